From an optimization exercise on the open Yosys and OpenROAD flow, aimed at small area, a short achievable clock period and few clock cycles; shortcuts taken in it are not production practice. Where RTL was checked, it was by simulation tests only, not by an equivalence proof against the original. Order is by start time. A run may have started before the one above it ended, and the first run may already hold edits. Not every run is shown, and edits may drop behaviour that the tests do not exercise. Function not checked in runs 3 to 12, 16, 17, 20, 21 and 26 to 29: the RTL went through the layout flow alone.

`design.v`:
```
module dither_core (
    input  wire        clk,
    input  wire        rst,             
    input  wire        start,
    input  wire [1:0]  cfg_mode,        
    input  wire        cfg_invert,
    input  wire        cfg_frame,
    input  wire        cfg_pack,        
    input  wire [7:0]  cfg_threshold,
    input  wire [15:0] cfg_width,
    input  wire [15:0] cfg_height,
    output wire        busy,
    output reg         done,
    output reg         error,
    input  wire        in_valid,
    output wire        in_ready,
    input  wire [15:0] in_data,
    output reg         out_valid,
    input  wire        out_ready,
    output reg  [7:0]  out_data,
    output reg         out_last
);
    localparam MAX_DOTS = 64;
    localparam [16:0] FULL = 17'd65280;
    localparam [2:0] S_IDLE  = 3'd0,
                     S_HDR   = 3'd1,
                     S_PIX   = 3'd2,
                     S_TRL   = 3'd3,
                     S_DRAIN = 3'd4,
                     S_ERR   = 3'd5;
    localparam [383:0] BAYER = {
        6'd21, 6'd53, 6'd29, 6'd61, 6'd23, 6'd55, 6'd31, 6'd63,
        6'd37, 6'd5,  6'd45, 6'd13, 6'd39, 6'd7,  6'd47, 6'd15,
        6'd25, 6'd57, 6'd17, 6'd49, 6'd27, 6'd59, 6'd19, 6'd51,
        6'd41, 6'd9,  6'd33, 6'd1,  6'd43, 6'd11, 6'd35, 6'd3,
        6'd22, 6'd54, 6'd30, 6'd62, 6'd20, 6'd52, 6'd28, 6'd60,
        6'd38, 6'd6,  6'd46, 6'd14, 6'd36, 6'd4,  6'd44, 6'd12,
        6'd26, 6'd58, 6'd18, 6'd50, 6'd24, 6'd56, 6'd16, 6'd48,
        6'd42, 6'd10, 6'd34, 6'd2,  6'd40, 6'd8,  6'd32, 6'd0
    };
    reg [2:0]  state;
    reg [1:0]  mode;
    reg        invert;
    reg        frame;
    reg        pack;
    reg [7:0]  thr;
    reg [6:0]  wsrc;       
    reg [6:0]  wpad;       
    reg [15:0] height;
    reg [5:0]  x;
    reg [15:0] y;
    reg [3:0]  hdr_idx;
    reg [2:0]  trl_idx;
    reg [6:0]  bits;       
    reg signed [17:0] r1;
    reg signed [17:0] r2;
    assign busy = (state != S_IDLE);
    wire out_free  = !out_valid || out_ready;
    wire padding   = ({1'b0, x} >= wsrc);
    wire byte_end  = (x[2:0] == 3'd7);
    wire row_end   = ({1'b0, x} == wpad - 7'd1);
    wire last_row  = (y == height - 16'd1);
    wire pix_go    = (state == S_PIX) && (padding || in_valid) && (!byte_end || out_free);
    assign in_ready = (state == S_PIX) && !padding && (!byte_end || out_free);
    wire diffuse   = !pack && (mode == 2'd0 || mode == 2'd1);
    wire signed [17:0] cur_w [0:MAX_DOTS-1];
    reg signed [17:0] c_left;     
    reg signed [17:0] c_mid;      
    reg signed [17:0] c_right;    
    reg signed [17:0] c_down2;    
    reg signed [17:0] c_r1;       
    reg signed [17:0] c_r2;       
    wire clear_bufs = (state == S_IDLE) && start;
    wire step_bufs  = pix_go;
    genvar gi;
    generate
        for (gi = 0; gi < MAX_DOTS; gi = gi + 1) begin : g_col
            reg signed [17:0] cur_r;
            reg signed [17:0] nxt_r;
            reg signed [17:0] nn_r;
            reg signed [17:0] nxt_add;
            reg signed [17:0] nn_add;
            always @(*) begin
                nxt_add = 18'sd0;
                nn_add  = 18'sd0;
                if (diffuse) begin
                    if (x == gi + 1)                     nxt_add = c_left;
                    if (x == gi)                         nxt_add = c_mid;
                    if (x + 1 == gi && gi < wpad)        nxt_add = c_right;
                    if (x == gi)                         nn_add  = c_down2;
                end
            end
            always @(posedge clk) begin
                if (clear_bufs) begin
                    cur_r <= 18'sd0;
                    nxt_r <= 18'sd0;
                    nn_r  <= 18'sd0;
                end else if (step_bufs) begin
                    if (row_end) begin
                        cur_r <= nxt_r + nxt_add;
                        nxt_r <= nn_r + nn_add;
                        nn_r  <= 18'sd0;
                    end else begin
                        nxt_r <= nxt_r + nxt_add;
                        nn_r  <= nn_r + nn_add;
                    end
                end
            end
            assign cur_w[gi] = cur_r;
        end
    endgenerate
    wire [15:0] s_clamped = (in_data > FULL[15:0]) ? FULL[15:0] : in_data;
    wire [15:0] sample    = padding ? FULL[15:0] : s_clamped;
    wire signed [19:0] v   = $signed({4'b0, sample}) + cur_w[x] + r1;
    wire signed [19:0] T   = $signed({4'b0, thr, 8'b0});
    wire               q_black = (v < T);
    wire signed [19:0] e   = q_black ? v : v - $signed({3'b0, FULL});
    wire signed [23:0] e7  = e * 7;
    wire signed [23:0] e5  = e * 5;
    wire signed [23:0] e3  = e * 3;
    wire signed [23:0] e1  = e;
    wire signed [23:0] fs7 = (e7 + (e7 < 0 ? 24'sd15 : 24'sd0)) >>> 4;
    wire signed [23:0] fs5 = (e5 + (e5 < 0 ? 24'sd15 : 24'sd0)) >>> 4;
    wire signed [23:0] fs3 = (e3 + (e3 < 0 ? 24'sd15 : 24'sd0)) >>> 4;
    wire signed [23:0] fs1 = (e1 + (e1 < 0 ? 24'sd15 : 24'sd0)) >>> 4;
    wire signed [19:0] atk = (e  + (e  < 0 ? 20'sd7  : 20'sd0)) >>> 3;
    wire [5:0]         m      = BAYER[6 * {y[2:0], x[2:0]} +: 6];
    wire [15:0]        o_thr  = {m, 2'b10, 8'b0};
    wire signed [19:0] offset = $signed({12'd128, 8'b0}) - $signed({12'b0, thr} << 8);
    wire signed [19:0] o_sum  = $signed({4'b0, sample}) + offset;
    wire [15:0]        o_adj  = (o_sum < 0) ? 16'd0 :
                                (o_sum > $signed({3'b0, FULL})) ? FULL[15:0] : o_sum[15:0];
    wire               o_black = (o_adj < o_thr);
    wire               n_black = ({4'b0, sample} < {4'b0, thr, 8'b0});
    wire               p_black = !padding && (in_data != 16'd0);
    reg black;
    always @(*) begin
        if (pack)
            black = p_black;
        else case (mode)
            2'd0, 2'd1: black = q_black;
            2'd2:       black = o_black;
            default:    black = n_black;
        endcase
    end
    wire pix_bit = pack ? black : (black ^ invert);
    always @(*) begin
        c_left  = 18'sd0;
        c_mid   = 18'sd0;
        c_right = 18'sd0;
        c_down2 = 18'sd0;
        c_r1    = 18'sd0;
        c_r2    = 18'sd0;
        if (mode == 2'd0) begin
            c_r1    = fs7[17:0];
            c_left  = fs3[17:0];
            c_mid   = fs5[17:0];
            c_right = fs1[17:0];
        end else begin
            c_r1    = atk[17:0];
            c_r2    = atk[17:0];
            c_left  = atk[17:0];
            c_mid   = atk[17:0];
            c_right = atk[17:0];
            c_down2 = atk[17:0];
        end
    end
    reg [7:0] hdr_byte;
    always @(*) begin
        case (hdr_idx)
            4'd0:  hdr_byte = 8'h1B;
            4'd1:  hdr_byte = 8'h40;
            4'd2:  hdr_byte = 8'h1B;
            4'd3:  hdr_byte = 8'h61;
            4'd4:  hdr_byte = 8'h01;
            4'd5:  hdr_byte = 8'h1D;
            4'd6:  hdr_byte = 8'h76;
            4'd7:  hdr_byte = 8'h30;
            4'd8:  hdr_byte = 8'h00;
            4'd9:  hdr_byte = {4'b0, wpad[6:3]};
            4'd10: hdr_byte = 8'h00;
            4'd11: hdr_byte = height[7:0];
            default: hdr_byte = height[15:8];
        endcase
    end
    reg [7:0] trl_byte;
    always @(*) begin
        case (trl_idx)
            3'd0, 3'd3: trl_byte = 8'h1B;
            3'd1, 3'd4: trl_byte = 8'h64;
            default:    trl_byte = 8'h02;
        endcase
    end
    wire geom_bad = (cfg_width == 16'd0) || (cfg_width > MAX_DOTS) || (cfg_height == 16'd0);
    wire [6:0] cfg_wpad = (cfg_width[6:0] + 7'd7) & 7'h78;
    always @(posedge clk) begin
        if (rst) begin
            state     <= S_IDLE;
            done      <= 1'b0;
            error     <= 1'b0;
            out_valid <= 1'b0;
            out_last  <= 1'b0;
            out_data  <= 8'd0;
        end else begin
            done <= 1'b0;
            if (out_valid && out_ready)
                out_valid <= 1'b0;
            case (state)
                S_IDLE: begin
                    if (start) begin
                        mode    <= cfg_mode;
                        invert  <= cfg_invert;
                        frame   <= cfg_frame;
                        pack    <= cfg_pack;
                        thr     <= cfg_threshold;
                        wsrc    <= cfg_width[6:0];
                        wpad    <= cfg_wpad;
                        height  <= cfg_height;
                        x       <= 6'd0;
                        y       <= 16'd0;
                        hdr_idx <= 4'd0;
                        trl_idx <= 3'd0;
                        bits    <= 7'd0;
                        r1      <= 18'sd0;
                        r2      <= 18'sd0;
                        if (geom_bad)
                            state <= S_ERR;
                        else if (cfg_frame)
                            state <= S_HDR;
                        else
                            state <= S_PIX;
                    end
                end
                S_ERR: begin
                    done  <= 1'b1;
                    error <= 1'b1;
                    state <= S_IDLE;
                end
                S_HDR: begin
                    if (out_free) begin
                        out_valid <= 1'b1;
                        out_data  <= hdr_byte;
                        out_last  <= 1'b0;
                        hdr_idx   <= hdr_idx + 4'd1;
                        if (hdr_idx == 4'd12)
                            state <= S_PIX;
                    end
                end
                S_PIX: begin
                    if (pix_go) begin
                        if (byte_end) begin
                            out_valid <= 1'b1;
                            out_data  <= {bits, pix_bit};
                            out_last  <= !frame && row_end && last_row;
                        end else begin
                            bits <= {bits[5:0], pix_bit};
                        end
                        if (row_end) begin
                            x  <= 6'd0;
                            y  <= y + 16'd1;
                            r1 <= 18'sd0;
                            r2 <= 18'sd0;
                            if (last_row)
                                state <= frame ? S_TRL : S_DRAIN;
                        end else begin
                            x <= x + 6'd1;
                            if (diffuse) begin
                                r1 <= r2 + c_r1;
                                r2 <= (mode == 2'd1) ? c_r2 : 18'sd0;
                            end
                        end
                    end
                end
                S_TRL: begin
                    if (out_free) begin
                        out_valid <= 1'b1;
                        out_data  <= trl_byte;
                        out_last  <= (trl_idx == 3'd5);
                        trl_idx   <= trl_idx + 3'd1;
                        if (trl_idx == 3'd5)
                            state <= S_DRAIN;
                    end
                end
                S_DRAIN: begin
                    if (out_free) begin
                        done  <= 1'b1;
                        error <= 1'b0;
                        state <= S_IDLE;
                    end
                end
                default: state <= S_IDLE;
            endcase
        end
    end
endmodule
```
`run.sh`:
```
#!/bin/bash
# synth_recipe.tcl (not shown) runs the flow's synth.tcl, then flattens the netlist and writes it again
# the make line also repeats each setting of config.mk as NAME=value (left out here)
make -C /OpenROAD-flow-scripts/flow DESIGN_CONFIG=/design/flow/config.mk WORK_HOME=/design/flow/orfs CLKGATE_MAP_FILE= SYNTH_SCRIPT=/design/flow/synth_recipe.tcl finish
```
`config.mk`:
```
export PLATFORM = sky130hd
export DESIGN_NAME = dither_core
export DESIGN_NICKNAME = dither_core
export VERILOG_FILES = /design/flow/design.v
export SDC_FILE = /design/flow/constraint.sdc
export NUM_CORES = 8
export LEC_CHECK = 0
export CAP_MARGIN = 20
export CORE_MARGIN = 2
export CORE_UTILIZATION = 25
export PLACE_DENSITY = 0.4
export SLEW_MARGIN = 20
```
`constraint.sdc`:
```
create_clock -name core_clock -period 24.0 [get_ports {clk}]
set_input_delay 4.8000 -clock core_clock [delete_from_list [all_inputs] [get_ports {clk}]]
set_output_delay 4.8000 -clock core_clock [all_outputs]
set_load 0.01 [all_outputs]
```
==> results.txt, run 1 <==
Clock network
After clock tree synthesis, the clock-pin slew on the worst setup and hold paths is 0.06 ns. The depth of the CTS H-tree is 6. The CTS buffer count is 534. The post-CTS repair timing setup buffer count is 0. TritonCTS built the clock tree.

The total number of clock tree sinks is 3582. The quantity of gates resized following cts is 0. The clock tree buffer depth is 5.

The post-cts hold buffer count is 0. The source-to-sink clock delay at the later pin of the worst-skew pair is around 1.2 ns. Clock tree synthesis selected as its root buffer the cell sky130_fd_sc_hd__clkbuf_16.

Drt
The wire length on met3 is slightly below 200000 um. The routed length per placed instance is approximately 40 um. The number of DRC markers in iteration 0 is about 43000. The routed metal-1 wire length is just under 800000 um. After detailed routing, the number of vias per cell comes to 5.95. The routed layout has just under 300k vias.

The detailed router used layers up to and including met5. Once detail routing completed, the nets flagged for antenna violations numbered 0. The routed design has 1920000 um of wire. The post-route DRC violation count is 0. After detailed routing, the met2 layer carries slightly below 800000 um of wire. The number of detailed-routing iterations run before antenna repair is 27.

Flow run
The tool flagged a number of max-cap violations equal to 0.

STA
The final clock period utilization by the worst path is 89.9%. The maximum operating frequency is 46.3 MHz. The transition at the pin with the smallest max-transition slack is between 1 and 1.5 ns. The final number of max-transition violations is 0.

The worst clock skew on the final layout is 0.0992 ns. The post-layout minimum cycle time is 21.58 ns. The final hold violation count is 0. The minimum setup slack in the final design is 2.42 ns. The count of endpoints failing setup in the final report is 0. Headroom to the max-slew limit came out at between 7 and 8%.

Summed over all failing endpoints, the final setup total negative slack is 0 ns. Setup repair after global routing left no endpoint under its margin.

Cells and area
The fraction of final layout cells sized beyond drive strength 1 is 6.58%. Compared with the post-synthesis result, the final layout area differs by 14.3%. In the layout the commonest cells are 5698 x sky130_fd_sc_hd__nor2_1, 3750 x sky130_fd_sc_hd__nand2_1, 3556 x sky130_fd_sc_hd__a21oi_1. The final layout contains around 37000 nets. The leading cell type in the layout, fill and taps excluded is sky130_fd_sc_hd__nor2_1. The post-route core utilization is 28.6%.

Yosys
Yosys mapped a number of flops with a built-in enable equal to 111. The share of Yosys cell area claimed by the top area cell type is a little over a quarter. The count of synthesis-stage warnings from yosys is 1. The mapped netlist covers 266000 um2. The cell taking the most area after synthesis is sky130_fd_sc_hd__dfxtp_1. After synthesis, the share of flip-flops with an asynchronous set or reset is 0%. The number of nets produced by synthesis is approximately 38000. The most used flip-flop cell after synthesis is sky130_fd_sc_hd__dfxtp_1. The number of synthesized register bits is roughly 3600. The per-instance average area after synthesis is 7.43 um2. For this run, the register share of the synthesized area comes to 27.4%. The number of distinct library cells after synthesis is 117.

By area the synthesized netlist is led by sky130_fd_sc_hd__dfxtp_1 26%, sky130_fd_sc_hd__ha_1 11%, sky130_fd_sc_hd__nor2_1 8.2%. The number of cells produced by synthesis is between 30000 and 40000.

Worst setup path
Data arrives at the worst endpoint at 22.61 ns. The largest single stage delay on the critical path is ~0.97 ns. The standard cell with the maximum stage delay on the critical path is sky130_fd_sc_hd__nor2_4. The type of the worst setup path is flip-flop to flip-flop.

The critical path endpoint category is a flip-flop. Among the stages of the critical path, the cell type that occurs most often is sky130_fd_sc_hd__o21ai_0. The worst setup path is launched from a flip-flop. Data on the critical path is required at its endpoint by 25.03 ns. Of all nets on the critical path, the largest fanout is 26.

Floorplanning
The number of placement rows is 379. From left edge to right edge, the die measures between 1000 and 1500 um. The initial cell density of the core is between 20% and 30%. The die covers roughly 1100000 um2. The total area inside the core boundary comes to 1060000 um2.

Measured along the y axis, the die boundary spans 1040 um. The top-level I/O count is 80.

Place
The post-detailed-placement half-perimeter wirelength is 1430000 um. The congestion estimate from routability-driven global placement came to 1.08. Port buffering added around 80 buffers.

OpenSTA, run right after detailed placement, puts the worst setup slack at 2.81 ns.

Outcome
The flow ran to the end and the layout has no timing, DRC or antenna violations.

Global routing
The via count of the first global-routing pass is 267477. The global-route wire length before repair is ~2500000 um. The number of antenna violations at the first check in global routing is 313. Entering global routing, the biggest net connects 162 pins. Summed over all layers, the global routing overflow is 0. Global routing consumed, over all layers together, around a third of the routing resources.

Min path
The tightest min-delay check is of the flip-flop to flip-flop type.
stage by stage:
step                      hold WS [ns]  cells  instance area, um2
after floorplan                  0.431  35824              266000
after global placement           0.442  48410              286000
after detailed placement         0.447  48420              286000
after CTS                        0.455  49350              304000
after global routing             0.469  49367              304000
final                            0.455  49502              304000
area by class of cell:
| class | instances | area (um2) |
|---|---|---|
| inverters | 1217 | 4570 |
| flip-flops and latches | 3582 | 72800 |
| repair buffers | 1139 | 10500 |
| well taps | 14097 | 17600 |
| fillers | 115590 | 759000 |
| multi-input cells | 28390 | 181000 |
| diodes | 147 | 368 |
| clock buffers | 757 | 15500 |
| clock inverters | 173 | 2290 |
logic make-up (layout without fill, tap and decap cells):
kind of cell    count (synthesis)  count (layout)  share of synthesized area, %
mux                           340             340                          1.29
xor+xnor                     2132            2132                          7.03
other cells                     0             147                             0
simple gates                12744           12744                          20.0
buf+inv                      3852            3286                          5.47
fa+ha+maj                    2526            2526                          12.3
compound gates              10648           10648                          26.5
flops                        3582            3582                          27.4
sequential cells by signal, indices dropped and copies added, names as in the netlist, 16 cells and up:
register / cells
y: 16
r1: 18
r2: 17
g_col.nn_r: 1152
g_col.nxt_r: 1152
height: 16
g_col.cur_r: 1152
routing by layer:
metal | GRT usage, % | up-vias
met1 | 44.4 | 146700
met5 | 0.0706 | -
met2 | 48.9 | 17346
li1 | - | 126519
met3 | 8.80 | 4059
met4 | 24.1 | 94
path summary, 6_finish.rpt:
kind	startpoint	endpoint	slack (ns)	cells past startpoint
worst min-delay path	g_col[40].cur_r[0]	g_col[40].cur_r[0]	0.45	2
worst max-delay path	x[1]	g_col[31].nxt_r[17]	2.42	68
worst min register to register	g_col[40].cur_r[0]	g_col[40].cur_r[0]	0.45	2
worst max register to register	x[1]	g_col[31].nxt_r[17]	2.42	68
Yosys cell counts (119+ instances only):
| cell | count |
|---|---|
| sky130_fd_sc_hd__a21boi_0 | 180 |
| sky130_fd_sc_hd__a221oi_1 | 968 |
| sky130_fd_sc_hd__and3_1 | 178 |
| sky130_fd_sc_hd__o21ai_0 | 1352 |
| sky130_fd_sc_hd__inv_1 | 1208 |
| sky130_fd_sc_hd__fa_1 | 167 |
| sky130_fd_sc_hd__dfxtp_1 | 3471 |
| sky130_fd_sc_hd__xor2_1 | 511 |
| sky130_fd_sc_hd__clkbuf_1 | 2458 |
| sky130_fd_sc_hd__nand4_1 | 126 |
| sky130_fd_sc_hd__o22ai_1 | 132 |
| sky130_fd_sc_hd__a211oi_1 | 1044 |
| sky130_fd_sc_hd__buf_1 | 137 |
| sky130_fd_sc_hd__nor2b_1 | 174 |
| sky130_fd_sc_hd__nor3_1 | 1592 |
| sky130_fd_sc_hd__a21o_1 | 405 |
| sky130_fd_sc_hd__a311oi_1 | 346 |
| sky130_fd_sc_hd__mux2i_1 | 333 |
| sky130_fd_sc_hd__o211ai_1 | 161 |
| sky130_fd_sc_hd__xnor2_1 | 1617 |
| sky130_fd_sc_hd__a31oi_1 | 171 |
| sky130_fd_sc_hd__a22oi_1 | 756 |
| sky130_fd_sc_hd__a222oi_1 | 119 |
| sky130_fd_sc_hd__nand3_1 | 569 |
| sky130_fd_sc_hd__a21oi_1 | 3566 |
| sky130_fd_sc_hd__o21bai_1 | 492 |
| sky130_fd_sc_hd__nand2_1 | 3771 |
| sky130_fd_sc_hd__a22o_1 | 231 |
| sky130_fd_sc_hd__nor2_1 | 5838 |
| sky130_fd_sc_hd__nand2b_1 | 119 |
| sky130_fd_sc_hd__ha_1 | 2359 |
critical path, delay by kind of cell (launching register included):
kind | cells | cell delay (ns)
flops | 1 | 0.63
buf+inv | 11 | 2.83
xor+xnor | 5 | 1.62
fa+ha+maj | 7 | 2.71
mux | 1 | 0.55
simple gates | 16 | 4.82
compound gates | 28 | 8.06
Testbench counts, summed over its fixed seeds: cycles 112,230.
Power of run 1 is not shown: the default activity estimate is doubtful for this run.
==> run 2: changes to the inputs <==
==> design.v (replaced) <==
module dither_core (
    input  wire        clk,
    input  wire        rst,             
    input  wire        start,
    input  wire [1:0]  cfg_mode,        
    input  wire        cfg_invert,
    input  wire        cfg_frame,
    input  wire        cfg_pack,        
    input  wire [7:0]  cfg_threshold,
    input  wire [15:0] cfg_width,
    input  wire [15:0] cfg_height,
    output reg         busy,
    output reg         done,
    output reg         error,
    input  wire        in_valid,
    output reg         in_ready,
    input  wire [15:0] in_data,
    output reg         out_valid,
    input  wire        out_ready,
    output reg  [7:0]  out_data,
    output reg         out_last
);
    localparam [15:0] FULL = 16'd65280;
    localparam        RW   = 28;           
    localparam        NV   = 60;           
    reg        fs;           
    reg        atk;          
    reg        ord;          
    reg        pack;
    reg        invert;
    reg        frame;
    reg [7:0]  thr;
    reg [6:0]  wsrc;         
    reg [2:0]  wsel;         
    reg [15:0] height;
    wire [5:0] wm1 = {wsel, 3'b111};       
    reg        run;          
    reg        err_st;       
    reg        hdr_act;      
    reg [3:0]  hdr_idx;
    reg        trl_act;      
    reg [2:0]  trl_idx;
    reg        pend_full;    
    reg [7:0]  pend_data;
    reg        pend_last;
    reg [5:0]  x;            
    reg [5:0]  p;            
    reg [15:0] rl;           
    reg        row0, row1;   
    reg [2:0]  ym;           
    reg        vq;           
    reg [15:0] dq;
    reg [6:0]  bits;
    wire start_ok = start && !busy && !rst;
    wire geom_bad = (cfg_width == 16'd0) || (cfg_width > 16'd64) || (cfg_height == 16'd0);
    wire al      = (p == x);
    wire be      = (x[2:0] == 3'd7);
    wire lastcol = (x == wm1);
    wire real_px = ({1'b0, x} < wsrc);
    wire lastrow = (rl == 16'd1);
    wire proc    = run && al && (real_px ? vq : (!be || !pend_full));
    wire [5:0] x_inc = lastcol ? 6'd0 : x + 6'd1;
    wire [5:0] p_inc = (p == wm1 || p == 6'd63) ? 6'd0 : p + 6'd1;
    wire [5:0] x1    = proc ? x_inc : x;
    wire       rowst = proc && lastcol;           
    wire       run1  = run && !(rowst && lastrow);
    wire       row0_1 = rowst ? 1'b0 : row0;
    wire       row1_1 = rowst ? row0 : row1;
    wire [15:0] rl1  = rowst ? rl - 16'd1 : rl;
    wire       lastrow1 = (rl1 == 16'd1);
    wire out_free  = !out_valid || out_ready;
    wire pend_take = out_free && !hdr_act && pend_full;
    wire push      = proc && be;
    wire pend_full1 = push || (pend_full && !pend_take);
    wire [5:0] p1      = p_inc;
    wire       al1     = (p1 == x1);
    wire       be1     = (x1[2:0] == 3'd7);
    wire       lastcol1 = (x1 == wm1);
    wire       real1   = ({1'b0, x1} < wsrc);
    wire [5:0] x1_inc  = lastcol1 ? 6'd0 : x1 + 6'd1;
    wire [5:0] p1_inc  = (p1 == wm1) ? 6'd0 : p1 + 6'd1;
    wire       runA    = run1 && !(lastcol1 && lastrow1);
    wire       rdyA    = runA && ({1'b0, x1_inc} < wsrc) && (x1_inc[2:0] != 3'd7 || !pend_full1);
    wire       rdyB    = run1 && (p1_inc == x1) && real1 && (!be1 || !pend_full1);
    wire       padproc1 = run1 && al1 && !real1 && (!be1 || !pend_full1);
    wire       realgo1  = run1 && al1 && real1;
    wire       vq1      = in_valid && in_ready;
    wire       in_ready_nx = realgo1 ? (vq1 ? rdyA : rdyB) : (padproc1 ? rdyA : rdyB);
    reg  [RW-1:0] vr [0:NV-1];
    reg  [RW-1:0] e1, e2, e3, e4;
    reg  [RW-1:0] tap;
    always @(*) begin
        case (wsel)
            3'd0: tap = vr[3];
            3'd1: tap = vr[11];
            3'd2: tap = vr[19];
            3'd3: tap = vr[27];
            3'd4: tap = vr[35];
            3'd5: tap = vr[43];
            3'd6: tap = vr[51];
            default: tap = vr[59];
        endcase
    end
    reg signed [18:0] vreg;      
    reg               wreg;      
    reg               creg;      
    reg signed [13:0] aprev;     
    reg               first;     
    reg               second;    
    reg signed [16:0] creg_c;    
    reg               wb;        
    reg               wb_x0;     
    reg signed [15:0] pa;        
    reg signed [12:0] pb;        
    wire signed [13:0] a_cur = (vreg >>> 3) - (wreg ? 14'sd8160 : 14'sd0) + $signed({13'd0, creg});
    wire signed [19:0] v3   = vreg * 3;
    wire signed [19:0] v5   = vreg * 5;
    wire signed [12:0] t1   = (vreg >>> 4) - (wreg ? 13'sd4080 : 13'sd0) + $signed({12'd0, creg});
    wire signed [14:0] t3   = (v3 >>> 4)   - (wreg ? 15'sd12240 : 15'sd0) + $signed({14'd0, creg});
    wire signed [15:0] t5   = (v5 >>> 4)   - (wreg ? 16'sd20400 : 16'sd0) + $signed({15'd0, creg});
    wire signed [16:0] pa_x  = {pa[15], pa};
    wire signed [16:0] fs_fin = wb_x0 ? pa_x : pa_x + t3;
    wire signed [13:0] a_l  = proc ? e3[13:0] : e3[27:14];    
    wire signed [13:0] a_c  = e2[13:0];                       
    wire signed [13:0] a_r  = e1[13:0];                       
    wire signed [13:0] a_d  = e2[27:14];                      
    wire signed [15:0] atk_c = ((row0_1 || x1 == 6'd0) ? 16'sd0 : a_l)
                             + (row0_1 ? 16'sd0 : a_c)
                             + ((row0_1 || lastcol1) ? 16'sd0 : a_r)
                             + ((row0_1 || row1_1) ? 16'sd0 : a_d);
    wire signed [16:0] c_nx = atk ? {atk_c[15], atk_c} : (row0_1 ? 17'sd0 : e2[16:0]);
    wire        dq_big = (dq[15:8] == 8'hFF) && (dq[7:0] != 8'd0);
    wire [15:0] fval   = (!real_px || dq_big) ? FULL : dq;
    wire signed [21:0] v8    = {vreg, 3'b000};
    wire signed [21:0] v7    = v8 - vreg;
    wire signed [17:0] q7    = v7 >>> 4;
    wire signed [18:0] q7x   = {q7[17], q7};
    wire signed [18:0] rbase = fs ? q7x : (vreg >>> 3);
    wire signed [18:0] rk    = wreg ? (fs ? -19'sd28560 : -19'sd8160) : 19'sd0;
    wire signed [18:0] r1    = first ? 19'sd0 : rbase + rk + $signed({18'd0, creg});
    wire signed [18:0] r2    = (atk && !first && !second) ? {{5{aprev[13]}}, aprev} : 19'sd0;
    wire signed [18:0] v     = $signed({3'b000, fval}) + creg_c + r1 + r2;
    wire signed [18:0] tt    = $signed({3'b000, thr, 8'd0});
    wire        d_black = (v < tt);
    wire        e_neg   = d_black ? v[18] : (v < $signed({3'b000, FULL}));
    wire        c_nx_bit = e_neg && (fs ? (v[3:0] != 4'd0) : (v[2:0] != 3'd0));
    wire [7:0]  fh    = fval[15:8];
    wire [5:0]  bm    = {x[0] ^ ym[0], ym[0], x[1] ^ ym[1], ym[1], x[2] ^ ym[2], ym[2]};
    wire        o_black = ({2'b00, fh} + 10'd126) < ({2'b00, bm, 2'b00} + {2'b00, thr});
    wire        n_black = (fh < thr);
    wire        p_black = real_px && (dq != 16'd0);
    wire        black   = pack ? p_black : (fs || atk) ? d_black : ord ? o_black : n_black;
    wire        pix_bit = pack ? black : (black ^ invert);
    reg [7:0] hdr_byte;
    always @(*) begin
        case (hdr_idx)
            4'd0:  hdr_byte = 8'h1B;
            4'd1:  hdr_byte = 8'h40;
            4'd2:  hdr_byte = 8'h1B;
            4'd3:  hdr_byte = 8'h61;
            4'd4:  hdr_byte = 8'h01;
            4'd5:  hdr_byte = 8'h1D;
            4'd6:  hdr_byte = 8'h76;
            4'd7:  hdr_byte = 8'h30;
            4'd8:  hdr_byte = 8'h00;
            4'd9:  hdr_byte = {4'b0, wsel + 4'd1};
            4'd10: hdr_byte = 8'h00;
            4'd11: hdr_byte = height[7:0];
            default: hdr_byte = height[15:8];
        endcase
    end
    reg [7:0] trl_byte;
    always @(*) begin
        case (trl_idx)
            3'd0, 3'd3: trl_byte = 8'h1B;
            3'd1, 3'd4: trl_byte = 8'h64;
            default:    trl_byte = 8'h02;
        endcase
    end
    wire [2:0] cfg_wsel = cfg_width[6:3] - {3'b0, cfg_width[2:0] == 3'd0};
    integer i;
    always @(posedge clk) begin
        if (wb && atk)
            vr[0] <= {e4[13:0], a_cur};
        else
            vr[0] <= e4;
        if (wb && fs)
            vr[1] <= {{(RW-17){fs_fin[16]}}, fs_fin};
        else
            vr[1] <= vr[0];
        for (i = 2; i < NV; i = i + 1)
            vr[i] <= vr[i-1];
        e1 <= tap;
        e2 <= e1;
        e3 <= e2;
        e4 <= e3;
        creg_c <= c_nx;
        dq     <= in_data;
        if (proc) begin
            vreg  <= v;
            wreg  <= !d_black;
            creg  <= c_nx_bit;
            aprev <= first ? 14'sd0 : a_cur;
            first <= lastcol;
            second <= first;
            if (be)
                pend_data <= {bits, pix_bit};
            else
                bits <= {bits[5:0], pix_bit};
            if (be)
                pend_last <= lastcol && lastrow && !frame;
        end
        wb    <= proc;
        wb_x0 <= proc && first;
        if (wb) begin
            pa <= (wb_x0 ? 16'sd0 : $signed({{3{pb[12]}}, pb})) + t5;
            pb <= t1;
        end
        if (start_ok) begin
            first  <= 1'b1;
            second <= 1'b0;
        end
    end
    always @(posedge clk) begin
        if (rst) begin
            busy      <= 1'b0;
            done      <= 1'b0;
            error     <= 1'b0;
            in_ready  <= 1'b0;
            out_valid <= 1'b0;
            out_last  <= 1'b0;
            run       <= 1'b0;
            err_st    <= 1'b0;
            hdr_act   <= 1'b0;
            trl_act   <= 1'b0;
            pend_full <= 1'b0;
            vq        <= 1'b0;
        end else begin
            done  <= 1'b0;
            error <= 1'b0;
            vq    <= in_valid && in_ready;
            if (start_ok) begin
                fs      <= !cfg_pack && cfg_mode == 2'd0;
                atk     <= !cfg_pack && cfg_mode == 2'd1;
                ord     <= cfg_mode == 2'd2;
                pack    <= cfg_pack;
                invert  <= cfg_invert;
                frame   <= cfg_frame;
                thr     <= cfg_threshold;
                wsrc    <= cfg_width[6:0];
                wsel    <= cfg_wsel;
                height  <= cfg_height;
                rl      <= cfg_height;
                x       <= 6'd0;
                p       <= 6'd63;
                row0    <= 1'b1;
                row1    <= 1'b0;
                ym      <= 3'd0;
                hdr_idx <= 4'd0;
                trl_idx <= 3'd0;
                busy    <= 1'b1;
                if (geom_bad) begin
                    err_st   <= 1'b1;
                    in_ready <= 1'b0;
                end else begin
                    run      <= 1'b1;
                    hdr_act  <= cfg_frame;
                    in_ready <= 1'b1;
                end
            end else begin
                in_ready <= in_ready_nx;
                x  <= x1;
                p  <= p_inc;
                rl <= rl1;
                row0 <= row0_1;
                row1 <= row1_1;
                if (rowst)
                    ym <= ym + 3'd1;
                run <= run1;
                if (rowst && lastrow)
                    trl_act <= frame;
                if (err_st) begin
                    err_st <= 1'b0;
                    busy   <= 1'b0;
                    done   <= 1'b1;
                    error  <= 1'b1;
                end
                pend_full <= pend_full1;
                if (out_free) begin
                    if (hdr_act) begin
                        out_valid <= 1'b1;
                        out_data  <= hdr_byte;
                        out_last  <= 1'b0;
                        hdr_idx   <= hdr_idx + 4'd1;
                        if (hdr_idx == 4'd12)
                            hdr_act <= 1'b0;
                    end else if (pend_full) begin
                        out_valid <= 1'b1;
                        out_data  <= pend_data;
                        out_last  <= pend_last;
                    end else if (trl_act && !run) begin
                        out_valid <= 1'b1;
                        out_data  <= trl_byte;
                        out_last  <= (trl_idx == 3'd5);
                        trl_idx   <= trl_idx + 3'd1;
                        if (trl_idx == 3'd5)
                            trl_act <= 1'b0;
                    end else begin
                        out_valid <= 1'b0;
                        if (busy && !run && !err_st && !trl_act && !hdr_act) begin
                            busy <= 1'b0;
                            done <= 1'b1;
                        end
                    end
                end
            end
        end
    end
endmodule
==> run 2 against run 1 <==
  * Critical path depth down 28
  * Flip-flop and latch count down 1573
  * Clock-buffer cell count down 481
  * Sequential share of layout area up 36 points
  * Area after synthesis down 78%
  * Critical path type unchanged
==> results.txt, run 2 <==
Yosys
The number of cells produced by synthesis came to 4446 (-88%). The count of synthesis-stage warnings from yosys was 2 (+1). The dominant register cell in the synthesized netlist is sky130_fd_sc_hd__dfxtp_1.

The number of synthesized register bits came to 2009 (-44%). The mapped cell area came to 59000 um2 (-78%). The sequential cell area fraction in the yosys report is 71.0% (+44 points).

The share of Yosys cell area claimed by the top area cell type was 62.4% (+36 points). The cell taking the most area after synthesis is sky130_fd_sc_hd__dfxtp_1. By count the netlist is led by 1841 x sky130_fd_sc_hd__dfxtp_1, 286 x sky130_fd_sc_hd__ha_1, 233 x sky130_fd_sc_hd__nand2_1, 226 x sky130_fd_sc_hd__inv_1, 198 x sky130_fd_sc_hd__nor2_1.

The async set-or-reset flop fraction in the synthesized netlist is 0% (unchanged). The number of distinct library cells after synthesis was 91 (-22%). The per-instance average area after synthesis is 13.3 um2 (+79%). The most used standard cell by instance count after synthesis is sky130_fd_sc_hd__dfxtp_1. The number of nets produced by synthesis is 4873 (-87%).

The count of flip-flops with a built-in enable after synthesis is 168 (+51%). By area the synthesized netlist is led by sky130_fd_sc_hd__dfxtp_1 62%, sky130_fd_sc_hd__edfxtp_1 8.5%, sky130_fd_sc_hd__ha_1 6.1%.

STA
The transition at the pin with the smallest max-transition slack is 1.09 ns (-0.306 ns). Setup repair after global routing left no endpoint under its margin. The total negative slack for setup checks was 0 ns (unchanged).

The final number of max-transition violations is 0 (unchanged). The final clock period utilization by the worst path is 37.1% (-53 points). The worst slew margin relative to its limit is 27.0% (+20 points).

The final hold violation count is 0 (unchanged). The maximum operating frequency is 112 MHz (+140%). The post-layout minimum cycle time was 8.92 ns (-12.66 ns). The count of endpoints failing setup in the final report is 0 (unchanged). The worst clock skew on the final layout is 0.0585 ns (-0.0407 ns).

Drt
The per-cell via count in the routed design was 3.92 (-34%). The total number of vias came to 31232 (-89%). The post-route antenna net violation count came to 0 (unchanged). The number of detailed-routing iterations run before antenna repair is 5 (-81%). The routed length per placed instance came to 16.1 um (-59%). The post-route DRC violation count is 0 (unchanged). The total length of routed wires is 128000 um (-93%).

The number of DRC markers in iteration 0 is 1835 (-96%).

Cells and area
In the layout the commonest cells are 1841 x sky130_fd_sc_hd__dfxtp_1, 282 x sky130_fd_sc_hd__ha_1, 233 x sky130_fd_sc_hd__nand2_1. The post-route core utilization is 30.0% (+1.4 points). Leaving out fill and tap cells, the most frequent cell in the layout is sky130_fd_sc_hd__dfxtp_1. The fraction of final layout cells sized beyond drive strength 1 came to 8.69% (+2.1 points). From synthesis to final layout, the design area changed by 19.4%.

The register with the most flip-flops in the final layout is vr. The number of flip-flops in the largest register is 1680. The count of filler cells inserted in the layout is 23615 (-80%). The net count of the finished layout came to 5068 (-86%).

Clock network
TritonCTS built the clock tree. The tree is rooted in a sky130_fd_sc_hd__clkbuf_16. The source-to-sink clock delay at the later pin of the worst-skew pair is 0.83 ns (-0.35 ns).

The depth of the CTS H-tree is 4 (-2). The post-cts hold buffer count is 0 (unchanged). The clock-pin slew reported for the worst setup and hold paths after clock tree synthesis is 0.06 ns (about the same). The quantity of gates resized following cts is 0 (unchanged). The total number of clock tree sinks was 2009 (-44%). The post-CTS repair timing setup buffer count is 0 (unchanged).

The clock tree buffer depth is 3 (-2). The CTS buffer count is 191 (-64%).

Floorplanning
The top-level I/O count came to 80 (unchanged). The height of the die is 490 um (-53%). The area of the core came to 235000 um2 (-78%). The initial cell density of the core came to 25.1% (+0.085 points).

The overall die area was 240000 um2 (-78%). The number of placement rows was 178 (-53%). The overall die width is 490 um (-53%).

Worst setup path
The endpoint of the worst register-to-register path is bits[0]. The data required time at the worst endpoint is 24.56 ns (-0.47 ns). The start point of the critical path is vreg[5]. The maximum net fanout on the critical path is 11 (-58%). The critical path is of the flip-flop to flip-flop type. The timing endpoint of the critical path is bits[0].

The worst setup path is launched from a flip-flop. STA classifies the critical path endpoint as a flip-flop. The worst-case register-to-register setup slack was 15.08 ns (+12.66 ns).

The largest stage delay on the critical path is 0.62 ns (-0.35 ns). The cell count of the worst reg-to-reg path came to 40 (-41%). The critical path arrival is 9.48 ns (-13.13 ns). The worst register-to-register path begins at vreg[5]. The slowest stage of the critical path belongs to the cell sky130_fd_sc_hd__edfxtp_1.

Place
The post-detailed-placement half-perimeter wirelength is 85100 um (-94%). The global placement routability congestion is 0.819 (-24%). The total of buffers placed on input and output ports is 79 (unchanged).

Flow run
The max-capacitance violation count came to 0 (unchanged).

Min path
The class of the worst hold path is flip-flop to flip-flop.

Global routing
The number of antenna violations at the first check in global routing is 8 (-97%). The via count of the first global-routing pass came to 31266 (-88%). The largest net degree at the start of global routing is 67 (-59%).

The total global-route track usage was 10.7% (-23 points). The global-route wire length before repair came to 194000 um (-92%). The total grt overflow is 0 (unchanged).

Outcome
The flow ran to the end and the layout has no timing, DRC or antenna violations.
==> run 2: cell types whose count changed in the layout (fill, tap and decap cells not counted), sizes merged, moves of 1264 or more <==
cell,change
a21oi,-3384
dfxtp,-1630
nand2,-3538
nor2,-5641
xnor2,-1480
nor3,-1532
o21ai,-1264
ha,-2073
==> run 2: layout make-up <==
| type | instances | area, um2 | share of cell area [%] |
|---|---|---|---|
| clock inverters | 77 | 1280 | 1.82 |
| repair buffers | 109 | 1020 | 1.44 |
| well taps | 3150 | 3940 | 5.59 |
| flip-flops and latches | 2009 | 41900 | 59.4 |
| clock buffers | 276 | 5550 | 7.87 |
| inverters | 227 | 853 | 1.21 |
| multi-input cells | 2103 | 15900 | 22.6 |
| diodes | 11 | 27.5 | 0.0390 |
==> run 2: routing by layer <==
metal	vias up	track usage, %	share of wire [%]
li1	15531	-	-
met1	15013	15.3	51
met2	488	15.7	42
met3	198	2.23	4.0
met4	2	3.55	2.6
met5	-	0	0.010
==> run 2: worst max-delay path: cells and delay by family (launching register included) <==
kind,cells,cell delay [ns]
adder cells (fa/ha/maj),6,2.14
flip-flops,1,0.62
buffers and inverters,3,0.26
AND/OR/NAND/NOR,11,1.81
XOR/XNOR,3,0.44
AO/OA/AOI/OAI,17,3.38
==> run 2: how the worst min path moves through the flow <==
| stage | from | endpoint | slack (ns) | cells after the start |
|---|---|---|---|---|
| after floorplan | e1[14] | e2[14] | 0.31 | 0 |
| after global placement | vr[10][11] | vr[11][11] | 0.31 | 0 |
| after detailed placement | vr[12][8] | vr[13][8] | 0.31 | 0 |
| after CTS | vr[7][1] | vr[8][1] | 0.26 | 0 |
| after global routing | vr[34][3] | vr[35][3] | 0.27 | 0 |
| final | vr[7][1] | vr[8][1] | 0.27 | 0 |
==> run 2: cells by family (layout without fill, tap and decap cells) <==
logic type,after synthesis,count (layout),synth area share [%]
xor gates and xnor gates,193,193,2.86
muxes,63,63,1.12
adders and majority gates,361,361,8.61
and+or+nand+nor,805,805,6.65
DFF,2009,2009,71.0
buffers and inverters,334,689,2.15
AOI/OAI and AO/OA,681,681,7.63
other,0,11,0
==> run 2: per-stage QoR <==
step,setup slack [ns],hold WS [ns],std cells,instance area [um2]
after floorplan,16.27,0.310,4446,59000
after global placement,15.34,0.310,7598,63600
after detailed placement,15.22,0.312,7598,63600
after CTS,15.15,0.264,7951,70500
after global routing,14.36,0.272,7956,70500
final,15.08,0.268,7962,70500
Testbench counts for the RTL of run 2, summed over its fixed seeds: cycles 111,596.
Power of run 2 is not shown: the default activity estimate is doubtful for this run.
==> run 3: changes to the inputs <==
==> design.v (replaced) <==
module dither_core (
    input  wire        clk,
    input  wire        rst,             
    input  wire        start,
    input  wire [1:0]  cfg_mode,        
    input  wire        cfg_invert,
    input  wire        cfg_frame,
    input  wire        cfg_pack,        
    input  wire [7:0]  cfg_threshold,
    input  wire [15:0] cfg_width,
    input  wire [15:0] cfg_height,
    output reg         busy,
    output reg         done,
    output reg         error,
    input  wire        in_valid,
    output reg         in_ready,
    input  wire [15:0] in_data,
    output reg         out_valid,
    input  wire        out_ready,
    output reg  [7:0]  out_data,
    output reg         out_last
);
    localparam [15:0] FULL = 16'd65280;
    localparam        RW   = 28;           
    localparam        NV   = 60;           
    reg        idle;         
    reg [1:0]  mode;
    reg        pack;
    reg        invert;
    reg        frame;
    reg [7:0]  thr;
    reg [6:0]  wsrc;         
    reg [2:0]  wsel;         
    reg [15:0] rl;           
    wire fs  = !pack && mode == 2'd0;
    wire atk = !pack && mode == 2'd1;
    wire ord = mode == 2'd2;
    wire [5:0] wm1 = {wsel, 3'b111};       
    reg        run;          
    reg        err_st;       
    reg        hdr_act;      
    reg [3:0]  hdr_idx;
    reg        trl_act;      
    reg [2:0]  trl_idx;
    reg        pend_full;    
    reg [7:0]  pend_data;
    reg        pend_last;
    reg [5:0]  x;            
    reg [5:0]  p;            
    reg        row0, row1;   
    reg [2:0]  ym;           
    reg        vq;           
    reg [15:0] dq;
    reg        first;        
    reg        second;       
    reg [6:0]  bits;
    wire start_ok = start && !busy && !rst;
    wire geom_bad = (cfg_width == 16'd0) || (cfg_width > 16'd64) || (cfg_height == 16'd0);
    wire al      = (p == x);
    wire be      = (x[2:0] == 3'd7);
    wire lastcol = (x == wm1);
    wire real_px = ({1'b0, x} < wsrc);
    wire lastrow = (rl == 16'd1);
    wire padok   = (!be || !pend_full) && !(lastcol && row0 && hdr_act);
    wire proc    = run && al && (real_px ? vq : padok);
    wire [5:0] x_inc = lastcol ? 6'd0 : x + 6'd1;
    wire [5:0] p_inc = (p == wm1 || p == 6'd63) ? 6'd0 : p + 6'd1;
    wire [5:0] x1     = proc ? x_inc : x;
    wire       rowst  = proc && lastcol;          
    wire       run1   = run && !(rowst && lastrow);
    wire       row0_1 = rowst ? 1'b0 : row0;
    wire       row1_1 = rowst ? row0 : row1;
    wire [15:0] rl1   = rowst ? rl - 16'd1 : rl;
    wire       lastrow1 = (rl1 == 16'd1);
    wire out_free   = !out_valid || out_ready;
    wire hdr_load   = out_free && hdr_act;
    wire hdr_act1   = hdr_act && !(hdr_load && hdr_idx == 4'd12);
    wire pend_take  = out_free && !hdr_act && pend_full;
    wire push       = proc && be;
    wire pend_full1 = push || (pend_full && !pend_take);
    wire [5:0] p1       = p_inc;
    wire       al1      = (p1 == x1);
    wire       be1      = (x1[2:0] == 3'd7);
    wire       lastcol1 = (x1 == wm1);
    wire       real1    = ({1'b0, x1} < wsrc);
    wire [5:0] x1_inc   = lastcol1 ? 6'd0 : x1 + 6'd1;
    wire [5:0] p1_inc   = (p1 == wm1) ? 6'd0 : p1 + 6'd1;
    function ok2;
        input [5:0] xx;
        input       r0;
        ok2 = (xx[2:0] != 3'd7 || !pend_full1) && !(xx == wm1 && r0 && hdr_act);
    endfunction
    wire       rdyA = run1 && !(lastcol1 && lastrow1) && ({1'b0, x1_inc} < wsrc)
                      && ok2(x1_inc, row0_1 && !lastcol1);
    wire       rdyB = run1 && (p1_inc == x1) && real1 && ok2(x1, row0_1);
    wire       padproc1 = run1 && al1 && !real1 && (!be1 || !pend_full1)
                          && !(lastcol1 && row0_1 && hdr_act1);
    wire       realgo1  = run1 && al1 && real1;
    wire       vq1      = in_valid && in_ready;
    wire       in_ready_nx = (realgo1 ? vq1 : padproc1) ? rdyA : rdyB;
    reg  [RW-1:0] vr [0:NV-1];
    reg  [RW-1:0] e1, e2, e3, e4;
    reg  [RW-1:0] tap;
    always @(*) begin
        case (wsel)
            3'd0: tap = vr[3];
            3'd1: tap = vr[11];
            3'd2: tap = vr[19];
            3'd3: tap = vr[27];
            3'd4: tap = vr[35];
            3'd5: tap = vr[43];
            3'd6: tap = vr[51];
            default: tap = vr[59];
        endcase
    end
    reg  signed [16:0] ea, eb, ec;
    reg  signed [16:0] cc;        
    reg               wb;        
    reg               wb_x0;     
    reg               wb_x1;     
    function signed [13:0] atk_a;
        input signed [16:0] e;
        atk_a = (e >>> 3) + $signed({13'd0, e[16] && e[2:0] != 3'd0});
    endfunction
    function rnd16;
        input signed [16:0] e;
        rnd16 = e[16] && e[3:0] != 4'd0;
    endfunction
    function [1:0] l3;
        input [3:0] r;
        l3 = (r >= 4'd11) ? 2'd2 : (r >= 4'd6) ? 2'd1 : 2'd0;
    endfunction
    function [2:0] l5;
        input [3:0] r;
        l5 = (r >= 4'd13) ? 3'd4 : (r >= 4'd10) ? 3'd3 : (r >= 4'd7) ? 3'd2 : (r >= 4'd4) ? 3'd1 : 3'd0;
    endfunction
    function [2:0] l7;
        input [3:0] r;
        l7 = (r >= 4'd14) ? 3'd6 : (r >= 4'd12) ? 3'd5 : (r >= 4'd10) ? 3'd4 : (r >= 4'd7) ? 3'd3 :
             (r >= 4'd5) ? 3'd2 : (r >= 4'd3) ? 3'd1 : 3'd0;
    endfunction
    wire signed [12:0] za = ea >>> 4;
    wire signed [12:0] zb = eb >>> 4;
    wire signed [12:0] zc = ec >>> 4;
    wire signed [16:0] fs_t1 = wb_x1 ? 17'sd0 : zc + $signed({16'd0, rnd16(ec)});
    wire signed [16:0] fs_t5 = (zb <<< 2) + zb + $signed({14'd0, l5(eb[3:0])}) + $signed({16'd0, rnd16(eb)});
    wire signed [16:0] fs_t3 = wb_x0 ? 17'sd0 : (za <<< 1) + za + $signed({15'd0, l3(ea[3:0])}) + $signed({16'd0, rnd16(ea)});
    wire signed [16:0] fs_fin = fs_t1 + fs_t5 + fs_t3;
    wire signed [13:0] a_l  = proc ? e3[13:0] : e3[27:14];    
    wire signed [13:0] a_c  = e2[13:0];                       
    wire signed [13:0] a_r  = e1[13:0];                       
    wire signed [13:0] a_d  = e2[27:14];                      
    wire signed [15:0] atk_c = ((row0_1 || x1 == 6'd0) ? 16'sd0 : a_l)
                             + (row0_1 ? 16'sd0 : a_c)
                             + ((row0_1 || lastcol1) ? 16'sd0 : a_r)
                             + ((row0_1 || row1_1) ? 16'sd0 : a_d);
    wire signed [16:0] c_nx = atk ? atk_c : (row0_1 ? 17'sd0 : $signed(e2[16:0]));
    wire        dq_big = (dq[15:8] == 8'hFF) && (dq[7:0] != 8'd0);
    wire [15:0] fval   = (!real_px || dq_big) ? FULL : dq;
    wire signed [18:0] za19 = {{6{za[12]}}, za};
    wire signed [18:0] ea19 = {{5{ea[16]}}, ea[16:3]};
    wire signed [18:0] eb19 = {{5{eb[16]}}, eb[16:3]};
    wire signed [18:0] op1  = first ? 19'sd0 : fs ? (za19 <<< 3) : ea19;
    wire signed [18:0] op2  = first ? 19'sd0 : fs ? ~za19 : (second ? 19'sd0 : eb19);
    wire        [3:0]  op3  = first ? 4'd0 :
                          fs ? {1'b0, l7(ea[3:0])} + 4'd1 + {3'd0, rnd16(ea)} :
                          {3'd0, ea[16] && ea[2:0] != 3'd0} + {3'd0, !second && eb[16] && eb[2:0] != 3'd0};
    wire signed [18:0] v    = $signed({3'b000, fval}) + cc + op1 + op2 + $signed({15'd0, op3});
    wire        d_white = ($signed(v[18:8]) >= $signed({3'b000, thr}));
    wire signed [16:0] e_new = d_white ? v[16:0] - 17'sd65280 : v[16:0];
    wire [7:0]  fh    = fval[15:8];
    wire [5:0]  bm    = {x[0] ^ ym[0], ym[0], x[1] ^ ym[1], ym[1], x[2] ^ ym[2], ym[2]};
    wire        o_black = ({2'b00, fh} + 10'd126) < ({2'b00, bm, 2'b00} + {2'b00, thr});
    wire        n_black = (fh < thr);
    wire        p_black = real_px && (dq != 16'd0);
    wire        black   = pack ? p_black : (fs || atk) ? !d_white : ord ? o_black : n_black;
    wire        pix_bit = pack ? black : (black ^ invert);
    reg [7:0] hdr_byte;
    always @(*) begin
        case (hdr_idx)
            4'd0:  hdr_byte = 8'h1B;
            4'd1:  hdr_byte = 8'h40;
            4'd2:  hdr_byte = 8'h1B;
            4'd3:  hdr_byte = 8'h61;
            4'd4:  hdr_byte = 8'h01;
            4'd5:  hdr_byte = 8'h1D;
            4'd6:  hdr_byte = 8'h76;
            4'd7:  hdr_byte = 8'h30;
            4'd8:  hdr_byte = 8'h00;
            4'd9:  hdr_byte = {4'b0, 1'b0, wsel} + 8'd1;
            4'd10: hdr_byte = 8'h00;
            4'd11: hdr_byte = rl[7:0];
            default: hdr_byte = rl[15:8];
        endcase
    end
    reg [7:0] trl_byte;
    always @(*) begin
        case (trl_idx)
            3'd0, 3'd3: trl_byte = 8'h1B;
            3'd1, 3'd4: trl_byte = 8'h64;
            default:    trl_byte = 8'h02;
        endcase
    end
    wire [2:0] cfg_wsel = cfg_width[5:3] - {2'b0, cfg_width[2:0] == 3'd0};
    integer i;
    always @(posedge clk) begin
        if (wb && atk)
            vr[0] <= {e4[13:0], atk_a(ea)};
        else
            vr[0] <= e4;
        if (wb && fs)
            vr[1] <= {{(RW-17){fs_fin[16]}}, fs_fin};
        else
            vr[1] <= vr[0];
        for (i = 2; i < NV; i = i + 1)
            vr[i] <= vr[i-1];
        e1 <= tap;
        e2 <= e1;
        e3 <= e2;
        e4 <= e3;
        cc <= c_nx;
        dq <= in_data;
        if (idle) begin
            mode   <= cfg_mode;
            pack   <= cfg_pack;
            invert <= cfg_invert;
            frame  <= cfg_frame;
            thr    <= cfg_threshold;
            wsrc   <= cfg_width[6:0];
            wsel   <= cfg_wsel;
            rl     <= cfg_height;
            x      <= 6'd0;
            p      <= 6'd63;
            row0   <= 1'b1;
            row1   <= 1'b0;
            ym     <= 3'd0;
            first  <= 1'b1;
            second <= 1'b0;
        end else begin
            x  <= x1;
            p  <= p_inc;
            rl <= rl1;
            row0 <= row0_1;
            row1 <= row1_1;
            if (rowst)
                ym <= ym + 3'd1;
            if (proc) begin
                first  <= lastcol;
                second <= first;
            end
        end
        if (proc) begin
            ea <= e_new;
            eb <= ea;
            ec <= eb;
            if (be)
                pend_data <= {bits, pix_bit};
            else
                bits <= {bits[5:0], pix_bit};
            if (be)
                pend_last <= lastcol && lastrow && !frame;
        end
        wb    <= proc;
        wb_x0 <= proc && first;
        wb_x1 <= proc && second;
    end
    always @(posedge clk) begin
        if (rst) begin
            busy      <= 1'b0;
            idle      <= 1'b1;
            done      <= 1'b0;
            error     <= 1'b0;
            in_ready  <= 1'b0;
            out_valid <= 1'b0;
            out_last  <= 1'b0;
            run       <= 1'b0;
            err_st    <= 1'b0;
            hdr_act   <= 1'b0;
            trl_act   <= 1'b0;
            pend_full <= 1'b0;
            vq        <= 1'b0;
        end else begin
            done  <= 1'b0;
            error <= 1'b0;
            vq    <= in_valid && in_ready;
            if (start_ok) begin
                busy    <= 1'b1;
                idle    <= 1'b0;
                hdr_idx <= 4'd0;
                trl_idx <= 3'd0;
                if (geom_bad) begin
                    err_st   <= 1'b1;
                    in_ready <= 1'b0;
                end else begin
                    run      <= 1'b1;
                    hdr_act  <= cfg_frame;
                    in_ready <= 1'b1;
                end
            end else begin
                in_ready <= in_ready_nx;
                run      <= run1;
                if (rowst && lastrow)
                    trl_act <= frame;
                if (err_st) begin
                    err_st <= 1'b0;
                    busy   <= 1'b0;
                    idle   <= 1'b1;
                    done   <= 1'b1;
                    error  <= 1'b1;
                end
                pend_full <= pend_full1;
                if (out_free) begin
                    if (hdr_act) begin
                        out_valid <= 1'b1;
                        out_data  <= hdr_byte;
                        out_last  <= 1'b0;
                        hdr_idx   <= hdr_idx + 4'd1;
                        if (hdr_idx == 4'd12)
                            hdr_act <= 1'b0;
                    end else if (pend_full) begin
                        out_valid <= 1'b1;
                        out_data  <= pend_data;
                        out_last  <= pend_last;
                    end else if (trl_act && !run) begin
                        out_valid <= 1'b1;
                        out_data  <= trl_byte;
                        out_last  <= (trl_idx == 3'd5);
                        trl_idx   <= trl_idx + 3'd1;
                        if (trl_idx == 3'd5)
                            trl_act <= 1'b0;
                    end else begin
                        out_valid <= 1'b0;
                        if (busy && !run && !err_st && !trl_act) begin
                            busy <= 1'b0;
                            idle <= 1'b1;
                            done <= 1'b1;
                        end
                    end
                end
            end
        end
    end
endmodule
==> run 3 against run 2 <==
  * Setup slack better by 0.54 ns
  * Clock-buffer cell count is 2 higher
  * Fmax is 6.5% higher
  * Wire length is 12% lower
  * Register-to-register slack better by 0.54 ns
  * Largest cell class unchanged
  * Die area is 7.4% lower
  * Still clean
  * Via count is 12% lower
  * Non-clock buffer count is 5 higher
==> results.txt, run 3 <==
Clock network
The total number of clock tree sinks came to 1981 (-1.4%). Clock tree synthesis selected as its root buffer the cell sky130_fd_sc_hd__clkbuf_16. The clock-pin slew reported for the worst setup and hold paths after clock tree synthesis is 0.07 ns (about the same). The quantity of gates resized following cts was 0 (unchanged). The clock tree buffer depth is 3 (unchanged). The depth of the CTS H-tree is 4 (unchanged). The CTS buffer count is 192 (+0.52%). The post-CTS repair timing setup buffer count is 0 (unchanged). The source-to-sink clock delay at the later pin of the worst-skew pair was 0.84 ns (about the same). TritonCTS built the clock tree. The post-cts hold buffer count came to 0 (unchanged).

Worst setup path
In this design, the critical path's most frequently occurring cell is sky130_fd_sc_hd__fa_1. The standard cell with the maximum stage delay on the critical path is sky130_fd_sc_hd__dfxtp_1. The largest stage delay on the critical path is 0.62 ns (about the same). The cell count of the worst reg-to-reg path was 30 (-25%).

The origin of the critical flop-to-flop path is x[2]. The maximum net fanout on the critical path is 11 (unchanged). The worst-case register-to-register setup slack came to 15.63 ns (+0.54 ns). The critical path arrival is 8.93 ns (-0.55 ns). The worst setup path is captured at a flip-flop. The startpoint type of the worst setup path is a flip-flop. The endpoint identified for the worst register-to-register timing path is pend_data[0]. The data required time at the worst endpoint is 24.56 ns (about the same).

The type of the worst setup path is flip-flop to flip-flop.

Yosys
The synthesized-area fraction occupied by and/or/nand/nor cells is 5.79% (-0.85 points). The number of distinct library cells after synthesis is 88 (-3.3%). The share of cell area taken by muxes after synthesis was 0.772% (-0.34 points). Yosys attributes the largest share of cell area to sky130_fd_sc_hd__dfxtp_1 69%, sky130_fd_sc_hd__edfxtp_1 5.8%, sky130_fd_sc_hd__ha_1 4.3%. The per-instance average area after synthesis is 13.9 um2 (+5.0%). The mapped cell area is 54600 um2 (-7.4%). The number of synthesized register bits is 1981 (-1.4%).

Yosys instantiated no cell more often than sky130_fd_sc_hd__dfxtp_1. The number of nets produced by synthesis is 4272 (-12%). The post-synthesis adder-cell area fraction is 7.92% (-0.68 points).

The number of cells produced by synthesis is 3920 (-12%). The cell taking the most area after synthesis is sky130_fd_sc_hd__dfxtp_1. The area fraction in compound gates after synthesis was 6.60% (-1.0 points).

In the synthesized netlist the dominant register cell turns out to be sky130_fd_sc_hd__dfxtp_1. The count of flip-flops with a built-in enable after synthesis came to 105 (-38%). The count of synthesis-stage warnings from yosys is 2 (unchanged).

The sequential cell area fraction in the yosys report was 74.5% (+3.5 points). The fraction of synthesized cell area in xor and xnor cells is 2.49% (-0.38 points). The main combinational cell family by area after synthesis is adder cells.

The async set-or-reset flop fraction in the synthesized netlist is 0% (unchanged). The share of Yosys cell area claimed by the top area cell type is 68.7% (+6.3 points). Sorting the synthesized cells by how often they occur yields 1876 x sky130_fd_sc_hd__dfxtp_1, 221 x sky130_fd_sc_hd__nand2_1, 186 x sky130_fd_sc_hd__ha_1, 173 x sky130_fd_sc_hd__nor2_1, 161 x sky130_fd_sc_hd__inv_1.

Min path
For hold timing, the worst endpoint is vr[16][16]. The start point of the worst min-delay path is vr[15][16]. The class of the worst hold path is flip-flop to flip-flop. The cell depth of the worst min-delay path is 0 (unchanged).

STA
The total negative slack for setup checks is 0 ns (unchanged). The maximum operating frequency is 119 MHz (+6.5%). Setup repair after global routing left no endpoint under its margin. The worst clock skew on the final layout is 0.0446 ns (-0.0139 ns). The final number of max-transition violations is 0 (unchanged). The worst slew margin relative to its limit is 34.5% (+7.5 points). The post-layout minimum cycle time was 8.37 ns (-0.544 ns). The final clock period utilization by the worst path came to 34.9% (-2.3 points). The transition at the pin with the smallest max-transition slack is 0.980 ns (-0.109 ns). The final hold violation count is 0 (unchanged). The count of endpoints failing setup in the final report was 0 (unchanged).

Cells and area
The net count of the finished layout came to 4473 (-12%). The register with the highest flop count is vr. The top cell types in the final layout, fill and taps aside, are 1875 x sky130_fd_sc_hd__dfxtp_1, 221 x sky130_fd_sc_hd__nand2_1, 195 x sky130_fd_sc_hd__clkbuf_16.

The fraction of final layout cells sized beyond drive strength 1 is 9.54% (+0.85 points). From synthesis to final layout, the design area changed by 19.8%. The count of filler cells inserted in the layout is 21609 (-8.5%).

The non-filler instance count after layout is 7134 (-10%). Leaving out fill and tap cells, the most frequent cell in the layout is sky130_fd_sc_hd__dfxtp_1. The number of flip-flops in the largest register is 1680 (unchanged).

Global routing
The global-route wire length before repair is 173000 um (-11%). The largest net degree at the start of global routing is 55 (-18%). The via count of the first global-routing pass is 27904 (-11%). The total grt overflow is 0 (unchanged). The number of antenna violations at the first check in global routing is 4 (-4). The total global-route track usage is 10.2% (-0.44 points).

Place
The global placement routability congestion was 0.799 (-2.4%). The post-detailed-placement half-perimeter wirelength was 74800 um (-12%). The number of cells in the design after placement is 6781 (-11%). The total of buffers placed on input and output ports is 79 (unchanged).

Floorplanning
The height of the die is 472 um (-3.8%). The overall die width came to 472 um (-3.8%). The number of placement rows is 171 (-3.9%).

The area of the core is 217000 um2 (-7.6%). The initial cell density of the core is 25.2% (+0.040 points). The top-level I/O count is 80 (unchanged). The overall die area came to 222000 um2 (-7.4%).

Flow run
The max-capacitance violation count was 0 (unchanged).

Outcome
The flow ran to the end and the layout has no timing, DRC or antenna violations.

Drt
The total number of vias is 27391 (-12%). The per-cell via count in the routed design was 3.84 (-2.1%). The total length of routed wires is 113000 um (-12%). The number of DRC markers in iteration 0 was 1455 (-21%). The post-route DRC violation count is 0 (unchanged).

The number of detailed-routing iterations run before antenna repair came to 5 (unchanged). The routed length per placed instance was 15.8 um (-1.8%). The post-route antenna net violation count came to 0 (unchanged).
[run 3: kinds of logic (layout without fill, tap and decap cells)]
| logic type | after synthesis | after routing |
|---|---|---|
| fa+ha+maj | 286 | 286 |
| flops | 1981 | 1981 |
| compound gates | 525 | 525 |
| mux | 37 | 37 |
| buf+inv | 270 | 628 |
| xor+xnor | 151 | 151 |
| other cells | 0 | 2 |
| simple gates | 670 | 670 |
[run 3: critical path, delay by kind of cell (launching register included)]
kind	cells	cell delay, ns
compound gates	14	3.58
fa+ha+maj	7	2.78
flops	1	0.62
simple gates	4	0.52
xor+xnor	2	0.37
mux	1	0.10
buf+inv	2	0.09
[run 3: cell type report]
cell class	count	area (um2)	share of cell area [%]
Antenna cell	2	5.00	0.00765
Clock buffer	278	5630	8.60
Clock inverter	73	933	1.43
Multi-Input combinational cell	1669	12900	19.8
Timing Repair Buffer	114	1050	1.61
Inverter	163	612	0.935
Sequential cell	1981	40700	62.2
Tap cell	2854	3570	5.46
[run 3: worst max path at each step]
stage | startpoint | end | slack [ns] | depth (start not counted)
floorplan | wsrc[5] | bits[0] | 16.80 | 31
global placement | x[5] | bits[0] | 15.71 | 30
detailed placement | x[5] | bits[0] | 15.63 | 28
CTS | x[5] | bits[0] | 15.62 | 28
global route | x[2] | pend_data[0] | 15.03 | 30
finish | x[2] | pend_data[0] | 15.63 | 30
[run 3: routing by layer]
| layer | vias to the layer above | global-route usage, % | share of wire (%) |
|---|---|---|---|
| met5 | - | 0 | 0 |
| met4 | 0 | 4.28 | 3.2 |
| met3 | 191 | 2.22 | 3.9 |
| met2 | 448 | 15.0 | 42 |
| met1 | 13189 | 14.4 | 51 |
| li1 | 13563 | - | - |
[run 3: through the flow]
stage,hold WS (ns),area [um2],utilization [%],worst slack [ns]
global route,0.306,65400,30.1,15.03
global placement,0.310,58900,27.1,15.71
finish,0.293,65400,30.1,15.63
detailed placement,0.312,58900,27.1,15.63
floorplan,0.310,54600,-,16.80
CTS,0.286,65400,30.1,15.62
Power of run 3 is not shown: the default activity estimate is doubtful for this run.
==> run 4: changes to the inputs <==
==> flow/run.sh (new file) <==
#!/bin/bash
# Own layout flow: the standard synthesis and ORFS steps, with the timing
# repair asked to keep a setup margin (the clock and constraints are the standard flow's).
set -euo pipefail
bash standard.sh synth > synth.log 2>&1
bash standard.sh SETUP_SLACK_MARGIN=18 "BUFFER_PORTS_ARGS=-buffer_cell sky130_fd_sc_hd__buf_2" finish > layout.log 2>&1
==> standard.sh (new file) <==
#!/bin/bash
# synth_recipe.tcl (not shown) runs the flow's synth.tcl, then flattens the netlist and writes it again
# the make line also repeats each setting of config.mk as NAME=value (left out here)
make -C /OpenROAD-flow-scripts/flow DESIGN_CONFIG=/design/flow/config.mk WORK_HOME=/design/flow/orfs CLKGATE_MAP_FILE= SYNTH_SCRIPT=/design/flow/synth_recipe.tcl "${@:-finish}"
removed: run.sh
==> run 4 against run 3 <==
  * First-iteration DRC count increased by 8.7%
  * Design area grew 2.0%
  * Hold slack better by 0.0058 ns
  * Clock skew rose by 0.0073 ns
  * Still clean on timing, DRC and antenna
  * Via count increased by 2.6%
  * Setup slack gained 1.6 ns
  * Critical path depth increased by 2
  * Largest cell class unchanged
  * Cell count increased by 1.5%
  * Synthesized cell count unchanged
  * Non-clock buffer count increased by 95
==> results.txt, run 4 <==
Cells and area
The number of flip-flops in the largest register came to 1680 (unchanged). The leading cell type in the layout, fill and taps excluded is sky130_fd_sc_hd__dfxtp_1. The fraction of final layout cells sized beyond drive strength 1 is 16.6% (+7.1 points). The net count of the finished layout was 4571 (+2.2%). The library cells used most frequently in the layout, excluding fill and tap cells, are 1862 x sky130_fd_sc_hd__dfxtp_1, 214 x sky130_fd_sc_hd__nand2_1, 193 x sky130_fd_sc_hd__clkbuf_16. The register with the highest flop count is vr. The count of filler cells inserted in the layout was 21633 (+0.11%). Relative to the synthesized area, the layout overhead comes to 22.2%.

Worst setup path
The type of the worst setup path is flip-flop to flip-flop. The slowest stage of the critical path belongs to the cell sky130_fd_sc_hd__fa_1. The worst setup path is captured at a flip-flop.

The critical path arrival was 7.31 ns (-1.62 ns). The worst setup path is launched from a flip-flop. The maximum net fanout on the critical path came to 5 (-6). The data required time at the worst endpoint was 24.53 ns (-0.03 ns).

The largest stage delay on the critical path is 0.51 ns (-0.11 ns).

Drt
The total length of routed wires is 117000 um (+3.6%). The total number of vias came to 28092 (+2.6%). The post-route DRC violation count came to 0 (unchanged). The routed length per placed instance came to 16.1 um (+2.1%).

The per-cell via count in the routed design is 3.88 (+1.1%). The number of detailed-routing iterations run before antenna repair is 5 (unchanged). The post-route antenna net violation count is 0 (unchanged). The number of DRC markers in iteration 0 is 1582 (+8.7%).

Yosys
The count of flip-flops with a built-in enable after synthesis was 105 (unchanged). The sequential cell area fraction in the yosys report came to 74.5% (unchanged). The count of synthesis-stage warnings from yosys came to 2 (unchanged). The async set-or-reset flop fraction in the synthesized netlist is 0% (unchanged). The share of Yosys cell area claimed by the top area cell type is 68.7% (unchanged). The number of nets produced by synthesis is 4272 (unchanged). Yosys attributes the largest share of cell area to sky130_fd_sc_hd__dfxtp_1 69%, sky130_fd_sc_hd__edfxtp_1 5.8%, sky130_fd_sc_hd__ha_1 4.3%. The number of distinct library cells after synthesis is 88 (unchanged).

The per-instance average area after synthesis is 13.9 um2 (unchanged). By count the netlist is led by 1876 x sky130_fd_sc_hd__dfxtp_1, 221 x sky130_fd_sc_hd__nand2_1, 186 x sky130_fd_sc_hd__ha_1, 173 x sky130_fd_sc_hd__nor2_1, 161 x sky130_fd_sc_hd__inv_1. The most used standard cell by instance count after synthesis is sky130_fd_sc_hd__dfxtp_1. The dominant register cell in the synthesized netlist is sky130_fd_sc_hd__dfxtp_1. The number of cells produced by synthesis is 3920 (unchanged).

The number of synthesized register bits came to 1981 (unchanged). The mapped cell area is 54600 um2 (unchanged). sky130_fd_sc_hd__dfxtp_1 takes more of the synthesized area than any other cell.

Clock network
The clock-pin slew reported for the worst setup and hold paths after clock tree synthesis came to 0.06 ns (about the same). The post-cts hold buffer count is 0 (unchanged). The total number of clock tree sinks is 1981 (unchanged). TritonCTS built the clock tree. The clock tree buffer depth is 3 (unchanged). The root buffer cell chosen for the clock tree is sky130_fd_sc_hd__clkbuf_16. The CTS buffer count is 192 (unchanged). The depth of the CTS H-tree is 4 (unchanged). The source-to-sink clock delay at the later pin of the worst-skew pair is 0.82 ns (-0.02 ns).

STA
The final hold violation count came to 0 (unchanged). The worst slew margin relative to its limit was 35.1% (+0.54 points). The count of endpoints failing setup in the final report is 0 (unchanged). The final clock period utilization by the worst path is 28.3% (-6.6 points).

The maximum operating frequency came to 147 MHz (+23%). The final number of max-transition violations is 0 (unchanged). The transition at the pin with the smallest max-transition slack came to 0.974 ns (-0.00576 ns). The worst clock skew on the final layout is 0.0519 ns (+0.00728 ns). Setup repair after global routing could not meet its margin everywhere. The total negative slack for setup checks is 0 ns (unchanged). The post-layout minimum cycle time is 6.78 ns (-1.59 ns).

Floorplanning
The initial cell density of the core is 25.2% (unchanged). The number of placement rows is 171 (unchanged). The overall die area is 222000 um2 (unchanged). The overall die width is 472 um (unchanged). The height of the die is 472 um (unchanged). The top-level I/O count is 80 (unchanged). The area of the core came to 217000 um2 (unchanged).

Place
The post-detailed-placement half-perimeter wirelength is 76700 um (+2.6%). The total of buffers placed on input and output ports is 79 (unchanged). The global placement routability congestion is 0.793 (-0.76%).

Outcome
The flow ran to the end and the layout has no timing, DRC or antenna violations.

Global routing
The global-route wire length before repair was 178000 um (+3.2%). The via count of the first global-routing pass is 28733 (+3.0%). The total global-route track usage is 10.5% (+0.32 points). The largest net degree at the start of global routing was 73 (+33%). The number of antenna violations at the first check in global routing is 4 (unchanged). The total grt overflow is 0 (unchanged).

Min path
In this run the worst hold path is classified as flip-flop to flip-flop.

Flow run
The max-capacitance violation count is 0 (unchanged).
-- run 4: through the flow --
step	cell area (um2)	instances	worst slack [ns]	hold WS [ns]	utilization, %
final	66800	7240	17.22	0.299	30.7
after global routing	66700	7237	16.89	0.294	30.7
after CTS	66300	7211	17.09	0.284	30.6
after detailed placement	58600	6775	15.69	0.312	27.0
after global placement	58600	6775	15.71	0.310	27.0
after floorplan	54800	3920	17.46	0.310	-
-- run 4: final timing paths --
kind | startpoint | end | slack [ns] | depth (start not counted)
setup / recovery | wsrc[5] | ea[8] | 17.22 | 32
hold / removal | vr[30][15] | vr[31][15] | 0.30 | 0
setup reg to reg | wsrc[5] | ea[8] | 17.22 | 32
hold reg to reg | vr[30][15] | vr[31][15] | 0.30 | 0
-- run 4: cell families (layout without fill, tap and decap cells) --
| kind of cell | Yosys count | count (layout) | synth area share [%] |
|---|---|---|---|
| adders and majority gates | 286 | 286 | 7.92 |
| buffers and inverters | 270 | 730 | 1.92 |
| AOI/OAI and AO/OA | 525 | 526 | 6.60 |
| muxes | 37 | 37 | 0.772 |
| other | 0 | 4 | 0 |
| xor gates and xnor gates | 151 | 151 | 2.49 |
| and+or+nand+nor | 670 | 671 | 5.79 |
| DFF | 1981 | 1981 | 74.5 |
-- run 4: repair_timing --
action / CTS / global route
setup buffers: 73 / 25
gates resized for setup: 129 / 49
endpoints found under the setup margin: 66 / 58
cloned: 6 / 0
pin swaps: 66 / 58
-- run 4: critical path: cells and delay by family (launching register included) --
kind,cells,cell delay (ns)
AOI/OAI and AO/OA,13,2.40
and+or+nand+nor,4,0.37
xor gates and xnor gates,2,0.20
DFF,1,0.38
adders and majority gates,7,2.49
buffers and inverters,6,0.64
-- run 4: metal layers --
metal	vias up	wire length, um	track usage [%]
met5	-	0	0
met4	0	3970	4.42
met3	217	4380	1.95
met2	483	51100	16.0
met1	13594	57400	14.6
li1	13798	-	-
-- run 4: layout make-up --
type	count	area, um2	share of cell area (%)
repair buffers	209	1560	2.34
diodes	4	10.0	0.0150
inverters	163	628	0.941
multi-input cells	1671	13700	20.5
repair inverters	1	8.76	0.0131
clock inverters	92	1130	1.69
well taps	2854	3570	5.35
flip-flops and latches	1981	40700	61.0
clock buffers	265	5440	8.15
Power of run 4 is not shown: the default activity estimate is doubtful for this run.
==> run 5: changes to the inputs <==
--- a/design.v
+++ b/design.v
@@ -53,15 +53,17 @@
     reg [15:0] dq;
     reg        first;        
     reg        second;       
+    reg        al;           
+    reg        be;           
+    reg        lastcol;      
+    reg        real_px;      
+    reg        hdr_lag;      
+    reg        pe_lag;       
     reg [6:0]  bits;
     wire start_ok = start && !busy && !rst;
     wire geom_bad = (cfg_width == 16'd0) || (cfg_width > 16'd64) || (cfg_height == 16'd0);
-    wire al      = (p == x);
-    wire be      = (x[2:0] == 3'd7);
-    wire lastcol = (x == wm1);
-    wire real_px = ({1'b0, x} < wsrc);
     wire lastrow = (rl == 16'd1);
-    wire padok   = (!be || !pend_full) && !(lastcol && row0 && hdr_act);
+    wire padok   = (!be || pe_lag) && !(lastcol && row0 && hdr_lag);
     wire proc    = run && al && (real_px ? vq : padok);
     wire [5:0] x_inc = lastcol ? 6'd0 : x + 6'd1;
     wire [5:0] p_inc = (p == wm1 || p == 6'd63) ? 6'd0 : p + 6'd1;
@@ -85,16 +87,17 @@
     wire       real1    = ({1'b0, x1} < wsrc);
     wire [5:0] x1_inc   = lastcol1 ? 6'd0 : x1 + 6'd1;
     wire [5:0] p1_inc   = (p1 == wm1) ? 6'd0 : p1 + 6'd1;
+    wire       pe_lag1 = !pend_full && !push;
     function ok2;
         input [5:0] xx;
         input       r0;
-        ok2 = (xx[2:0] != 3'd7 || !pend_full1) && !(xx == wm1 && r0 && hdr_act);
+        ok2 = (xx[2:0] != 3'd7 || pe_lag1) && !(xx == wm1 && r0 && hdr_act);
     endfunction
     wire       rdyA = run1 && !(lastcol1 && lastrow1) && ({1'b0, x1_inc} < wsrc)
                       && ok2(x1_inc, row0_1 && !lastcol1);
     wire       rdyB = run1 && (p1_inc == x1) && real1 && ok2(x1, row0_1);
-    wire       padproc1 = run1 && al1 && !real1 && (!be1 || !pend_full1)
-                          && !(lastcol1 && row0_1 && hdr_act1);
+    wire       padproc1 = run1 && al1 && !real1 && (!be1 || pe_lag1)
+                          && !(lastcol1 && row0_1 && hdr_act);
     wire       realgo1  = run1 && al1 && real1;
     wire       vq1      = in_valid && in_ready;
     wire       in_ready_nx = (realgo1 ? vq1 : padproc1) ? rdyA : rdyB;
@@ -154,20 +157,25 @@
                              + (row0_1 ? 16'sd0 : a_c)
                              + ((row0_1 || lastcol1) ? 16'sd0 : a_r)
                              + ((row0_1 || row1_1) ? 16'sd0 : a_d);
-    wire signed [16:0] c_nx = atk ? atk_c : (row0_1 ? 17'sd0 : $signed(e2[16:0]));
+    wire signed [16:0] e_m2  = proc ? ea : eb;
+    wire               m2_ok = !(x1 == 6'd0 || x1 == 6'd1);
+    wire signed [15:0] a_m2  = m2_ok ? {{2{e_m2[16]}}, e_m2[16:3]} : 16'sd0;
+    wire               a_m2c = m2_ok && e_m2[16] && e_m2[2:0] != 3'd0;
+    wire signed [16:0] c_nx = atk ? atk_c + a_m2 + $signed({16'd0, a_m2c})
+                                  : (row0_1 ? 17'sd0 : $signed(e2[16:0]));
     wire        dq_big = (dq[15:8] == 8'hFF) && (dq[7:0] != 8'd0);
     wire [15:0] fval   = (!real_px || dq_big) ? FULL : dq;
     wire signed [18:0] za19 = {{6{za[12]}}, za};
     wire signed [18:0] ea19 = {{5{ea[16]}}, ea[16:3]};
-    wire signed [18:0] eb19 = {{5{eb[16]}}, eb[16:3]};
     wire signed [18:0] op1  = first ? 19'sd0 : fs ? (za19 <<< 3) : ea19;
-    wire signed [18:0] op2  = first ? 19'sd0 : fs ? ~za19 : (second ? 19'sd0 : eb19);
+    wire signed [18:0] op2  = (first || !fs) ? 19'sd0 : ~za19;
     wire        [3:0]  op3  = first ? 4'd0 :
                           fs ? {1'b0, l7(ea[3:0])} + 4'd1 + {3'd0, rnd16(ea)} :
-                          {3'd0, ea[16] && ea[2:0] != 3'd0} + {3'd0, !second && eb[16] && eb[2:0] != 3'd0};
+                          {3'd0, ea[16] && ea[2:0] != 3'd0};
     wire signed [18:0] v    = $signed({3'b000, fval}) + cc + op1 + op2 + $signed({15'd0, op3});
     wire        d_white = ($signed(v[18:8]) >= $signed({3'b000, thr}));
-    wire signed [16:0] e_new = d_white ? v[16:0] - 17'sd65280 : v[16:0];
+    wire [8:0]  vh_inc  = v[16:8] + 9'd1;
+    wire signed [16:0] e_new = d_white ? {~vh_inc[8], vh_inc[7:0], v[7:0]} : v[16:0];
     wire [7:0]  fh    = fval[15:8];
     wire [5:0]  bm    = {x[0] ^ ym[0], ym[0], x[1] ^ ym[1], ym[1], x[2] ^ ym[2], ym[2]};
     wire        o_black = ({2'b00, fh} + 10'd126) < ({2'b00, bm, 2'b00} + {2'b00, thr});
@@ -236,7 +244,15 @@
             ym     <= 3'd0;
             first  <= 1'b1;
             second <= 1'b0;
+            al      <= 1'b0;
+            be      <= 1'b0;
+            lastcol <= 1'b0;
+            real_px <= 1'b1;
         end else begin
+            al      <= al1;
+            be      <= be1;
+            lastcol <= lastcol1;
+            real_px <= real1;
             x  <= x1;
             p  <= p_inc;
             rl <= rl1;
@@ -260,6 +276,8 @@
             if (be)
                 pend_last <= lastcol && lastrow && !frame;
         end
+        hdr_lag <= hdr_act;
+        pe_lag  <= pe_lag1;
         wb    <= proc;
         wb_x0 <= proc && first;
         wb_x1 <= proc && second;
==> run 5 against run 4 <==
  * Register-to-register slack worse by 0.04 ns
  * Hold slack better by 0.0068 ns
  * Non-clock buffer count is 24 lower
  * Setup slack worse by 0.040 ns
  * Synthesized cell count up 4.4%
  * Still clean
  * Clock skew is 0.011 ns lower
  * First-iteration DRC count decreased by 10%
  * Flip-flop and latch count up 6
  * Clock-buffer cell count up 15
==> results.txt, run 5 <==
Outcome
The run finished with no timing, DRC or antenna violations.

Yosys
The count of synthesis-stage warnings from yosys is 2 (unchanged). The dominant register cell in the synthesized netlist is sky130_fd_sc_hd__dfxtp_1. Yosys attributes the largest share of cell area to sky130_fd_sc_hd__dfxtp_1 68%, sky130_fd_sc_hd__edfxtp_1 4.8%, sky130_fd_sc_hd__ha_1 4.4%. The count of flip-flops with a built-in enable after synthesis was 88 (-16%). The number of nets produced by synthesis is 4456 (+4.3%). The number of distinct library cells after synthesis was 98 (+11%). The sequential cell area fraction in the yosys report came to 73.1% (-1.4 points).

The async set-or-reset flop fraction in the synthesized netlist was 0% (unchanged). The share of Yosys cell area claimed by the top area cell type is 68.3% (-0.40 points). The cell taking the most area after synthesis is sky130_fd_sc_hd__dfxtp_1. The most used standard cell by instance count after synthesis is sky130_fd_sc_hd__dfxtp_1. The number of synthesized register bits is 1987 (+0.30%). The mapped cell area is 55600 um2 (+1.8%). The number of cells produced by synthesis is 4093 (+4.4%).

The per-instance average area after synthesis was 13.6 um2 (-2.5%). By count the netlist is led by 1899 x sky130_fd_sc_hd__dfxtp_1, 268 x sky130_fd_sc_hd__nand2_1, 195 x sky130_fd_sc_hd__ha_1, 193 x sky130_fd_sc_hd__nor2_1, 180 x sky130_fd_sc_hd__a21oi_1.

STA
The transition at the pin with the smallest max-transition slack is 0.907 ns (-0.0672 ns). The worst clock skew on the final layout was 0.0408 ns (-0.0111 ns). The final clock period utilization by the worst path came to 28.4% (+0.17 points).

The post-layout minimum cycle time is 6.82 ns (+0.0397 ns). Setup repair after global routing could not meet its margin everywhere. The worst slew margin relative to its limit is 39.5% (+4.4 points). The maximum operating frequency is 147 MHz (-0.58%).

The count of endpoints failing setup in the final report was 0 (unchanged). The final number of max-transition violations is 0 (unchanged). The final hold violation count is 0 (unchanged). The total negative slack for setup checks is 0 ns (unchanged).

Clock network
The CTS buffer count is 196 (+2.1%). The depth of the CTS H-tree is 4 (unchanged). TritonCTS built the clock tree. The clock-pin slew reported for the worst setup and hold paths after clock tree synthesis is 0.06 ns (about the same). The source-to-sink clock delay at the later pin of the worst-skew pair was 0.83 ns (about the same). The clock tree buffer depth is 3 (unchanged). The library cell used as clock root buffer is sky130_fd_sc_hd__clkbuf_16. The total number of clock tree sinks is 1987 (+0.30%).

Drt
The post-route antenna net violation count is 0 (unchanged). The total length of routed wires is 116000 um (-0.74%). The routed length per placed instance is 15.4 um (-4.4%). The number of detailed-routing iterations run before antenna repair is 8 (+3). The number of DRC markers in iteration 0 came to 1419 (-10%). The per-cell via count in the routed design is 3.87 (-0.24%). The total number of vias is 29089 (+3.5%). The post-route DRC violation count is 0 (unchanged).

Place
The post-detailed-placement half-perimeter wirelength is 74800 um (-2.6%). The total of buffers placed on input and output ports was 79 (unchanged). The global placement routability congestion is 0.785 (-1.0%).

Min path
In this run the worst hold path is classified as flip-flop to flip-flop.

Worst setup path
The critical path arrival is 7.52 ns (+0.21 ns). The startpoint type of the worst setup path is a flip-flop. The cell seen most often among critical-path stages is sky130_fd_sc_hd__a21oi_2. The data required time at the worst endpoint is 24.70 ns (+0.17 ns). The maximum net fanout on the critical path is 6 (+1). The critical path endpoint category is a flip-flop. The standard cell with the maximum stage delay on the critical path is sky130_fd_sc_hd__or4_4. The largest stage delay on the critical path was 0.52 ns (about the same). The worst setup path is of the flip-flop to flip-flop kind.

Cells and area
The fraction of final layout cells sized beyond drive strength 1 is 16.3% (-0.31 points). The register with the highest flop count is vr. The count of filler cells inserted in the layout is 22423 (+3.7%). In the layout the commonest cells are 1886 x sky130_fd_sc_hd__dfxtp_1, 259 x sky130_fd_sc_hd__nand2_1, 199 x sky130_fd_sc_hd__clkbuf_16. Leaving out fill and tap cells, the most frequent cell in the layout is sky130_fd_sc_hd__dfxtp_1.

The relative area change from synthesis to final layout is 22.2% (about the same). The net count of the finished layout is 4736 (+3.6%). The number of flip-flops in the largest register is 1680 (unchanged).

Global routing
The total grt overflow is 0 (unchanged). The largest net degree at the start of global routing came to 41 (-44%). The via count of the first global-routing pass is 29506 (+2.7%).

The number of antenna violations at the first check in global routing is 4 (unchanged). The total global-route track usage is 10.4% (-0.16 points). The global-route wire length before repair came to 179000 um (+0.72%).

Floorplanning
The area of the core is 222000 um2 (+2.1%). The number of placement rows was 173 (+1.2%). The top-level I/O count was 80 (unchanged).

The overall die area is 226000 um2 (+1.8%). The initial cell density of the core came to 25.1% (-0.063 points). The height of the die is 476 um (+0.89%). The overall die width is 476 um (+0.89%).

Flow run
The max-capacitance violation count is 0 (unchanged).
-- run 5: changes by cell type after synthesis, moves of 20 or more --
| cell | previous run | this run |
|---|---|---|
| sky130_fd_sc_hd__o21ai_0 | 104 | 78 |
| sky130_fd_sc_hd__mux2i_1 | 10 | 34 |
| sky130_fd_sc_hd__nor2_1 | 173 | 193 |
| sky130_fd_sc_hd__a222oi_1 | 30 | 56 |
| sky130_fd_sc_hd__nand2_1 | 221 | 268 |
| sky130_fd_sc_hd__dfxtp_1 | 1876 | 1899 |
| sky130_fd_sc_hd__a22oi_1 | 38 | 3 |
| sky130_fd_sc_hd__a21oi_1 | 121 | 180 |
-- run 5: cell type report --
cell class | count | area, um2 | share of cell area, %
clock inverters | 84 | 982 | 1.45
repair buffers | 185 | 1260 | 1.86
inverters | 182 | 693 | 1.02
multi-input cells | 1821 | 14900 | 21.9
diodes | 1 | 2.50 | 0.00368
flip-flops and latches | 1987 | 40700 | 59.9
clock buffers | 280 | 5700 | 8.39
well taps | 2975 | 3720 | 5.48
-- run 5: worst max-delay path: cells and delay by family, from the launching register on --
family	cells	cell delay [ns]
xor gates and xnor gates	2	0.27
adders and majority gates	6	1.86
and+or+nand+nor	11	2.27
buffers and inverters	5	0.29
AOI/OAI and AO/OA	10	1.64
DFF	1	0.34
-- run 5: cells by family (layout without fill, tap and decap cells) --
group	count (synthesis)	count (layout)	synth area share (%)
multiplexers	58	58	1.10
buffers and inverters	285	731	1.97
XOR/XNOR	144	144	2.27
AND/OR/NAND/NOR	786	786	6.79
flip-flops	1987	1987	73.1
adder cells (fa/ha/maj)	297	297	8.06
other	0	1	0
AO/OA/AOI/OAI	536	536	6.73
-- run 5: stage by stage --
step / std cells / utilization, % / worst slack (ns) / hold WS (ns) / cell area [um2]
3_5_place_dp: 7066 / 26.9 / 15.59 / 0.312 / 59700
4_1_cts: 7486 / 30.4 / 17.01 / 0.303 / 67400
6_report: 7515 / 30.7 / 17.18 / 0.305 / 68000
3_3_place_gp: 7066 / 26.9 / 15.70 / 0.310 / 59700
5_1_grt: 7515 / 30.7 / 16.83 / 0.311 / 68000
2_1_floorplan: 4093 / - / 17.34 / 0.310 / 55800
-- run 5: final timing paths --
check	from	to	slack [ns]	depth (start not counted)
worst min register to register	vr[5][27]	vr[6][27]	0.31	0
worst max-delay path	lastcol	cc[14]	17.18	34
worst max register to register	lastcol	cc[14]	17.18	34
worst min-delay path	vr[5][27]	vr[6][27]	0.31	0
-- run 5: per-layer routing --
layer / track usage, % / vias to the layer above / part of all wire, %
met1: 14.5 / 14097 / 50
met2: 15.5 / 425 / 43
met3: 2.30 / 207 / 3.9
li1: - / 14360 / -
met5: 0 / - / 0
met4: 3.77 / 0 / 2.9
-- run 5: what timing repair did --
item                                    CTS  global route
hold buffers                              0             0
setup buffers                            55            28
gates resized for setup                 122            74
endpoints found under the setup margin   59            52
gates cloned                              1             0
pin swaps                                60            92
Power of run 5 is not shown: the default activity estimate is doubtful for this run.
==> run 6: changes to the inputs <==
--- a/design.v
+++ b/design.v
@@ -56,6 +56,7 @@
     reg        al;           
     reg        be;           
     reg        lastcol;      
+    reg        penult;       
     reg        real_px;      
     reg        hdr_lag;      
     reg        pe_lag;       
@@ -83,7 +84,7 @@
     wire [5:0] p1       = p_inc;
     wire       al1      = (p1 == x1);
     wire       be1      = (x1[2:0] == 3'd7);
-    wire       lastcol1 = (x1 == wm1);
+    wire       lastcol1 = proc ? penult : lastcol;
     wire       real1    = ({1'b0, x1} < wsrc);
     wire [5:0] x1_inc   = lastcol1 ? 6'd0 : x1 + 6'd1;
     wire [5:0] p1_inc   = (p1 == wm1) ? 6'd0 : p1 + 6'd1;
@@ -153,27 +154,34 @@
     wire signed [13:0] a_c  = e2[13:0];                       
     wire signed [13:0] a_r  = e1[13:0];                       
     wire signed [13:0] a_d  = e2[27:14];                      
-    wire signed [15:0] atk_c = ((row0_1 || x1 == 6'd0) ? 16'sd0 : a_l)
+    wire               x1_0 = proc ? lastcol : first;     
+    wire signed [15:0] atk_c = ((row0_1 || x1_0) ? 16'sd0 : a_l)
                              + (row0_1 ? 16'sd0 : a_c)
                              + ((row0_1 || lastcol1) ? 16'sd0 : a_r)
                              + ((row0_1 || row1_1) ? 16'sd0 : a_d);
-    wire signed [16:0] e_m2  = proc ? ea : eb;
-    wire               m2_ok = !(x1 == 6'd0 || x1 == 6'd1);
-    wire signed [15:0] a_m2  = m2_ok ? {{2{e_m2[16]}}, e_m2[16:3]} : 16'sd0;
-    wire               a_m2c = m2_ok && e_m2[16] && e_m2[2:0] != 3'd0;
-    wire signed [16:0] c_nx = atk ? atk_c + a_m2 + $signed({16'd0, a_m2c})
-                                  : (row0_1 ? 17'sd0 : $signed(e2[16:0]));
-    wire        dq_big = (dq[15:8] == 8'hFF) && (dq[7:0] != 8'd0);
-    wire [15:0] fval   = (!real_px || dq_big) ? FULL : dq;
+    wire signed [16:0] c_nx = atk ? atk_c : (row0_1 ? 17'sd0 : $signed(e2[16:0]));
+    wire        in_big = (in_data[15:8] == 8'hFF) && (in_data[7:0] != 8'd0);
+    wire [15:0] dq_nx  = (!real1 || in_big) ? FULL : in_data;
+    wire [15:0] fval   = dq;
     wire signed [18:0] za19 = {{6{za[12]}}, za};
     wire signed [18:0] ea19 = {{5{ea[16]}}, ea[16:3]};
-    wire signed [18:0] op1  = first ? 19'sd0 : fs ? (za19 <<< 3) : ea19;
-    wire signed [18:0] op2  = (first || !fs) ? 19'sd0 : ~za19;
-    wire        [3:0]  op3  = first ? 4'd0 :
-                          fs ? {1'b0, l7(ea[3:0])} + 4'd1 + {3'd0, rnd16(ea)} :
-                          {3'd0, ea[16] && ea[2:0] != 3'd0};
-    wire signed [18:0] v    = $signed({3'b000, fval}) + cc + op1 + op2 + $signed({15'd0, op3});
-    wire        d_white = ($signed(v[18:8]) >= $signed({3'b000, thr}));
+    wire signed [18:0] eb19 = {{5{eb[16]}}, eb[16:3]};
+    wire        [2:0]  lr   = l7(ea[3:0]) + {2'd0, rnd16(ea)};
+    wire        c8a = ea[16] && ea[2:0] != 3'd0;
+    wire        c8b = eb[16] && eb[2:0] != 3'd0;
+    wire [18:0] op0 = {3'b000, fval};
+    wire [18:0] op1 = cc;
+    wire [18:0] op2 = first ? 19'd0 : fs ? {za19[15:0], lr} : ea19;
+    wire [18:0] op3 = (first || (!fs && second)) ? 19'd0 : fs ? ~za19 : eb19;
+    wire        b1  = !first && (fs || c8a);
+    wire        b2  = !first && !fs && !second && c8b;
+    wire [18:0] s1  = op0 ^ op1 ^ op2;
+    wire [18:0] k1  = {(op0[17:0] & op1[17:0]) | (op0[17:0] & op2[17:0]) | (op1[17:0] & op2[17:0]), b1};
+    wire [18:0] s2  = s1 ^ k1 ^ op3;
+    wire [18:0] k2  = {(s1[17:0] & k1[17:0]) | (s1[17:0] & op3[17:0]) | (k1[17:0] & op3[17:0]), b2};
+    wire signed [18:0] v  = s2 + k2;
+    wire signed [18:0] vt = s2 + k2 - {3'b000, thr, 8'd0};
+    wire        d_white = !vt[18];
     wire [8:0]  vh_inc  = v[16:8] + 9'd1;
     wire signed [16:0] e_new = d_white ? {~vh_inc[8], vh_inc[7:0], v[7:0]} : v[16:0];
     wire [7:0]  fh    = fval[15:8];
@@ -227,7 +235,7 @@
         e3 <= e2;
         e4 <= e3;
         cc <= c_nx;
-        dq <= in_data;
+        dq <= dq_nx;
         if (idle) begin
             mode   <= cfg_mode;
             pack   <= cfg_pack;
@@ -247,11 +255,13 @@
             al      <= 1'b0;
             be      <= 1'b0;
             lastcol <= 1'b0;
+            penult  <= 1'b0;
             real_px <= 1'b1;
         end else begin
             al      <= al1;
             be      <= be1;
             lastcol <= lastcol1;
+            penult  <= (x1 == wm1 - 6'd1);
             real_px <= real1;
             x  <= x1;
             p  <= p_inc;
==> run 6 against run 5 <==
  * Critical path depth unchanged
  * Wire length down 3.4%
  * Synthesized cell count down 4.2%
  * Design area down 2.4%
  * Die area down 2.1%
  * Highest routed layer unchanged
==> results.txt, run 6 <==
Place
The total of buffers placed on input and output ports is 79 (unchanged). The post-detailed-placement half-perimeter wirelength is 71300 um (-4.6%). The global placement routability congestion is 0.784 (about the same).

STA
The final number of max-transition violations is 0 (unchanged). The final clock period utilization by the worst path is 25.9% (-2.5 points). The worst slew margin relative to its limit is 29.5% (-9.9 points). The count of endpoints failing setup in the final report is 0 (unchanged). The maximum operating frequency came to 161 MHz (+9.7%).

The worst clock skew on the final layout was 0.0531 ns (+0.0123 ns). The post-layout minimum cycle time is 6.22 ns (-0.604 ns). Setup repair after global routing could not meet its margin everywhere. The final hold violation count is 0 (unchanged). The total negative slack for setup checks is 0 ns (unchanged). The transition at the pin with the smallest max-transition slack is 1.06 ns (+0.149 ns).

Yosys
After synthesis, the cell types taking the most area are sky130_fd_sc_hd__dfxtp_1 69%, sky130_fd_sc_hd__edfxtp_1 5.8%, sky130_fd_sc_hd__ha_1 3.8%. The mapped cell area was 54400 um2 (-2.2%). sky130_fd_sc_hd__dfxtp_1 takes more of the synthesized area than any other cell. The share of Yosys cell area claimed by the top area cell type is 69.3% (+0.92 points). The async set-or-reset flop fraction in the synthesized netlist came to 0% (unchanged).

The sequential cell area fraction in the yosys report is 75.1% (+2.0 points). In the post-synthesis netlist, the cell with the most instances is sky130_fd_sc_hd__dfxtp_1. The number of synthesized register bits was 1988 (+0.050%). The per-instance average area after synthesis came to 13.9 um2 (+2.1%). The number of cells produced by synthesis is 3922 (-4.2%).

The count of flip-flops with a built-in enable after synthesis is 105 (+19%). For this run, the leading register cell type out of synthesis is sky130_fd_sc_hd__dfxtp_1. The count of synthesis-stage warnings from yosys is 2 (unchanged). The number of distinct library cells after synthesis is 85 (-13%). Counting instances in the post-synthesis netlist gives the leading cell types as 1883 x sky130_fd_sc_hd__dfxtp_1, 266 x sky130_fd_sc_hd__nand2_1, 164 x sky130_fd_sc_hd__ha_1, 162 x sky130_fd_sc_hd__a21oi_1, 159 x sky130_fd_sc_hd__inv_1. The number of nets produced by synthesis was 4249 (-4.6%).

Cells and area
Compared with the post-synthesis result, the final layout area differs by 21.9%. The fraction of final layout cells sized beyond drive strength 1 came to 14.8% (-1.6 points). The register with the highest flop count is vr. The number of flip-flops in the largest register is 1680 (unchanged). In the layout the commonest cells are 1875 x sky130_fd_sc_hd__dfxtp_1, 261 x sky130_fd_sc_hd__nand2_1, 201 x sky130_fd_sc_hd__clkbuf_16. The net count of the finished layout is 4529 (-4.4%).

The library cell used most frequently in the layout, excluding fill and tap cells, is sky130_fd_sc_hd__dfxtp_1.

Flow run
The max-capacitance violation count came to 0 (unchanged).

Worst setup path
The type of the worst setup path is flip-flop to flip-flop. The worst setup path is captured at a flip-flop. The data required time at the worst endpoint is 24.56 ns (-0.14 ns). The timing endpoint of the critical path is ea[14]. The worst register-to-register path ends at ea[14]. The cell count of the worst reg-to-reg path came to 34 (unchanged). The critical path arrival is 6.78 ns (-0.74 ns).

The worst setup path is launched from a flip-flop. The worst-case register-to-register setup slack is 17.78 ns (+0.60 ns). The largest individual stage delay along the critical path comes from the cell sky130_fd_sc_hd__fa_1.

The start point of the critical path is ea[1]. The origin of the critical flop-to-flop path is ea[1]. The maximum net fanout on the critical path came to 6 (unchanged).

The largest stage delay on the critical path is 0.57 ns (+0.05 ns). The cell that appears most often on the critical path is sky130_fd_sc_hd__buf_4.

Clock network
The clock tree buffer depth was 3 (unchanged). The depth of the CTS H-tree is 4 (unchanged). TritonCTS built the clock tree. The library cell used as clock root buffer is sky130_fd_sc_hd__clkbuf_16.

The total number of clock tree sinks is 1988 (+0.050%). The source-to-sink clock delay at the later pin of the worst-skew pair was 0.84 ns (about the same). The clock-pin slew reported for the worst setup and hold paths after clock tree synthesis is 0.06 ns (about the same). The CTS buffer count is 194 (-1.0%).

Floorplanning
The overall die width is 471 um (-1.1%). The initial cell density of the core is 25.1% (about the same). The height of the die is 471 um (-1.1%).

The top-level I/O count came to 80 (unchanged). The area of the core was 217000 um2 (-2.2%). The number of placement rows was 171 (-1.2%). The overall die area is 221000 um2 (-2.1%).

Drt
The total number of vias is 27822 (-4.4%). The number of detailed-routing iterations run before antenna repair is 5 (-3). The post-route DRC violation count was 0 (unchanged). The total length of routed wires was 112000 um (-3.4%). The number of DRC markers in iteration 0 is 1560 (+9.9%). The post-route antenna net violation count is 0 (unchanged).

The per-cell via count in the routed design is 3.86 (-0.36%). The routed length per placed instance is 15.5 um (+0.59%).

Global routing
The via count of the first global-routing pass is 28341 (-3.9%). The global-route wire length before repair is 173000 um (-3.4%). The number of antenna violations at the first check in global routing is 5 (+1). The largest net degree at the start of global routing is 62 (+51%). The total grt overflow is 0 (unchanged).

The total global-route track usage is 10.2% (-0.19 points).

Min path
The class of the worst hold path is flip-flop to flip-flop.

Outcome
The flow ran to the end and the layout has no timing, DRC or antenna violations.
[run 6: cell count changes in the layout (fill, tap and decap cells not counted), moves of 12 or more]
cell / delta
sky130_fd_sc_hd__edfxtp_1: +17
sky130_fd_sc_hd__nor2_1: -34
sky130_fd_sc_hd__inv_1: -13
sky130_fd_sc_hd__a21oi_1: -13
sky130_fd_sc_hd__nor3_1: +12
sky130_fd_sc_hd__ha_1: -35
sky130_fd_sc_hd__clkbuf_8: -12
sky130_fd_sc_hd__or3_1: +18
sky130_fd_sc_hd__nand3_1: -15
sky130_fd_sc_hd__o21ai_0: +26
[run 6: kinds of logic (layout without fill, tap and decap cells)]
| logic type | Yosys count | in the layout | synth area share [%] |
|---|---|---|---|
| AO/OA/AOI/OAI | 502 | 502 | 6.22 |
| multiplexers | 61 | 61 | 1.19 |
| flip-flops | 1988 | 1988 | 75.1 |
| buffers and inverters | 256 | 693 | 1.79 |
| adder cells (fa/ha/maj) | 261 | 261 | 7.34 |
| other | 0 | 1 | 0 |
| AND/OR/NAND/NOR | 715 | 715 | 6.17 |
| XOR/XNOR | 139 | 139 | 2.24 |
[run 6: timing repair]
| action | CTS | global route |
|---|---|---|
| hold buffers | 0 | 0 |
| resized for setup | 119 | 35 |
| setup buffers | 56 | 10 |
| pin swaps | 57 | 32 |
| cloned | 4 | 0 |
| setup endpoints to repair | 48 | 43 |
[run 6: worst min path at each step]
| stage | depth (start not counted) | slack (ns) | start | to |
|---|---|---|---|---|
| finish | 0 | 0.28 | vr[7][3] | vr[8][3] |
| global route | 0 | 0.27 | vr[55][0] | vr[56][0] |
| CTS | 0 | 0.27 | vr[12][11] | vr[13][11] |
| detailed placement | 0 | 0.31 | vr[36][0] | vr[37][0] |
| global placement | 0 | 0.31 | vr[58][1] | vr[59][1] |
| floorplan | 0 | 0.31 | e1[14] | e2[14] |
[run 6: worst max-delay path, delay by kind of cell, from the launching register on]
kind / cells / cell delay, ns
AO/OA/AOI/OAI: 9 / 1.38
buffers and inverters: 10 / 1.17
XOR/XNOR: 3 / 0.50
adder cells (fa/ha/maj): 5 / 1.95
flip-flops: 1 / 0.37
AND/OR/NAND/NOR: 7 / 0.57
[run 6: metrics by stage]
step           setup WS, ns  instances  hold slack (ns)  util (%)  area [um2]
2_1_floorplan         17.92       3922            0.310         -       54500
3_3_place_gp          16.75       6790            0.310      26.9       58400
3_5_place_dp          16.74       6790            0.312      26.9       58400
4_1_cts               17.71       7203            0.275      30.5       66100
5_1_grt               17.44       7214            0.273      30.6       66300
6_report              17.78       7214            0.278      30.6       66300
[run 6: final cells by class]
type / instances / area, um2
fill: 21570 / 150000
sequential: 1988 / 40900
multi-input combinational: 1678 / 13400
clock buffer: 281 / 5630
tap: 2854 / 3570
timing repair buffer: 178 / 1270
clock inverter: 72 / 1040
inverter: 162 / 616
antenna: 1 / 2.50
[run 6: metal layers]
layer | vias to the layer above | track usage, % | share of wire (%)
met5 | - | 0 | 0
li1 | 13721 | - | -
met1 | 13489 | 14.7 | 51
met3 | 169 | 2.17 | 3.9
met4 | 0 | 3.31 | 2.2
met2 | 443 | 15.0 | 43
Power of run 6 is not shown: the default activity estimate is doubtful for this run.
==> run 7: changes to the inputs <==
--- a/config.mk
+++ b/config.mk
@@ -7,6 +7,6 @@
 export LEC_CHECK = 0
 export CAP_MARGIN = 20
 export CORE_MARGIN = 2
-export CORE_UTILIZATION = 25
-export PLACE_DENSITY = 0.4
+export CORE_UTILIZATION = 50
+export PLACE_DENSITY = 0.65
 export SLEW_MARGIN = 20
==> run 7 against run 6 <==
  * Design area down 4.0%
  * Hold slack better by 0.029 ns
  * Flip-flop and latch count unchanged
  * Critical path depth down 9
  * Fmax down 1.4%
  * Clock-buffer cell count down 32
  * First-iteration DRC count up 25%
  * Via count up 0.58%
  * Wire length down 9.9%
  * Critical path type unchanged
==> results.txt, run 7 <==
Cells and area
The leading cell type in the layout, fill and taps excluded is sky130_fd_sc_hd__dfxtp_1. The number of flip-flops in the largest register was 1680 (unchanged). The net count of the finished layout is 4486 (-0.95%). The fraction of final layout cells sized beyond drive strength 1 was 13.9% (-0.88 points).

The number of diodes added for antenna fixing is 0 (-1). Leaving out fill and tap cells, the most frequent cells in the layout are 1876 x sky130_fd_sc_hd__dfxtp_1, 260 x sky130_fd_sc_hd__nand2_1, 177 x sky130_fd_sc_hd__clkbuf_16. The register with the most flip-flops in the final layout is vr.

The count of filler cells inserted in the layout is 8389 (-61%). The area growth from synthesis to layout is 17.1%.

Clock network
The CTS buffer count is 173 (-11%). The library cell used as clock root buffer is sky130_fd_sc_hd__clkbuf_16. The clock-pin slew reported for the worst setup and hold paths after clock tree synthesis came to 0.07 ns (about the same). The post-cts hold buffer count is 0 (unchanged). The clock tree buffer depth came to 3 (unchanged). The total number of clock tree sinks is 1988 (unchanged).

The TritonCTS clock tree is done. The depth of the CTS H-tree is 4 (unchanged). The source-to-sink clock delay at the later pin of the worst-skew pair is 0.77 ns (-0.07 ns).

Place
The post-detailed-placement half-perimeter wirelength is 62600 um (-12%). The global placement routability congestion was 0.866 (+10%). The total of buffers placed on input and output ports is 79 (unchanged).

Global routing
The total global-route track usage is 18.1% (+7.9 points). The total grt overflow is 0 (unchanged). The largest net degree at the start of global routing is 61 (-1.6%).

The global-route wire length before repair is 156000 um (-9.9%). The via count of the first global-routing pass is 27465 (-3.1%). The number of antenna violations at the first check in global routing came to 5 (unchanged).

Yosys
The number of distinct library cells after synthesis is 85 (unchanged). By area the synthesized netlist is led by sky130_fd_sc_hd__dfxtp_1 69%, sky130_fd_sc_hd__edfxtp_1 5.8%, sky130_fd_sc_hd__ha_1 3.8%. The cell taking the most area after synthesis is sky130_fd_sc_hd__dfxtp_1. The share of Yosys cell area claimed by the top area cell type came to 69.3% (unchanged). The count of flip-flops with a built-in enable after synthesis is 105 (unchanged).

For this run, the leading register cell type out of synthesis is sky130_fd_sc_hd__dfxtp_1. The number of cells produced by synthesis was 3922 (unchanged). The count of synthesis-stage warnings from yosys is 2 (unchanged). The sequential cell area fraction in the yosys report was 75.1% (unchanged). The async set-or-reset flop fraction in the synthesized netlist is 0% (unchanged). The mapped cell area is 54400 um2 (unchanged). The commonest cells after synthesis are 1883 x sky130_fd_sc_hd__dfxtp_1, 266 x sky130_fd_sc_hd__nand2_1, 164 x sky130_fd_sc_hd__ha_1, 162 x sky130_fd_sc_hd__a21oi_1, 159 x sky130_fd_sc_hd__inv_1. The number of synthesized register bits is 1988 (unchanged). The number of nets produced by synthesis came to 4249 (unchanged). The most used standard cell by instance count after synthesis is sky130_fd_sc_hd__dfxtp_1. The per-instance average area after synthesis is 13.9 um2 (unchanged).

Worst setup path
The critical path starts at mode[0]. The critical path arrival is 6.80 ns (+0.02 ns). The cell count of the worst reg-to-reg path is 25 (-26%). The worst setup path is launched from a flip-flop.

The worst-case register-to-register setup slack came to 17.70 ns (-0.09 ns). The maximum net fanout on the critical path came to 8 (+2). The critical path endpoint category is a flip-flop. The endpoint of the worst register-to-register path is bits[0]. The type of the worst setup path is flip-flop to flip-flop.

Following the worst setup path forward leads to its endpoint at bits[0]. The data required time at the worst endpoint is 24.49 ns (-0.07 ns). The origin of the critical flop-to-flop path is mode[0].

STA
The final number of max-transition violations came to 0 (unchanged). The worst clock skew on the final layout is 0.0286 ns (-0.0245 ns). The maximum operating frequency was 159 MHz (-1.4%). The post-layout minimum cycle time is 6.31 ns (+0.0880 ns). The final hold violation count came to 0 (unchanged). Setup repair after global routing could not meet its margin everywhere. The transition at the pin with the smallest max-transition slack is 1.04 ns (-0.0144 ns).

The count of endpoints failing setup in the final report was 0 (unchanged). The final clock period utilization by the worst path is 26.3% (+0.37 points). The total negative slack for setup checks was 0 ns (unchanged). The worst slew margin relative to its limit is 30.5% (+0.96 points).

Drt
The number of detailed-routing iterations run before antenna repair came to 6 (+1). The total number of vias is 27984 (+0.58%). The per-cell via count in the routed design is 4.89 (+27%). The routed length per placed instance is 17.6 um (+14%).

The post-route antenna net violation count came to 0 (unchanged). The post-route DRC violation count is 0 (unchanged). The total length of routed wires was 101000 um (-9.9%). The number of DRC markers in iteration 0 is 1951 (+25%).

Flow run
The max-capacitance violation count was 0 (unchanged).

Floorplanning
The area of the core was 108000 um2 (-50%). The height of the die came to 334 um (-29%). The overall die width came to 334 um (-29%).

The initial cell density of the core came to 50.2% (+25 points). The overall die area came to 112000 um2 (-50%). The number of placement rows was 121 (-29%). The top-level I/O count came to 80 (unchanged).

Min path
The class of the worst hold path is flip-flop to flip-flop. In this run the most critical hold path is launched from vr[26][16].

Outcome
The flow ran to the end and the layout has no timing, DRC or antenna violations.
run 7: worst min-delay path by stage:
stage | to | slack (ns) | cells past startpoint
4_1_cts | vr[8][25] | 0.31 | 0
3_3_place_gp | vr[45][17] | 0.31 | 0
6_report | vr[27][16] | 0.31 | 0
3_5_place_dp | vr[23][0] | 0.31 | 0
2_1_floorplan | e2[14] | 0.31 | 0
5_1_grt | vr[6][19] | 0.32 | 0
run 7: final cells by class:
cell class                      instances  area, um2  area share, %
Tap cell                             1414       1770           2.78
Sequential cell                      1988      40900           64.1
Inverter                              162        616          0.966
Clock inverter                         71        916           1.44
Clock buffer                          249       5040           7.91
Timing Repair Buffer                  156       1160           1.81
Multi-Input combinational cell       1678      13400           21.0
run 7: repair_timing:
action / in CTS / in global routing
setup buffers: 33 / 21
endpoints found under the setup margin: 48 / 43
hold endpoints to repair: 0 / 0
pin swaps: 34 / 48
cloned: 4 / 0
resized for setup: 101 / 51
run 7: metrics by stage:
stage / instance area (um2) / utilization [%] / setup WS [ns] / hold WS [ns] / instances
6_report: 63700 / 58.8 / 17.70 / 0.307 / 5718
5_1_grt: 63700 / 58.8 / 17.39 / 0.318 / 5718
4_1_cts: 63300 / 58.4 / 17.74 / 0.310 / 5697
3_5_place_dp: 56500 / 52.1 / 16.79 / 0.312 / 5340
3_3_place_gp: 56500 / 52.1 / 16.93 / 0.310 / 5340
2_1_floorplan: 54500 / - / 17.92 / 0.310 / 3922
run 7: cells by family (layout without fill, tap and decap cells):
kind of cell,after synthesis,in the layout,share of synthesized area (%)
flip-flops,1988,1988,75.1
multiplexers,61,61,1.19
buffers and inverters,256,638,1.79
AO/OA/AOI/OAI,502,502,6.22
AND/OR/NAND/NOR,715,715,6.17
adder cells (fa/ha/maj),261,261,7.34
XOR/XNOR,139,139,2.24
run 7: critical path, cell delays in order, from the launching register on:
cell	delay, ns
sky130_fd_sc_hd__edfxtp_1	0.45
sky130_fd_sc_hd__or3_4	0.44
sky130_fd_sc_hd__buf_12	0.15
sky130_fd_sc_hd__nand2_1	0.06
sky130_fd_sc_hd__a21oi_1	0.09
sky130_fd_sc_hd__fa_1	0.54
sky130_fd_sc_hd__inv_1	0.06
sky130_fd_sc_hd__fa_1	0.56
sky130_fd_sc_hd__inv_1	0.05
sky130_fd_sc_hd__ha_2	0.19
sky130_fd_sc_hd__or4_1	0.51
sky130_fd_sc_hd__or3_1	0.31
sky130_fd_sc_hd__o211ai_1	0.28
sky130_fd_sc_hd__inv_1	0.10
sky130_fd_sc_hd__a21oi_2	0.19
sky130_fd_sc_hd__xnor2_2	0.17
sky130_fd_sc_hd__ha_1	0.29
sky130_fd_sc_hd__o21ai_1	0.08
sky130_fd_sc_hd__nand2b_1	0.07
sky130_fd_sc_hd__a221o_1	0.31
sky130_fd_sc_hd__a211oi_2	0.20
sky130_fd_sc_hd__o311ai_2	0.17
sky130_fd_sc_hd__xnor2_2	0.21
sky130_fd_sc_hd__clkbuf_16	0.19
sky130_fd_sc_hd__o211ai_1	0.24
sky130_fd_sc_hd__a31oi_2	0.14
run 7: layer usage:
layer	track usage (%)	wire, um	part of all wire (%)	up-vias
met5	0	0	0	-
met4	6.28	2530	2.5	0
met3	3.42	4930	4.9	179
met2	27.2	44000	44	618
met1	26.2	49400	49	13543
li1	-	-	-	13644
Power of run 7 is not shown: the default activity estimate is doubtful for this run.
==> run 8: changes to the inputs <==
--- a/config.mk
+++ b/config.mk
@@ -8,5 +8,7 @@
 export CAP_MARGIN = 20
 export CORE_MARGIN = 2
 export CORE_UTILIZATION = 50
+export CTS_CLUSTER_DIAMETER = 50
+export CTS_CLUSTER_SIZE = 32
 export PLACE_DENSITY = 0.65
 export SLEW_MARGIN = 20
==> run 8 against run 7 <==
  * Still clean
  * Wire length is 1.7% lower
  * Fmax is 1.6% higher
  * Area after synthesis stayed put
  * Largest cell class unchanged
  * Flip-flop and latch count stayed put
  * Highest routed layer unchanged
==> results.txt, run 8 <==
Worst setup path
The maximum net fanout on the critical path is 6 (-2). For this design, the slowest cell found on the critical path is sky130_fd_sc_hd__fa_1. The worst register-to-register path ends at ea[14]. The worst-case register-to-register setup slack is 17.80 ns (+0.10 ns).

The worst register-to-register path begins at ea[2]. The type of the worst setup path is flip-flop to flip-flop. The data required time at the worst endpoint is 24.45 ns (-0.04 ns).

The startpoint type of the worst setup path is a flip-flop. STA classifies the critical path endpoint as a flip-flop. The largest stage delay on the critical path is 0.58 ns (+0.02 ns). In this run the worst setup path begins at ea[2]. Following the worst setup path forward leads to its endpoint at ea[14].

The cell count of the worst reg-to-reg path is 29 (+16%). The critical path arrival came to 6.65 ns (-0.15 ns).

STA
The count of endpoints failing setup in the final report came to 0 (unchanged). The maximum operating frequency was 161 MHz (+1.6%). The total negative slack for setup checks is 0 ns (unchanged). The post-layout minimum cycle time is 6.20 ns (-0.100 ns). The final clock period utilization by the worst path is 25.9% (-0.42 points). The transition at the pin with the smallest max-transition slack is 0.985 ns (-0.0564 ns). Setup repair after global routing could not meet its margin everywhere. The worst slew margin relative to its limit is 34.3% (+3.9 points). The worst clock skew on the final layout is 0.0493 ns (+0.0207 ns).

The final hold violation count was 0 (unchanged). The worst slack on hold paths is 0.312 ns (+0.00431 ns). The final number of max-transition violations is 0 (unchanged).

Min path
The tightest min-delay check is of the flip-flop to flip-flop type. The startpoint identified for the worst hold timing path is vr[14][24].

Cells and area
The relative area change from synthesis to final layout is 13.9%. The leading cell type in the layout, fill and taps excluded is sky130_fd_sc_hd__dfxtp_1. The non-filler instance count after layout is 5612 (-1.9%). The number of flip-flops in the largest register is 1680 (unchanged). The net count of the finished layout is 4424 (-1.4%). In the layout the commonest cells are 1875 x sky130_fd_sc_hd__dfxtp_1, 263 x sky130_fd_sc_hd__nand2_1, 157 x sky130_fd_sc_hd__inv_1. The register cell area after layout is 40900 um2 (about the same). The count of filler cells inserted in the layout came to 8598 (+2.5%). The fraction of final layout cells sized beyond drive strength 1 is 12.0% (-1.9 points). The post-route core utilization is 57.2% (-1.6 points). The multi-input combinational cell area is 13200 um2 (-0.87%). The register with the highest flop count is vr.

Clock network
The depth of the CTS H-tree is 3 (-1). The clock tree buffer depth was 3 (unchanged). The total number of clock tree sinks is 1988 (unchanged). The post-cts hold buffer count came to 0 (unchanged).

The CTS buffer count came to 112 (-35%). The library cell used as clock root buffer is sky130_fd_sc_hd__clkbuf_16. The source-to-sink clock delay at the later pin of the worst-skew pair was 0.73 ns (-0.04 ns). The clock-pin slew reported for the worst setup and hold paths after clock tree synthesis came to 0.11 ns (+0.04 ns). The TritonCTS clock tree is done.

Floorplanning
The overall die area is 112000 um2 (unchanged). The initial cell density of the core is 50.2% (unchanged). The number of placement rows was 121 (unchanged).

The top-level I/O count is 80 (unchanged). The area of the core is 108000 um2 (unchanged). The overall die width is 334 um (unchanged). The height of the die is 334 um (unchanged).

Global routing
The total global-route track usage is 17.6% (-0.48 points). The global-route wire length before repair is 153000 um (-2.2%). The largest net degree at the start of global routing is 61 (unchanged). The number of antenna violations at the first check in global routing is 4 (-1). The via count of the first global-routing pass is 26609 (-3.1%). The total grt overflow is 0 (unchanged).

Yosys
The per-instance average area after synthesis was 13.9 um2 (unchanged). The most used standard cell by instance count after synthesis is sky130_fd_sc_hd__dfxtp_1. The sequential cell area fraction in the yosys report is 75.1% (unchanged).

The async set-or-reset flop fraction in the synthesized netlist is 0% (unchanged). The mapped cell area is 54400 um2 (unchanged). The share of Yosys cell area claimed by the top area cell type is 69.3% (unchanged). For this run, the leading register cell type out of synthesis is sky130_fd_sc_hd__dfxtp_1. The number of nets produced by synthesis was 4249 (unchanged). The count of synthesis-stage warnings from yosys is 2 (unchanged). Yosys attributes the largest share of cell area to sky130_fd_sc_hd__dfxtp_1 69%, sky130_fd_sc_hd__edfxtp_1 5.8%, sky130_fd_sc_hd__ha_1 3.8%.

The number of synthesized register bits is 1988 (unchanged). The number of distinct library cells after synthesis is 85 (unchanged). Summed over all instances, the cell type with the most area after synthesis is sky130_fd_sc_hd__dfxtp_1. The commonest cells after synthesis are 1883 x sky130_fd_sc_hd__dfxtp_1, 266 x sky130_fd_sc_hd__nand2_1, 164 x sky130_fd_sc_hd__ha_1, 162 x sky130_fd_sc_hd__a21oi_1, 159 x sky130_fd_sc_hd__inv_1. The number of cells produced by synthesis is 3922 (unchanged). The count of flip-flops with a built-in enable after synthesis is 105 (unchanged).

Outcome
The run finished with no timing, DRC or antenna violations.

Drt
The routed length per placed instance is 17.7 um (+0.14%). The per-cell via count in the routed design is 4.91 (+0.23%). The number of DRC markers in iteration 0 came to 2027 (+3.9%).

The total number of vias is 27528 (-1.6%). The number of detailed-routing iterations run before antenna repair is 6 (unchanged). The post-route antenna net violation count is 0 (unchanged). The post-route DRC violation count is 0 (unchanged). The total length of routed wires is 99100 um (-1.7%).

Flow run
The max-capacitance violation count is 0 (unchanged).

Place
The total of buffers placed on input and output ports is 79 (unchanged). The post-detailed-placement half-perimeter wirelength is 62600 um (unchanged). The global placement routability congestion is 0.866 (unchanged). The number of cells in the design after placement is 5340 (unchanged).
## run 8: cell count changes in the layout (fill, tap and decap cells not counted), moves of 4 or more
| cell | before | now |
|---|---|---|
| sky130_fd_sc_hd__clkinv_2 | 25 | 3 |
| sky130_fd_sc_hd__bufinv_16 | 15 | 9 |
| sky130_fd_sc_hd__clkinv_16 | 2 | 9 |
| sky130_fd_sc_hd__clkinv_8 | 1 | 18 |
| sky130_fd_sc_hd__a21oi_2 | 9 | 5 |
| sky130_fd_sc_hd__clkbuf_1 | 37 | 4 |
| sky130_fd_sc_hd__ha_1 | 138 | 143 |
| sky130_fd_sc_hd__clkbuf_8 | 36 | 1 |
| sky130_fd_sc_hd__clkbuf_16 | 177 | 115 |
| sky130_fd_sc_hd__clkinvlp_4 | 10 | 5 |
| sky130_fd_sc_hd__inv_8 | 2 | 13 |
| sky130_fd_sc_hd__clkinv_4 | 2 | 6 |
| sky130_fd_sc_hd__inv_12 | 0 | 12 |
## run 8: logic make-up after synthesis
logic type / synth area share (%)
flip-flops: 75.1
AND/OR/NAND/NOR: 6.17
multiplexers: 1.19
buffers and inverters: 1.79
AO/OA/AOI/OAI: 6.22
XOR/XNOR: 2.24
adder cells (fa/ha/maj): 7.34
## run 8: repair_timing
action,4_1_cts,5_1_grt
pin swaps,39,57
cloned,3,2
gates resized for setup,83,44
setup buffers,32,20
endpoints found under the hold margin,0,0
endpoints found under the setup margin,48,43
## run 8: critical path, delay by kind of cell (launching register included)
family          cells  cell delay, ns
fa+ha+maj           6            1.90
compound gates      8            1.75
xor+xnor            4            0.66
simple gates        6            0.63
buf+inv             5            0.61
flops               1            0.40
## run 8: metrics by stage
| step | area (um2) | setup WS [ns] |
|---|---|---|
| finish | 62000 | 17.80 |
| global route | 62000 | 17.51 |
| CTS | 61600 | 17.76 |
| detailed placement | 56500 | 16.79 |
| global placement | 56500 | 16.93 |
| floorplan | 54500 | 17.92 |
## run 8: layer usage
layer / up-vias / track usage [%] / share of wire, %
li1: 13483 / - / -
met1: 13267 / 26.5 / 49
met2: 592 / 26.1 / 42
met3: 186 / 2.66 / 5.1
met4: 0 / 5.56 / 3.0
met5: - / 0 / 0
## run 8: area by class of cell
class	count	area share, %
timing repair buffer	155	1.78
clock inverter	94	2.43
antenna	2	0.00807
tap	1414	2.85
clock buffer	119	4.65
inverter	162	0.993
sequential	1988	65.9
multi-input combinational	1678	21.4
## run 8: worst min-delay path by stage
stage,end,slack (ns),cells past startpoint
final,vr[15][24],0.31,0
after global routing,vr[9][12],0.31,0
after CTS,vr[9][12],0.31,0
after detailed placement,vr[23][0],0.31,0
after global placement,vr[45][17],0.31,0
after floorplan,e2[14],0.31,0
Power of run 8 is not shown: the default activity estimate is doubtful for this run.
==> run 9: changes to the inputs <==
--- a/config.mk
+++ b/config.mk
@@ -8,7 +8,7 @@
 export CAP_MARGIN = 20
 export CORE_MARGIN = 2
 export CORE_UTILIZATION = 50
-export CTS_CLUSTER_DIAMETER = 50
-export CTS_CLUSTER_SIZE = 32
+export CTS_CLUSTER_DIAMETER = 80
+export CTS_CLUSTER_SIZE = 25
 export PLACE_DENSITY = 0.65
 export SLEW_MARGIN = 20
==> run 9 against run 8 <==
  * Die area unchanged
  * Design area is 2.7% lower
  * Non-clock buffer count unchanged
  * Register-to-register slack worse by 0.05 ns
  * Via count fell by 0.88%
  * Utilization down 1.5 points
  * Fmax down 0.79%
  * Setup slack worse by 0.049 ns
  * Cell count decreased by 1.7%
  * Area after synthesis unchanged
  * Critical path type unchanged
==> results.txt, run 9 <==
STA
The count of endpoints failing setup in the final report is 0 (unchanged). The transition at the pin with the smallest max-transition slack is 0.982 ns (-0.00316 ns). The worst slew margin relative to its limit was 34.6% (+0.21 points). The total negative slack for setup checks is 0 ns (unchanged). The final clock period utilization by the worst path was 26.1% (+0.21 points). The final hold violation count is 0 (unchanged).

The maximum operating frequency came to 160 MHz (-0.79%). The worst clock skew on the final layout is 0.0427 ns (-0.00652 ns). The final number of max-transition violations came to 0 (unchanged). Setup repair after global routing could not meet its margin everywhere. The minimum setup slack in the final design is 17.75 ns (-0.0493 ns). The post-layout minimum cycle time is 6.25 ns (+0.0493 ns).

Worst setup path
The cell count of the worst reg-to-reg path came to 26 (-10%). The type of the worst setup path is flip-flop to flip-flop. In this run the critical register-to-register path is captured at pend_data[0]. STA classifies the critical path endpoint as a flip-flop. The worst-case register-to-register setup slack is 17.75 ns (-0.05 ns). For this design, the slowest cell found on the critical path is sky130_fd_sc_hd__fa_1.

The data required time at the worst endpoint is 24.56 ns (+0.11 ns). STA classifies the critical path startpoint as a flip-flop. In this run the critical register-to-register path is launched from mode[0]. The largest stage delay on the critical path is 0.56 ns (-0.02 ns). The maximum net fanout on the critical path is 16 (+10). By instance count, the cell type seen most on the critical path is sky130_fd_sc_hd__inv_1. The critical path arrival was 6.81 ns (+0.16 ns).

Drt
The number of DRC markers in iteration 0 is 2063 (+1.8%). The total number of vias came to 27286 (-0.88%). The per-cell via count in the routed design is 4.95 (+0.88%). The post-route antenna net violation count is 0 (unchanged). The routed length per placed instance is 17.9 um (+1.2%).

The total length of routed wires was 98600 um (-0.55%). The post-route DRC violation count is 0 (unchanged). The number of detailed-routing iterations run before antenna repair is 6 (unchanged).

Cells and area
In the layout the commonest cells are 1876 x sky130_fd_sc_hd__dfxtp_1, 261 x sky130_fd_sc_hd__nand2_1, 157 x sky130_fd_sc_hd__inv_1. The leading cell type in the layout, fill and taps excluded is sky130_fd_sc_hd__dfxtp_1. The net count of the finished layout was 4404 (-0.45%). The multi-input combinational cell area is 13300 um2 (+0.33%).

The number of flip-flops in the largest register came to 1680 (unchanged). The fraction of final layout cells sized beyond drive strength 1 is 10.1% (-1.9 points). The count of filler cells inserted in the layout is 8749 (+1.8%). vr holds more flip-flops than any other register. The post-route cell area is 60300 um2 (-2.7%). The area growth from synthesis to layout is 10.8%. The register cell area after layout is 40900 um2 (about the same). The non-filler instance count after layout was 5514 (-1.7%).

Floorplanning
The initial cell density of the core is 50.2% (unchanged). The number of placement rows is 121 (unchanged). The height of the die came to 334 um (unchanged). The top-level I/O count is 80 (unchanged). The overall die width is 334 um (unchanged). The area of the core is 108000 um2 (unchanged). The overall die area was 112000 um2 (unchanged).

Global routing
The met2 capacity usage during global routing was 26.3% (+0.19 points). The layer with the highest usage is met1. The via count of the first global-routing pass is 26346 (-0.99%). The total grt overflow is 0 (unchanged). The total global-route track usage was 17.6% (-0.039 points). The largest net degree at the start of global routing is 61 (unchanged). The met1 routing resource usage after global routing is 26.4% (-0.13 points). The number of antenna violations at the first check in global routing is 6 (+2). The global-route met3 utilization is 2.74% (+0.081 points). The global-route wire length before repair is 152000 um (-0.34%).

Yosys
The sequential cell area fraction in the yosys report is 75.1% (unchanged). The main combinational cell family by area after synthesis is adder cells. The count of flip-flops with a built-in enable after synthesis is 105 (unchanged).

The number of cells produced by synthesis is 3922 (unchanged). The share of Yosys cell area claimed by the top area cell type is 69.3% (unchanged). The share of cell area taken by muxes after synthesis is 1.19% (unchanged). The most used standard cell by instance count after synthesis is sky130_fd_sc_hd__dfxtp_1. The per-instance average area after synthesis is 13.9 um2 (unchanged). By area the synthesized netlist is led by sky130_fd_sc_hd__dfxtp_1 69%, sky130_fd_sc_hd__edfxtp_1 5.8%, sky130_fd_sc_hd__ha_1 3.8%. The area fraction in compound gates after synthesis is 6.22% (unchanged). The number of synthesized register bits is 1988 (unchanged). Summed over all instances, the cell type with the most area after synthesis is sky130_fd_sc_hd__dfxtp_1. The post-synthesis adder-cell area fraction is 7.34% (unchanged). The mapped cell area is 54400 um2 (unchanged). The count of synthesis-stage warnings from yosys came to 2 (unchanged). Among all flip-flop cells after synthesis, the most frequent one is sky130_fd_sc_hd__dfxtp_1. The synthesized-area fraction occupied by and/or/nand/nor cells is 6.17% (unchanged). The number of nets produced by synthesis is 4249 (unchanged). The fraction of synthesized cell area in xor and xnor cells is 2.24% (unchanged). The async set-or-reset flop fraction in the synthesized netlist came to 0% (unchanged).

The number of distinct library cells after synthesis came to 85 (unchanged). After synthesis, the most frequently instantiated cells are 1883 x sky130_fd_sc_hd__dfxtp_1, 266 x sky130_fd_sc_hd__nand2_1, 164 x sky130_fd_sc_hd__ha_1, 162 x sky130_fd_sc_hd__a21oi_1, 159 x sky130_fd_sc_hd__inv_1.

Min path
The start point of the worst min-delay path is vr[50][16]. The class of the worst hold path is flip-flop to flip-flop. For hold timing, the worst endpoint is vr[51][16]. The cell depth of the worst min-delay path is 0 (unchanged).

Clock network
The clock tree buffer depth is 3 (unchanged). The post-cts hold buffer count is 0 (unchanged). TritonCTS built the clock tree. The source-to-sink clock delay at the later pin of the worst-skew pair was 0.71 ns (-0.02 ns).

The depth of the CTS H-tree is 3 (unchanged). The total number of clock tree sinks is 1988 (unchanged). The cell sitting at the root of the clock tree is a sky130_fd_sc_hd__clkbuf_16.

The CTS buffer count is 92 (-18%). The clock-pin slew reported for the worst setup and hold paths after clock tree synthesis came to 0.09 ns (-0.02 ns).

Place
The cell area after placement was 56500 um2 (unchanged). The number of cells in the design after placement is 5340 (unchanged). The total of buffers placed on input and output ports was 79 (unchanged). The post-detailed-placement half-perimeter wirelength is 62600 um (unchanged).

The global placement routability congestion was 0.866 (unchanged). The minimum setup slack after placement came to 16.79 ns (unchanged).

Flow run
The max-capacitance violation count was 0 (unchanged).

Outcome
The run finished with no timing, DRC or antenna violations.
## run 9: cell counts after synthesis
No cell type changed its count.
## run 9: repair_timing
| action | in CTS | in global routing |
|---|---|---|
| setup buffers | 34 | 17 |
| gates cloned | 6 | 0 |
| pin swaps | 36 | 41 |
| setup endpoints to repair | 48 | 45 |
| resized for setup | 94 | 41 |
## run 9: metrics by stage
| stage | utilization, % | hold WS (ns) |
|---|---|---|
| floorplan | - | 0.310 |
| global placement | 52.1 | 0.310 |
| detailed placement | 52.1 | 0.312 |
| CTS | 55.3 | 0.301 |
| global route | 55.6 | 0.320 |
| finish | 55.6 | 0.299 |
## run 9: worst max-delay path by stage
stage | to | slack [ns] | start | cells after the start
2_1_floorplan | hdr_act | 17.92 | cfg_width[13] | 6
3_3_place_gp | ea[9] | 16.93 | ea[1] | 26
3_5_place_dp | ea[14] | 16.79 | ea[1] | 27
4_1_cts | pend_data[0] | 17.73 | ea[1] | 31
5_1_grt | pend_data[0] | 17.45 | mode[0] | 26
6_report | pend_data[0] | 17.75 | mode[0] | 26
## run 9: routing by layer
metal	wire length (um)	share of wire, %
met3	4670	4.7
met4	2480	2.5
met2	42300	43
met1	49200	50
met5	0	0
## run 9: cell type report
class,count,share of cell area [%]
antenna,1,0.00415
clock buffer,101,4.00
clock inverter,15,0.392
inverter,162,1.02
multi-input combinational,1678,22.0
sequential,1988,67.8
tap,1414,2.93
timing repair buffer,155,1.87
## run 9: cell families after synthesis
group                      Yosys count
buffers and inverters              256
and+or+nand+nor                    715
DFF                               1988
adders and majority gates          261
AOI/OAI and AO/OA                  502
muxes                               61
xor gates and xnor gates           139
## run 9: worst max-delay path: cells and delay by family, from the launching register on
family | cells | cell delay, ns
xor+xnor | 2 | 0.35
flops | 1 | 0.44
compound gates | 9 | 1.73
fa+ha+maj | 4 | 1.56
buf+inv | 6 | 0.63
simple gates | 5 | 1.36
Power of run 9 is not shown: the default activity estimate is doubtful for this run.
==> run 10: changes to the inputs <==
--- a/design.v
+++ b/design.v
@@ -32,8 +32,8 @@
     reg [6:0]  wsrc;         
     reg [2:0]  wsel;         
     reg [15:0] rl;           
-    wire fs  = !pack && mode == 2'd0;
-    wire atk = !pack && mode == 2'd1;
+    reg  fs;                 
+    reg  atk;                
     wire ord = mode == 2'd2;
     wire [5:0] wm1 = {wsel, 3'b111};       
     reg        run;          
@@ -117,11 +117,10 @@
             default: tap = vr[59];
         endcase
     end
-    reg  signed [16:0] ea, eb, ec;
+    reg  signed [16:0] ea, eb;
     reg  signed [16:0] cc;        
+    reg         [13:0] lreg;      
     reg               wb;        
-    reg               wb_x0;     
-    reg               wb_x1;     
     function signed [13:0] atk_a;
         input signed [16:0] e;
         atk_a = (e >>> 3) + $signed({13'd0, e[16] && e[2:0] != 3'd0});
@@ -143,26 +142,32 @@
         l7 = (r >= 4'd14) ? 3'd6 : (r >= 4'd12) ? 3'd5 : (r >= 4'd10) ? 3'd4 : (r >= 4'd7) ? 3'd3 :
              (r >= 4'd5) ? 3'd2 : (r >= 4'd3) ? 3'd1 : 3'd0;
     endfunction
-    wire signed [12:0] za = ea >>> 4;
-    wire signed [12:0] zb = eb >>> 4;
-    wire signed [12:0] zc = ec >>> 4;
-    wire signed [16:0] fs_t1 = wb_x1 ? 17'sd0 : zc + $signed({16'd0, rnd16(ec)});
-    wire signed [16:0] fs_t5 = (zb <<< 2) + zb + $signed({14'd0, l5(eb[3:0])}) + $signed({16'd0, rnd16(eb)});
-    wire signed [16:0] fs_t3 = wb_x0 ? 17'sd0 : (za <<< 1) + za + $signed({15'd0, l3(ea[3:0])}) + $signed({16'd0, rnd16(ea)});
-    wire signed [16:0] fs_fin = fs_t1 + fs_t5 + fs_t3;
-    wire signed [13:0] a_l  = proc ? e3[13:0] : e3[27:14];    
-    wire signed [13:0] a_c  = e2[13:0];                       
-    wire signed [13:0] a_r  = e1[13:0];                       
-    wire signed [13:0] a_d  = e2[27:14];                      
+    wire signed [16:0] ew3 = e3[16:0];
+    wire signed [16:0] ew2 = e2[16:0];
+    wire signed [16:0] ew1 = e1[16:0];
+    wire signed [12:0] zl  = proc ? (ew3 >>> 4) : lreg[13:1];
+    wire               rl_ = proc ? rnd16(ew3) : lreg[0];
+    wire signed [12:0] zm  = ew2 >>> 4;
+    wire signed [12:0] zr  = ew1 >>> 4;
     wire               x1_0 = proc ? lastcol : first;     
-    wire signed [15:0] atk_c = ((row0_1 || x1_0) ? 16'sd0 : a_l)
-                             + (row0_1 ? 16'sd0 : a_c)
-                             + ((row0_1 || lastcol1) ? 16'sd0 : a_r)
-                             + ((row0_1 || row1_1) ? 16'sd0 : a_d);
-    wire signed [16:0] c_nx = atk ? atk_c : (row0_1 ? 17'sd0 : $signed(e2[16:0]));
+    wire               m_l  = !row0_1 && !x1_0;
+    wire               m_m  = !row0_1;
+    wire               m_r  = !row0_1 && !lastcol1;
+    wire               m_d  = !row0_1 && !row1_1;
+    wire signed [13:0] a_l  = proc ? e3[13:0] : e3[27:14];    
+    wire signed [16:0] u1 = !m_l ? 17'sd0 : fs ? zl : a_l;
+    wire signed [16:0] u2 = !m_m ? 17'sd0 : fs ? (zm <<< 2) : $signed(e2[13:0]);
+    wire signed [16:0] u3 = !m_m ? 17'sd0 : fs ? zm : (m_r ? $signed(e1[13:0]) : 17'sd0);
+    wire signed [16:0] u4 = fs ? (m_r ? (zr <<< 1) : 17'sd0) : (m_d ? $signed(e2[27:14]) : 17'sd0);
+    wire signed [16:0] u5 = (fs && m_r) ? zr : 17'sd0;
+    wire        [3:0]  ps = !fs ? 4'd0 :
+                        {3'd0, m_l && rl_} + (m_m ? {1'b0, l5(ew2[3:0])} + {3'd0, rnd16(ew2)} : 4'd0)
+                        + (m_r ? {2'b0, l3(ew1[3:0])} + {3'd0, rnd16(ew1)} : 4'd0);
+    wire signed [16:0] c_nx = u1 + u2 + u3 + u4 + u5 + $signed({13'd0, ps});
     wire        in_big = (in_data[15:8] == 8'hFF) && (in_data[7:0] != 8'd0);
     wire [15:0] dq_nx  = (!real1 || in_big) ? FULL : in_data;
     wire [15:0] fval   = dq;
+    wire signed [12:0] za   = ea >>> 4;
     wire signed [18:0] za19 = {{6{za[12]}}, za};
     wire signed [18:0] ea19 = {{5{ea[16]}}, ea[16:3]};
     wire signed [18:0] eb19 = {{5{eb[16]}}, eb[16:3]};
@@ -220,15 +225,11 @@
     wire [2:0] cfg_wsel = cfg_width[5:3] - {2'b0, cfg_width[2:0] == 3'd0};
     integer i;
     always @(posedge clk) begin
-        if (wb && atk)
-            vr[0] <= {e4[13:0], atk_a(ea)};
+        if (wb)
+            vr[0] <= atk ? {e4[13:0], atk_a(ea)} : {{(RW-17){ea[16]}}, ea};
         else
             vr[0] <= e4;
-        if (wb && fs)
-            vr[1] <= {{(RW-17){fs_fin[16]}}, fs_fin};
-        else
-            vr[1] <= vr[0];
-        for (i = 2; i < NV; i = i + 1)
+        for (i = 1; i < NV; i = i + 1)
             vr[i] <= vr[i-1];
         e1 <= tap;
         e2 <= e1;
@@ -239,6 +240,8 @@
         if (idle) begin
             mode   <= cfg_mode;
             pack   <= cfg_pack;
+            fs     <= !cfg_pack && cfg_mode == 2'd0;
+            atk    <= !cfg_pack && cfg_mode == 2'd1;
             invert <= cfg_invert;
             frame  <= cfg_frame;
             thr    <= cfg_threshold;
@@ -276,9 +279,9 @@
             end
         end
         if (proc) begin
+            lreg <= {ew3[16:4], rnd16(ew3)};
             ea <= e_new;
             eb <= ea;
-            ec <= eb;
             if (be)
                 pend_data <= {bits, pix_bit};
             else
@@ -289,8 +292,6 @@
         hdr_lag <= hdr_act;
         pe_lag  <= pe_lag1;
         wb    <= proc;
-        wb_x0 <= proc && first;
-        wb_x1 <= proc && second;
     end
     always @(posedge clk) begin
         if (rst) begin
==> run 10 against run 9 <==
  * Largest cell class unchanged
  * Design area decreased by 2.5%
  * Die area shrank 2.0%
  * Critical endpoint is now ea[9]
  * Register-to-register slack improved by 0.05 ns
  * Sequential share of layout area rose by 1.7 points
  * Hold slack improved by 0.013 ns
  * Clock-buffer cell count is 7 higher
  * Cell count down 3.9%
  * Highest routed layer is now met5
  * Non-clock buffer count shrank 10
  * Flip-flop and latch count is 3 lower
==> results.txt, run 10 <==
Outcome
The run finished with no timing, DRC or antenna violations.

Yosys
The mapped cell area is 53300 um2 (-2.0%). By count the netlist is led by 1881 x sky130_fd_sc_hd__dfxtp_1, 171 x sky130_fd_sc_hd__nor2_1, 158 x sky130_fd_sc_hd__nand2_1, 157 x sky130_fd_sc_hd__inv_1, 145 x sky130_fd_sc_hd__a21oi_1. The fraction of synthesized cell area in xor and xnor cells is 1.81% (-0.43 points).

The post-synthesis adder-cell area fraction is 6.06% (-1.3 points). The synthesized-area fraction occupied by and/or/nand/nor cells is 5.86% (-0.31 points). The sequential cell area fraction in the yosys report is 76.5% (+1.4 points). The async set-or-reset flop fraction in the synthesized netlist was 0% (unchanged). The number of distinct library cells after synthesis is 84 (-1.2%). The number of synthesized register bits is 1985 (-0.15%).

The count of flip-flops with a built-in enable after synthesis was 104 (-0.95%). The share of cell area taken by muxes after synthesis was 2.39% (+1.2 points). The most used standard cell by instance count after synthesis is sky130_fd_sc_hd__dfxtp_1. The per-instance average area after synthesis came to 14.3 um2 (+2.8%). The number of nets produced by synthesis is 4008 (-5.7%). By area, the combinational part of the netlist is dominated by adder cells. The most used flip-flop cell after synthesis is sky130_fd_sc_hd__dfxtp_1. The number of cells produced by synthesis is 3736 (-4.7%). The area fraction in compound gates after synthesis is 5.55% (-0.67 points).

In the post-synthesis netlist, the biggest area contributors are sky130_fd_sc_hd__dfxtp_1 71%, sky130_fd_sc_hd__edfxtp_1 5.9%, sky130_fd_sc_hd__fa_1 3.3%. The cell taking the most area after synthesis is sky130_fd_sc_hd__dfxtp_1. The count of synthesis-stage warnings from yosys is 2 (unchanged). The share of Yosys cell area claimed by the top area cell type was 70.6% (+1.4 points).

Floorplanning
The top-level I/O count is 80 (unchanged). The overall die width is 331 um (-1.0%). The area of the core is 106000 um2 (-2.6%).

The number of placement rows is 119 (-1.7%). The height of the die was 331 um (-1.0%). The initial cell density of the core is 50.5% (+0.30 points). The overall die area came to 109000 um2 (-2.0%).

Min path
The cell depth of the worst min-delay path is 0 (unchanged). For hold timing, the worst endpoint is vr[33][9]. The class of the worst hold path is flip-flop to flip-flop. The startpoint identified for the worst hold timing path is vr[32][9].

Clock network
The depth of the CTS H-tree came to 3 (unchanged). The TritonCTS clock tree is done. The clock-pin slew reported for the worst setup and hold paths after clock tree synthesis was 0.09 ns (about the same). The total number of clock tree sinks is 1985 (-0.15%). The root buffer cell chosen for the clock tree is sky130_fd_sc_hd__clkbuf_16. The CTS buffer count is 93 (+1.1%). The post-cts hold buffer count came to 0 (unchanged). The source-to-sink clock delay at the later pin of the worst-skew pair is 0.71 ns (about the same).

The clock tree buffer depth is 3 (unchanged).

Place
The post-detailed-placement half-perimeter wirelength is 62000 um (-0.85%). The global placement routability congestion is 0.891 (+2.9%). The total of buffers placed on input and output ports was 79 (unchanged).

The minimum setup slack after placement is 16.39 ns (-0.402 ns).

STA
Setup repair after global routing could not meet its margin everywhere. The worst clock skew on the final layout is 0.0355 ns (-0.00725 ns). The count of endpoints failing setup in the final report was 0 (unchanged).

The worst slew margin relative to its limit was 30.3% (-4.2 points). The minimum setup slack in the final design is 17.80 ns (+0.0538 ns). The final hold violation count is 0 (unchanged). The transition at the pin with the smallest max-transition slack is 1.04 ns (+0.0612 ns). The final number of max-transition violations was 0 (unchanged). The post-layout minimum cycle time is 6.20 ns (-0.0538 ns).

The total negative slack for setup checks is 0 ns (unchanged). The final clock period utilization by the worst path is 25.8% (-0.22 points). The maximum operating frequency is 161 MHz (+0.87%).

Drt
The routed length per placed instance is 17.8 um (-0.38%). The post-route DRC violation count is 0 (unchanged). The post-route antenna net violation count is 0 (unchanged). The total length of routed wires is 94400 um (-4.2%). The per-cell via count in the routed design is 4.86 (-1.8%).

The number of DRC markers in iteration 0 is 1822 (-12%). The total number of vias came to 25747 (-5.6%). The number of detailed-routing iterations run before antenna repair is 7 (+1).

Cells and area
The relative area change from synthesis to final layout is 10.2%. The fraction of final layout cells sized beyond drive strength 1 came to 12.0% (+1.9 points). The number of flip-flops in the largest register is 1680 (unchanged). The register with the highest flop count is vr. The net count of the finished layout is 4155 (-5.7%). In the layout the commonest cells are 1867 x sky130_fd_sc_hd__dfxtp_1, 164 x sky130_fd_sc_hd__nor2_1, 154 x sky130_fd_sc_hd__inv_1.

The leading cell type in the layout, fill and taps excluded is sky130_fd_sc_hd__dfxtp_1. The number of diodes added for antenna fixing came to 0 (-1).

Worst setup path
The worst-case register-to-register setup slack is 17.80 ns (+0.05 ns). The largest stage delay on the critical path was 0.60 ns (+0.04 ns). The maximum net fanout on the critical path came to 5 (-11).

The critical path arrival is 6.65 ns (-0.16 ns). The worst setup path is of the flip-flop to flip-flop kind. The worst register-to-register path begins at ea[0]. The data required time at the worst endpoint is 24.45 ns (-0.11 ns). The standard cell with the maximum stage delay on the critical path is sky130_fd_sc_hd__fa_1. The cell count along the critical path is 24 (-7.7%). The signal on the critical path passes through o41a_1 > ha_2 > ha_2 > mux2i_1 > nor2_1 > fa_1 > inv_1 > fa_1 > inv_1 > ha_1 > a211oi_2 > o21ai_2 > nand2_1 > o21ai_2 > a21o_1 > a21oi_2 > xnor2_1 > ha_1 > o2111ai_1 > or3b_4 > nand4_1 > mux2i_4 > buf_6 > mux2_4.

The startpoint type of the worst setup path is a flip-flop. The critical path buffer and inverter count was 3 (-3). The critical path endpoint category is a flip-flop. The cell count of the worst reg-to-reg path is 24 (-7.7%). On the critical path the largest part of the delay comes from adder cells. The endpoint of the worst register-to-register path is ea[9].

Global routing
The via count of the first global-routing pass is 25299 (-4.0%). The number of antenna violations at the first check in global routing is 3 (-3). The total grt overflow is 0 (unchanged). The largest net degree at the start of global routing is 82 (+34%). The total global-route track usage is 17.4% (-0.21 points). The global-route wire length before repair was 145000 um (-4.4%).

Flow run
The max-capacitance violation count is 0 (unchanged).
[run 10: cell count changes after synthesis, moves of 17 or more]
cell                       delta
sky130_fd_sc_hd__xnor2_1     -28
sky130_fd_sc_hd__a31oi_1     +24
sky130_fd_sc_hd__a222oi_1    -38
sky130_fd_sc_hd__or2_2       +20
sky130_fd_sc_hd__nor2_1      +19
sky130_fd_sc_hd__o21ai_0     -43
sky130_fd_sc_hd__ha_1        -45
sky130_fd_sc_hd__nand2_1    -108
sky130_fd_sc_hd__a21oi_1     -17
sky130_fd_sc_hd__a22oi_1     +36
sky130_fd_sc_hd__mux2_2      +43
[run 10: cells by family after synthesis]
kind of cell	count (synthesis)
flops	1985
simple gates	633
compound gates	446
buf+inv	254
fa+ha+maj	206
xor+xnor	108
mux	104
[run 10: timing repair]
item,in CTS,in global routing
setup buffers,23,18
cloned,2,2
endpoints found under the setup margin,46,31
pin swaps,18,31
gates resized for setup,60,49
[run 10: worst max path at each step]
stage / startpoint / end
after global placement: lastcol / cc[16]
after floorplan: cfg_width[12] / hdr_act
after global routing: ea[0] / bits[0]
after detailed placement: lastcol / cc[16]
final: ea[0] / ea[9]
after CTS: ea[0] / ea[9]
[run 10: layout make-up]
type | count | area (um2)
Inverter | 158 | 619
Clock inverter | 14 | 198
Timing Repair inverter | 1 | 11.3
Clock buffer | 108 | 2430
Sequential cell | 1985 | 40800
Fill cell | 8422 | 46800
Multi-Input combinational cell | 1499 | 12000
Tap cell | 1391 | 1740
Timing Repair Buffer | 145 | 947
[run 10: worst register-to-register path, cell delays in order, from the launching register on]
cell and delay, ns:
sky130_fd_sc_hd__edfxtp_1 0.46, sky130_fd_sc_hd__o41a_1 0.43, sky130_fd_sc_hd__ha_2 0.18, sky130_fd_sc_hd__ha_2 0.25, sky130_fd_sc_hd__mux2i_1 0.13, sky130_fd_sc_hd__nor2_1 0.07
sky130_fd_sc_hd__fa_1 0.49, sky130_fd_sc_hd__inv_1 0.05, sky130_fd_sc_hd__fa_1 0.60, sky130_fd_sc_hd__inv_1 0.07, sky130_fd_sc_hd__ha_1 0.29, sky130_fd_sc_hd__a211oi_2 0.30
sky130_fd_sc_hd__o21ai_2 0.10, sky130_fd_sc_hd__nand2_1 0.15, sky130_fd_sc_hd__o21ai_2 0.14, sky130_fd_sc_hd__a21o_1 0.22, sky130_fd_sc_hd__a21oi_2 0.16, sky130_fd_sc_hd__xnor2_1 0.14
sky130_fd_sc_hd__ha_1 0.33, sky130_fd_sc_hd__o2111ai_1 0.10, sky130_fd_sc_hd__or3b_4 0.39, sky130_fd_sc_hd__nand4_1 0.14, sky130_fd_sc_hd__mux2i_4 0.30, sky130_fd_sc_hd__buf_6 0.16
sky130_fd_sc_hd__mux2_4 0.29
[run 10: metal layers]
| metal | part of all wire [%] | vias up | GRT usage (%) |
|---|---|---|---|
| met5 | 0.0095 | - | 0 |
| met4 | 3.3 | 2 | 6.34 |
| met3 | 4.8 | 166 | 3.20 |
| met2 | 44 | 517 | 26.6 |
| met1 | 48 | 12368 | 24.7 |
| li1 | - | 12694 | - |
[run 10: through the flow]
stage	instances	hold slack, ns	area [um2]	util, %
after floorplan	3736	0.310	53400	-
after global placement	5134	0.310	55400	52.4
after detailed placement	5134	0.312	55400	52.5
after CTS	5281	0.317	58400	55.3
after global routing	5301	0.324	58800	55.7
final	5301	0.312	58800	55.7
Power of run 10 is not shown: the default activity estimate is doubtful for this run.
==> run 11: changes to the inputs <==
--- a/config.mk
+++ b/config.mk
@@ -5,6 +5,7 @@
 export SDC_FILE = /design/flow/constraint.sdc
 export NUM_CORES = 8
 export LEC_CHECK = 0
+export ABC_CLOCK_PERIOD_IN_PS = 5000
 export CAP_MARGIN = 20
 export CORE_MARGIN = 2
 export CORE_UTILIZATION = 50
==> run 11 against run 10 <==
  * Still clean on timing, DRC and antenna
  * Die area did not move
  * Flip-flop and latch count did not move
  * Via count did not move
  * Non-clock buffer count did not move
  * Clock skew did not move
  * Hold slack did not move
  * Setup slack did not move
  * Utilization did not move
  * Sequential share of layout area did not move
  * Global-route usage did not move
  * Critical path type unchanged
  * Critical endpoint unchanged
  * Largest cell class unchanged
==> results.txt, run 11 <==
Global routing
The via count of the first global-routing pass is 25299 (unchanged). The total grt overflow was 0 (unchanged). The total global-route track usage came to 17.4% (unchanged).

The largest net degree at the start of global routing was 82 (unchanged). The number of antenna violations at the first check in global routing is 3 (unchanged). The global-route wire length before repair is 145000 um (unchanged).

Yosys
The sequential cell area fraction in the yosys report was 76.5% (unchanged). The number of distinct library cells after synthesis is 84 (unchanged). The number of nets produced by synthesis is 4008 (unchanged).

In the post-synthesis netlist, the cell with the most instances is sky130_fd_sc_hd__dfxtp_1. The number of cells produced by synthesis is 3736 (unchanged). sky130_fd_sc_hd__dfxtp_1 takes more of the synthesized area than any other cell. The count of flip-flops with a built-in enable after synthesis is 104 (unchanged). The count of synthesis-stage warnings from yosys was 2 (unchanged).

The mapped cell area is 53300 um2 (unchanged). The async set-or-reset flop fraction in the synthesized netlist is 0% (unchanged). Ranked by instance count, the synthesized netlist is headed by 1881 x sky130_fd_sc_hd__dfxtp_1, 171 x sky130_fd_sc_hd__nor2_1, 158 x sky130_fd_sc_hd__nand2_1, 157 x sky130_fd_sc_hd__inv_1, 145 x sky130_fd_sc_hd__a21oi_1.

The dominant register cell in the synthesized netlist is sky130_fd_sc_hd__dfxtp_1. The share of Yosys cell area claimed by the top area cell type is 70.6% (unchanged). The per-instance average area after synthesis is 14.3 um2 (unchanged). The number of synthesized register bits came to 1985 (unchanged). By area the synthesized netlist is led by sky130_fd_sc_hd__dfxtp_1 71%, sky130_fd_sc_hd__edfxtp_1 5.9%, sky130_fd_sc_hd__fa_1 3.3%.

Cells and area
The register cell area after layout is 40800 um2 (unchanged). The relative area change from synthesis to final layout is 10.2% (unchanged). The number of diodes added for antenna fixing was 0 (unchanged). The fraction of final layout cells sized beyond drive strength 1 is 12.0% (unchanged).

The count of filler cells inserted in the layout is 8422 (unchanged). Leaving out fill and tap cells, the most frequent cell in the layout is sky130_fd_sc_hd__dfxtp_1. The net count of the finished layout is 4155 (unchanged).

Leaving out fill and tap cells, the most frequent cells in the layout are 1867 x sky130_fd_sc_hd__dfxtp_1, 164 x sky130_fd_sc_hd__nor2_1, 154 x sky130_fd_sc_hd__inv_1. vr holds more flip-flops than any other register. The multi-input combinational cell area was 12000 um2 (unchanged). The number of flip-flops in the largest register came to 1680 (unchanged).

Floorplanning
The height of the die was 331 um (unchanged). The overall die area came to 109000 um2 (unchanged). The number of placement rows is 119 (unchanged). The overall die width is 331 um (unchanged).

The initial cell density of the core is 50.5% (unchanged). The area of the core is 106000 um2 (unchanged). The top-level I/O count is 80 (unchanged).

Worst setup path
The critical path buffer and inverter count came to 3 (unchanged). Among cell families on the critical path, the largest total delay comes from adder cells. The largest stage delay on the critical path was 0.60 ns (about the same). The maximum net fanout on the critical path came to 5 (unchanged). The critical path arrival came to 6.65 ns (about the same).

The startpoint type of the worst setup path is a flip-flop. The worst setup path is of the flip-flop to flip-flop kind. The worst-case register-to-register setup slack is 17.80 ns (about the same).

Traced cell by cell, the critical path runs through o41a_1 > ha_2 > ha_2 > mux2i_1 > nor2_1 > fa_1 > inv_1 > fa_1 > inv_1 > ha_1 > a211oi_2 > o21ai_2 > nand2_1 > o21ai_2 > a21o_1 > a21oi_2 > xnor2_1 > ha_1 > o2111ai_1 > or3b_4 > nand4_1 > mux2i_4 > buf_6 > mux2_4. Among all stages on the critical path, the largest delay is contributed by sky130_fd_sc_hd__fa_1. The data required time at the worst endpoint came to 24.45 ns (about the same). The worst setup path is captured at a flip-flop.

Place
The global placement routability congestion is 0.891 (unchanged). The post-detailed-placement half-perimeter wirelength is 62000 um (unchanged). The total of buffers placed on input and output ports was 79 (unchanged).

Clock network
The depth of the CTS H-tree is 3 (unchanged). Clock tree synthesis selected as its root buffer the cell sky130_fd_sc_hd__clkbuf_16. The total number of clock tree sinks is 1985 (unchanged). The CTS buffer count is 93 (unchanged). The source-to-sink clock delay at the later pin of the worst-skew pair is 0.71 ns (about the same). TritonCTS built the clock tree.

The clock tree buffer depth came to 3 (unchanged). The clock-pin slew reported for the worst setup and hold paths after clock tree synthesis is 0.09 ns (about the same).

Drt
The number of DRC markers in iteration 0 is 1822 (unchanged). The post-route DRC violation count was 0 (unchanged). The total length of routed wires came to 94400 um (unchanged).

The number of detailed-routing iterations run before antenna repair is 7 (unchanged). The per-cell via count in the routed design is 4.86 (unchanged). The total number of vias is 25747 (unchanged). The routed length per placed instance is 17.8 um (unchanged). The post-route antenna net violation count is 0 (unchanged).

STA
The worst slew margin relative to its limit is 30.3% (unchanged). The transition at the pin with the smallest max-transition slack is 1.04 ns (unchanged). The final hold violation count is 0 (unchanged). Setup repair after global routing could not meet its margin everywhere. The worst clock skew on the final layout was 0.0355 ns (unchanged). The final number of max-transition violations is 0 (unchanged).

The final clock period utilization by the worst path is 25.8% (unchanged). The total negative slack for setup checks is 0 ns (unchanged). The maximum operating frequency is 161 MHz (unchanged). The count of endpoints failing setup in the final report is 0 (unchanged).

The post-layout minimum cycle time is 6.20 ns (unchanged).

Outcome
The run finished with no timing, DRC or antenna violations.

Min path
The class of the worst hold path is flip-flop to flip-flop.

Flow run
The max-capacitance violation count is 0 (unchanged).
==> run 11: cell counts after synthesis <==
No cell type changed its count.
==> run 11: routing by layer <==
metal | vias up | GRT usage, % | share of wire, %
li1 | 12694 | - | -
met1 | 12368 | 24.7 | 48
met2 | 517 | 26.6 | 44
met3 | 166 | 3.20 | 4.8
met4 | 2 | 6.34 | 3.3
met5 | - | 0 | 0.0095
==> run 11: area by class of cell <==
| cell class | instances | area share, % |
|---|---|---|
| clock buffer | 108 | 4.13 |
| clock inverter | 14 | 0.336 |
| inverter | 158 | 1.05 |
| multi-input combinational | 1499 | 20.5 |
| sequential | 1985 | 69.4 |
| tap | 1391 | 2.96 |
| timing repair buffer | 145 | 1.61 |
| timing repair inverter | 1 | 0.0192 |
==> run 11: per-stage QoR <==
| stage | hold WS [ns] | utilization, % | instance area, um2 | std cells | setup WS (ns) |
|---|---|---|---|---|---|
| final | 0.312 | 55.7 | 58800 | 5301 | 17.80 |
| after global routing | 0.324 | 55.7 | 58800 | 5301 | 17.55 |
| after floorplan | 0.310 | - | 53400 | 3736 | 17.92 |
| after CTS | 0.317 | 55.3 | 58400 | 5281 | 17.76 |
| after detailed placement | 0.312 | 52.5 | 55400 | 5134 | 16.39 |
| after global placement | 0.310 | 52.4 | 55400 | 5134 | 16.52 |
==> run 11: repair_timing <==
| item | CTS | global route |
|---|---|---|
| gates resized for setup | 60 | 49 |
| endpoints found under the setup margin | 46 | 31 |
| pin swaps | 18 | 31 |
| setup buffers | 23 | 18 |
| hold buffers | 0 | 0 |
| cloned | 2 | 2 |
==> run 11: logic make-up after synthesis <==
family / share of synthesized area, %
AO/OA/AOI/OAI: 5.55
XOR/XNOR: 1.81
adder cells (fa/ha/maj): 6.06
buffers and inverters: 1.83
flip-flops: 76.5
multiplexers: 2.39
AND/OR/NAND/NOR: 5.86
==> run 11: final timing paths <==
| kind | startpoint | endpoint | depth (start not counted) |
|---|---|---|---|
| setup reg to reg | ea[0] | ea[9] | 24 |
| hold / removal | vr[32][9] | vr[33][9] | 0 |
| setup / recovery | ea[0] | ea[9] | 24 |
| hold reg to reg | vr[32][9] | vr[33][9] | 0 |
Power of run 11 is not shown: the default activity estimate is doubtful for this run.
==> run 12: changes to the inputs <==
--- a/design.v
+++ b/design.v
@@ -61,7 +61,7 @@
     reg        hdr_lag;      
     reg        pe_lag;       
     reg [6:0]  bits;
-    wire start_ok = start && !busy && !rst;
+    wire start_ok = start && idle;
     wire geom_bad = (cfg_width == 16'd0) || (cfg_width > 16'd64) || (cfg_height == 16'd0);
     wire lastrow = (rl == 16'd1);
     wire padok   = (!be || pe_lag) && !(lastcol && row0 && hdr_lag);
@@ -171,7 +171,19 @@
     wire signed [18:0] za19 = {{6{za[12]}}, za};
     wire signed [18:0] ea19 = {{5{ea[16]}}, ea[16:3]};
     wire signed [18:0] eb19 = {{5{eb[16]}}, eb[16:3]};
-    wire        [2:0]  lr   = l7(ea[3:0]) + {2'd0, rnd16(ea)};
+    reg         [2:0]  lr;
+    always @(*) begin
+        case ({ea[16], ea[3:0]})
+            5'h00, 5'h01, 5'h02, 5'h10:        lr = 3'd0;
+            5'h03, 5'h04, 5'h11, 5'h12:        lr = 3'd1;
+            5'h05, 5'h06, 5'h13, 5'h14:        lr = 3'd2;
+            5'h07, 5'h08, 5'h09, 5'h15, 5'h16: lr = 3'd3;
+            5'h0A, 5'h0B, 5'h17, 5'h18, 5'h19: lr = 3'd4;
+            5'h0C, 5'h0D, 5'h1A, 5'h1B:        lr = 3'd5;
+            5'h0E, 5'h0F, 5'h1C, 5'h1D:        lr = 3'd6;
+            default:                           lr = 3'd7;
+        endcase
+    end
     wire        c8a = ea[16] && ea[2:0] != 3'd0;
     wire        c8b = eb[16] && eb[2:0] != 3'd0;
     wire [18:0] op0 = {3'b000, fval};
@@ -180,12 +192,16 @@
     wire [18:0] op3 = (first || (!fs && second)) ? 19'd0 : fs ? ~za19 : eb19;
     wire        b1  = !first && (fs || c8a);
     wire        b2  = !first && !fs && !second && c8b;
-    wire [18:0] s1  = op0 ^ op1 ^ op2;
-    wire [18:0] k1  = {(op0[17:0] & op1[17:0]) | (op0[17:0] & op2[17:0]) | (op1[17:0] & op2[17:0]), b1};
-    wire [18:0] s2  = s1 ^ k1 ^ op3;
-    wire [18:0] k2  = {(s1[17:0] & k1[17:0]) | (s1[17:0] & op3[17:0]) | (k1[17:0] & op3[17:0]), b2};
+    wire [18:0] s1  = op0 ^ op1 ^ op3;
+    wire [18:0] k1  = {(op0[17:0] & op1[17:0]) | (op0[17:0] & op3[17:0]) | (op1[17:0] & op3[17:0]), b1};
+    wire [18:0] s2  = s1 ^ k1 ^ op2;
+    wire [18:0] k2  = {(s1[17:0] & k1[17:0]) | (s1[17:0] & op2[17:0]) | (k1[17:0] & op2[17:0]), b2};
     wire signed [18:0] v  = s2 + k2;
-    wire signed [18:0] vt = s2 + k2 - {3'b000, thr, 8'd0};
+    wire [10:0] nthr = -{3'b000, thr};
+    wire [18:0] nt  = {nthr, 8'd0};
+    wire [18:0] s3  = s2 ^ k2 ^ nt;
+    wire [18:0] k3  = {(s2[17:0] & k2[17:0]) | (s2[17:0] & nt[17:0]) | (k2[17:0] & nt[17:0]), 1'b0};
+    wire signed [18:0] vt = s3 + k3;
     wire        d_white = !vt[18];
     wire [8:0]  vh_inc  = v[16:8] + 9'd1;
     wire signed [16:0] e_new = d_white ? {~vh_inc[8], vh_inc[7:0], v[7:0]} : v[16:0];
--- a/config.mk
+++ b/config.mk
@@ -5,7 +5,6 @@
 export SDC_FILE = /design/flow/constraint.sdc
 export NUM_CORES = 8
 export LEC_CHECK = 0
-export ABC_CLOCK_PERIOD_IN_PS = 5000
 export CAP_MARGIN = 20
 export CORE_MARGIN = 2
 export CORE_UTILIZATION = 50
==> run 12 against run 11 <==
  * Utilization is 0.12 points lower
  * Global-route usage down 0.47 points
  * Clock skew fell by 0.0024 ns
  * Area after synthesis up 1.6%
  * Wire length decreased by 0.48%
  * Flip-flop and latch count grew 3
  * Critical endpoint is now cc[16]
==> results.txt, run 12 <==
Outcome
The flow ran to the end and the layout has no timing, DRC or antenna violations.

Floorplanning
The overall die area is 111000 um2 (+1.6%). The height of the die is 333 um (+0.79%). The initial cell density of the core is 50.5% (about the same). The number of placement rows is 120 (+0.84%).

The overall die width is 333 um (+0.79%). The top-level I/O count is 80 (unchanged). The area of the core came to 107000 um2 (+1.6%).

Yosys
The share of Yosys cell area claimed by the top area cell type was 69.6% (-1.0 points). The per-instance average area after synthesis is 14.1 um2 (-1.4%). By instance count, the leading cell after synthesis is sky130_fd_sc_hd__dfxtp_1. The count of synthesis-stage warnings from yosys is 2 (unchanged). The number of nets produced by synthesis is 4149 (+3.5%). The async set-or-reset flop fraction in the synthesized netlist was 0% (unchanged). The count of flip-flops with a built-in enable after synthesis is 104 (unchanged). The dominant register cell in the synthesized netlist is sky130_fd_sc_hd__dfxtp_1. After synthesis, the most frequently instantiated cells are 1884 x sky130_fd_sc_hd__dfxtp_1, 197 x sky130_fd_sc_hd__inv_1, 191 x sky130_fd_sc_hd__nor2_1, 190 x sky130_fd_sc_hd__a21oi_1, 151 x sky130_fd_sc_hd__nand2_1. Sorting the synthesized cells by area gives the leading types as sky130_fd_sc_hd__dfxtp_1 70%, sky130_fd_sc_hd__edfxtp_1 5.8%, sky130_fd_sc_hd__fa_1 3.8%. The cell taking the most area after synthesis is sky130_fd_sc_hd__dfxtp_1. The number of distinct library cells after synthesis is 87 (+3.6%).

The number of synthesized register bits is 1988 (+0.15%). The number of cells produced by synthesis came to 3849 (+3.0%). The sequential cell area fraction in the yosys report is 75.4% (-1.1 points). The mapped cell area is 54200 um2 (+1.6%).

Worst setup path
The cell family with the largest share of critical-path delay is adder cells. The type of the worst setup path is flip-flop to flip-flop. The origin of the critical flop-to-flop path is lastcol. The maximum net fanout on the critical path is 10 (+5).

The critical path buffer and inverter count is 7 (+4). The largest stage delay on the critical path came to 0.52 ns (-0.08 ns). The endpoint of the worst register-to-register path is cc[16]. The slowest stage of the critical path belongs to the cell sky130_fd_sc_hd__fa_1. The critical path endpoint category is a flip-flop.

The critical path arrival is 6.68 ns (+0.03 ns). The startpoint type of the worst setup path is a flip-flop. The data required time at the worst endpoint is 24.58 ns (+0.13 ns). The worst-case register-to-register setup slack is 17.90 ns (+0.10 ns). The cell count of the worst reg-to-reg path came to 29 (+21%).

STA
The worst clock skew on the final layout is 0.0331 ns (-0.00240 ns). The final hold violation count was 0 (unchanged). The final clock period utilization by the worst path is 25.4% (-0.43 points). The count of endpoints failing setup in the final report is 0 (unchanged). The transition at the pin with the smallest max-transition slack is 1.06 ns (+0.0126 ns). The maximum operating frequency is 164 MHz (+1.7%). The post-layout minimum cycle time came to 6.10 ns (-0.102 ns). The worst slew margin relative to its limit came to 28.7% (-1.6 points). Setup repair after global routing could not meet its margin everywhere. The final number of max-transition violations is 0 (unchanged). The total negative slack for setup checks is 0 ns (unchanged).

Place
The cell area after placement is 56100 um2 (+1.3%). The global placement routability congestion came to 0.866 (-2.9%). The post-detailed-placement half-perimeter wirelength came to 61700 um (-0.51%).

The total of buffers placed on input and output ports came to 79 (unchanged).

Cells and area
The net count of the finished layout is 4278 (+3.0%). The post-route cell area is 59600 um2 (+1.3%). The count of filler cells inserted in the layout is 8694 (+3.2%). The fraction of final layout cells sized beyond drive strength 1 came to 9.97% (-2.0 points). The number of flip-flops in the largest register is 1680 (unchanged). The library cells used most frequently in the layout, excluding fill and tap cells, are 1873 x sky130_fd_sc_hd__dfxtp_1, 193 x sky130_fd_sc_hd__inv_1, 188 x sky130_fd_sc_hd__nor2_1. The multi-input combinational cell area is 12500 um2 (+4.1%). The register with the highest flop count is vr. The register cell area after layout is 40900 um2 (+0.13%).

The relative area change from synthesis to final layout is 9.94%. The library cell used most frequently in the layout, excluding fill and tap cells, is sky130_fd_sc_hd__dfxtp_1.

Global routing
The largest net degree at the start of global routing was 80 (-2.4%). The total grt overflow was 0 (unchanged). The total global-route track usage is 16.9% (-0.47 points). The via count of the first global-routing pass is 25943 (+2.5%). The global-route wire length before repair is 147000 um (+0.97%). The number of antenna violations at the first check in global routing came to 2 (-1).

Clock network
The clock tree buffer depth was 3 (unchanged). The CTS buffer count came to 93 (unchanged). The post-cts hold buffer count is 0 (unchanged).

The depth of the CTS H-tree came to 3 (unchanged). The TritonCTS clock tree is done. The tree is rooted in a sky130_fd_sc_hd__clkbuf_16. The total number of clock tree sinks was 1988 (+0.15%). The source-to-sink clock delay at the later pin of the worst-skew pair is 0.71 ns (about the same). The clock-pin slew reported for the worst setup and hold paths after clock tree synthesis is 0.09 ns (about the same).

Drt
The per-cell via count in the routed design is 4.90 (+0.81%). The routed length per placed instance came to 17.4 um (-2.5%). The number of detailed-routing iterations run before antenna repair is 6 (-1). The post-route antenna net violation count was 0 (unchanged). The post-route DRC violation count is 0 (unchanged). The number of DRC markers in iteration 0 is 1709 (-6.2%). The total length of routed wires is 94000 um (-0.48%).

The total number of vias is 26479 (+2.8%).

Min path
The worst hold path belongs to the class flip-flop to flip-flop. The worst-case hold path end point is vr[34][26]. The cell depth of the worst min-delay path is 0 (unchanged). The start point of the worst min-delay path is vr[33][26].

Flow run
The max-capacitance violation count is 0 (unchanged).
==> run 12: cell count changes in the layout (fill, tap and decap cells not counted), sizes merged, moves of 20 or more <==
cell,delta
a21oi,+44
a222oi,+36
a22oi,-31
a31oi,-20
inv,+45
mux2,-48
mux2i,+34
nor2,+21
==> run 12: how the worst max path moves through the flow <==
| stage | startpoint | to | slack, ns | cells past startpoint |
|---|---|---|---|---|
| final | lastcol | cc[16] | 17.90 | 29 |
| after global routing | row0 | cc[16] | 17.63 | 30 |
| after CTS | row0 | cc[16] | 17.82 | 29 |
| after detailed placement | lastcol | cc[16] | 16.44 | 30 |
| after global placement | lastcol | cc[16] | 16.57 | 30 |
| after floorplan | cfg_width[12] | hdr_act | 17.85 | 6 |
==> run 12: kinds of logic after synthesis <==
| family | count (synthesis) | share of synthesized area (%) |
|---|---|---|
| AOI/OAI and AO/OA | 484 | 6.00 |
| and+or+nand+nor | 632 | 5.76 |
| buffers and inverters | 309 | 2.21 |
| xor gates and xnor gates | 111 | 1.81 |
| DFF | 1988 | 75.4 |
| muxes | 90 | 1.99 |
| adders and majority gates | 235 | 6.85 |
==> run 12: repair_timing <==
action | 4_1_cts | 5_1_grt
setup buffers | 25 | 17
cloned | 4 | 1
setup endpoints to repair | 43 | 36
gates resized for setup | 54 | 38
pin swaps | 28 | 34
==> run 12: layout make-up <==
type	count	area share (%)
flip-flops and latches	1988	68.6
multi-input cells	1555	21.0
clock buffers	103	4.11
well taps	1403	2.95
repair buffers	141	1.66
inverters	199	1.27
clock inverters	15	0.359
diodes	4	0.0168
==> run 12: metal layers <==
metal	track usage, %	routed length [um]	up-vias
met1	24.9	46500	12791
met2	26.1	41400	544
met4	4.32	1700	0
li1	-	-	13026
met3	2.66	4320	118
met5	0	0	-
==> run 12: through the flow <==
step	util [%]	instances	worst slack, ns	hold slack [ns]
6_report	55.6	5408	17.90	0.320
5_1_grt	55.5	5404	17.63	0.330
4_1_cts	55.3	5386	17.82	0.318
3_5_place_dp	52.3	5239	16.44	0.312
3_3_place_gp	52.3	5239	16.57	0.310
2_1_floorplan	-	3849	17.85	0.310
Power of run 12 is not shown: the default activity estimate is doubtful for this run.
==> run 13: changes to the inputs <==
--- a/design.v
+++ b/design.v
@@ -203,8 +203,11 @@
     wire [18:0] k3  = {(s2[17:0] & k2[17:0]) | (s2[17:0] & nt[17:0]) | (k2[17:0] & nt[17:0]), 1'b0};
     wire signed [18:0] vt = s3 + k3;
     wire        d_white = !vt[18];
-    wire [8:0]  vh_inc  = v[16:8] + 9'd1;
-    wire signed [16:0] e_new = d_white ? {~vh_inc[8], vh_inc[7:0], v[7:0]} : v[16:0];
+    wire [18:0] kw  = 19'h70100;
+    wire [18:0] s4  = s2 ^ k2 ^ kw;
+    wire [18:0] k4  = {(s2[17:0] & k2[17:0]) | (s2[17:0] & kw[17:0]) | (k2[17:0] & kw[17:0]), 1'b0};
+    wire [18:0] vw  = s4 + k4;
+    wire signed [16:0] e_new = d_white ? vw[16:0] : v[16:0];
     wire [7:0]  fh    = fval[15:8];
     wire [5:0]  bm    = {x[0] ^ ym[0], ym[0], x[1] ^ ym[1], ym[1], x[2] ^ ym[2], ym[2]};
     wire        o_black = ({2'b00, fh} + 10'd126) < ({2'b00, bm, 2'b00} + {2'b00, thr});
==> flow/run.sh (replaced) <==
#!/bin/bash
# Own layout flow: the standard synthesis and ORFS steps, with the timing
# repair asked to keep a setup margin (the clock and constraints are the standard flow's).
set -euo pipefail
bash standard.sh synth > synth.log 2>&1
bash standard.sh SETUP_SLACK_MARGIN=18.6 "BUFFER_PORTS_ARGS=-buffer_cell sky130_fd_sc_hd__buf_2" finish > layout.log 2>&1
==> run 13 against run 12 <==
  * Critical endpoint is now out_data[0]
  * Fmax up 0.88%
  * Cell count is 0.89% higher
  * Sequential share of layout area is 1.4 points lower
  * Register-to-register slack improved by 0.09 ns
  * Wire length is 4.2% higher
  * Highest routed layer unchanged
  * Synthesized cell count barely moved
  * Clock-buffer cell count decreased by 1
  * Global-route usage rose by 0.57 points
  * Die area increased by 0.27%
  * Critical path depth shrank 28
  * First-iteration DRC count up 12%
  * Hold slack got worse by 0.012 ns
==> results.txt, run 13 <==
Drt
The post-route antenna net violation count is 0 (unchanged). The total number of vias is 27010 (+2.0%). The post-route DRC violation count is 0 (unchanged). The number of detailed-routing iterations run before antenna repair was 7 (+1). The total length of routed wires was 97900 um (+4.2%). The per-cell via count in the routed design came to 4.95 (+1.1%).

The number of DRC markers in iteration 0 came to 1908 (+12%). The routed length per placed instance is 18.0 um (+3.3%).

Yosys
The number of synthesized register bits came to 1988 (unchanged). The number of distinct library cells after synthesis is 87 (unchanged). Yosys attributes the largest share of cell area to sky130_fd_sc_hd__dfxtp_1 69%, sky130_fd_sc_hd__edfxtp_1 5.7%, sky130_fd_sc_hd__fa_1 4.1%. The area fraction in compound gates after synthesis was 6.12% (+0.12 points).

By count the netlist is led by 1884 x sky130_fd_sc_hd__dfxtp_1, 197 x sky130_fd_sc_hd__inv_1, 186 x sky130_fd_sc_hd__a21oi_1, 179 x sky130_fd_sc_hd__nor2_1, 152 x sky130_fd_sc_hd__nand2_1. The cell taking the most area after synthesis is sky130_fd_sc_hd__dfxtp_1. The synthesized-area fraction occupied by and/or/nand/nor cells came to 5.48% (-0.29 points). The number of nets produced by synthesis is 4164 (+0.36%). The per-instance average area after synthesis is 14.1 um2 (+0.30%). The main combinational cell family by area after synthesis is adder cells.

The sequential cell area fraction in the yosys report is 75.2% (-0.20 points). The async set-or-reset flop fraction in the synthesized netlist is 0% (unchanged). The most common cell in the synthesized netlist is sky130_fd_sc_hd__dfxtp_1. The share of cell area taken by muxes after synthesis was 1.86% (-0.13 points). The count of synthesis-stage warnings from yosys was 2 (unchanged). The count of flip-flops with a built-in enable after synthesis came to 104 (unchanged). The share of Yosys cell area claimed by the top area cell type is 69.4% (-0.19 points). The fraction of synthesized cell area in xor and xnor cells is 1.98% (+0.17 points). The post-synthesis adder-cell area fraction was 7.29% (+0.44 points). The most used flip-flop cell after synthesis is sky130_fd_sc_hd__dfxtp_1. The number of cells produced by synthesis is 3848 (-0.026%).

The mapped cell area is 54300 um2 (+0.27%).

Place
The total of buffers placed on input and output ports is 79 (unchanged). The global placement routability congestion was 0.903 (+4.3%). The post-detailed-placement half-perimeter wirelength is 62600 um (+1.5%).

Floorplanning
The number of placement rows came to 120 (unchanged). The overall die area was 111000 um2 (+0.27%). The height of the die is 334 um (+0.13%). The overall die width is 334 um (+0.13%).

The area of the core is 107000 um2 (+0.14%). The top-level I/O count is 80 (unchanged). The initial cell density of the core is 50.6% (+0.066 points).

Outcome
The flow ran to the end and the layout has no timing, DRC or antenna violations.

Global routing
The via count of the first global-routing pass is 26200 (+0.99%). The total global-route track usage is 17.5% (+0.57 points). The total grt overflow is 0 (unchanged). The global-route wire length before repair came to 151000 um (+2.8%). The largest net degree at the start of global routing came to 66 (-18%). The number of antenna violations at the first check in global routing is 2 (unchanged).

STA
The worst clock skew on the final layout is 0.0400 ns (+0.00688 ns). The count of endpoints failing setup in the final report is 0 (unchanged). The post-layout minimum cycle time was 6.04 ns (-0.0534 ns). The final clock period utilization by the worst path is 25.2% (-0.22 points).

The final number of max-transition violations is 0 (unchanged). Setup repair after global routing could not meet its margin everywhere. The maximum operating frequency came to 165 MHz (+0.88%). The total negative slack for setup checks is 0 ns (unchanged).

The transition at the pin with the smallest max-transition slack is 0.954 ns (-0.102 ns). The final hold violation count was 0 (unchanged). The worst slew margin relative to its limit is 36.3% (+7.6 points).

Worst setup path
The data required time at the worst endpoint is 19.20 ns (-5.38 ns). The cell family with the largest share of critical-path delay is flip-flops. The critical path arrival is 1.24 ns (-5.44 ns). The largest stage delay on the critical path was 0.38 ns (-0.14 ns). The maximum net fanout on the critical path is 1 (-9). The largest individual stage delay along the critical path comes from the cell sky130_fd_sc_hd__edfxtp_1. The startpoint type of the worst setup path is a flip-flop. The worst setup path is captured at a primary output. The critical path goes through buf_2.

The critical path in this run is classified as flip-flop to primary output. The critical path buffer and inverter count is 1 (-6).

Cells and area
The leading cell type in the layout, fill and taps excluded is sky130_fd_sc_hd__dfxtp_1. The fraction of final layout cells sized beyond drive strength 1 is 13.0% (+3.0 points). The net count of the finished layout came to 4344 (+1.5%).

The register with the highest flop count is vr. The library cells used most frequently in the layout, excluding fill and tap cells, are 1873 x sky130_fd_sc_hd__dfxtp_1, 185 x sky130_fd_sc_hd__inv_1, 169 x sky130_fd_sc_hd__a21oi_1. The relative area change from synthesis to final layout is 11.9%. The number of diodes added for antenna fixing is 0 (-4). The number of flip-flops in the largest register is 1680 (unchanged).

Min path
The class of the worst hold path is flip-flop to flip-flop.

Flow run
The max-capacitance violation count is 0 (unchanged).

Clock network
The depth of the CTS H-tree is 3 (unchanged). The clock tree buffer depth came to 3 (unchanged). The clock-pin slew reported for the worst setup and hold paths after clock tree synthesis is 0.09 ns (about the same). The CTS buffer count is 93 (unchanged).

TritonCTS built the clock tree. The library cell used as clock root buffer is sky130_fd_sc_hd__clkbuf_16. The total number of clock tree sinks came to 1988 (unchanged). The source-to-sink clock delay at the later pin of the worst-skew pair is 0.71 ns (about the same).
## run 13: cell types whose count changed after synthesis, moves of 10 or more
cell                       previous run  this run
sky130_fd_sc_hd__a222oi_1            54        44
sky130_fd_sc_hd__mux2i_1             58        48
sky130_fd_sc_hd__nor2b_1             39        24
sky130_fd_sc_hd__and2_1              38        52
sky130_fd_sc_hd__nor2_1             191       179
sky130_fd_sc_hd__a221oi_1             3        23
## run 13: final timing paths
| check | start | endpoint | slack, ns | cells after the start |
|---|---|---|---|---|
| worst min-delay path | vr[1][7] | vr[2][7] | 0.31 | 0 |
| worst min register to register | vr[1][7] | vr[2][7] | 0.31 | 0 |
| worst max-delay path | out_data[0] | out_data[0] | 17.96 | 1 |
| worst max register to register | lastcol | cc[15] | 17.99 | 29 |
## run 13: layout make-up
class	instances	area [um2]
clock inverters	18	308
repair inverters	2	17.5
flip-flops and latches	1988	40900
well taps	1403	1760
repair buffers	182	1390
clock buffers	102	2380
multi-input cells	1560	13300
fillers	8454	46600
inverters	201	779
## run 13: kinds of logic after synthesis
logic type	Yosys count
mux	83
fa+ha+maj	250
compound gates	497
buf+inv	303
simple gates	606
flops	1988
xor+xnor	121
## run 13: stage by stage
stage / util, % / setup WS, ns / instances / instance area, um2 / hold WS, ns
final: 56.6 / 17.96 / 5456 / 60800 / 0.308
after global placement: 52.7 / 16.90 / 5250 / 56600 / 0.310
after detailed placement: 52.7 / 16.82 / 5250 / 56600 / 0.312
after CTS: 56.1 / 17.89 / 5429 / 60300 / 0.295
after floorplan: - / 17.68 / 3848 / 54700 / 0.310
after global routing: 56.6 / 17.75 / 5456 / 60800 / 0.312
## run 13: timing repair
action                                  4_1_cts  5_1_grt
endpoints found under the hold margin         0        0
hold buffers                                  0        0
pin swaps                                    56       34
cloned                                        7        2
endpoints found under the setup margin       61       47
setup buffers                                52       25
gates resized for setup                     109       74
## run 13: layer usage
layer / routed length, um / vias to the layer above / global-route usage [%]
met1: 47500 / 13153 / 25.6
met2: 43600 / 579 / 27.0
met5: 0 / - / 0
li1: - / 13137 / -
met4: 2020 / 0 / 4.56
met3: 4920 / 141 / 2.80
Testbench counts for the RTL of run 13, summed over its fixed seeds: cycles 111,596.
Power of run 13 is not shown: the default activity estimate is doubtful for this run.
==> run 14: changes to the inputs <==
==> flow/run.sh (replaced) <==
#!/bin/bash
# Own layout flow: the standard synthesis and ORFS steps, with the timing
# repair asked to keep a setup margin (the clock and constraints are the standard flow's).
set -euo pipefail
bash standard.sh synth > synth.log 2>&1
bash standard.sh SETUP_SLACK_MARGIN=18 "BUFFER_PORTS_ARGS=-buffer_cell sky130_fd_sc_hd__buf_2" finish > layout.log 2>&1
--- a/config.mk
+++ b/config.mk
@@ -8,7 +8,8 @@
 export CAP_MARGIN = 20
 export CORE_MARGIN = 2
 export CORE_UTILIZATION = 50
-export CTS_CLUSTER_DIAMETER = 80
-export CTS_CLUSTER_SIZE = 25
+export CTS_BUF_LIST = sky130_fd_sc_hd__clkbuf_8 sky130_fd_sc_hd__clkbuf_16
+export CTS_CLUSTER_DIAMETER = 60
+export CTS_CLUSTER_SIZE = 20
 export PLACE_DENSITY = 0.65
 export SLEW_MARGIN = 20
==> run 14 against run 13 <==
  * Synthesized cell count stayed put
  * Setup slack worse by 0.031 ns
  * Design area is 0.34% lower
  * First-iteration DRC count is 2.4% lower
  * Die area stayed put
  * Global-route usage is 0.18 points lower
  * Register-to-register slack better by 0.07 ns
  * Sequential share of layout area is 0.23 points higher
  * Non-clock buffer count is 50 lower
  * Clock skew is 0.0085 ns higher
  * Wire length is 2.7% lower
  * Hold slack worse by 0.0051 ns
  * Critical path type unchanged
==> results.txt, run 14 <==
Floorplanning
The area of the core is 107000 um2 (unchanged). The height of the die is 334 um (unchanged). The number of placement rows is 120 (unchanged). The overall die area is 111000 um2 (unchanged).

The initial cell density of the core came to 50.6% (unchanged). The overall die width was 334 um (unchanged). The top-level I/O count is 80 (unchanged).

Yosys
The sequential cell area fraction in the yosys report is 75.2% (unchanged). In the post-synthesis netlist, the biggest area contributors are sky130_fd_sc_hd__dfxtp_1 69%, sky130_fd_sc_hd__edfxtp_1 5.7%, sky130_fd_sc_hd__fa_1 4.1%. The async set-or-reset flop fraction in the synthesized netlist is 0% (unchanged). The mapped cell area is 54300 um2 (unchanged). The largest total area in the synthesized netlist belongs to sky130_fd_sc_hd__dfxtp_1. The number of cells produced by synthesis is 3848 (unchanged). The share of Yosys cell area claimed by the top area cell type was 69.4% (unchanged).

The number of nets produced by synthesis was 4164 (unchanged). The number of synthesized register bits is 1988 (unchanged). The count of synthesis-stage warnings from yosys is 2 (unchanged). The per-instance average area after synthesis is 14.1 um2 (unchanged). The count of flip-flops with a built-in enable after synthesis is 104 (unchanged). The most used standard cell by instance count after synthesis is sky130_fd_sc_hd__dfxtp_1.

The number of distinct library cells after synthesis was 87 (unchanged). In the synthesized netlist, the cells that appear most often are 1884 x sky130_fd_sc_hd__dfxtp_1, 197 x sky130_fd_sc_hd__inv_1, 186 x sky130_fd_sc_hd__a21oi_1, 179 x sky130_fd_sc_hd__nor2_1, 152 x sky130_fd_sc_hd__nand2_1. The most used flip-flop cell after synthesis is sky130_fd_sc_hd__dfxtp_1.

Drt
The post-route antenna net violation count is 0 (unchanged). The per-cell via count in the routed design was 4.88 (-1.3%). The routed length per placed instance was 17.5 um (-2.5%). The number of DRC markers in iteration 0 is 1863 (-2.4%).

The post-route DRC violation count is 0 (unchanged). The total number of vias is 26589 (-1.6%). The number of detailed-routing iterations run before antenna repair came to 6 (-1). The total length of routed wires was 95300 um (-2.7%).

Flow run
The max-capacitance violation count is 0 (unchanged).

Clock network
The source-to-sink clock delay at the later pin of the worst-skew pair is 0.73 ns (+0.02 ns). The total number of clock tree sinks was 1988 (unchanged). The post-cts hold buffer count is 0 (unchanged). The tree is rooted in a sky130_fd_sc_hd__clkbuf_16. The clock-pin slew reported for the worst setup and hold paths after clock tree synthesis was 0.08 ns (about the same). The depth of the CTS H-tree was 3 (unchanged). The CTS buffer count is 121 (+30%). The TritonCTS clock tree is done. The clock tree buffer depth is 3 (unchanged).

Worst setup path
The slowest stage of the critical path is the sky130_fd_sc_hd__edfxtp_1 cell. The cell family with the largest share of critical-path delay is flip-flops. The signal on the critical path passes through buf_2. The largest stage delay on the critical path was 0.38 ns (about the same). The maximum net fanout on the critical path was 1 (unchanged). The type of the worst setup path is flip-flop to primary output. The data required time at the worst endpoint was 19.20 ns (about the same). The critical path buffer and inverter count is 1 (unchanged). The critical path endpoint category is a primary output. The worst setup path is launched from a flip-flop.

The critical path arrival is 1.28 ns (+0.04 ns).

Min path
The class of the worst hold path is flip-flop to flip-flop.

Cells and area
The number of flip-flops in the largest register is 1680 (unchanged). The fraction of final layout cells sized beyond drive strength 1 is 10.5% (-2.5 points). The net count of the finished layout is 4319 (-0.58%). The count of filler cells inserted in the layout came to 8525 (+0.84%).

The library cells used most frequently in the layout, excluding fill and tap cells, are 1871 x sky130_fd_sc_hd__dfxtp_1, 195 x sky130_fd_sc_hd__inv_1, 179 x sky130_fd_sc_hd__a21oi_1. The register cell area after layout is 40900 um2 (unchanged). Compared with the post-synthesis result, the final layout area differs by 11.5%. The leading cell type in the layout, fill and taps excluded is sky130_fd_sc_hd__dfxtp_1. The post-route core utilization is 56.4% (-0.19 points). The register with the highest flop count is vr. The multi-input combinational cell area is 12600 um2 (-4.9%).

Global routing
The total grt overflow was 0 (unchanged). The total global-route track usage came to 17.3% (-0.18 points). The global-route wire length before repair was 150000 um (-0.84%). The largest net degree at the start of global routing came to 66 (unchanged).

The via count of the first global-routing pass is 26429 (+0.87%). The number of antenna violations at the first check in global routing is 2 (unchanged).

STA
The worst slew margin relative to its limit is 42.4% (+6.1 points). The maximum operating frequency is 165 MHz (-0.51%). The post-layout minimum cycle time is 6.08 ns (+0.0308 ns). Setup repair after global routing could not meet its margin everywhere. The worst clock skew on the final layout came to 0.0485 ns (+0.00853 ns). The final clock period utilization by the worst path is 25.3% (+0.13 points). The count of endpoints failing setup in the final report came to 0 (unchanged). The total negative slack for setup checks came to 0 ns (unchanged). The final hold violation count came to 0 (unchanged). The transition at the pin with the smallest max-transition slack is 0.864 ns (-0.0895 ns). The final number of max-transition violations came to 0 (unchanged).

Place
The post-detailed-placement half-perimeter wirelength is 61800 um (-1.2%). The total of buffers placed on input and output ports was 79 (unchanged). The global placement routability congestion is 0.867 (-4.0%).

Outcome
The run finished with no timing, DRC or antenna violations.
-- run 14: changes by cell type in the layout (fill, tap and decap cells not counted), sizes merged --
cell    delta
diode      +1
inv       +18
clkbuf    +23
bufbuf     -1
buf       -49
xnor3      -1
a21o       -1
a211oi     -1
clkinv     -1
-- run 14: cells by family (layout without fill, tap and decap cells) --
logic type               after synthesis  count (layout)  synth area share [%]
adder cells (fa/ha/maj)              250             250                  7.29
AO/OA/AOI/OAI                        497             497                  6.12
XOR/XNOR                             121             121                  1.98
flip-flops                          1988            1988                  75.2
buffers and inverters                303             495                  2.10
other                                  0               1                     0
AND/OR/NAND/NOR                      606             606                  5.48
multiplexers                          83              83                  1.86
-- run 14: timing repair --
action                                  in CTS  in global routing
gates cloned                                 3                  1
resized for setup                           48                 37
setup buffers                               20                  9
pin swaps                                   11                 11
endpoints found under the hold margin        0                  0
endpoints found under the setup margin      31                 24
-- run 14: per-stage QoR --
stage | worst slack [ns] | cell area (um2) | cells | hold WS, ns
finish | 17.92 | 60600 | 5444 | 0.303
global placement | 17.07 | 56400 | 5250 | 0.310
detailed placement | 16.99 | 56400 | 5250 | 0.312
floorplan | 17.68 | 54500 | 3848 | 0.310
global route | 17.69 | 60600 | 5443 | 0.311
CTS | 17.86 | 60400 | 5433 | 0.301
-- run 14: layer usage --
metal  vias to the layer above  wire length [um]  track usage, %
met3                       161              5360            3.38
met1                     12737             46300            25.3
met5                         -                 0               0
li1                      13088                 -               -
met4                         0              2910            6.01
met2                       603             40800            25.7
-- run 14: final timing paths --
kind / startpoint / to / slack, ns / depth (start not counted)
max: out_data[5] / out_data[5] / 17.92 / 1
min: vr[16][2] / vr[17][2] / 0.30 / 0
max reg2reg: lastcol / cc[16] / 18.06 / 29
min reg2reg: vr[16][2] / vr[17][2] / 0.30 / 0
-- run 14: final cells by class --
class                   count  share of cell area [%]
well taps                1403                    2.90
clock inverters            35                   0.797
flip-flops and latches   1988                    67.5
multi-input cells        1557                    20.9
diodes                      1                 0.00413
inverters                 201                    1.28
repair inverters            2                  0.0289
clock buffers             125                    5.13
repair buffers            132                    1.54
Power of run 14 is not shown: the default activity estimate is doubtful for this run.
==> run 15: changes to the inputs <==
--- a/config.mk
+++ b/config.mk
@@ -8,8 +8,7 @@
 export CAP_MARGIN = 20
 export CORE_MARGIN = 2
 export CORE_UTILIZATION = 50
-export CTS_BUF_LIST = sky130_fd_sc_hd__clkbuf_8 sky130_fd_sc_hd__clkbuf_16
-export CTS_CLUSTER_DIAMETER = 60
-export CTS_CLUSTER_SIZE = 20
+export CTS_CLUSTER_DIAMETER = 80
+export CTS_CLUSTER_SIZE = 25
 export PLACE_DENSITY = 0.65
 export SLEW_MARGIN = 20
==> run 15 against run 14 <==
  * Clock skew increased by 0.0029 ns
  * Global-route usage decreased by 0.20 points
  * Hold slack improved by 0.0071 ns
  * Clock-buffer cell count decreased by 24
  * Flip-flop and latch count unchanged
  * Die area unchanged
  * Synthesized cell count unchanged
  * Area after synthesis unchanged
  * Register-to-register slack improved by 0.03 ns
  * Critical path type unchanged
  * Largest cell class unchanged
  * Highest routed layer unchanged
==> results.txt, run 15 <==
Floorplanning
The area of the core is 107000 um2 (unchanged). The overall die area is 111000 um2 (unchanged). The initial cell density of the core is 50.6% (unchanged). The height of the die is 334 um (unchanged).

The overall die width is 334 um (unchanged). The top-level I/O count is 80 (unchanged). The number of placement rows came to 120 (unchanged).

Global routing
The global-route met3 utilization is 3.02% (-0.37 points). The met1 routing resource usage after global routing was 25.2% (about the same). The via count of the first global-routing pass is 26045 (-1.5%). The largest net degree at the start of global routing is 66 (unchanged). After global routing, the most crowded layer is met2. The global-route wire length before repair came to 148000 um (-1.3%).

The total grt overflow is 0 (unchanged). The number of antenna violations at the first check in global routing is 1 (-1). The total global-route track usage was 17.1% (-0.20 points). The met2 capacity usage during global routing is 25.4% (-0.30 points).

Clock network
The depth of the CTS H-tree is 3 (unchanged). The clock-pin slew reported for the worst setup and hold paths after clock tree synthesis is 0.09 ns (about the same). TritonCTS built the clock tree. The total number of clock tree sinks was 1988 (unchanged).

The clock tree buffer depth is 3 (unchanged). The library cell used as clock root buffer is sky130_fd_sc_hd__clkbuf_16. The post-cts hold buffer count is 0 (unchanged). The CTS buffer count came to 94 (-22%). The source-to-sink clock delay at the later pin of the worst-skew pair is 0.71 ns (-0.02 ns).

Cells and area
The number of flip-flops in the largest register is 1680 (unchanged). The count of filler cells inserted in the layout is 8618 (+1.1%). The register cell area after layout is 40900 um2 (about the same).

Leaving out fill and tap cells, the most frequent cells in the layout are 1872 x sky130_fd_sc_hd__dfxtp_1, 192 x sky130_fd_sc_hd__inv_1, 180 x sky130_fd_sc_hd__a21oi_1. The multi-input combinational cell area is 12700 um2 (about the same). The leading cell type in the layout, fill and taps excluded is sky130_fd_sc_hd__dfxtp_1. The non-filler instance count after layout is 5406 (-0.70%).

The post-route cell area is 59700 um2 (-1.4%). The area growth from synthesis to layout is 9.93%. The number of diodes added for antenna fixing is 0 (-1). The fraction of final layout cells sized beyond drive strength 1 was 9.49% (-0.98 points). The net count of the finished layout is 4294 (-0.58%). The register with the highest flop count is vr.

Yosys
By area the synthesized netlist is led by sky130_fd_sc_hd__dfxtp_1 69%, sky130_fd_sc_hd__edfxtp_1 5.7%, sky130_fd_sc_hd__fa_1 4.1%. The number of cells produced by synthesis is 3848 (unchanged). The count of flip-flops with a built-in enable after synthesis is 104 (unchanged). The number of synthesized register bits was 1988 (unchanged). The share of Yosys cell area claimed by the top area cell type is 69.4% (unchanged). The number of distinct library cells after synthesis is 87 (unchanged). The sequential cell area fraction in the yosys report was 75.2% (unchanged). The cell taking the most area after synthesis is sky130_fd_sc_hd__dfxtp_1. For this run, the leading register cell type out of synthesis is sky130_fd_sc_hd__dfxtp_1. The count of synthesis-stage warnings from yosys is 2 (unchanged). The number of nets produced by synthesis is 4164 (unchanged). The async set-or-reset flop fraction in the synthesized netlist is 0% (unchanged). The per-instance average area after synthesis is 14.1 um2 (unchanged). The mapped cell area is 54300 um2 (unchanged). By instance count, the leading cell after synthesis is sky130_fd_sc_hd__dfxtp_1. Counting instances in the post-synthesis netlist gives the leading cell types as 1884 x sky130_fd_sc_hd__dfxtp_1, 197 x sky130_fd_sc_hd__inv_1, 186 x sky130_fd_sc_hd__a21oi_1, 179 x sky130_fd_sc_hd__nor2_1, 152 x sky130_fd_sc_hd__nand2_1.

STA
The transition at the pin with the smallest max-transition slack is 0.873 ns (+0.00855 ns). The final hold violation count came to 0 (unchanged). The count of endpoints failing setup in the final report is 0 (unchanged). Setup repair after global routing could not meet its margin everywhere. The post-layout minimum cycle time is 6.05 ns (-0.0250 ns). The total negative slack for setup checks is 0 ns (unchanged). The final number of max-transition violations is 0 (unchanged). The worst clock skew on the final layout is 0.0514 ns (+0.00286 ns). The maximum operating frequency is 165 MHz (+0.41%). The final clock period utilization by the worst path is 25.2% (-0.10 points). The minimum setup slack in the final design is 17.95 ns (+0.0250 ns). The worst slew margin relative to its limit is 41.8% (-0.57 points).

Drt
The number of DRC markers in iteration 0 is 1763 (-5.4%). The per-cell via count in the routed design is 4.89 (about the same). The total length of routed wires is 95000 um (-0.39%). The post-route antenna net violation count came to 0 (unchanged). The total number of vias is 26428 (-0.61%). The post-route DRC violation count is 0 (unchanged).

The routed length per placed instance was 17.6 um (+0.31%). The number of detailed-routing iterations run before antenna repair is 7 (+1).

Worst setup path
The start point of the critical path is out_data[5]. The critical path arrival came to 1.25 ns (-0.03 ns). The startpoint type of the worst setup path is a flip-flop. The standard cell with the maximum stage delay on the critical path is sky130_fd_sc_hd__edfxtp_1. The cell family with the largest share of critical-path delay is flip-flops. The type of the worst setup path is flip-flop to primary output.

The worst register-to-register path begins at lastcol. The maximum net fanout on the critical path is 1 (unchanged). The largest stage delay on the critical path came to 0.39 ns (about the same). The worst setup path is captured at a primary output.

The critical path buffer and inverter count was 1 (unchanged). The worst-case register-to-register setup slack is 18.09 ns (+0.03 ns). The data required time at the worst endpoint is 19.20 ns (about the same).

Walking the worst path, the cells encountered are buf_2.

Place
The cell area after placement is 56400 um2 (unchanged). The number of cells in the design after placement is 5250 (unchanged). The total of buffers placed on input and output ports came to 79 (unchanged).

The global placement routability congestion is 0.867 (unchanged). The post-detailed-placement half-perimeter wirelength is 61800 um (unchanged). The minimum setup slack after placement is 16.99 ns (unchanged).

Min path
The start point of the worst min-delay path is e1[22]. The class of the worst hold path is flip-flop to flip-flop.

Outcome
The flow ran to the end and the layout has no timing, DRC or antenna violations.

Flow run
The max-capacitance violation count is 0 (unchanged).
==> run 15: cell counts after synthesis <==
No cell type changed its count.
==> run 15: through the flow <==
| step | util, % | hold WS, ns |
|---|---|---|
| 2_1_floorplan | - | 0.310 |
| 3_3_place_gp | 52.5 | 0.310 |
| 3_5_place_dp | 52.5 | 0.312 |
| 4_1_cts | 55.4 | 0.310 |
| 5_1_grt | 55.6 | 0.311 |
| 6_report | 55.6 | 0.310 |
==> run 15: path summary, 6_finish.rpt <==
check / end / cells past startpoint
setup reg to reg: cc[16] / 29
hold / removal: e2[22] / 0
hold reg to reg: e2[22] / 0
setup / recovery: out_data[5] / 1
==> run 15: cell type report <==
class	count	share of cell area, %
Clock buffer	101	3.98
Clock inverter	20	0.574
Inverter	201	1.29
Multi-Input combinational cell	1558	21.2
Sequential cell	1988	68.4
Tap cell	1403	2.94
Timing Repair Buffer	133	1.57
Timing Repair inverter	2	0.0293
==> run 15: cell families (layout without fill, tap and decap cells) <==
| kind of cell | count (synthesis) | after routing | synth area share (%) |
|---|---|---|---|
| adder cells (fa/ha/maj) | 250 | 250 | 7.29 |
| flip-flops | 1988 | 1988 | 75.2 |
| XOR/XNOR | 121 | 121 | 1.98 |
| AO/OA/AOI/OAI | 497 | 497 | 6.12 |
| buffers and inverters | 303 | 457 | 2.10 |
| AND/OR/NAND/NOR | 606 | 607 | 5.48 |
| multiplexers | 83 | 83 | 1.86 |
==> run 15: routing by layer <==
metal | wire length [um] | up-vias | share of wire [%]
met5 | 0 | - | 0
met2 | 40700 | 526 | 43
met3 | 4460 | 138 | 4.7
met4 | 2830 | 0 | 3.0
met1 | 47000 | 12750 | 50
li1 | - | 13014 | -
==> run 15: repair_timing <==
action,CTS,global route
endpoints found under the setup margin,31,32
cloned,3,2
resized for setup,49,34
hold endpoints to repair,0,0
setup buffers,20,10
pin swaps,13,8
Power of run 15 is not shown: the default activity estimate is doubtful for this run.
==> run 16: changes to the inputs <==
--- a/design.v
+++ b/design.v
@@ -117,10 +117,9 @@
             default: tap = vr[59];
         endcase
     end
-    reg  signed [16:0] ea, eb;
+    reg  signed [16:0] ea;
+    reg         [14:0] eb;        
     reg  signed [16:0] cc;        
-    reg         [13:0] lreg;      
-    reg               wb;        
     function signed [13:0] atk_a;
         input signed [16:0] e;
         atk_a = (e >>> 3) + $signed({13'd0, e[16] && e[2:0] != 3'd0});
@@ -145,8 +144,8 @@
     wire signed [16:0] ew3 = e3[16:0];
     wire signed [16:0] ew2 = e2[16:0];
     wire signed [16:0] ew1 = e1[16:0];
-    wire signed [12:0] zl  = proc ? (ew3 >>> 4) : lreg[13:1];
-    wire               rl_ = proc ? rnd16(ew3) : lreg[0];
+    wire signed [12:0] zl  = ew3 >>> 4;
+    wire               rl_ = rnd16(ew3);
     wire signed [12:0] zm  = ew2 >>> 4;
     wire signed [12:0] zr  = ew1 >>> 4;
     wire               x1_0 = proc ? lastcol : first;     
@@ -154,38 +153,36 @@
     wire               m_m  = !row0_1;
     wire               m_r  = !row0_1 && !lastcol1;
     wire               m_d  = !row0_1 && !row1_1;
-    wire signed [13:0] a_l  = proc ? e3[13:0] : e3[27:14];    
-    wire signed [16:0] u1 = !m_l ? 17'sd0 : fs ? zl : a_l;
-    wire signed [16:0] u2 = !m_m ? 17'sd0 : fs ? (zm <<< 2) : $signed(e2[13:0]);
-    wire signed [16:0] u3 = !m_m ? 17'sd0 : fs ? zm : (m_r ? $signed(e1[13:0]) : 17'sd0);
-    wire signed [16:0] u4 = fs ? (m_r ? (zr <<< 1) : 17'sd0) : (m_d ? $signed(e2[27:14]) : 17'sd0);
-    wire signed [16:0] u5 = (fs && m_r) ? zr : 17'sd0;
-    wire        [3:0]  ps = !fs ? 4'd0 :
-                        {3'd0, m_l && rl_} + (m_m ? {1'b0, l5(ew2[3:0])} + {3'd0, rnd16(ew2)} : 4'd0)
-                        + (m_r ? {2'b0, l3(ew1[3:0])} + {3'd0, rnd16(ew1)} : 4'd0);
-    wire signed [16:0] c_nx = u1 + u2 + u3 + u4 + u5 + $signed({13'd0, ps});
+    wire signed [13:0] a_l  = e3[13:0];                       
+    wire        [2:0]  l5m  = {1'b0, l5(ew2[3:0])} + {2'd0, rnd16(ew2)};
+    wire        [1:0]  l3r  = m_r ? l3(ew1[3:0]) : 2'd0;
+    wire signed [16:0] zlm  = m_l ? {{4{zl[12]}}, zl} : 17'sd0;
+    wire signed [16:0] zmm  = m_m ? {{4{zm[12]}}, zm} : 17'sd0;
+    wire signed [16:0] zrm  = m_r ? {{4{zr[12]}}, zr} : 17'sd0;
+    wire signed [16:0] u1 = fs ? zlm : (m_l ? $signed(a_l) : 17'sd0);
+    wire signed [16:0] u2 = fs ? $signed({zmm[14:0], l3r}) : (m_m ? $signed(e2[13:0]) : 17'sd0);
+    wire signed [16:0] u3 = fs ? zmm : (m_r ? $signed(e1[13:0]) : 17'sd0);
+    wire signed [16:0] u4 = fs ? $signed({zrm[15:0], m_l && rl_}) : (m_d ? $signed(e2[27:14]) : 17'sd0);
+    wire signed [16:0] u5 = fs ? zrm : 17'sd0;
+    wire        [2:0]  u6 = (fs && m_m) ? l5m : 3'd0;
+    wire               u7 = fs && m_r && rnd16(ew1);
+    wire signed [16:0] c_nx = u1 + u2 + u3 + u4 + u5 + $signed({14'd0, u6}) + $signed({16'd0, u7});
     wire        in_big = (in_data[15:8] == 8'hFF) && (in_data[7:0] != 8'd0);
     wire [15:0] dq_nx  = (!real1 || in_big) ? FULL : in_data;
     wire [15:0] fval   = dq;
     wire signed [12:0] za   = ea >>> 4;
     wire signed [18:0] za19 = {{6{za[12]}}, za};
     wire signed [18:0] ea19 = {{5{ea[16]}}, ea[16:3]};
-    wire signed [18:0] eb19 = {{5{eb[16]}}, eb[16:3]};
-    reg         [2:0]  lr;
-    always @(*) begin
-        case ({ea[16], ea[3:0]})
-            5'h00, 5'h01, 5'h02, 5'h10:        lr = 3'd0;
-            5'h03, 5'h04, 5'h11, 5'h12:        lr = 3'd1;
-            5'h05, 5'h06, 5'h13, 5'h14:        lr = 3'd2;
-            5'h07, 5'h08, 5'h09, 5'h15, 5'h16: lr = 3'd3;
-            5'h0A, 5'h0B, 5'h17, 5'h18, 5'h19: lr = 3'd4;
-            5'h0C, 5'h0D, 5'h1A, 5'h1B:        lr = 3'd5;
-            5'h0E, 5'h0F, 5'h1C, 5'h1D:        lr = 3'd6;
-            default:                           lr = 3'd7;
-        endcase
-    end
+    wire signed [18:0] eb19 = {{5{eb[14]}}, eb[14:1]};
+    wire        [3:0]  ra   = ea[3:0];
+    wire        [2:0]  lr   = !ea[16] ?
+                            ((ra >= 4'd14) ? 3'd6 : (ra >= 4'd12) ? 3'd5 : (ra >= 4'd10) ? 3'd4 :
+                             (ra >= 4'd7)  ? 3'd3 : (ra >= 4'd5)  ? 3'd2 : (ra >= 4'd3)  ? 3'd1 : 3'd0) :
+                            ((ra >= 4'd14) ? 3'd7 : (ra >= 4'd12) ? 3'd6 : (ra >= 4'd10) ? 3'd5 :
+                             (ra >= 4'd7)  ? 3'd4 : (ra >= 4'd5)  ? 3'd3 : (ra >= 4'd3)  ? 3'd2 :
+                             (ra >= 4'd1)  ? 3'd1 : 3'd0);
     wire        c8a = ea[16] && ea[2:0] != 3'd0;
-    wire        c8b = eb[16] && eb[2:0] != 3'd0;
+    wire        c8b = eb[0];
     wire [18:0] op0 = {3'b000, fval};
     wire [18:0] op1 = cc;
     wire [18:0] op2 = first ? 19'd0 : fs ? {za19[15:0], lr} : ea19;
@@ -244,7 +241,7 @@
     wire [2:0] cfg_wsel = cfg_width[5:3] - {2'b0, cfg_width[2:0] == 3'd0};
     integer i;
     always @(posedge clk) begin
-        if (wb)
+        if (proc)
             vr[0] <= atk ? {e4[13:0], atk_a(ea)} : {{(RW-17){ea[16]}}, ea};
         else
             vr[0] <= e4;
@@ -298,9 +295,8 @@
             end
         end
         if (proc) begin
-            lreg <= {ew3[16:4], rnd16(ew3)};
             ea <= e_new;
-            eb <= ea;
+            eb <= {ea[16:3], c8a};
             if (be)
                 pend_data <= {bits, pix_bit};
             else
@@ -310,7 +306,6 @@
         end
         hdr_lag <= hdr_act;
         pe_lag  <= pe_lag1;
-        wb    <= proc;
     end
     always @(posedge clk) begin
         if (rst) begin
==> run 16 against run 15 <==
  * Global-route usage is 0.38 points lower
  * First-iteration DRC count up 6.9%
  * Die area fell by 1.6%
  * Critical path depth is the same
  * Fmax up 0.32%
  * Hold slack about the same
  * Flip-flop and latch count shrank 20
  * Clock-buffer cell count down 5
  * Still clean
==> results.txt, run 16 <==
Outcome
The run finished with no timing, DRC or antenna violations.

Yosys
Summed over all instances, the cell type with the most area after synthesis is sky130_fd_sc_hd__dfxtp_1. The async set-or-reset flop fraction in the synthesized netlist is 0% (unchanged). The post-synthesis adder-cell area fraction is 7.17% (-0.12 points). The number of distinct library cells after synthesis was 93 (+6.9%). The count of synthesis-stage warnings from yosys is 2 (unchanged). The number of synthesized register bits is 1968 (-1.0%). The share of cell area taken by muxes after synthesis is 1.34% (-0.52 points). The mapped cell area came to 53400 um2 (-1.6%).

In the post-synthesis netlist, the cell with the most instances is sky130_fd_sc_hd__dfxtp_1. By count the netlist is led by 1880 x sky130_fd_sc_hd__dfxtp_1, 180 x sky130_fd_sc_hd__nand2_1, 171 x sky130_fd_sc_hd__inv_1, 157 x sky130_fd_sc_hd__nor2_1, 153 x sky130_fd_sc_hd__a21oi_1. The dominant register cell in the synthesized netlist is sky130_fd_sc_hd__dfxtp_1. The count of flip-flops with a built-in enable after synthesis is 88 (-15%). The sequential cell area fraction in the yosys report came to 75.4% (+0.20 points). The fraction of synthesized cell area in xor and xnor cells is 2.05% (+0.070 points). The number of cells produced by synthesis came to 3818 (-0.78%). By area, the combinational part of the netlist is dominated by adder cells. The share of Yosys cell area claimed by the top area cell type was 70.4% (+1.0 points). The number of nets produced by synthesis is 4124 (-0.96%).

Ranked by total cell area, the synthesized netlist is headed by sky130_fd_sc_hd__dfxtp_1 70%, sky130_fd_sc_hd__edfxtp_1 4.9%, sky130_fd_sc_hd__fa_1 4.1%. The synthesized-area fraction occupied by and/or/nand/nor cells is 5.64% (+0.16 points). The area fraction in compound gates after synthesis was 6.34% (+0.22 points). The per-instance average area after synthesis came to 14.0 um2 (-0.86%).

STA
The final number of max-transition violations was 0 (unchanged). The total negative slack for setup checks was 0 ns (unchanged). The worst clock skew on the final layout came to 0.0411 ns (-0.0103 ns). The worst slew margin relative to its limit was 37.9% (-3.9 points).

Setup repair after global routing could not meet its margin everywhere. The maximum operating frequency is 166 MHz (+0.32%). The final clock period utilization by the worst path is 25.1% (-0.080 points). The transition at the pin with the smallest max-transition slack is 0.932 ns (+0.0589 ns). The post-layout minimum cycle time was 6.03 ns (-0.0193 ns). The count of endpoints failing setup in the final report is 0 (unchanged). The minimum setup slack in the final design came to 17.97 ns (+0.0193 ns). The final hold violation count is 0 (unchanged).

Worst setup path
The standard cell with the maximum stage delay on the critical path is sky130_fd_sc_hd__edfxtp_1. The critical path endpoint category is a primary output. The critical path buffer and inverter count is 1 (unchanged). The maximum net fanout on the critical path came to 1 (unchanged). The critical path arrival is 1.23 ns (-0.02 ns). The largest stage delay on the critical path is 0.38 ns (about the same). The cell family contributing the most delay on the critical path is flip-flops.

The type of the worst setup path is flip-flop to primary output. The data required time at the worst endpoint was 19.20 ns (about the same). Walking the worst path, the cells encountered are buf_2. The startpoint type of the worst setup path is a flip-flop.

Clock network
The CTS buffer count is 91 (-3.2%). The source-to-sink clock delay at the later pin of the worst-skew pair is 0.70 ns (about the same). The post-cts hold buffer count came to 0 (unchanged). The clock-pin slew reported for the worst setup and hold paths after clock tree synthesis came to 0.10 ns (about the same). The tree is rooted in a sky130_fd_sc_hd__clkbuf_16. The clock tree buffer depth was 3 (unchanged). The total number of clock tree sinks came to 1968 (-1.0%).

The depth of the CTS H-tree is 3 (unchanged). The TritonCTS clock tree is done.

Floorplanning
The overall die area is 109000 um2 (-1.6%). The number of placement rows is 119 (-0.83%). The top-level I/O count is 80 (unchanged).

The area of the core came to 106000 um2 (-1.5%). The overall die width is 331 um (-0.81%). The initial cell density of the core is 50.5% (-0.056 points). The height of the die is 331 um (-0.81%).

Cells and area
The number of diodes added for antenna fixing is 0 (unchanged). The net count of the finished layout is 4226 (-1.6%). The leading cell type in the layout, fill and taps excluded is sky130_fd_sc_hd__dfxtp_1. The relative area change from synthesis to final layout is 8.99%. The library cells used most frequently in the layout, excluding fill and tap cells, are 1870 x sky130_fd_sc_hd__dfxtp_1, 178 x sky130_fd_sc_hd__nand2_1, 170 x sky130_fd_sc_hd__inv_1. The register with the highest flop count is vr. The post-route cell area was 58200 um2 (-2.5%). The count of filler cells inserted in the layout came to 8596 (-0.26%). The number of flip-flops in the largest register came to 1680 (unchanged). The post-route core utilization is 55.1% (-0.54 points). The fraction of final layout cells sized beyond drive strength 1 was 8.18% (-1.3 points).

Place
The total of buffers placed on input and output ports is 79 (unchanged). The post-detailed-placement half-perimeter wirelength is 58800 um (-4.9%). The minimum setup slack after placement is 16.18 ns (-0.804 ns).

The global placement routability congestion came to 0.895 (+3.2%). The cell area after placement came to 55300 um2 (-1.9%).

Drt
The number of DRC markers in iteration 0 is 1885 (+6.9%). The routed length per placed instance is 17.0 um (-3.2%). The total number of vias is 25892 (-2.0%).

The per-cell via count in the routed design came to 4.86 (-0.59%). The post-route antenna net violation count is 0 (unchanged). The total length of routed wires is 90600 um (-4.6%). The post-route DRC violation count came to 0 (unchanged).

The number of detailed-routing iterations run before antenna repair is 5 (-2).

Global routing
The global-route wire length before repair is 142000 um (-4.0%). The number of antenna violations at the first check in global routing is 3 (+2). The total global-route track usage was 16.7% (-0.38 points).

The via count of the first global-routing pass came to 25207 (-3.2%). The total grt overflow was 0 (unchanged). The largest net degree at the start of global routing was 84 (+27%).

Flow run
The max-capacitance violation count was 0 (unchanged).

Min path
The class of the worst hold path is flip-flop to flip-flop.
-- run 16: changes by cell type after synthesis, sizes merged, moves of 11 or more --
cell and change:
nand2 +27, o21ai +55, nor2 -22, a221oi -13, edfxtp -16, and3 +18
a21o -11, inv -25, mux4 -12, a21oi -32, and2 -28, nand3 +11
-- run 16: logic make-up after synthesis --
| kind of cell | Yosys count |
|---|---|
| muxes | 69 |
| adders and majority gates | 241 |
| xor gates and xnor gates | 124 |
| DFF | 1968 |
| buffers and inverters | 290 |
| AOI/OAI and AO/OA | 509 |
| and+or+nand+nor | 617 |
-- run 16: final cells by class --
cell class / instances / area [um2] / share of cell area (%)
repair buffers: 123 / 773 / 1.33
clock inverters: 14 / 176 / 0.303
flip-flops and latches: 1968 / 40300 / 69.2
inverters: 174 / 664 / 1.14
well taps: 1391 / 1740 / 2.99
clock buffers: 96 / 2350 / 4.03
multi-input cells: 1562 / 12200 / 21.0
-- run 16: timing repair --
action                     CTS  global route
gates cloned                 2             0
pin swaps                    3            10
setup buffers                8            13
setup endpoints to repair   44            15
gates resized for setup     35            16
-- run 16: path summary, 6_finish.rpt --
check / slack [ns] / from / cells past startpoint / end
max: 17.97 / out_data[3] / 1 / out_data[3]
min: 0.31 / vr[9][19] / 0 / vr[10][19]
max reg2reg: 18.20 / pe_lag / 24 / cc[16]
min reg2reg: 0.31 / vr[9][19] / 0 / vr[10][19]
-- run 16: per-layer routing --
metal,share of wire [%],vias up,GRT usage [%]
li1,-,12855,-
met1,50,12433,24.5
met2,42,444,24.7
met3,4.3,158,2.83
met4,3.3,2,6.59
met5,0.014,-,0
-- run 16: metrics by stage --
| step | instances | hold slack [ns] |
|---|---|---|
| floorplan | 3818 | 0.310 |
| global placement | 5194 | 0.310 |
| detailed placement | 5194 | 0.312 |
| CTS | 5314 | 0.306 |
| global route | 5328 | 0.315 |
| finish | 5328 | 0.309 |
Power of run 16 is not shown: the default activity estimate is doubtful for this run.
==> run 17: changes to the inputs <==
--- a/design.v
+++ b/design.v
@@ -36,6 +36,8 @@
     reg  atk;                
     wire ord = mode == 2'd2;
     wire [5:0] wm1 = {wsel, 3'b111};       
+    wire [1:0] lsel = wsel[2] ? wsel[1:0] : 2'd0;
+    wire [5:0] lm1  = {1'b1, lsel, 3'b111};    
     reg        run;          
     reg        err_st;       
     reg        hdr_act;      
@@ -67,7 +69,7 @@
     wire padok   = (!be || pe_lag) && !(lastcol && row0 && hdr_lag);
     wire proc    = run && al && (real_px ? vq : padok);
     wire [5:0] x_inc = lastcol ? 6'd0 : x + 6'd1;
-    wire [5:0] p_inc = (p == wm1 || p == 6'd63) ? 6'd0 : p + 6'd1;
+    wire [5:0] p_inc = (p == lm1 || p == 6'd63) ? 6'd0 : p + 6'd1;
     wire [5:0] x1     = proc ? x_inc : x;
     wire       rowst  = proc && lastcol;          
     wire       run1   = run && !(rowst && lastrow);
@@ -87,14 +89,14 @@
     wire       lastcol1 = proc ? penult : lastcol;
     wire       real1    = ({1'b0, x1} < wsrc);
     wire [5:0] x1_inc   = lastcol1 ? 6'd0 : x1 + 6'd1;
-    wire [5:0] p1_inc   = (p1 == wm1) ? 6'd0 : p1 + 6'd1;
+    wire [5:0] p1_inc   = (p1 == lm1) ? 6'd0 : p1 + 6'd1;
     wire       pe_lag1 = !pend_full && !push;
     function ok2;
         input [5:0] xx;
         input       r0;
         ok2 = (xx[2:0] != 3'd7 || pe_lag1) && !(xx == wm1 && r0 && hdr_act);
     endfunction
-    wire       rdyA = run1 && !(lastcol1 && lastrow1) && ({1'b0, x1_inc} < wsrc)
+    wire       rdyA = run1 && !(lastcol1 && lastrow1) && ({1'b0, x1_inc} < wsrc) && (p1_inc == x1_inc)
                       && ok2(x1_inc, row0_1 && !lastcol1);
     wire       rdyB = run1 && (p1_inc == x1) && real1 && ok2(x1, row0_1);
     wire       padproc1 = run1 && al1 && !real1 && (!be1 || pe_lag1)
@@ -106,20 +108,17 @@
     reg  [RW-1:0] e1, e2, e3, e4;
     reg  [RW-1:0] tap;
     always @(*) begin
-        case (wsel)
-            3'd0: tap = vr[3];
-            3'd1: tap = vr[11];
-            3'd2: tap = vr[19];
-            3'd3: tap = vr[27];
-            3'd4: tap = vr[35];
-            3'd5: tap = vr[43];
-            3'd6: tap = vr[51];
+        case (lsel)
+            2'd0: tap = vr[35];
+            2'd1: tap = vr[43];
+            2'd2: tap = vr[51];
             default: tap = vr[59];
         endcase
     end
     reg  signed [16:0] ea;
     reg         [14:0] eb;        
     reg  signed [16:0] cc;        
+    reg                wb_last;   
     function signed [13:0] atk_a;
         input signed [16:0] e;
         atk_a = (e >>> 3) + $signed({13'd0, e[16] && e[2:0] != 3'd0});
@@ -241,7 +240,7 @@
     wire [2:0] cfg_wsel = cfg_width[5:3] - {2'b0, cfg_width[2:0] == 3'd0};
     integer i;
     always @(posedge clk) begin
-        if (proc)
+        if ((proc && !first) || wb_last)
             vr[0] <= atk ? {e4[13:0], atk_a(ea)} : {{(RW-17){ea[16]}}, ea};
         else
             vr[0] <= e4;
@@ -294,6 +293,7 @@
                 second <= first;
             end
         end
+        wb_last <= proc && lastcol;
         if (proc) begin
             ea <= e_new;
             eb <= {ea[16:3], c8a};
==> run 17 against run 16 <==
  * Non-clock buffer count decreased by 12
  * Register-to-register slack improved by 0.06 ns
  * Global-route usage decreased by 0.47 points
  * Fmax decreased by 4.3%
==> results.txt, run 17 <==
Outcome
The flow ran to the end and the layout has no timing, DRC or antenna violations.

Yosys
The share of Yosys cell area claimed by the top area cell type is 70.9% (+0.45 points). The number of cells produced by synthesis is 3783 (-0.92%). For this run, the leading register cell type out of synthesis is sky130_fd_sc_hd__dfxtp_1. By count the netlist is led by 1881 x sky130_fd_sc_hd__dfxtp_1, 198 x sky130_fd_sc_hd__nand2_1, 187 x sky130_fd_sc_hd__inv_1, 137 x sky130_fd_sc_hd__a21oi_1, 127 x sky130_fd_sc_hd__ha_1. The per-instance average area after synthesis came to 14.0 um2 (+0.34%). The number of nets produced by synthesis is 4085 (-0.95%). Yosys attributes the largest share of cell area to sky130_fd_sc_hd__dfxtp_1 71%, sky130_fd_sc_hd__edfxtp_1 5.0%, sky130_fd_sc_hd__fa_1 4.1%.

The async set-or-reset flop fraction in the synthesized netlist is 0% (unchanged). The mapped cell area is 53100 um2 (-0.58%). Of all cell types, the one taking the most synthesized area is sky130_fd_sc_hd__dfxtp_1. The count of flip-flops with a built-in enable after synthesis came to 88 (unchanged).

The count of synthesis-stage warnings from yosys is 2 (unchanged). The number of distinct library cells after synthesis was 90 (-3.2%). The sequential cell area fraction in the yosys report was 75.9% (+0.47 points).

Among all cell types in the netlist, the one instantiated most often is sky130_fd_sc_hd__dfxtp_1. The number of synthesized register bits is 1969 (+0.051%).

Worst setup path
The largest stage delay on the critical path was 0.53 ns (+0.15 ns). The endpoint identified for the worst register-to-register timing path is cc[16]. The start point of the critical path is cfg_width[7]. The type of the worst setup path is input pin to flip-flop.

The origin of the critical flop-to-flop path is lastcol. The cell family with the largest share of critical-path delay is simple AND/OR/NAND/NOR gates. The slowest stage of the critical path belongs to the cell sky130_fd_sc_hd__or4_4. The critical path arrival is 6.92 ns (+5.69 ns). The cell count along the critical path was 10 (+9). The critical path buffer and inverter count is 1 (unchanged).

The data required time at the worst endpoint is 24.62 ns (+5.42 ns). The maximum net fanout on the critical path is 2 (+1). Counting stages on the worst path, the most repeated cell is sky130_fd_sc_hd__o2111ai_1.

The critical path endpoint category is a flip-flop. The worst setup path is launched from an input pin. The timing endpoint of the critical path is in_ready.

The worst-case register-to-register setup slack is 18.26 ns (+0.06 ns). The cell count of the worst reg-to-reg path is 24 (unchanged). Walking the worst path, the cells encountered are buf_6 > or4_4 > nor4_2 > nand4b_1 > a21oi_1 > nor4bb_2 > o2111ai_1 > a2111oi_2 > o2111ai_1 > o22ai_1.

Cells and area
The leading cell type in the layout, fill and taps excluded is sky130_fd_sc_hd__dfxtp_1. The net count of the finished layout was 4191 (-0.83%). The post-route core utilization is 55.0% (about the same). The fraction of final layout cells sized beyond drive strength 1 came to 8.67% (+0.50 points). The relative area change from synthesis to final layout is 9.05% (about the same). The multi-input combinational cell area is 11900 um2 (-3.0%). The count of filler cells inserted in the layout came to 8527 (-0.80%). The register with the highest flop count is vr. The number of flip-flops in the largest register came to 1680 (unchanged). In the layout the commonest cells are 1873 x sky130_fd_sc_hd__dfxtp_1, 195 x sky130_fd_sc_hd__nand2_1, 185 x sky130_fd_sc_hd__inv_1. The register cell area after layout is 40300 um2 (about the same).

Clock network
The CTS buffer count came to 93 (+2.2%). The clock tree buffer depth came to 3 (unchanged). The clock-pin slew reported for the worst setup and hold paths after clock tree synthesis is 0.10 ns (about the same). The root buffer cell chosen for the clock tree is sky130_fd_sc_hd__clkbuf_16. The total number of clock tree sinks is 1969 (+0.051%). The source-to-sink clock delay at the later pin of the worst-skew pair was 0.72 ns (+0.02 ns). The post-cts hold buffer count was 0 (unchanged).

The depth of the CTS H-tree is 3 (unchanged). The TritonCTS clock tree is done.

Drt
The total number of vias is 25538 (-1.4%). The post-route DRC violation count was 0 (unchanged). The number of detailed-routing iterations run before antenna repair is 5 (unchanged). The number of DRC markers in iteration 0 is 1371 (-27%). The per-cell via count in the routed design is 4.82 (-0.88%). The total length of routed wires came to 87700 um (-3.1%). The post-route antenna net violation count is 0 (unchanged). The routed length per placed instance was 16.5 um (-2.7%).

STA
The transition at the pin with the smallest max-transition slack is 1.07 ns (+0.136 ns). The count of endpoints failing setup in the final report was 0 (unchanged). Setup repair after global routing could not meet its margin everywhere.

The final number of max-transition violations was 0 (unchanged). The worst clock skew on the final layout came to 0.0432 ns (+0.00211 ns). The worst slack on hold paths came to 0.310 ns (+0.000807 ns). The final clock period utilization by the worst path is 26.2% (+1.1 points).

The final hold violation count is 0 (unchanged). The post-layout minimum cycle time is 6.30 ns (+0.269 ns). The worst slew margin relative to its limit was 28.7% (-9.2 points). The maximum operating frequency was 159 MHz (-4.3%). The total negative slack for setup checks came to 0 ns (unchanged).

Floorplanning
The top-level I/O count is 80 (unchanged). The height of the die was 330 um (-0.29%). The area of the core is 105000 um2 (-0.42%). The number of placement rows came to 119 (unchanged). The overall die area was 109000 um2 (-0.57%). The overall die width was 330 um (-0.29%). The initial cell density of the core is 50.5% (-0.078 points).

Min path
The tightest min-delay check is of the flip-flop to flip-flop type.

Global routing
The number of antenna violations at the first check in global routing is 4 (+1). The global-route wire length before repair is 137000 um (-3.2%). The total grt overflow is 0 (unchanged). The via count of the first global-routing pass is 24781 (-1.7%). The total global-route track usage was 16.2% (-0.47 points). The largest net degree at the start of global routing is 81 (-3.6%).

Place
The global placement routability congestion is 0.890 (-0.56%). The total of buffers placed on input and output ports was 79 (unchanged). The post-detailed-placement half-perimeter wirelength is 58000 um (-1.3%).

Flow run
The max-capacitance violation count is 0 (unchanged).
-- run 17: cell types whose count changed after synthesis, moves of 21 or more --
cell	delta
sky130_fd_sc_hd__mux2i_1	-21
sky130_fd_sc_hd__mux2_2	+24
sky130_fd_sc_hd__nor2_1	-31
sky130_fd_sc_hd__o22ai_1	+61
sky130_fd_sc_hd__a222oi_1	-52
sky130_fd_sc_hd__xor2_1	-23
-- run 17: through the flow --
step,worst slack [ns],area [um2],instances
2_1_floorplan,17.19,53100,3783
3_3_place_gp,16.86,55000,5172
3_5_place_dp,16.73,55000,5172
4_1_cts,17.72,57800,5293
5_1_grt,17.57,57900,5299
6_report,17.70,57900,5302
-- run 17: worst reg2reg max path, delay by kind of cell (launching register included) --
kind | cells | cell delay [ns]
DFF | 1 | 0.49
AOI/OAI and AO/OA | 9 | 1.78
buffers and inverters | 4 | 0.45
adders and majority gates | 5 | 2.06
and+or+nand+nor | 6 | 0.89
-- run 17: worst min path at each step --
stage | end | start | slack, ns | depth (start not counted)
final | vr[24][26] | vr[23][26] | 0.31 | 0
after global routing | vr[53][4] | vr[52][4] | 0.32 | 0
after CTS | vr[54][3] | vr[53][3] | 0.31 | 0
after detailed placement | e2[24] | e1[24] | 0.31 | 0
after global placement | vr[21][7] | vr[20][7] | 0.31 | 0
after floorplan | e2[17] | e1[17] | 0.31 | 0
-- run 17: what timing repair did --
action | CTS | global route
pin swaps | 7 | 6
gates resized for setup | 29 | 22
endpoints found under the setup margin | 36 | 35
setup buffers | 7 | 6
-- run 17: final cells by class --
type	count	area share [%]
repair buffers	111	1.17
flip-flops and latches	1969	69.6
clock inverters	17	0.434
multi-input cells	1526	20.5
clock buffers	97	4.10
well taps	1391	3.00
inverters	188	1.22
diodes	3	0.0130
-- run 17: metal layers --
layer / wire (um) / GRT usage, % / share of wire (%)
met1: 43100 / 23.7 / 49
met5: 0 / 0 / 0
met3: 4250 / 3.09 / 4.8
met2: 38200 / 24.7 / 44
met4: 2180 / 4.71 / 2.5
-- run 17: cells by family (layout without fill, tap and decap cells) --
kind of cell    after synthesis  in the layout  share of synthesized area (%)
flops                      1969           1969                           75.9
simple gates                605            605                           5.62
compound gates              499            499                           5.92
buf+inv                     288            413                           2.11
fa+ha+maj                   237            237                           7.12
xor+xnor                    112            112                           1.87
mux                          73             73                           1.49
other cells                   0              3                              0
Power of run 17 is not shown: the default activity estimate is doubtful for this run.
==> run 18: changes to the inputs <==
--- a/design.v
+++ b/design.v
@@ -64,7 +64,9 @@
     reg        pe_lag;       
     reg [6:0]  bits;
     wire start_ok = start && idle;
-    wire geom_bad = (cfg_width == 16'd0) || (cfg_width > 16'd64) || (cfg_height == 16'd0);
+    reg        st1;          
+    reg        wbig;         
+    wire geom_bad = wbig || wsrc == 7'd0 || wsrc > 7'd64 || rl == 16'd0;
     wire lastrow = (rl == 16'd1);
     wire padok   = (!be || pe_lag) && !(lastcol && row0 && hdr_lag);
     wire proc    = run && al && (real_px ? vq : padok);
@@ -264,7 +266,8 @@
             wsel   <= cfg_wsel;
             rl     <= cfg_height;
             x      <= 6'd0;
-            p      <= 6'd63;
+            p      <= 6'd62;
+            wbig   <= cfg_width[15:7] != 9'd0;
             row0   <= 1'b1;
             row1   <= 1'b0;
             ym     <= 3'd0;
@@ -318,6 +321,7 @@
             out_last  <= 1'b0;
             run       <= 1'b0;
             err_st    <= 1'b0;
+            st1       <= 1'b0;
             hdr_act   <= 1'b0;
             trl_act   <= 1'b0;
             pend_full <= 1'b0;
@@ -326,20 +330,21 @@
             done  <= 1'b0;
             error <= 1'b0;
             vq    <= in_valid && in_ready;
+            st1 <= start_ok;
             if (start_ok) begin
                 busy    <= 1'b1;
                 idle    <= 1'b0;
                 hdr_idx <= 4'd0;
                 trl_idx <= 3'd0;
-                if (geom_bad) begin
-                    err_st   <= 1'b1;
-                    in_ready <= 1'b0;
-                end else begin
-                    run      <= 1'b1;
-                    hdr_act  <= cfg_frame;
-                    in_ready <= 1'b1;
-                end
+                run     <= 1'b1;
+                in_ready <= 1'b0;
+            end else if (st1 && geom_bad) begin
+                run      <= 1'b0;
+                in_ready <= 1'b0;
+                err_st   <= 1'b1;
             end else begin
+                if (st1)
+                    hdr_act <= frame;
                 in_ready <= in_ready_nx;
                 run      <= run1;
                 if (rowst && lastrow)
==> run 18 against run 17 <==
  * Critical path depth down 9
  * Setup slack better by 0.27 ns
  * Highest routed layer is now met5
  * Via count down 2.9%
  * Cell count down 1.1%
  * Still clean
  * Flip-flop and latch count up 2
  * Non-clock buffer count up 5
  * Design area down 0.44%
  * Register-to-register slack worse by 0.09 ns
  * Clock-buffer cell count unchanged
  * Sequential share of layout area up 0.40 points
  * Wire length down 1.1%
  * Hold slack worse by 0.0029 ns
==> results.txt, run 18 <==
Drt
The routed length per placed instance is 16.5 um (about the same). The number of DRC markers in iteration 0 is 1532 (+12%). The post-route DRC violation count is 0 (unchanged). The total number of vias came to 24802 (-2.9%). The total length of routed wires is 86700 um (-1.1%). The per-cell via count in the routed design is 4.73 (-1.8%). The number of detailed-routing iterations run before antenna repair is 5 (unchanged). The post-route antenna net violation count is 0 (unchanged).

Yosys
Yosys attributes the largest share of cell area to sky130_fd_sc_hd__dfxtp_1 71%, sky130_fd_sc_hd__edfxtp_1 5.1%, sky130_fd_sc_hd__fa_1 4.1%. sky130_fd_sc_hd__dfxtp_1 is the most common cell in the netlist. The per-instance average area after synthesis is 14.2 um2 (+1.1%).

The commonest cells after synthesis are 1882 x sky130_fd_sc_hd__dfxtp_1, 185 x sky130_fd_sc_hd__nand2_1, 167 x sky130_fd_sc_hd__inv_1, 146 x sky130_fd_sc_hd__a21oi_1, 129 x sky130_fd_sc_hd__nor2_1. The count of synthesis-stage warnings from yosys came to 2 (unchanged). For this run, the leading register cell type out of synthesis is sky130_fd_sc_hd__dfxtp_1. The share of Yosys cell area claimed by the top area cell type is 71.5% (+0.61 points). The sequential cell area fraction in the yosys report is 76.6% (+0.70 points). The mapped cell area is 52700 um2 (-0.79%).

The number of distinct library cells after synthesis is 83 (-7.8%). The number of cells produced by synthesis came to 3711 (-1.9%). The number of synthesized register bits is 1971 (+0.10%). The number of nets produced by synthesis is 4013 (-1.8%). The count of flip-flops with a built-in enable after synthesis is 89 (+1.1%). The async set-or-reset flop fraction in the synthesized netlist came to 0% (unchanged). The cell taking the most area after synthesis is sky130_fd_sc_hd__dfxtp_1.

Worst setup path
The data required time at the worst endpoint is 19.20 ns (-5.42 ns). The maximum net fanout on the critical path is 1 (-1). Among cell families on the critical path, the largest total delay comes from flip-flops. The worst setup path is of the flip-flop to primary output kind. The critical path goes through buf_2.

The largest stage delay on the critical path was 0.39 ns (-0.14 ns). The startpoint type of the worst setup path is a flip-flop. The largest individual stage delay along the critical path comes from the cell sky130_fd_sc_hd__edfxtp_1. The critical path arrival is 1.23 ns (-5.69 ns). The critical path buffer and inverter count is 1 (unchanged).

STA classifies the critical path endpoint as a primary output.

Global routing
The via count of the first global-routing pass is 24308 (-1.9%). The number of antenna violations at the first check in global routing is 5 (+1). The total global-route track usage is 16.2% (-0.076 points).

The total grt overflow came to 0 (unchanged). The largest net degree at the start of global routing is 81 (unchanged). The global-route wire length before repair is 135000 um (-1.4%).

Clock network
TritonCTS built the clock tree. The depth of the CTS H-tree came to 3 (unchanged). The source-to-sink clock delay at the later pin of the worst-skew pair was 0.70 ns (-0.02 ns). The total number of clock tree sinks is 1971 (+0.10%). The clock-pin slew reported for the worst setup and hold paths after clock tree synthesis was 0.09 ns (about the same). The tree is rooted in a sky130_fd_sc_hd__clkbuf_16. The clock tree buffer depth is 3 (unchanged). The CTS buffer count is 94 (+1.1%).

STA
The final hold violation count is 0 (unchanged). The maximum operating frequency is 166 MHz (+4.5%). The count of endpoints failing setup in the final report is 0 (unchanged).

The post-layout minimum cycle time is 6.03 ns (-0.270 ns). Setup repair after global routing could not meet its margin everywhere. The worst slew margin relative to its limit is 29.6% (+0.94 points). The final number of max-transition violations was 0 (unchanged). The total negative slack for setup checks is 0 ns (unchanged). The worst clock skew on the final layout is 0.0307 ns (-0.0125 ns).

The final clock period utilization by the worst path is 25.1% (-1.1 points). The transition at the pin with the smallest max-transition slack is 1.05 ns (-0.0141 ns).

Floorplanning
The overall die width came to 329 um (-0.39%). The overall die area was 108000 um2 (-0.78%). The number of placement rows came to 119 (unchanged). The top-level I/O count came to 80 (unchanged). The height of the die is 329 um (-0.39%).

The area of the core came to 105000 um2 (-0.28%). The initial cell density of the core is 50.2% (-0.26 points).

Cells and area
The register with the highest flop count is vr. The net count of the finished layout is 4132 (-1.4%). The register cell area after layout was 40400 um2 (+0.13%). The library cell used most frequently in the layout, excluding fill and tap cells, is sky130_fd_sc_hd__dfxtp_1. The number of flip-flops in the largest register was 1680 (unchanged). The relative area change from synthesis to final layout is 9.44%. In the layout the commonest cells are 1875 x sky130_fd_sc_hd__dfxtp_1, 182 x sky130_fd_sc_hd__nand2_1, 166 x sky130_fd_sc_hd__inv_1. The multi-input combinational cell area came to 11500 um2 (-3.3%). The count of filler cells inserted in the layout was 8561 (+0.40%). The number of diodes added for antenna fixing was 0 (-3).

The fraction of final layout cells sized beyond drive strength 1 came to 8.60% (-0.079 points).

Flow run
The max-capacitance violation count is 0 (unchanged).

Min path
The path class of the tightest hold or removal check is flip-flop to flip-flop.

Place
The global placement routability congestion is 0.870 (-2.3%). The total of buffers placed on input and output ports is 79 (unchanged). The post-detailed-placement half-perimeter wirelength was 56700 um (-2.3%).

Outcome
The run finished with no timing, DRC or antenna violations.
run 18: cell count changes in the layout (fill, tap and decap cells not counted), sizes merged, moves of 7 or more:
| cell | previous run | this run |
|---|---|---|
| inv | 197 | 185 |
| nand2 | 200 | 186 |
| nand2b | 28 | 15 |
| nor3 | 31 | 40 |
| a21oi | 137 | 147 |
| or2 | 19 | 10 |
| nor2b | 17 | 26 |
| a22o | 7 | 16 |
| a211oi | 13 | 6 |
| nor4 | 27 | 16 |
| o211ai | 15 | 2 |
| xor2 | 30 | 44 |
| o21ai | 126 | 108 |
run 18: area by class of cell:
class                   count  area share (%)
repair inverters            2          0.0347
inverters                 171            1.16
clock buffers              97            4.13
clock inverters            20           0.475
multi-input cells        1474            19.9
flip-flops and latches   1971            70.0
well taps                1391            3.02
repair buffers            116            1.31
run 18: per-layer routing:
| layer | global-route usage [%] | routed length (um) | part of all wire [%] | vias up |
|---|---|---|---|---|
| li1 | - | - | - | 12365 |
| met5 | 0 | 13 | 0.015 | - |
| met1 | 24.0 | 43500 | 50 | 11898 |
| met2 | 24.3 | 37300 | 43 | 419 |
| met3 | 2.82 | 4030 | 4.6 | 118 |
| met4 | 4.52 | 1880 | 2.2 | 2 |
run 18: worst paths after layout:
kind	start	endpoint	slack [ns]	cells past startpoint
hold reg to reg	vr[4][12]	vr[5][12]	0.31	0
setup / recovery	out_data[0]	out_data[0]	17.97	1
hold / removal	vr[4][12]	vr[5][12]	0.31	0
setup reg to reg	row0	cc[16]	18.17	25
run 18: worst reg2reg max path, stage by stage, from the launching register on:
cell	delay, ns
sky130_fd_sc_hd__dfxtp_4	0.39
sky130_fd_sc_hd__and3_4	0.19
sky130_fd_sc_hd__o31ai_4	0.41
sky130_fd_sc_hd__nand2_8	0.13
sky130_fd_sc_hd__buf_6	0.19
sky130_fd_sc_hd__a21o_4	0.27
sky130_fd_sc_hd__nor2_1	0.13
sky130_fd_sc_hd__buf_6	0.19
sky130_fd_sc_hd__a22o_1	0.16
sky130_fd_sc_hd__nand2_1	0.07
sky130_fd_sc_hd__fa_1	0.51
sky130_fd_sc_hd__inv_1	0.06
sky130_fd_sc_hd__fa_1	0.50
sky130_fd_sc_hd__fa_1	0.58
sky130_fd_sc_hd__inv_1	0.07
sky130_fd_sc_hd__fa_1	0.46
sky130_fd_sc_hd__nor2b_1	0.15
sky130_fd_sc_hd__o21ai_1	0.09
sky130_fd_sc_hd__a21boi_1	0.17
sky130_fd_sc_hd__o21ai_1	0.11
sky130_fd_sc_hd__a21boi_1	0.23
sky130_fd_sc_hd__o2111ai_2	0.17
sky130_fd_sc_hd__a31oi_2	0.19
sky130_fd_sc_hd__a21o_1	0.14
sky130_fd_sc_hd__a21oi_1	0.07
sky130_fd_sc_hd__xnor2_1	0.13
run 18: through the flow:
stage | util, % | cells | hold WS [ns] | area (um2) | setup WS [ns]
finish | 54.9 | 5242 | 0.307 | 57700 | 17.97
global route | 54.9 | 5242 | 0.318 | 57700 | 17.90
CTS | 54.8 | 5231 | 0.309 | 57500 | 17.92
detailed placement | 52.0 | 5104 | 0.312 | 54600 | 15.80
global placement | 52.0 | 5104 | 0.310 | 54600 | 15.89
floorplan | - | 3711 | 0.310 | 52700 | 17.96
run 18: what timing repair did:
item                       in CTS  in global routing
cloned                          2                  1
setup endpoints to repair      44                 18
resized for setup              31                 20
pin swaps                       3                  6
hold buffers                    0                  0
setup buffers                   8                 10
hold endpoints to repair        0                  0
run 18: cell families (layout without fill, tap and decap cells):
group | after synthesis | in the layout | synth area share [%]
flip-flops | 1971 | 1971 | 76.6
AND/OR/NAND/NOR | 571 | 571 | 5.23
AO/OA/AOI/OAI | 467 | 467 | 5.50
buffers and inverters | 266 | 406 | 1.95
adder cells (fa/ha/maj) | 237 | 237 | 7.17
XOR/XNOR | 128 | 128 | 2.13
multiplexers | 71 | 71 | 1.45
Testbench counts for the RTL of run 18, summed over its fixed seeds: cycles 111,708.
Power of run 18 is not shown: the default activity estimate is doubtful for this run.
==> run 19: changes to the inputs <==
==> flow/run.sh (replaced) <==
#!/bin/bash
# Own layout flow: the standard synthesis and ORFS steps, with the timing
# repair asked to keep a setup margin (the clock and constraints are the standard flow's).
set -euo pipefail
bash standard.sh synth > synth.log 2>&1
bash standard.sh SETUP_SLACK_MARGIN=18 "BUFFER_PORTS_ARGS=-buffer_cell sky130_fd_sc_hd__buf_2" \
  "CTS_ARGS=-sink_clustering_enable -repair_clock_nets -sink_clustering_size 25 -sink_clustering_max_diameter 80 -dont_use_dummy_load" \
  finish > layout.log 2>&1
==> run 19 against run 18 <==
  * Area after synthesis unchanged
  * Wire length down 0.52%
  * Hold slack worse by 0.026 ns
  * Fmax up 0.51%
==> results.txt, run 19 <==
Clock network
The post-cts hold buffer count is 0 (unchanged). The depth of the CTS H-tree is 3 (unchanged). The library cell used as clock root buffer is sky130_fd_sc_hd__clkbuf_16. The clock tree buffer depth was 3 (unchanged).

TritonCTS built the clock tree. The CTS buffer count is 94 (unchanged). The clock-pin slew reported for the worst setup and hold paths after clock tree synthesis is 0.09 ns (about the same). The total number of clock tree sinks is 1971 (unchanged).

The source-to-sink clock delay at the later pin of the worst-skew pair was 0.69 ns (about the same).

Yosys
The share of cell area taken by muxes after synthesis is 1.45% (unchanged). The most used flip-flop cell after synthesis is sky130_fd_sc_hd__dfxtp_1. The number of distinct library cells after synthesis is 83 (unchanged). The per-instance average area after synthesis is 14.2 um2 (unchanged). The count of flip-flops with a built-in enable after synthesis was 89 (unchanged).

The commonest cells after synthesis are 1882 x sky130_fd_sc_hd__dfxtp_1, 185 x sky130_fd_sc_hd__nand2_1, 167 x sky130_fd_sc_hd__inv_1, 146 x sky130_fd_sc_hd__a21oi_1, 129 x sky130_fd_sc_hd__nor2_1. The number of cells produced by synthesis is 3711 (unchanged). The async set-or-reset flop fraction in the synthesized netlist is 0% (unchanged). The area fraction in compound gates after synthesis is 5.50% (unchanged).

The most used standard cell by instance count after synthesis is sky130_fd_sc_hd__dfxtp_1. Sorting the synthesized cells by area gives the leading types as sky130_fd_sc_hd__dfxtp_1 71%, sky130_fd_sc_hd__edfxtp_1 5.1%, sky130_fd_sc_hd__fa_1 4.1%. The mapped cell area was 52700 um2 (unchanged). The share of Yosys cell area claimed by the top area cell type is 71.5% (unchanged). The post-synthesis adder-cell area fraction is 7.17% (unchanged). The main combinational cell family by area after synthesis is adder cells. Of all cell types, the one taking the most synthesized area is sky130_fd_sc_hd__dfxtp_1. The count of synthesis-stage warnings from yosys came to 2 (unchanged). The fraction of synthesized cell area in xor and xnor cells is 2.13% (unchanged). The sequential cell area fraction in the yosys report is 76.6% (unchanged).

The number of synthesized register bits was 1971 (unchanged). The number of nets produced by synthesis was 4013 (unchanged). The synthesized-area fraction occupied by and/or/nand/nor cells is 5.23% (unchanged).

Worst setup path
The worst register-to-register path begins at row0. The cell family with the largest share of critical-path delay is flip-flops. The critical path buffer and inverter count came to 1 (unchanged). The maximum net fanout on the critical path is 1 (unchanged).

The standard cell with the maximum stage delay on the critical path is sky130_fd_sc_hd__edfxtp_1. The startpoint type of the worst setup path is a flip-flop. The critical path arrival is 1.20 ns (-0.03 ns).

The worst setup path is captured at a primary output. The data required time at the worst endpoint was 19.20 ns (about the same). The largest stage delay on the critical path is 0.38 ns (about the same). Walking the worst path, the cells encountered are buf_2. The critical path in this run is classified as flip-flop to primary output. The start point of the critical path is out_data[0].

Drt
The post-route DRC violation count is 0 (unchanged). The total number of vias is 24808 (+0.024%). The routed length per placed instance is 16.5 um (about the same). The post-route antenna net violation count is 0 (unchanged). The number of DRC markers in iteration 0 is 1528 (-0.26%). The total length of routed wires was 86300 um (-0.52%).

The per-cell via count in the routed design is 4.76 (+0.54%). The number of detailed-routing iterations run before antenna repair was 7 (+2).

STA
The final hold violation count came to 0 (unchanged). The final number of max-transition violations is 0 (unchanged). The post-layout minimum cycle time came to 6.00 ns (-0.0303 ns). The final clock period utilization by the worst path was 25.0% (-0.13 points). The transition at the pin with the smallest max-transition slack was 1.05 ns (+0.000448 ns). The total negative slack for setup checks is 0 ns (unchanged).

The maximum operating frequency is 167 MHz (+0.51%). The minimum setup slack in the final design is 18.00 ns (+0.0303 ns). Setup repair after global routing could not meet its margin everywhere. The worst slew margin relative to its limit is 29.6% (-0.030 points). The worst clock skew on the final layout is 0.0689 ns (+0.0382 ns).

The count of endpoints failing setup in the final report came to 0 (unchanged).

Cells and area
Leaving out fill and tap cells, the most frequent cell in the layout is sky130_fd_sc_hd__dfxtp_1. The fraction of final layout cells sized beyond drive strength 1 is 7.98% (-0.62 points). The register with the most flip-flops in the final layout is vr.

The number of flip-flops in the largest register was 1680 (unchanged). The number of diodes added for antenna fixing came to 0 (unchanged). The net count of the finished layout is 4128 (-0.097%).

The relative area change from synthesis to final layout is 8.74%. The post-route core utilization came to 54.6% (-0.35 points). Leaving out fill and tap cells, the most frequent cells in the layout are 1876 x sky130_fd_sc_hd__dfxtp_1, 182 x sky130_fd_sc_hd__nand2_1, 166 x sky130_fd_sc_hd__inv_1.

Floorplanning
The initial cell density of the core is 50.2% (unchanged). The top-level I/O count came to 80 (unchanged). The overall die width is 329 um (unchanged).

The overall die area is 108000 um2 (unchanged). The area of the core is 105000 um2 (unchanged). The height of the die came to 329 um (unchanged).

The number of placement rows is 119 (unchanged).

Global routing
The total grt overflow came to 0 (unchanged). The largest net degree at the start of global routing is 81 (unchanged). The via count of the first global-routing pass is 24227 (-0.33%). The number of antenna violations at the first check in global routing is 5 (unchanged).

The total global-route track usage is 16.1% (-0.037 points). The global-route wire length before repair is 135000 um (-0.21%).

Place
The minimum setup slack after placement was 15.80 ns (unchanged). The global placement routability congestion is 0.870 (unchanged). The total of buffers placed on input and output ports is 79 (unchanged). The post-detailed-placement half-perimeter wirelength is 56700 um (unchanged).

Flow run
The max-capacitance violation count is 0 (unchanged).

Min path
The start point of the worst min-delay path is vr[34][12]. The class of the worst hold path is flip-flop to flip-flop.

Outcome
The run finished with no timing, DRC or antenna violations.
run 19: path summary, 6_finish.rpt:
kind,endpoint,slack [ns],depth (start not counted)
setup / recovery,out_data[0],18.00,1
hold / removal,vr[35][12],0.28,0
setup reg to reg,cc[16],18.20,27
hold reg to reg,vr[35][12],0.28,0
run 19: routing by layer:
layer	track usage (%)	part of all wire, %
met1	24.0	50
met2	24.3	43
met3	2.74	4.7
met4	4.57	2.4
met5	0	0.015
run 19: timing repair:
action                     in CTS  in global routing
cloned                          2                  0
setup buffers                   9                  6
pin swaps                       4                  4
gates resized for setup        27                 19
setup endpoints to repair      40                 19
run 19: cell families after synthesis:
family                     count (synthesis)
AOI/OAI and AO/OA                        467
xor gates and xnor gates                 128
adders and majority gates                237
buffers and inverters                    266
DFF                                     1971
muxes                                     71
and+or+nand+nor                          571
run 19: worst reg2reg max path: stages (launching register included):
cell and delay [ns]:
sky130_fd_sc_hd__dfxtp_2 0.38, sky130_fd_sc_hd__and3_4 0.20, sky130_fd_sc_hd__o31ai_4 0.41, sky130_fd_sc_hd__nand2_8 0.13
sky130_fd_sc_hd__clkinv_16 0.12, sky130_fd_sc_hd__nand2_4 0.12, sky130_fd_sc_hd__and2_4 0.19, sky130_fd_sc_hd__nor3_1 0.16
sky130_fd_sc_hd__buf_4 0.16, sky130_fd_sc_hd__and2_4 0.16, sky130_fd_sc_hd__a21oi_2 0.04, sky130_fd_sc_hd__fa_1 0.56
sky130_fd_sc_hd__fa_1 0.44, sky130_fd_sc_hd__fa_1 0.48, sky130_fd_sc_hd__inv_1 0.07, sky130_fd_sc_hd__ha_1 0.17
sky130_fd_sc_hd__inv_1 0.06, sky130_fd_sc_hd__fa_1 0.41, sky130_fd_sc_hd__nor2b_1 0.15, sky130_fd_sc_hd__o21ai_1 0.09
sky130_fd_sc_hd__a21boi_1 0.17, sky130_fd_sc_hd__o21ai_1 0.11, sky130_fd_sc_hd__a21boi_1 0.23, sky130_fd_sc_hd__o2111ai_2 0.17
sky130_fd_sc_hd__a31oi_2 0.19, sky130_fd_sc_hd__a21o_1 0.14, sky130_fd_sc_hd__a21oi_1 0.08, sky130_fd_sc_hd__xnor2_1 0.13
run 19: stage by stage:
step                      cell area [um2]  std cells  hold slack (ns)
final                               57300       5215            0.282
after global routing                57300       5215            0.275
after CTS                           57200       5209            0.279
after detailed placement            54600       5104            0.312
after global placement              54600       5104            0.310
after floorplan                     52700       3711            0.310
run 19: final cells by class:
class                      count  area, um2
inverter                     171        668
timing repair buffer         113        723
clock buffer                  94       2350
tap                         1391       1740
sequential                  1971      40400
multi-input combinational   1474      11500
fill                        8593      47700
timing repair inverter         1       8.76
Power of run 19 is not shown: the default activity estimate is doubtful for this run.
==> run 20: changes to the inputs <==
--- a/design.v
+++ b/design.v
@@ -142,31 +142,29 @@
         l7 = (r >= 4'd14) ? 3'd6 : (r >= 4'd12) ? 3'd5 : (r >= 4'd10) ? 3'd4 : (r >= 4'd7) ? 3'd3 :
              (r >= 4'd5) ? 3'd2 : (r >= 4'd3) ? 3'd1 : 3'd0;
     endfunction
-    wire signed [16:0] ew3 = e3[16:0];
-    wire signed [16:0] ew2 = e2[16:0];
-    wire signed [16:0] ew1 = e1[16:0];
-    wire signed [12:0] zl  = ew3 >>> 4;
-    wire               rl_ = rnd16(ew3);
-    wire signed [12:0] zm  = ew2 >>> 4;
-    wire signed [12:0] zr  = ew1 >>> 4;
+    wire signed [13:0] zl  = e3[13:0];
+    wire signed [13:0] zm  = e2[13:0];
+    wire signed [13:0] zr  = e1[13:0];
+    wire        [3:0]  rl4 = e3[17:14];
+    wire        [3:0]  rm4 = e2[17:14];
+    wire        [3:0]  rr4 = e1[17:14];
+    wire               rl_ = zl[13] && rl4 != 4'd0;
+    wire               rm_ = zm[13] && rm4 != 4'd0;
+    wire               rr_ = zr[13] && rr4 != 4'd0;
     wire               x1_0 = proc ? lastcol : first;     
     wire               m_l  = !row0_1 && !x1_0;
     wire               m_m  = !row0_1;
     wire               m_r  = !row0_1 && !lastcol1;
     wire               m_d  = !row0_1 && !row1_1;
-    wire signed [13:0] a_l  = e3[13:0];                       
-    wire        [2:0]  l5m  = {1'b0, l5(ew2[3:0])} + {2'd0, rnd16(ew2)};
-    wire        [1:0]  l3r  = m_r ? l3(ew1[3:0]) : 2'd0;
-    wire signed [16:0] zlm  = m_l ? {{4{zl[12]}}, zl} : 17'sd0;
-    wire signed [16:0] zmm  = m_m ? {{4{zm[12]}}, zm} : 17'sd0;
-    wire signed [16:0] zrm  = m_r ? {{4{zr[12]}}, zr} : 17'sd0;
-    wire signed [16:0] u1 = fs ? zlm : (m_l ? $signed(a_l) : 17'sd0);
-    wire signed [16:0] u2 = fs ? $signed({zmm[14:0], l3r}) : (m_m ? $signed(e2[13:0]) : 17'sd0);
-    wire signed [16:0] u3 = fs ? zmm : (m_r ? $signed(e1[13:0]) : 17'sd0);
-    wire signed [16:0] u4 = fs ? $signed({zrm[15:0], m_l && rl_}) : (m_d ? $signed(e2[27:14]) : 17'sd0);
-    wire signed [16:0] u5 = fs ? zrm : 17'sd0;
+    wire        [2:0]  l5m  = {1'b0, l5(rm4)} + {2'd0, rm_};
+    wire        [1:0]  l3r  = m_r ? l3(rr4) : 2'd0;
+    wire signed [16:0] u1 = m_l ? zl : 17'sd0;
+    wire signed [16:0] u3 = m_m ? zm : 17'sd0;
+    wire signed [16:0] u5 = m_r ? zr : 17'sd0;
+    wire signed [16:0] u2 = fs ? $signed({u3[14:0], l3r}) : (m_d ? $signed(e2[27:14]) : 17'sd0);
+    wire signed [16:0] u4 = fs ? $signed({u5[15:0], m_l && rl_}) : 17'sd0;
     wire        [2:0]  u6 = (fs && m_m) ? l5m : 3'd0;
-    wire               u7 = fs && m_r && rnd16(ew1);
+    wire               u7 = fs && m_r && rr_;
     wire signed [16:0] c_nx = u1 + u2 + u3 + u4 + u5 + $signed({14'd0, u6}) + $signed({16'd0, u7});
     wire        in_big = (in_data[15:8] == 8'hFF) && (in_data[7:0] != 8'd0);
     wire [15:0] dq_nx  = (!real1 || in_big) ? FULL : in_data;
@@ -243,7 +241,7 @@
     integer i;
     always @(posedge clk) begin
         if ((proc && !first) || wb_last)
-            vr[0] <= atk ? {e4[13:0], atk_a(ea)} : {{(RW-17){ea[16]}}, ea};
+            vr[0] <= atk ? {e4[13:0], atk_a(ea)} : {{(RW-18){1'b0}}, ea[3:0], ea[16], ea[16:4]};
         else
             vr[0] <= e4;
         for (i = 1; i < NV; i = i + 1)
==> flow/run.sh (replaced) <==
#!/bin/bash
# Own layout flow: the standard synthesis and ORFS steps, with the timing
# repair asked to keep a setup margin (the clock and constraints are the standard flow's).
set -euo pipefail
bash standard.sh synth > synth.log 2>&1
bash standard.sh SETUP_SLACK_MARGIN=18 "BUFFER_PORTS_ARGS=-buffer_cell sky130_fd_sc_hd__buf_2" \
  "CTS_ARGS=-sink_clustering_enable -repair_clock_nets -sink_clustering_size 20 -sink_clustering_max_diameter 60 -dont_use_dummy_load -sink_clustering_buffer sky130_fd_sc_hd__clkbuf_8" \
  finish > layout.log 2>&1
==> run 20 against run 19 <==
  * Setup slack improved by 0.019 ns
  * Clock-buffer cell count up 25
  * Via count fell by 1.2%
  * Design area down 1.1%
  * Global-route usage fell by 0.88 points
  * Critical path type unchanged
==> results.txt, run 20 <==
Drt
The number of DRC markers in iteration 0 is 1505 (-1.5%). The post-route DRC violation count is 0 (unchanged). The number of detailed-routing iterations run before antenna repair is 6 (-1).

The post-route antenna net violation count was 0 (unchanged). The total number of vias was 24518 (-1.2%). The routed length per placed instance was 15.7 um (-4.8%). The total length of routed wires is 81700 um (-5.3%). The per-cell via count in the routed design came to 4.73 (-0.64%).

Floorplanning
The top-level I/O count is 80 (unchanged). The overall die width is 328 um (about the same). The height of the die was 328 um (about the same).

The number of placement rows was 119 (unchanged). The initial cell density of the core is 50.2% (about the same). The overall die area is 108000 um2 (-0.14%).

The area of the core is 105000 um2 (-0.14%).

Global routing
The number of antenna violations at the first check in global routing came to 6 (+1). The global-route wire length before repair is 130000 um (-3.9%). The largest net degree at the start of global routing is 57 (-30%). The total global-route track usage came to 15.2% (-0.88 points).

The total grt overflow is 0 (unchanged). The via count of the first global-routing pass is 24050 (-0.73%).

Yosys
The per-instance average area after synthesis is 14.5 um2 (+1.9%). The synthesized-area fraction occupied by and/or/nand/nor cells is 5.56% (+0.32 points). The mapped cell area is 52600 um2 (-0.14%). Ranked by total cell area, the synthesized netlist is headed by sky130_fd_sc_hd__dfxtp_1 72%, sky130_fd_sc_hd__edfxtp_1 5.1%, sky130_fd_sc_hd__fa_1 4.1%. The count of flip-flops with a built-in enable after synthesis is 89 (unchanged).

The number of nets produced by synthesis was 3938 (-1.9%). The share of cell area taken by muxes after synthesis is 1.25% (-0.20 points). The async set-or-reset flop fraction in the synthesized netlist is 0% (unchanged). The share of Yosys cell area claimed by the top area cell type is 71.6% (+0.10 points). The largest total area in the synthesized netlist belongs to sky130_fd_sc_hd__dfxtp_1. The post-synthesis adder-cell area fraction was 7.19% (+0.020 points). The area fraction in compound gates after synthesis is 5.41% (-0.092 points).

By area, the combinational part of the netlist is dominated by adder cells. The most common cell in the synthesized netlist is sky130_fd_sc_hd__dfxtp_1. The number of cells produced by synthesis is 3635 (-2.0%). The count of synthesis-stage warnings from yosys is 2 (unchanged). Counting instances in the post-synthesis netlist gives the leading cell types as 1882 x sky130_fd_sc_hd__dfxtp_1, 174 x sky130_fd_sc_hd__nand2_1, 154 x sky130_fd_sc_hd__inv_1, 129 x sky130_fd_sc_hd__ha_1, 126 x sky130_fd_sc_hd__nor2_1. The number of synthesized register bits was 1971 (unchanged). In the synthesized netlist the dominant register cell turns out to be sky130_fd_sc_hd__dfxtp_1. The number of distinct library cells after synthesis came to 93 (+12%). The sequential cell area fraction in the yosys report is 76.7% (+0.11 points). The fraction of synthesized cell area in xor and xnor cells is 2.14% (+0.012 points).

Place
The total of buffers placed on input and output ports is 79 (unchanged). The post-detailed-placement half-perimeter wirelength was 53900 um (-4.9%). The global placement routability congestion is 0.850 (-2.2%).

Clock network
The library cell used as clock root buffer is sky130_fd_sc_hd__clkbuf_16. The clock tree buffer depth is 3 (unchanged). The depth of the CTS H-tree is 3 (unchanged).

The CTS buffer count came to 119 (+27%). The post-cts hold buffer count came to 0 (unchanged). The total number of clock tree sinks was 1971 (unchanged).

The TritonCTS clock tree is done. The source-to-sink clock delay at the later pin of the worst-skew pair is 0.67 ns (-0.02 ns). The clock-pin slew reported for the worst setup and hold paths after clock tree synthesis is 0.11 ns (+0.02 ns).

Cells and area
The leading cell type in the layout, fill and taps excluded is sky130_fd_sc_hd__dfxtp_1. The register with the highest flop count is vr. The top cell types in the final layout, fill and taps aside, are 1873 x sky130_fd_sc_hd__dfxtp_1, 171 x sky130_fd_sc_hd__nand2_1, 152 x sky130_fd_sc_hd__inv_1.

The fraction of final layout cells sized beyond drive strength 1 was 9.28% (+1.3 points). The net count of the finished layout was 4099 (-0.70%). The number of flip-flops in the largest register is 1680 (unchanged). From synthesis to final layout, the design area changed by 7.74%. The register cell area after layout is 40400 um2 (about the same). The count of filler cells inserted in the layout is 8704 (+1.3%). The multi-input combinational cell area is 11500 um2 (+0.40%).

Worst setup path
The cell count along the critical path is 1 (unchanged). The critical path arrival came to 1.18 ns (-0.02 ns). For this design, the slowest cell found on the critical path is sky130_fd_sc_hd__edfxtp_1. The maximum net fanout on the critical path was 1 (unchanged). The data required time at the worst endpoint is 19.20 ns (about the same). The largest stage delay on the critical path is 0.37 ns (about the same).

STA classifies the critical path endpoint as a primary output. Traced cell by cell, the critical path runs through buf_2. The type of the worst setup path is flip-flop to primary output. STA classifies the critical path startpoint as a flip-flop. The critical path buffer and inverter count is 1 (unchanged).

The cell family with the largest share of critical-path delay is flip-flops. The cell count of the worst reg-to-reg path is 23 (-15%).

STA
The final hold violation count is 0 (unchanged). The final clock period utilization by the worst path was 24.9% (-0.081 points). The total negative slack for setup checks is 0 ns (unchanged).

The maximum operating frequency is 167 MHz (+0.33%). The post-layout minimum cycle time is 5.98 ns (-0.0194 ns). The count of endpoints failing setup in the final report was 0 (unchanged). The worst clock skew on the final layout came to 0.0865 ns (+0.0176 ns).

The worst slew margin relative to its limit is 39.4% (+9.8 points). Setup repair after global routing could not meet its margin everywhere. The final number of max-transition violations came to 0 (unchanged).

The transition at the pin with the smallest max-transition slack came to 0.905 ns (-0.149 ns).

Min path
The tightest min-delay check is of the flip-flop to flip-flop type. The cell depth of the worst min-delay path is 0 (unchanged).

Flow run
The max-capacitance violation count is 0 (unchanged).

Outcome
The flow ran to the end and the layout has no timing, DRC or antenna violations.
-- run 20: changes by cell type after synthesis, moves of 8 or more --
cell,previous run,this run
sky130_fd_sc_hd__nand2_1,185,174
sky130_fd_sc_hd__mux2_2,44,33
sky130_fd_sc_hd__a21o_1,34,21
sky130_fd_sc_hd__nand3_1,37,29
sky130_fd_sc_hd__a21oi_1,146,81
sky130_fd_sc_hd__and2_1,38,56
sky130_fd_sc_hd__a22o_1,16,67
sky130_fd_sc_hd__and3_1,14,29
sky130_fd_sc_hd__o22ai_1,60,5
sky130_fd_sc_hd__inv_1,167,154
sky130_fd_sc_hd__nor2b_1,26,11
sky130_fd_sc_hd__clkbuf_1,77,65
-- run 20: kinds of logic (layout without fill, tap and decap cells) --
| kind of cell | after synthesis | after routing |
|---|---|---|
| multiplexers | 60 | 60 |
| other | 0 | 2 |
| flip-flops | 1971 | 1971 |
| XOR/XNOR | 127 | 127 |
| AO/OA/AOI/OAI | 412 | 412 |
| buffers and inverters | 243 | 401 |
| AND/OR/NAND/NOR | 584 | 585 |
| adder cells (fa/ha/maj) | 238 | 238 |
-- run 20: metrics by stage --
step           cell area (um2)  hold WS, ns  setup slack [ns]  utilization [%]  cells
6_report                 56700        0.278             18.02             54.1   5187
3_5_place_dp             54600        0.312             17.30             52.1   5038
2_1_floorplan            52700        0.310             17.63                -   3635
3_3_place_gp             54600        0.310             17.35             52.1   5038
4_1_cts                  56400        0.276             17.96             53.8   5161
5_1_grt                  56700        0.276             17.88             54.1   5185
-- run 20: area by class of cell --
cell class / instances / share of cell area [%]
Antenna cell: 2 / 0.00883
Clock buffer: 119 / 3.07
Inverter: 158 / 1.06
Multi-Input combinational cell: 1422 / 20.3
Sequential cell: 1971 / 71.2
Tap cell: 1391 / 3.07
Timing Repair Buffer: 123 / 1.31
Timing Repair inverter: 1 / 0.00883
-- run 20: layer usage --
layer	global-route usage, %	vias to the layer above	part of all wire [%]
met5	0	-	0.013
met4	4.89	2	2.8
met3	2.86	158	4.7
met2	22.3	474	42
met1	22.8	11702	51
li1	-	12182	-
-- run 20: timing repair --
item | CTS | global route
pin swaps | 2 | 9
setup buffers | 2 | 23
endpoints found under the setup margin | 18 | 32
gates cloned | 2 | 1
gates resized for setup | 25 | 21
-- run 20: final timing paths --
kind,end,from,slack (ns)
worst max-delay path,out_data[1],out_data[1],18.02
worst min-delay path,vr[3][13],vr[2][13],0.28
worst max register to register,cc[16],row0,18.22
worst min register to register,vr[3][13],vr[2][13],0.28
Power of run 20 is not shown: the default activity estimate is doubtful for this run.
==> run 21: changes to the inputs <==
==> flow/run.sh (replaced) <==
#!/bin/bash
# Own layout flow: the standard synthesis and ORFS steps, with the timing
# repair asked to keep a setup margin (the clock and constraints are the standard flow's).
set -euo pipefail
bash standard.sh synth > synth.log 2>&1
bash standard.sh SETUP_SLACK_MARGIN=18 "BUFFER_PORTS_ARGS=-buffer_cell sky130_fd_sc_hd__buf_2" \
  "CTS_ARGS=-sink_clustering_enable -repair_clock_nets -sink_clustering_size 25 -sink_clustering_max_diameter 80 -dont_use_dummy_load" \
  finish > layout.log 2>&1
==> run 21 against run 20 <==
  * Global-route usage is essentially flat
  * Utilization grew 0.49 points
  * Fmax shrank 0.49%
  * Area after synthesis is the same
  * Wire length is essentially flat
  * First-iteration DRC count grew 4.3%
  * Sequential share of layout area shrank 0.64 points
  * Flip-flop and latch count is the same
  * Clock skew shrank 0.0023 ns
  * Hold slack gained 0.016 ns
  * Die area is the same
  * Critical path depth grew 6
  * Critical path type is now input pin to flip-flop
==> results.txt, run 21 <==
Outcome
The flow ran to the end and the layout has no timing, DRC or antenna violations.

Floorplanning
The overall die width was 328 um (unchanged). The number of placement rows was 119 (unchanged). The top-level I/O count is 80 (unchanged).

The overall die area is 108000 um2 (unchanged). The initial cell density of the core is 50.2% (unchanged). The area of the core is 105000 um2 (unchanged). The height of the die is 328 um (unchanged).

Worst setup path
The worst-case register-to-register setup slack was 18.22 ns (about the same). STA classifies the critical path endpoint as a flip-flop. The data required time at the worst endpoint came to 24.55 ns (+5.35 ns).

The critical path starts at start. The type of the worst setup path is input pin to flip-flop. The maximum net fanout on the critical path is 4 (+3). The startpoint identified for the worst register-to-register timing path is row0. The cell count of the worst reg-to-reg path is 23 (unchanged). The startpoint type of the worst setup path is an input pin. The critical path arrival was 6.56 ns (+5.38 ns).

Cells and area
The register cell area after layout was 40400 um2 (about the same). The fraction of final layout cells sized beyond drive strength 1 was 8.48% (-0.79 points). The register with the highest flop count is vr. The library cells used most frequently in the layout, excluding fill and tap cells, are 1874 x sky130_fd_sc_hd__dfxtp_1, 171 x sky130_fd_sc_hd__nand2_1, 152 x sky130_fd_sc_hd__inv_1. The multi-input combinational cell area is 11500 um2 (about the same). The library cell used most frequently in the layout, excluding fill and tap cells, is sky130_fd_sc_hd__dfxtp_1. The count of filler cells inserted in the layout is 8669 (-0.40%).

Compared with the post-synthesis result, the final layout area differs by 8.71%. The number of flip-flops in the largest register is 1680 (unchanged). The net count of the finished layout came to 4065 (-0.83%).

Min path
The cell depth of the worst min-delay path was 0 (unchanged). The min-delay analysis places its worst path in the category flip-flop to flip-flop. The start point of the worst min-delay path is vr[39][23].

STA
The final hold violation count is 0 (unchanged). The final number of max-transition violations is 0 (unchanged). The maximum operating frequency is 166 MHz (-0.49%). The worst clock skew on the final layout is 0.0842 ns (-0.00232 ns). The worst slew margin relative to its limit was 36.9% (-2.5 points).

The count of endpoints failing setup in the final report came to 0 (unchanged). The transition at the pin with the smallest max-transition slack came to 0.942 ns (+0.0367 ns). The post-layout minimum cycle time is 6.01 ns (+0.0296 ns). The final clock period utilization by the worst path came to 25.0% (+0.12 points).

Setup repair after global routing could not meet its margin everywhere. The total negative slack for setup checks is 0 ns (unchanged).

Yosys
Sorting the synthesized cells by area gives the leading types as sky130_fd_sc_hd__dfxtp_1 72%, sky130_fd_sc_hd__edfxtp_1 5.1%, sky130_fd_sc_hd__fa_1 4.1%. By count the netlist is led by 1882 x sky130_fd_sc_hd__dfxtp_1, 174 x sky130_fd_sc_hd__nand2_1, 154 x sky130_fd_sc_hd__inv_1, 129 x sky130_fd_sc_hd__ha_1, 126 x sky130_fd_sc_hd__nor2_1. The dominant register cell in the synthesized netlist is sky130_fd_sc_hd__dfxtp_1. The number of distinct library cells after synthesis came to 93 (unchanged).

The share of cell area taken by muxes after synthesis is 1.25% (unchanged). The share of Yosys cell area claimed by the top area cell type came to 71.6% (unchanged). The number of synthesized register bits is 1971 (unchanged). After synthesis, the largest family of logic cells by area is adder cells. The post-synthesis adder-cell area fraction is 7.19% (unchanged). The most used standard cell by instance count after synthesis is sky130_fd_sc_hd__dfxtp_1.

The sequential cell area fraction in the yosys report is 76.7% (unchanged). The count of flip-flops with a built-in enable after synthesis was 89 (unchanged). The synthesized-area fraction occupied by and/or/nand/nor cells is 5.56% (unchanged). The async set-or-reset flop fraction in the synthesized netlist is 0% (unchanged). The fraction of synthesized cell area in xor and xnor cells came to 2.14% (unchanged). The number of cells produced by synthesis is 3635 (unchanged). The number of nets produced by synthesis is 3938 (unchanged). The mapped cell area came to 52600 um2 (unchanged). The count of synthesis-stage warnings from yosys is 2 (unchanged). Summed over all instances, the cell type with the most area after synthesis is sky130_fd_sc_hd__dfxtp_1. The area fraction in compound gates after synthesis came to 5.41% (unchanged). The per-instance average area after synthesis was 14.5 um2 (unchanged).

Global routing
The global-route wire length before repair is 130000 um (-0.14%). The largest net degree at the start of global routing came to 57 (unchanged). The global-route met3 utilization was 2.64% (-0.22 points).

The met1 routing resource usage after global routing is 22.9% (+0.088 points). The met2 capacity usage during global routing is 22.4% (+0.064 points). The total global-route track usage came to 15.3% (+0.023 points). met1 is the most crowded layer.

The total grt overflow is 0 (unchanged). The number of antenna violations at the first check in global routing came to 6 (unchanged). The via count of the first global-routing pass was 23880 (-0.71%).

Drt
The total number of vias is 24460 (-0.24%). The routed length per placed instance was 15.8 um (+0.58%). The number of DRC markers in iteration 0 is 1570 (+4.3%).

The per-cell via count in the routed design is 4.75 (+0.42%). The post-route antenna net violation count is 0 (unchanged). The total length of routed wires was 81600 um (about the same). The number of detailed-routing iterations run before antenna repair is 5 (-1). The post-route DRC violation count is 0 (unchanged).

Clock network
The CTS buffer count came to 92 (-23%). The tree is rooted in a sky130_fd_sc_hd__clkbuf_16. The depth of the CTS H-tree is 3 (unchanged). The clock-pin slew reported for the worst setup and hold paths after clock tree synthesis came to 0.09 ns (-0.02 ns).

The TritonCTS clock tree is done. The total number of clock tree sinks is 1971 (unchanged). The source-to-sink clock delay at the later pin of the worst-skew pair is 0.69 ns (+0.02 ns). The post-cts hold buffer count is 0 (unchanged).

The clock tree buffer depth is 3 (unchanged).

Place
The global placement routability congestion is 0.850 (unchanged). The total of buffers placed on input and output ports was 79 (unchanged). The post-detailed-placement half-perimeter wirelength is 53900 um (unchanged).

Flow run
The max-capacitance violation count came to 0 (unchanged).
[run 21: cell counts after synthesis]
Identical to the previous run, type by type.
[run 21: per-stage QoR]
stage	setup WS, ns	hold WS [ns]	cells	area [um2]	util [%]
2_1_floorplan	17.63	0.310	3635	52700	-
3_3_place_gp	17.35	0.310	5038	54600	52.1
3_5_place_dp	17.30	0.312	5038	54600	52.1
4_1_cts	17.95	0.295	5132	57000	54.4
5_1_grt	17.88	0.292	5151	57200	54.6
6_report	17.99	0.294	5153	57200	54.6
[run 21: layout make-up]
cell class | instances | share of cell area, %
Antenna cell | 2 | 0.00875
Clock buffer | 92 | 4.02
Inverter | 158 | 1.05
Multi-Input combinational cell | 1421 | 20.1
Sequential cell | 1971 | 70.6
Tap cell | 1391 | 3.04
Timing Repair Buffer | 117 | 1.22
Timing Repair inverter | 1 | 0.00875
[run 21: cell families (layout without fill, tap and decap cells)]
logic type,after synthesis,in the layout
XOR/XNOR,127,127
flip-flops,1971,1971
AND/OR/NAND/NOR,584,584
AO/OA/AOI/OAI,412,412
buffers and inverters,243,368
adder cells (fa/ha/maj),238,238
multiplexers,60,60
other,0,2
[run 21: critical path: stages]
cell and delay [ns]:
sky130_fd_sc_hd__buf_2 0.11, sky130_fd_sc_hd__and2_4 0.17, sky130_fd_sc_hd__nor4b_4 0.34, sky130_fd_sc_hd__o311ai_2 0.15
sky130_fd_sc_hd__a211o_1 0.24, sky130_fd_sc_hd__or4_1 0.48, sky130_fd_sc_hd__o31ai_2 0.26
[run 21: repair_timing]
action / 4_1_cts / 5_1_grt
endpoints found under the setup margin: 21 / 21
cloned: 2 / 0
setup buffers: 0 / 19
pin swaps: 0 / 8
gates resized for setup: 25 / 18
[run 21: layer usage]
| metal | vias up | share of wire, % |
|---|---|---|
| met5 | - | 0.011 |
| met4 | 2 | 2.6 |
| met3 | 134 | 4.2 |
| met2 | 417 | 42 |
| met1 | 11752 | 51 |
| li1 | 12155 | - |
[run 21: worst paths after layout]
| check | end |
|---|---|
| max reg2reg | cc[16] |
| min | vr[40][23] |
| min reg2reg | vr[40][23] |
| max | in_ready |
Power of run 21 is not shown: the default activity estimate is doubtful for this run.
==> run 22: changes to the inputs <==
--- a/design.v
+++ b/design.v
@@ -48,7 +48,7 @@
     reg [7:0]  pend_data;
     reg        pend_last;
     reg [5:0]  x;            
-    reg [5:0]  p;            
+    reg [5:0]  dcnt;         
     reg        row0, row1;   
     reg [2:0]  ym;           
     reg        vq;           
@@ -68,39 +68,39 @@
     reg        wbig;         
     wire geom_bad = wbig || wsrc == 7'd0 || wsrc > 7'd64 || rl == 16'd0;
     wire lastrow = (rl == 16'd1);
+    wire lastrow2 = (rl == 16'd2);
     wire padok   = (!be || pe_lag) && !(lastcol && row0 && hdr_lag);
     wire proc    = run && al && (real_px ? vq : padok);
     wire [5:0] x_inc = lastcol ? 6'd0 : x + 6'd1;
-    wire [5:0] p_inc = (p == lm1 || p == 6'd63) ? 6'd0 : p + 6'd1;
     wire [5:0] x1     = proc ? x_inc : x;
     wire       rowst  = proc && lastcol;          
     wire       run1   = run && !(rowst && lastrow);
     wire       row0_1 = rowst ? 1'b0 : row0;
     wire       row1_1 = rowst ? row0 : row1;
     wire [15:0] rl1   = rowst ? rl - 16'd1 : rl;
-    wire       lastrow1 = (rl1 == 16'd1);
+    wire       lastrow1 = rowst ? lastrow2 : lastrow;
     wire out_free   = !out_valid || out_ready;
     wire hdr_load   = out_free && hdr_act;
     wire hdr_act1   = hdr_act && !(hdr_load && hdr_idx == 4'd12);
     wire pend_take  = out_free && !hdr_act && pend_full;
     wire push       = proc && be;
     wire pend_full1 = push || (pend_full && !pend_take);
-    wire [5:0] p1       = p_inc;
-    wire       al1      = (p1 == x1);
+    wire       lwide    = (wsel < 3'd4);                   
+    wire [5:0] lmw      = {3'b101, 3'b000} - {wsel + 3'd1, 3'b000};    
+    wire [5:0] dcnt1    = proc ? ((lastcol && lwide) ? lmw : dcnt)
+                               : ((dcnt == 6'd0) ? lm1 : dcnt - 6'd1);
+    wire       al1      = (dcnt1 == 6'd0);
     wire       be1      = (x1[2:0] == 3'd7);
     wire       lastcol1 = proc ? penult : lastcol;
     wire       real1    = ({1'b0, x1} < wsrc);
-    wire [5:0] x1_inc   = lastcol1 ? 6'd0 : x1 + 6'd1;
-    wire [5:0] p1_inc   = (p1 == lm1) ? 6'd0 : p1 + 6'd1;
     wire       pe_lag1 = !pend_full && !push;
-    function ok2;
-        input [5:0] xx;
-        input       r0;
-        ok2 = (xx[2:0] != 3'd7 || pe_lag1) && !(xx == wm1 && r0 && hdr_act);
-    endfunction
-    wire       rdyA = run1 && !(lastcol1 && lastrow1) && ({1'b0, x1_inc} < wsrc) && (p1_inc == x1_inc)
-                      && ok2(x1_inc, row0_1 && !lastcol1);
-    wire       rdyB = run1 && (p1_inc == x1) && real1 && ok2(x1, row0_1);
+    wire       penult1  = proc ? (x == wm1 - 6'd2) : penult;
+    wire       rdyA = run1 && !(lastcol1 && lastrow1) && !(lastcol1 && lwide)
+                      && (lastcol1 || ({1'b0, x1} + 7'd1 < wsrc))
+                      && (x1[2:0] != 3'd6 || pe_lag1)
+                      && !(penult1 && row0_1 && hdr_act);
+    wire       rdyB = run1 && (dcnt1 == 6'd1) && real1 && (!be1 || pe_lag1)
+                      && !(lastcol1 && row0_1 && hdr_act);
     wire       padproc1 = run1 && al1 && !real1 && (!be1 || pe_lag1)
                           && !(lastcol1 && row0_1 && hdr_act);
     wire       realgo1  = run1 && al1 && real1;
@@ -264,7 +264,7 @@
             wsel   <= cfg_wsel;
             rl     <= cfg_height;
             x      <= 6'd0;
-            p      <= 6'd62;
+            dcnt   <= 6'd2;
             wbig   <= cfg_width[15:7] != 9'd0;
             row0   <= 1'b1;
             row1   <= 1'b0;
@@ -283,7 +283,7 @@
             penult  <= (x1 == wm1 - 6'd1);
             real_px <= real1;
             x  <= x1;
-            p  <= p_inc;
+            dcnt <= dcnt1;
             rl <= rl1;
             row0 <= row0_1;
             row1 <= row1_1;
==> flow/run.sh (replaced) <==
#!/bin/bash
# Own layout flow: the standard synthesis and ORFS steps, with the timing
# repair asked to keep a setup margin (the clock and constraints are the standard flow's).
set -euo pipefail
bash standard.sh synth > synth.log 2>&1
bash standard.sh SETUP_SLACK_MARGIN=18 "BUFFER_PORTS_ARGS=-buffer_cell sky130_fd_sc_hd__buf_2" \
  "CTS_ARGS=-sink_clustering_enable -repair_clock_nets -sink_clustering_size 20 -sink_clustering_max_diameter 60 -dont_use_dummy_load -sink_clustering_buffer sky130_fd_sc_hd__clkbuf_8" \
  finish > layout.log 2>&1
==> run 22 against run 21 <==
  * Sequential share of layout area rose by 1.7 points
  * Area after synthesis decreased by 0.80%
  * Critical path type is now flip-flop to primary output
  * Fmax is essentially flat
  * Register-to-register slack gained 0.06 ns
==> results.txt, run 22 <==
Drt
The post-route antenna net violation count was 0 (unchanged). The number of detailed-routing iterations run before antenna repair is 5 (unchanged). The number of DRC markers in iteration 0 is 1521 (-3.1%).

The total length of routed wires came to 80500 um (-1.3%). The per-cell via count in the routed design is 4.67 (-1.6%). The total number of vias is 23983 (-2.0%).

The post-route DRC violation count is 0 (unchanged). The routed length per placed instance is 15.7 um (-0.97%).

Floorplanning
The overall die area came to 107000 um2 (-0.79%). The number of placement rows came to 118 (-0.84%). The height of the die is 327 um (-0.40%). The overall die width is 327 um (-0.40%). The initial cell density of the core is 50.4% (+0.23 points). The top-level I/O count came to 80 (unchanged).

The area of the core is 103000 um2 (-1.3%).

Yosys
Sorting the synthesized cells by area gives the leading types as sky130_fd_sc_hd__dfxtp_1 72%, sky130_fd_sc_hd__edfxtp_1 6.0%, sky130_fd_sc_hd__fa_1 4.1%. The area fraction in compound gates after synthesis is 4.89% (-0.52 points). The number of nets produced by synthesis is 3912 (-0.66%). By area, the combinational part of the netlist is dominated by adder cells. Of all cell types, the one taking the most synthesized area is sky130_fd_sc_hd__dfxtp_1. The dominant register cell in the synthesized netlist is sky130_fd_sc_hd__dfxtp_1. The fraction of synthesized cell area in xor and xnor cells is 1.85% (-0.29 points). The post-synthesis adder-cell area fraction is 7.31% (+0.11 points). The most used standard cell by instance count after synthesis is sky130_fd_sc_hd__dfxtp_1.

The mapped cell area is 52200 um2 (-0.80%). The share of cell area taken by muxes after synthesis is 1.11% (-0.14 points). Sorting the synthesized cells by how often they occur yields 1866 x sky130_fd_sc_hd__dfxtp_1, 200 x sky130_fd_sc_hd__nand2_1, 168 x sky130_fd_sc_hd__inv_1, 133 x sky130_fd_sc_hd__o21ai_0, 132 x sky130_fd_sc_hd__ha_1. The count of synthesis-stage warnings from yosys is 2 (unchanged). The per-instance average area after synthesis was 14.5 um2 (about the same).

The count of flip-flops with a built-in enable after synthesis is 105 (+18%). The number of distinct library cells after synthesis came to 81 (-13%). The async set-or-reset flop fraction in the synthesized netlist is 0% (unchanged).

The number of synthesized register bits was 1971 (unchanged). The number of cells produced by synthesis was 3606 (-0.80%). The share of Yosys cell area claimed by the top area cell type is 71.6% (about the same). The synthesized-area fraction occupied by and/or/nand/nor cells is 5.44% (-0.12 points).

The sequential cell area fraction in the yosys report is 77.6% (+0.93 points).

Place
The post-detailed-placement half-perimeter wirelength is 53300 um (-1.0%). The global placement routability congestion was 0.855 (+0.48%). The minimum setup slack after placement is 17.26 ns (-0.0407 ns).

The total of buffers placed on input and output ports is 79 (unchanged).

STA
The final clock period utilization by the worst path is 25.1% (about the same). The total negative slack for setup checks is 0 ns (unchanged). The post-layout minimum cycle time was 6.01 ns (+0.00270 ns). The worst slew margin relative to its limit is 37.2% (+0.28 points). Setup repair after global routing could not meet its margin everywhere. The count of endpoints failing setup in the final report is 0 (unchanged). The transition at the pin with the smallest max-transition slack was 0.940 ns (-0.00201 ns). The maximum operating frequency is 166 MHz (about the same).

The worst slack on hold paths was 0.265 ns (-0.0287 ns). The minimum setup slack in the final design came to 17.99 ns (-0.00270 ns). The final hold violation count is 0 (unchanged). The final number of max-transition violations was 0 (unchanged).

The worst clock skew on the final layout was 0.0834 ns (-0.000777 ns).

Worst setup path
The standard cell with the maximum stage delay on the critical path is sky130_fd_sc_hd__edfxtp_1. The critical path endpoint category is a primary output. The critical path arrival is 1.21 ns (-5.35 ns).

The critical path buffer and inverter count is 1 (unchanged). The maximum net fanout on the critical path is 1 (-3). The data required time at the worst endpoint is 19.20 ns (-5.35 ns). The worst setup path is of the flip-flop to primary output kind. The worst setup path is launched from a flip-flop.

The kind of cell with the highest combined delay along the critical path is flip-flops. The critical path goes through buf_2. The largest stage delay on the critical path came to 0.39 ns (-0.09 ns).

Clock network
The root buffer cell chosen for the clock tree is sky130_fd_sc_hd__clkbuf_16. The CTS buffer count is 120 (+30%). The total number of clock tree sinks came to 1971 (unchanged). The clock tree buffer depth is 3 (unchanged). The source-to-sink clock delay at the later pin of the worst-skew pair is 0.67 ns (-0.02 ns).

The clock-pin slew reported for the worst setup and hold paths after clock tree synthesis is 0.11 ns (+0.02 ns). The depth of the CTS H-tree is 3 (unchanged). The TritonCTS clock tree is done.

Global routing
The via count of the first global-routing pass is 23486 (-1.6%). The largest net degree at the start of global routing is 73 (+28%). The total grt overflow is 0 (unchanged).

The global-route wire length before repair came to 128000 um (-1.6%). The total global-route track usage was 15.1% (-0.13 points). The number of antenna violations at the first check in global routing was 8 (+2).

Flow run
The max-capacitance violation count came to 0 (unchanged).

Cells and area
The net count of the finished layout was 4061 (-0.098%). Compared with the post-synthesis result, the final layout area differs by 7.44%. The fraction of final layout cells sized beyond drive strength 1 was 7.89% (-0.60 points).

In the layout the commonest cells are 1857 x sky130_fd_sc_hd__dfxtp_1, 199 x sky130_fd_sc_hd__nand2_1, 167 x sky130_fd_sc_hd__inv_1. The number of flip-flops in the largest register is 1680 (unchanged). The leading cell type in the layout, fill and taps excluded is sky130_fd_sc_hd__dfxtp_1. The count of filler cells inserted in the layout is 8460 (-2.4%).

Ranked by flip-flop count, first place goes to vr.

Min path
The class of the worst hold path is flip-flop to flip-flop.

Outcome
The flow ran to the end and the layout has no timing, DRC or antenna violations.
[run 22: cell count changes in the layout (fill, tap and decap cells not counted), moves of 13 or more]
cell                        previous run  this run
sky130_fd_sc_hd__clkbuf_8              0       111
sky130_fd_sc_hd__a22o_1               67         5
sky130_fd_sc_hd__clkbuf_16            92         9
sky130_fd_sc_hd__o21ai_0             110       133
sky130_fd_sc_hd__edfxtp_1             89       105
sky130_fd_sc_hd__inv_1               152       167
sky130_fd_sc_hd__nand2_1             171       199
sky130_fd_sc_hd__nor2b_1               8        21
sky130_fd_sc_hd__a21oi_1              77        90
sky130_fd_sc_hd__dfxtp_1            1874      1857
sky130_fd_sc_hd__a22oi_1               2        34
[run 22: what timing repair did]
| action | 4_1_cts | 5_1_grt |
|---|---|---|
| setup endpoints to repair | 21 | 19 |
| setup buffers | 3 | 6 |
| pin swaps | 0 | 2 |
| hold buffers | 0 | 0 |
| resized for setup | 13 | 15 |
[run 22: layout make-up]
| class | count | area [um2] | area share [%] |
|---|---|---|---|
| tap | 1380 | 1730 | 3.08 |
| clock buffer | 120 | 1750 | 3.13 |
| antenna | 1 | 2.50 | 0.00446 |
| sequential | 1971 | 40500 | 72.2 |
| inverter | 170 | 651 | 1.16 |
| timing repair buffer | 104 | 604 | 1.08 |
| multi-input combinational | 1388 | 10800 | 19.3 |
[run 22: worst register-to-register path, cell delays in order (launching register included)]
cell,delay [ns]
sky130_fd_sc_hd__dfxtp_2,0.47
sky130_fd_sc_hd__and3_1,0.32
sky130_fd_sc_hd__o31ai_4,0.15
sky130_fd_sc_hd__nand3_4,0.23
sky130_fd_sc_hd__clkinv_1,0.32
sky130_fd_sc_hd__a211oi_1,0.30
sky130_fd_sc_hd__buf_4,0.25
sky130_fd_sc_hd__and2_1,0.18
sky130_fd_sc_hd__fa_1,0.45
sky130_fd_sc_hd__fa_1,0.52
sky130_fd_sc_hd__fa_1,0.56
sky130_fd_sc_hd__ha_1,0.17
sky130_fd_sc_hd__inv_1,0.06
sky130_fd_sc_hd__fa_1,0.40
sky130_fd_sc_hd__nor2b_1,0.13
sky130_fd_sc_hd__o21a_1,0.13
sky130_fd_sc_hd__o21ai_0,0.10
sky130_fd_sc_hd__a21oi_1,0.19
sky130_fd_sc_hd__o2111ai_1,0.19
sky130_fd_sc_hd__a31oi_2,0.23
sky130_fd_sc_hd__and4_1,0.22
sky130_fd_sc_hd__nor3_1,0.06
[run 22: path summary, 6_finish.rpt]
kind                                  start          end  slack (ns)  cells after the start
worst max-delay path            out_data[6]  out_data[6]       17.99                      1
worst min-delay path              vr[27][6]    vr[28][6]        0.27                      0
worst max register to register      lastcol       cc[16]       18.28                     21
worst min register to register    vr[27][6]    vr[28][6]        0.27                      0
[run 22: logic make-up (layout without fill, tap and decap cells)]
logic type | count (synthesis) | count (layout)
flip-flops | 1971 | 1971
multiplexers | 54 | 54
other | 0 | 1
adder cells (fa/ha/maj) | 240 | 240
AND/OR/NAND/NOR | 584 | 584
AO/OA/AOI/OAI | 400 | 400
XOR/XNOR | 110 | 110
buffers and inverters | 247 | 394
[run 22: metal layers]
metal	up-vias	wire [um]	track usage, %
met1	11405	40700	22.5
met2	442	33900	22.5
li1	11976	-	-
met3	158	3680	2.94
met4	2	2170	4.60
met5	-	16	0
[run 22: per-stage QoR]
step                cells  cell area [um2]  utilization [%]
floorplan            3606            52200                -
global placement     5004            54200             52.3
detailed placement   5004            54200             52.3
CTS                  5127            56000             54.1
global route         5133            56100             54.2
finish               5134            56100             54.2
Testbench counts for the RTL of run 22, summed over its fixed seeds: cycles 111,708.
Power of run 22 is not shown: the default activity estimate is doubtful for this run.
==> run 23: changes to the inputs <==
==> flow/run.sh (replaced) <==
#!/bin/bash
# Own layout flow: the standard synthesis and ORFS steps, with the timing
# repair asked to keep a setup margin (the clock and constraints are the standard flow's).
set -euo pipefail
bash standard.sh synth > synth.log 2>&1
bash standard.sh SETUP_SLACK_MARGIN=18 "BUFFER_PORTS_ARGS=-buffer_cell sky130_fd_sc_hd__buf_2" \
  "CTS_ARGS=-sink_clustering_enable -repair_clock_nets -sink_clustering_size 40 -sink_clustering_max_diameter 60 -dont_use_dummy_load -sink_clustering_buffer sky130_fd_sc_hd__clkbuf_16" \
  finish > layout.log 2>&1
==> run 23 against run 22 <==
  * Still clean
  * Via count decreased by 0.34%
  * Non-clock buffer count down 1
  * Area after synthesis unchanged
  * Flip-flop and latch count unchanged
  * Die area unchanged
  * Synthesized cell count unchanged
  * First-iteration DRC count fell by 4.3%
  * Fmax increased by 0.28%
  * Register-to-register slack is essentially flat
  * Largest cell class unchanged
  * Highest routed layer unchanged
==> results.txt, run 23 <==
Floorplanning
The overall die area is 107000 um2 (unchanged). The number of placement rows is 118 (unchanged). The top-level I/O count is 80 (unchanged). The height of the die was 327 um (unchanged). The overall die width is 327 um (unchanged). The area of the core is 103000 um2 (unchanged). The initial cell density of the core was 50.4% (unchanged).

Clock network
The cell sitting at the root of the clock tree is a sky130_fd_sc_hd__clkbuf_16. The CTS buffer count is 96 (-20%). The TritonCTS clock tree is done. The post-cts hold buffer count came to 0 (unchanged). The clock tree buffer depth is 3 (unchanged). The clock-pin slew reported for the worst setup and hold paths after clock tree synthesis is 0.10 ns (about the same). The source-to-sink clock delay at the later pin of the worst-skew pair was 0.68 ns (about the same). The total number of clock tree sinks was 1971 (unchanged). The depth of the CTS H-tree is 3 (unchanged).

Min path
The worst hold path belongs to the class flip-flop to flip-flop. In this run the most critical hold path is launched from vr[5][0].

Worst setup path
The critical path buffer and inverter count is 1 (unchanged). The type of the worst setup path is flip-flop to primary output. The data required time at the worst endpoint is 19.20 ns (about the same).

The largest stage delay on the critical path is 0.38 ns (about the same). STA classifies the critical path startpoint as a flip-flop. The maximum net fanout on the critical path is 1 (unchanged). The cell family with the largest share of critical-path delay is flip-flops. On the critical path, the stage with the largest delay is an instance of sky130_fd_sc_hd__edfxtp_1. STA classifies the critical path endpoint as a primary output. The critical path arrival is 1.20 ns (about the same).

The origin of the critical flop-to-flop path is lastcol. The critical path starts at out_data[6]. The critical path goes through buf_2.

Cells and area
The multi-input combinational cell area is 10800 um2 (unchanged). The number of flip-flops in the largest register came to 1680 (unchanged). The relative area change from synthesis to final layout is 8.66%. The register cell area after layout is 40500 um2 (about the same).

The leading cell type in the layout, fill and taps excluded is sky130_fd_sc_hd__dfxtp_1. The number of diodes added for antenna fixing came to 0 (-1). The non-filler instance count after layout is 5108 (-0.51%). In the layout the commonest cells are 1859 x sky130_fd_sc_hd__dfxtp_1, 199 x sky130_fd_sc_hd__nand2_1, 167 x sky130_fd_sc_hd__inv_1.

The register with the highest flop count is vr. The count of filler cells inserted in the layout is 8377 (-0.98%). The net count of the finished layout is 4036 (-0.62%).

The fraction of final layout cells sized beyond drive strength 1 is 7.22% (-0.67 points).

Yosys
The number of nets produced by synthesis is 3912 (unchanged). The mapped cell area is 52200 um2 (unchanged). The count of flip-flops with a built-in enable after synthesis is 105 (unchanged). Among all cell types in the netlist, the one instantiated most often is sky130_fd_sc_hd__dfxtp_1. The sequential cell area fraction in the yosys report was 77.6% (unchanged). The number of synthesized register bits is 1971 (unchanged).

The count of synthesis-stage warnings from yosys is 2 (unchanged). After synthesis, the cell types taking the most area are sky130_fd_sc_hd__dfxtp_1 72%, sky130_fd_sc_hd__edfxtp_1 6.0%, sky130_fd_sc_hd__fa_1 4.1%. Counting instances in the post-synthesis netlist gives the leading cell types as 1866 x sky130_fd_sc_hd__dfxtp_1, 200 x sky130_fd_sc_hd__nand2_1, 168 x sky130_fd_sc_hd__inv_1, 133 x sky130_fd_sc_hd__o21ai_0, 132 x sky130_fd_sc_hd__ha_1. The async set-or-reset flop fraction in the synthesized netlist is 0% (unchanged). The per-instance average area after synthesis was 14.5 um2 (unchanged). The number of cells produced by synthesis is 3606 (unchanged). The dominant register cell in the synthesized netlist is sky130_fd_sc_hd__dfxtp_1. The number of distinct library cells after synthesis was 81 (unchanged). The cell taking the most area after synthesis is sky130_fd_sc_hd__dfxtp_1. The share of Yosys cell area claimed by the top area cell type is 71.6% (unchanged).

STA
The minimum setup slack in the final design is 18.00 ns (+0.0165 ns). The worst slew margin relative to its limit is 37.9% (+0.70 points). The count of endpoints failing setup in the final report is 0 (unchanged). The transition at the pin with the smallest max-transition slack is 0.929 ns (-0.0105 ns). The total negative slack for setup checks is 0 ns (unchanged).

The final hold violation count was 0 (unchanged). The final clock period utilization by the worst path came to 25.0% (-0.069 points). The maximum operating frequency is 167 MHz (+0.28%). The post-layout minimum cycle time was 6.00 ns (-0.0165 ns). The final number of max-transition violations is 0 (unchanged).

Setup repair after global routing could not meet its margin everywhere. The worst clock skew on the final layout is 0.101 ns (+0.0177 ns).

Outcome
The run finished with no timing, DRC or antenna violations.

Drt
The post-route DRC violation count is 0 (unchanged). The per-cell via count in the routed design is 4.68 (+0.17%). The routed length per placed instance is 15.7 um (+0.30%).

The number of DRC markers in iteration 0 is 1455 (-4.3%). The post-route antenna net violation count is 0 (unchanged). The total number of vias came to 23902 (-0.34%).

The number of detailed-routing iterations run before antenna repair was 5 (unchanged). The total length of routed wires was 80300 um (-0.21%).

Global routing
The total grt overflow was 0 (unchanged). The global-route wire length before repair is 127000 um (-0.48%). The number of antenna violations at the first check in global routing is 8 (unchanged). The via count of the first global-routing pass is 23317 (-0.72%). The total global-route track usage was 15.1% (-0.057 points).

The largest net degree at the start of global routing is 73 (unchanged).

Place
The global placement routability congestion came to 0.855 (unchanged). The post-detailed-placement half-perimeter wirelength is 53300 um (unchanged). The number of cells in the design after placement is 5004 (unchanged).

The minimum setup slack after placement is 17.26 ns (unchanged). The total of buffers placed on input and output ports is 79 (unchanged).

Flow run
The max-capacitance violation count is 0 (unchanged).
==> run 23: cell counts after synthesis <==
Identical to the previous run, type by type.
==> run 23: timing repair <==
| action | 4_1_cts | 5_1_grt |
|---|---|---|
| setup buffers | 0 | 8 |
| pin swaps | 0 | 2 |
| endpoints found under the setup margin | 20 | 16 |
| resized for setup | 12 | 13 |
| gates cloned | 0 | 0 |
==> run 23: layer usage <==
metal,vias up,GRT usage (%),part of all wire [%]
li1,11954,-,-
met1,11400,22.5,51
met2,425,22.5,42
met3,121,2.82,4.4
met4,2,4.28,2.4
met5,-,0,0.012
==> run 23: cells by family after synthesis <==
kind of cell,Yosys count,synth area share [%]
buffers and inverters,247,1.81
AOI/OAI and AO/OA,400,4.89
adders and majority gates,240,7.31
muxes,54,1.11
xor gates and xnor gates,110,1.85
and+or+nand+nor,584,5.44
DFF,1971,77.6
==> run 23: layout make-up <==
class                   count  area share, %
inverters                 170           1.15
flip-flops and latches   1971           71.4
well taps                1380           3.04
repair buffers            103           1.05
multi-input cells        1388           19.1
clock buffers              96           4.24
==> run 23: worst paths after layout <==
path / endpoint / slack, ns / cells after the start
setup / recovery: out_data[6] / 18.00 / 1
hold / removal: vr[6][0] / 0.25 / 0
setup reg to reg: cc[16] / 18.29 / 21
hold reg to reg: vr[6][0] / 0.25 / 0
==> run 23: per-stage QoR <==
stage | hold slack [ns] | utilization (%) | area, um2
2_1_floorplan | 0.310 | - | 52200
3_3_place_gp | 0.310 | 52.3 | 54200
3_5_place_dp | 0.312 | 52.3 | 54200
4_1_cts | 0.254 | 54.7 | 56600
5_1_grt | 0.258 | 54.8 | 56700
6_report | 0.250 | 54.8 | 56700
Power of run 23 is not shown: the default activity estimate is doubtful for this run.
==> run 24: changes to the inputs <==
==> flow/run.sh (replaced) <==
#!/bin/bash
# Own layout flow: the standard synthesis and ORFS steps, with the timing
# repair asked to keep a setup margin (the clock and constraints are the standard flow's).
set -euo pipefail
bash standard.sh synth > synth.log 2>&1
bash standard.sh SETUP_SLACK_MARGIN=18 "BUFFER_PORTS_ARGS=-buffer_cell sky130_fd_sc_hd__buf_2" \
  "CTS_ARGS=-sink_clustering_enable -repair_clock_nets -sink_clustering_size 20 -sink_clustering_max_diameter 60 -dont_use_dummy_load -sink_clustering_buffer sky130_fd_sc_hd__clkbuf_8" \
  finish > layout.log 2>&1
--- a/config.mk
+++ b/config.mk
@@ -7,8 +7,6 @@
 export LEC_CHECK = 0
 export CAP_MARGIN = 20
 export CORE_MARGIN = 2
-export CORE_UTILIZATION = 50
-export CTS_CLUSTER_DIAMETER = 80
-export CTS_CLUSTER_SIZE = 25
-export PLACE_DENSITY = 0.65
+export CORE_UTILIZATION = 60
+export PLACE_DENSITY = 0.75
 export SLEW_MARGIN = 20
==> run 24 against run 23 <==
  * Critical endpoint is now out_data[1]
  * Non-clock buffer count decreased by 5
  * Synthesized cell count unchanged
  * Sequential share of layout area increased by 1.3 points
  * Clock skew decreased by 0.020 ns
  * Largest cell class unchanged
  * Critical path type unchanged
  * Design area decreased by 1.8%
  * Utilization increased by 9.6 points
==> results.txt, run 24 <==
Worst setup path
The critical path arrival is 1.20 ns (about the same). The start point of the critical path is out_data[1]. The type of the worst setup path is flip-flop to primary output. The largest stage delay on the critical path came to 0.38 ns (about the same). The origin of the critical flop-to-flop path is lastcol. The largest individual stage delay along the critical path comes from the cell sky130_fd_sc_hd__edfxtp_1. The critical path goes through buf_2. STA classifies the critical path endpoint as a primary output.

The cell family with the largest share of critical-path delay is flip-flops. STA classifies the critical path startpoint as a flip-flop. The critical path buffer and inverter count is 1 (unchanged). The data required time at the worst endpoint is 19.20 ns (about the same).

The maximum net fanout on the critical path is 1 (unchanged).

Min path
The class of the worst hold path is flip-flop to flip-flop. The worst hold path begins at vr[27][0].

Drt
The number of DRC markers in iteration 0 is 1379 (-5.2%). The post-route DRC violation count is 0 (unchanged). The total length of routed wires is 81900 um (+1.9%). The post-route antenna net violation count came to 0 (unchanged). The per-cell via count in the routed design is 4.91 (+5.0%). The total number of vias was 24070 (+0.70%). The routed length per placed instance was 16.7 um (+6.2%). The number of detailed-routing iterations run before antenna repair came to 6 (+1).

Yosys
The per-instance average area after synthesis came to 14.5 um2 (unchanged). By count the netlist is led by 1866 x sky130_fd_sc_hd__dfxtp_1, 200 x sky130_fd_sc_hd__nand2_1, 168 x sky130_fd_sc_hd__inv_1, 133 x sky130_fd_sc_hd__o21ai_0, 132 x sky130_fd_sc_hd__ha_1. The number of synthesized register bits is 1971 (unchanged). The dominant register cell in the synthesized netlist is sky130_fd_sc_hd__dfxtp_1. The number of cells produced by synthesis is 3606 (unchanged). After synthesis, the cell types taking the most area are sky130_fd_sc_hd__dfxtp_1 72%, sky130_fd_sc_hd__edfxtp_1 6.0%, sky130_fd_sc_hd__fa_1 4.1%. The async set-or-reset flop fraction in the synthesized netlist is 0% (unchanged). Summed over all instances, the cell type with the most area after synthesis is sky130_fd_sc_hd__dfxtp_1.

The count of synthesis-stage warnings from yosys is 2 (unchanged). The number of nets produced by synthesis is 3912 (unchanged). The mapped cell area came to 52200 um2 (unchanged). The sequential cell area fraction in the yosys report is 77.6% (unchanged). The number of distinct library cells after synthesis was 81 (unchanged).

The count of flip-flops with a built-in enable after synthesis is 105 (unchanged). The share of Yosys cell area claimed by the top area cell type is 71.6% (unchanged). The most used standard cell by instance count after synthesis is sky130_fd_sc_hd__dfxtp_1.

Clock network
The total number of clock tree sinks is 1971 (unchanged). The clock tree buffer depth is 3 (unchanged). The post-cts hold buffer count is 0 (unchanged).

The source-to-sink clock delay at the later pin of the worst-skew pair is 0.67 ns (about the same). The CTS buffer count came to 117 (+22%). The tree is rooted in a sky130_fd_sc_hd__clkbuf_16.

The depth of the CTS H-tree is 3 (unchanged). TritonCTS built the clock tree. The clock-pin slew reported for the worst setup and hold paths after clock tree synthesis is 0.12 ns (+0.02 ns).

Place
The cell area after placement was 53900 um2 (-0.51%). The total of buffers placed on input and output ports is 79 (unchanged). The number of cells in the design after placement was 4780 (-4.5%). The post-detailed-placement half-perimeter wirelength is 54900 um (+2.9%). The global placement routability congestion was 0.865 (+1.3%).

Cells and area
The number of diodes added for antenna fixing is 0 (unchanged). The number of flip-flops in the largest register is 1680 (unchanged). The relative area change from synthesis to final layout is 6.72%. The register with the highest flop count is vr. The fraction of final layout cells sized beyond drive strength 1 was 7.69% (+0.48 points). The non-filler instance count after layout is 4899 (-4.1%).

Leaving out fill and tap cells, the most frequent cell in the layout is sky130_fd_sc_hd__dfxtp_1. The post-route cell area is 55700 um2 (-1.8%). Leaving out fill and tap cells, the most frequent cells in the layout are 1859 x sky130_fd_sc_hd__dfxtp_1, 199 x sky130_fd_sc_hd__nand2_1, 167 x sky130_fd_sc_hd__inv_1. The net count of the finished layout is 4052 (+0.40%).

Global routing
The total grt overflow was 0 (unchanged). The largest net degree at the start of global routing is 74 (+1.4%). The global-route wire length before repair was 130000 um (+2.4%). The via count of the first global-routing pass came to 24074 (+3.2%). The number of antenna violations at the first check in global routing is 10 (+2). The total global-route track usage is 18.5% (+3.5 points).

Floorplanning
The top-level I/O count is 80 (unchanged). The overall die width is 299 um (-8.6%). The number of placement rows is 108 (-8.5%).

The area of the core is 86500 um2 (-16%). The height of the die is 299 um (-8.6%). The initial cell density of the core is 60.4% (+9.9 points). The overall die area is 89400 um2 (-16%).

STA
The final hold violation count was 0 (unchanged). The total negative slack for setup checks is 0 ns (unchanged). The worst clock skew on the final layout is 0.0809 ns (-0.0202 ns). The transition at the pin with the smallest max-transition slack came to 0.928 ns (-0.000797 ns).

The final number of max-transition violations was 0 (unchanged). The worst slack on hold paths came to 0.237 ns (-0.0125 ns). The post-layout minimum cycle time was 6.00 ns (-0.000200 ns).

Setup repair after global routing could not meet its margin everywhere. The final clock period utilization by the worst path is 25.0% (about the same). The count of endpoints failing setup in the final report was 0 (unchanged). The worst slew margin relative to its limit was 38.0% (+0.053 points). The maximum operating frequency came to 167 MHz (about the same).

Flow run
The max-capacitance violation count is 0 (unchanged).

Outcome
The flow ran to the end and the layout has no timing, DRC or antenna violations.
[run 24: timing repair]
action	in CTS	in global routing
gates resized for setup	12	15
endpoints found under the hold margin	0	0
setup buffers	0	2
pin swaps	0	2
endpoints found under the setup margin	20	16
[run 24: final timing paths]
kind | end | slack (ns) | depth (start not counted)
worst max-delay path | out_data[1] | 18.00 | 1
worst min-delay path | vr[28][0] | 0.24 | 0
worst max register to register | cc[16] | 18.30 | 21
worst min register to register | vr[28][0] | 0.24 | 0
[run 24: cell type report]
type / instances / area [um2]
well taps: 1155 / 1450
inverters: 170 / 654
repair buffers: 98 / 548
fillers: 6200 / 30800
multi-input cells: 1388 / 10800
flip-flops and latches: 1971 / 40500
clock buffers: 117 / 1710
[run 24: metrics by stage]
stage / utilization, % / setup WS [ns]
floorplan: - / 18.00
global placement: 62.3 / 17.39
detailed placement: 62.3 / 17.26
CTS: 64.3 / 17.95
global route: 64.4 / 17.93
finish: 64.4 / 18.00
[run 24: cell families (layout without fill, tap and decap cells)]
kind of cell             Yosys count  after routing  synth area share (%)
AO/OA/AOI/OAI                    400            400                  4.89
XOR/XNOR                         110            110                  1.85
adder cells (fa/ha/maj)          240            240                  7.31
buffers and inverters            247            385                  1.81
flip-flops                      1971           1971                  77.6
multiplexers                      54             54                  1.11
AND/OR/NAND/NOR                  584            584                  5.44
[run 24: routing by layer]
layer | global-route usage, % | wire [um] | vias up
met5 | 0 | 13 | -
met4 | 5.11 | 2040 | 2
met3 | 3.64 | 3620 | 154
met2 | 28.9 | 36600 | 400
met1 | 26.7 | 39500 | 11556
li1 | - | - | 11958
Power of run 24 is not shown: the default activity estimate is doubtful for this run.
==> run 25: changes to the inputs <==
--- a/config.mk
+++ b/config.mk
@@ -7,6 +7,7 @@
 export LEC_CHECK = 0
 export CAP_MARGIN = 20
 export CORE_MARGIN = 2
-export CORE_UTILIZATION = 60
-export PLACE_DENSITY = 0.75
+export CORE_UTILIZATION = 50
+export GPL_TIMING_DRIVEN = 1
+export PLACE_DENSITY = 0.65
 export SLEW_MARGIN = 20
==> run 25 against run 24 <==
  * Clock skew grew 0.0025 ns
  * Clock-buffer cell count grew 3
  * Critical path type unchanged
  * Hold slack gained 0.028 ns
  * Area after synthesis is the same
  * Critical endpoint is now out_data[6]
  * Flip-flop and latch count is the same
  * Via count shrank 0.36%
  * Setup slack lost 0.017 ns
  * Sequential share of layout area shrank 0.48 points
==> results.txt, run 25 <==
Outcome
The run finished with no timing, DRC or antenna violations.

Yosys
The per-instance average area after synthesis is 14.5 um2 (unchanged). The synthesized design spends more area on one cell type than any other, namely sky130_fd_sc_hd__dfxtp_1. The number of synthesized register bits is 1971 (unchanged). In the synthesized netlist, the cells that appear most often are 1866 x sky130_fd_sc_hd__dfxtp_1, 200 x sky130_fd_sc_hd__nand2_1, 168 x sky130_fd_sc_hd__inv_1, 133 x sky130_fd_sc_hd__o21ai_0, 132 x sky130_fd_sc_hd__ha_1. The sequential cell area fraction in the yosys report is 77.6% (unchanged). The mapped cell area is 52200 um2 (unchanged). The async set-or-reset flop fraction in the synthesized netlist is 0% (unchanged). The number of cells produced by synthesis was 3606 (unchanged).

The dominant register cell in the synthesized netlist is sky130_fd_sc_hd__dfxtp_1. The number of nets produced by synthesis is 3912 (unchanged). By area the synthesized netlist is led by sky130_fd_sc_hd__dfxtp_1 72%, sky130_fd_sc_hd__edfxtp_1 6.0%, sky130_fd_sc_hd__fa_1 4.1%. The share of Yosys cell area claimed by the top area cell type was 71.6% (unchanged). Among all cell types in the netlist, the one instantiated most often is sky130_fd_sc_hd__dfxtp_1. The count of flip-flops with a built-in enable after synthesis came to 105 (unchanged).

The number of distinct library cells after synthesis is 81 (unchanged). The count of synthesis-stage warnings from yosys is 2 (unchanged).

Drt
The number of DRC markers in iteration 0 is 1521 (+10%). The post-route antenna net violation count was 0 (unchanged). The routed length per placed instance came to 15.7 um (-6.2%). The total length of routed wires is 80500 um (-1.7%).

The total number of vias is 23983 (-0.36%). The number of detailed-routing iterations run before antenna repair is 5 (-1). The per-cell via count in the routed design is 4.67 (-4.9%).

The post-route DRC violation count is 0 (unchanged).

Place
The total of buffers placed on input and output ports is 79 (unchanged). The post-detailed-placement half-perimeter wirelength was 53300 um (-2.8%). The global placement routability congestion came to 0.855 (-1.3%).

Floorplanning
The number of placement rows came to 118 (+9.3%). The initial cell density of the core is 50.4% (-9.9 points). The area of the core is 103000 um2 (+20%). The overall die width is 327 um (+9.4%). The top-level I/O count is 80 (unchanged). The height of the die is 327 um (+9.4%). The overall die area is 107000 um2 (+20%).

Worst setup path
The critical path arrival came to 1.21 ns (about the same). The startpoint type of the worst setup path is a flip-flop. The type of the worst setup path is flip-flop to primary output. The cell family contributing the most delay on the critical path is flip-flops. The signal on the critical path passes through buf_2. The data required time at the worst endpoint was 19.20 ns (about the same). The critical path buffer and inverter count is 1 (unchanged). The largest stage delay on the critical path is 0.39 ns (about the same). The maximum net fanout on the critical path is 1 (unchanged). The standard cell with the maximum stage delay on the critical path is sky130_fd_sc_hd__edfxtp_1. The worst setup path is captured at a primary output.

Global routing
The number of antenna violations at the first check in global routing came to 8 (-2). The largest net degree at the start of global routing is 73 (-1.4%). The via count of the first global-routing pass is 23486 (-2.4%). The total grt overflow came to 0 (unchanged). The global-route wire length before repair was 128000 um (-1.8%). The total global-route track usage was 15.1% (-3.4 points).

Clock network
The library cell used as clock root buffer is sky130_fd_sc_hd__clkbuf_16. The clock tree buffer depth was 3 (unchanged). The CTS buffer count was 120 (+2.6%). The post-cts hold buffer count came to 0 (unchanged).

The depth of the CTS H-tree is 3 (unchanged). The source-to-sink clock delay at the later pin of the worst-skew pair was 0.67 ns (about the same). The TritonCTS clock tree is done.

The clock-pin slew reported for the worst setup and hold paths after clock tree synthesis is 0.11 ns (about the same). The total number of clock tree sinks is 1971 (unchanged).

Flow run
The max-capacitance violation count is 0 (unchanged).

Cells and area
The number of flip-flops in the largest register is 1680 (unchanged). The relative area change from synthesis to final layout is 7.44%. The fraction of final layout cells sized beyond drive strength 1 is 7.89% (+0.19 points). The register with the most flip-flops in the final layout is vr. The leading cell type in the layout, fill and taps excluded is sky130_fd_sc_hd__dfxtp_1. Leaving out fill and tap cells, the most frequent cells in the layout are 1857 x sky130_fd_sc_hd__dfxtp_1, 199 x sky130_fd_sc_hd__nand2_1, 167 x sky130_fd_sc_hd__inv_1.

The net count of the finished layout is 4061 (+0.22%). The post-route core utilization is 54.2% (-10 points).

STA
The maximum operating frequency is 166 MHz (-0.28%). The count of endpoints failing setup in the final report is 0 (unchanged). The worst slew margin relative to its limit came to 37.2% (-0.75 points). The final number of max-transition violations is 0 (unchanged). The worst clock skew on the final layout was 0.0834 ns (+0.00250 ns).

The transition at the pin with the smallest max-transition slack is 0.940 ns (+0.0112 ns). The final clock period utilization by the worst path is 25.1% (+0.070 points). The post-layout minimum cycle time came to 6.01 ns (+0.0167 ns). Setup repair after global routing could not meet its margin everywhere. The final hold violation count is 0 (unchanged).

The total negative slack for setup checks is 0 ns (unchanged).

Min path
The class of the worst hold path is flip-flop to flip-flop.
-- run 25: path summary, 6_finish.rpt --
kind / startpoint / to / slack [ns] / depth (start not counted)
worst max-delay path: out_data[6] / out_data[6] / 17.99 / 1
worst min register to register: vr[27][6] / vr[28][6] / 0.27 / 0
worst min-delay path: vr[27][6] / vr[28][6] / 0.27 / 0
worst max register to register: lastcol / cc[16] / 18.28 / 21
-- run 25: routing by layer --
layer  global-route usage, %  routed length (um)
met1                    22.5               40700
met2                    22.5               33900
met3                    2.94                3680
met4                    4.60                2170
met5                       0                  16
-- run 25: stage by stage --
step / cells / instance area, um2 / hold WS [ns] / worst slack [ns]
2_1_floorplan: 3606 / 52200 / 0.310 / 18.00
3_3_place_gp: 5004 / 54200 / 0.310 / 17.39
3_5_place_dp: 5004 / 54200 / 0.312 / 17.26
4_1_cts: 5127 / 56000 / 0.271 / 17.92
5_1_grt: 5133 / 56100 / 0.276 / 17.93
6_report: 5134 / 56100 / 0.265 / 17.99
-- run 25: kinds of logic (layout without fill, tap and decap cells) --
logic type	count (synthesis)	in the layout	synth area share [%]
muxes	54	54	1.11
DFF	1971	1971	77.6
and+or+nand+nor	584	584	5.44
adders and majority gates	240	240	7.31
buffers and inverters	247	394	1.81
AOI/OAI and AO/OA	400	400	4.89
other	0	1	0
xor gates and xnor gates	110	110	1.85
-- run 25: area by class of cell --
type                       count  area [um2]
tap                         1380        1730
timing repair buffer         104         604
inverter                     170         651
multi-input combinational   1388       10800
clock buffer                 120        1750
fill                        8460       47400
sequential                  1971       40500
antenna                        1        2.50
-- run 25: worst register-to-register path, delay by kind of cell (launching register included) --
family | cells | cell delay (ns)
buffers and inverters | 3 | 0.63
adders and majority gates | 5 | 2.10
DFF | 1 | 0.47
AOI/OAI and AO/OA | 7 | 1.29
and+or+nand+nor | 6 | 1.14
-- run 25: timing repair --
action,CTS,global route
hold endpoints to repair,0,0
gates resized for setup,13,15
pin swaps,0,2
endpoints found under the setup margin,21,19
setup buffers,3,6
Power of run 25 is not shown: the default activity estimate is doubtful for this run.
==> run 26: changes to the inputs <==
--- a/design.v
+++ b/design.v
@@ -119,7 +119,6 @@
     end
     reg  signed [16:0] ea;
     reg         [14:0] eb;        
-    reg  signed [16:0] cc;        
     reg                wb_last;   
     function signed [13:0] atk_a;
         input signed [16:0] e;
@@ -142,30 +141,28 @@
         l7 = (r >= 4'd14) ? 3'd6 : (r >= 4'd12) ? 3'd5 : (r >= 4'd10) ? 3'd4 : (r >= 4'd7) ? 3'd3 :
              (r >= 4'd5) ? 3'd2 : (r >= 4'd3) ? 3'd1 : 3'd0;
     endfunction
-    wire signed [13:0] zl  = e3[13:0];
-    wire signed [13:0] zm  = e2[13:0];
-    wire signed [13:0] zr  = e1[13:0];
-    wire        [3:0]  rl4 = e3[17:14];
-    wire        [3:0]  rm4 = e2[17:14];
-    wire        [3:0]  rr4 = e1[17:14];
+    wire signed [13:0] zl  = e4[13:0];
+    wire signed [13:0] zm  = e3[13:0];
+    wire signed [13:0] zr  = e2[13:0];
+    wire        [3:0]  rl4 = e4[17:14];
+    wire        [3:0]  rm4 = e3[17:14];
+    wire        [3:0]  rr4 = e2[17:14];
     wire               rl_ = zl[13] && rl4 != 4'd0;
     wire               rm_ = zm[13] && rm4 != 4'd0;
     wire               rr_ = zr[13] && rr4 != 4'd0;
-    wire               x1_0 = proc ? lastcol : first;     
-    wire               m_l  = !row0_1 && !x1_0;
-    wire               m_m  = !row0_1;
-    wire               m_r  = !row0_1 && !lastcol1;
-    wire               m_d  = !row0_1 && !row1_1;
+    wire               m_l  = !row0 && !first;
+    wire               m_m  = !row0;
+    wire               m_r  = !row0 && !lastcol;
+    wire               m_d  = !row0 && !row1;
     wire        [2:0]  l5m  = {1'b0, l5(rm4)} + {2'd0, rm_};
     wire        [1:0]  l3r  = m_r ? l3(rr4) : 2'd0;
     wire signed [16:0] u1 = m_l ? zl : 17'sd0;
     wire signed [16:0] u3 = m_m ? zm : 17'sd0;
     wire signed [16:0] u5 = m_r ? zr : 17'sd0;
-    wire signed [16:0] u2 = fs ? $signed({u3[14:0], l3r}) : (m_d ? $signed(e2[27:14]) : 17'sd0);
+    wire signed [16:0] u2 = fs ? $signed({u3[14:0], l3r}) : (m_d ? $signed(e3[27:14]) : 17'sd0);
     wire signed [16:0] u4 = fs ? $signed({u5[15:0], m_l && rl_}) : 17'sd0;
     wire        [2:0]  u6 = (fs && m_m) ? l5m : 3'd0;
     wire               u7 = fs && m_r && rr_;
-    wire signed [16:0] c_nx = u1 + u2 + u3 + u4 + u5 + $signed({14'd0, u6}) + $signed({16'd0, u7});
     wire        in_big = (in_data[15:8] == 8'hFF) && (in_data[7:0] != 8'd0);
     wire [15:0] dq_nx  = (!real1 || in_big) ? FULL : in_data;
     wire [15:0] fval   = dq;
@@ -183,27 +180,16 @@
     wire        c8a = ea[16] && ea[2:0] != 3'd0;
     wire        c8b = eb[0];
     wire [18:0] op0 = {3'b000, fval};
-    wire [18:0] op1 = cc;
     wire [18:0] op2 = first ? 19'd0 : fs ? {za19[15:0], lr} : ea19;
     wire [18:0] op3 = (first || (!fs && second)) ? 19'd0 : fs ? ~za19 : eb19;
     wire        b1  = !first && (fs || c8a);
     wire        b2  = !first && !fs && !second && c8b;
-    wire [18:0] s1  = op0 ^ op1 ^ op3;
-    wire [18:0] k1  = {(op0[17:0] & op1[17:0]) | (op0[17:0] & op3[17:0]) | (op1[17:0] & op3[17:0]), b1};
-    wire [18:0] s2  = s1 ^ k1 ^ op2;
-    wire [18:0] k2  = {(s1[17:0] & k1[17:0]) | (s1[17:0] & op2[17:0]) | (k1[17:0] & op2[17:0]), b2};
-    wire signed [18:0] v  = s2 + k2;
-    wire [10:0] nthr = -{3'b000, thr};
-    wire [18:0] nt  = {nthr, 8'd0};
-    wire [18:0] s3  = s2 ^ k2 ^ nt;
-    wire [18:0] k3  = {(s2[17:0] & k2[17:0]) | (s2[17:0] & nt[17:0]) | (k2[17:0] & nt[17:0]), 1'b0};
-    wire signed [18:0] vt = s3 + k3;
-    wire        d_white = !vt[18];
-    wire [18:0] kw  = 19'h70100;
-    wire [18:0] s4  = s2 ^ k2 ^ kw;
-    wire [18:0] k4  = {(s2[17:0] & k2[17:0]) | (s2[17:0] & kw[17:0]) | (k2[17:0] & kw[17:0]), 1'b0};
-    wire [18:0] vw  = s4 + k4;
-    wire signed [16:0] e_new = d_white ? vw[16:0] : v[16:0];
+    wire signed [18:0] v = $signed(op0) + u1 + u2 + u3 + u4 + u5 + $signed({16'd0, u6})
+                         + $signed({18'd0, u7}) + $signed(op2) + $signed(op3)
+                         + $signed({18'd0, b1}) + $signed({18'd0, b2});
+    wire        d_white = $signed(v[18:8]) >= $signed({3'b000, thr});
+    wire [8:0]  vh_inc  = v[16:8] + 9'd1;
+    wire signed [16:0] e_new = d_white ? {~vh_inc[8], vh_inc[7:0], v[7:0]} : v[16:0];
     wire [7:0]  fh    = fval[15:8];
     wire [5:0]  bm    = {x[0] ^ ym[0], ym[0], x[1] ^ ym[1], ym[1], x[2] ^ ym[2], ym[2]};
     wire        o_black = ({2'b00, fh} + 10'd126) < ({2'b00, bm, 2'b00} + {2'b00, thr});
@@ -250,7 +236,6 @@
         e2 <= e1;
         e3 <= e2;
         e4 <= e3;
-        cc <= c_nx;
         dq <= dq_nx;
         if (idle) begin
             mode   <= cfg_mode;
--- a/config.mk
+++ b/config.mk
@@ -8,6 +8,7 @@
 export CAP_MARGIN = 20
 export CORE_MARGIN = 2
 export CORE_UTILIZATION = 50
-export GPL_TIMING_DRIVEN = 1
+export CTS_CLUSTER_DIAMETER = 80
+export CTS_CLUSTER_SIZE = 25
 export PLACE_DENSITY = 0.65
 export SLEW_MARGIN = 20
==> run 26 against run 25 <==
  * Clock skew down 0.011 ns
  * Register-to-register slack worse by 0.90 ns
  * Critical endpoint is now ea[13]
  * Utilization up 0.47 points
  * Synthesized cell count down 4.5%
  * Still clean
  * Die area down 2.9%
  * Design area down 2.3%
  * Cell count down 3.2%
  * Clock-buffer cell count down 6
  * Area after synthesis down 2.9%
==> results.txt, run 26 <==
Outcome
The run finished with no timing, DRC or antenna violations.

Clock network
The library cell used as clock root buffer is sky130_fd_sc_hd__clkbuf_16. The total number of clock tree sinks is 1954 (-0.86%). The clock tree buffer depth is 3 (unchanged).

The post-cts hold buffer count came to 0 (unchanged). The CTS buffer count came to 114 (-5.0%). The depth of the CTS H-tree is 3 (unchanged). The clock-pin slew reported for the worst setup and hold paths after clock tree synthesis is 0.11 ns (about the same).

The source-to-sink clock delay at the later pin of the worst-skew pair is 0.65 ns (-0.02 ns). TritonCTS built the clock tree.

STA
The minimum setup slack in the final design is 17.38 ns (-0.611 ns). The transition at the pin with the smallest max-transition slack came to 1.02 ns (+0.0819 ns). The worst clock skew on the final layout is 0.0722 ns (-0.0112 ns). The post-layout minimum cycle time came to 6.62 ns (+0.611 ns). The worst slew margin relative to its limit is 31.7% (-5.5 points). The count of endpoints failing setup in the final report came to 0 (unchanged). The total negative slack for setup checks came to 0 ns (unchanged). The maximum operating frequency came to 151 MHz (-9.2%).

The worst slack on hold paths is 0.284 ns (+0.0188 ns). The final clock period utilization by the worst path is 27.6% (+2.5 points). The final hold violation count is 0 (unchanged). The final number of max-transition violations is 0 (unchanged).

Setup repair after global routing could not meet its margin everywhere.

Floorplanning
The number of placement rows came to 116 (-1.7%). The top-level I/O count is 80 (unchanged). The area of the core is 100000 um2 (-3.1%).

The initial cell density of the core is 50.5% (+0.10 points). The height of the die is 322 um (-1.4%). The overall die area is 104000 um2 (-2.9%). The overall die width is 322 um (-1.4%).

Cells and area
The multi-input combinational cell area was 9780 um2 (-9.7%). vr holds more flip-flops than any other register. The count of filler cells inserted in the layout came to 8083 (-4.5%). The library cells used most frequently in the layout, excluding fill and tap cells, are 1842 x sky130_fd_sc_hd__dfxtp_1, 169 x sky130_fd_sc_hd__inv_1, 148 x sky130_fd_sc_hd__nand2_1.

The fraction of final layout cells sized beyond drive strength 1 came to 9.53% (+1.6 points). The number of flip-flops in the largest register came to 1680 (unchanged). The library cell used most frequently in the layout, excluding fill and tap cells, is sky130_fd_sc_hd__dfxtp_1. The net count of the finished layout was 3883 (-4.4%).

The register cell area after layout is 40200 um2 (-0.83%). The relative area change from synthesis to final layout is 8.15%. The post-route cell area is 54800 um2 (-2.3%).

Drt
The routed length per placed instance was 15.6 um (-0.36%). The total number of vias was 22862 (-4.7%). The number of DRC markers in iteration 0 is 1464 (-3.7%). The per-cell via count in the routed design came to 4.60 (-1.5%).

The total length of routed wires is 77600 um (-3.6%). The number of detailed-routing iterations run before antenna repair was 5 (unchanged). The post-route antenna net violation count is 0 (unchanged). The post-route DRC violation count is 0 (unchanged).

Global routing
The layer with the highest usage is met2. The via count of the first global-routing pass came to 22291 (-5.1%). The global-route met3 utilization came to 3.13% (+0.19 points). The global-route wire length before repair is 122000 um (-4.7%). The largest net degree at the start of global routing was 85 (+16%). The met1 routing resource usage after global routing is 21.7% (-0.74 points). The total grt overflow came to 0 (unchanged). The number of antenna violations at the first check in global routing is 6 (-2). The met2 capacity usage during global routing was 22.7% (+0.29 points).

The total global-route track usage is 15.1% (about the same).

Yosys
The mapped cell area was 50700 um2 (-2.9%). The most used standard cell by instance count after synthesis is sky130_fd_sc_hd__dfxtp_1. The count of flip-flops with a built-in enable after synthesis is 105 (unchanged). The number of cells produced by synthesis is 3443 (-4.5%). The number of synthesized register bits was 1954 (-0.86%).

The sequential cell area fraction in the yosys report is 79.2% (+1.6 points). The share of Yosys cell area claimed by the top area cell type is 73.0% (+1.5 points). The number of distinct library cells after synthesis is 78 (-3.7%). By area the synthesized netlist is led by sky130_fd_sc_hd__dfxtp_1 73%, sky130_fd_sc_hd__edfxtp_1 6.2%, sky130_fd_sc_hd__fa_1 4.3%. The count of synthesis-stage warnings from yosys was 2 (unchanged). Counting instances in the post-synthesis netlist gives the leading cell types as 1849 x sky130_fd_sc_hd__dfxtp_1, 171 x sky130_fd_sc_hd__inv_1, 155 x sky130_fd_sc_hd__nand2_1, 120 x sky130_fd_sc_hd__a21oi_1, 112 x sky130_fd_sc_hd__nor2_1. The async set-or-reset flop fraction in the synthesized netlist is 0% (unchanged). The per-instance average area after synthesis is 14.7 um2 (+1.7%). The number of nets produced by synthesis is 3716 (-5.0%). The dominant register cell in the synthesized netlist is sky130_fd_sc_hd__dfxtp_1. The cell taking the most area after synthesis is sky130_fd_sc_hd__dfxtp_1.

Flow run
The max-capacitance violation count is 0 (unchanged).

Worst setup path
The maximum net fanout on the critical path was 4 (+3). The cell seen most often among critical-path stages is sky130_fd_sc_hd__buf_4. STA classifies the critical path endpoint as a flip-flop. The critical path arrival is 7.00 ns (+5.79 ns).

The largest stage delay on the critical path is 0.56 ns (+0.17 ns). The critical path is of the flip-flop to flip-flop type. For this design, the slowest cell found on the critical path is sky130_fd_sc_hd__fa_1. The data required time at the worst endpoint came to 24.38 ns (+5.18 ns).

The worst setup path is launched from a flip-flop.

Place
The post-detailed-placement half-perimeter wirelength was 50000 um (-6.3%). The cell area after placement is 52600 um2 (-2.8%). The total of buffers placed on input and output ports is 79 (unchanged). The global placement routability congestion came to 0.847 (-0.85%). The minimum setup slack after placement is 16.53 ns (-0.730 ns).

Min path
The tightest min-delay check is of the flip-flop to flip-flop type.
==> run 26: layer usage <==
metal,routed length (um),vias up
met5,13,-
met4,2480,2
met3,3720,157
met2,33300,410
met1,38100,10874
li1,-,11419
==> run 26: final timing paths <==
kind                   start  depth (start not counted)    endpoint  slack [ns]
hold / removal    vr[16][11]                          0  vr[17][11]        0.28
setup reg to reg      e3[15]                         32      ea[13]       17.38
setup / recovery      e3[15]                         32      ea[13]       17.38
hold reg to reg   vr[16][11]                          0  vr[17][11]        0.28
==> run 26: worst max-delay path, delay by kind of cell (launching register included) <==
family | cells | cell delay, ns
compound gates | 5 | 0.95
xor+xnor | 3 | 0.51
fa+ha+maj | 8 | 2.74
buf+inv | 13 | 1.43
flops | 1 | 0.37
simple gates | 3 | 0.35
==> run 26: area by class of cell <==
class                           count  area share [%]
Inverter                          173            1.19
Timing Repair Buffer              127            1.52
Multi-Input combinational cell   1240            17.8
Clock buffer                      114            3.05
Sequential cell                  1954            73.3
Antenna cell                        4          0.0183
Tap cell                         1357            3.10
==> run 26: timing repair <==
action	CTS	global route
cloned	1	1
endpoints found under the setup margin	20	19
gates resized for setup	43	8
setup buffers	27	7
pin swaps	15	6
==> run 26: stage by stage <==
stage               cells  util (%)
floorplan            3443         -
global placement     4814      52.5
detailed placement   4814      52.5
CTS                  4956      54.5
global route         4965      54.7
finish               4969      54.7
==> run 26: kinds of logic after synthesis <==
| family | Yosys count | synth area share, % |
|---|---|---|
| adder cells (fa/ha/maj) | 208 | 6.73 |
| AO/OA/AOI/OAI | 383 | 4.53 |
| AND/OR/NAND/NOR | 517 | 5.12 |
| flip-flops | 1954 | 79.2 |
| XOR/XNOR | 81 | 1.40 |
| buffers and inverters | 250 | 1.90 |
| multiplexers | 50 | 1.08 |
Power of run 26 is not shown: the default activity estimate is doubtful for this run.
==> run 27: changes to the inputs <==
==> flow/run.sh (replaced) <==
#!/bin/bash
# Own layout flow: the standard synthesis and ORFS steps, with the timing
# repair asked to keep a setup margin (the clock and constraints are the standard flow's).
set -euo pipefail
bash standard.sh synth > synth.log 2>&1
bash standard.sh SETUP_SLACK_MARGIN=18 SETUP_MOVE_SEQUENCE=unbuffer,sizeup,swap,clone,split "BUFFER_PORTS_ARGS=-buffer_cell sky130_fd_sc_hd__buf_2" \
  "CTS_ARGS=-sink_clustering_enable -repair_clock_nets -sink_clustering_size 20 -sink_clustering_max_diameter 60 -dont_use_dummy_load -sink_clustering_buffer sky130_fd_sc_hd__clkbuf_8" \
  finish > layout.log 2>&1
==> run 27 against run 26 <==
  * Critical path depth decreased by 3
  * Wire length about the same
  * Design area decreased by 0.32%
  * Synthesized cell count unchanged
  * Die area unchanged
  * Flip-flop and latch count unchanged
  * Highest routed layer unchanged
  * Non-clock buffer count decreased by 31
  * Utilization decreased by 0.17 points
  * Critical endpoint is now ea[12]
==> results.txt, run 27 <==
Min path
In this run the worst hold path is classified as flip-flop to flip-flop. The worst hold path begins at vr[16][11].

Yosys
The number of nets produced by synthesis is 3716 (unchanged). The number of synthesized register bits is 1954 (unchanged). The cell taking the most area after synthesis is sky130_fd_sc_hd__dfxtp_1. The mapped cell area is 50700 um2 (unchanged). In the post-synthesis netlist, the biggest area contributors are sky130_fd_sc_hd__dfxtp_1 73%, sky130_fd_sc_hd__edfxtp_1 6.2%, sky130_fd_sc_hd__fa_1 4.3%. The per-instance average area after synthesis was 14.7 um2 (unchanged).

The count of synthesis-stage warnings from yosys is 2 (unchanged). The share of Yosys cell area claimed by the top area cell type is 73.0% (unchanged). After synthesis, the most frequently instantiated cells are 1849 x sky130_fd_sc_hd__dfxtp_1, 171 x sky130_fd_sc_hd__inv_1, 155 x sky130_fd_sc_hd__nand2_1, 120 x sky130_fd_sc_hd__a21oi_1, 112 x sky130_fd_sc_hd__nor2_1.

The number of distinct library cells after synthesis came to 78 (unchanged). The count of flip-flops with a built-in enable after synthesis is 105 (unchanged). The async set-or-reset flop fraction in the synthesized netlist is 0% (unchanged).

For this run, the leading register cell type out of synthesis is sky130_fd_sc_hd__dfxtp_1. The sequential cell area fraction in the yosys report was 79.2% (unchanged). The most used standard cell by instance count after synthesis is sky130_fd_sc_hd__dfxtp_1.

The number of cells produced by synthesis is 3443 (unchanged).

Worst setup path
Counting stages on the worst path, the most repeated cell is sky130_fd_sc_hd__fa_1. The critical path is of the flip-flop to flip-flop type. The largest stage delay on the critical path is 0.58 ns (+0.02 ns). The critical path buffer and inverter count was 5 (-8). In this run the critical register-to-register path is launched from fs. The data required time at the worst endpoint came to 24.37 ns (about the same). The worst setup path is captured at a flip-flop. The maximum net fanout on the critical path is 7 (+3). The start point of the critical path is fs.

On the critical path the largest part of the delay comes from adder cells. The critical path arrival is 7.26 ns (+0.26 ns). The startpoint type of the worst setup path is a flip-flop. The slowest stage of the critical path belongs to the cell sky130_fd_sc_hd__edfxtp_1.

Cells and area
Leaving out fill and tap cells, the most frequent cells in the layout are 1842 x sky130_fd_sc_hd__dfxtp_1, 167 x sky130_fd_sc_hd__inv_1, 148 x sky130_fd_sc_hd__nand2_1. The relative area change from synthesis to final layout is 7.81%. Leaving out fill and tap cells, the most frequent cell in the layout is sky130_fd_sc_hd__dfxtp_1. The multi-input combinational cell area is 9800 um2 (+0.23%). The fraction of final layout cells sized beyond drive strength 1 is 8.97% (-0.56 points).

The number of flip-flops in the largest register is 1680 (unchanged). The post-route cell area is 54700 um2 (-0.32%). The register cell area after layout came to 40200 um2 (unchanged).

The count of filler cells inserted in the layout is 8080 (-0.037%). The register with the highest flop count is vr. The net count of the finished layout came to 3853 (-0.77%).

Clock network
The tree is rooted in a sky130_fd_sc_hd__clkbuf_16. The post-cts hold buffer count came to 0 (unchanged). The clock-pin slew reported for the worst setup and hold paths after clock tree synthesis is 0.11 ns (about the same). The CTS buffer count is 114 (unchanged).

The depth of the CTS H-tree came to 3 (unchanged). The TritonCTS clock tree is done. The clock tree buffer depth is 3 (unchanged). The total number of clock tree sinks is 1954 (unchanged). The source-to-sink clock delay at the later pin of the worst-skew pair is 0.65 ns (about the same).

Floorplanning
The top-level I/O count was 80 (unchanged). The height of the die is 322 um (unchanged). The overall die area is 104000 um2 (unchanged). The number of placement rows is 116 (unchanged).

The area of the core is 100000 um2 (unchanged). The initial cell density of the core came to 50.5% (unchanged). The overall die width is 322 um (unchanged).

STA
The final clock period utilization by the worst path is 28.7% (+1.1 points). The post-layout minimum cycle time is 6.89 ns (+0.266 ns). The minimum setup slack in the final design is 17.11 ns (-0.266 ns). The worst clock skew on the final layout is 0.0737 ns (+0.00150 ns). The final number of max-transition violations is 0 (unchanged). The final hold violation count is 0 (unchanged).

The total negative slack for setup checks is 0 ns (unchanged). The count of endpoints failing setup in the final report is 0 (unchanged). The maximum operating frequency is 145 MHz (-3.9%).

The transition at the pin with the smallest max-transition slack is 1.02 ns (+0.00300 ns). Setup repair after global routing could not meet its margin everywhere. The worst slew margin relative to its limit is 31.5% (-0.20 points).

Outcome
The flow ran to the end and the layout has no timing, DRC or antenna violations.

Place
The global placement routability congestion is 0.847 (unchanged). The cell area after placement is 52600 um2 (unchanged). The post-detailed-placement half-perimeter wirelength is 50000 um (unchanged).

The minimum setup slack after placement came to 16.53 ns (unchanged). The total of buffers placed on input and output ports is 79 (unchanged).

Drt
The post-route DRC violation count is 0 (unchanged). The post-route antenna net violation count is 0 (unchanged). The total number of vias is 22748 (-0.50%). The number of DRC markers in iteration 0 is 1394 (-4.8%). The per-cell via count in the routed design is 4.61 (+0.13%). The routed length per placed instance was 15.7 um (+0.69%). The total length of routed wires is 77700 um (about the same). The number of detailed-routing iterations run before antenna repair is 5 (unchanged).

Global routing
The via count of the first global-routing pass is 22255 (-0.16%). The global-route wire length before repair was 121000 um (about the same). The total global-route track usage was 15.1% (about the same). The total grt overflow is 0 (unchanged). The number of antenna violations at the first check in global routing is 6 (unchanged).

The largest net degree at the start of global routing is 85 (unchanged).

Flow run
The max-capacitance violation count is 0 (unchanged).
run 27: cell counts after synthesis:
No cell type changed its count.
run 27: repair_timing:
item | CTS | global route
setup buffers | 0 | 1
setup endpoints to repair | 20 | 20
pin swaps | 28 | 18
resized for setup | 45 | 7
gates cloned | 5 | 0
run 27: final cells by class:
cell class | instances | area share (%)
inverters | 173 | 1.19
repair buffers | 96 | 1.17
multi-input cells | 1241 | 17.9
diodes | 3 | 0.0137
flip-flops and latches | 1954 | 73.5
clock buffers | 114 | 3.06
well taps | 1357 | 3.11
run 27: final timing paths:
check / end / slack [ns] / cells past startpoint
max reg2reg: ea[12] / 17.11 / 29
min: vr[17][11] / 0.29 / 0
min reg2reg: vr[17][11] / 0.29 / 0
max: ea[12] / 17.11 / 29
run 27: cell families (layout without fill, tap and decap cells):
family                     after synthesis  in the layout  share of synthesized area, %
DFF                                   1954           1954                          79.2
and+or+nand+nor                        517            519                          5.12
AOI/OAI and AO/OA                      383            383                          4.53
buffers and inverters                  250            383                          1.90
adders and majority gates              208            208                          6.73
xor gates and xnor gates                81             81                          1.40
muxes                                   50             50                          1.08
other                                    0              3                             0
run 27: layer usage:
metal  global-route usage [%]  part of all wire (%)  vias up
met5                        0                 0.017        -
met4                     5.40                   3.2        2
met3                     3.38                   5.1      151
met2                     22.7                    43      386
met1                     21.6                    49    10848
li1                         -                     -    11361
run 27: through the flow:
| stage | utilization [%] | hold slack, ns | instances |
|---|---|---|---|
| after CTS | 54.4 | 0.289 | 4933 |
| after global placement | 52.5 | 0.310 | 4814 |
| after detailed placement | 52.5 | 0.312 | 4814 |
| after floorplan | - | 0.310 | 3443 |
| final | 54.5 | 0.285 | 4938 |
| after global routing | 54.5 | 0.287 | 4935 |
Power of run 27 is not shown: the default activity estimate is doubtful for this run.
==> run 28: changes to the inputs <==
--- a/design.v
+++ b/design.v
@@ -154,7 +154,11 @@
     wire               m_m  = !row0;
     wire               m_r  = !row0 && !lastcol;
     wire               m_d  = !row0 && !row1;
-    wire        [2:0]  l5m  = {1'b0, l5(rm4)} + {2'd0, rm_};
+    wire        [2:0]  l5m  = !zm[13] ?
+                            ((rm4 >= 4'd13) ? 3'd4 : (rm4 >= 4'd10) ? 3'd3 : (rm4 >= 4'd7) ? 3'd2 :
+                             (rm4 >= 4'd4)  ? 3'd1 : 3'd0) :
+                            ((rm4 >= 4'd13) ? 3'd5 : (rm4 >= 4'd10) ? 3'd4 : (rm4 >= 4'd7) ? 3'd3 :
+                             (rm4 >= 4'd4)  ? 3'd2 : (rm4 >= 4'd1) ? 3'd1 : 3'd0);
     wire        [1:0]  l3r  = m_r ? l3(rr4) : 2'd0;
     wire signed [16:0] u1 = m_l ? zl : 17'sd0;
     wire signed [16:0] u3 = m_m ? zm : 17'sd0;
@@ -184,9 +188,25 @@
     wire [18:0] op3 = (first || (!fs && second)) ? 19'd0 : fs ? ~za19 : eb19;
     wire        b1  = !first && (fs || c8a);
     wire        b2  = !first && !fs && !second && c8b;
-    wire signed [18:0] v = $signed(op0) + u1 + u2 + u3 + u4 + u5 + $signed({16'd0, u6})
-                         + $signed({18'd0, u7}) + $signed(op2) + $signed(op3)
-                         + $signed({18'd0, b1}) + $signed({18'd0, b2});
+    function [37:0] csa;            
+        input [18:0] a, b, c;
+        input        cin;
+        csa = {(a[17:0] & b[17:0]) | (a[17:0] & c[17:0]) | (b[17:0] & c[17:0]), cin, a ^ b ^ c};
+    endfunction
+    wire [18:0] w1 = $signed(u1);
+    wire [18:0] w2 = $signed(u2);
+    wire [18:0] w3 = $signed(u3);
+    wire [18:0] w4 = $signed(u4);
+    wire [18:0] w5 = $signed(u5);
+    wire [18:0] w6 = {16'd0, u6};
+    wire [37:0] t1a = csa(op0, w1, w3, b1);
+    wire [37:0] t1b = csa(w2, w4, w5, b2);
+    wire [37:0] t1c = csa(op3, op2, w6, u7);
+    wire [37:0] t2a = csa(t1a[18:0], t1a[37:19], t1b[18:0], 1'b0);
+    wire [37:0] t2b = csa(t1b[37:19], t1c[18:0], t1c[37:19], 1'b0);
+    wire [37:0] t3  = csa(t2a[18:0], t2a[37:19], t2b[18:0], 1'b0);
+    wire [37:0] t4  = csa(t3[18:0], t3[37:19], t2b[37:19], 1'b0);
+    wire signed [18:0] v = t4[18:0] + t4[37:19];
     wire        d_white = $signed(v[18:8]) >= $signed({3'b000, thr});
     wire [8:0]  vh_inc  = v[16:8] + 9'd1;
     wire signed [16:0] e_new = d_white ? {~vh_inc[8], vh_inc[7:0], v[7:0]} : v[16:0];
==> flow/run.sh (replaced) <==
#!/bin/bash
# Own layout flow: the standard synthesis and ORFS steps, with the timing
# repair asked to keep a setup margin (the clock and constraints are the standard flow's).
set -euo pipefail
bash standard.sh synth > synth.log 2>&1
bash standard.sh SETUP_SLACK_MARGIN=18 "BUFFER_PORTS_ARGS=-buffer_cell sky130_fd_sc_hd__buf_2" \
  "CTS_ARGS=-sink_clustering_enable -repair_clock_nets -sink_clustering_size 20 -sink_clustering_max_diameter 60 -dont_use_dummy_load -sink_clustering_buffer sky130_fd_sc_hd__clkbuf_8" \
  finish > layout.log 2>&1
==> run 28 against run 27 <==
  * Still clean on timing, DRC and antenna
  * Utilization is 0.40 points higher
  * Critical path depth rose by 4
  * Clock skew down 0.0091 ns
  * Sequential share of layout area shrank 0.42 points
  * Setup slack improved by 0.20 ns
  * Die area down 0.25%
  * Flip-flop and latch count unchanged
  * First-iteration DRC count rose by 3.7%
  * Design area rose by 0.58%
  * Clock-buffer cell count did not move
  * Fmax rose by 3.0%
  * Critical endpoint is now ea[8]
  * Largest cell class unchanged
==> results.txt, run 28 <==
Floorplanning
The number of placement rows is 116 (unchanged). The overall die area is 104000 um2 (-0.25%). The area of the core is 100000 um2 (-0.14%). The overall die width is 322 um (-0.12%).

The height of the die is 322 um (-0.12%). The initial cell density of the core is 50.5% (-0.054 points). The top-level I/O count was 80 (unchanged).

Min path
For hold timing, the worst endpoint is vr[12][10]. The startpoint identified for the worst hold timing path is vr[11][10]. The tightest min-delay check is of the flip-flop to flip-flop type.

The cell depth of the worst min-delay path is 0 (unchanged).

Yosys
By count the netlist is led by 1849 x sky130_fd_sc_hd__dfxtp_1, 173 x sky130_fd_sc_hd__nand2_1, 166 x sky130_fd_sc_hd__inv_1, 131 x sky130_fd_sc_hd__nor2_1, 107 x sky130_fd_sc_hd__o21ai_0. The async set-or-reset flop fraction in the synthesized netlist came to 0% (unchanged). In the post-synthesis netlist, the cell with the most instances is sky130_fd_sc_hd__dfxtp_1. Among all flip-flop cells after synthesis, the most frequent one is sky130_fd_sc_hd__dfxtp_1. The cell taking the most area after synthesis is sky130_fd_sc_hd__dfxtp_1. Sorting the synthesized cells by area gives the leading types as sky130_fd_sc_hd__dfxtp_1 73%, sky130_fd_sc_hd__edfxtp_1 6.2%, sky130_fd_sc_hd__fa_1 4.1%.

The count of synthesis-stage warnings from yosys is 2 (unchanged). The sequential cell area fraction in the yosys report came to 79.4% (+0.20 points). The number of nets produced by synthesis was 3710 (-0.16%). The per-instance average area after synthesis came to 14.7 um2 (-0.19%).

The number of distinct library cells after synthesis is 80 (+2.6%). The share of Yosys cell area claimed by the top area cell type is 73.2% (+0.18 points). The number of synthesized register bits is 1954 (unchanged). The number of cells produced by synthesis is 3441 (-0.058%).

The mapped cell area is 50600 um2 (-0.25%). The count of flip-flops with a built-in enable after synthesis is 105 (unchanged).

STA
The final clock period utilization by the worst path is 27.9% (-0.82 points). The transition at the pin with the smallest max-transition slack is 1.09 ns (+0.0668 ns). The final number of max-transition violations is 0 (unchanged). The worst slew margin relative to its limit is 27.2% (-4.2 points). The count of endpoints failing setup in the final report was 0 (unchanged).

The maximum operating frequency is 149 MHz (+3.0%). The worst clock skew on the final layout is 0.0646 ns (-0.00909 ns). The final hold violation count was 0 (unchanged). The post-layout minimum cycle time was 6.69 ns (-0.198 ns). Setup repair after global routing could not meet its margin everywhere. The worst slack on hold paths is 0.255 ns (-0.0308 ns). The total negative slack for setup checks came to 0 ns (unchanged).

Clock network
The TritonCTS clock tree is done. The source-to-sink clock delay at the later pin of the worst-skew pair is 0.63 ns (-0.02 ns). The library cell used as clock root buffer is sky130_fd_sc_hd__clkbuf_16.

The post-cts hold buffer count is 0 (unchanged). The depth of the CTS H-tree was 3 (unchanged). The clock tree buffer depth was 3 (unchanged). The total number of clock tree sinks is 1954 (unchanged).

The clock-pin slew reported for the worst setup and hold paths after clock tree synthesis is 0.10 ns (about the same). The CTS buffer count came to 114 (unchanged).

Drt
The per-cell via count in the routed design was 4.72 (+2.5%). The routed length per placed instance is 16.6 um (+5.4%). The post-route DRC violation count is 0 (unchanged). The number of DRC markers in iteration 0 is 1445 (+3.7%). The total number of vias is 23202 (+2.0%).

The total length of routed wires was 81500 um (+4.9%). The post-route antenna net violation count was 0 (unchanged). The number of detailed-routing iterations run before antenna repair is 5 (unchanged).

Outcome
The flow ran to the end and the layout has no timing, DRC or antenna violations.

Worst setup path
The cell count of the worst reg-to-reg path was 33 (+14%). The critical path arrival is 7.05 ns (-0.21 ns). The endpoint identified for the worst register-to-register timing path is ea[8]. The data required time at the worst endpoint is 24.36 ns (about the same).

The worst setup path is captured at a flip-flop. The most numerous cell type found on the critical path is sky130_fd_sc_hd__buf_4. The worst register-to-register path begins at fs. The maximum net fanout on the critical path came to 6 (-1). The worst-case register-to-register setup slack is 17.31 ns (+0.20 ns).

The startpoint type of the worst setup path is a flip-flop. The type of the worst setup path is flip-flop to flip-flop. On the critical path, the stage with the largest delay is an instance of sky130_fd_sc_hd__fa_1.

The largest stage delay on the critical path is 0.56 ns (-0.02 ns).

Flow run
The max-capacitance violation count is 0 (unchanged).

Global routing
The total global-route track usage is 15.9% (+0.78 points). The total grt overflow is 0 (unchanged). The largest net degree at the start of global routing is 83 (-2.4%). The global-route wire length before repair came to 127000 um (+4.3%). The via count of the first global-routing pass is 22585 (+1.5%). The number of antenna violations at the first check in global routing is 7 (+1).

Cells and area
The relative area change from synthesis to final layout is 8.71%. The library cells used most frequently in the layout, excluding fill and tap cells, are 1839 x sky130_fd_sc_hd__dfxtp_1, 172 x sky130_fd_sc_hd__nand2_1, 162 x sky130_fd_sc_hd__inv_1. The net count of the finished layout is 3886 (+0.86%).

vr holds more flip-flops than any other register. The number of flip-flops in the largest register is 1680 (unchanged). The post-route cell area is 55000 um2 (+0.58%). The post-route core utilization is 54.9% (+0.40 points). The count of filler cells inserted in the layout was 8164 (+1.0%). The fraction of final layout cells sized beyond drive strength 1 came to 10.3% (+1.4 points). The leading cell type in the layout, fill and taps excluded is sky130_fd_sc_hd__dfxtp_1.

Place
The global placement routability congestion was 0.866 (+2.2%). The total of buffers placed on input and output ports is 79 (unchanged). The post-detailed-placement half-perimeter wirelength was 53600 um (+7.2%).

The cell area after placement is 52500 um2 (-0.29%).
## run 28: changes by cell type after synthesis, moves of 8 or more
cell,delta
sky130_fd_sc_hd__o22ai_1,-9
sky130_fd_sc_hd__nand2_1,+18
sky130_fd_sc_hd__a21oi_1,-20
sky130_fd_sc_hd__nor2b_1,-31
sky130_fd_sc_hd__nor3_1,+12
sky130_fd_sc_hd__and2_1,-37
sky130_fd_sc_hd__nand3_1,+8
sky130_fd_sc_hd__nor2_1,+19
## run 28: worst max path at each step
stage	start	endpoint	slack (ns)
after global placement	fs	ea[12]	16.16
after floorplan	e3[15]	ea[12]	17.59
final	fs	ea[8]	17.31
after global routing	fs	bits[0]	17.13
after CTS	ea[16]	bits[0]	17.34
after detailed placement	fs	ea[12]	16.03
## run 28: cell type report
cell class	count	area (um2)	share of cell area, %
flip-flops and latches	1954	40200	73.1
multi-input cells	1240	9840	17.9
inverters	167	632	1.15
well taps	1298	1620	2.95
clock buffers	114	1670	3.04
repair buffers	139	1000	1.82
diodes	2	5.00	0.00910
repair inverters	1	5.00	0.00910
## run 28: repair_timing
action,CTS,global route
endpoints found under the hold margin,0,0
setup buffers,33,11
gates cloned,3,0
pin swaps,16,16
gates resized for setup,58,23
endpoints found under the setup margin,15,18
## run 28: cells by family after synthesis
family,after synthesis,share of synthesized area (%)
flip-flops,1954,79.4
AND/OR/NAND/NOR,523,4.92
AO/OA/AOI/OAI,374,4.59
multiplexers,57,1.20
buffers and inverters,247,1.84
adder cells (fa/ha/maj),203,6.55
XOR/XNOR,83,1.45
## run 28: per-layer routing
layer | vias to the layer above | routed length (um) | global-route usage (%)
met3 | 153 | 3640 | 2.96
met1 | 11125 | 41500 | 24.0
met4 | 0 | 2600 | 5.38
met5 | - | 0 | 0
met2 | 450 | 33800 | 23.0
li1 | 11474 | - | -
## run 28: critical path: cells and delay by family, from the launching register on
| family | cells | cell delay, ns |
|---|---|---|
| XOR/XNOR | 2 | 0.35 |
| AND/OR/NAND/NOR | 4 | 0.64 |
| AO/OA/AOI/OAI | 3 | 0.41 |
| flip-flops | 1 | 0.44 |
| adder cells (fa/ha/maj) | 6 | 2.58 |
| buffers and inverters | 18 | 2.03 |
## run 28: metrics by stage
step	cells	setup WS, ns
finish	4915	17.31
CTS	4902	17.34
detailed placement	4752	16.03
floorplan	3441	17.59
global placement	4752	16.16
global route	4913	17.13
Power of run 28 is not shown: the default activity estimate is doubtful for this run.
==> run 29: changes to the inputs <==
==> flow/run.sh (replaced) <==
#!/bin/bash
# Own layout flow: the standard synthesis and ORFS steps, with the timing
# repair asked to keep a setup margin (the clock and constraints are the standard flow's).
set -euo pipefail
bash standard.sh synth > synth.log 2>&1
bash standard.sh SETUP_SLACK_MARGIN=18 SETUP_MOVE_SEQUENCE=unbuffer,sizeup,swap,clone,split "BUFFER_PORTS_ARGS=-buffer_cell sky130_fd_sc_hd__buf_2" \
  "CTS_ARGS=-sink_clustering_enable -repair_clock_nets -sink_clustering_size 20 -sink_clustering_max_diameter 60 -dont_use_dummy_load -sink_clustering_buffer sky130_fd_sc_hd__clkbuf_8" \
  finish > layout.log 2>&1
==> run 29 against run 28 <==
  * Fmax is 4.2% lower
  * Flip-flop and latch count stayed put
  * Critical path depth is 3 lower
  * Hold slack better by 0.00054 ns
  * Global-route usage is 0.070 points lower
  * Wire length is 0.38% lower
  * Largest cell class unchanged
  * Synthesized cell count stayed put
  * Setup slack worse by 0.29 ns
  * Die area stayed put
  * Still clean
  * First-iteration DRC count is 4.7% higher
  * Via count is 0.80% lower
  * Area after synthesis stayed put
==> results.txt, run 29 <==
Outcome
The run finished with no timing, DRC or antenna violations.

Yosys
The count of flip-flops with a built-in enable after synthesis is 105 (unchanged). The per-instance average area after synthesis was 14.7 um2 (unchanged). The mapped cell area is 50600 um2 (unchanged). The number of cells produced by synthesis is 3441 (unchanged).

By area the synthesized netlist is led by sky130_fd_sc_hd__dfxtp_1 73%, sky130_fd_sc_hd__edfxtp_1 6.2%, sky130_fd_sc_hd__fa_1 4.1%. The number of distinct library cells after synthesis is 80 (unchanged). The share of Yosys cell area claimed by the top area cell type is 73.2% (unchanged).

The count of synthesis-stage warnings from yosys is 2 (unchanged). The sequential cell area fraction in the yosys report is 79.4% (unchanged). The number of nets produced by synthesis came to 3710 (unchanged). The most used flip-flop cell after synthesis is sky130_fd_sc_hd__dfxtp_1. The largest total area in the synthesized netlist belongs to sky130_fd_sc_hd__dfxtp_1.

The number of synthesized register bits is 1954 (unchanged). By count the netlist is led by 1849 x sky130_fd_sc_hd__dfxtp_1, 173 x sky130_fd_sc_hd__nand2_1, 166 x sky130_fd_sc_hd__inv_1, 131 x sky130_fd_sc_hd__nor2_1, 107 x sky130_fd_sc_hd__o21ai_0. The most common cell in the synthesized netlist is sky130_fd_sc_hd__dfxtp_1.

The async set-or-reset flop fraction in the synthesized netlist was 0% (unchanged).

Global routing
The global-route wire length before repair is 126000 um (-0.76%). The total global-route track usage is 15.8% (-0.070 points). The largest net degree at the start of global routing was 83 (unchanged). The total grt overflow is 0 (unchanged).

The via count of the first global-routing pass is 22327 (-1.1%). The number of antenna violations at the first check in global routing is 7 (unchanged).

Floorplanning
The top-level I/O count was 80 (unchanged). The initial cell density of the core was 50.5% (unchanged). The overall die width is 322 um (unchanged). The overall die area is 104000 um2 (unchanged). The area of the core is 100000 um2 (unchanged). The height of the die is 322 um (unchanged). The number of placement rows is 116 (unchanged).

Cells and area
Counting flops per register, the top entry is vr. The post-route cell area came to 54500 um2 (-0.85%). The net count of the finished layout is 3849 (-0.95%).

The relative area change from synthesis to final layout is 7.78%. The library cell used most frequently in the layout, excluding fill and tap cells, is sky130_fd_sc_hd__dfxtp_1. The fraction of final layout cells sized beyond drive strength 1 is 8.94% (-1.4 points). The count of filler cells inserted in the layout came to 8188 (+0.29%). The top cell types in the final layout, fill and taps aside, are 1843 x sky130_fd_sc_hd__dfxtp_1, 173 x sky130_fd_sc_hd__nand2_1, 162 x sky130_fd_sc_hd__inv_1. The number of flip-flops in the largest register came to 1680 (unchanged).

STA
The transition at the pin with the smallest max-transition slack was 1.09 ns (-0.0000396 ns). The final hold violation count is 0 (unchanged). The worst clock skew on the final layout is 0.0644 ns (-0.000213 ns).

The worst slew margin relative to its limit is 27.2% (about the same). The final clock period utilization by the worst path came to 29.1% (+1.2 points). The count of endpoints failing setup in the final report is 0 (unchanged). The post-layout minimum cycle time is 6.99 ns (+0.294 ns).

The total negative slack for setup checks is 0 ns (unchanged). The maximum operating frequency is 143 MHz (-4.2%). The final number of max-transition violations is 0 (unchanged). Setup repair after global routing could not meet its margin everywhere.

Drt
The post-route antenna net violation count is 0 (unchanged). The routed length per placed instance is 16.6 um (+0.38%). The number of detailed-routing iterations run before antenna repair came to 5 (unchanged). The total length of routed wires is 81200 um (-0.38%). The post-route DRC violation count is 0 (unchanged).

The total number of vias was 23017 (-0.80%). The number of DRC markers in iteration 0 was 1513 (+4.7%). The per-cell via count in the routed design is 4.72 (about the same).

Clock network
The root buffer cell chosen for the clock tree is sky130_fd_sc_hd__clkbuf_16. The post-cts hold buffer count is 0 (unchanged). The source-to-sink clock delay at the later pin of the worst-skew pair came to 0.64 ns (about the same).

The clock-pin slew reported for the worst setup and hold paths after clock tree synthesis is 0.10 ns (about the same). TritonCTS built the clock tree. The depth of the CTS H-tree was 3 (unchanged). The CTS buffer count is 114 (unchanged). The total number of clock tree sinks came to 1954 (unchanged). The clock tree buffer depth was 3 (unchanged).

Place
The global placement routability congestion is 0.866 (unchanged). The cell area after placement is 52500 um2 (unchanged). The post-detailed-placement half-perimeter wirelength is 53600 um (unchanged). The total of buffers placed on input and output ports came to 79 (unchanged).

Worst setup path
The startpoint type of the worst setup path is a flip-flop. The worst setup path is captured at a flip-flop. The cell count of the worst reg-to-reg path was 30 (-9.1%). The critical path arrival was 7.44 ns (+0.39 ns).

The data required time at the worst endpoint is 24.46 ns (+0.10 ns). The worst setup path is of the flip-flop to flip-flop kind. The largest stage delay on the critical path was 0.58 ns (+0.02 ns). The maximum net fanout on the critical path is 7 (+1). The cell seen most often among critical-path stages is sky130_fd_sc_hd__fa_1. The standard cell with the maximum stage delay on the critical path is sky130_fd_sc_hd__edfxtp_1.

Min path
The path class of the tightest hold or removal check is flip-flop to flip-flop. The cell depth of the worst min-delay path is 0 (unchanged).

Flow run
The max-capacitance violation count is 0 (unchanged).
-- run 29: cell counts after synthesis --
Identical to the previous run, type by type.
-- run 29: per-stage QoR --
stage               hold slack, ns  util, %  worst slack [ns]  std cells
floorplan                    0.310        -             17.59       3441
global placement             0.309     52.4             16.16       4752
detailed placement           0.312     52.4             16.03       4752
CTS                          0.255     54.3             17.01       4874
global route                 0.246     54.4             16.78       4876
finish                       0.255     54.4             17.01       4878
-- run 29: cell families (layout without fill, tap and decap cells) --
logic type | Yosys count | after routing | synth area share (%)
DFF | 1954 | 1954 | 79.4
xor gates and xnor gates | 83 | 83 | 1.45
muxes | 57 | 57 | 1.20
and+or+nand+nor | 523 | 525 | 4.92
buffers and inverters | 247 | 381 | 1.84
adders and majority gates | 203 | 203 | 6.55
AOI/OAI and AO/OA | 374 | 375 | 4.59
other | 0 | 2 | 0
-- run 29: worst paths after layout --
kind / from / end / slack (ns)
setup / recovery: fs / bits[0] / 17.01
hold / removal: vr[11][10] / vr[12][10] / 0.26
setup reg to reg: fs / bits[0] / 17.01
hold reg to reg: vr[11][10] / vr[12][10] / 0.26
-- run 29: critical path: cells and delay by family (launching register included) --
family                     cells  cell delay, ns
adders and majority gates      7            2.85
AOI/OAI and AO/OA             10            1.95
buffers and inverters          7            0.66
and+or+nand+nor                5            0.59
DFF                            1            0.58
xor gates and xnor gates       1            0.20
-- run 29: layout make-up --
cell class	instances	area, um2	area share, %
Antenna cell	2	5.00	0.00918
Multi-Input combinational cell	1243	9760	17.9
Inverter	167	633	1.16
Timing Repair Buffer	98	622	1.14
Timing Repair inverter	2	10.0	0.0184
Sequential cell	1954	40200	73.7
Clock buffer	114	1670	3.06
Tap cell	1298	1620	2.98
-- run 29: routing by layer --
metal  global-route usage, %  up-vias  wire length, um
li1                        -    11409                -
met1                    23.5    10974            40400
met2                    22.7      477            33400
met3                    3.54      157             4600
met4                    5.55        0             2780
met5                       0        -                0
-- run 29: timing repair --
| action | 4_1_cts | 5_1_grt |
|---|---|---|
| endpoints found under the setup margin | 15 | 18 |
| resized for setup | 34 | 16 |
| pin swaps | 16 | 12 |
| cloned | 7 | 1 |
| setup buffers | 1 | 1 |
Power of run 29 is not shown: the default activity estimate is doubtful for this run.
==> run 30: changes to the inputs <==
==> design.v: back to that of run 22 <==
--- a/config.mk
+++ b/config.mk
@@ -7,8 +7,6 @@
 export LEC_CHECK = 0
 export CAP_MARGIN = 20
 export CORE_MARGIN = 2
-export CORE_UTILIZATION = 50
-export CTS_CLUSTER_DIAMETER = 80
-export CTS_CLUSTER_SIZE = 25
-export PLACE_DENSITY = 0.65
+export CORE_UTILIZATION = 60
+export PLACE_DENSITY = 0.75
 export SLEW_MARGIN = 20
==> run 30 against run 29 <==
  * Clock-buffer cell count grew 3
  * Setup slack gained 0.99 ns
  * Highest routed layer is now met5
  * Sequential share of layout area shrank 0.99 points
  * Critical path depth shrank 29
  * Die area shrank 14%
  * Non-clock buffer count shrank 2
  * Cell count grew 0.39%
  * Hold slack lost 0.020 ns
==> results.txt, run 30 <==
STA
The post-layout minimum cycle time was 6.00 ns (-0.989 ns). The worst clock skew on the final layout came to 0.0839 ns (+0.0195 ns). The maximum operating frequency is 167 MHz (+16%). The transition at the pin with the smallest max-transition slack is 0.913 ns (-0.178 ns). Setup repair after global routing could not meet its margin everywhere. The final hold violation count is 0 (unchanged). The worst slew margin relative to its limit is 39.0% (+12 points). The final number of max-transition violations is 0 (unchanged). The total negative slack for setup checks was 0 ns (unchanged). The final clock period utilization by the worst path is 25.0% (-4.1 points).

The count of endpoints failing setup in the final report is 0 (unchanged).

Min path
The class of the worst hold path is flip-flop to flip-flop.

Yosys
The number of synthesized register bits is 1971 (+0.87%). The number of nets produced by synthesis is 3912 (+5.4%). The number of cells produced by synthesis is 3606 (+4.8%).

The count of synthesis-stage warnings from yosys came to 2 (unchanged). The largest total area in the synthesized netlist belongs to sky130_fd_sc_hd__dfxtp_1. The count of flip-flops with a built-in enable after synthesis was 105 (unchanged).

The mapped cell area was 52200 um2 (+3.2%). The per-instance average area after synthesis is 14.5 um2 (-1.5%). The commonest cells after synthesis are 1866 x sky130_fd_sc_hd__dfxtp_1, 200 x sky130_fd_sc_hd__nand2_1, 168 x sky130_fd_sc_hd__inv_1, 133 x sky130_fd_sc_hd__o21ai_0, 132 x sky130_fd_sc_hd__ha_1. Yosys attributes the largest share of cell area to sky130_fd_sc_hd__dfxtp_1 72%, sky130_fd_sc_hd__edfxtp_1 6.0%, sky130_fd_sc_hd__fa_1 4.1%. In the synthesized netlist the dominant register cell turns out to be sky130_fd_sc_hd__dfxtp_1. The number of distinct library cells after synthesis is 81 (+1.3%). Yosys instantiated no cell more often than sky130_fd_sc_hd__dfxtp_1. The async set-or-reset flop fraction in the synthesized netlist is 0% (unchanged). The share of Yosys cell area claimed by the top area cell type was 71.6% (-1.6 points). The sequential cell area fraction in the yosys report was 77.6% (-1.8 points).

Clock network
The library cell used as clock root buffer is sky130_fd_sc_hd__clkbuf_16. The total number of clock tree sinks is 1971 (+0.87%). The clock tree buffer depth is 3 (unchanged).

The CTS buffer count is 117 (+2.6%). The post-cts hold buffer count is 0 (unchanged). The depth of the CTS H-tree is 3 (unchanged). The TritonCTS clock tree is done. The source-to-sink clock delay at the later pin of the worst-skew pair is 0.67 ns (+0.03 ns).

The post-CTS repair timing setup buffer count is 0 (-1). The clock-pin slew reported for the worst setup and hold paths after clock tree synthesis was 0.12 ns (+0.02 ns).

Worst setup path
The maximum net fanout on the critical path was 1 (-6). The cell count along the critical path is 1 (-97%). The largest stage delay on the critical path was 0.38 ns (-0.20 ns).

The kind of cell with the highest combined delay along the critical path is flip-flops. The critical path arrival is 1.20 ns (-6.24 ns). The worst-case register-to-register setup slack is 18.31 ns (+1.30 ns). The type of the worst setup path is flip-flop to primary output. The standard cell with the maximum stage delay on the critical path is sky130_fd_sc_hd__edfxtp_1. The origin of the critical flop-to-flop path is lastcol. The critical path buffer and inverter count is 1 (-6).

The most critical setup path has its endpoint at out_data[1]. The data required time at the worst endpoint was 19.20 ns (-5.26 ns). The most critical setup path has its startpoint at out_data[1]. The critical path endpoint category is a primary output. The endpoint of the worst register-to-register path is cc[16].

The startpoint type of the worst setup path is a flip-flop. The cell count of the worst reg-to-reg path is 21 (-30%). The signal on the critical path passes through buf_2.

Floorplanning
The overall die area is 89400 um2 (-14%). The top-level I/O count came to 80 (unchanged). The area of the core is 86500 um2 (-14%). The initial cell density of the core is 60.4% (+9.9 points). The number of placement rows is 108 (-6.9%).

The height of the die is 299 um (-7.2%). The overall die width came to 299 um (-7.2%).

Cells and area
The net count of the finished layout is 4050 (+5.2%). The number of diodes added for antenna fixing is 0 (-2). Leaving out fill and tap cells, the most frequent cells in the layout are 1859 x sky130_fd_sc_hd__dfxtp_1, 199 x sky130_fd_sc_hd__nand2_1, 167 x sky130_fd_sc_hd__inv_1. The register with the highest flop count is vr. The relative area change from synthesis to final layout is 6.71%. The fraction of final layout cells sized beyond drive strength 1 is 7.64% (-1.3 points).

The count of filler cells inserted in the layout is 6200 (-24%). The leading cell type in the layout, fill and taps excluded is sky130_fd_sc_hd__dfxtp_1. The number of flip-flops in the largest register is 1680 (unchanged).

Global routing
The total global-route track usage is 18.5% (+2.7 points). The via count of the first global-routing pass is 24074 (+7.8%). The global-route wire length before repair was 130000 um (+3.3%). The number of antenna violations at the first check in global routing is 10 (+3).

The total grt overflow is 0 (unchanged). The largest net degree at the start of global routing is 74 (-11%).

Drt
The post-route DRC violation count is 0 (unchanged). The per-cell via count in the routed design came to 4.92 (+4.2%). The total number of vias is 24074 (+4.6%). The post-route antenna net violation count was 0 (unchanged). The number of detailed-routing iterations run before antenna repair is 5 (unchanged). The routed length per placed instance is 16.7 um (+0.39%). The total length of routed wires was 81800 um (+0.78%). The number of DRC markers in iteration 0 was 1377 (-9.0%).

Flow run
The max-capacitance violation count is 0 (unchanged).

Place
The post-detailed-placement half-perimeter wirelength is 54900 um (+2.4%). The total of buffers placed on input and output ports came to 79 (unchanged). The global placement routability congestion is 0.865 (about the same).

Outcome
The run finished with no timing, DRC or antenna violations.
## run 30: changes by cell type after synthesis, sizes merged, moves of 10 or more
| cell | change |
|---|---|
| xnor2 | +28 |
| dfxtp | +17 |
| a22oi | +20 |
| nor2b | +11 |
| ha | +32 |
| and3 | +15 |
| and2 | +41 |
| o21ai | +28 |
| nor2 | -18 |
| o22ai | -44 |
| nand2 | +28 |
| a31oi | +10 |
## run 30: final cells by class
cell class              count  area (um2)  area share [%]
inverters                 170         654            1.17
repair buffers             96         539           0.968
clock buffers             117        1710            3.07
well taps                1155        1450            2.59
multi-input cells        1388       10800            19.5
flip-flops and latches   1971       40500            72.7
## run 30: metal layers
| layer | vias to the layer above | part of all wire, % | GRT usage (%) |
|---|---|---|---|
| li1 | 11946 | - | - |
| met1 | 11560 | 48 | 26.7 |
| met2 | 414 | 45 | 28.9 |
| met3 | 152 | 4.5 | 3.64 |
| met4 | 2 | 2.5 | 5.11 |
| met5 | - | 0.016 | 0 |
## run 30: kinds of logic after synthesis
kind of cell,Yosys count,synth area share (%)
AO/OA/AOI/OAI,400,4.89
XOR/XNOR,110,1.85
adder cells (fa/ha/maj),240,7.31
buffers and inverters,247,1.81
flip-flops,1971,77.6
multiplexers,54,1.11
AND/OR/NAND/NOR,584,5.44
## run 30: worst min-delay path by stage
stage / startpoint / end / cells after the start
4_1_cts: vr[27][0] / vr[28][0] / 0
6_report: vr[27][0] / vr[28][0] / 0
3_5_place_dp: e1[20] / e2[20] / 0
3_3_place_gp: vr[39][0] / vr[40][0] / 0
5_1_grt: vr[27][0] / vr[28][0] / 0
2_1_floorplan: e1[18] / e2[18] / 0
## run 30: stage by stage
step	hold slack [ns]	setup WS [ns]	util (%)	instances	cell area [um2]
detailed placement	0.312	17.26	62.3	4780	53900
finish	0.235	18.00	64.4	4897	55700
global placement	0.310	17.39	62.3	4780	53900
floorplan	0.310	18.00	-	3606	52200
global route	0.248	17.93	64.4	4897	55700
CTS	0.243	17.95	64.3	4897	55600
## run 30: timing repair
action	4_1_cts	5_1_grt
pin swaps	0	2
setup endpoints to repair	20	16
endpoints found under the hold margin	0	0
gates resized for setup	12	16
Testbench counts for the RTL of run 30, summed over its fixed seeds: cycles 111,708.
Power of run 30 is not shown: the default activity estimate is doubtful for this run.
==> run 31: changes to the inputs <==
==> flow/run.sh (replaced) <==
#!/bin/bash
# Own layout flow: the standard synthesis and ORFS steps, with the timing
# repair asked to keep a setup margin (the clock and constraints are the standard flow's).
set -euo pipefail
bash standard.sh synth > synth.log 2>&1
bash standard.sh SETUP_SLACK_MARGIN=18 "BUFFER_PORTS_ARGS=-buffer_cell sky130_fd_sc_hd__buf_2" \
  "CTS_ARGS=-sink_clustering_enable -repair_clock_nets -sink_clustering_size 20 -sink_clustering_max_diameter 60 -dont_use_dummy_load -sink_clustering_buffer sky130_fd_sc_hd__clkbuf_8" \
  finish > layout.log 2>&1
--- a/config.mk
+++ b/config.mk
@@ -7,6 +7,6 @@
 export LEC_CHECK = 0
 export CAP_MARGIN = 20
 export CORE_MARGIN = 2
-export CORE_UTILIZATION = 60
-export PLACE_DENSITY = 0.75
+export CORE_UTILIZATION = 70
+export PLACE_DENSITY = 0.82
 export SLEW_MARGIN = 20
==> run 31 against run 30 <==
  * Still clean
  * Via count rose by 1.3%
  * Fmax rose by 0.33%
  * Cell count fell by 3.6%
  * Hold slack gained 0.042 ns
  * Utilization rose by 10 points
  * Sequential share of layout area increased by 0.27 points
  * Critical path depth unchanged
  * First-iteration DRC count is 15% higher
  * Synthesized cell count unchanged
  * Non-clock buffer count is 8 higher
  * Setup slack improved by 0.019 ns
  * Critical path type unchanged
==> results.txt, run 31 <==
Outcome
The run finished with no timing, DRC or antenna violations.

Floorplanning
The area of the core came to 74200 um2 (-14%). The overall die area came to 76800 um2 (-14%). The number of placement rows is 100 (-7.4%). The top-level I/O count is 80 (unchanged). The initial cell density of the core is 70.4% (+10 points). The overall die width was 277 um (-7.3%). The height of the die is 277 um (-7.3%).

Worst setup path
The critical path is of the flip-flop to primary output type. The worst setup path is captured at a primary output. The cell family with the largest share of critical-path delay is flip-flops. The data required time at the worst endpoint is 19.20 ns (about the same). The standard cell with the maximum stage delay on the critical path is sky130_fd_sc_hd__edfxtp_1.

The critical path goes through buf_2. The startpoint type of the worst setup path is a flip-flop. The critical path arrival came to 1.18 ns (-0.02 ns).

The maximum net fanout on the critical path is 1 (unchanged). The critical path buffer and inverter count came to 1 (unchanged). The largest stage delay on the critical path is 0.37 ns (about the same).

Global routing
The global-route wire length before repair was 135000 um (+4.0%). The largest net degree at the start of global routing came to 74 (unchanged). The via count of the first global-routing pass came to 25013 (+3.9%). The total global-route track usage came to 22.6% (+4.1 points). The number of antenna violations at the first check in global routing is 9 (-1). The total grt overflow is 0 (unchanged).

Cells and area
The register with the highest flop count is vr. The count of filler cells inserted in the layout is 4348 (-30%). The net count of the finished layout is 4056 (+0.15%). The library cell used most frequently in the layout, excluding fill and tap cells, is sky130_fd_sc_hd__dfxtp_1. The relative area change from synthesis to final layout is 6.32%. Leaving out fill and tap cells, the most frequent cells in the layout are 1860 x sky130_fd_sc_hd__dfxtp_1, 199 x sky130_fd_sc_hd__nand2_1, 167 x sky130_fd_sc_hd__inv_1.

The number of flip-flops in the largest register is 1680 (unchanged). The fraction of final layout cells sized beyond drive strength 1 was 7.71% (+0.068 points).

STA
The worst clock skew on the final layout was 0.0959 ns (+0.0120 ns). The count of endpoints failing setup in the final report is 0 (unchanged). The worst slew margin relative to its limit came to 41.7% (+2.7 points). The transition at the pin with the smallest max-transition slack is 0.872 ns (-0.0411 ns). The final number of max-transition violations is 0 (unchanged). The maximum operating frequency was 167 MHz (+0.33%). The final hold violation count is 0 (unchanged). The total negative slack for setup checks came to 0 ns (unchanged). The final clock period utilization by the worst path is 24.9% (-0.081 points). The post-layout minimum cycle time is 5.98 ns (-0.0194 ns). Setup repair after global routing could not meet its margin everywhere.

Clock network
The clock-pin slew reported for the worst setup and hold paths after clock tree synthesis came to 0.11 ns (about the same). The depth of the CTS H-tree is 3 (unchanged). The CTS buffer count was 115 (-1.7%). The clock tree buffer depth is 3 (unchanged). The total number of clock tree sinks is 1971 (unchanged). TritonCTS built the clock tree. The library cell used as clock root buffer is sky130_fd_sc_hd__clkbuf_16. The source-to-sink clock delay at the later pin of the worst-skew pair is 0.66 ns (about the same).

Yosys
The count of synthesis-stage warnings from yosys is 2 (unchanged). The async set-or-reset flop fraction in the synthesized netlist was 0% (unchanged). The most used flip-flop cell after synthesis is sky130_fd_sc_hd__dfxtp_1. The per-instance average area after synthesis is 14.5 um2 (unchanged). The largest total area in the synthesized netlist belongs to sky130_fd_sc_hd__dfxtp_1.

The sequential cell area fraction in the yosys report is 77.6% (unchanged). The number of distinct library cells after synthesis came to 81 (unchanged). By instance count, the leading cell after synthesis is sky130_fd_sc_hd__dfxtp_1.

The count of flip-flops with a built-in enable after synthesis is 105 (unchanged). Ranked by total cell area, the synthesized netlist is headed by sky130_fd_sc_hd__dfxtp_1 72%, sky130_fd_sc_hd__edfxtp_1 6.0%, sky130_fd_sc_hd__fa_1 4.1%. By count the netlist is led by 1866 x sky130_fd_sc_hd__dfxtp_1, 200 x sky130_fd_sc_hd__nand2_1, 168 x sky130_fd_sc_hd__inv_1, 133 x sky130_fd_sc_hd__o21ai_0, 132 x sky130_fd_sc_hd__ha_1.

The number of nets produced by synthesis came to 3912 (unchanged). The number of cells produced by synthesis was 3606 (unchanged). The share of Yosys cell area claimed by the top area cell type is 71.6% (unchanged). The mapped cell area was 52200 um2 (unchanged). The number of synthesized register bits is 1971 (unchanged).

Drt
The per-cell via count in the routed design came to 5.17 (+5.1%). The wire length on met3 is 4230 um (+15%). The number of detailed-routing iterations run before antenna repair came to 5 (unchanged). The routed length per placed instance is 18.2 um (+8.6%). The topmost layer with routed signal wires is met5.

The total length of routed wires came to 85700 um (+4.7%). The number of DRC markers in iteration 0 is 1587 (+15%). The routed metal-1 wire length is 38800 um (-1.7%). The total number of vias came to 24393 (+1.3%). The detailed-routed wire length on met2 came to 40600 um (+11%). The post-route antenna net violation count is 0 (unchanged).

The post-route DRC violation count is 0 (unchanged).

Place
The total of buffers placed on input and output ports is 79 (unchanged). The global placement routability congestion is 0.894 (+3.3%). The post-detailed-placement half-perimeter wirelength came to 56800 um (+3.5%).

Min path
The tightest min-delay check is of the flip-flop to flip-flop type.

Flow run
The max-capacitance violation count is 0 (unchanged).
## run 31: worst register-to-register path: cells and delay by family, from the launching register on
family	cells	cell delay, ns
simple gates	6	1.03
compound gates	7	1.57
buf+inv	3	0.50
fa+ha+maj	5	2.10
flops	1	0.40
## run 31: stage by stage
| step | area, um2 | setup slack, ns | instances | util, % | hold WS, ns |
|---|---|---|---|---|---|
| after CTS | 55400 | 17.98 | 4708 | 74.7 | 0.276 |
| final | 55500 | 18.02 | 4719 | 74.8 | 0.277 |
| after floorplan | 52200 | 18.00 | 3606 | - | 0.310 |
| after detailed placement | 53700 | 17.19 | 4593 | 72.3 | 0.312 |
| after global placement | 53700 | 17.42 | 4593 | 72.3 | 0.310 |
| after global routing | 55500 | 17.97 | 4717 | 74.8 | 0.278 |
## run 31: path summary, 6_finish.rpt
path          startpoint          end  slack, ns  depth (start not counted)
max          out_data[5]  out_data[5]      18.02                          1
min           vr[17][12]   vr[18][12]       0.28                          0
max reg2reg      lastcol       cc[16]      18.27                         21
min reg2reg   vr[17][12]   vr[18][12]       0.28                          0
## run 31: final cells by class
type                            instances  area (um2)  area share [%]
Multi-Input combinational cell       1388       10800            19.5
Clock buffer                          115        1680            3.03
Timing Repair Buffer                  104         596            1.07
Antenna cell                            2        5.00         0.00902
Sequential cell                      1971       40500            73.0
Inverter                              170         654            1.18
Tap cell                              969        1210            2.18
## run 31: logic make-up after synthesis
family          Yosys count  share of synthesized area (%)
buf+inv                 247                           1.81
simple gates            584                           5.44
fa+ha+maj               240                           7.31
compound gates          400                           4.89
mux                      54                           1.11
xor+xnor                110                           1.85
flops                  1971                           77.6
## run 31: metal layers
layer | vias up | track usage (%)
li1 | 11971 | -
met1 | 11748 | 31.4
met2 | 534 | 37.0
met3 | 138 | 4.09
met4 | 2 | 6.19
met5 | - | 0
## run 31: timing repair
item	CTS	global route
gates cloned	0	0
hold buffers	0	0
setup buffers	0	9
resized for setup	13	12
pin swaps	0	3
endpoints found under the setup margin	10	10
Power of run 31 is not shown: the default activity estimate is doubtful for this run.
==> run 32: changes to the inputs <==
--- a/design.v
+++ b/design.v
@@ -156,7 +156,11 @@
     wire               m_m  = !row0_1;
     wire               m_r  = !row0_1 && !lastcol1;
     wire               m_d  = !row0_1 && !row1_1;
-    wire        [2:0]  l5m  = {1'b0, l5(rm4)} + {2'd0, rm_};
+    wire        [2:0]  l5m  = !zm[13] ?
+                            ((rm4 >= 4'd13) ? 3'd4 : (rm4 >= 4'd10) ? 3'd3 : (rm4 >= 4'd7) ? 3'd2 :
+                             (rm4 >= 4'd4)  ? 3'd1 : 3'd0) :
+                            ((rm4 >= 4'd13) ? 3'd5 : (rm4 >= 4'd10) ? 3'd4 : (rm4 >= 4'd7) ? 3'd3 :
+                             (rm4 >= 4'd4)  ? 3'd2 : (rm4 >= 4'd1) ? 3'd1 : 3'd0);
     wire        [1:0]  l3r  = m_r ? l3(rr4) : 2'd0;
     wire signed [16:0] u1 = m_l ? zl : 17'sd0;
     wire signed [16:0] u3 = m_m ? zm : 17'sd0;
@@ -192,18 +196,20 @@
     wire [18:0] k1  = {(op0[17:0] & op1[17:0]) | (op0[17:0] & op3[17:0]) | (op1[17:0] & op3[17:0]), b1};
     wire [18:0] s2  = s1 ^ k1 ^ op2;
     wire [18:0] k2  = {(s1[17:0] & k1[17:0]) | (s1[17:0] & op2[17:0]) | (k1[17:0] & op2[17:0]), b2};
-    wire signed [18:0] v  = s2 + k2;
+    wire [8:0]  vlo = s2[7:0] + k2[7:0];
+    wire        c8  = vlo[8];
+    wire [10:0] v_hi = s2[18:8] + k2[18:8] + {10'd0, c8};
     wire [10:0] nthr = -{3'b000, thr};
-    wire [18:0] nt  = {nthr, 8'd0};
-    wire [18:0] s3  = s2 ^ k2 ^ nt;
-    wire [18:0] k3  = {(s2[17:0] & k2[17:0]) | (s2[17:0] & nt[17:0]) | (k2[17:0] & nt[17:0]), 1'b0};
-    wire signed [18:0] vt = s3 + k3;
-    wire        d_white = !vt[18];
-    wire [18:0] kw  = 19'h70100;
-    wire [18:0] s4  = s2 ^ k2 ^ kw;
-    wire [18:0] k4  = {(s2[17:0] & k2[17:0]) | (s2[17:0] & kw[17:0]) | (k2[17:0] & kw[17:0]), 1'b0};
-    wire [18:0] vw  = s4 + k4;
-    wire signed [16:0] e_new = d_white ? vw[16:0] : v[16:0];
+    wire [10:0] sT  = s2[18:8] ^ k2[18:8] ^ nthr;
+    wire [10:0] kT  = {(s2[17:8] & k2[17:8]) | (s2[17:8] & nthr[9:0]) | (k2[17:8] & nthr[9:0]), 1'b0};
+    wire [10:0] vt_hi = sT + kT + {10'd0, c8};
+    wire        d_white = !vt_hi[10];
+    wire [10:0] kwc = 11'h701;                  
+    wire [10:0] sW  = s2[18:8] ^ k2[18:8] ^ kwc;
+    wire [10:0] kW  = {(s2[17:8] & k2[17:8]) | (s2[17:8] & kwc[9:0]) | (k2[17:8] & kwc[9:0]), 1'b0};
+    wire [10:0] vw_hi = sW + kW + {10'd0, c8};
+    wire signed [18:0] v = {v_hi, vlo[7:0]};
+    wire signed [16:0] e_new = {d_white ? vw_hi[8:0] : v_hi[8:0], vlo[7:0]};
     wire [7:0]  fh    = fval[15:8];
     wire [5:0]  bm    = {x[0] ^ ym[0], ym[0], x[1] ^ ym[1], ym[1], x[2] ^ ym[2], ym[2]};
     wire        o_black = ({2'b00, fh} + 10'd126) < ({2'b00, bm, 2'b00} + {2'b00, thr});
--- a/config.mk
+++ b/config.mk
@@ -7,6 +7,6 @@
 export LEC_CHECK = 0
 export CAP_MARGIN = 20
 export CORE_MARGIN = 2
-export CORE_UTILIZATION = 70
-export PLACE_DENSITY = 0.82
+export CORE_UTILIZATION = 60
+export PLACE_DENSITY = 0.75
 export SLEW_MARGIN = 20
==> run 32 against run 31 <==
  * Register-to-register slack got worse by 0.02 ns
  * Fmax fell by 0.41%
  * Non-clock buffer count fell by 2
  * Via count fell by 3.2%
  * Critical path depth did not move
  * Wire length fell by 7.4%
  * Flip-flop and latch count did not move
  * Cell count rose by 1.6%
  * Design area fell by 0.76%
  * Area after synthesis fell by 1.3%
  * Setup slack got worse by 0.024 ns
==> results.txt, run 32 <==
Outcome
The run finished with no timing, DRC or antenna violations.

Cells and area
The fraction of final layout cells sized beyond drive strength 1 is 7.80% (+0.093 points). The number of flip-flops in the largest register came to 1680 (unchanged). The number of diodes added for antenna fixing came to 0 (-2). The relative area change from synthesis to final layout is 6.90%. The leading cell type in the layout, fill and taps excluded is sky130_fd_sc_hd__dfxtp_1. The multi-input combinational cell area is 10200 um2 (-5.9%). The post-route cell area is 55100 um2 (-0.76%). The register cell area after layout came to 40500 um2 (about the same).

The net count of the finished layout is 3945 (-2.7%). The count of filler cells inserted in the layout is 6130 (+41%). The post-route core utilization is 64.7% (-10 points). More flip-flops sit in one register than any other, and that register is vr. Leaving out fill and tap cells, the most frequent cells in the layout are 1862 x sky130_fd_sc_hd__dfxtp_1, 159 x sky130_fd_sc_hd__nand2_1, 156 x sky130_fd_sc_hd__inv_1.

Global routing
The met1 routing resource usage after global routing is 26.1% (-5.3 points). The layer with the highest usage is met2. The met2 capacity usage during global routing is 27.6% (-9.4 points). The total global-route track usage is 18.0% (-4.6 points). The global-route met3 utilization was 3.36% (-0.73 points). The via count of the first global-routing pass was 23543 (-5.9%). The largest net degree at the start of global routing came to 85 (+15%). The number of antenna violations at the first check in global routing is 4 (-5). The total grt overflow is 0 (unchanged).

The global-route wire length before repair came to 126000 um (-7.1%).

Drt
The number of detailed-routing iterations run before antenna repair is 5 (unchanged). The post-route DRC violation count is 0 (unchanged). The per-cell via count in the routed design is 4.92 (-4.7%). The post-route antenna net violation count is 0 (unchanged). The total number of vias is 23614 (-3.2%). The number of DRC markers in iteration 0 is 1525 (-3.9%). The total length of routed wires is 79400 um (-7.4%). The routed length per placed instance is 16.5 um (-8.8%).

STA
The transition at the pin with the smallest max-transition slack is 0.928 ns (+0.0565 ns). Setup repair after global routing could not meet its margin everywhere. The worst clock skew on the final layout is 0.0689 ns (-0.0270 ns). The final clock period utilization by the worst path is 25.0% (+0.10 points). The count of endpoints failing setup in the final report is 0 (unchanged). The post-layout minimum cycle time is 6.00 ns (+0.0244 ns). The worst slew margin relative to its limit came to 38.0% (-3.7 points). The worst slack on hold paths is 0.289 ns (+0.0113 ns). The maximum operating frequency is 167 MHz (-0.41%). The final number of max-transition violations is 0 (unchanged). The total negative slack for setup checks came to 0 ns (unchanged). The final hold violation count is 0 (unchanged).

Floorplanning
The number of placement rows was 107 (+7.0%). The overall die width was 297 um (+7.2%). The area of the core is 85100 um2 (+15%).

The initial cell density of the core came to 60.5% (-9.8 points). The overall die area is 88200 um2 (+15%). The height of the die is 297 um (+7.2%). The top-level I/O count was 80 (unchanged).

Yosys
The cell taking the most area after synthesis is sky130_fd_sc_hd__dfxtp_1. The count of flip-flops with a built-in enable after synthesis is 105 (unchanged). In the post-synthesis netlist, the biggest area contributors are sky130_fd_sc_hd__dfxtp_1 72%, sky130_fd_sc_hd__edfxtp_1 6.1%, sky130_fd_sc_hd__fa_1 4.0%. The dominant register cell in the synthesized netlist is sky130_fd_sc_hd__dfxtp_1. The most used standard cell by instance count after synthesis is sky130_fd_sc_hd__dfxtp_1. The number of distinct library cells after synthesis is 74 (-8.6%).

The share of Yosys cell area claimed by the top area cell type was 72.5% (+0.94 points). The count of synthesis-stage warnings from yosys came to 2 (unchanged). The number of synthesized register bits is 1971 (unchanged). The async set-or-reset flop fraction in the synthesized netlist is 0% (unchanged). The per-instance average area after synthesis is 14.7 um2 (+1.4%). The number of cells produced by synthesis is 3509 (-2.7%). The sequential cell area fraction in the yosys report came to 78.6% (+1.0 points). The number of nets produced by synthesis came to 3800 (-2.9%).

The mapped cell area came to 51500 um2 (-1.3%). By count the netlist is led by 1866 x sky130_fd_sc_hd__dfxtp_1, 160 x sky130_fd_sc_hd__nand2_1, 156 x sky130_fd_sc_hd__inv_1, 122 x sky130_fd_sc_hd__ha_1, 118 x sky130_fd_sc_hd__a21oi_1.

Worst setup path
The critical path buffer and inverter count came to 1 (unchanged). Traced cell by cell, the critical path runs through buf_2. The maximum net fanout on the critical path was 1 (unchanged).

The origin of the critical flop-to-flop path is fs. The start point of the critical path is out_data[0]. The largest stage delay on the critical path is 0.39 ns (+0.02 ns). Grouping stages by cell kind, the critical path spends the most delay in flip-flops. The critical path arrival is 1.20 ns (+0.02 ns). The type of the worst setup path is flip-flop to primary output. The worst setup path is captured at a primary output. The data required time at the worst endpoint is 19.20 ns (about the same). The startpoint type of the worst setup path is a flip-flop. The standard cell with the maximum stage delay on the critical path is sky130_fd_sc_hd__edfxtp_1.

Clock network
The TritonCTS clock tree is done. The source-to-sink clock delay at the later pin of the worst-skew pair is 0.65 ns (about the same). The depth of the CTS H-tree is 3 (unchanged). The total number of clock tree sinks came to 1971 (unchanged). The CTS buffer count is 116 (+0.87%). The library cell used as clock root buffer is sky130_fd_sc_hd__clkbuf_16.

The clock tree buffer depth is 3 (unchanged). The clock-pin slew reported for the worst setup and hold paths after clock tree synthesis is 0.12 ns (about the same).

Place
The global placement routability congestion is 0.875 (-2.2%). The total of buffers placed on input and output ports is 79 (unchanged). The post-detailed-placement half-perimeter wirelength is 51600 um (-9.2%). The cell area after placement is 53200 um2 (-0.79%).

Min path
The start point of the worst min-delay path is e3[26]. The class of the worst hold path is flip-flop to flip-flop.

Flow run
The max-capacitance violation count is 0 (unchanged).
-- run 32: repair_timing --
action                                  in CTS  in global routing
cloned                                       0                  2
endpoints found under the setup margin      26                 17
setup buffers                                0                  3
resized for setup                           13                 12
pin swaps                                    0                  1
hold buffers                                 0                  0
-- run 32: layer usage --
metal	part of all wire [%]	up-vias
met5	0	-
met4	2.9	0
met3	4.9	136
met2	44	471
met1	48	11344
li1	-	11663
-- run 32: worst paths after layout --
check	slack, ns	to	cells after the start
worst min register to register	0.29	e4[26]	0
worst max-delay path	18.00	out_data[0]	1
worst max register to register	18.25	ea[16]	24
worst min-delay path	0.29	e4[26]	0
-- run 32: layout make-up --
class	instances	area share [%]
flip-flops and latches	1971	73.6
multi-input cells	1303	18.5
repair buffers	102	1.12
inverters	160	1.13
clock buffers	116	3.08
well taps	1144	2.60
-- run 32: metrics by stage --
stage / cells / setup slack (ns)
6_report: 4796 / 18.00
5_1_grt: 4796 / 17.91
4_1_cts: 4791 / 17.93
3_5_place_dp: 4675 / 17.10
3_3_place_gp: 4675 / 17.02
2_1_floorplan: 3509 / 18.02
-- run 32: cells by family (layout without fill, tap and decap cells) --
| logic type | after synthesis | in the layout | share of synthesized area [%] |
|---|---|---|---|
| DFF | 1971 | 1971 | 78.6 |
| and+or+nand+nor | 513 | 513 | 4.88 |
| adders and majority gates | 226 | 226 | 6.98 |
| AOI/OAI and AO/OA | 408 | 408 | 4.93 |
| muxes | 55 | 55 | 1.14 |
| xor gates and xnor gates | 101 | 101 | 1.72 |
| buffers and inverters | 235 | 378 | 1.73 |
Testbench counts for the RTL of run 32, summed over its fixed seeds: cycles 111,708.
Power of run 32 is not shown: the default activity estimate is doubtful for this run.
==> run 33: changes to the inputs <==
==> flow/run.sh (replaced) <==
#!/bin/bash
# Own layout flow: the standard synthesis and ORFS steps, with the timing
# repair asked to keep a setup margin (the clock and constraints are the standard flow's).
set -euo pipefail
bash standard.sh synth > synth.log 2>&1
bash standard.sh SETUP_SLACK_MARGIN=18.15 "BUFFER_PORTS_ARGS=-buffer_cell sky130_fd_sc_hd__buf_2" \
  "CTS_ARGS=-sink_clustering_enable -repair_clock_nets -sink_clustering_size 20 -sink_clustering_max_diameter 60 -dont_use_dummy_load -sink_clustering_buffer sky130_fd_sc_hd__clkbuf_8" \
  finish > layout.log 2>&1
==> run 33 against run 32 <==
  * Sequential share of layout area is 0.22 points lower
  * First-iteration DRC count is 4.9% lower
  * Via count is 0.11% higher
  * Design area is 0.32% higher
  * Clock-buffer cell count is 1 higher
  * Non-clock buffer count is 4 higher
  * Cell count is 0.13% higher
  * Synthesized cell count stayed put
==> results.txt, run 33 <==
Worst setup path
The cell count of the worst reg-to-reg path is 20 (-17%). The critical path arrival was 1.21 ns (about the same). The maximum net fanout on the critical path is 1 (unchanged). The worst setup path is captured at a primary output. The cell count along the critical path is 1 (unchanged). The largest stage delay on the critical path is 0.40 ns (about the same). The critical path buffer and inverter count is 1 (unchanged). The cell family with the largest share of critical-path delay is flip-flops. The startpoint type of the worst setup path is a flip-flop. The type of the worst setup path is flip-flop to primary output. The slowest stage of the critical path belongs to the cell sky130_fd_sc_hd__edfxtp_1. The data required time at the worst endpoint was 19.20 ns (about the same). Traced cell by cell, the critical path runs through buf_2.

Global routing
The total grt overflow is 0 (unchanged). The total global-route track usage was 17.8% (-0.18 points). The number of antenna violations at the first check in global routing is 3 (-1). The largest net degree at the start of global routing is 59 (-31%). The via count of the first global-routing pass is 23310 (-0.99%). The global-route wire length before repair is 124000 um (-1.0%).

Min path
The class of the worst hold path is flip-flop to flip-flop. The cell depth of the worst min-delay path is 0 (unchanged).

Cells and area
The leading cell type in the layout, fill and taps excluded is sky130_fd_sc_hd__dfxtp_1. The post-route cell area is 55300 um2 (+0.32%). The fraction of final layout cells sized beyond drive strength 1 came to 8.20% (+0.40 points). The number of flip-flops in the largest register came to 1680 (unchanged). The relative area change from synthesis to final layout is 7.25%. The post-route core utilization is 64.9% (+0.21 points).

In the layout the commonest cells are 1858 x sky130_fd_sc_hd__dfxtp_1, 158 x sky130_fd_sc_hd__nand2_1, 155 x sky130_fd_sc_hd__inv_1. The register with the most flip-flops in the final layout is vr. The net count of the finished layout is 3950 (+0.13%).

STA
Setup repair after global routing could not meet its margin everywhere. The post-layout minimum cycle time came to 6.01 ns (+0.00470 ns). The minimum setup slack in the final design is 17.99 ns (-0.00470 ns).

The total negative slack for setup checks is 0 ns (unchanged). The worst slew margin relative to its limit is 29.2% (-8.9 points). The maximum operating frequency is 166 MHz (about the same). The final clock period utilization by the worst path is 25.0% (about the same). The count of endpoints failing setup in the final report came to 0 (unchanged). The final hold violation count is 0 (unchanged). The transition at the pin with the smallest max-transition slack is 1.06 ns (+0.134 ns).

The final number of max-transition violations is 0 (unchanged). The worst clock skew on the final layout is 0.0940 ns (+0.0251 ns).

Clock network
The clock-pin slew reported for the worst setup and hold paths after clock tree synthesis is 0.12 ns (about the same). The total number of clock tree sinks is 1971 (unchanged). TritonCTS built the clock tree. The library cell used as clock root buffer is sky130_fd_sc_hd__clkbuf_16. The post-cts hold buffer count is 0 (unchanged). The clock tree buffer depth is 3 (unchanged). The source-to-sink clock delay at the later pin of the worst-skew pair was 0.66 ns (about the same). The depth of the CTS H-tree was 3 (unchanged). The CTS buffer count is 117 (+0.86%).

Yosys
Yosys attributes the largest share of cell area to sky130_fd_sc_hd__dfxtp_1 72%, sky130_fd_sc_hd__edfxtp_1 6.1%, sky130_fd_sc_hd__fa_1 4.0%. The count of flip-flops with a built-in enable after synthesis is 105 (unchanged). The mapped cell area was 51500 um2 (unchanged). The number of synthesized register bits is 1971 (unchanged). Counting instances in the post-synthesis netlist gives the leading cell types as 1866 x sky130_fd_sc_hd__dfxtp_1, 160 x sky130_fd_sc_hd__nand2_1, 156 x sky130_fd_sc_hd__inv_1, 122 x sky130_fd_sc_hd__ha_1, 118 x sky130_fd_sc_hd__a21oi_1. The sequential cell area fraction in the yosys report came to 78.6% (unchanged). The per-instance average area after synthesis is 14.7 um2 (unchanged). The async set-or-reset flop fraction in the synthesized netlist is 0% (unchanged). The number of cells produced by synthesis is 3509 (unchanged). The share of Yosys cell area claimed by the top area cell type was 72.5% (unchanged).

The count of synthesis-stage warnings from yosys is 2 (unchanged). The number of nets produced by synthesis is 3800 (unchanged). The largest total area in the synthesized netlist belongs to sky130_fd_sc_hd__dfxtp_1. For this run, the leading register cell type out of synthesis is sky130_fd_sc_hd__dfxtp_1. The most used standard cell by instance count after synthesis is sky130_fd_sc_hd__dfxtp_1. The number of distinct library cells after synthesis is 74 (unchanged).

Drt
The post-route antenna net violation count is 0 (unchanged). The per-cell via count in the routed design is 4.92 (about the same). The total number of vias was 23640 (+0.11%). The post-route DRC violation count is 0 (unchanged).

The number of detailed-routing iterations run before antenna repair came to 5 (unchanged). The total length of routed wires came to 79000 um (-0.48%). The routed length per placed instance is 16.4 um (-0.60%).

The number of DRC markers in iteration 0 was 1451 (-4.9%).

Floorplanning
The number of placement rows was 107 (unchanged). The top-level I/O count is 80 (unchanged). The area of the core is 85100 um2 (unchanged). The overall die area is 88200 um2 (unchanged).

The overall die width is 297 um (unchanged). The height of the die is 297 um (unchanged). The initial cell density of the core is 60.5% (unchanged).

Place
The post-detailed-placement half-perimeter wirelength came to 50500 um (-2.2%). The total of buffers placed on input and output ports is 79 (unchanged). The cell area after placement is 53200 um2 (about the same). The global placement routability congestion is 0.876 (+0.13%).

The minimum setup slack after placement came to 17.09 ns (-0.00420 ns).

Outcome
The flow ran to the end and the layout has no timing, DRC or antenna violations.

Flow run
The max-capacitance violation count came to 0 (unchanged).
-- run 33: cell counts after synthesis --
Identical to the previous run, type by type.
-- run 33: metrics by stage --
step                hold slack [ns]  instances
detailed placement            0.312       4674
finish                        0.257       4802
floorplan                     0.310       3509
global route                  0.250       4801
global placement              0.310       4674
CTS                           0.257       4793
-- run 33: path summary, 6_finish.rpt --
path                             startpoint     endpoint  slack, ns
worst max-delay path            out_data[1]  out_data[1]      17.99
worst min-delay path             vr[28][15]   vr[29][15]       0.26
worst max register to register        ea[3]       ea[16]      18.35
worst min register to register   vr[28][15]   vr[29][15]       0.26
-- run 33: cell type report --
| class | instances | area, um2 |
|---|---|---|
| antenna | 1 | 2.50 |
| clock buffer | 117 | 1710 |
| fill | 6086 | 29900 |
| inverter | 160 | 639 |
| multi-input combinational | 1303 | 10300 |
| sequential | 1971 | 40500 |
| tap | 1144 | 1430 |
| timing repair buffer | 106 | 681 |
-- run 33: logic make-up after synthesis --
| group | count (synthesis) | synth area share [%] |
|---|---|---|
| and+or+nand+nor | 513 | 4.88 |
| adders and majority gates | 226 | 6.98 |
| AOI/OAI and AO/OA | 408 | 4.93 |
| xor gates and xnor gates | 101 | 1.72 |
| DFF | 1971 | 78.6 |
| muxes | 55 | 1.14 |
| buffers and inverters | 235 | 1.73 |
-- run 33: what timing repair did --
action	in CTS	in global routing
endpoints found under the setup margin	34	29
gates resized for setup	25	21
gates cloned	0	3
pin swaps	0	2
setup buffers	2	5
-- run 33: layer usage --
layer,vias up,wire [um],part of all wire [%],track usage [%]
li1,11663,-,-,-
met1,11338,38100,48,26.2
met2,497,34500,44,27.3
met3,142,4120,5.2,3.19
met4,0,2230,2.8,5.51
met5,-,0,0,0
Power of run 33 is not shown: the default activity estimate is doubtful for this run.
==> run 34: changes to the inputs <==
==> flow/run.sh (replaced) <==
#!/bin/bash
# Own layout flow: the standard synthesis and ORFS steps, with the timing
# repair asked to keep a setup margin (the clock and constraints are the standard flow's).
set -euo pipefail
bash standard.sh synth > synth.log 2>&1
bash standard.sh SETUP_SLACK_MARGIN=18 "BUFFER_PORTS_ARGS=-buffer_cell sky130_fd_sc_hd__buf_2" \
  "CTS_ARGS=-sink_clustering_enable -repair_clock_nets -sink_clustering_size 24 -sink_clustering_max_diameter 40 -dont_use_dummy_load -sink_clustering_buffer sky130_fd_sc_hd__clkbuf_16" \
  finish > layout.log 2>&1
==> run 34 against run 33 <==
  * Still clean
  * Highest routed layer unchanged
  * Critical path depth unchanged
  * Largest cell class unchanged
  * Wire length is 6.2% higher
  * Hold slack lost 0.0029 ns
==> results.txt, run 34 <==
Clock network
The source-to-sink clock delay at the later pin of the worst-skew pair is 0.73 ns (+0.07 ns). The library cell used as clock root buffer is sky130_fd_sc_hd__clkbuf_16. TritonCTS built the clock tree. The depth of the CTS H-tree is 4 (+1). The CTS buffer count is 147 (+26%). The clock tree buffer depth was 3 (unchanged). The clock-pin slew reported for the worst setup and hold paths after clock tree synthesis is 0.09 ns (-0.03 ns).

The total number of clock tree sinks is 1971 (unchanged).

Worst setup path
The standard cell with the maximum stage delay on the critical path is sky130_fd_sc_hd__edfxtp_1. The critical path arrival is 1.24 ns (+0.03 ns). The worst register-to-register path ends at cc[16]. The largest stage delay on the critical path is 0.37 ns (-0.03 ns).

The critical path endpoint category is a primary output. The critical path buffer and inverter count is 1 (unchanged). The worst-case register-to-register setup slack is 18.27 ns (-0.08 ns). The maximum net fanout on the critical path is 1 (unchanged). The worst setup path is of the flip-flop to primary output kind. The data required time at the worst endpoint is 19.20 ns (about the same). Grouping stages by cell kind, the critical path spends the most delay in flip-flops. The worst register-to-register path begins at real_px. Walking the worst path, the cells encountered are buf_2. The cell count of the worst reg-to-reg path is 23 (+15%). The startpoint type of the worst setup path is a flip-flop.

Yosys
The sequential cell area fraction in the yosys report is 78.6% (unchanged). The fraction of synthesized cell area in xor and xnor cells was 1.72% (unchanged). The number of nets produced by synthesis is 3800 (unchanged). The async set-or-reset flop fraction in the synthesized netlist came to 0% (unchanged).

The share of cell area taken by muxes after synthesis is 1.14% (unchanged). The synthesized-area fraction occupied by and/or/nand/nor cells is 4.88% (unchanged). Counting instances in the post-synthesis netlist gives the leading cell types as 1866 x sky130_fd_sc_hd__dfxtp_1, 160 x sky130_fd_sc_hd__nand2_1, 156 x sky130_fd_sc_hd__inv_1, 122 x sky130_fd_sc_hd__ha_1, 118 x sky130_fd_sc_hd__a21oi_1.

The count of synthesis-stage warnings from yosys is 2 (unchanged). The area fraction in compound gates after synthesis was 4.93% (unchanged). The biggest area contributor in the post-synthesis netlist is sky130_fd_sc_hd__dfxtp_1. The number of distinct library cells after synthesis is 74 (unchanged). Ranked by total cell area, the synthesized netlist is headed by sky130_fd_sc_hd__dfxtp_1 72%, sky130_fd_sc_hd__edfxtp_1 6.1%, sky130_fd_sc_hd__fa_1 4.0%. By instance count, the leading cell after synthesis is sky130_fd_sc_hd__dfxtp_1. The mapped cell area came to 51500 um2 (unchanged). By area, the combinational part of the netlist is dominated by adder cells. The post-synthesis adder-cell area fraction is 6.98% (unchanged).

The number of synthesized register bits was 1971 (unchanged). The per-instance average area after synthesis came to 14.7 um2 (unchanged). The number of cells produced by synthesis is 3509 (unchanged). The count of flip-flops with a built-in enable after synthesis was 105 (unchanged).

The share of Yosys cell area claimed by the top area cell type is 72.5% (unchanged). In the synthesized netlist the dominant register cell turns out to be sky130_fd_sc_hd__dfxtp_1.

Global routing
The largest net degree at the start of global routing is 85 (+44%). The number of antenna violations at the first check in global routing came to 4 (+1). The total global-route track usage is 19.2% (+1.3 points). The total grt overflow is 0 (unchanged). The via count of the first global-routing pass was 24424 (+4.8%). The global-route wire length before repair is 132000 um (+6.0%).

STA
The transition at the pin with the smallest max-transition slack is 0.950 ns (-0.113 ns). The total negative slack for setup checks is 0 ns (unchanged). The maximum operating frequency came to 166 MHz (-0.49%). The count of endpoints failing setup in the final report is 0 (unchanged). The final clock period utilization by the worst path was 25.2% (+0.12 points). The final hold violation count was 0 (unchanged).

Setup repair after global routing could not meet its margin everywhere. The post-layout minimum cycle time is 6.04 ns (+0.0299 ns). The worst slew margin relative to its limit was 36.6% (+7.4 points). The worst clock skew on the final layout is 0.0860 ns (-0.00797 ns). The final number of max-transition violations is 0 (unchanged).

Floorplanning
The height of the die is 297 um (unchanged). The initial cell density of the core is 60.5% (unchanged). The overall die width came to 297 um (unchanged). The number of placement rows is 107 (unchanged).

The overall die area is 88200 um2 (unchanged). The top-level I/O count came to 80 (unchanged). The area of the core is 85100 um2 (unchanged).

Cells and area
The multi-input combinational cell area came to 10200 um2 (-0.69%). The number of diodes added for antenna fixing was 0 (-1). In the layout the commonest cells are 1859 x sky130_fd_sc_hd__dfxtp_1, 159 x sky130_fd_sc_hd__nand2_1, 156 x sky130_fd_sc_hd__inv_1. The count of filler cells inserted in the layout is 5845 (-4.0%). The net count of the finished layout is 3977 (+0.68%). Leaving out fill and tap cells, the most frequent cell in the layout is sky130_fd_sc_hd__dfxtp_1. The fraction of final layout cells sized beyond drive strength 1 is 8.66% (+0.46 points). Counting flops per register, the top entry is vr. The number of flip-flops in the largest register is 1680 (unchanged). The register cell area after layout is 40500 um2 (about the same).

The relative area change from synthesis to final layout is 10.8%.

Drt
The per-cell via count in the routed design is 4.98 (+1.1%). The post-route DRC violation count is 0 (unchanged). The total length of routed wires came to 83900 um (+6.2%). The routed length per placed instance is 17.4 um (+5.6%). The number of detailed-routing iterations run before antenna repair is 5 (unchanged).

The number of DRC markers in iteration 0 is 1481 (+2.1%). The post-route antenna net violation count is 0 (unchanged). The total number of vias is 24027 (+1.6%).

Place
The global placement routability congestion is 0.875 (-0.13%). The post-detailed-placement half-perimeter wirelength is 51600 um (+2.2%). The total of buffers placed on input and output ports is 79 (unchanged).

Outcome
The run finished with no timing, DRC or antenna violations.

Min path
The worst hold path belongs to the class flip-flop to flip-flop. The worst-case hold path end point is vr[21][9]. The start point of the worst min-delay path is vr[20][9]. The cell depth of the worst min-delay path came to 0 (unchanged).

Flow run
The max-capacitance violation count was 0 (unchanged).
-- run 34: cell counts after synthesis --
Identical to the previous run, type by type.
-- run 34: layout make-up --
cell class	count	area share [%]
repair buffers	103	1.12
multi-input cells	1303	17.9
well taps	1144	2.51
clock buffers	147	6.44
inverters	160	1.09
flip-flops and latches	1971	71.0
-- run 34: kinds of logic (layout without fill, tap and decap cells) --
logic type | Yosys count | in the layout
AOI/OAI and AO/OA | 408 | 408
xor gates and xnor gates | 101 | 101
adders and majority gates | 226 | 226
buffers and inverters | 235 | 410
DFF | 1971 | 1971
muxes | 55 | 55
and+or+nand+nor | 513 | 513
-- run 34: timing repair --
| action | 4_1_cts | 5_1_grt |
|---|---|---|
| hold endpoints to repair | 0 | 0 |
| setup buffers | 1 | 3 |
| setup endpoints to repair | 29 | 20 |
| hold buffers | 0 | 0 |
| pin swaps | 0 | 1 |
| cloned | 0 | 2 |
| gates resized for setup | 15 | 16 |
-- run 34: through the flow --
step	area (um2)	std cells	hold slack, ns	utilization, %	worst slack, ns
finish	57100	4828	0.254	67.1	17.96
global route	57100	4828	0.251	67.1	17.91
CTS	57000	4823	0.248	66.9	17.91
detailed placement	53200	4675	0.312	62.5	17.10
global placement	53200	4675	0.310	62.5	17.02
floorplan	51500	3509	0.310	-	18.02
-- run 34: worst max-delay path by stage --
| stage | slack [ns] | to | depth (start not counted) | start |
|---|---|---|---|---|
| after CTS | 17.91 | out_data[0] | 1 | out_data[0] |
| after global placement | 17.02 | dq[3] | 5 | in_data[14] |
| final | 17.96 | out_data[0] | 1 | out_data[0] |
| after global routing | 17.91 | out_data[0] | 1 | out_data[0] |
| after floorplan | 18.02 | idle | 6 | out_ready |
| after detailed placement | 17.10 | ea[16] | 24 | fs |
-- run 34: metal layers --
layer	GRT usage, %	vias to the layer above	wire (um)	part of all wire, %
met4	6.69	0	2400	2.9
met1	26.6	11569	39000	47
met3	4.14	157	4420	5.3
li1	-	11761	-	-
met5	0	-	0	0
met2	30.1	540	38000	45
Power of run 34 is not shown: the default activity estimate is doubtful for this run.
==> run 35: changes to the inputs <==
==> flow/run.sh (replaced) <==
#!/bin/bash
# Own layout flow: the standard synthesis and ORFS steps, with the timing
# repair asked to keep a setup margin (the clock and constraints are the standard flow's).
set -euo pipefail
bash standard.sh synth > synth.log 2>&1
bash standard.sh SETUP_SLACK_MARGIN=18 "BUFFER_PORTS_ARGS=-buffer_cell sky130_fd_sc_hd__buf_2" \
  "CTS_ARGS=-sink_clustering_enable -repair_clock_nets -sink_clustering_size 20 -sink_clustering_max_diameter 60 -dont_use_dummy_load -sink_clustering_buffer sky130_fd_sc_hd__clkbuf_8 -sink_clustering_levels 1" \
  finish > layout.log 2>&1
==> run 35 against run 34 <==
  * Still clean
  * Setup slack improved by 0.035 ns
  * Wire length decreased by 5.4%
  * Flip-flop and latch count unchanged
  * Critical endpoint unchanged
  * Highest routed layer unchanged
==> results.txt, run 35 <==
Outcome
The run finished with no timing, DRC or antenna violations.

STA
The worst slew margin relative to its limit was 38.0% (+1.4 points). The worst clock skew on the final layout is 0.0689 ns (-0.0171 ns). Setup repair after global routing could not meet its margin everywhere. The final number of max-transition violations is 0 (unchanged). The post-layout minimum cycle time is 6.00 ns (-0.0346 ns).

The total negative slack for setup checks is 0 ns (unchanged). The worst slack on hold paths came to 0.289 ns (+0.0345 ns). The transition at the pin with the smallest max-transition slack is 0.928 ns (-0.0215 ns). The maximum operating frequency is 167 MHz (+0.58%). The count of endpoints failing setup in the final report was 0 (unchanged). The final clock period utilization by the worst path was 25.0% (-0.14 points).

The final hold violation count is 0 (unchanged).

Yosys
Ranked by instance count, the synthesized netlist is headed by 1866 x sky130_fd_sc_hd__dfxtp_1, 160 x sky130_fd_sc_hd__nand2_1, 156 x sky130_fd_sc_hd__inv_1, 122 x sky130_fd_sc_hd__ha_1, 118 x sky130_fd_sc_hd__a21oi_1. The count of flip-flops with a built-in enable after synthesis is 105 (unchanged). The number of distinct library cells after synthesis was 74 (unchanged). The number of cells produced by synthesis came to 3509 (unchanged).

Among all flip-flop cells after synthesis, the most frequent one is sky130_fd_sc_hd__dfxtp_1. The per-instance average area after synthesis was 14.7 um2 (unchanged). The number of nets produced by synthesis is 3800 (unchanged). The most used standard cell by instance count after synthesis is sky130_fd_sc_hd__dfxtp_1. The sequential cell area fraction in the yosys report is 78.6% (unchanged). The count of synthesis-stage warnings from yosys is 2 (unchanged). Sorting the synthesized cells by area gives the leading types as sky130_fd_sc_hd__dfxtp_1 72%, sky130_fd_sc_hd__edfxtp_1 6.1%, sky130_fd_sc_hd__fa_1 4.0%. sky130_fd_sc_hd__dfxtp_1 takes more of the synthesized area than any other cell. The async set-or-reset flop fraction in the synthesized netlist is 0% (unchanged). The mapped cell area is 51500 um2 (unchanged). The share of Yosys cell area claimed by the top area cell type came to 72.5% (unchanged). The number of synthesized register bits is 1971 (unchanged).

Floorplanning
The overall die width came to 297 um (unchanged). The initial cell density of the core is 60.5% (unchanged). The overall die area was 88200 um2 (unchanged). The number of placement rows is 107 (unchanged). The height of the die is 297 um (unchanged).

The area of the core is 85100 um2 (unchanged). The top-level I/O count is 80 (unchanged).

Clock network
TritonCTS built the clock tree. The source-to-sink clock delay at the later pin of the worst-skew pair was 0.65 ns (-0.08 ns). The clock-pin slew reported for the worst setup and hold paths after clock tree synthesis is 0.12 ns (+0.03 ns). The CTS buffer count was 116 (-21%). The clock tree buffer depth was 3 (unchanged). The library cell used as clock root buffer is sky130_fd_sc_hd__clkbuf_16. The post-cts hold buffer count was 0 (unchanged).

The depth of the CTS H-tree is 3 (-1). The total number of clock tree sinks is 1971 (unchanged).

Cells and area
The fraction of final layout cells sized beyond drive strength 1 is 7.80% (-0.86 points). The relative area change from synthesis to final layout is 6.90%. In the layout the commonest cells are 1862 x sky130_fd_sc_hd__dfxtp_1, 159 x sky130_fd_sc_hd__nand2_1, 156 x sky130_fd_sc_hd__inv_1. The post-route cell area was 55100 um2 (-3.5%). The non-filler instance count after layout was 4796 (-0.66%). The net count of the finished layout is 3945 (-0.80%). The number of flip-flops in the largest register is 1680 (unchanged). vr holds more flip-flops than any other register. The number of diodes added for antenna fixing came to 0 (unchanged).

The leading cell type in the layout, fill and taps excluded is sky130_fd_sc_hd__dfxtp_1.

Global routing
The total global-route track usage came to 18.0% (-1.1 points). The global-route wire length before repair is 126000 um (-4.7%). The total grt overflow is 0 (unchanged). The number of antenna violations at the first check in global routing was 4 (unchanged). The largest net degree at the start of global routing was 85 (unchanged). The via count of the first global-routing pass is 23543 (-3.6%).

Place
The global placement routability congestion came to 0.875 (unchanged). The total of buffers placed on input and output ports is 79 (unchanged). The post-detailed-placement half-perimeter wirelength is 51600 um (unchanged). The cell area after placement is 53200 um2 (unchanged). The number of cells in the design after placement was 4675 (unchanged).

Worst setup path
The standard cell with the maximum stage delay on the critical path is sky130_fd_sc_hd__edfxtp_1. The largest stage delay on the critical path is 0.39 ns (+0.02 ns). The maximum net fanout on the critical path is 1 (unchanged).

The origin of the critical flop-to-flop path is fs. In this design, the largest share of critical-path delay is due to flip-flops. The worst register-to-register path ends at ea[16]. The setup path with the least slack is of type flip-flop to primary output. The startpoint type of the worst setup path is a flip-flop. The critical path arrival was 1.20 ns (-0.04 ns). The critical path endpoint category is a primary output.

The critical path buffer and inverter count is 1 (unchanged). The data required time at the worst endpoint is 19.20 ns (about the same). The critical path goes through buf_2. The cell count of the worst reg-to-reg path is 24 (+4.3%).

The worst-case register-to-register setup slack came to 18.25 ns (-0.02 ns).

Flow run
The max-capacitance violation count is 0 (unchanged).

Drt
The post-route DRC violation count was 0 (unchanged). The per-cell via count in the routed design is 4.92 (-1.1%). The post-route antenna net violation count is 0 (unchanged). The number of DRC markers in iteration 0 was 1525 (+3.0%). The number of detailed-routing iterations run before antenna repair was 5 (unchanged).

The routed length per placed instance is 16.5 um (-4.8%). The total number of vias is 23614 (-1.7%). The total length of routed wires was 79400 um (-5.4%).

Min path
The startpoint identified for the worst hold timing path is e3[26]. The min-delay analysis places its worst path in the category flip-flop to flip-flop. The worst-case hold path end point is e4[26]. The cell depth of the worst min-delay path is 0 (unchanged).
## run 35: cell counts after synthesis
Identical to the previous run, type by type.
## run 35: cell families after synthesis
logic type / count (synthesis) / synth area share, %
compound gates: 408 / 4.93
xor+xnor: 101 / 1.72
fa+ha+maj: 226 / 6.98
buf+inv: 235 / 1.73
flops: 1971 / 78.6
mux: 55 / 1.14
simple gates: 513 / 4.88
## run 35: cell type report
cell class                 count  area [um2]
multi-input combinational   1303       10200
fill                        6130       30100
clock buffer                 116        1700
sequential                  1971       40500
inverter                     160         624
timing repair buffer         102         616
tap                         1144        1430
## run 35: metal layers
metal	GRT usage (%)	routed length (um)	up-vias
li1	-	-	11663
met2	27.6	34900	471
met5	0	0	-
met4	5.88	2320	0
met1	26.1	38200	11344
met3	3.36	3920	136
## run 35: metrics by stage
step | setup slack [ns] | utilization [%]
after floorplan | 18.02 | -
after global placement | 17.02 | 62.5
after detailed placement | 17.10 | 62.5
after CTS | 17.93 | 64.6
after global routing | 17.91 | 64.7
final | 18.00 | 64.7
## run 35: how the worst max path moves through the flow
stage                           start     endpoint  slack, ns  cells past startpoint
final                     out_data[0]  out_data[0]      18.00                      1
after CTS                 out_data[0]  out_data[0]      17.93                      1
after global routing              run       cc[16]      17.91                     24
after detailed placement           fs       ea[16]      17.10                     24
after global placement    in_data[14]        dq[3]      17.02                      5
after floorplan             out_ready         idle      18.02                      6
## run 35: repair_timing
| action | 4_1_cts | 5_1_grt |
|---|---|---|
| resized for setup | 13 | 12 |
| pin swaps | 0 | 1 |
| cloned | 0 | 2 |
| setup buffers | 0 | 3 |
| setup endpoints to repair | 26 | 17 |
Power of run 35 is not shown: the default activity estimate is doubtful for this run.
==> run 36: changes to the inputs <==
--- a/design.v
+++ b/design.v
@@ -110,12 +110,7 @@
     reg  [RW-1:0] e1, e2, e3, e4;
     reg  [RW-1:0] tap;
     always @(*) begin
-        case (lsel)
-            2'd0: tap = vr[35];
-            2'd1: tap = vr[43];
-            2'd2: tap = vr[51];
-            default: tap = vr[59];
-        endcase
+        tap = lsel[1] ? (lsel[0] ? vr[59] : vr[51]) : (lsel[0] ? vr[43] : vr[35]);
     end
     reg  signed [16:0] ea;
     reg         [14:0] eb;        
==> flow/run.sh (replaced) <==
#!/bin/bash
# Own layout flow: the standard synthesis and ORFS steps, with the timing
# repair asked to keep a setup margin (the clock and constraints are the standard flow's).
set -euo pipefail
bash standard.sh synth > synth.log 2>&1
bash standard.sh SETUP_SLACK_MARGIN=18 "BUFFER_PORTS_ARGS=-buffer_cell sky130_fd_sc_hd__buf_2" \
  "CTS_ARGS=-sink_clustering_enable -repair_clock_nets -sink_clustering_size 20 -sink_clustering_max_diameter 60 -dont_use_dummy_load -sink_clustering_buffer sky130_fd_sc_hd__clkbuf_8" \
  finish > layout.log 2>&1
==> run 36 against run 35 <==
  * Still clean on timing, DRC and antenna
  * Register-to-register slack better by 0.07 ns
  * Design area is 0.34% lower
  * Die area is 0.45% lower
  * Non-clock buffer count is 1 higher
  * Critical path type unchanged
  * Largest cell class unchanged
==> results.txt, run 36 <==
STA
The final clock period utilization by the worst path is 24.9% (-0.15 points). The transition at the pin with the smallest max-transition slack is 1.10 ns (+0.167 ns). The worst slew margin relative to its limit came to 27.0% (-11 points). Setup repair after global routing could not meet its margin everywhere.

The post-layout minimum cycle time is 5.97 ns (-0.0357 ns). The worst clock skew on the final layout is 0.0693 ns (+0.000389 ns). The total negative slack for setup checks came to 0 ns (unchanged). The maximum operating frequency is 168 MHz (+0.60%). The count of endpoints failing setup in the final report is 0 (unchanged). The final number of max-transition violations was 0 (unchanged). The final hold violation count is 0 (unchanged).

Yosys
The number of synthesized register bits was 1971 (unchanged). Among all cell types in the netlist, the one instantiated most often is sky130_fd_sc_hd__dfxtp_1. The dominant register cell in the synthesized netlist is sky130_fd_sc_hd__dfxtp_1. The post-synthesis adder-cell area fraction came to 7.00% (+0.013 points). The mapped cell area is 51300 um2 (-0.46%).

The count of synthesis-stage warnings from yosys is 2 (unchanged). Ranked by instance count, the synthesized netlist is headed by 1866 x sky130_fd_sc_hd__dfxtp_1, 214 x sky130_fd_sc_hd__nand2_1, 168 x sky130_fd_sc_hd__inv_1, 122 x sky130_fd_sc_hd__ha_1, 108 x sky130_fd_sc_hd__nor2_1. The synthesized-area fraction occupied by and/or/nand/nor cells came to 5.38% (+0.49 points).

Ranked by total cell area, the synthesized netlist is headed by sky130_fd_sc_hd__dfxtp_1 73%, sky130_fd_sc_hd__edfxtp_1 6.1%, sky130_fd_sc_hd__fa_1 4.0%. The per-instance average area after synthesis is 14.6 um2 (-0.68%). The count of flip-flops with a built-in enable after synthesis is 105 (unchanged). By area, the combinational part of the netlist is dominated by adder cells. The share of cell area taken by muxes after synthesis was 0.490% (-0.65 points). The area fraction in compound gates after synthesis came to 4.65% (-0.28 points).

The number of nets produced by synthesis is 3808 (+0.21%). The number of distinct library cells after synthesis is 76 (+2.7%). The async set-or-reset flop fraction in the synthesized netlist was 0% (unchanged). The cell taking the most area after synthesis is sky130_fd_sc_hd__dfxtp_1. The share of Yosys cell area claimed by the top area cell type is 72.8% (+0.33 points). The sequential cell area fraction in the yosys report is 79.0% (+0.36 points).

The fraction of synthesized cell area in xor and xnor cells is 1.71% (-0.0092 points). The number of cells produced by synthesis is 3517 (+0.23%).

Cells and area
The multi-input combinational cell area came to 10000 um2 (-2.0%). The register cell area after layout is 40500 um2 (about the same). More flip-flops sit in one register than any other, and that register is vr. The number of flip-flops in the largest register is 1680 (unchanged). The fraction of final layout cells sized beyond drive strength 1 came to 7.39% (-0.41 points). The post-route core utilization was 64.7% (about the same). The net count of the finished layout came to 3958 (+0.33%). The count of filler cells inserted in the layout is 6106 (-0.39%). The relative area change from synthesis to final layout is 7.03%. Leaving out fill and tap cells, the most frequent cell in the layout is sky130_fd_sc_hd__dfxtp_1. In the layout the commonest cells are 1862 x sky130_fd_sc_hd__dfxtp_1, 208 x sky130_fd_sc_hd__nand2_1, 168 x sky130_fd_sc_hd__inv_1.

Worst setup path
The worst setup path is launched from a flip-flop. The largest stage delay on the critical path came to 0.38 ns (about the same). The start point of the critical path is out_data[7]. The critical path endpoint category is a primary output.

The standard cell with the maximum stage delay on the critical path is sky130_fd_sc_hd__edfxtp_1. The worst-case register-to-register setup slack is 18.32 ns (+0.07 ns). Traced cell by cell, the critical path runs through buf_2. The origin of the critical flop-to-flop path is row0. The data required time at the worst endpoint is 19.20 ns (about the same). The critical path arrival is 1.17 ns (-0.03 ns). The cell family with the largest share of critical-path delay is flip-flops. The endpoint of the worst register-to-register path is cc[15]. The type of the worst setup path is flip-flop to primary output. The critical path buffer and inverter count is 1 (unchanged). The maximum net fanout on the critical path is 1 (unchanged). The cell count of the worst reg-to-reg path is 19 (-21%).

Drt
The total length of routed wires is 78400 um (-1.2%). The post-route DRC violation count is 0 (unchanged). The total number of vias is 23443 (-0.72%).

The post-route antenna net violation count came to 0 (unchanged). The routed length per placed instance is 16.3 um (-1.5%). The number of detailed-routing iterations run before antenna repair came to 5 (unchanged). The per-cell via count in the routed design is 4.87 (-1.0%). The number of DRC markers in iteration 0 came to 1610 (+5.6%).

Flow run
The max-capacitance violation count is 0 (unchanged).

Floorplanning
The overall die area is 87800 um2 (-0.45%). The number of placement rows came to 107 (unchanged). The height of the die is 296 um (-0.23%). The initial cell density of the core is 60.4% (-0.086 points). The overall die width is 296 um (-0.23%). The top-level I/O count is 80 (unchanged). The area of the core was 84900 um2 (-0.31%).

Clock network
The source-to-sink clock delay at the later pin of the worst-skew pair was 0.64 ns (about the same). The clock-pin slew reported for the worst setup and hold paths after clock tree synthesis is 0.11 ns (about the same). The clock tree buffer depth is 3 (unchanged). The depth of the CTS H-tree came to 3 (unchanged). The TritonCTS clock tree is done. The total number of clock tree sinks is 1971 (unchanged). The library cell used as clock root buffer is sky130_fd_sc_hd__clkbuf_16. The post-cts hold buffer count is 0 (unchanged). The CTS buffer count is 115 (-0.86%).

Place
The post-detailed-placement half-perimeter wirelength is 51200 um (-0.71%). The global placement routability congestion is 0.864 (-1.3%). The total of buffers placed on input and output ports is 79 (unchanged).

Global routing
The via count of the first global-routing pass is 23056 (-2.1%). The largest net degree at the start of global routing is 57 (-33%). The total grt overflow is 0 (unchanged).

The global-route wire length before repair was 123000 um (-1.8%). The total global-route track usage is 18.0% (+0.019 points). The number of antenna violations at the first check in global routing was 3 (-1).

Min path
The path class of the tightest hold or removal check is flip-flop to flip-flop. For hold timing, the worst endpoint is e4[20]. The start point of the worst min-delay path is e3[20]. The cell depth of the worst min-delay path was 0 (unchanged).

Outcome
The flow ran to the end and the layout has no timing, DRC or antenna violations.
## run 36: worst max-delay path by stage
stage	end	slack [ns]	cells past startpoint
final	out_data[7]	18.03	1
after detailed placement	cc[15]	16.43	20
after global placement	cc[15]	16.58	20
after global routing	out_data[4]	17.94	1
after floorplan	out_data[0]	18.06	4
after CTS	cc[15]	17.93	19
## run 36: metrics by stage
stage	cell area, um2	cells	hold slack (ns)	setup slack, ns
after floorplan	51300	3517	0.310	18.06
after global placement	53000	4680	0.310	16.58
after detailed placement	53000	4680	0.312	16.43
after CTS	54700	4795	0.264	17.93
after global routing	54900	4809	0.261	17.94
final	54900	4810	0.264	18.03
## run 36: logic make-up after synthesis
group / after synthesis
buf+inv: 244
compound gates: 379
xor+xnor: 100
fa+ha+maj: 225
flops: 1971
simple gates: 573
mux: 25
## run 36: routing by layer
layer / track usage [%] / vias to the layer above / wire (um)
met5: 0 / - / 9
met1: 26.2 / 11236 / 38100
met3: 3.30 / 146 / 3510
met4: 5.74 / 2 / 2130
li1: - / 11643 / -
met2: 27.6 / 416 / 34600
## run 36: layout make-up
type,count,area share [%]
Clock buffer,115,3.07
Inverter,171,1.24
Tap cell,1144,2.61
Multi-Input combinational cell,1305,18.2
Timing Repair Buffer,103,1.07
Antenna cell,1,0.00456
Sequential cell,1971,73.8
## run 36: worst register-to-register path, cell delays in order (launching register included)
cell	delay, ns
sky130_fd_sc_hd__dfxtp_2	0.38
sky130_fd_sc_hd__and3_4	0.20
sky130_fd_sc_hd__o31ai_4	0.44
sky130_fd_sc_hd__nand2_8	0.19
sky130_fd_sc_hd__clkinv_16	0.16
sky130_fd_sc_hd__mux2_4	0.41
sky130_fd_sc_hd__nor2_4	0.19
sky130_fd_sc_hd__and2_1	0.16
sky130_fd_sc_hd__fa_1	0.44
sky130_fd_sc_hd__fa_1	0.52
sky130_fd_sc_hd__fa_1	0.54
sky130_fd_sc_hd__ha_1	0.33
sky130_fd_sc_hd__a211o_1	0.32
sky130_fd_sc_hd__a21oi_1	0.18
sky130_fd_sc_hd__o21ai_0	0.18
sky130_fd_sc_hd__a41o_1	0.31
sky130_fd_sc_hd__o41ai_4	0.26
sky130_fd_sc_hd__o21bai_1	0.09
sky130_fd_sc_hd__a21oi_1	0.17
sky130_fd_sc_hd__xnor2_1	0.14
## run 36: timing repair
action	in CTS	in global routing
resized for setup	16	17
endpoints found under the setup margin	30	17
pin swaps	0	4
cloned	0	3
setup buffers	0	11
Testbench counts for the RTL of run 36, summed over its fixed seeds: cycles 111,708.
Power of run 36 is not shown: the default activity estimate is doubtful for this run.
==> run 37: changes to the inputs <==
==> flow/run.sh (replaced) <==
#!/bin/bash
# Own layout flow: the standard synthesis and ORFS steps, with the timing
# repair asked to keep a setup margin (the clock and constraints are the standard flow's).
set -euo pipefail
bash standard.sh synth > synth.log 2>&1
bash standard.sh SETUP_SLACK_MARGIN=18 "BUFFER_PORTS_ARGS=-buffer_cell sky130_fd_sc_hd__buf_2" \
  "CTS_ARGS=-sink_clustering_enable -repair_clock_nets -sink_clustering_size 22 -sink_clustering_max_diameter 70 -dont_use_dummy_load -sink_clustering_buffer sky130_fd_sc_hd__clkbuf_8" \
  finish > layout.log 2>&1
==> run 37 against run 36 <==
  * Still clean
  * Wire length is 0.23% lower
  * Via count is 0.68% lower
  * First-iteration DRC count is 7.6% lower
  * Critical path depth stayed put
  * Cell count is 0.29% lower
  * Sequential share of layout area is 0.22 points higher
  * Non-clock buffer count is 1 lower
  * Clock skew is 0.019 ns lower
  * Utilization is 0.20 points lower
  * Hold slack better by 0.012 ns
  * Critical endpoint is now out_data[3]
==> results.txt, run 37 <==
Outcome
The flow ran to the end and the layout has no timing, DRC or antenna violations.

Place
The total of buffers placed on input and output ports is 79 (unchanged). The post-detailed-placement half-perimeter wirelength is 51200 um (unchanged). The global placement routability congestion is 0.864 (unchanged).

Worst setup path
The maximum net fanout on the critical path was 1 (unchanged). The cell count of the worst reg-to-reg path is 20 (+1). The largest stage delay on the critical path is 0.37 ns (about the same). The endpoint of the worst register-to-register path is cc[15]. By startpoint and endpoint, the worst setup path is classified as flip-flop to primary output.

In this design, the largest share of critical-path delay is due to flip-flops. The standard cell with the maximum stage delay on the critical path is sky130_fd_sc_hd__edfxtp_1. The critical path goes through buf_2. The worst register-to-register path begins at row0. STA classifies the critical path startpoint as a flip-flop. The critical path buffer and inverter count was 1 (unchanged). The critical path endpoint category is a primary output. The data required time at the worst endpoint is 19.20 ns (about the same). The critical path arrival is 1.18 ns (about the same). The worst-case register-to-register setup slack is 18.37 ns (+0.05 ns).

Yosys
The dominant register cell in the synthesized netlist is sky130_fd_sc_hd__dfxtp_1. Yosys attributes the largest share of cell area to sky130_fd_sc_hd__dfxtp_1 73%, sky130_fd_sc_hd__edfxtp_1 6.1%, sky130_fd_sc_hd__fa_1 4.0%. The sequential cell area fraction in the yosys report is 79.0% (unchanged). The share of cell area taken by muxes after synthesis is 0.490% (unchanged). The post-synthesis adder-cell area fraction is 7.00% (unchanged). The async set-or-reset flop fraction in the synthesized netlist was 0% (unchanged). The per-instance average area after synthesis is 14.6 um2 (unchanged). The count of flip-flops with a built-in enable after synthesis is 105 (unchanged). The number of synthesized register bits came to 1971 (unchanged). The mapped cell area is 51300 um2 (unchanged). The area fraction in compound gates after synthesis came to 4.65% (unchanged).

The most used standard cell by instance count after synthesis is sky130_fd_sc_hd__dfxtp_1. The number of nets produced by synthesis was 3808 (unchanged). The synthesized-area fraction occupied by and/or/nand/nor cells is 5.38% (unchanged). After synthesis, the largest family of logic cells by area is adder cells. The number of cells produced by synthesis is 3517 (unchanged). The share of Yosys cell area claimed by the top area cell type was 72.8% (unchanged). The cell taking the most area after synthesis is sky130_fd_sc_hd__dfxtp_1. The fraction of synthesized cell area in xor and xnor cells is 1.71% (unchanged). The commonest cells after synthesis are 1866 x sky130_fd_sc_hd__dfxtp_1, 214 x sky130_fd_sc_hd__nand2_1, 168 x sky130_fd_sc_hd__inv_1, 122 x sky130_fd_sc_hd__ha_1, 108 x sky130_fd_sc_hd__nor2_1. The number of distinct library cells after synthesis is 76 (unchanged). The count of synthesis-stage warnings from yosys was 2 (unchanged).

Min path
The worst hold path begins at vr[9][9]. The cell depth of the worst min-delay path came to 0 (unchanged). The worst-case hold path end point is vr[10][9].

The min-delay analysis places its worst path in the category flip-flop to flip-flop.

Drt
The wire length on met3 is 3290 um (-6.2%). The highest layer touched by signal routing is met5. The detailed-routed wire length on met2 is 34700 um (+0.17%). The number of detailed-routing iterations run before antenna repair is 5 (unchanged). The number of DRC markers in iteration 0 is 1487 (-7.6%). The total length of routed wires was 78200 um (-0.23%). The routed metal-1 wire length was 38200 um (+0.34%). The post-route antenna net violation count is 0 (unchanged). The total number of vias is 23283 (-0.68%). The routed length per placed instance is 16.3 um (about the same). The post-route DRC violation count is 0 (unchanged). The per-cell via count in the routed design is 4.85 (-0.39%).

STA
The count of endpoints failing setup in the final report is 0 (unchanged). The final clock period utilization by the worst path is 24.9% (+0.045 points). The worst clock skew on the final layout is 0.0505 ns (-0.0188 ns).

The worst slew margin relative to its limit is 28.3% (+1.3 points). Setup repair after global routing could not meet its margin everywhere. The total negative slack for setup checks is 0 ns (unchanged). The transition at the pin with the smallest max-transition slack is 1.08 ns (-0.0200 ns).

The final number of max-transition violations is 0 (unchanged). The maximum operating frequency is 167 MHz (-0.18%). The post-layout minimum cycle time is 5.98 ns (+0.0109 ns). The final hold violation count came to 0 (unchanged).

Clock network
The clock-pin slew reported for the worst setup and hold paths after clock tree synthesis came to 0.12 ns (about the same). The tree is rooted in a sky130_fd_sc_hd__clkbuf_16. The clock tree buffer depth is 3 (unchanged). The CTS buffer count is 102 (-11%). The source-to-sink clock delay at the later pin of the worst-skew pair is 0.66 ns (+0.02 ns). The depth of the CTS H-tree is 3 (unchanged).

The TritonCTS clock tree is done. The total number of clock tree sinks is 1971 (unchanged). The post-cts hold buffer count is 0 (unchanged).

Cells and area
The number of flip-flops in the largest register is 1680 (unchanged). The fraction of final layout cells sized beyond drive strength 1 is 7.04% (-0.36 points). Counting flops per register, the top entry is vr. The multi-input combinational cell area is 10000 um2 (about the same). The count of filler cells inserted in the layout is 6098 (-0.13%). The library cells used most frequently in the layout, excluding fill and tap cells, are 1862 x sky130_fd_sc_hd__dfxtp_1, 208 x sky130_fd_sc_hd__nand2_1, 168 x sky130_fd_sc_hd__inv_1. The net count of the finished layout was 3944 (-0.35%). The register cell area after layout is 40500 um2 (unchanged). The leading cell type in the layout, fill and taps excluded is sky130_fd_sc_hd__dfxtp_1.

The relative area change from synthesis to final layout is 6.71%.

Global routing
The largest net degree at the start of global routing was 57 (unchanged). The total grt overflow came to 0 (unchanged). The via count of the first global-routing pass is 22869 (-0.81%).

The global-route wire length before repair is 123000 um (-0.60%). The number of antenna violations at the first check in global routing is 4 (+1). The total global-route track usage is 18.0% (-0.073 points).

Floorplanning
The top-level I/O count was 80 (unchanged). The number of placement rows is 107 (unchanged). The overall die width is 296 um (unchanged). The overall die area is 87800 um2 (unchanged). The area of the core is 84900 um2 (unchanged). The height of the die was 296 um (unchanged). The initial cell density of the core came to 60.4% (unchanged).

Flow run
The max-capacitance violation count is 0 (unchanged).
==> run 37: stage by stage <==
| stage | worst slack [ns] | hold slack [ns] | area (um2) | std cells | utilization (%) |
|---|---|---|---|---|---|
| floorplan | 18.06 | 0.310 | 51300 | 3517 | - |
| global placement | 16.58 | 0.310 | 53000 | 4680 | 62.4 |
| detailed placement | 16.43 | 0.312 | 53000 | 4680 | 62.4 |
| CTS | 17.89 | 0.281 | 54500 | 4782 | 64.3 |
| global route | 17.91 | 0.282 | 54700 | 4795 | 64.5 |
| finish | 18.02 | 0.276 | 54700 | 4796 | 64.5 |
==> run 37: how the worst max path moves through the flow <==
stage	slack [ns]	depth (start not counted)	end	from
6_report	18.02	1	out_data[3]	out_data[3]
5_1_grt	17.91	1	out_data[4]	out_data[4]
4_1_cts	17.89	19	cc[15]	row0
3_5_place_dp	16.43	20	cc[15]	lastcol
3_3_place_gp	16.58	20	cc[15]	lastcol
2_1_floorplan	18.06	4	out_data[0]	start
==> run 37: layout make-up <==
| class | count | share of cell area [%] |
|---|---|---|
| Tap cell | 1144 | 2.62 |
| Sequential cell | 1971 | 74.0 |
| Clock buffer | 102 | 2.75 |
| Antenna cell | 1 | 0.00457 |
| Multi-Input combinational cell | 1305 | 18.3 |
| Inverter | 171 | 1.24 |
| Timing Repair Buffer | 102 | 1.09 |
==> run 37: logic make-up after synthesis <==
| group | after synthesis |
|---|---|
| and+or+nand+nor | 573 |
| adders and majority gates | 225 |
| muxes | 25 |
| AOI/OAI and AO/OA | 379 |
| xor gates and xnor gates | 100 |
| buffers and inverters | 244 |
| DFF | 1971 |
==> run 37: repair_timing <==
item,in CTS,in global routing
gates cloned,0,3
resized for setup,16,19
pin swaps,0,4
endpoints found under the hold margin,0,0
setup buffers,0,10
endpoints found under the setup margin,34,19
==> run 37: metal layers <==
metal	vias to the layer above	GRT usage [%]
met5	-	0
met1	11148	26.1
li1	11595	-
met3	134	3.37
met2	404	27.8
met4	2	5.01
Power of run 37 is not shown: the default activity estimate is doubtful for this run.
==> run 38: changes to the inputs <==
==> flow/run.sh (replaced) <==
#!/bin/bash
# Own layout flow: the standard synthesis and ORFS steps, with the timing
# repair asked to keep a setup margin (the clock and constraints are the standard flow's).
set -euo pipefail
bash standard.sh synth > synth.log 2>&1
bash standard.sh SETUP_SLACK_MARGIN=18 "BUFFER_PORTS_ARGS=-buffer_cell sky130_fd_sc_hd__buf_2" \
  "CTS_ARGS=-sink_clustering_enable -repair_clock_nets -sink_clustering_size 23 -sink_clustering_max_diameter 50 -dont_use_dummy_load -sink_clustering_buffer sky130_fd_sc_hd__clkbuf_8" \
  finish > layout.log 2>&1
==> run 38 against run 37 <==
  * Hold slack lost 0.032 ns
  * Setup slack better by 0.024 ns
  * Non-clock buffer count is 1 lower
  * Die area stayed put
  * Register-to-register slack worse by 0.08 ns
  * Design area rose by 0.31%
  * First-iteration DRC count is 2.6% higher
  * Clock skew is 0.043 ns higher
  * Still clean on timing, DRC and antenna
  * Largest cell class unchanged
  * Flip-flop and latch count did not move
==> results.txt, run 38 <==
Min path
The start point of the worst min-delay path is e3[27]. The worst hold path belongs to the class flip-flop to flip-flop.

Drt
The post-route DRC violation count is 0 (unchanged). The routed length per placed instance is 16.2 um (-0.43%). The total number of vias is 23355 (+0.31%). The number of detailed-routing iterations run before antenna repair is 5 (unchanged).

The post-route antenna net violation count is 0 (unchanged). The number of DRC markers in iteration 0 was 1526 (+2.6%). The per-cell via count in the routed design was 4.86 (about the same).

The total length of routed wires is 78100 um (-0.16%).

Yosys
The mapped cell area was 51300 um2 (unchanged). The share of cell area taken by muxes after synthesis came to 0.490% (unchanged). The main combinational cell family by area after synthesis is adder cells. The post-synthesis adder-cell area fraction is 7.00% (unchanged).

The count of flip-flops with a built-in enable after synthesis is 105 (unchanged). The area fraction in compound gates after synthesis was 4.65% (unchanged). The synthesized design spends more area on one cell type than any other, namely sky130_fd_sc_hd__dfxtp_1. By instance count, the leading cell after synthesis is sky130_fd_sc_hd__dfxtp_1. Sorting the synthesized cells by area gives the leading types as sky130_fd_sc_hd__dfxtp_1 73%, sky130_fd_sc_hd__edfxtp_1 6.1%, sky130_fd_sc_hd__fa_1 4.0%. The number of synthesized register bits came to 1971 (unchanged). The async set-or-reset flop fraction in the synthesized netlist is 0% (unchanged). Sorting the synthesized cells by how often they occur yields 1866 x sky130_fd_sc_hd__dfxtp_1, 214 x sky130_fd_sc_hd__nand2_1, 168 x sky130_fd_sc_hd__inv_1, 122 x sky130_fd_sc_hd__ha_1, 108 x sky130_fd_sc_hd__nor2_1. The per-instance average area after synthesis was 14.6 um2 (unchanged).

The fraction of synthesized cell area in xor and xnor cells is 1.71% (unchanged). The number of cells produced by synthesis was 3517 (unchanged). The dominant register cell in the synthesized netlist is sky130_fd_sc_hd__dfxtp_1.

The share of Yosys cell area claimed by the top area cell type was 72.8% (unchanged). The synthesized-area fraction occupied by and/or/nand/nor cells is 5.38% (unchanged). The count of synthesis-stage warnings from yosys is 2 (unchanged).

The number of nets produced by synthesis is 3808 (unchanged). The sequential cell area fraction in the yosys report is 79.0% (unchanged). The number of distinct library cells after synthesis is 76 (unchanged).

Worst setup path
The worst setup path is launched from a flip-flop. The data required time at the worst endpoint is 19.20 ns (about the same). The critical path arrival was 1.15 ns (-0.03 ns). The critical path endpoint category is a primary output.

The largest stage delay on the critical path is 0.37 ns (about the same). The worst register-to-register path begins at row0. The maximum net fanout on the critical path is 1 (unchanged). The type of the worst setup path is flip-flop to primary output. Tracing the worst setup path back leads to its startpoint at out_data[3]. The critical path buffer and inverter count is 1 (unchanged). The signal on the critical path passes through buf_2.

The cell family with the largest share of critical-path delay is flip-flops. The largest individual stage delay along the critical path comes from the cell sky130_fd_sc_hd__edfxtp_1.

STA
The worst slack on hold paths is 0.244 ns (-0.0317 ns). The count of endpoints failing setup in the final report is 0 (unchanged). The final number of max-transition violations came to 0 (unchanged). The worst slew margin relative to its limit was 28.9% (+0.54 points). The post-layout minimum cycle time is 5.95 ns (-0.0236 ns).

The maximum operating frequency came to 168 MHz (+0.40%). The final clock period utilization by the worst path was 24.8% (-0.098 points). The final hold violation count came to 0 (unchanged). The total negative slack for setup checks is 0 ns (unchanged).

The transition at the pin with the smallest max-transition slack is 1.07 ns (-0.00808 ns). Setup repair after global routing could not meet its margin everywhere. The worst clock skew on the final layout is 0.0932 ns (+0.0427 ns).

Cells and area
The library cell used most frequently in the layout, excluding fill and tap cells, is sky130_fd_sc_hd__dfxtp_1. The fraction of final layout cells sized beyond drive strength 1 came to 7.34% (+0.30 points). The register with the most flip-flops in the final layout is vr. The number of flip-flops in the largest register is 1680 (unchanged). The count of filler cells inserted in the layout is 6099 (+0.016%).

Compared with the post-synthesis result, the final layout area differs by 7.03%. The net count of the finished layout is 3956 (+0.30%). The multi-input combinational cell area is 10000 um2 (about the same).

The register cell area after layout is 40500 um2 (unchanged). In the layout the commonest cells are 1862 x sky130_fd_sc_hd__dfxtp_1, 208 x sky130_fd_sc_hd__nand2_1, 168 x sky130_fd_sc_hd__inv_1.

Floorplanning
The overall die width is 296 um (unchanged). The number of placement rows is 107 (unchanged). The overall die area is 87800 um2 (unchanged).

The top-level I/O count was 80 (unchanged). The height of the die came to 296 um (unchanged). The initial cell density of the core is 60.4% (unchanged). The area of the core is 84900 um2 (unchanged).

Clock network
The clock-pin slew reported for the worst setup and hold paths after clock tree synthesis is 0.10 ns (-0.02 ns). The post-cts hold buffer count is 0 (unchanged). The depth of the CTS H-tree is 3 (unchanged). The tree is rooted in a sky130_fd_sc_hd__clkbuf_16. The total number of clock tree sinks is 1971 (unchanged). The TritonCTS clock tree is done. The CTS buffer count is 116 (+14%). The clock tree buffer depth was 3 (unchanged). The source-to-sink clock delay at the later pin of the worst-skew pair is 0.67 ns (about the same).

Global routing
The global-route wire length before repair is 123000 um (+0.64%). The total grt overflow is 0 (unchanged). The largest net degree at the start of global routing is 57 (unchanged).

The total global-route track usage is 18.1% (+0.089 points). The number of antenna violations at the first check in global routing came to 3 (-1). The via count of the first global-routing pass is 23042 (+0.76%).

Place
The post-detailed-placement half-perimeter wirelength is 51200 um (unchanged). The total of buffers placed on input and output ports is 79 (unchanged). The global placement routability congestion is 0.864 (unchanged).

Flow run
The max-capacitance violation count was 0 (unchanged).

Outcome
The flow ran to the end and the layout has no timing, DRC or antenna violations.
==> run 38: area by class of cell <==
cell class | instances | share of cell area, %
multi-input cells | 1304 | 18.2
clock buffers | 116 | 3.09
well taps | 1144 | 2.61
flip-flops and latches | 1971 | 73.8
inverters | 171 | 1.23
diodes | 2 | 0.00912
repair buffers | 101 | 1.04
==> run 38: final timing paths <==
check	endpoint	slack, ns	depth (start not counted)
max	out_data[3]	18.05	1
min	e4[27]	0.24	0
max reg2reg	cc[15]	18.29	19
min reg2reg	e4[27]	0.24	0
==> run 38: per-layer routing <==
layer / vias up / GRT usage [%] / wire (um)
met5: - / 0 / 10
met4: 2 / 5.79 / 2080
met3: 138 / 3.35 / 3750
met2: 453 / 27.6 / 34500
met1: 11129 / 26.3 / 37700
li1: 11633 / - / -
==> run 38: timing repair <==
item                       in CTS  in global routing
pin swaps                       1                  5
setup endpoints to repair      26                 13
cloned                          0                  2
setup buffers                   3                  6
resized for setup              16                 18
==> run 38: cell families (layout without fill, tap and decap cells) <==
| kind of cell | count (synthesis) | in the layout |
|---|---|---|
| mux | 25 | 25 |
| compound gates | 379 | 379 |
| xor+xnor | 100 | 100 |
| simple gates | 573 | 575 |
| fa+ha+maj | 225 | 225 |
| flops | 1971 | 1971 |
| buf+inv | 244 | 388 |
| other cells | 0 | 2 |
==> run 38: through the flow <==
step	setup WS (ns)	area, um2	instances	utilization [%]
global route	17.95	54900	4807	64.7
global placement	16.58	53000	4680	62.4
detailed placement	16.43	53000	4680	62.4
CTS	17.94	54800	4799	64.5
finish	18.05	54900	4809	64.7
floorplan	18.06	51300	3517	-
Power of run 38 is not shown: the default activity estimate is doubtful for this run.
==> run 39: changes to the inputs <==
--- a/design.v
+++ b/design.v
@@ -113,7 +113,6 @@
         tap = lsel[1] ? (lsel[0] ? vr[59] : vr[51]) : (lsel[0] ? vr[43] : vr[35]);
     end
     reg  signed [16:0] ea;
-    reg         [14:0] eb;        
     reg  signed [16:0] cc;        
     reg                wb_last;   
     function signed [13:0] atk_a;
@@ -171,7 +170,7 @@
     wire signed [12:0] za   = ea >>> 4;
     wire signed [18:0] za19 = {{6{za[12]}}, za};
     wire signed [18:0] ea19 = {{5{ea[16]}}, ea[16:3]};
-    wire signed [18:0] eb19 = {{5{eb[14]}}, eb[14:1]};
+    wire signed [18:0] eb19 = {{5{vr[0][13]}}, vr[0][13:0]};
     wire        [3:0]  ra   = ea[3:0];
     wire        [2:0]  lr   = !ea[16] ?
                             ((ra >= 4'd14) ? 3'd6 : (ra >= 4'd12) ? 3'd5 : (ra >= 4'd10) ? 3'd4 :
@@ -180,13 +179,12 @@
                              (ra >= 4'd7)  ? 3'd4 : (ra >= 4'd5)  ? 3'd3 : (ra >= 4'd3)  ? 3'd2 :
                              (ra >= 4'd1)  ? 3'd1 : 3'd0);
     wire        c8a = ea[16] && ea[2:0] != 3'd0;
-    wire        c8b = eb[0];
     wire [18:0] op0 = {3'b000, fval};
     wire [18:0] op1 = cc;
     wire [18:0] op2 = first ? 19'd0 : fs ? {za19[15:0], lr} : ea19;
     wire [18:0] op3 = (first || (!fs && second)) ? 19'd0 : fs ? ~za19 : eb19;
     wire        b1  = !first && (fs || c8a);
-    wire        b2  = !first && !fs && !second && c8b;
+    wire        b2  = 1'b0;
     wire [18:0] s1  = op0 ^ op1 ^ op3;
     wire [18:0] k1  = {(op0[17:0] & op1[17:0]) | (op0[17:0] & op3[17:0]) | (op1[17:0] & op3[17:0]), b1};
     wire [18:0] s2  = s1 ^ k1 ^ op2;
@@ -298,7 +296,6 @@
         wb_last <= proc && lastcol;
         if (proc) begin
             ea <= e_new;
-            eb <= {ea[16:3], c8a};
             if (be)
                 pend_data <= {bits, pix_bit};
             else
==> flow/run.sh (replaced) <==
#!/bin/bash
# Own layout flow: the standard synthesis and ORFS steps, with the timing
# repair asked to keep a setup margin (the clock and constraints are the standard flow's).
set -euo pipefail
bash standard.sh synth > synth.log 2>&1
bash standard.sh SETUP_SLACK_MARGIN=18 "BUFFER_PORTS_ARGS=-buffer_cell sky130_fd_sc_hd__buf_2" \
  "CTS_ARGS=-sink_clustering_enable -repair_clock_nets -sink_clustering_size 20 -sink_clustering_max_diameter 60 -dont_use_dummy_load -sink_clustering_buffer sky130_fd_sc_hd__clkbuf_8" \
  finish > layout.log 2>&1
==> run 39 against run 38 <==
  * Utilization rose by 0.27 points
  * Critical path type unchanged
  * Sequential share of layout area fell by 0.090 points
  * Highest routed layer is now met4
  * Register-to-register slack barely moved
  * Die area fell by 0.97%
  * Global-route usage rose by 0.16 points
  * Hold slack improved by 0.047 ns
  * Setup slack got worse by 0.0090 ns
  * Wire length rose by 0.54%
  * Flip-flop and latch count fell by 15
  * Clock skew fell by 0.031 ns
  * Non-clock buffer count rose by 5
==> results.txt, run 39 <==
Outcome
The run finished with no timing, DRC or antenna violations.

Worst setup path
The setup path with the least slack is of type flip-flop to primary output. The cell family contributing the most delay on the critical path is flip-flops. The maximum net fanout on the critical path is 1 (unchanged). The cell count of the worst reg-to-reg path was 26 (+7).

The start point of the critical path is out_data[3]. The critical path buffer and inverter count came to 1 (unchanged). The most critical setup path has its endpoint at out_data[3].

In this run the critical register-to-register path is captured at cc[14]. The data required time at the worst endpoint is 19.20 ns (about the same). The standard cell with the maximum stage delay on the critical path is sky130_fd_sc_hd__edfxtp_1. The critical path arrival was 1.16 ns (about the same). The worst setup path is launched from a flip-flop. The worst register-to-register path begins at lastcol. The critical path goes through buf_2. The largest stage delay on the critical path was 0.39 ns (+0.02 ns). The critical path endpoint category is a primary output. The worst-case register-to-register setup slack is 18.29 ns (about the same). The cell count along the critical path is 1 (unchanged).

STA
The worst clock skew on the final layout is 0.0625 ns (-0.0307 ns). The final number of max-transition violations is 0 (unchanged). The final clock period utilization by the worst path was 24.8% (+0.037 points). The count of endpoints failing setup in the final report is 0 (unchanged). Setup repair after global routing could not meet its margin everywhere. The post-layout minimum cycle time came to 5.96 ns (+0.00900 ns). The total negative slack for setup checks is 0 ns (unchanged). The worst slew margin relative to its limit is 40.4% (+12 points). The final hold violation count is 0 (unchanged). The transition at the pin with the smallest max-transition slack is 0.894 ns (-0.173 ns). The maximum operating frequency is 168 MHz (-0.15%).

Clock network
The clock tree buffer depth was 3 (unchanged). The post-cts hold buffer count was 0 (unchanged). The source-to-sink clock delay at the later pin of the worst-skew pair is 0.65 ns (-0.02 ns). The TritonCTS clock tree is done. The tree is rooted in a sky130_fd_sc_hd__clkbuf_16. The depth of the CTS H-tree is 3 (unchanged).

The CTS buffer count is 113 (-2.6%). The total number of clock tree sinks came to 1956 (-0.76%). The clock-pin slew reported for the worst setup and hold paths after clock tree synthesis was 0.11 ns (about the same).

Drt
The number of DRC markers in iteration 0 is 1496 (-2.0%). The routed length per placed instance was 16.5 um (+1.4%). The total length of routed wires is 78500 um (+0.54%). The post-route DRC violation count is 0 (unchanged). The post-route antenna net violation count is 0 (unchanged). The number of detailed-routing iterations run before antenna repair is 5 (unchanged).

The per-cell via count in the routed design came to 4.86 (+0.12%). The total number of vias is 23194 (-0.69%).

Cells and area
Leaving out fill and tap cells, the most frequent cells in the layout are 1862 x sky130_fd_sc_hd__dfxtp_1, 220 x sky130_fd_sc_hd__nand2_1, 169 x sky130_fd_sc_hd__inv_1. The fraction of final layout cells sized beyond drive strength 1 is 7.62% (+0.28 points). The number of flip-flops in the largest register is 1680 (unchanged).

The register with the highest flop count is vr. The relative area change from synthesis to final layout came to 7.03% (about the same). The library cell used most frequently in the layout, excluding fill and tap cells, is sky130_fd_sc_hd__dfxtp_1. The net count of the finished layout is 3927 (-0.73%). The count of filler cells inserted in the layout came to 5906 (-3.2%).

Place
The total of buffers placed on input and output ports was 79 (unchanged). The post-detailed-placement half-perimeter wirelength is 51100 um (-0.24%). The global placement routability congestion was 0.896 (+3.7%).

Yosys
The number of distinct library cells after synthesis came to 80 (+5.3%). The share of Yosys cell area claimed by the top area cell type is 73.5% (+0.72 points). The cell taking the most area after synthesis is sky130_fd_sc_hd__dfxtp_1. The per-instance average area after synthesis was 14.6 um2 (about the same). The sequential cell area fraction in the yosys report is 78.9% (-0.10 points). The count of synthesis-stage warnings from yosys is 2 (unchanged). The most used standard cell by instance count after synthesis is sky130_fd_sc_hd__dfxtp_1. The mapped cell area is 50800 um2 (-0.98%). The number of cells produced by synthesis is 3482 (-1.0%). The count of flip-flops with a built-in enable after synthesis is 90 (-14%).

The number of nets produced by synthesis is 3772 (-0.95%). In the synthesized netlist, the cells that appear most often are 1866 x sky130_fd_sc_hd__dfxtp_1, 224 x sky130_fd_sc_hd__nand2_1, 170 x sky130_fd_sc_hd__inv_1, 121 x sky130_fd_sc_hd__ha_1, 103 x sky130_fd_sc_hd__fa_1. Sorting the synthesized cells by area gives the leading types as sky130_fd_sc_hd__dfxtp_1 74%, sky130_fd_sc_hd__edfxtp_1 5.3%, sky130_fd_sc_hd__fa_1 4.1%. The dominant register cell in the synthesized netlist is sky130_fd_sc_hd__dfxtp_1. The async set-or-reset flop fraction in the synthesized netlist is 0% (unchanged). The number of synthesized register bits is 1956 (-0.76%).

Floorplanning
The overall die area was 87000 um2 (-0.97%). The top-level I/O count is 80 (unchanged). The number of placement rows is 106 (-0.93%). The height of the die is 295 um (-0.49%). The initial cell density of the core is 60.7% (+0.26 points). The area of the core came to 83700 um2 (-1.4%). The overall die width is 295 um (-0.49%).

Global routing
The largest net degree at the start of global routing came to 84 (+47%). The global-route wire length before repair is 123000 um (-0.45%). The via count of the first global-routing pass is 22822 (-0.95%). The number of antenna violations at the first check in global routing is 3 (unchanged).

The total grt overflow is 0 (unchanged). The total global-route track usage is 18.2% (+0.16 points).

Min path
The class of the worst hold path is flip-flop to flip-flop.

Flow run
The max-capacitance violation count is 0 (unchanged).
[run 39: per-layer routing]
layer  part of all wire (%)  wire length, um  up-vias  global-route usage (%)
met5                      0                0        -                       0
met4                    3.1             2400        0                    6.60
met3                    5.5             4310      157                    3.78
met2                     43            33800      494                    27.1
met1                     48            38000    11043                    26.6
li1                       -                -    11500                       -
[run 39: timing repair]
| item | in CTS | in global routing |
|---|---|---|
| setup endpoints to repair | 24 | 11 |
| setup buffers | 4 | 6 |
| resized for setup | 14 | 14 |
| endpoints found under the hold margin | 0 | 0 |
| pin swaps | 2 | 3 |
| gates cloned | 2 | 2 |
[run 39: layout make-up]
class                   count  area, um2  share of cell area, %
flip-flops and latches   1956      40100                   73.7
multi-input cells        1286       9900                   18.2
clock buffers             113       1660                   3.05
well taps                1134       1420                   2.61
inverters                 172        667                   1.23
repair buffers            106        632                   1.16
repair inverters            2       13.8                 0.0253
diodes                      1       2.50                0.00460
[run 39: kinds of logic (layout without fill, tap and decap cells)]
logic type,Yosys count,after routing,synth area share (%)
compound gates,369,369,4.62
xor+xnor,102,102,1.76
fa+ha+maj,225,225,7.06
buf+inv,241,393,1.81
flops,1956,1956,78.9
mux,30,30,0.604
other cells,0,1,0
simple gates,559,560,5.27
[run 39: worst min-delay path by stage]
| stage | slack, ns | cells after the start | endpoint | from |
|---|---|---|---|---|
| final | 0.29 | 0 | vr[6][27] | vr[5][27] |
| after global routing | 0.29 | 0 | vr[6][27] | vr[5][27] |
| after CTS | 0.29 | 0 | e4[25] | e3[25] |
| after detailed placement | 0.31 | 0 | vr[59][2] | vr[58][2] |
| after global placement | 0.31 | 0 | vr[41][8] | vr[40][8] |
| after floorplan | 0.31 | 0 | e2[18] | e1[18] |
[run 39: through the flow]
step	std cells	hold slack, ns	instance area (um2)	utilization, %	setup slack (ns)
2_1_floorplan	3482	0.310	50800	-	18.03
3_3_place_gp	4642	0.310	52500	62.7	16.92
3_5_place_dp	4642	0.312	52500	62.7	16.76
4_1_cts	4761	0.290	54200	64.8	17.98
5_1_grt	4769	0.293	54400	65.0	17.97
6_report	4770	0.291	54400	65.0	18.04
Testbench counts for the RTL of run 39, summed over its fixed seeds: cycles 111,708.
Power of run 39 is not shown: the default activity estimate is doubtful for this run.
==> run 40: changes to the inputs <==
==> flow/run.sh (replaced) <==
#!/bin/bash
# Own layout flow: the standard synthesis and ORFS steps, with the timing
# repair asked to keep a setup margin (the clock and constraints are the standard flow's).
set -euo pipefail
bash standard.sh synth > synth.log 2>&1
bash standard.sh SETUP_SLACK_MARGIN=18 DONT_BUFFER_PORTS=1 PRE_GLOBAL_PLACE_TCL=$PWD/flow/ports.tcl \
  "CTS_ARGS=-sink_clustering_enable -repair_clock_nets -sink_clustering_size 20 -sink_clustering_max_diameter 60 -dont_use_dummy_load -sink_clustering_buffer sky130_fd_sc_hd__clkbuf_8" \
  finish > layout.log 2>&1
==> flow/ports.tcl (new file) <==
# Buffer every port: inputs with the smallest buffer, outputs with a buf_4.
buffer_ports -inputs -buffer_cell sky130_fd_sc_hd__buf_1
buffer_ports -outputs -buffer_cell sky130_fd_sc_hd__buf_4
==> run 40 against run 39 <==
  * Design area fell by 0.78%
  * Cell count decreased by 1.7%
  * Setup slack better by 0.11 ns
  * Flip-flop and latch count unchanged
  * Still clean on timing, DRC and antenna
  * Via count is 1.8% lower
  * Largest cell class unchanged
  * Sequential share of layout area grew 0.58 points
  * Clock skew up 0.0022 ns
  * Clock-buffer cell count grew 2
  * Critical path depth decreased by 1
  * Highest routed layer is now met5
  * Critical endpoint is now busy
==> results.txt, run 40 <==
Outcome
The flow ran to the end and the layout has no timing, DRC or antenna violations.

Drt
The post-route DRC violation count is 0 (unchanged). The routed metal-1 wire length is 38300 um (+0.82%). The total number of vias came to 22777 (-1.8%).

The number of DRC markers in iteration 0 was 1271 (-15%). The number of detailed-routing iterations run before antenna repair is 5 (unchanged). The total length of routed wires is 78900 um (+0.48%). The post-route antenna net violation count was 0 (unchanged). The detailed-routed wire length on met2 came to 34500 um (+2.0%).

The routed length per placed instance came to 16.8 um (+2.2%). The per-cell via count in the routed design is 4.86 (about the same). Routed signal wires occupy layers up through met5. The wire length on met3 is 3710 um (-14%).

Place
The total of buffers placed on input and output ports is 79 (unchanged). The post-detailed-placement half-perimeter wirelength was 51500 um (+0.75%). The global placement routability congestion came to 0.880 (-1.8%).

Cells and area
In the layout the commonest cells are 1863 x sky130_fd_sc_hd__dfxtp_1, 220 x sky130_fd_sc_hd__nand2_1, 169 x sky130_fd_sc_hd__inv_1. From synthesis to final layout, the design area changed by 6.20%. Leaving out fill and tap cells, the most frequent cell in the layout is sky130_fd_sc_hd__dfxtp_1. The fraction of final layout cells sized beyond drive strength 1 is 5.38% (-2.2 points). The register with the highest flop count is vr. The net count of the finished layout is 3845 (-2.1%). The number of flip-flops in the largest register is 1680 (unchanged).

The post-route core utilization came to 64.5% (-0.51 points).

Floorplanning
The top-level I/O count is 80 (unchanged). The height of the die was 295 um (unchanged). The area of the core was 83700 um2 (unchanged). The overall die width is 295 um (unchanged). The initial cell density of the core is 60.7% (unchanged). The number of placement rows is 106 (unchanged). The overall die area is 87000 um2 (unchanged).

Global routing
The total grt overflow is 0 (unchanged). The via count of the first global-routing pass is 22766 (-0.25%). The global-route wire length before repair is 123000 um (+0.21%).

The largest net degree at the start of global routing is 84 (unchanged). The number of antenna violations at the first check in global routing is 3 (unchanged). The total global-route track usage is 18.3% (+0.082 points).

Yosys
The per-instance average area after synthesis came to 14.6 um2 (unchanged). The async set-or-reset flop fraction in the synthesized netlist is 0% (unchanged). The fraction of synthesized cell area in xor and xnor cells is 1.76% (unchanged). The number of nets produced by synthesis is 3772 (unchanged). The share of cell area taken by muxes after synthesis is 0.604% (unchanged).

Among all flip-flop cells after synthesis, the most frequent one is sky130_fd_sc_hd__dfxtp_1. The post-synthesis adder-cell area fraction came to 7.06% (unchanged). The number of synthesized register bits is 1956 (unchanged). The synthesized-area fraction occupied by and/or/nand/nor cells is 5.27% (unchanged). The sequential cell area fraction in the yosys report was 78.9% (unchanged). The mapped cell area came to 50800 um2 (unchanged). The area fraction in compound gates after synthesis is 4.62% (unchanged). Yosys attributes the largest share of cell area to sky130_fd_sc_hd__dfxtp_1 74%, sky130_fd_sc_hd__edfxtp_1 5.3%, sky130_fd_sc_hd__fa_1 4.1%.

The number of distinct library cells after synthesis is 80 (unchanged). The share of Yosys cell area claimed by the top area cell type is 73.5% (unchanged). The count of flip-flops with a built-in enable after synthesis is 90 (unchanged). The number of cells produced by synthesis is 3482 (unchanged). The count of synthesis-stage warnings from yosys is 2 (unchanged).

After synthesis, the largest family of logic cells by area is adder cells. The commonest cells after synthesis are 1866 x sky130_fd_sc_hd__dfxtp_1, 224 x sky130_fd_sc_hd__nand2_1, 170 x sky130_fd_sc_hd__inv_1, 121 x sky130_fd_sc_hd__ha_1, 103 x sky130_fd_sc_hd__fa_1. Summed over all instances, the cell type with the most area after synthesis is sky130_fd_sc_hd__dfxtp_1. Yosys instantiated no cell more often than sky130_fd_sc_hd__dfxtp_1.

Worst setup path
The critical path arrival is 1.05 ns (-0.11 ns). The worst setup path is launched from a flip-flop. The critical path is of the flip-flop to primary output type. The maximum net fanout on the critical path is 3 (+2). The worst setup path is captured at a primary output.

The data required time at the worst endpoint is 19.20 ns (about the same).

Clock network
The depth of the CTS H-tree is 3 (unchanged). The total number of clock tree sinks was 1956 (unchanged). The TritonCTS clock tree is done. The clock-pin slew reported for the worst setup and hold paths after clock tree synthesis was 0.11 ns (about the same). The source-to-sink clock delay at the later pin of the worst-skew pair is 0.65 ns (about the same). The clock tree buffer depth came to 3 (unchanged).

The tree is rooted in a sky130_fd_sc_hd__clkbuf_16. The CTS buffer count is 115 (+1.8%).

STA
Setup repair after global routing left no endpoint under its margin. The post-layout minimum cycle time was 5.85 ns (-0.109 ns). The final number of max-transition violations was 0 (unchanged). The final clock period utilization by the worst path is 24.4% (-0.45 points). The transition at the pin with the smallest max-transition slack is 1.02 ns (+0.122 ns). The final hold violation count was 0 (unchanged).

The worst clock skew on the final layout is 0.0647 ns (+0.00221 ns). The total negative slack for setup checks was 0 ns (unchanged). The worst slew margin relative to its limit was 32.3% (-8.2 points). The count of endpoints failing setup in the final report is 0 (unchanged). The maximum operating frequency was 171 MHz (+1.9%).

Min path
The class of the worst hold path is flip-flop to flip-flop.

Flow run
The max-capacitance violation count was 0 (unchanged).
-- run 40: cell counts after synthesis --
No cell type changed its count.
-- run 40: final cells by class --
| cell class | count | area, um2 |
|---|---|---|
| fill | 5898 | 29700 |
| timing repair inverter | 2 | 13.8 |
| timing repair buffer | 22 | 178 |
| clock buffer | 115 | 1680 |
| sequential | 1956 | 40100 |
| multi-input combinational | 1286 | 9910 |
| inverter | 172 | 667 |
| antenna | 1 | 2.50 |
| tap | 1134 | 1420 |
-- run 40: worst paths after layout --
check / startpoint / end / slack [ns] / depth (start not counted)
setup / recovery: busy / busy / 18.15 / 0
hold / removal: vr[41][0] / vr[42][0] / 0.28 / 0
setup reg to reg: lastcol / cc[14] / 18.27 / 26
hold reg to reg: vr[41][0] / vr[42][0] / 0.28 / 0
-- run 40: per-layer routing --
metal	vias to the layer above	GRT usage, %
met3	142	3.52
met4	2	6.36
met5	-	0
met1	10879	26.2
met2	422	28.1
li1	11332	-
-- run 40: what timing repair did --
action | CTS | global route
setup buffers | 3 | 8
hold buffers | 0 | 0
gates resized for setup | 15 | 10
endpoints found under the setup margin | 22 | 7
gates cloned | 2 | 1
pin swaps | 1 | 4
-- run 40: cells by family after synthesis --
family | count (synthesis)
AOI/OAI and AO/OA | 369
adders and majority gates | 225
buffers and inverters | 241
muxes | 30
and+or+nand+nor | 559
xor gates and xnor gates | 102
DFF | 1956
-- run 40: per-stage QoR --
stage	instance area, um2	worst slack, ns	hold WS [ns]	instances
2_1_floorplan	50800	18.03	0.310	3482
3_3_place_gp	52000	16.84	0.310	4558
3_5_place_dp	52000	16.61	0.312	4558
4_1_cts	53800	18.05	0.282	4678
5_1_grt	53900	17.98	0.277	4687
6_report	53900	18.15	0.281	4688
Power of run 40 is not shown: the default activity estimate is doubtful for this run.
==> run 41: changes to the inputs <==
==> flow/ports.tcl (replaced) <==
# Buffer every port: inputs with the smallest buffer, outputs with a buf_4.
buffer_ports -inputs -buffer_cell sky130_fd_sc_hd__buf_1
buffer_ports -outputs -buffer_cell sky130_fd_sc_hd__buf_2
==> run 41 against run 40 <==
  * Design area stayed put
  * Non-clock buffer count stayed put
  * Setup slack unchanged
  * Area after synthesis is the same
  * Clock skew did not move
  * Global-route usage unchanged
  * Register-to-register slack is essentially flat
  * Sequential share of layout area unchanged
  * Wire length unchanged
  * Largest cell class unchanged
  * Synthesized cell count stayed put
==> results.txt, run 41 <==
Cells and area
The register cell area after layout is 40100 um2 (unchanged). The net count of the finished layout is 3845 (unchanged). The relative area change from synthesis to final layout is 6.20% (unchanged). Counting flops per register, the top entry is vr. The leading cell type in the layout, fill and taps excluded is sky130_fd_sc_hd__dfxtp_1. The post-route cell area was 53900 um2 (unchanged). The number of flip-flops in the largest register is 1680 (unchanged). The count of filler cells inserted in the layout is 5898 (unchanged).

The multi-input combinational cell area is 9910 um2 (unchanged). The top cell types in the final layout, fill and taps aside, are 1863 x sky130_fd_sc_hd__dfxtp_1, 220 x sky130_fd_sc_hd__nand2_1, 169 x sky130_fd_sc_hd__inv_1. The fraction of final layout cells sized beyond drive strength 1 is 5.38% (unchanged).

The post-route core utilization was 64.5% (unchanged).

Yosys
In the post-synthesis netlist, the biggest area contributors are sky130_fd_sc_hd__dfxtp_1 74%, sky130_fd_sc_hd__edfxtp_1 5.3%, sky130_fd_sc_hd__fa_1 4.1%. The sequential cell area fraction in the yosys report came to 78.9% (unchanged). The most used flip-flop cell after synthesis is sky130_fd_sc_hd__dfxtp_1.

By count the netlist is led by 1866 x sky130_fd_sc_hd__dfxtp_1, 224 x sky130_fd_sc_hd__nand2_1, 170 x sky130_fd_sc_hd__inv_1, 121 x sky130_fd_sc_hd__ha_1, 103 x sky130_fd_sc_hd__fa_1. The number of synthesized register bits was 1956 (unchanged). The share of Yosys cell area claimed by the top area cell type is 73.5% (unchanged). The async set-or-reset flop fraction in the synthesized netlist is 0% (unchanged). The per-instance average area after synthesis is 14.6 um2 (unchanged). The synthesized design spends more area on one cell type than any other, namely sky130_fd_sc_hd__dfxtp_1. The count of flip-flops with a built-in enable after synthesis is 90 (unchanged). The number of nets produced by synthesis is 3772 (unchanged).

By instance count, the leading cell after synthesis is sky130_fd_sc_hd__dfxtp_1. The number of cells produced by synthesis is 3482 (unchanged). The count of synthesis-stage warnings from yosys is 2 (unchanged). The mapped cell area is 50800 um2 (unchanged). The number of distinct library cells after synthesis was 80 (unchanged).

Flow run
The max-capacitance violation count is 0 (unchanged).

Global routing
The number of antenna violations at the first check in global routing is 3 (unchanged). The global-route wire length before repair is 123000 um (unchanged). The total global-route track usage is 18.3% (unchanged). The via count of the first global-routing pass is 22766 (unchanged). The total grt overflow is 0 (unchanged). The largest net degree at the start of global routing is 84 (unchanged).

Floorplanning
The area of the core is 83700 um2 (unchanged). The initial cell density of the core is 60.7% (unchanged). The overall die area is 87000 um2 (unchanged). The overall die width came to 295 um (unchanged).

The top-level I/O count is 80 (unchanged). The number of placement rows is 106 (unchanged). The height of the die is 295 um (unchanged).

Clock network
The depth of the CTS H-tree came to 3 (unchanged). The post-cts hold buffer count came to 0 (unchanged). The library cell used as clock root buffer is sky130_fd_sc_hd__clkbuf_16. The total number of clock tree sinks is 1956 (unchanged). TritonCTS built the clock tree. The CTS buffer count is 115 (unchanged).

The source-to-sink clock delay at the later pin of the worst-skew pair came to 0.65 ns (about the same). The clock tree buffer depth is 3 (unchanged). The clock-pin slew reported for the worst setup and hold paths after clock tree synthesis is 0.11 ns (about the same).

STA
The worst clock skew on the final layout came to 0.0647 ns (unchanged). The worst slew margin relative to its limit is 32.3% (unchanged). The final hold violation count is 0 (unchanged).

The total negative slack for setup checks came to 0 ns (unchanged). The count of endpoints failing setup in the final report is 0 (unchanged). The post-layout minimum cycle time is 5.85 ns (unchanged).

The maximum operating frequency is 171 MHz (unchanged). The final clock period utilization by the worst path came to 24.4% (unchanged). Setup repair after global routing left no endpoint under its margin. The final number of max-transition violations is 0 (unchanged). The transition at the pin with the smallest max-transition slack is 1.02 ns (unchanged).

Place
The post-detailed-placement half-perimeter wirelength is 51500 um (unchanged). The cell area after placement is 52000 um2 (unchanged). The global placement routability congestion is 0.880 (unchanged). The total of buffers placed on input and output ports is 79 (unchanged).

Drt
The number of DRC markers in iteration 0 is 1271 (unchanged). The number of detailed-routing iterations run before antenna repair came to 5 (unchanged). The post-route antenna net violation count is 0 (unchanged).

The total number of vias is 22777 (unchanged). The per-cell via count in the routed design is 4.86 (unchanged). The routed length per placed instance came to 16.8 um (unchanged). The total length of routed wires is 78900 um (unchanged). The post-route DRC violation count was 0 (unchanged).

Worst setup path
The startpoint type of the worst setup path is a flip-flop. The critical path arrival is 1.05 ns (about the same). The maximum net fanout on the critical path is 3 (unchanged).

The worst setup path is of the flip-flop to primary output kind. The critical path endpoint category is a primary output. The data required time at the worst endpoint is 19.20 ns (about the same).

Outcome
The flow ran to the end and the layout has no timing, DRC or antenna violations.

Min path
In this run the worst hold path is classified as flip-flop to flip-flop.
[run 41: cell families after synthesis]
kind of cell / after synthesis / synth area share, %
simple gates: 559 / 5.27
fa+ha+maj: 225 / 7.06
buf+inv: 241 / 1.81
flops: 1956 / 78.9
mux: 30 / 0.604
xor+xnor: 102 / 1.76
compound gates: 369 / 4.62
[run 41: path summary, 6_finish.rpt]
path / from / end / slack [ns] / cells past startpoint
max reg2reg: lastcol / cc[14] / 18.27 / 26
min reg2reg: vr[41][0] / vr[42][0] / 0.28 / 0
min: vr[41][0] / vr[42][0] / 0.28 / 0
max: busy / busy / 18.15 / 0
[run 41: cell type report]
type                            instances  share of cell area, %
Tap cell                             1134                   2.63
Inverter                              172                   1.24
Timing Repair Buffer                   22                  0.329
Sequential cell                      1956                   74.3
Timing Repair inverter                  2                 0.0255
Multi-Input combinational cell       1286                   18.4
Clock buffer                          115                   3.12
Antenna cell                            1                0.00464
[run 41: per-stage QoR]
stage | hold slack (ns) | cells | setup WS [ns]
floorplan | 0.310 | 3482 | 18.03
global placement | 0.310 | 4558 | 16.84
detailed placement | 0.312 | 4558 | 16.61
CTS | 0.282 | 4678 | 18.05
global route | 0.277 | 4687 | 17.98
finish | 0.281 | 4688 | 18.15
[run 41: per-layer routing]
layer,up-vias,global-route usage [%],share of wire (%)
li1,11332,-,-
met1,10879,26.2,49
met2,422,28.1,44
met3,142,3.52,4.7
met4,2,6.36,3.0
met5,-,0,0.022
[run 41: what timing repair did]
| action | CTS | global route |
|---|---|---|
| setup buffers | 3 | 8 |
| cloned | 2 | 1 |
| pin swaps | 1 | 4 |
| gates resized for setup | 15 | 10 |
| setup endpoints to repair | 22 | 7 |
Power of run 41 is not shown: the default activity estimate is doubtful for this run.
==> run 42: changes to the inputs <==
==> flow/run.sh (replaced) <==
#!/bin/bash
# Own layout flow: the standard synthesis and ORFS steps, with the timing
# repair asked to keep a setup margin (the clock and constraints are the standard flow's).
set -euo pipefail
bash standard.sh synth > synth.log 2>&1
bash standard.sh SETUP_SLACK_MARGIN=18 DONT_BUFFER_PORTS=1 PRE_RESIZE_TCL=$PWD/flow/ports.tcl \
  "CTS_ARGS=-sink_clustering_enable -repair_clock_nets -sink_clustering_size 20 -sink_clustering_max_diameter 60 -dont_use_dummy_load -sink_clustering_buffer sky130_fd_sc_hd__clkbuf_8" \
  finish > layout.log 2>&1
==> run 42 against run 41 <==
  * Die area is the same
  * Clock skew grew 0.037 ns
  * First-iteration DRC count grew 3.6%
  * Sequential share of layout area shrank 0.46 points
  * Design area grew 0.61%
  * Setup slack lost 0.14 ns
  * Via count grew 2.1%
  * Register-to-register slack is essentially flat
  * Utilization grew 0.39 points
  * Synthesized cell count is the same
  * Critical path type unchanged
==> results.txt, run 42 <==
Drt
The post-route antenna net violation count is 0 (unchanged). The post-route DRC violation count is 0 (unchanged). The total number of vias is 23257 (+2.1%). The per-cell via count in the routed design is 4.88 (+0.44%). The routed length per placed instance came to 16.8 um (+0.14%).

The number of DRC markers in iteration 0 is 1317 (+3.6%). The number of detailed-routing iterations run before antenna repair came to 5 (unchanged). The total length of routed wires is 80300 um (+1.8%).

STA
The maximum operating frequency is 167 MHz (-2.3%). The final hold violation count is 0 (unchanged). The worst slack on hold paths is 0.256 ns (-0.0256 ns). Setup repair after global routing could not meet its margin everywhere. The post-layout minimum cycle time is 5.99 ns (+0.140 ns). The worst clock skew on the final layout is 0.102 ns (+0.0375 ns).

The count of endpoints failing setup in the final report came to 0 (unchanged). The final clock period utilization by the worst path is 25.0% (+0.58 points). The total negative slack for setup checks came to 0 ns (unchanged). The final number of max-transition violations was 0 (unchanged). The transition at the pin with the smallest max-transition slack was 1.05 ns (+0.0385 ns). The worst slew margin relative to its limit was 29.4% (-2.8 points).

Yosys
The per-instance average area after synthesis is 14.6 um2 (unchanged). The mapped cell area is 50800 um2 (unchanged). The sequential cell area fraction in the yosys report came to 78.9% (unchanged). The share of Yosys cell area claimed by the top area cell type is 73.5% (unchanged). The async set-or-reset flop fraction in the synthesized netlist is 0% (unchanged).

The number of cells produced by synthesis is 3482 (unchanged). The count of flip-flops with a built-in enable after synthesis is 90 (unchanged). The number of nets produced by synthesis is 3772 (unchanged).

The cell taking the most area after synthesis is sky130_fd_sc_hd__dfxtp_1. By area the synthesized netlist is led by sky130_fd_sc_hd__dfxtp_1 74%, sky130_fd_sc_hd__edfxtp_1 5.3%, sky130_fd_sc_hd__fa_1 4.1%. The number of synthesized register bits is 1956 (unchanged). Yosys instantiated no cell more often than sky130_fd_sc_hd__dfxtp_1.

The commonest cells after synthesis are 1866 x sky130_fd_sc_hd__dfxtp_1, 224 x sky130_fd_sc_hd__nand2_1, 170 x sky130_fd_sc_hd__inv_1, 121 x sky130_fd_sc_hd__ha_1, 103 x sky130_fd_sc_hd__fa_1. The dominant register cell in the synthesized netlist is sky130_fd_sc_hd__dfxtp_1. The count of synthesis-stage warnings from yosys is 2 (unchanged). The number of distinct library cells after synthesis is 80 (unchanged).

Floorplanning
The height of the die came to 295 um (unchanged). The area of the core is 83700 um2 (unchanged). The overall die area was 87000 um2 (unchanged). The overall die width is 295 um (unchanged). The number of placement rows was 106 (unchanged). The top-level I/O count is 80 (unchanged). The initial cell density of the core is 60.7% (unchanged).

Cells and area
The count of filler cells inserted in the layout is 5934 (+0.61%). From synthesis to final layout, the design area changed by 6.84%. The multi-input combinational cell area was 9920 um2 (+0.11%).

The net count of the finished layout is 3923 (+2.0%). The fraction of final layout cells sized beyond drive strength 1 is 5.62% (+0.24 points). Leaving out fill and tap cells, the most frequent cell in the layout is sky130_fd_sc_hd__dfxtp_1. The register cell area after layout was 40100 um2 (about the same). The number of flip-flops in the largest register was 1680 (unchanged). The register with the highest flop count is vr. In the layout the commonest cells are 1864 x sky130_fd_sc_hd__dfxtp_1, 220 x sky130_fd_sc_hd__nand2_1, 169 x sky130_fd_sc_hd__inv_1.

Worst setup path
Traced cell by cell, the critical path runs through buf_2. The endpoint identified for the worst register-to-register timing path is cc[13]. The type of the worst setup path is flip-flop to primary output. The number of buffers and inverters on the critical path is 1. The worst-case register-to-register setup slack is 18.26 ns (about the same). In this run the worst setup path begins at out_data[3]. The critical path arrival came to 1.19 ns (+0.14 ns). The data required time at the worst endpoint came to 19.20 ns (about the same). The startpoint type of the worst setup path is a flip-flop. The cell count along the critical path is 1 (+1). The maximum net fanout on the critical path was 1 (-2). The cell count of the worst reg-to-reg path is 24 (-7.7%). The standard cell with the maximum stage delay on the critical path is sky130_fd_sc_hd__edfxtp_1. The worst register-to-register path begins at row0. For this run, the slowest stage of the critical path takes 0.40 ns. STA classifies the critical path endpoint as a primary output. Grouping stages by cell kind, the critical path spends the most delay in flip-flops. In this run the worst setup path terminates at out_data[3].

Clock network
TritonCTS built the clock tree. The total number of clock tree sinks is 1956 (unchanged). The clock-pin slew reported for the worst setup and hold paths after clock tree synthesis came to 0.11 ns (about the same).

The post-cts hold buffer count was 0 (unchanged). The depth of the CTS H-tree was 3 (unchanged). The clock tree buffer depth is 3 (unchanged). The source-to-sink clock delay at the later pin of the worst-skew pair came to 0.66 ns (about the same). The library cell used as clock root buffer is sky130_fd_sc_hd__clkbuf_16. The CTS buffer count is 115 (unchanged).

Place
The global placement routability congestion is 0.867 (-1.4%). The total of buffers placed on input and output ports is 0 (-100%). The post-detailed-placement half-perimeter wirelength is 52100 um (+1.1%).

Global routing
The via count of the first global-routing pass is 23438 (+3.0%). The global-route wire length before repair came to 126000 um (+2.2%). The total global-route track usage is 18.7% (+0.42 points).

The largest net degree at the start of global routing is 84 (unchanged). The number of antenna violations at the first check in global routing came to 4 (+1). The total grt overflow is 0 (unchanged).

Flow run
The max-capacitance violation count was 0 (unchanged).

Outcome
The flow ran to the end and the layout has no timing, DRC or antenna violations.

Min path
The class of the worst hold path is flip-flop to flip-flop.
==> run 42: logic make-up (layout without fill, tap and decap cells) <==
kind of cell | count (synthesis) | count (layout) | share of synthesized area [%]
AO/OA/AOI/OAI | 369 | 369 | 4.62
XOR/XNOR | 102 | 102 | 1.76
adder cells (fa/ha/maj) | 225 | 225 | 7.06
buffers and inverters | 241 | 389 | 1.81
flip-flops | 1956 | 1956 | 78.9
multiplexers | 30 | 30 | 0.604
other | 0 | 1 | 0
AND/OR/NAND/NOR | 559 | 560 | 5.27
==> run 42: routing by layer <==
metal	GRT usage (%)	vias to the layer above	part of all wire [%]	routed length, um
li1	-	11495	-	-
met1	26.3	11158	48	38400
met2	29.5	443	45	35700
met3	3.51	157	4.7	3790
met4	6.18	4	2.9	2340
met5	0	-	0.029	23
==> run 42: what timing repair did <==
| item | in CTS | in global routing |
|---|---|---|
| gates resized for setup | 15 | 9 |
| setup endpoints to repair | 22 | 14 |
| hold endpoints to repair | 0 | 0 |
| cloned | 2 | 1 |
| setup buffers | 5 | 5 |
| pin swaps | 3 | 2 |
==> run 42: cell type report <==
type	instances	area share, %
tap	1134	2.61
timing repair inverter	2	0.0254
antenna	1	0.00461
inverter	172	1.22
clock buffer	115	3.10
timing repair buffer	100	0.922
sequential	1956	73.8
multi-input combinational	1286	18.3
==> run 42: through the flow <==
step | utilization, % | setup WS (ns) | area, um2 | cells
finish | 64.8 | 18.01 | 54300 | 4766
global route | 64.8 | 17.95 | 54300 | 4765
CTS | 64.7 | 17.97 | 54200 | 4759
global placement | 62.2 | 16.69 | 52100 | 4558
floorplan | - | 18.03 | 50800 | 3482
detailed placement | 62.6 | 16.56 | 52400 | 4637
==> run 42: how the worst min path moves through the flow <==
stage                     from          to  slack (ns)  depth (start not counted)
finish              vr[57][13]  vr[58][13]        0.26                          0
global route        vr[57][13]  vr[58][13]        0.26                          0
CTS                 vr[57][13]  vr[58][13]        0.26                          0
detailed placement   vr[10][8]   vr[11][8]        0.31                          0
global placement     vr[29][8]   vr[30][8]        0.31                          0
floorplan               e1[18]      e2[18]        0.31                          0
Power of run 42 is not shown: the default activity estimate is doubtful for this run.
==> run 43: changes to the inputs <==
==> flow/ports.tcl (replaced) <==
# Buffer every port: inputs with the smallest buffer, outputs with a buf_4.
buffer_ports -inputs -buffer_cell sky130_fd_sc_hd__buf_1
buffer_ports -outputs -buffer_cell sky130_fd_sc_hd__buf_4
==> run 43 against run 42 <==
  * Still clean on timing, DRC and antenna
  * Die area did not move
  * Wire length about the same
  * First-iteration DRC count up 14%
  * Register-to-register slack gained 0.05 ns
  * Global-route usage is 0.079 points higher
  * Synthesized cell count unchanged
  * Via count up 0.28%
  * Area after synthesis unchanged
  * Critical path type unchanged
  * Largest cell class unchanged
==> results.txt, run 43 <==
Yosys
The sequential cell area fraction in the yosys report was 78.9% (unchanged). The dominant register cell in the synthesized netlist is sky130_fd_sc_hd__dfxtp_1. The async set-or-reset flop fraction in the synthesized netlist is 0% (unchanged). Ranked by instance count, the synthesized netlist is headed by 1866 x sky130_fd_sc_hd__dfxtp_1, 224 x sky130_fd_sc_hd__nand2_1, 170 x sky130_fd_sc_hd__inv_1, 121 x sky130_fd_sc_hd__ha_1, 103 x sky130_fd_sc_hd__fa_1. The number of nets produced by synthesis is 3772 (unchanged). The most used standard cell by instance count after synthesis is sky130_fd_sc_hd__dfxtp_1. The count of synthesis-stage warnings from yosys came to 2 (unchanged). The number of cells produced by synthesis is 3482 (unchanged). The number of synthesized register bits is 1956 (unchanged). The mapped cell area is 50800 um2 (unchanged). By area the synthesized netlist is led by sky130_fd_sc_hd__dfxtp_1 74%, sky130_fd_sc_hd__edfxtp_1 5.3%, sky130_fd_sc_hd__fa_1 4.1%. The biggest area contributor in the post-synthesis netlist is sky130_fd_sc_hd__dfxtp_1. The per-instance average area after synthesis is 14.6 um2 (unchanged). The share of Yosys cell area claimed by the top area cell type is 73.5% (unchanged).

The number of distinct library cells after synthesis was 80 (unchanged). The count of flip-flops with a built-in enable after synthesis came to 90 (unchanged).

Drt
The routed length per placed instance is 16.9 um (about the same). The number of detailed-routing iterations run before antenna repair came to 5 (unchanged). The total number of vias came to 23321 (+0.28%). The number of DRC markers in iteration 0 is 1500 (+14%). The total length of routed wires is 80400 um (about the same). The post-route antenna net violation count is 0 (unchanged).

The post-route DRC violation count is 0 (unchanged). The per-cell via count in the routed design is 4.89 (+0.25%).

STA
The final hold violation count came to 0 (unchanged). The worst slew margin relative to its limit was 31.3% (+1.9 points). The final number of max-transition violations was 0 (unchanged). The worst clock skew on the final layout is 0.0857 ns (-0.0165 ns). The total negative slack for setup checks is 0 ns (unchanged).

The worst slack on hold paths is 0.229 ns (-0.0265 ns). The final clock period utilization by the worst path was 25.1% (+0.080 points). Setup repair after global routing could not meet its margin everywhere.

The post-layout minimum cycle time is 6.01 ns (+0.0192 ns). The transition at the pin with the smallest max-transition slack is 1.03 ns (-0.0278 ns). The maximum operating frequency came to 166 MHz (-0.32%).

The count of endpoints failing setup in the final report is 0 (unchanged). The minimum setup slack in the final design is 17.99 ns (-0.0192 ns).

Clock network
The CTS buffer count is 116 (+0.87%). The total number of clock tree sinks came to 1956 (unchanged). The source-to-sink clock delay at the later pin of the worst-skew pair was 0.65 ns (about the same). CTS placed an instance of sky130_fd_sc_hd__clkbuf_16 at the clock tree root. The post-cts hold buffer count came to 0 (unchanged). The depth of the CTS H-tree is 3 (unchanged). The clock-pin slew reported for the worst setup and hold paths after clock tree synthesis was 0.11 ns (about the same). TritonCTS built the clock tree.

The clock tree buffer depth is 3 (unchanged).

Worst setup path
The start point of the critical path is out_data[3]. The largest stage delay on the critical path is 0.42 ns (+0.02 ns). The startpoint type of the worst setup path is a flip-flop.

The cell family with the largest share of critical-path delay is flip-flops. The type of the worst setup path is flip-flop to primary output. The critical path buffer and inverter count was 1 (unchanged). The cell count of the worst reg-to-reg path came to 26 (+8.3%). The slowest stage of the critical path belongs to the cell sky130_fd_sc_hd__edfxtp_1. The critical path endpoint category is a primary output. The worst-case register-to-register setup slack is 18.31 ns (+0.05 ns). The worst register-to-register path begins at row0.

The cell count along the critical path is 1 (unchanged). The endpoint of the worst register-to-register path is cc[14]. The critical path arrival is 1.21 ns (+0.02 ns). Walking the worst path, the cells encountered are buf_6. The data required time at the worst endpoint is 19.20 ns (about the same). The timing endpoint of the critical path is out_data[3].

The maximum net fanout on the critical path came to 1 (unchanged).

Floorplanning
The overall die area is 87000 um2 (unchanged). The area of the core is 83700 um2 (unchanged). The overall die width is 295 um (unchanged).

The top-level I/O count is 80 (unchanged). The initial cell density of the core is 60.7% (unchanged). The number of placement rows is 106 (unchanged). The height of the die is 295 um (unchanged).

Global routing
The number of antenna violations at the first check in global routing is 4 (unchanged). The global-route wire length before repair is 126000 um (about the same). The largest net degree at the start of global routing is 84 (unchanged). The total global-route track usage is 18.8% (+0.079 points). The via count of the first global-routing pass is 23326 (-0.48%).

The total grt overflow was 0 (unchanged).

Min path
The tightest min-delay check is of the flip-flop to flip-flop type.

Place
The minimum setup slack after placement was 16.58 ns (+0.0263 ns). The global placement routability congestion was 0.867 (unchanged). The cell area after placement is 52400 um2 (about the same). The total of buffers placed on input and output ports was 0 (unchanged).

The post-detailed-placement half-perimeter wirelength is 52200 um (+0.27%).

Cells and area
Relative to the synthesized area, the layout overhead comes to 6.96%. The number of flip-flops in the largest register is 1680 (unchanged). The leading cell type in the layout, fill and taps excluded is sky130_fd_sc_hd__dfxtp_1.

vr holds more flip-flops than any other register. Leaving out fill and tap cells, the most frequent cells in the layout are 1862 x sky130_fd_sc_hd__dfxtp_1, 220 x sky130_fd_sc_hd__nand2_1, 169 x sky130_fd_sc_hd__inv_1. The number of diodes added for antenna fixing is 0 (-1). The net count of the finished layout is 3925 (+0.051%). The fraction of final layout cells sized beyond drive strength 1 is 5.73% (+0.11 points).

The post-route cell area is 54300 um2 (+0.11%).

Outcome
The run finished with no timing, DRC or antenna violations.

Flow run
The max-capacitance violation count was 0 (unchanged).
-- run 43: cell types whose count changed in the layout (fill, tap and decap cells not counted), moves of 2 or more --
cell                      delta
sky130_fd_sc_hd__buf_2      -14
sky130_fd_sc_hd__dfxtp_1     -2
sky130_fd_sc_hd__buf_4       +9
sky130_fd_sc_hd__dfxtp_2     +2
sky130_fd_sc_hd__buf_6       +7
-- run 43: routing by layer --
layer / part of all wire, % / up-vias / track usage, % / wire [um]
met5: 0.024 / - / 0 / 19
met4: 3.1 / 4 / 6.41 / 2530
met3: 5.0 / 180 / 3.59 / 4030
met2: 44 / 488 / 29.3 / 35600
met1: 47 / 11152 / 26.6 / 38200
li1: - / 11497 / - / -
-- run 43: area by class of cell --
class	instances	area [um2]
inverter	172	667
clock buffer	116	1700
timing repair inverter	2	13.8
tap	1134	1420
timing repair buffer	101	557
multi-input combinational	1286	9910
sequential	1956	40100
fill	5937	29400
-- run 43: cells by family after synthesis --
| family | synth area share (%) |
|---|---|
| DFF | 78.9 |
| and+or+nand+nor | 5.27 |
| AOI/OAI and AO/OA | 4.62 |
| buffers and inverters | 1.81 |
| adders and majority gates | 7.06 |
| xor gates and xnor gates | 1.76 |
| muxes | 0.604 |
-- run 43: worst register-to-register path, stage by stage, from the launching register on --
cell and delay [ns]:
sky130_fd_sc_hd__dfxtp_1 0.37, sky130_fd_sc_hd__and3_4 0.22, sky130_fd_sc_hd__o31ai_4 0.24, sky130_fd_sc_hd__nand2_4 0.13, sky130_fd_sc_hd__inv_12 0.13, sky130_fd_sc_hd__nand2_4 0.09, sky130_fd_sc_hd__inv_6 0.13, sky130_fd_sc_hd__nor2b_1 0.07
sky130_fd_sc_hd__buf_6 0.18, sky130_fd_sc_hd__nor3_4 0.35, sky130_fd_sc_hd__buf_6 0.18, sky130_fd_sc_hd__nand2_1 0.08, sky130_fd_sc_hd__fa_1 0.51, sky130_fd_sc_hd__inv_1 0.05, sky130_fd_sc_hd__fa_1 0.46, sky130_fd_sc_hd__fa_1 0.55
sky130_fd_sc_hd__ha_1 0.16, sky130_fd_sc_hd__inv_1 0.05, sky130_fd_sc_hd__fa_1 0.40, sky130_fd_sc_hd__nor2b_1 0.13, sky130_fd_sc_hd__o21a_1 0.13, sky130_fd_sc_hd__o21ai_0 0.10, sky130_fd_sc_hd__a21oi_1 0.25, sky130_fd_sc_hd__a41oi_2 0.19
sky130_fd_sc_hd__o21bai_1 0.18, sky130_fd_sc_hd__a21oi_1 0.10, sky130_fd_sc_hd__xnor2_1 0.13
-- run 43: per-stage QoR --
step	std cells	utilization (%)
floorplan	3482	-
global placement	4558	62.2
detailed placement	4637	62.6
CTS	4761	64.8
global route	4767	64.9
finish	4767	64.9
-- run 43: worst min-delay path by stage --
stage | slack, ns | cells past startpoint | start | to
after floorplan | 0.31 | 0 | e1[18] | e2[18]
after global placement | 0.31 | 0 | vr[29][8] | vr[30][8]
after detailed placement | 0.31 | 0 | vr[41][2] | vr[42][2]
after CTS | 0.23 | 0 | vr[57][13] | vr[58][13]
after global routing | 0.22 | 0 | vr[57][13] | vr[58][13]
final | 0.23 | 0 | vr[57][13] | vr[58][13]
-- run 43: timing repair --
| item | CTS | global route |
|---|---|---|
| pin swaps | 3 | 7 |
| setup endpoints to repair | 27 | 18 |
| gates resized for setup | 19 | 14 |
| gates cloned | 2 | 1 |
| setup buffers | 6 | 5 |
Power of run 43 is not shown: the default activity estimate is doubtful for this run.
==> run 44: changes to the inputs <==
==> flow/run.sh (replaced) <==
#!/bin/bash
# Own layout flow: the standard synthesis and ORFS steps, with the timing
# repair asked to keep a setup margin (the clock and constraints are the standard flow's).
set -euo pipefail
bash standard.sh synth > synth.log 2>&1
bash standard.sh SETUP_SLACK_MARGIN=18 "BUFFER_PORTS_ARGS=-buffer_cell sky130_fd_sc_hd__buf_2" \
  "CTS_ARGS=-sink_clustering_enable -repair_clock_nets -sink_clustering_size 40 -sink_clustering_max_diameter 40 -dont_use_dummy_load -sink_clustering_buffer sky130_fd_sc_hd__clkbuf_16" \
  finish > layout.log 2>&1
removed: flow/ports.tcl
==> run 44 against run 43 <==
  * Wire length is 5.7% higher
  * Clock skew grew 0.022 ns
  * Cell count is 0.52% higher
  * Sequential share of layout area is 2.4 points lower
  * Area after synthesis stayed put
  * Via count is 1.6% higher
  * Non-clock buffer count grew 3
  * Register-to-register slack worse by 0.04 ns
  * Synthesized cell count did not move
  * Still clean on timing, DRC and antenna
  * Utilization grew 2.2 points
  * Critical path depth unchanged
  * Setup slack got worse by 0.054 ns
==> results.txt, run 44 <==
Outcome
The flow ran to the end and the layout has no timing, DRC or antenna violations.

Floorplanning
The top-level I/O count is 80 (unchanged). The overall die width is 295 um (unchanged). The number of placement rows came to 106 (unchanged). The height of the die is 295 um (unchanged).

The initial cell density of the core is 60.7% (unchanged). The overall die area was 87000 um2 (unchanged). The area of the core came to 83700 um2 (unchanged).

Yosys
The mapped cell area is 50800 um2 (unchanged). The sequential cell area fraction in the yosys report is 78.9% (unchanged). The cell taking the most area after synthesis is sky130_fd_sc_hd__dfxtp_1. For this run, the leading register cell type out of synthesis is sky130_fd_sc_hd__dfxtp_1. The number of nets produced by synthesis is 3772 (unchanged). The per-instance average area after synthesis came to 14.6 um2 (unchanged). Ranked by instance count, the synthesized netlist is headed by 1866 x sky130_fd_sc_hd__dfxtp_1, 224 x sky130_fd_sc_hd__nand2_1, 170 x sky130_fd_sc_hd__inv_1, 121 x sky130_fd_sc_hd__ha_1, 103 x sky130_fd_sc_hd__fa_1. The async set-or-reset flop fraction in the synthesized netlist is 0% (unchanged).

The number of distinct library cells after synthesis came to 80 (unchanged). The share of Yosys cell area claimed by the top area cell type is 73.5% (unchanged). The number of cells produced by synthesis is 3482 (unchanged).

The number of synthesized register bits came to 1956 (unchanged). Yosys attributes the largest share of cell area to sky130_fd_sc_hd__dfxtp_1 74%, sky130_fd_sc_hd__edfxtp_1 5.3%, sky130_fd_sc_hd__fa_1 4.1%. The count of synthesis-stage warnings from yosys is 2 (unchanged).

The count of flip-flops with a built-in enable after synthesis is 90 (unchanged). The most used standard cell by instance count after synthesis is sky130_fd_sc_hd__dfxtp_1.

Cells and area
Leaving out fill and tap cells, the most frequent cell in the layout is sky130_fd_sc_hd__dfxtp_1. The relative area change from synthesis to final layout is 10.6%. The post-route cell area was 56200 um2 (+3.4%).

The net count of the finished layout was 3950 (+0.64%). The post-route core utilization came to 67.1% (+2.2 points). More flip-flops sit in one register than any other, and that register is vr. The number of flip-flops in the largest register is 1680 (unchanged). The fraction of final layout cells sized beyond drive strength 1 is 8.23% (+2.5 points). In the layout the commonest cells are 1860 x sky130_fd_sc_hd__dfxtp_1, 220 x sky130_fd_sc_hd__nand2_1, 169 x sky130_fd_sc_hd__inv_1. The number of diodes added for antenna fixing was 0 (unchanged).

Drt
The total length of routed wires was 84900 um (+5.7%). The routed length per placed instance was 17.7 um (+5.2%). The number of DRC markers in iteration 0 is 1467 (-2.2%). The number of detailed-routing iterations run before antenna repair is 5 (unchanged). The total number of vias is 23687 (+1.6%).

The per-cell via count in the routed design is 4.94 (+1.0%). The post-route DRC violation count was 0 (unchanged). The post-route antenna net violation count is 0 (unchanged).

STA
The worst slew margin relative to its limit is 38.7% (+7.4 points). The final hold violation count is 0 (unchanged). The total negative slack for setup checks is 0 ns (unchanged). The count of endpoints failing setup in the final report is 0 (unchanged). The final number of max-transition violations is 0 (unchanged).

The worst clock skew on the final layout is 0.108 ns (+0.0218 ns). The post-layout minimum cycle time is 6.07 ns (+0.0540 ns). The maximum operating frequency is 165 MHz (-0.89%).

Setup repair after global routing could not meet its margin everywhere. The transition at the pin with the smallest max-transition slack is 0.919 ns (-0.108 ns). The final clock period utilization by the worst path was 25.3% (+0.22 points).

Worst setup path
The startpoint type of the worst setup path is a flip-flop. The critical path buffer and inverter count is 1 (unchanged). The worst setup path is captured at a primary output. The type of the worst setup path is flip-flop to primary output. The standard cell with the maximum stage delay on the critical path is sky130_fd_sc_hd__edfxtp_1. The data required time at the worst endpoint is 19.20 ns (about the same). The largest stage delay on the critical path is 0.38 ns (-0.04 ns). The maximum net fanout on the critical path is 1 (unchanged). Among cell families on the critical path, the largest total delay comes from flip-flops. The critical path arrival was 1.27 ns (+0.06 ns). The signal on the critical path passes through buf_2.

Clock network
The total number of clock tree sinks is 1956 (unchanged). The post-cts hold buffer count is 0 (unchanged). The clock tree buffer depth is 3 (unchanged).

The cell sitting at the root of the clock tree is a sky130_fd_sc_hd__clkbuf_16. The source-to-sink clock delay at the later pin of the worst-skew pair is 0.75 ns (+0.10 ns). The clock-pin slew reported for the worst setup and hold paths after clock tree synthesis is 0.07 ns (-0.04 ns).

The depth of the CTS H-tree came to 4 (+1). The CTS buffer count is 138 (+19%). TritonCTS built the clock tree.

Global routing
The largest net degree at the start of global routing was 84 (unchanged). The total global-route track usage is 20.0% (+1.2 points). The global-route wire length before repair came to 133000 um (+5.4%). The number of antenna violations at the first check in global routing was 6 (+2). The via count of the first global-routing pass is 24288 (+4.1%).

The total grt overflow is 0 (unchanged).

Place
The global placement routability congestion was 0.896 (+3.3%). The post-detailed-placement half-perimeter wirelength is 51100 um (-2.1%). The total of buffers placed on input and output ports was 79 (+79). The cell area after placement is 52500 um2 (+0.16%).

Min path
In this run the worst hold path is classified as flip-flop to flip-flop.

Flow run
The max-capacitance violation count is 0 (unchanged).
-- run 44: cell families after synthesis --
| group | count (synthesis) | share of synthesized area, % |
|---|---|---|
| AO/OA/AOI/OAI | 369 | 4.62 |
| XOR/XNOR | 102 | 1.76 |
| adder cells (fa/ha/maj) | 225 | 7.06 |
| buffers and inverters | 241 | 1.81 |
| flip-flops | 1956 | 78.9 |
| multiplexers | 30 | 0.604 |
| AND/OR/NAND/NOR | 559 | 5.27 |
-- run 44: metrics by stage --
stage,std cells,setup WS (ns),hold WS [ns]
floorplan,3482,18.03,0.310
global placement,4642,16.92,0.310
detailed placement,4642,16.76,0.312
CTS,4787,17.89,0.245
global route,4792,17.89,0.255
finish,4792,17.93,0.252
-- run 44: worst paths after layout --
kind	from	endpoint	slack (ns)	cells past startpoint
max	out_data[3]	out_data[3]	17.93	1
min	vr[17][5]	vr[18][5]	0.25	0
max reg2reg	lastcol	cc[13]	18.27	23
min reg2reg	vr[17][5]	vr[18][5]	0.25	0
-- run 44: routing by layer --
layer,track usage [%],up-vias,routed length [um]
li1,-,11577,-
met1,26.9,11335,38400
met2,31.5,574,38800
met3,4.72,199,5100
met4,8.01,2,2660
met5,0,-,13
-- run 44: cell type report --
type | instances | area [um2]
tap | 1134 | 1420
timing repair inverter | 2 | 13.8
fill | 5663 | 27500
sequential | 1956 | 40100
clock buffer | 138 | 3450
multi-input combinational | 1286 | 9910
timing repair buffer | 104 | 639
inverter | 172 | 667
-- run 44: repair_timing --
action	CTS	global route
gates cloned	2	2
setup buffers	5	3
resized for setup	20	13
pin swaps	1	2
endpoints found under the setup margin	34	14
Power of run 44 is not shown: the default activity estimate is doubtful for this run.
==> run 45: changes to the inputs <==
==> flow/run.sh (replaced) <==
#!/bin/bash
# Own layout flow: the standard synthesis and ORFS steps, with the timing
# repair asked to keep a setup margin (the clock and constraints are the standard flow's).
set -euo pipefail
bash standard.sh synth > synth.log 2>&1
bash standard.sh SETUP_SLACK_MARGIN=18 "BUFFER_PORTS_ARGS=-buffer_cell sky130_fd_sc_hd__buf_2" \
  "CTS_ARGS=-sink_clustering_enable -repair_clock_nets -sink_clustering_size 30 -sink_clustering_max_diameter 45 -dont_use_dummy_load -sink_clustering_buffer sky130_fd_sc_hd__clkbuf_16" \
  finish > layout.log 2>&1
==> run 45 against run 44 <==
  * Still clean on timing, DRC and antenna
  * Setup slack better by 0.060 ns
  * Synthesized cell count stayed put
  * Fmax is 1.0% higher
  * Global-route usage is 0.43 points lower
  * Wire length is 1.1% lower
  * First-iteration DRC count hardly changed
  * Hold slack better by 0.0068 ns
  * Critical endpoint unchanged
==> results.txt, run 45 <==
Flow run
The max-capacitance violation count is 0 (unchanged).

Clock network
The total number of clock tree sinks is 1956 (unchanged). The clock tree buffer depth is 3 (unchanged). TritonCTS built the clock tree. The depth of the CTS H-tree was 3 (-1).

The source-to-sink clock delay at the later pin of the worst-skew pair is 0.72 ns (-0.03 ns). The library cell used as clock root buffer is sky130_fd_sc_hd__clkbuf_16. The clock-pin slew reported for the worst setup and hold paths after clock tree synthesis is 0.06 ns (about the same). The CTS buffer count is 119 (-14%).

Worst setup path
The largest stage delay on the critical path was 0.38 ns (about the same). The critical path endpoint category is a primary output. The data required time at the worst endpoint is 19.20 ns (about the same). The largest individual stage delay along the critical path comes from the cell sky130_fd_sc_hd__edfxtp_1. The origin of the critical flop-to-flop path is lastcol. The worst setup path is of the flip-flop to primary output kind.

The critical path buffer and inverter count is 1 (unchanged). Walking the worst path, the cells encountered are buf_2. The critical path arrival is 1.21 ns (-0.06 ns).

The cell family with the largest share of critical-path delay is flip-flops. The startpoint type of the worst setup path is a flip-flop. Tracing the worst setup path back leads to its startpoint at out_data[3]. The maximum net fanout on the critical path is 1 (unchanged).

STA
The total negative slack for setup checks came to 0 ns (unchanged). Setup repair after global routing could not meet its margin everywhere. The worst slew margin relative to its limit was 38.7% (about the same). The maximum operating frequency is 166 MHz (+1.0%). The post-layout minimum cycle time came to 6.01 ns (-0.0604 ns).

The transition at the pin with the smallest max-transition slack is 0.920 ns (+0.000454 ns). The final clock period utilization by the worst path is 25.0% (-0.25 points). The final number of max-transition violations is 0 (unchanged). The final hold violation count was 0 (unchanged). The count of endpoints failing setup in the final report is 0 (unchanged).

The worst clock skew on the final layout is 0.125 ns (+0.0179 ns). The minimum setup slack in the final design is 17.99 ns (+0.0604 ns).

Global routing
The global-route wire length before repair came to 131000 um (-1.5%). The via count of the first global-routing pass is 23610 (-2.8%). The total grt overflow was 0 (unchanged). The largest net degree at the start of global routing was 84 (unchanged). The total global-route track usage is 19.6% (-0.43 points).

The number of antenna violations at the first check in global routing is 4 (-2).

Yosys
The count of flip-flops with a built-in enable after synthesis is 90 (unchanged). Among all flip-flop cells after synthesis, the most frequent one is sky130_fd_sc_hd__dfxtp_1. The most common cell in the synthesized netlist is sky130_fd_sc_hd__dfxtp_1. The number of distinct library cells after synthesis is 80 (unchanged). Counting instances in the post-synthesis netlist gives the leading cell types as 1866 x sky130_fd_sc_hd__dfxtp_1, 224 x sky130_fd_sc_hd__nand2_1, 170 x sky130_fd_sc_hd__inv_1, 121 x sky130_fd_sc_hd__ha_1, 103 x sky130_fd_sc_hd__fa_1.

The cell taking the most area after synthesis is sky130_fd_sc_hd__dfxtp_1. The sequential cell area fraction in the yosys report is 78.9% (unchanged). The per-instance average area after synthesis came to 14.6 um2 (unchanged). In the post-synthesis netlist, the biggest area contributors are sky130_fd_sc_hd__dfxtp_1 74%, sky130_fd_sc_hd__edfxtp_1 5.3%, sky130_fd_sc_hd__fa_1 4.1%. The count of synthesis-stage warnings from yosys was 2 (unchanged). The number of nets produced by synthesis is 3772 (unchanged). The share of Yosys cell area claimed by the top area cell type was 73.5% (unchanged).

The number of cells produced by synthesis was 3482 (unchanged). The mapped cell area is 50800 um2 (unchanged). The number of synthesized register bits is 1956 (unchanged).

The async set-or-reset flop fraction in the synthesized netlist came to 0% (unchanged).

Place
The global placement routability congestion is 0.896 (unchanged). The number of cells in the design after placement is 4642 (unchanged). The post-detailed-placement half-perimeter wirelength is 51100 um (unchanged). The minimum setup slack after placement is 16.76 ns (unchanged).

The total of buffers placed on input and output ports is 79 (unchanged).

Cells and area
The count of filler cells inserted in the layout is 5681 (+0.32%). Leaving out fill and tap cells, the most frequent cells in the layout are 1863 x sky130_fd_sc_hd__dfxtp_1, 220 x sky130_fd_sc_hd__nand2_1, 169 x sky130_fd_sc_hd__inv_1. The leading cell type in the layout, fill and taps excluded is sky130_fd_sc_hd__dfxtp_1. The register with the highest flop count is vr.

The net count of the finished layout is 3927 (-0.58%). The non-filler instance count after layout is 4769 (-0.48%). The number of diodes added for antenna fixing is 0 (unchanged). From synthesis to final layout, the design area changed by 9.54%. The number of flip-flops in the largest register is 1680 (unchanged). The fraction of final layout cells sized beyond drive strength 1 is 7.57% (-0.66 points).

Drt
The number of DRC markers in iteration 0 came to 1466 (-0.068%). The total length of routed wires is 84000 um (-1.1%). The post-route antenna net violation count is 0 (unchanged). The total number of vias was 23477 (-0.89%).

The per-cell via count in the routed design was 4.92 (-0.41%). The post-route DRC violation count is 0 (unchanged). The routed length per placed instance is 17.6 um (-0.62%).

The number of detailed-routing iterations run before antenna repair is 6 (+1).

Outcome
The flow ran to the end and the layout has no timing, DRC or antenna violations.

Floorplanning
The height of the die is 295 um (unchanged). The overall die width is 295 um (unchanged). The overall die area came to 87000 um2 (unchanged).

The top-level I/O count came to 80 (unchanged). The initial cell density of the core is 60.7% (unchanged). The number of placement rows was 106 (unchanged). The area of the core is 83700 um2 (unchanged).

Min path
The class of the worst hold path is flip-flop to flip-flop. The start point of the worst min-delay path is vr[21][27].
[run 45: area by class of cell]
class / count / area (um2) / share of cell area (%)
clock buffers: 119 / 2980 / 5.35
inverters: 172 / 664 / 1.19
multi-input cells: 1286 / 9910 / 17.8
flip-flops and latches: 1956 / 40100 / 72.0
well taps: 1134 / 1420 / 2.55
repair buffers: 101 / 594 / 1.07
repair inverters: 1 / 5.00 / 0.00900
[run 45: metrics by stage]
stage          utilization [%]  hold WS, ns  instance area [um2]
2_1_floorplan                -        0.310                50800
3_3_place_gp              62.7        0.310                52500
3_5_place_dp              62.7        0.312                52500
4_1_cts                   66.4        0.236                55500
5_1_grt                   66.5        0.253                55600
6_report                  66.5        0.259                55600
[run 45: layer usage]
metal	part of all wire (%)	up-vias	track usage (%)
li1	-	11523	-
met1	46	11229	27.1
met2	46	559	30.8
met3	5.7	164	4.35
met4	2.9	2	6.31
met5	0.013	-	0
[run 45: repair_timing]
item	in CTS	in global routing
hold buffers	0	0
endpoints found under the setup margin	30	14
setup buffers	3	2
gates cloned	2	1
gates resized for setup	14	12
pin swaps	1	1
[run 45: cell families after synthesis]
family,Yosys count,share of synthesized area (%)
flip-flops,1956,78.9
AND/OR/NAND/NOR,559,5.27
AO/OA/AOI/OAI,369,4.62
buffers and inverters,241,1.81
adder cells (fa/ha/maj),225,7.06
XOR/XNOR,102,1.76
multiplexers,30,0.604
[run 45: worst paths after layout]
path / endpoint / slack (ns) / depth (start not counted)
worst max-delay path: out_data[3] / 17.99 / 1
worst min register to register: vr[22][27] / 0.26 / 0
worst max register to register: cc[13] / 18.25 / 24
worst min-delay path: vr[22][27] / 0.26 / 0
Power of run 45 is not shown: the default activity estimate is doubtful for this run.
==> run 46: changes to the inputs <==
==> flow/run.sh (replaced) <==
#!/bin/bash
# Own layout flow: the standard synthesis and ORFS steps, with the timing
# repair asked to keep a setup margin (the clock and constraints are the standard flow's).
set -euo pipefail
bash standard.sh synth > synth.log 2>&1
bash standard.sh SETUP_SLACK_MARGIN=18 "BUFFER_PORTS_ARGS=-buffer_cell sky130_fd_sc_hd__buf_2" \
  "CTS_ARGS=-sink_clustering_enable -repair_clock_nets -sink_clustering_size 20 -sink_clustering_max_diameter 60 -dont_use_dummy_load -sink_clustering_buffer sky130_fd_sc_hd__clkbuf_8 -distance_between_buffers 400" \
  finish > layout.log 2>&1
==> run 46 against run 45 <==
  * Critical path depth unchanged
  * Critical path type unchanged
  * Utilization fell by 1.5 points
  * Setup slack improved by 0.044 ns
  * Via count decreased by 1.2%
  * Area after synthesis did not move
  * Flip-flop and latch count did not move
  * Non-clock buffer count up 5
  * Highest routed layer is now met4
  * Fmax up 0.74%
  * First-iteration DRC count grew 2.0%
==> results.txt, run 46 <==
Outcome
The flow ran to the end and the layout has no timing, DRC or antenna violations.

Drt
The post-route DRC violation count is 0 (unchanged). The post-route antenna net violation count is 0 (unchanged). The total length of routed wires is 78500 um (-6.6%). The number of detailed-routing iterations run before antenna repair came to 5 (-1).

The number of DRC markers in iteration 0 was 1496 (+2.0%). The total number of vias is 23194 (-1.2%). The routed length per placed instance is 16.5 um (-6.6%). The per-cell via count in the routed design is 4.86 (-1.2%).

STA
The final clock period utilization by the worst path is 24.8% (-0.18 points). The transition at the pin with the smallest max-transition slack came to 0.894 ns (-0.0258 ns). The worst slew margin relative to its limit is 40.4% (+1.7 points).

Setup repair after global routing could not meet its margin everywhere. The total negative slack for setup checks is 0 ns (unchanged). The final number of max-transition violations is 0 (unchanged).

The final hold violation count is 0 (unchanged). The worst clock skew on the final layout is 0.0625 ns (-0.0630 ns). The post-layout minimum cycle time came to 5.96 ns (-0.0443 ns). The maximum operating frequency came to 168 MHz (+0.74%). The count of endpoints failing setup in the final report is 0 (unchanged).

Clock network
The post-cts hold buffer count is 0 (unchanged). The total number of clock tree sinks is 1956 (unchanged). The clock-pin slew reported for the worst setup and hold paths after clock tree synthesis is 0.11 ns (+0.05 ns). The library cell used as clock root buffer is sky130_fd_sc_hd__clkbuf_16. The TritonCTS clock tree is done. The CTS buffer count is 113 (-5.0%). The source-to-sink clock delay at the later pin of the worst-skew pair is 0.65 ns (-0.07 ns). The depth of the CTS H-tree was 3 (unchanged). The clock tree buffer depth is 3 (unchanged).

Place
The post-detailed-placement half-perimeter wirelength came to 51100 um (unchanged). The total of buffers placed on input and output ports came to 79 (unchanged). The global placement routability congestion is 0.896 (unchanged).

The cell area after placement is 52500 um2 (unchanged). The number of cells in the design after placement is 4642 (unchanged).

Floorplanning
The initial cell density of the core is 60.7% (unchanged). The number of placement rows is 106 (unchanged). The top-level I/O count was 80 (unchanged).

The overall die area was 87000 um2 (unchanged). The area of the core is 83700 um2 (unchanged). The overall die width came to 295 um (unchanged).

The height of the die is 295 um (unchanged).

Yosys
The per-instance average area after synthesis is 14.6 um2 (unchanged). By count the netlist is led by 1866 x sky130_fd_sc_hd__dfxtp_1, 224 x sky130_fd_sc_hd__nand2_1, 170 x sky130_fd_sc_hd__inv_1, 121 x sky130_fd_sc_hd__ha_1, 103 x sky130_fd_sc_hd__fa_1. The number of nets produced by synthesis came to 3772 (unchanged).

The number of synthesized register bits was 1956 (unchanged). The share of Yosys cell area claimed by the top area cell type is 73.5% (unchanged). The async set-or-reset flop fraction in the synthesized netlist is 0% (unchanged). Yosys attributes the largest share of cell area to sky130_fd_sc_hd__dfxtp_1 74%, sky130_fd_sc_hd__edfxtp_1 5.3%, sky130_fd_sc_hd__fa_1 4.1%.

The most common cell in the synthesized netlist is sky130_fd_sc_hd__dfxtp_1. The sequential cell area fraction in the yosys report was 78.9% (unchanged). The count of flip-flops with a built-in enable after synthesis came to 90 (unchanged). Among all flip-flop cells after synthesis, the most frequent one is sky130_fd_sc_hd__dfxtp_1.

The number of cells produced by synthesis was 3482 (unchanged). The mapped cell area is 50800 um2 (unchanged). The number of distinct library cells after synthesis is 80 (unchanged). The cell taking the most area after synthesis is sky130_fd_sc_hd__dfxtp_1. The count of synthesis-stage warnings from yosys came to 2 (unchanged).

Global routing
The total global-route track usage is 18.2% (-1.3 points). The total grt overflow is 0 (unchanged). The number of antenna violations at the first check in global routing is 3 (-1). The global-route wire length before repair came to 123000 um (-6.1%).

The via count of the first global-routing pass is 22822 (-3.3%). The largest net degree at the start of global routing is 84 (unchanged).

Cells and area
The fraction of final layout cells sized beyond drive strength 1 came to 7.62% (+0.055 points). From synthesis to final layout, the design area changed by 7.03%. The register with the highest flop count is vr.

The net count of the finished layout is 3927 (unchanged). The multi-input combinational cell area is 9900 um2 (about the same). The register cell area after layout was 40100 um2 (about the same). The count of filler cells inserted in the layout is 5906 (+4.0%). The post-route cell area came to 54400 um2 (-2.3%). The number of flip-flops in the largest register was 1680 (unchanged). The library cell used most frequently in the layout, excluding fill and tap cells, is sky130_fd_sc_hd__dfxtp_1. In the layout the commonest cells are 1862 x sky130_fd_sc_hd__dfxtp_1, 220 x sky130_fd_sc_hd__nand2_1, 169 x sky130_fd_sc_hd__inv_1. The non-filler instance count after layout is 4770 (+0.021%).

Worst setup path
The data required time at the worst endpoint is 19.20 ns (about the same). The kind of cell with the highest combined delay along the critical path is flip-flops. The critical path arrival was 1.16 ns (-0.05 ns). The largest stage delay on the critical path is 0.39 ns (about the same). The type of the worst setup path is flip-flop to primary output. The critical path goes through buf_2. The critical path endpoint category is a primary output. The slowest stage of the critical path belongs to the cell sky130_fd_sc_hd__edfxtp_1. The worst-case register-to-register setup slack is 18.29 ns (+0.04 ns). The maximum net fanout on the critical path is 1 (unchanged). The critical path buffer and inverter count is 1 (unchanged). STA classifies the critical path startpoint as a flip-flop.

Flow run
The max-capacitance violation count is 0 (unchanged).

Min path
The worst hold path belongs to the class flip-flop to flip-flop.
[run 46: final cells by class]
| cell class | instances | area share (%) |
|---|---|---|
| repair buffers | 106 | 1.16 |
| diodes | 1 | 0.00460 |
| inverters | 172 | 1.23 |
| well taps | 1134 | 2.61 |
| multi-input cells | 1286 | 18.2 |
| clock buffers | 113 | 3.05 |
| flip-flops and latches | 1956 | 73.7 |
| repair inverters | 2 | 0.0253 |
[run 46: path summary, 6_finish.rpt]
path | from | end | cells past startpoint
worst max-delay path | out_data[3] | out_data[3] | 1
worst min-delay path | vr[5][27] | vr[6][27] | 0
worst max register to register | lastcol | cc[14] | 26
worst min register to register | vr[5][27] | vr[6][27] | 0
[run 46: per-layer routing]
| layer | global-route usage [%] | up-vias | share of wire (%) |
|---|---|---|---|
| li1 | - | 11500 | - |
| met4 | 6.60 | 0 | 3.1 |
| met1 | 26.6 | 11043 | 48 |
| met5 | 0 | - | 0 |
| met2 | 27.1 | 494 | 43 |
| met3 | 3.78 | 157 | 5.5 |
[run 46: logic make-up after synthesis]
kind of cell	share of synthesized area [%]
flip-flops	78.9
AND/OR/NAND/NOR	5.27
AO/OA/AOI/OAI	4.62
buffers and inverters	1.81
adder cells (fa/ha/maj)	7.06
XOR/XNOR	1.76
multiplexers	0.604
[run 46: what timing repair did]
| action | CTS | global route |
|---|---|---|
| gates cloned | 2 | 2 |
| pin swaps | 2 | 3 |
| resized for setup | 14 | 14 |
| setup buffers | 4 | 6 |
| endpoints found under the setup margin | 24 | 11 |
[run 46: stage by stage]
step | hold slack (ns) | utilization (%) | setup WS (ns)
2_1_floorplan | 0.310 | - | 18.03
3_3_place_gp | 0.310 | 62.7 | 16.92
3_5_place_dp | 0.312 | 62.7 | 16.76
4_1_cts | 0.290 | 64.8 | 17.98
5_1_grt | 0.293 | 65.0 | 17.97
6_report | 0.291 | 65.0 | 18.04
Power of run 46 is not shown: the default activity estimate is doubtful for this run.

re-timing with driven ports:
No port has a modelled driver above. Below, the same layouts with a new extraction and two added sets of constraints.
Step 1, drivers: a clkbuf_16 drives clk and a buf_2 each remaining input, both assumed.
Step 2 times the ports against the registers' clock, not the clock port: input delays grow and output delays shrink by t, the midpoint of the rising clock arrivals with the driver on.
a / b / c = no drivers / after step 1 / after step 2; a / b = the first two.
run	t (ns)	slack for setup (ns)	worst setup path at the end	latest minus earliest clock arrival (ns)
run 1	1.314	2.420 / 2.420 / 2.420	register to register	0.100 / 0.100
run 2	0.893	15.085 / 15.085 / 15.085	register to register	0.062 / 0.062
run 3	0.899	15.629 / 15.629 / 15.629	register to register	0.048 / 0.048
run 4	0.871	17.219 / 17.219 / 17.219	register to register	0.052 / 0.053
run 5	0.895	17.179 / 17.179 / 17.179	register to register	0.042 / 0.043
run 6	0.885	17.783 / 17.732 / 17.598	input to register	0.057 / 0.057
run 7	0.825	17.695 / 17.695 / 17.546	input to register	0.030 / 0.030
run 8	0.774	17.795 / 17.795 / 17.540	input to register	0.057 / 0.057
run 9	0.766	17.746 / 17.746 / 17.545	input to register	0.049 / 0.050
run 10	0.752	17.800 / 17.800 / 17.383	input to register	0.041 / 0.041
run 11	0.752	17.800 / 17.800 / 17.383	input to register	0.041 / 0.041
run 12	0.762	17.902 / 17.872 / 17.438	input to register	0.044 / 0.045
run 13	0.750	17.956 / 17.895 / 17.389	input to register	0.043 / 0.043
run 14	0.778	17.925 / 17.858 / 17.322	input to register	0.058 / 0.057
run 15	0.752	17.950 / 17.884 / 17.316	input to register	0.058 / 0.057
run 16	0.744	17.969 / 17.903 / 17.438	input to register	0.045 / 0.046
run 17	0.755	17.700 / 17.736 / 16.981	input to register	0.066 / 0.066
run 18	0.750	17.971 / 17.910 / 17.505	input to register	0.035 / 0.035
run 19	0.713	18.001 / 17.940 / 17.496	input to register	0.070 / 0.070
run 20	0.703	18.020 / 17.944 / 17.379	input to register	0.090 / 0.090
run 21	0.727	17.991 / 17.934 / 17.313	input to register	0.084 / 0.084
run 22	0.699	17.988 / 17.923 / 17.583	input to register	0.094 / 0.095
run 23	0.714	18.005 / 17.940 / 17.602	input to register	0.137 / 0.137
run 24	0.690	18.005 / 17.943 / 17.640	input to register	0.092 / 0.093
run 25	0.699	17.988 / 17.923 / 17.583	input to register	0.094 / 0.095
run 26	0.681	17.377 / 17.377 / 17.377	register to register	0.075 / 0.076
run 27	0.682	17.111 / 17.111 / 17.111	register to register	0.076 / 0.076
run 28	0.680	17.309 / 17.309 / 17.309	register to register	0.089 / 0.088
run 29	0.680	17.014 / 17.014 / 17.014	register to register	0.086 / 0.086
run 30	0.689	18.003 / 17.941 / 17.638	input to register	0.094 / 0.094
run 31	0.671	18.022 / 17.961 / 17.652	input to register	0.096 / 0.096
run 32	0.682	17.998 / 17.937 / 17.533	input to register	0.076 / 0.077
run 33	0.673	17.993 / 17.929 / 17.685	input to register	0.095 / 0.095
run 34	0.760	17.963 / 17.901 / 17.428	input to register	0.101 / 0.102
run 35	0.682	17.998 / 17.937 / 17.533	input to register	0.076 / 0.077
run 36	0.678	18.034 / 17.968 / 17.515	input to register	0.082 / 0.083
run 37	0.697	18.023 / 17.956 / 17.526	input to register	0.061 / 0.061
run 38	0.697	18.046 / 17.977 / 17.510	input to register	0.099 / 0.100
run 39	0.683	18.037 / 17.972 / 17.810	input to register	0.065 / 0.065
run 40	0.692	18.146 / 18.079 / 17.918	input to register	0.076 / 0.075
run 41	0.692	18.146 / 18.079 / 17.918	input to register	0.076 / 0.075
run 42	0.673	18.006 / 17.943 / 17.795	input to register	0.104 / 0.104
run 43	0.681	17.987 / 17.917 / 17.822	input to register	0.097 / 0.097
run 44	0.776	17.933 / 17.862 / 17.841	input to register	0.116 / 0.116
run 45	0.731	17.993 / 17.925 / 17.805	input to register	0.129 / 0.129
run 46	0.683	18.037 / 17.972 / 17.810	input to register	0.065 / 0.065
After both steps every run listed still meets setup and hold. For run 17, which loses most, drivers alone change the setup slack by +0.036 ns; drivers and shift together by -0.719 ns.
